What follows belongs to an exercise in optimizing a design on an open flow for small area, a short achievable clock period and few clock cycles; a production flow would make more cautious choices. Only simulation tests tie the RTL to the original design; equivalence was not proved. Runs are listed by start time; runs that overlapped did not see each other's results, and the first one shown may already differ from the original design. Not every run is shown, and edits may drop behaviour that the tests do not exercise.

===== design/flow/run.sh =====
#!/bin/bash
# synth_recipe.tcl (not shown) runs the flow's synth.tcl, then flattens the netlist and writes it again
# the make line also repeats each setting of config.mk as NAME=value (left out here)
make -C /OpenROAD-flow-scripts/flow DESIGN_CONFIG=/design/flow/config.mk WORK_HOME=/design/flow/orfs CLKGATE_MAP_FILE= SYNTH_SCRIPT=/design/flow/synth_recipe.tcl finish

===== design/flow/constraint.sdc =====
create_clock -name core_clock -period 12.0 [get_ports {clk}]
set_input_delay 2.4000 -clock core_clock [delete_from_list [all_inputs] [get_ports {clk}]]
set_output_delay 2.4000 -clock core_clock [all_outputs]
set_load 0.01 [all_outputs]

===== design/flow/config.mk =====
export PLATFORM = sky130hd
export DESIGN_NAME = dfe_top
export DESIGN_NICKNAME = dfe_top
export VERILOG_FILES = /design/flow/design.v
export SDC_FILE = /design/flow/constraint.sdc
export NUM_CORES = 4
export LEC_CHECK = 0
export CAP_MARGIN = 20
export CORE_MARGIN = 2
export CORE_UTILIZATION = 40
export SLEW_MARGIN = 20
export SYNTH_MEMORY_MAX_BITS = 16384

===== design/flow/design.v =====
module dfe_delta_cb (
    input  wire [4:0]  idx,
    output reg  [5:0]  len,
    output reg  [31:0] bits
);
    always @(*) begin
        case (idx)
            5'd0: begin len = 6'd2; bits = 32'h00000000; end
            5'd1: begin len = 6'd2; bits = 32'h00000001; end
            5'd2: begin len = 6'd3; bits = 32'h00000004; end
            5'd3: begin len = 6'd3; bits = 32'h00000005; end
            5'd4: begin len = 6'd4; bits = 32'h0000000c; end
            5'd5: begin len = 6'd4; bits = 32'h0000000d; end
            5'd6: begin len = 6'd5; bits = 32'h0000001c; end
            5'd7: begin len = 6'd5; bits = 32'h0000001d; end
            5'd8: begin len = 6'd6; bits = 32'h0000003c; end
            5'd9: begin len = 6'd6; bits = 32'h0000003d; end
            5'd10: begin len = 6'd7; bits = 32'h0000007c; end
            5'd11: begin len = 6'd7; bits = 32'h0000007d; end
            5'd12: begin len = 6'd8; bits = 32'h000000fc; end
            5'd13: begin len = 6'd8; bits = 32'h000000fd; end
            5'd14: begin len = 6'd8; bits = 32'h000000fe; end
            5'd15: begin len = 6'd9; bits = 32'h000001fe; end
            5'd16: begin len = 6'd10; bits = 32'h000003fe; end
            5'd17: begin len = 6'd14; bits = 32'h00003ff2; end
            5'd18: begin len = 6'd14; bits = 32'h00003ff3; end
            5'd19: begin len = 6'd14; bits = 32'h00003ff4; end
            5'd20: begin len = 6'd14; bits = 32'h00003ff5; end
            5'd21: begin len = 6'd14; bits = 32'h00003ff6; end
            5'd22: begin len = 6'd14; bits = 32'h00003ff7; end
            5'd23: begin len = 6'd14; bits = 32'h00003ff8; end
            5'd24: begin len = 6'd14; bits = 32'h00003ff9; end
            5'd25: begin len = 6'd14; bits = 32'h00003ffa; end
            5'd26: begin len = 6'd14; bits = 32'h00003ffb; end
            5'd27: begin len = 6'd14; bits = 32'h00003ffc; end
            5'd28: begin len = 6'd14; bits = 32'h00003ffd; end
            5'd29: begin len = 6'd14; bits = 32'h00003ffe; end
            5'd30: begin len = 6'd14; bits = 32'h00003fff; end
            5'd31: begin len = 6'd13; bits = 32'h00001ff8; end
        endcase
    end
endmodule
module dfe_run_cb (
    input  wire [7:0]  idx,
    output reg  [5:0]  len,
    output reg  [31:0] bits
);
    always @(*) begin
        case (idx)
            8'd0: begin len = 6'd2; bits = 32'h00000000; end
            8'd1: begin len = 6'd3; bits = 32'h00000002; end
            8'd2: begin len = 6'd3; bits = 32'h00000003; end
            8'd3: begin len = 6'd3; bits = 32'h00000004; end
            8'd4: begin len = 6'd4; bits = 32'h0000000a; end
            8'd5: begin len = 6'd4; bits = 32'h0000000b; end
            8'd6: begin len = 6'd4; bits = 32'h0000000c; end
            8'd7: begin len = 6'd5; bits = 32'h0000001a; end
            8'd8: begin len = 6'd5; bits = 32'h0000001b; end
            8'd9: begin len = 6'd5; bits = 32'h0000001c; end
            8'd10: begin len = 6'd6; bits = 32'h0000003a; end
            8'd11: begin len = 6'd6; bits = 32'h0000003b; end
            8'd12: begin len = 6'd6; bits = 32'h0000003c; end
            8'd13: begin len = 6'd7; bits = 32'h0000007a; end
            8'd14: begin len = 6'd7; bits = 32'h0000007b; end
            8'd15: begin len = 6'd8; bits = 32'h000000fa; end
            8'd16: begin len = 6'd8; bits = 32'h000000fb; end
            8'd17: begin len = 6'd8; bits = 32'h000000fc; end
            8'd18: begin len = 6'd9; bits = 32'h000001fa; end
            8'd19: begin len = 6'd9; bits = 32'h000001fb; end
            8'd20: begin len = 6'd9; bits = 32'h000001fc; end
            8'd21: begin len = 6'd10; bits = 32'h000003fa; end
            8'd22: begin len = 6'd10; bits = 32'h000003fb; end
            8'd23: begin len = 6'd10; bits = 32'h000003fc; end
            8'd24: begin len = 6'd11; bits = 32'h000007fa; end
            8'd25: begin len = 6'd11; bits = 32'h000007fb; end
            8'd26: begin len = 6'd11; bits = 32'h000007fc; end
            8'd27: begin len = 6'd12; bits = 32'h00000ffa; end
            8'd28: begin len = 6'd12; bits = 32'h00000ffb; end
            8'd29: begin len = 6'd13; bits = 32'h00001ff8; end
            8'd30: begin len = 6'd13; bits = 32'h00001ff9; end
            8'd31: begin len = 6'd13; bits = 32'h00001ffa; end
            8'd32: begin len = 6'd14; bits = 32'h00003ff6; end
            8'd33: begin len = 6'd14; bits = 32'h00003ff7; end
            8'd34: begin len = 6'd14; bits = 32'h00003ff8; end
            8'd35: begin len = 6'd15; bits = 32'h00007ff2; end
            8'd36: begin len = 6'd15; bits = 32'h00007ff3; end
            8'd37: begin len = 6'd15; bits = 32'h00007ff4; end
            8'd38: begin len = 6'd16; bits = 32'h0000ffea; end
            8'd39: begin len = 6'd16; bits = 32'h0000ffeb; end
            8'd40: begin len = 6'd17; bits = 32'h0001ffd8; end
            8'd41: begin len = 6'd17; bits = 32'h0001ffd9; end
            8'd42: begin len = 6'd17; bits = 32'h0001ffda; end
            8'd43: begin len = 6'd18; bits = 32'h0003ffb6; end
            8'd44: begin len = 6'd18; bits = 32'h0003ffb7; end
            8'd45: begin len = 6'd18; bits = 32'h0003ffb8; end
            8'd46: begin len = 6'd19; bits = 32'h0007ff72; end
            8'd47: begin len = 6'd19; bits = 32'h0007ff73; end
            8'd48: begin len = 6'd19; bits = 32'h0007ff74; end
            8'd49: begin len = 6'd20; bits = 32'h000fff7a; end
            8'd50: begin len = 6'd20; bits = 32'h000fff7b; end
            8'd51: begin len = 6'd20; bits = 32'h000fff7c; end
            8'd52: begin len = 6'd20; bits = 32'h000fff7d; end
            8'd53: begin len = 6'd20; bits = 32'h000fff7e; end
            8'd54: begin len = 6'd20; bits = 32'h000fff7f; end
            8'd55: begin len = 6'd20; bits = 32'h000fff80; end
            8'd56: begin len = 6'd20; bits = 32'h000fff81; end
            8'd57: begin len = 6'd20; bits = 32'h000fff82; end
            8'd58: begin len = 6'd20; bits = 32'h000fff83; end
            8'd59: begin len = 6'd20; bits = 32'h000fff84; end
            8'd60: begin len = 6'd20; bits = 32'h000fff85; end
            8'd61: begin len = 6'd20; bits = 32'h000fff86; end
            8'd62: begin len = 6'd20; bits = 32'h000fff87; end
            8'd63: begin len = 6'd20; bits = 32'h000fff88; end
            8'd64: begin len = 6'd20; bits = 32'h000fff89; end
            8'd65: begin len = 6'd20; bits = 32'h000fff8a; end
            8'd66: begin len = 6'd20; bits = 32'h000fff8b; end
            8'd67: begin len = 6'd20; bits = 32'h000fff8c; end
            8'd68: begin len = 6'd20; bits = 32'h000fff8d; end
            8'd69: begin len = 6'd20; bits = 32'h000fff8e; end
            8'd70: begin len = 6'd20; bits = 32'h000fff8f; end
            8'd71: begin len = 6'd20; bits = 32'h000fff90; end
            8'd72: begin len = 6'd20; bits = 32'h000fff91; end
            8'd73: begin len = 6'd20; bits = 32'h000fff92; end
            8'd74: begin len = 6'd20; bits = 32'h000fff93; end
            8'd75: begin len = 6'd20; bits = 32'h000fff94; end
            8'd76: begin len = 6'd20; bits = 32'h000fff95; end
            8'd77: begin len = 6'd20; bits = 32'h000fff96; end
            8'd78: begin len = 6'd20; bits = 32'h000fff97; end
            8'd79: begin len = 6'd20; bits = 32'h000fff98; end
            8'd80: begin len = 6'd20; bits = 32'h000fff99; end
            8'd81: begin len = 6'd20; bits = 32'h000fff9a; end
            8'd82: begin len = 6'd20; bits = 32'h000fff9b; end
            8'd83: begin len = 6'd20; bits = 32'h000fff9c; end
            8'd84: begin len = 6'd20; bits = 32'h000fff9d; end
            8'd85: begin len = 6'd20; bits = 32'h000fff9e; end
            8'd86: begin len = 6'd20; bits = 32'h000fff9f; end
            8'd87: begin len = 6'd20; bits = 32'h000fffa0; end
            8'd88: begin len = 6'd20; bits = 32'h000fffa1; end
            8'd89: begin len = 6'd20; bits = 32'h000fffa2; end
            8'd90: begin len = 6'd20; bits = 32'h000fffa3; end
            8'd91: begin len = 6'd20; bits = 32'h000fffa4; end
            8'd92: begin len = 6'd20; bits = 32'h000fffa5; end
            8'd93: begin len = 6'd20; bits = 32'h000fffa6; end
            8'd94: begin len = 6'd20; bits = 32'h000fffa7; end
            8'd95: begin len = 6'd20; bits = 32'h000fffa8; end
            8'd96: begin len = 6'd20; bits = 32'h000fffa9; end
            8'd97: begin len = 6'd20; bits = 32'h000fffaa; end
            8'd98: begin len = 6'd20; bits = 32'h000fffab; end
            8'd99: begin len = 6'd20; bits = 32'h000fffac; end
            8'd100: begin len = 6'd20; bits = 32'h000fffad; end
            8'd101: begin len = 6'd20; bits = 32'h000fffae; end
            8'd102: begin len = 6'd20; bits = 32'h000fffaf; end
            8'd103: begin len = 6'd20; bits = 32'h000fffb0; end
            8'd104: begin len = 6'd20; bits = 32'h000fffb1; end
            8'd105: begin len = 6'd20; bits = 32'h000fffb2; end
            8'd106: begin len = 6'd20; bits = 32'h000fffb3; end
            8'd107: begin len = 6'd20; bits = 32'h000fffb4; end
            8'd108: begin len = 6'd20; bits = 32'h000fffb5; end
            8'd109: begin len = 6'd20; bits = 32'h000fffb6; end
            8'd110: begin len = 6'd20; bits = 32'h000fffb7; end
            8'd111: begin len = 6'd20; bits = 32'h000fffb8; end
            8'd112: begin len = 6'd20; bits = 32'h000fffb9; end
            8'd113: begin len = 6'd20; bits = 32'h000fffba; end
            8'd114: begin len = 6'd20; bits = 32'h000fffbb; end
            8'd115: begin len = 6'd20; bits = 32'h000fffbc; end
            8'd116: begin len = 6'd20; bits = 32'h000fffbd; end
            8'd117: begin len = 6'd20; bits = 32'h000fffbe; end
            8'd118: begin len = 6'd20; bits = 32'h000fffbf; end
            8'd119: begin len = 6'd20; bits = 32'h000fffc0; end
            8'd120: begin len = 6'd20; bits = 32'h000fffc1; end
            8'd121: begin len = 6'd20; bits = 32'h000fffc2; end
            8'd122: begin len = 6'd20; bits = 32'h000fffc3; end
            8'd123: begin len = 6'd20; bits = 32'h000fffc4; end
            8'd124: begin len = 6'd20; bits = 32'h000fffc5; end
            8'd125: begin len = 6'd20; bits = 32'h000fffc6; end
            8'd126: begin len = 6'd20; bits = 32'h000fffc7; end
            8'd127: begin len = 6'd20; bits = 32'h000fffc8; end
            8'd128: begin len = 6'd20; bits = 32'h000fffc9; end
            8'd129: begin len = 6'd20; bits = 32'h000fffca; end
            8'd130: begin len = 6'd20; bits = 32'h000fffcb; end
            8'd131: begin len = 6'd20; bits = 32'h000fffcc; end
            8'd132: begin len = 6'd20; bits = 32'h000fffcd; end
            8'd133: begin len = 6'd20; bits = 32'h000fffce; end
            8'd134: begin len = 6'd20; bits = 32'h000fffcf; end
            8'd135: begin len = 6'd20; bits = 32'h000fffd0; end
            8'd136: begin len = 6'd20; bits = 32'h000fffd1; end
            8'd137: begin len = 6'd20; bits = 32'h000fffd2; end
            8'd138: begin len = 6'd20; bits = 32'h000fffd3; end
            8'd139: begin len = 6'd20; bits = 32'h000fffd4; end
            8'd140: begin len = 6'd20; bits = 32'h000fffd5; end
            8'd141: begin len = 6'd20; bits = 32'h000fffd6; end
            8'd142: begin len = 6'd20; bits = 32'h000fffd7; end
            8'd143: begin len = 6'd20; bits = 32'h000fffd8; end
            8'd144: begin len = 6'd20; bits = 32'h000fffd9; end
            8'd145: begin len = 6'd20; bits = 32'h000fffda; end
            8'd146: begin len = 6'd20; bits = 32'h000fffdb; end
            8'd147: begin len = 6'd20; bits = 32'h000fffdc; end
            8'd148: begin len = 6'd20; bits = 32'h000fffdd; end
            8'd149: begin len = 6'd20; bits = 32'h000fffde; end
            8'd150: begin len = 6'd20; bits = 32'h000fffdf; end
            8'd151: begin len = 6'd20; bits = 32'h000fffe0; end
            8'd152: begin len = 6'd20; bits = 32'h000fffe1; end
            8'd153: begin len = 6'd20; bits = 32'h000fffe2; end
            8'd154: begin len = 6'd20; bits = 32'h000fffe3; end
            8'd155: begin len = 6'd20; bits = 32'h000fffe4; end
            8'd156: begin len = 6'd20; bits = 32'h000fffe5; end
            8'd157: begin len = 6'd20; bits = 32'h000fffe6; end
            8'd158: begin len = 6'd20; bits = 32'h000fffe7; end
            8'd159: begin len = 6'd20; bits = 32'h000fffe8; end
            8'd160: begin len = 6'd20; bits = 32'h000fffe9; end
            8'd161: begin len = 6'd20; bits = 32'h000fffea; end
            8'd162: begin len = 6'd20; bits = 32'h000fffeb; end
            8'd163: begin len = 6'd20; bits = 32'h000fffec; end
            8'd164: begin len = 6'd20; bits = 32'h000fffed; end
            8'd165: begin len = 6'd20; bits = 32'h000fffee; end
            8'd166: begin len = 6'd20; bits = 32'h000fffef; end
            8'd167: begin len = 6'd20; bits = 32'h000ffff0; end
            8'd168: begin len = 6'd20; bits = 32'h000ffff1; end
            8'd169: begin len = 6'd20; bits = 32'h000ffff2; end
            8'd170: begin len = 6'd20; bits = 32'h000ffff3; end
            8'd171: begin len = 6'd20; bits = 32'h000ffff4; end
            8'd172: begin len = 6'd20; bits = 32'h000ffff5; end
            8'd173: begin len = 6'd20; bits = 32'h000ffff6; end
            8'd174: begin len = 6'd20; bits = 32'h000ffff7; end
            8'd175: begin len = 6'd20; bits = 32'h000ffff8; end
            8'd176: begin len = 6'd20; bits = 32'h000ffff9; end
            8'd177: begin len = 6'd20; bits = 32'h000ffffa; end
            8'd178: begin len = 6'd20; bits = 32'h000ffffb; end
            8'd179: begin len = 6'd20; bits = 32'h000ffffc; end
            8'd180: begin len = 6'd20; bits = 32'h000ffffd; end
            8'd181: begin len = 6'd20; bits = 32'h000ffffe; end
            8'd182: begin len = 6'd20; bits = 32'h000fffff; end
            8'd183: begin len = 6'd19; bits = 32'h0007ff75; end
            8'd184: begin len = 6'd19; bits = 32'h0007ff76; end
            8'd185: begin len = 6'd19; bits = 32'h0007ff77; end
            8'd186: begin len = 6'd19; bits = 32'h0007ff78; end
            8'd187: begin len = 6'd19; bits = 32'h0007ff79; end
            8'd188: begin len = 6'd19; bits = 32'h0007ff7a; end
            8'd189: begin len = 6'd19; bits = 32'h0007ff7b; end
            8'd190: begin len = 6'd19; bits = 32'h0007ff7c; end
            8'd191: begin len = 6'd19; bits = 32'h0007ff7d; end
            8'd192: begin len = 6'd19; bits = 32'h0007ff7e; end
            8'd193: begin len = 6'd19; bits = 32'h0007ff7f; end
            8'd194: begin len = 6'd19; bits = 32'h0007ff80; end
            8'd195: begin len = 6'd19; bits = 32'h0007ff81; end
            8'd196: begin len = 6'd19; bits = 32'h0007ff82; end
            8'd197: begin len = 6'd19; bits = 32'h0007ff83; end
            8'd198: begin len = 6'd19; bits = 32'h0007ff84; end
            8'd199: begin len = 6'd19; bits = 32'h0007ff85; end
            8'd200: begin len = 6'd19; bits = 32'h0007ff86; end
            8'd201: begin len = 6'd19; bits = 32'h0007ff87; end
            8'd202: begin len = 6'd19; bits = 32'h0007ff88; end
            8'd203: begin len = 6'd19; bits = 32'h0007ff89; end
            8'd204: begin len = 6'd19; bits = 32'h0007ff8a; end
            8'd205: begin len = 6'd19; bits = 32'h0007ff8b; end
            8'd206: begin len = 6'd19; bits = 32'h0007ff8c; end
            8'd207: begin len = 6'd19; bits = 32'h0007ff8d; end
            8'd208: begin len = 6'd19; bits = 32'h0007ff8e; end
            8'd209: begin len = 6'd19; bits = 32'h0007ff8f; end
            8'd210: begin len = 6'd19; bits = 32'h0007ff90; end
            8'd211: begin len = 6'd19; bits = 32'h0007ff91; end
            8'd212: begin len = 6'd19; bits = 32'h0007ff92; end
            8'd213: begin len = 6'd19; bits = 32'h0007ff93; end
            8'd214: begin len = 6'd19; bits = 32'h0007ff94; end
            8'd215: begin len = 6'd19; bits = 32'h0007ff95; end
            8'd216: begin len = 6'd19; bits = 32'h0007ff96; end
            8'd217: begin len = 6'd19; bits = 32'h0007ff97; end
            8'd218: begin len = 6'd19; bits = 32'h0007ff98; end
            8'd219: begin len = 6'd19; bits = 32'h0007ff99; end
            8'd220: begin len = 6'd19; bits = 32'h0007ff9a; end
            8'd221: begin len = 6'd19; bits = 32'h0007ff9b; end
            8'd222: begin len = 6'd19; bits = 32'h0007ff9c; end
            8'd223: begin len = 6'd19; bits = 32'h0007ff9d; end
            8'd224: begin len = 6'd19; bits = 32'h0007ff9e; end
            8'd225: begin len = 6'd19; bits = 32'h0007ff9f; end
            8'd226: begin len = 6'd19; bits = 32'h0007ffa0; end
            8'd227: begin len = 6'd19; bits = 32'h0007ffa1; end
            8'd228: begin len = 6'd19; bits = 32'h0007ffa2; end
            8'd229: begin len = 6'd19; bits = 32'h0007ffa3; end
            8'd230: begin len = 6'd19; bits = 32'h0007ffa4; end
            8'd231: begin len = 6'd19; bits = 32'h0007ffa5; end
            8'd232: begin len = 6'd19; bits = 32'h0007ffa6; end
            8'd233: begin len = 6'd19; bits = 32'h0007ffa7; end
            8'd234: begin len = 6'd19; bits = 32'h0007ffa8; end
            8'd235: begin len = 6'd19; bits = 32'h0007ffa9; end
            8'd236: begin len = 6'd19; bits = 32'h0007ffaa; end
            8'd237: begin len = 6'd19; bits = 32'h0007ffab; end
            8'd238: begin len = 6'd19; bits = 32'h0007ffac; end
            8'd239: begin len = 6'd19; bits = 32'h0007ffad; end
            8'd240: begin len = 6'd19; bits = 32'h0007ffae; end
            8'd241: begin len = 6'd19; bits = 32'h0007ffaf; end
            8'd242: begin len = 6'd19; bits = 32'h0007ffb0; end
            8'd243: begin len = 6'd19; bits = 32'h0007ffb1; end
            8'd244: begin len = 6'd19; bits = 32'h0007ffb2; end
            8'd245: begin len = 6'd19; bits = 32'h0007ffb3; end
            8'd246: begin len = 6'd19; bits = 32'h0007ffb4; end
            8'd247: begin len = 6'd19; bits = 32'h0007ffb5; end
            8'd248: begin len = 6'd19; bits = 32'h0007ffb6; end
            8'd249: begin len = 6'd19; bits = 32'h0007ffb7; end
            8'd250: begin len = 6'd19; bits = 32'h0007ffb8; end
            8'd251: begin len = 6'd19; bits = 32'h0007ffb9; end
            8'd252: begin len = 6'd19; bits = 32'h0007ffba; end
            8'd253: begin len = 6'd19; bits = 32'h0007ffbb; end
            8'd254: begin len = 6'd19; bits = 32'h0007ffbc; end
            8'd255: begin len = 6'd7; bits = 32'h0000007c; end
        endcase
    end
endmodule
module dfe_top (
    input  wire        clk,
    input  wire        rst,
    input  wire        cmd_valid,
    output wire        cmd_ready,
    input  wire [63:0] cmd_data,
    input  wire [7:0]  reg_addr,
    output reg  [31:0] reg_rdata,
    output wire        sink_valid,
    output wire [7:0]  sink_data,
    input  wire        sink_ready,
    input  wire        sink_err
);
    localparam [1:0] S_UNCONF = 2'd0, S_IDLE = 2'd1, S_FRAME = 2'd2, S_ERROR = 2'd3;
    localparam [3:0] OP_NOP = 4'h0, OP_CONFIG = 4'h1, OP_FSTART = 4'h2, OP_PIXEL = 4'h3,
                     OP_PUTB = 4'h4, OP_FLUSH = 4'h5, OP_ENCD = 4'h6, OP_ENCR = 4'h7,
                     OP_CLEAR = 4'h8;
    localparam [7:0] R_OK = 8'h00, R_RESERVED = 8'h01, R_STATE = 8'h02, R_OPERAND = 8'h03,
                     R_MISMATCH = 8'h04, R_PENDING = 8'h05, R_OVERFLOW = 8'h06,
                     R_ABORT_SINK = 8'h10;
    localparam [3:0] Q_IDLE   = 4'd0,    
                     Q_RUN    = 4'd1,    
                     Q_RESC   = 4'd2,    
                     Q_DCODE  = 4'd3,    
                     Q_DRAW   = 4'd4,    
                     Q_PIXUPD = 4'd5,    
                     Q_ENDUPD = 4'd6,    
                     Q_FLUSH  = 4'd7,    
                     Q_PUT    = 4'd8,    
                     Q_EMIT   = 4'd9,    
                     Q_FEND   = 4'd10,   
                     Q_DONE   = 4'd11;   
    reg [1:0]  state;
    reg [15:0] cfg_w, cfg_h;
    reg [31:0] pix_idx;
    reg [31:0] run_len;
    reg [15:0] prev;
    reg [31:0] acc;
    reg [6:0]  free;
    reg [63:0] frame_bytes;
    reg [63:0] total_bytes;
    reg        done;
    reg [7:0]  last_resp;
    reg [7:0]  err_cause;
    reg [3:0]  step;
    reg [3:0]  ret_step;      
    reg [2:0]  emit_cnt;      
    reg        emit_word;     
    reg [31:0] rem_u;         
    reg [5:0]  rem_r;
    reg        end_phase;     
    reg        is_encr;       
    reg        is_pixel;      
    reg        pix_last;      
    reg [31:0] run_val;       
    reg [31:0] dval;          
    reg [15:0] pix_sample;    
    reg [5:0]  put_n_r;       
    reg [31:0] put_v_r;
    wire [31:0] length = cfg_w * cfg_h;
    assign cmd_ready = (step == Q_IDLE);
    wire [3:0]  op    = cmd_data[63:60];
    wire [15:0] c_w   = cmd_data[31:16];
    wire [15:0] c_h   = cmd_data[15:0];
    wire [31:0] c_a   = cmd_data[31:0];
    wire [5:0]  c_n   = cmd_data[37:32];
    reg reserved;
    always @(*) begin
        case (op)
            OP_NOP, OP_FLUSH, OP_CLEAR:           reserved = |cmd_data[59:0];
            OP_CONFIG, OP_FSTART, OP_PIXEL,
            OP_ENCD, OP_ENCR:                     reserved = |cmd_data[59:32];
            OP_PUTB:                              reserved = |cmd_data[59:38];
            default:                              reserved = 1'b1;
        endcase
    end
    reg state_ok;
    always @(*) begin
        case (op)
            OP_CONFIG:                       state_ok = (state == S_UNCONF) || (state == S_IDLE);
            OP_FSTART:                       state_ok = (state == S_IDLE);
            OP_PIXEL:                        state_ok = (state == S_FRAME);
            OP_PUTB, OP_FLUSH, OP_ENCD, OP_ENCR:
                                             state_ok = (state == S_UNCONF) || (state == S_IDLE);
            default:                         state_ok = 1'b1;
        endcase
    end
    wire acc_empty   = (free == 7'd32);
    wire operand_bad = ((op == OP_CONFIG) && ((c_w == 16'd0) || (c_h == 16'd0))) ||
                       ((op == OP_PUTB) && (c_n > 6'd32)) ||
                       ((op == OP_PIXEL) && (c_a[31:16] != 16'd0));
    wire mismatch    = (op == OP_FSTART) && ((c_w != cfg_w) || (c_h != cfg_h));
    wire pending     = ((op == OP_CONFIG) || (op == OP_FSTART)) && !acc_empty;
    wire overflow    = (op == OP_ENCD) && (c_a == 32'h8000_0000);
    reg [7:0] rej_code;
    always @(*) begin
        if (reserved)         rej_code = R_RESERVED;
        else if (!state_ok)   rej_code = R_STATE;
        else if (operand_bad) rej_code = R_OPERAND;
        else if (mismatch)    rej_code = R_MISMATCH;
        else if (pending)     rej_code = R_PENDING;
        else if (overflow)    rej_code = R_OVERFLOW;
        else                  rej_code = R_OK;
    end
    wire        pix_valid = (c_a[15:0] != 16'd0);           
    wire        is_last   = ((pix_idx + 32'd1) == length);
    function [5:0] bitlen32;
        input [31:0] m;
        integer i;
        begin
            bitlen32 = 6'd0;
            for (i = 0; i < 32; i = i + 1)
                if (m[i]) bitlen32 = i + 1;
        end
    endfunction
    wire [31:0] dmag  = dval[31] ? (32'd0 - dval) : dval;
    wire [5:0]  dcat  = bitlen32(dmag);                     
    wire [31:0] draw  = dval[31] ? (dval - 32'd1) : dval;   
    wire [7:0]  rcat  = (run_val > 32'd254) ? 8'd255 : run_val[7:0];
    wire [31:0] resc  = run_val - 32'd255;
    wire [5:0]  dcb_len, rcb_len;
    wire [31:0] dcb_bits, rcb_bits;
    dfe_delta_cb u_dcb (.idx(dcat[4:0]), .len(dcb_len), .bits(dcb_bits));
    dfe_run_cb   u_rcb (.idx(rcat),      .len(rcb_len), .bits(rcb_bits));
    reg [5:0]  put_n;
    reg [31:0] put_v;
    reg [3:0]  put_next;
    always @(*) begin
        put_n    = 6'd0;
        put_v    = 32'd0;
        put_next = Q_DONE;
        case (step)
            Q_RUN: begin
                put_n = rcb_len;
                put_v = rcb_bits;
                if (run_val > 32'd254)  put_next = Q_RESC;
                else if (end_phase)     put_next = Q_ENDUPD;
                else if (is_encr)       put_next = Q_DONE;
                else                    put_next = Q_DCODE;
            end
            Q_RESC: begin
                put_n = 6'd32;
                put_v = resc;
                if (end_phase)          put_next = Q_ENDUPD;
                else if (is_encr)       put_next = Q_DONE;
                else                    put_next = Q_DCODE;
            end
            Q_DCODE: begin
                put_n = dcb_len;
                put_v = dcb_bits;
                if (dcat != 6'd0)       put_next = Q_DRAW;
                else if (is_pixel)      put_next = Q_PIXUPD;
                else                    put_next = Q_DONE;
            end
            Q_DRAW: begin
                put_n = dcat;
                put_v = draw;
                put_next = is_pixel ? Q_PIXUPD : Q_DONE;
            end
            Q_PUT: begin
                put_n = put_n_r;
                put_v = put_v_r;
                put_next = Q_DONE;
            end
            default: ;
        endcase
    end
    wire        put_step = (step == Q_RUN) || (step == Q_RESC) || (step == Q_DCODE) ||
                           (step == Q_DRAW) || (step == Q_PUT);
    wire [63:0] put_mask = (64'd1 << put_n) - 64'd1;
    wire [31:0] put_u    = put_v & put_mask[31:0];
    wire        put_fast = ({1'b0, put_n} <= free);
    wire [6:0]  put_sh   = free - {1'b0, put_n};             
    wire [5:0]  put_r    = put_n - free[5:0];                
    wire [6:0]  occ      = 7'd32 - free;
    wire [2:0]  flush_nb = (occ + 7'd7) >> 3;
    assign sink_valid = (step == Q_EMIT);
    assign sink_data  = acc[31:24];
    always @(posedge clk) begin
        if (rst) begin
            state       <= S_UNCONF;
            cfg_w       <= 16'd0;
            cfg_h       <= 16'd0;
            pix_idx     <= 32'd0;
            run_len     <= 32'd0;
            prev        <= 16'd0;
            acc         <= 32'd0;
            free        <= 7'd32;
            frame_bytes <= 64'd0;
            total_bytes <= 64'd0;
            done        <= 1'b0;
            last_resp   <= R_OK;
            err_cause   <= 8'd0;
            step        <= Q_IDLE;
            ret_step    <= Q_IDLE;
            emit_cnt    <= 3'd0;
            emit_word   <= 1'b0;
            rem_u       <= 32'd0;
            rem_r       <= 6'd0;
            end_phase   <= 1'b0;
            is_encr     <= 1'b0;
            is_pixel    <= 1'b0;
            pix_last    <= 1'b0;
            run_val     <= 32'd0;
            dval        <= 32'd0;
            pix_sample  <= 16'd0;
            put_n_r     <= 6'd0;
            put_v_r     <= 32'd0;
        end else begin
            case (step)
                Q_IDLE: if (cmd_valid) begin
                    end_phase <= 1'b0;
                    is_encr   <= 1'b0;
                    is_pixel  <= 1'b0;
                    pix_last  <= 1'b0;
                    if (rej_code != R_OK) begin
                        last_resp <= rej_code;
                    end else begin
                        case (op)
                            OP_NOP: last_resp <= R_OK;
                            OP_CONFIG: begin
                                cfg_w       <= c_w;
                                cfg_h       <= c_h;
                                total_bytes <= 64'd0;
                                frame_bytes <= 64'd0;
                                done        <= 1'b0;
                                pix_idx     <= 32'd0;
                                run_len     <= 32'd0;
                                prev        <= 16'd0;
                                state       <= S_IDLE;
                                last_resp   <= R_OK;
                            end
                            OP_FSTART: begin
                                run_len     <= 32'd0;
                                prev        <= 16'd0;
                                pix_idx     <= 32'd0;
                                frame_bytes <= 64'd0;
                                done        <= 1'b0;
                                state       <= S_FRAME;
                                last_resp   <= R_OK;
                            end
                            OP_PIXEL: begin
                                pix_sample <= c_a[15:0];
                                pix_last   <= is_last;
                                if (pix_valid) begin
                                    is_pixel <= 1'b1;
                                    run_val  <= run_len;
                                    dval     <= {{16{1'b0}}, c_a[15:0]} - {{16{1'b0}}, prev};
                                    step     <= Q_RUN;
                                end else begin
                                    run_len <= run_len + 32'd1;
                                    pix_idx <= pix_idx + 32'd1;
                                    if (is_last) begin
                                        end_phase <= 1'b1;
                                        run_val   <= run_len + 32'd1;
                                        step      <= Q_RUN;
                                    end else begin
                                        last_resp <= R_OK;
                                    end
                                end
                            end
                            OP_PUTB: begin
                                put_n_r <= c_n;
                                put_v_r <= c_a;
                                step    <= Q_PUT;
                            end
                            OP_FLUSH: begin
                                ret_step <= Q_DONE;
                                step     <= Q_FLUSH;
                            end
                            OP_ENCD: begin
                                dval <= c_a;
                                step <= Q_DCODE;
                            end
                            OP_ENCR: begin
                                is_encr <= 1'b1;
                                run_val <= c_a;
                                step    <= Q_RUN;
                            end
                            OP_CLEAR: begin
                                acc       <= 32'd0;
                                free      <= 7'd32;
                                run_len   <= 32'd0;
                                prev      <= 16'd0;
                                pix_idx   <= 32'd0;
                                done      <= 1'b0;
                                err_cause <= 8'd0;
                                state     <= (cfg_w != 16'd0) ? S_IDLE : S_UNCONF;
                                last_resp <= R_OK;
                            end
                            default: last_resp <= R_RESERVED;
                        endcase
                    end
                end
                Q_RUN, Q_RESC, Q_DCODE, Q_DRAW, Q_PUT: begin
                    if (put_fast) begin
                        acc  <= acc | (put_u << put_sh);
                        free <= put_sh;
                        step <= put_next;
                    end else begin
                        acc       <= acc | (put_u >> put_r);
                        free      <= 7'd0;
                        rem_u     <= put_u;
                        rem_r     <= put_r;
                        emit_cnt  <= 3'd4;
                        emit_word <= 1'b1;
                        ret_step  <= put_next;
                        step      <= Q_EMIT;
                    end
                end
                Q_PIXUPD: begin
                    run_len <= 32'd0;
                    prev    <= pix_sample;
                    pix_idx <= pix_idx + 32'd1;
                    if (pix_last) begin
                        end_phase <= 1'b1;
                        run_val   <= 32'd0;
                        step      <= Q_RUN;
                    end else begin
                        step <= Q_DONE;
                    end
                end
                Q_ENDUPD: begin
                    run_len  <= 32'd0;
                    ret_step <= Q_FEND;
                    step     <= Q_FLUSH;
                end
                Q_FLUSH: begin
                    if (flush_nb == 3'd0) begin
                        acc  <= 32'd0;
                        free <= 7'd32;
                        step <= ret_step;
                    end else begin
                        emit_cnt  <= flush_nb;
                        emit_word <= 1'b0;
                        step      <= Q_EMIT;
                    end
                end
                Q_EMIT: if (sink_ready) begin
                    if (sink_err) begin
                        state     <= S_ERROR;
                        err_cause <= R_ABORT_SINK;
                        last_resp <= R_ABORT_SINK;
                        acc       <= 32'd0;
                        free      <= 7'd32;
                        done      <= 1'b0;
                        step      <= Q_IDLE;
                    end else begin
                        total_bytes <= total_bytes + 64'd1;
                        if (state == S_FRAME)
                            frame_bytes <= frame_bytes + 64'd1;
                        acc      <= acc << 8;
                        emit_cnt <= emit_cnt - 3'd1;
                        if (emit_cnt == 3'd1) begin
                            if (emit_word) begin
                                acc  <= rem_u << (6'd32 - rem_r);
                                free <= 7'd32 - {1'b0, rem_r};
                            end else begin
                                acc  <= 32'd0;
                                free <= 7'd32;
                            end
                            step <= ret_step;
                        end
                    end
                end
                Q_FEND: begin
                    state <= S_IDLE;
                    done  <= 1'b1;
                    step  <= Q_DONE;
                end
                Q_DONE: begin
                    last_resp <= R_OK;
                    step      <= Q_IDLE;
                end
                default: step <= Q_IDLE;
            endcase
        end
    end
    always @(*) begin
        case (reg_addr)
            8'h00: reg_rdata = {8'd0, err_cause, last_resp, 4'd0, acc_empty, done, state};
            8'h04: reg_rdata = {cfg_w, cfg_h};
            8'h08: reg_rdata = length;
            8'h0C: reg_rdata = pix_idx;
            8'h10: reg_rdata = run_len;
            8'h14: reg_rdata = {16'd0, prev};
            8'h18: reg_rdata = acc;
            8'h1C: reg_rdata = 32'd0;
            8'h20: reg_rdata = {25'd0, free};
            8'h24: reg_rdata = frame_bytes[31:0];
            8'h28: reg_rdata = frame_bytes[63:32];
            8'h2C: reg_rdata = total_bytes[31:0];
            8'h30: reg_rdata = total_bytes[63:32];
            8'h34: reg_rdata = 32'h0020_1020;    
            8'h38: reg_rdata = 32'd0;            
            8'h3C: reg_rdata = 32'd0;            
            default: reg_rdata = 32'd0;
        endcase
    end
endmodule

==> results of run 1 <==
[worst max-delay path by stage]
| stage | from | slack [ns] | to |
|---|---|---|---|
| floorplan | cfg_w[7] | 3.21 | reg_rdata[30] |
| global placement | cfg_w[8] | 1.90 | reg_rdata[30] |
| detailed placement | cfg_w[6] | 1.82 | reg_rdata[30] |
| CTS | cfg_w[6] | 1.08 | reg_rdata[30] |
| global route | cfg_h[6] | 0.61 | reg_rdata[30] |
| finish | cfg_w[13] | 0.94 | reg_rdata[30] |
[sequential cells by signal (all words and copies together), names as in the netlist, 2 cells and up]
| name | flops |
|---|---|
| cfg_w | 16 |
| emit_cnt | 3 |
| step | 4 |
| rem_r | 6 |
| run_val | 32 |
| state | 2 |
| pix_idx | 32 |
| pix_sample | 16 |
| total_bytes | 64 |
| rem_u | 32 |
| run_len | 32 |
| ret_step | 4 |
| put_n_r | 6 |
| put_v_r | 32 |
| cfg_h | 16 |
| frame_bytes | 64 |
| dval | 32 |
| last_resp | 4 |
| acc | 32 |
| prev | 16 |
| free | 7 |
[Yosys cell counts, drive strengths merged (30+ instances only)]
cell | n | share of area
a21oi | 381 | 0.042
nor2b | 32 | 0.0043
xnor2 | 149 | 0.028
mux2i | 154 | 0.033
nor2 | 721 | 0.059
nand3b | 42 | 0.0068
dfxtp | 459 | 0.20
inv | 341 | 0.028
xor2 | 199 | 0.037
nor3 | 136 | 0.016
nand3 | 186 | 0.020
and2 | 125 | 0.017
a21o | 35 | 0.0057
fa | 197 | 0.085
o22ai | 45 | 0.0063
buf | 72 | 0.0079
a31oi | 78 | 0.011
nor4 | 82 | 0.013
o21ai | 295 | 0.032
a221oi | 75 | 0.015
ha | 164 | 0.044
clkbuf | 398 | 0.032
o211ai | 54 | 0.0089
and3 | 81 | 0.011
a22oi | 131 | 0.021
nand4 | 81 | 0.011
o31ai | 30 | 0.0050
a211oi | 90 | 0.015
nand2 | 700 | 0.057
a22o | 78 | 0.015
or3 | 78 | 0.011
[cell type report]
cell class | instances | area [um^2] | share of cell area
multi-input combinational | 4928 | 34380 | 0.6737
sequential | 459 | 9190 | 0.1801
timing repair buffer | 263 | 2287 | 0.04482
tap | 1524 | 1907 | 0.03737
clock buffer | 78 | 1624 | 0.03183
inverter | 346 | 1301 | 0.02550
clock inverter | 27 | 336.6 | 0.006596
antenna | 1 | 2.502 | 0.00004904
[kinds of logic (layout without fill, tap and decap cells)]
kind of cell / after synthesis / count (layout) / synth area share
mux: 193 / 193 / 0.04869
xor+xnor: 349 / 349 / 0.06605
other cells: 0 / 1 / 0
compound gates: 1627 / 1627 / 0.2428
buf+inv: 816 / 714 / 0.06799
flops: 459 / 459 / 0.1977
simple gates: 2398 / 2398 / 0.2477
fa+ha+maj: 361 / 361 / 0.1290
[layer usage]
metal | share of wire | GRT usage
met1 | 0.40 | 0.4777
met2 | 0.43 | 0.5530
met3 | 0.10 | 0.07734
met4 | 0.062 | 0.1846
met5 | 0.000036 | 0
[stage by stage]
| stage | instances | cell area [um^2] | hold WS [ns] | utilization |
|---|---|---|---|---|
| 2_1_floorplan | 6203 | 46480 | 0.4344 | - |
| 3_3_place_gp | 7520 | 49060 | 0.4617 | 0.4239 |
| 3_5_place_dp | 7520 | 49060 | 0.4699 | 0.4239 |
| 4_1_cts | 7625 | 51020 | 0.4796 | 0.4408 |
| 5_1_grt | 7625 | 51030 | 0.5060 | 0.4409 |
| 6_report | 7626 | 51030 | 0.4767 | 0.4409 |
[worst max-delay path, cell delays in order (launching register included)]
cell and delay (ns):
dfxtp_1 1.02, nand2_1 0.23, fa_1 0.57, inv_1 0.05, fa_1 0.49, inv_1 0.06, fa_1 0.52, fa_1 0.45
fa_1 0.55, inv_1 0.06, fa_1 0.48, ha_1 0.38, a21o_1 0.20, a211o_1 0.29, a31oi_1 0.33, o21ai_0 0.34
o211ai_1 0.36, nand2b_1 0.09, a21oi_1 0.39, a21oi_1 0.15, xnor2_1 0.20, o211ai_1 0.19, clkdlybuf4s50_1 0.57
[layout by cell type, fill, tap and decap left out, types with 162 or more instances in the layout]
cell type	n
a21oi_1	375
dfxtp_1	458
fa_1	197
ha_1	162
inv_1	336
nand2_1	696
nand3_1	183
nor2_1	703
o21ai_0	277
xor2_1	195
==> impl_metrics.json, run 1 <==
{
  "end_kind": "primary output",
  "htreeDepth": 2,
  "cts-root-buf": "clkbuf_16",
  "hold_viol_final": 0,
  "reg2reg_to": "run_val[4]",
  "holdPathStages": 2,
  "grt_use_total": 0.3611,
  "grt_pass1_vias": 45410,
  "cp.arrival_ns": 8.66,
  "via_per_inst": 6.528,
  "period_share": 0.9217,
  "routed_wl_um": 221900,
  "dp_hpwl_um": 169700,
  "clk_pin_slew_worst_paths_ns": 0.06,
  "post-cts-setup-buffer-count": 0,
  "synth_flop_cell": "dfxtp_1",
  "synth_edf_count": 0,
  "finalSetupViolCount": 0,
  "finalSetupTns_ns": 0,
  "die_h_um": 344.9,
  "fin_skew_ns": 0.03482,
  "hp-start": "rem_r[1]",
  "syn_avg_cell_area_um2": 7.494,
  "ff2ff_path_depth": 25,
  "detail_route.wl_per_cell_um": 29.10,
  "grt_pass1_wl_um": 319600,
  "area_growth_pct": 9.779,
  "row_count": 125,
  "maxSlewHeadroom": 0.1344,
  "fp.dieArea_um2": 119000,
  "timing.rr.start": "cfg_w[6]",
  "synthDistinctLibCells": 128,
  "drt_iter0_markers": 7519,
  "drv_slew": 0,
  "numCtsBuffers": 56,
  "cts_resized": 0,
  "tightestPinTransition_ns": 1.288,
  "ys_seq_elements": 459,
  "core_area_um2": 115700,
  "die_x_um": 344.9,
  "hold_end": "rem_r[1]",
  "syn_area_um2": 46480,
  "cts_tree": "done",
  "fill_cells": 11690,
  "synth-async-reset-ratio": 0,
  "synth_warnings": 3,
  "port_buffers": 118,
  "clk_latency_ns": 0.69,
  "grt_antenna_before_repair": 4,
  "pin_count": 119,
  "initial_core_util": 0.4016,
  "ant_nets": 0,
  "seq_area_frac_synth": 0.1977,
  "min_period_ns": 11.06,
  "crit_type": "reg -> out",
  "clkSinkCount": 459,
  "critPathLaunchType": "flip-flop",
  "first_pass_iters": 10,
  "rsz0062_at_grt": "no",
  "drc": 0,
  "required_ns": 9.60,
  "gp_congestion": 1.039,
  "clock_path_buffers": 3,
  "clock.fmax_mhz": 90.42,
  "maxCapViolCount": 0,
  "nets": 6492,
  "pre_cts_ws_ns": 1.817,
  "synth_cells": 6203,
  "cp_max_fo": 20,
  "overflow": 0,
  "grt_max_degree": 132,
  "hold_class": "reg -> reg",
  "drive_gt1_frac": 0.07359,
  "vias": 49790,
  "status": "no timing/DRC/antenna violations",
  "worst_slack_ns": 0.9402,
  "cts_hold_buf": 0,
  "reg2reg_setup_slack_ns": 1.75,
  "postSynthNetCount": 6641
}
Testbench counts, summed over its fixed seeds: cycles 44,654.
Power of run 1 is not shown: the default activity estimate is doubtful for this run.
==> inputs of run 2 (changes only) <==
==> design/flow/design.v (replaced) <==
module dfe_delta_cb (
    input  wire [4:0]  idx,
    output reg  [5:0]  tlen,
    output reg  [44:0] bits
);
    always @(*) begin
        case (idx)
            5'd0: begin tlen = 6'd2; bits = 45'h000000000000; end
            5'd1: begin tlen = 6'd3; bits = 45'h000000000002; end
            5'd2: begin tlen = 6'd5; bits = 45'h000000000010; end
            5'd3: begin tlen = 6'd6; bits = 45'h000000000028; end
            5'd4: begin tlen = 6'd8; bits = 45'h0000000000c0; end
            5'd5: begin tlen = 6'd9; bits = 45'h0000000001a0; end
            5'd6: begin tlen = 6'd11; bits = 45'h000000000700; end
            5'd7: begin tlen = 6'd12; bits = 45'h000000000e80; end
            5'd8: begin tlen = 6'd14; bits = 45'h000000003c00; end
            5'd9: begin tlen = 6'd15; bits = 45'h000000007a00; end
            5'd10: begin tlen = 6'd17; bits = 45'h00000001f000; end
            5'd11: begin tlen = 6'd18; bits = 45'h00000003e800; end
            5'd12: begin tlen = 6'd20; bits = 45'h0000000fc000; end
            5'd13: begin tlen = 6'd21; bits = 45'h0000001fa000; end
            5'd14: begin tlen = 6'd22; bits = 45'h0000003f8000; end
            5'd15: begin tlen = 6'd24; bits = 45'h000000ff0000; end
            5'd16: begin tlen = 6'd26; bits = 45'h000003fe0000; end
            5'd17: begin tlen = 6'd31; bits = 45'h00007fe40000; end
            5'd18: begin tlen = 6'd32; bits = 45'h0000ffcc0000; end
            5'd19: begin tlen = 6'd33; bits = 45'h0001ffa00000; end
            5'd20: begin tlen = 6'd34; bits = 45'h0003ff500000; end
            5'd21: begin tlen = 6'd35; bits = 45'h0007fec00000; end
            5'd22: begin tlen = 6'd36; bits = 45'h000ffdc00000; end
            5'd23: begin tlen = 6'd37; bits = 45'h001ffc000000; end
            5'd24: begin tlen = 6'd38; bits = 45'h003ff9000000; end
            5'd25: begin tlen = 6'd39; bits = 45'h007ff4000000; end
            5'd26: begin tlen = 6'd40; bits = 45'h00ffec000000; end
            5'd27: begin tlen = 6'd41; bits = 45'h01ffe0000000; end
            5'd28: begin tlen = 6'd42; bits = 45'h03ffd0000000; end
            5'd29: begin tlen = 6'd43; bits = 45'h07ffc0000000; end
            5'd30: begin tlen = 6'd44; bits = 45'h0fffc0000000; end
            5'd31: begin tlen = 6'd44; bits = 45'h0ffc00000000; end
            default: begin tlen = 6'd0; bits = 45'h0; end
        endcase
    end
endmodule
module dfe_run_cb (
    input  wire [7:0]  idx,
    output reg  [4:0]  len,
    output reg  [19:0] bitsl
);
    always @(*) begin
        case (idx)
            8'd0: begin len = 5'd2; bitsl = 20'h00000; end
            8'd1: begin len = 5'd3; bitsl = 20'h40000; end
            8'd2: begin len = 5'd3; bitsl = 20'h60000; end
            8'd3: begin len = 5'd3; bitsl = 20'h80000; end
            8'd4: begin len = 5'd4; bitsl = 20'ha0000; end
            8'd5: begin len = 5'd4; bitsl = 20'hb0000; end
            8'd6: begin len = 5'd4; bitsl = 20'hc0000; end
            8'd7: begin len = 5'd5; bitsl = 20'hd0000; end
            8'd8: begin len = 5'd5; bitsl = 20'hd8000; end
            8'd9: begin len = 5'd5; bitsl = 20'he0000; end
            8'd10: begin len = 5'd6; bitsl = 20'he8000; end
            8'd11: begin len = 5'd6; bitsl = 20'hec000; end
            8'd12: begin len = 5'd6; bitsl = 20'hf0000; end
            8'd13: begin len = 5'd7; bitsl = 20'hf4000; end
            8'd14: begin len = 5'd7; bitsl = 20'hf6000; end
            8'd15: begin len = 5'd8; bitsl = 20'hfa000; end
            8'd16: begin len = 5'd8; bitsl = 20'hfb000; end
            8'd17: begin len = 5'd8; bitsl = 20'hfc000; end
            8'd18: begin len = 5'd9; bitsl = 20'hfd000; end
            8'd19: begin len = 5'd9; bitsl = 20'hfd800; end
            8'd20: begin len = 5'd9; bitsl = 20'hfe000; end
            8'd21: begin len = 5'd10; bitsl = 20'hfe800; end
            8'd22: begin len = 5'd10; bitsl = 20'hfec00; end
            8'd23: begin len = 5'd10; bitsl = 20'hff000; end
            8'd24: begin len = 5'd11; bitsl = 20'hff400; end
            8'd25: begin len = 5'd11; bitsl = 20'hff600; end
            8'd26: begin len = 5'd11; bitsl = 20'hff800; end
            8'd27: begin len = 5'd12; bitsl = 20'hffa00; end
            8'd28: begin len = 5'd12; bitsl = 20'hffb00; end
            8'd29: begin len = 5'd13; bitsl = 20'hffc00; end
            8'd30: begin len = 5'd13; bitsl = 20'hffc80; end
            8'd31: begin len = 5'd13; bitsl = 20'hffd00; end
            8'd32: begin len = 5'd14; bitsl = 20'hffd80; end
            8'd33: begin len = 5'd14; bitsl = 20'hffdc0; end
            8'd34: begin len = 5'd14; bitsl = 20'hffe00; end
            8'd35: begin len = 5'd15; bitsl = 20'hffe40; end
            8'd36: begin len = 5'd15; bitsl = 20'hffe60; end
            8'd37: begin len = 5'd15; bitsl = 20'hffe80; end
            8'd38: begin len = 5'd16; bitsl = 20'hffea0; end
            8'd39: begin len = 5'd16; bitsl = 20'hffeb0; end
            8'd40: begin len = 5'd17; bitsl = 20'hffec0; end
            8'd41: begin len = 5'd17; bitsl = 20'hffec8; end
            8'd42: begin len = 5'd17; bitsl = 20'hffed0; end
            8'd43: begin len = 5'd18; bitsl = 20'hffed8; end
            8'd44: begin len = 5'd18; bitsl = 20'hffedc; end
            8'd45: begin len = 5'd18; bitsl = 20'hffee0; end
            8'd46: begin len = 5'd19; bitsl = 20'hffee4; end
            8'd47: begin len = 5'd19; bitsl = 20'hffee6; end
            8'd48: begin len = 5'd19; bitsl = 20'hffee8; end
            8'd49: begin len = 5'd20; bitsl = 20'hfff7a; end
            8'd50: begin len = 5'd20; bitsl = 20'hfff7b; end
            8'd51: begin len = 5'd20; bitsl = 20'hfff7c; end
            8'd52: begin len = 5'd20; bitsl = 20'hfff7d; end
            8'd53: begin len = 5'd20; bitsl = 20'hfff7e; end
            8'd54: begin len = 5'd20; bitsl = 20'hfff7f; end
            8'd55: begin len = 5'd20; bitsl = 20'hfff80; end
            8'd56: begin len = 5'd20; bitsl = 20'hfff81; end
            8'd57: begin len = 5'd20; bitsl = 20'hfff82; end
            8'd58: begin len = 5'd20; bitsl = 20'hfff83; end
            8'd59: begin len = 5'd20; bitsl = 20'hfff84; end
            8'd60: begin len = 5'd20; bitsl = 20'hfff85; end
            8'd61: begin len = 5'd20; bitsl = 20'hfff86; end
            8'd62: begin len = 5'd20; bitsl = 20'hfff87; end
            8'd63: begin len = 5'd20; bitsl = 20'hfff88; end
            8'd64: begin len = 5'd20; bitsl = 20'hfff89; end
            8'd65: begin len = 5'd20; bitsl = 20'hfff8a; end
            8'd66: begin len = 5'd20; bitsl = 20'hfff8b; end
            8'd67: begin len = 5'd20; bitsl = 20'hfff8c; end
            8'd68: begin len = 5'd20; bitsl = 20'hfff8d; end
            8'd69: begin len = 5'd20; bitsl = 20'hfff8e; end
            8'd70: begin len = 5'd20; bitsl = 20'hfff8f; end
            8'd71: begin len = 5'd20; bitsl = 20'hfff90; end
            8'd72: begin len = 5'd20; bitsl = 20'hfff91; end
            8'd73: begin len = 5'd20; bitsl = 20'hfff92; end
            8'd74: begin len = 5'd20; bitsl = 20'hfff93; end
            8'd75: begin len = 5'd20; bitsl = 20'hfff94; end
            8'd76: begin len = 5'd20; bitsl = 20'hfff95; end
            8'd77: begin len = 5'd20; bitsl = 20'hfff96; end
            8'd78: begin len = 5'd20; bitsl = 20'hfff97; end
            8'd79: begin len = 5'd20; bitsl = 20'hfff98; end
            8'd80: begin len = 5'd20; bitsl = 20'hfff99; end
            8'd81: begin len = 5'd20; bitsl = 20'hfff9a; end
            8'd82: begin len = 5'd20; bitsl = 20'hfff9b; end
            8'd83: begin len = 5'd20; bitsl = 20'hfff9c; end
            8'd84: begin len = 5'd20; bitsl = 20'hfff9d; end
            8'd85: begin len = 5'd20; bitsl = 20'hfff9e; end
            8'd86: begin len = 5'd20; bitsl = 20'hfff9f; end
            8'd87: begin len = 5'd20; bitsl = 20'hfffa0; end
            8'd88: begin len = 5'd20; bitsl = 20'hfffa1; end
            8'd89: begin len = 5'd20; bitsl = 20'hfffa2; end
            8'd90: begin len = 5'd20; bitsl = 20'hfffa3; end
            8'd91: begin len = 5'd20; bitsl = 20'hfffa4; end
            8'd92: begin len = 5'd20; bitsl = 20'hfffa5; end
            8'd93: begin len = 5'd20; bitsl = 20'hfffa6; end
            8'd94: begin len = 5'd20; bitsl = 20'hfffa7; end
            8'd95: begin len = 5'd20; bitsl = 20'hfffa8; end
            8'd96: begin len = 5'd20; bitsl = 20'hfffa9; end
            8'd97: begin len = 5'd20; bitsl = 20'hfffaa; end
            8'd98: begin len = 5'd20; bitsl = 20'hfffab; end
            8'd99: begin len = 5'd20; bitsl = 20'hfffac; end
            8'd100: begin len = 5'd20; bitsl = 20'hfffad; end
            8'd101: begin len = 5'd20; bitsl = 20'hfffae; end
            8'd102: begin len = 5'd20; bitsl = 20'hfffaf; end
            8'd103: begin len = 5'd20; bitsl = 20'hfffb0; end
            8'd104: begin len = 5'd20; bitsl = 20'hfffb1; end
            8'd105: begin len = 5'd20; bitsl = 20'hfffb2; end
            8'd106: begin len = 5'd20; bitsl = 20'hfffb3; end
            8'd107: begin len = 5'd20; bitsl = 20'hfffb4; end
            8'd108: begin len = 5'd20; bitsl = 20'hfffb5; end
            8'd109: begin len = 5'd20; bitsl = 20'hfffb6; end
            8'd110: begin len = 5'd20; bitsl = 20'hfffb7; end
            8'd111: begin len = 5'd20; bitsl = 20'hfffb8; end
            8'd112: begin len = 5'd20; bitsl = 20'hfffb9; end
            8'd113: begin len = 5'd20; bitsl = 20'hfffba; end
            8'd114: begin len = 5'd20; bitsl = 20'hfffbb; end
            8'd115: begin len = 5'd20; bitsl = 20'hfffbc; end
            8'd116: begin len = 5'd20; bitsl = 20'hfffbd; end
            8'd117: begin len = 5'd20; bitsl = 20'hfffbe; end
            8'd118: begin len = 5'd20; bitsl = 20'hfffbf; end
            8'd119: begin len = 5'd20; bitsl = 20'hfffc0; end
            8'd120: begin len = 5'd20; bitsl = 20'hfffc1; end
            8'd121: begin len = 5'd20; bitsl = 20'hfffc2; end
            8'd122: begin len = 5'd20; bitsl = 20'hfffc3; end
            8'd123: begin len = 5'd20; bitsl = 20'hfffc4; end
            8'd124: begin len = 5'd20; bitsl = 20'hfffc5; end
            8'd125: begin len = 5'd20; bitsl = 20'hfffc6; end
            8'd126: begin len = 5'd20; bitsl = 20'hfffc7; end
            8'd127: begin len = 5'd20; bitsl = 20'hfffc8; end
            8'd128: begin len = 5'd20; bitsl = 20'hfffc9; end
            8'd129: begin len = 5'd20; bitsl = 20'hfffca; end
            8'd130: begin len = 5'd20; bitsl = 20'hfffcb; end
            8'd131: begin len = 5'd20; bitsl = 20'hfffcc; end
            8'd132: begin len = 5'd20; bitsl = 20'hfffcd; end
            8'd133: begin len = 5'd20; bitsl = 20'hfffce; end
            8'd134: begin len = 5'd20; bitsl = 20'hfffcf; end
            8'd135: begin len = 5'd20; bitsl = 20'hfffd0; end
            8'd136: begin len = 5'd20; bitsl = 20'hfffd1; end
            8'd137: begin len = 5'd20; bitsl = 20'hfffd2; end
            8'd138: begin len = 5'd20; bitsl = 20'hfffd3; end
            8'd139: begin len = 5'd20; bitsl = 20'hfffd4; end
            8'd140: begin len = 5'd20; bitsl = 20'hfffd5; end
            8'd141: begin len = 5'd20; bitsl = 20'hfffd6; end
            8'd142: begin len = 5'd20; bitsl = 20'hfffd7; end
            8'd143: begin len = 5'd20; bitsl = 20'hfffd8; end
            8'd144: begin len = 5'd20; bitsl = 20'hfffd9; end
            8'd145: begin len = 5'd20; bitsl = 20'hfffda; end
            8'd146: begin len = 5'd20; bitsl = 20'hfffdb; end
            8'd147: begin len = 5'd20; bitsl = 20'hfffdc; end
            8'd148: begin len = 5'd20; bitsl = 20'hfffdd; end
            8'd149: begin len = 5'd20; bitsl = 20'hfffde; end
            8'd150: begin len = 5'd20; bitsl = 20'hfffdf; end
            8'd151: begin len = 5'd20; bitsl = 20'hfffe0; end
            8'd152: begin len = 5'd20; bitsl = 20'hfffe1; end
            8'd153: begin len = 5'd20; bitsl = 20'hfffe2; end
            8'd154: begin len = 5'd20; bitsl = 20'hfffe3; end
            8'd155: begin len = 5'd20; bitsl = 20'hfffe4; end
            8'd156: begin len = 5'd20; bitsl = 20'hfffe5; end
            8'd157: begin len = 5'd20; bitsl = 20'hfffe6; end
            8'd158: begin len = 5'd20; bitsl = 20'hfffe7; end
            8'd159: begin len = 5'd20; bitsl = 20'hfffe8; end
            8'd160: begin len = 5'd20; bitsl = 20'hfffe9; end
            8'd161: begin len = 5'd20; bitsl = 20'hfffea; end
            8'd162: begin len = 5'd20; bitsl = 20'hfffeb; end
            8'd163: begin len = 5'd20; bitsl = 20'hfffec; end
            8'd164: begin len = 5'd20; bitsl = 20'hfffed; end
            8'd165: begin len = 5'd20; bitsl = 20'hfffee; end
            8'd166: begin len = 5'd20; bitsl = 20'hfffef; end
            8'd167: begin len = 5'd20; bitsl = 20'hffff0; end
            8'd168: begin len = 5'd20; bitsl = 20'hffff1; end
            8'd169: begin len = 5'd20; bitsl = 20'hffff2; end
            8'd170: begin len = 5'd20; bitsl = 20'hffff3; end
            8'd171: begin len = 5'd20; bitsl = 20'hffff4; end
            8'd172: begin len = 5'd20; bitsl = 20'hffff5; end
            8'd173: begin len = 5'd20; bitsl = 20'hffff6; end
            8'd174: begin len = 5'd20; bitsl = 20'hffff7; end
            8'd175: begin len = 5'd20; bitsl = 20'hffff8; end
            8'd176: begin len = 5'd20; bitsl = 20'hffff9; end
            8'd177: begin len = 5'd20; bitsl = 20'hffffa; end
            8'd178: begin len = 5'd20; bitsl = 20'hffffb; end
            8'd179: begin len = 5'd20; bitsl = 20'hffffc; end
            8'd180: begin len = 5'd20; bitsl = 20'hffffd; end
            8'd181: begin len = 5'd20; bitsl = 20'hffffe; end
            8'd182: begin len = 5'd20; bitsl = 20'hfffff; end
            8'd183: begin len = 5'd19; bitsl = 20'hffeea; end
            8'd184: begin len = 5'd19; bitsl = 20'hffeec; end
            8'd185: begin len = 5'd19; bitsl = 20'hffeee; end
            8'd186: begin len = 5'd19; bitsl = 20'hffef0; end
            8'd187: begin len = 5'd19; bitsl = 20'hffef2; end
            8'd188: begin len = 5'd19; bitsl = 20'hffef4; end
            8'd189: begin len = 5'd19; bitsl = 20'hffef6; end
            8'd190: begin len = 5'd19; bitsl = 20'hffef8; end
            8'd191: begin len = 5'd19; bitsl = 20'hffefa; end
            8'd192: begin len = 5'd19; bitsl = 20'hffefc; end
            8'd193: begin len = 5'd19; bitsl = 20'hffefe; end
            8'd194: begin len = 5'd19; bitsl = 20'hfff00; end
            8'd195: begin len = 5'd19; bitsl = 20'hfff02; end
            8'd196: begin len = 5'd19; bitsl = 20'hfff04; end
            8'd197: begin len = 5'd19; bitsl = 20'hfff06; end
            8'd198: begin len = 5'd19; bitsl = 20'hfff08; end
            8'd199: begin len = 5'd19; bitsl = 20'hfff0a; end
            8'd200: begin len = 5'd19; bitsl = 20'hfff0c; end
            8'd201: begin len = 5'd19; bitsl = 20'hfff0e; end
            8'd202: begin len = 5'd19; bitsl = 20'hfff10; end
            8'd203: begin len = 5'd19; bitsl = 20'hfff12; end
            8'd204: begin len = 5'd19; bitsl = 20'hfff14; end
            8'd205: begin len = 5'd19; bitsl = 20'hfff16; end
            8'd206: begin len = 5'd19; bitsl = 20'hfff18; end
            8'd207: begin len = 5'd19; bitsl = 20'hfff1a; end
            8'd208: begin len = 5'd19; bitsl = 20'hfff1c; end
            8'd209: begin len = 5'd19; bitsl = 20'hfff1e; end
            8'd210: begin len = 5'd19; bitsl = 20'hfff20; end
            8'd211: begin len = 5'd19; bitsl = 20'hfff22; end
            8'd212: begin len = 5'd19; bitsl = 20'hfff24; end
            8'd213: begin len = 5'd19; bitsl = 20'hfff26; end
            8'd214: begin len = 5'd19; bitsl = 20'hfff28; end
            8'd215: begin len = 5'd19; bitsl = 20'hfff2a; end
            8'd216: begin len = 5'd19; bitsl = 20'hfff2c; end
            8'd217: begin len = 5'd19; bitsl = 20'hfff2e; end
            8'd218: begin len = 5'd19; bitsl = 20'hfff30; end
            8'd219: begin len = 5'd19; bitsl = 20'hfff32; end
            8'd220: begin len = 5'd19; bitsl = 20'hfff34; end
            8'd221: begin len = 5'd19; bitsl = 20'hfff36; end
            8'd222: begin len = 5'd19; bitsl = 20'hfff38; end
            8'd223: begin len = 5'd19; bitsl = 20'hfff3a; end
            8'd224: begin len = 5'd19; bitsl = 20'hfff3c; end
            8'd225: begin len = 5'd19; bitsl = 20'hfff3e; end
            8'd226: begin len = 5'd19; bitsl = 20'hfff40; end
            8'd227: begin len = 5'd19; bitsl = 20'hfff42; end
            8'd228: begin len = 5'd19; bitsl = 20'hfff44; end
            8'd229: begin len = 5'd19; bitsl = 20'hfff46; end
            8'd230: begin len = 5'd19; bitsl = 20'hfff48; end
            8'd231: begin len = 5'd19; bitsl = 20'hfff4a; end
            8'd232: begin len = 5'd19; bitsl = 20'hfff4c; end
            8'd233: begin len = 5'd19; bitsl = 20'hfff4e; end
            8'd234: begin len = 5'd19; bitsl = 20'hfff50; end
            8'd235: begin len = 5'd19; bitsl = 20'hfff52; end
            8'd236: begin len = 5'd19; bitsl = 20'hfff54; end
            8'd237: begin len = 5'd19; bitsl = 20'hfff56; end
            8'd238: begin len = 5'd19; bitsl = 20'hfff58; end
            8'd239: begin len = 5'd19; bitsl = 20'hfff5a; end
            8'd240: begin len = 5'd19; bitsl = 20'hfff5c; end
            8'd241: begin len = 5'd19; bitsl = 20'hfff5e; end
            8'd242: begin len = 5'd19; bitsl = 20'hfff60; end
            8'd243: begin len = 5'd19; bitsl = 20'hfff62; end
            8'd244: begin len = 5'd19; bitsl = 20'hfff64; end
            8'd245: begin len = 5'd19; bitsl = 20'hfff66; end
            8'd246: begin len = 5'd19; bitsl = 20'hfff68; end
            8'd247: begin len = 5'd19; bitsl = 20'hfff6a; end
            8'd248: begin len = 5'd19; bitsl = 20'hfff6c; end
            8'd249: begin len = 5'd19; bitsl = 20'hfff6e; end
            8'd250: begin len = 5'd19; bitsl = 20'hfff70; end
            8'd251: begin len = 5'd19; bitsl = 20'hfff72; end
            8'd252: begin len = 5'd19; bitsl = 20'hfff74; end
            8'd253: begin len = 5'd19; bitsl = 20'hfff76; end
            8'd254: begin len = 5'd19; bitsl = 20'hfff78; end
            8'd255: begin len = 5'd7; bitsl = 20'hf8000; end
            default: begin len = 5'd0; bitsl = 20'h0; end
        endcase
    end
endmodule
module dfe_top (
    input  wire        clk,
    input  wire        rst,
    input  wire        cmd_valid,
    output wire        cmd_ready,
    input  wire [63:0] cmd_data,
    input  wire [7:0]  reg_addr,
    output reg  [31:0] reg_rdata,
    output wire        sink_valid,
    output wire [7:0]  sink_data,
    input  wire        sink_ready,
    input  wire        sink_err
);
    localparam [1:0] S_UNCONF = 2'd0, S_IDLE = 2'd1, S_FRAME = 2'd2, S_ERROR = 2'd3;
    localparam [3:0] OP_NOP = 4'h0, OP_CONFIG = 4'h1, OP_FSTART = 4'h2, OP_PIXEL = 4'h3,
                     OP_PUTB = 4'h4, OP_FLUSH = 4'h5, OP_ENCD = 4'h6, OP_ENCR = 4'h7,
                     OP_CLEAR = 4'h8;
    localparam [2:0] R_OK = 3'd0, R_RESERVED = 3'd1, R_STATE = 3'd2, R_OPERAND = 3'd3,
                     R_MISMATCH = 3'd4, R_PENDING = 3'd5, R_OVERFLOW = 3'd6,
                     R_ABORT = 3'd7;
    localparam [3:0] Q_IDLE   = 4'd0,    
                     Q_MUL    = 4'd1,    
                     Q_RUN    = 4'd2,    
                     Q_RESC   = 4'd3,    
                     Q_DELTA  = 4'd4,    
                     Q_PUT    = 4'd5,    
                     Q_PIXUPD = 4'd6,    
                     Q_ENDUPD = 4'd7,    
                     Q_FLUSH  = 4'd8,    
                     Q_EMIT   = 4'd9,    
                     Q_FEND   = 4'd10;   
    reg [1:0]  state;
    reg [15:0] cfg_w, cfg_h;
    reg [31:0] length;
    reg [31:0] pix_idx;
    reg [31:0] run_len;
    reg [15:0] prev;
    reg [77:0] win;
    reg [6:0]  occ;           
    reg [63:0] frame_bytes;
    reg [63:0] total_bytes;
    reg        done;
    reg [2:0]  resp;
    reg        err_abort;     
    reg [3:0]  step;
    reg [3:0]  ret_step;      
    reg [3:0]  cnt;           
    reg        flushing;      
    reg        closing;       
    reg        is_pixel;      
    reg        use_opnd;      
    reg        pix_last;      
    reg [31:0] opnd;          
    reg [5:0]  put_n;
    assign cmd_ready  = (step == Q_IDLE);
    assign sink_valid = (step == Q_EMIT);
    assign sink_data  = win[77:70];
    wire [3:0]  op    = cmd_data[63:60];
    wire [15:0] c_w   = cmd_data[31:16];
    wire [15:0] c_h   = cmd_data[15:0];
    wire [31:0] c_a   = cmd_data[31:0];
    wire [5:0]  c_n   = cmd_data[37:32];
    reg reserved;
    always @(*) begin
        case (op)
            OP_NOP, OP_FLUSH, OP_CLEAR:           reserved = |cmd_data[59:0];
            OP_CONFIG, OP_FSTART, OP_PIXEL,
            OP_ENCD, OP_ENCR:                     reserved = |cmd_data[59:32];
            OP_PUTB:                              reserved = |cmd_data[59:38];
            default:                              reserved = 1'b1;
        endcase
    end
    reg state_ok;
    always @(*) begin
        case (op)
            OP_CONFIG:                       state_ok = (state == S_UNCONF) || (state == S_IDLE);
            OP_FSTART:                       state_ok = (state == S_IDLE);
            OP_PIXEL:                        state_ok = (state == S_FRAME);
            OP_PUTB, OP_FLUSH, OP_ENCD, OP_ENCR:
                                             state_ok = (state == S_UNCONF) || (state == S_IDLE);
            default:                         state_ok = 1'b1;
        endcase
    end
    wire acc_empty   = (occ == 7'd0);
    wire operand_bad = ((op == OP_CONFIG) && ((c_w == 16'd0) || (c_h == 16'd0))) ||
                       ((op == OP_PUTB) && (c_n > 6'd32)) ||
                       ((op == OP_PIXEL) && (c_a[31:16] != 16'd0));
    wire mismatch    = (op == OP_FSTART) && ((c_w != cfg_w) || (c_h != cfg_h));
    wire pending     = ((op == OP_CONFIG) || (op == OP_FSTART)) && !acc_empty;
    wire overflow    = (op == OP_ENCD) && (c_a == 32'h8000_0000);
    reg [2:0] rej_code;
    always @(*) begin
        if (reserved)         rej_code = R_RESERVED;
        else if (!state_ok)   rej_code = R_STATE;
        else if (operand_bad) rej_code = R_OPERAND;
        else if (mismatch)    rej_code = R_MISMATCH;
        else if (pending)     rej_code = R_PENDING;
        else if (overflow)    rej_code = R_OVERFLOW;
        else                  rej_code = R_OK;
    end
    wire        pix_valid = (c_a[15:0] != 16'd0);           
    wire [31:0] pix_next  = pix_idx + 32'd1;
    wire        is_last   = (pix_next == length);
    wire        in_idle = (step == Q_IDLE);
    wire [31:0] dx   = in_idle ? {16'd0, c_a[15:0]} : opnd;
    wire [31:0] dy   = (in_idle || is_pixel) ? {16'd0, prev} : 32'd0;
    wire [31:0] dpos = dx - dy;
    wire [31:0] dneg = dy - dx;
    wire        dsgn = dpos[31];
    wire [31:0] dmag = dsgn ? dneg : dpos;
    reg  [4:0]  dcat;                                        
    integer i;
    always @(*) begin
        dcat = 5'd0;
        for (i = 0; i < 32; i = i + 1)
            if (dmag[i]) dcat = i + 1;
    end
    reg  [31:0] dmask;                                       
    always @(*) begin
        dmask[31] = dmag[31];
        for (i = 30; i >= 0; i = i - 1)
            dmask[i] = dmask[i + 1] | dmag[i];
    end
    wire [31:0] draw = (dsgn ? ~dmag : dmag) & dmask;        
    wire [5:0]  dtlen;
    wire [44:0] dcode;
    dfe_delta_cb u_dcb (.idx(dcat), .tlen(dtlen), .bits(dcode));
    wire [44:0] dbits = dcode | {13'd0, draw};
    wire [31:0] rval  = (use_opnd && !in_idle) ? opnd : run_len;
    wire        resc  = (rval > 32'd254);
    wire [7:0]  rcat  = resc ? 8'd255 : rval[7:0];
    wire [31:0] rraw  = rval - 32'd255;
    wire [4:0]  rlen;
    wire [19:0] rcode;
    dfe_run_cb u_rcb (.idx(rcat), .len(rlen), .bitsl(rcode));
    reg         ins_run;
    reg  [44:0] fv;
    reg  [5:0]  fn;
    always @(*) begin
        ins_run = 1'b0;
        fv      = 45'd0;
        fn      = 6'd0;
        case (step)
            Q_IDLE:  begin ins_run = 1'b1; fv = dbits; fn = dtlen; end
            Q_RUN:   begin ins_run = 1'b1; end
            Q_RESC:  begin fv = {13'd0, rraw}; fn = 6'd32; end
            Q_DELTA: begin fv = dbits; fn = dtlen; end
            Q_PUT:   begin fv = {13'd0, opnd & ~(32'hffff_ffff << put_n)}; fn = put_n; end
            default: ;
        endcase
    end
    wire [4:0]  rn      = ins_run ? rlen : 5'd0;
    wire [6:0]  run_end = occ + {2'd0, rn};
    wire [6:0]  occ_ins = run_end + {1'b0, fn};
    wire [6:0]  fsh     = 7'd78 - occ_ins;
    wire [77:0] run_ins = ins_run ? ({rcode, 58'd0} >> occ) : 78'd0;
    wire [77:0] win_ins = win | run_ins | ({33'd0, fv} << fsh);
    wire        ovf     = (occ_ins > 7'd32);
    reg  [3:0]  ins_next;
    always @(*) begin
        case (step)
            Q_RUN:   ins_next = resc ? Q_RESC : closing ? Q_ENDUPD : use_opnd ? Q_IDLE : Q_DELTA;
            Q_RESC:  ins_next = closing ? Q_ENDUPD : use_opnd ? Q_IDLE : Q_DELTA;
            Q_DELTA: ins_next = is_pixel ? Q_PIXUPD : Q_IDLE;
            default: ins_next = Q_IDLE;
        endcase
    end
    wire [6:0]  occ_sub8 = (occ > 7'd8) ? (occ - 7'd8) : 7'd0;
    wire [16:0] mul_sum = {1'b0, length[31:16]} + (length[0] ? {1'b0, cfg_w} : 17'd0);
    always @(posedge clk) begin
        if (rst) begin
            state       <= S_UNCONF;
            cfg_w       <= 16'd0;
            cfg_h       <= 16'd0;
            length      <= 32'd0;
            pix_idx     <= 32'd0;
            run_len     <= 32'd0;
            prev        <= 16'd0;
            win         <= 78'd0;
            occ         <= 7'd0;
            frame_bytes <= 64'd0;
            total_bytes <= 64'd0;
            done        <= 1'b0;
            resp        <= R_OK;
            err_abort   <= 1'b0;
            step        <= Q_IDLE;
        end else begin
            case (step)
                Q_IDLE: if (cmd_valid) begin
                    closing  <= 1'b0;
                    is_pixel <= 1'b0;
                    use_opnd <= 1'b0;
                    pix_last <= is_last;
                    resp     <= rej_code;
                    if (rej_code == R_OK) begin
                        case (op)
                            OP_CONFIG: begin
                                cfg_w       <= c_w;
                                cfg_h       <= c_h;
                                length      <= {16'd0, c_h};
                                cnt         <= 4'd0;
                                total_bytes <= 64'd0;
                                frame_bytes <= 64'd0;
                                done        <= 1'b0;
                                pix_idx     <= 32'd0;
                                run_len     <= 32'd0;
                                prev        <= 16'd0;
                                state       <= S_IDLE;
                                step        <= Q_MUL;
                            end
                            OP_FSTART: begin
                                run_len     <= 32'd0;
                                prev        <= 16'd0;
                                pix_idx     <= 32'd0;
                                frame_bytes <= 64'd0;
                                done        <= 1'b0;
                                state       <= S_FRAME;
                            end
                            OP_PIXEL: begin
                                opnd <= {16'd0, c_a[15:0]};
                                if (pix_valid) begin
                                    is_pixel <= 1'b1;
                                    if (resc) begin
                                        step <= Q_RUN;
                                    end else begin
                                        win <= win_ins;
                                        occ <= occ_ins;
                                        if (ovf) begin
                                            cnt      <= 4'd0;
                                            flushing <= 1'b0;
                                            ret_step <= Q_PIXUPD;
                                            step     <= Q_EMIT;
                                        end else if (is_last) begin
                                            step <= Q_PIXUPD;
                                        end else begin
                                            run_len <= 32'd0;
                                            prev    <= c_a[15:0];
                                            pix_idx <= pix_next;
                                        end
                                    end
                                end else begin
                                    run_len <= run_len + 32'd1;
                                    pix_idx <= pix_next;
                                    if (is_last) begin
                                        is_pixel <= 1'b1;
                                        closing  <= 1'b1;
                                        step     <= Q_RUN;
                                    end
                                end
                            end
                            OP_PUTB: begin
                                opnd  <= c_a;
                                put_n <= c_n;
                                step  <= Q_PUT;
                            end
                            OP_FLUSH: step <= Q_FLUSH;
                            OP_ENCD: begin
                                opnd <= c_a;
                                step <= Q_DELTA;
                            end
                            OP_ENCR: begin
                                opnd     <= c_a;
                                use_opnd <= 1'b1;
                                step     <= Q_RUN;
                            end
                            OP_CLEAR: begin
                                win       <= 78'd0;
                                occ       <= 7'd0;
                                run_len   <= 32'd0;
                                prev      <= 16'd0;
                                pix_idx   <= 32'd0;
                                done      <= 1'b0;
                                err_abort <= 1'b0;
                                state     <= (cfg_w != 16'd0) ? S_IDLE : S_UNCONF;
                            end
                            default: ;
                        endcase
                    end
                end
                Q_MUL: begin
                    length <= {mul_sum, length[15:1]};
                    cnt    <= cnt + 4'd1;
                    if (cnt == 4'd15) step <= Q_IDLE;
                end
                Q_RUN, Q_RESC, Q_DELTA, Q_PUT: begin
                    win <= win_ins;
                    occ <= occ_ins;
                    if (ovf) begin
                        cnt      <= 4'd0;
                        flushing <= 1'b0;
                        ret_step <= ins_next;
                        step     <= Q_EMIT;
                    end else begin
                        step <= ins_next;
                    end
                end
                Q_PIXUPD: begin
                    run_len <= 32'd0;
                    prev    <= opnd[15:0];
                    pix_idx <= pix_next;
                    if (pix_last) begin
                        closing <= 1'b1;
                        step    <= Q_RUN;
                    end else begin
                        step <= Q_IDLE;
                    end
                end
                Q_ENDUPD: begin
                    run_len <= 32'd0;
                    step    <= Q_FLUSH;
                end
                Q_FLUSH: begin
                    if (occ == 7'd0) begin
                        step <= closing ? Q_FEND : Q_IDLE;
                    end else begin
                        flushing <= 1'b1;
                        ret_step <= closing ? Q_FEND : Q_IDLE;
                        step     <= Q_EMIT;
                    end
                end
                Q_EMIT: if (sink_ready) begin
                    if (sink_err) begin
                        state     <= S_ERROR;
                        err_abort <= 1'b1;
                        resp      <= R_ABORT;
                        win       <= 78'd0;
                        occ       <= 7'd0;
                        done      <= 1'b0;
                        step      <= Q_IDLE;
                    end else begin
                        total_bytes <= total_bytes + 64'd1;
                        if (state == S_FRAME)
                            frame_bytes <= frame_bytes + 64'd1;
                        win <= {win[69:0], 8'd0};
                        occ <= occ_sub8;
                        cnt <= cnt + 4'd1;
                        if (flushing ? (occ <= 7'd8)
                                     : ((cnt[1:0] == 2'd3) && (occ <= 7'd40))) begin
                            if (ret_step == Q_PIXUPD && !pix_last) begin
                                run_len <= 32'd0;
                                prev    <= opnd[15:0];
                                pix_idx <= pix_next;
                                step    <= Q_IDLE;
                            end else begin
                                step <= ret_step;
                            end
                        end
                    end
                end
                Q_FEND: begin
                    state <= S_IDLE;
                    done  <= 1'b1;
                    step  <= Q_IDLE;
                end
                default: step <= Q_IDLE;
            endcase
        end
    end
    wire [7:0] last_resp = (resp == R_ABORT) ? 8'h10 : {5'd0, resp};
    wire [6:0] free      = 7'd32 - occ;
    always @(*) begin
        case (reg_addr)
            8'h00: reg_rdata = {8'd0, 3'd0, err_abort, 4'd0, last_resp, 4'd0, acc_empty, done, state};
            8'h04: reg_rdata = {cfg_w, cfg_h};
            8'h08: reg_rdata = length;
            8'h0C: reg_rdata = pix_idx;
            8'h10: reg_rdata = run_len;
            8'h14: reg_rdata = {16'd0, prev};
            8'h18: reg_rdata = win[77:46];
            8'h20: reg_rdata = {25'd0, free};
            8'h24: reg_rdata = frame_bytes[31:0];
            8'h28: reg_rdata = frame_bytes[63:32];
            8'h2C: reg_rdata = total_bytes[31:0];
            8'h30: reg_rdata = total_bytes[63:32];
            8'h34: reg_rdata = 32'h0020_1020;    
            default: reg_rdata = 32'd0;
        endcase
    end
endmodule
==> run 2 against run 1 <==
Compared with the run above: still clean; worst hold slack got worse by 0.0089 ns; clock-buffer cell count down 10; sequential share of layout area increased by 1.3 points; setup slack got worse by 0.58 ns; first-iteration DRC count rose by 1.4%; via count decreased by 3.6%; critical endpoint is now win[57].
==> impl_metrics.json, run 2 <==
{
  "htreeDepth": 2,
  "dp_hpwl_um": 169800,
  "drc": 0,
  "synth_common_cells": "712 x nor2_1, 548 x nand2_1, 401 x a21oi_1",
  "min_period_ns": 11.64,
  "clk_latency_ns": 0.66,
  "synth_edf_count": 51,
  "first_pass_iters": 6,
  "grt_pass1_vias": 43100,
  "synthDistinctLibCells": 116,
  "synth.most_common_cell": "nor2_1",
  "period_share": 0.9697,
  "detail_route.wl_per_cell_um": 31.21,
  "grt_max_degree": 95,
  "rsz0062_at_grt": "no",
  "seq_area_frac_synth": 0.2225,
  "postSynthNetCount": 5680,
  "maxCapViolCount": 0,
  "grt_antenna_before_repair": 14,
  "cpMostUsedCell": "nand2_1",
  "crit_buf_inv": 7,
  "drt_iter0_markers": 7623,
  "hold_class": "reg -> reg",
  "clkSinkCount": 419,
  "end_kind": "flip-flop",
  "fin_skew_ns": 0.04888,
  "maxSlewHeadroom": 0.2752,
  "drv_slew": 0,
  "port_buffers": 118,
  "required_ns": 12.52,
  "crit_type": "in -> reg",
  "synth_flop_cell": "dfxtp_1",
  "synth_warnings": 3,
  "grt_use_total": 0.4086,
  "row_count": 115,
  "die_h_um": 320.2,
  "initial_core_util": 0.4052,
  "syn_avg_cell_area_um2": 7.261,
  "synth_top_area_share": 0.1842,
  "final_cell_count_no_fill": 6987,
  "cp.arrival_ns": 12.16,
  "area_growth_pct": 15.08,
  "placed_cells": 6894,
  "numCtsBuffers": 46,
  "via_per_inst": 6.867,
  "clock.fmax_mhz": 85.94,
  "critPathLaunchType": "primary input",
  "hold_viol_final": 0,
  "routed_wl_um": 218100,
  "nets": 5831,
  "status": "no timing/DRC/antenna violations",
  "drive_gt1_frac": 0.1177,
  "gp_congestion": 1.032,
  "largest_register": "win",
  "layout_commonest_cell": "nor2_1",
  "clock_path_buffers": 3,
  "fp.dieArea_um2": 102500,
  "die_x_um": 320.2,
  "largestRegisters": "win x78, frame_bytes x64, total_bytes x64",
  "ant_nets": 0,
  "grt_pass1_wl_um": 311500,
  "final_cell_mix": "698 x nor2_1, 548 x nand2_1, 400 x a21oi_1",
  "cpMaxStageDelayCell": "a2111oi_0",
  "clk_pin_slew_worst_paths_ns": 0.06,
  "worst_slack_ns": 0.3633,
  "overflow": 0,
  "finalSetupViolCount": 0,
  "hold_ws_ns": 0.4678,
  "synth_largest_area_cell": "dfxtp_1",
  "vias": 47980,
  "ys_seq_elements": 419,
  "largest_reg_flops": 78,
  "cp_top_family": "compound AO/OA/AOI/OAI gates",
  "cp_max_fo": 31,
  "tightestPinTransition_ns": 1.070,
  "cts-root-buf": "clkbuf_16",
  "reg2reg_setup_slack_ns": 0.97,
  "slowest_delay_ns": 0.66,
  "cts_tree": "done",
  "pre_cts_ws_ns": -0.05828,
  "core_area_um2": 98710,
  "synth_area_leaders": "dfxtp_1 18%, nor2_1 6.7%, nand2_1 5.1%",
  "synth_cells": 5508,
  "pin_count": 119,
  "synth-async-reset-ratio": 0,
  "syn_area_um2": 39990,
  "cts_hold_buf": 0
}
[run 2: cell types whose count changed in the layout (fill, tap and decap cells not counted), sizes merged, moves of 51 or more]
cell,previous run,this run
dfxtp,459,368
edfxtp,0,51
nand2,700,548
and2,125,60
fa,197,9
inv,348,111
a22oi,131,71
ha,164,86
buf,146,402
[run 2: area by class of cell]
cell class / count / area, um^2
fill: 10110 / 52680
tap: 1287 / 1610
timing repair buffer: 519 / 4330
clock buffer: 68 / 1378
inverter: 116 / 436.7
antenna: 7 / 17.52
sequential: 419 / 8899
clock inverter: 14 / 188.9
multi-input combinational: 4557 / 29170
[run 2: worst reg2reg max path, delay by kind of cell, from the launching register on]
kind                       cells  cell delay (ns)
AOI/OAI and AO/OA             12             3.48
and+or+nand+nor               11             2.84
buffers and inverters          8             1.83
adders and majority gates      4             1.56
muxes                          1             0.51
xor gates and xnor gates       1             0.40
DFF                            1             0.30
[run 2: cells by family (layout without fill, tap and decap cells)]
logic type / count (synthesis) / after routing / synth area share
buffers and inverters: 532 / 717 / 0.05340
other: 0 / 7 / 0
AO/OA/AOI/OAI: 1691 / 1691 / 0.2966
XOR/XNOR: 329 / 329 / 0.07317
adder cells (fa/ha/maj): 95 / 95 / 0.03141
flip-flops: 419 / 419 / 0.2225
multiplexers: 198 / 198 / 0.05719
AND/OR/NAND/NOR: 2244 / 2244 / 0.2657
[run 2: stage by stage]
step,setup TNS [ns],utilization,cell area [um^2]
detailed placement,-0.09158,0.4496,44380
CTS,0,0.4655,45950
finish,0,0.4663,46030
global route,0,0.4661,46010
floorplan,0,-,39990
global placement,0,0.4496,44380
[run 2: path summary, 6_finish.rpt]
check / startpoint / to / cells past startpoint
max: cmd_data[14] / win[57] / 35
min: win[1] / win[1] / 2
max reg2reg: step[0] / win[57] / 37
min reg2reg: win[1] / win[1] / 2
[run 2: repair_timing]
item / CTS / global route
resized for setup: 0 / 3
setup buffers: 0 / 3
setup endpoints to repair: 0 / 7
[run 2: per-layer routing]
metal | vias to the layer above | part of all wire | global-route usage
li1 | 20930 | - | -
met1 | 23230 | 0.41 | 0.5489
met5 | - | 0.00038 | 0
met3 | 601 | 0.13 | 0.1256
met2 | 3202 | 0.40 | 0.5836
met4 | 12 | 0.062 | 0.2132
Testbench counts for the RTL of run 2, summed over its fixed seeds: cycles 12,882.
Power of run 2 is not shown: the default activity estimate is doubtful for this run.
==> inputs of run 3 (changes only) <==
--- a/design/flow/design.v
+++ b/design/flow/design.v
@@ -331,9 +331,7 @@
     localparam [3:0] Q_IDLE   = 4'd0,    
                      Q_MUL    = 4'd1,    
                      Q_RUN    = 4'd2,    
-                     Q_RESC   = 4'd3,    
                      Q_DELTA  = 4'd4,    
-                     Q_PUT    = 4'd5,    
                      Q_PIXUPD = 4'd6,    
                      Q_ENDUPD = 4'd7,    
                      Q_FLUSH  = 4'd8,    
@@ -358,10 +356,8 @@
     reg        flushing;      
     reg        closing;       
     reg        is_pixel;      
-    reg        use_opnd;      
     reg        pix_last;      
-    reg [31:0] opnd;          
-    reg [5:0]  put_n;
+    reg [15:0] sample;        
     assign cmd_ready  = (step == Q_IDLE);
     assign sink_valid = (step == Q_EMIT);
     assign sink_data  = win[77:70];
@@ -412,37 +408,44 @@
     wire [31:0] pix_next  = pix_idx + 32'd1;
     wire        is_last   = (pix_next == length);
     wire        in_idle = (step == Q_IDLE);
-    wire [31:0] dx   = in_idle ? {16'd0, c_a[15:0]} : opnd;
-    wire [31:0] dy   = (in_idle || is_pixel) ? {16'd0, prev} : 32'd0;
+    wire        op_encd = (op == OP_ENCD);
+    wire [31:0] dx   = in_idle ? c_a : {16'd0, sample};
+    wire [31:0] dy   = (in_idle && op_encd) ? 32'd0 : {16'd0, prev};
     wire [31:0] dpos = dx - dy;
     wire [31:0] dneg = dy - dx;
-    wire        dsgn = dpos[31];
-    wire [31:0] dmag = dsgn ? dneg : dpos;
-    reg  [4:0]  dcat;                                        
-    integer i;
-    always @(*) begin
-        dcat = 5'd0;
-        for (i = 0; i < 32; i = i + 1)
-            if (dmag[i]) dcat = i + 1;
-    end
-    reg  [31:0] dmask;                                       
-    always @(*) begin
-        dmask[31] = dmag[31];
-        for (i = 30; i >= 0; i = i - 1)
-            dmask[i] = dmask[i + 1] | dmag[i];
-    end
-    wire [31:0] draw = (dsgn ? ~dmag : dmag) & dmask;        
+    wire        dsgn = (in_idle && op_encd) ? c_a[31] : dpos[16];
+    function [4:0] bitlen;
+        input [31:0] m;
+        integer j;
+        begin
+            bitlen = 5'd0;
+            for (j = 0; j < 32; j = j + 1)
+                if (m[j]) bitlen = j + 1;
+        end
+    endfunction
+    function [31:0] smear;                                   
+        input [31:0] m;
+        integer j;
+        begin
+            smear[31] = m[31];
+            for (j = 30; j >= 0; j = j - 1)
+                smear[j] = smear[j + 1] | m[j];
+        end
+    endfunction
+    wire [4:0]  dcat  = dsgn ? bitlen(dneg) : bitlen(dpos);  
+    wire [31:0] dmask = dsgn ? smear(dneg) : smear(dpos);    
+    wire [31:0] draw  = (dsgn ? ~dneg : dpos) & dmask;       
     wire [5:0]  dtlen;
     wire [44:0] dcode;
     dfe_delta_cb u_dcb (.idx(dcat), .tlen(dtlen), .bits(dcode));
     wire [44:0] dbits = dcode | {13'd0, draw};
-    wire [31:0] rval  = (use_opnd && !in_idle) ? opnd : run_len;
+    wire [31:0] rval  = (in_idle && op == OP_ENCR) ? c_a : run_len;
     wire        resc  = (rval > 32'd254);
-    wire [7:0]  rcat  = resc ? 8'd255 : rval[7:0];
     wire [31:0] rraw  = rval - 32'd255;
     wire [4:0]  rlen;
     wire [19:0] rcode;
-    dfe_run_cb u_rcb (.idx(rcat), .len(rlen), .bitsl(rcode));
+    dfe_run_cb u_rcb (.idx(rval[7:0]), .len(rlen), .bitsl(rcode));
+    wire [44:0] rfield = {6'd0, 7'h7c, rraw};                
     reg         ins_run;
     reg  [44:0] fv;
     reg  [5:0]  fn;
@@ -451,30 +454,31 @@
         fv      = 45'd0;
         fn      = 6'd0;
         case (step)
-            Q_IDLE:  begin ins_run = 1'b1; fv = dbits; fn = dtlen; end
-            Q_RUN:   begin ins_run = 1'b1; end
-            Q_RESC:  begin fv = {13'd0, rraw}; fn = 6'd32; end
+            Q_IDLE: case (op)
+                OP_PIXEL: if (resc) begin fv = rfield; fn = 6'd39; end
+                          else begin ins_run = 1'b1; fv = dbits; fn = dtlen; end
+                OP_ENCR:  if (resc) begin fv = rfield; fn = 6'd39; end
+                          else ins_run = 1'b1;
+                OP_ENCD:  begin fv = dbits; fn = dtlen; end
+                OP_PUTB:  begin fv = {13'd0, c_a & ~(32'hffff_ffff << c_n)}; fn = c_n; end
+                default: ;
+            endcase
+            Q_RUN:   if (resc) begin fv = rfield; fn = 6'd39; end
+                     else ins_run = 1'b1;
             Q_DELTA: begin fv = dbits; fn = dtlen; end
-            Q_PUT:   begin fv = {13'd0, opnd & ~(32'hffff_ffff << put_n)}; fn = put_n; end
             default: ;
         endcase
     end
     wire [4:0]  rn      = ins_run ? rlen : 5'd0;
     wire [6:0]  run_end = occ + {2'd0, rn};
+    wire [6:0]  fbase   = 7'd78 - run_end;
+    wire [6:0]  fsh     = fbase - {1'b0, fn};
     wire [6:0]  occ_ins = run_end + {1'b0, fn};
-    wire [6:0]  fsh     = 7'd78 - occ_ins;
+    wire [6:0]  room    = 7'd32 - run_end;                   
+    wire        ovf     = (run_end > 7'd32) || ({1'b0, fn} > room);
     wire [77:0] run_ins = ins_run ? ({rcode, 58'd0} >> occ) : 78'd0;
     wire [77:0] win_ins = win | run_ins | ({33'd0, fv} << fsh);
-    wire        ovf     = (occ_ins > 7'd32);
-    reg  [3:0]  ins_next;
-    always @(*) begin
-        case (step)
-            Q_RUN:   ins_next = resc ? Q_RESC : closing ? Q_ENDUPD : use_opnd ? Q_IDLE : Q_DELTA;
-            Q_RESC:  ins_next = closing ? Q_ENDUPD : use_opnd ? Q_IDLE : Q_DELTA;
-            Q_DELTA: ins_next = is_pixel ? Q_PIXUPD : Q_IDLE;
-            default: ins_next = Q_IDLE;
-        endcase
-    end
+    wire [3:0]  ins_next = (step == Q_RUN) ? Q_ENDUPD : Q_PIXUPD;
     wire [6:0]  occ_sub8 = (occ > 7'd8) ? (occ - 7'd8) : 7'd0;
     wire [16:0] mul_sum = {1'b0, length[31:16]} + (length[0] ? {1'b0, cfg_w} : 17'd0);
     always @(posedge clk) begin
@@ -499,7 +503,6 @@
                 Q_IDLE: if (cmd_valid) begin
                     closing  <= 1'b0;
                     is_pixel <= 1'b0;
-                    use_opnd <= 1'b0;
                     pix_last <= is_last;
                     resp     <= rej_code;
                     if (rej_code == R_OK) begin
@@ -527,26 +530,24 @@
                                 state       <= S_FRAME;
                             end
                             OP_PIXEL: begin
-                                opnd <= {16'd0, c_a[15:0]};
+                                sample <= c_a[15:0];
                                 if (pix_valid) begin
                                     is_pixel <= 1'b1;
-                                    if (resc) begin
-                                        step <= Q_RUN;
+                                    win <= win_ins;
+                                    occ <= occ_ins;
+                                    if (ovf) begin
+                                        cnt      <= 4'd0;
+                                        flushing <= 1'b0;
+                                        ret_step <= resc ? Q_DELTA : Q_PIXUPD;
+                                        step     <= Q_EMIT;
+                                    end else if (resc) begin
+                                        step <= Q_DELTA;
+                                    end else if (is_last) begin
+                                        step <= Q_PIXUPD;
                                     end else begin
-                                        win <= win_ins;
-                                        occ <= occ_ins;
-                                        if (ovf) begin
-                                            cnt      <= 4'd0;
-                                            flushing <= 1'b0;
-                                            ret_step <= Q_PIXUPD;
-                                            step     <= Q_EMIT;
-                                        end else if (is_last) begin
-                                            step <= Q_PIXUPD;
-                                        end else begin
-                                            run_len <= 32'd0;
-                                            prev    <= c_a[15:0];
-                                            pix_idx <= pix_next;
-                                        end
+                                        run_len <= 32'd0;
+                                        prev    <= c_a[15:0];
+                                        pix_idx <= pix_next;
                                     end
                                 end else begin
                                     run_len <= run_len + 32'd1;
@@ -558,20 +559,16 @@
                                     end
                                 end
                             end
-                            OP_PUTB: begin
-                                opnd  <= c_a;
-                                put_n <= c_n;
-                                step  <= Q_PUT;
-                            end
                             OP_FLUSH: step <= Q_FLUSH;
-                            OP_ENCD: begin
-                                opnd <= c_a;
-                                step <= Q_DELTA;
-                            end
-                            OP_ENCR: begin
-                                opnd     <= c_a;
-                                use_opnd <= 1'b1;
-                                step     <= Q_RUN;
+                            OP_PUTB, OP_ENCD, OP_ENCR: begin
+                                win <= win_ins;
+                                occ <= occ_ins;
+                                if (ovf) begin
+                                    cnt      <= 4'd0;
+                                    flushing <= 1'b0;
+                                    ret_step <= Q_IDLE;
+                                    step     <= Q_EMIT;
+                                end
                             end
                             OP_CLEAR: begin
                                 win       <= 78'd0;
@@ -592,7 +589,7 @@
                     cnt    <= cnt + 4'd1;
                     if (cnt == 4'd15) step <= Q_IDLE;
                 end
-                Q_RUN, Q_RESC, Q_DELTA, Q_PUT: begin
+                Q_RUN, Q_DELTA: begin
                     win <= win_ins;
                     occ <= occ_ins;
                     if (ovf) begin
@@ -606,7 +603,7 @@
                 end
                 Q_PIXUPD: begin
                     run_len <= 32'd0;
-                    prev    <= opnd[15:0];
+                    prev    <= sample;
                     pix_idx <= pix_next;
                     if (pix_last) begin
                         closing <= 1'b1;
@@ -648,7 +645,7 @@
                                      : ((cnt[1:0] == 2'd3) && (occ <= 7'd40))) begin
                             if (ret_step == Q_PIXUPD && !pix_last) begin
                                 run_len <= 32'd0;
-                                prev    <= opnd[15:0];
+                                prev    <= sample;
                                 pix_idx <= pix_next;
                                 step    <= Q_IDLE;
                             end else begin
==> run 3 against run 2 <==
Compared with the run above: global-route usage fell by 1.0 points; critical path depth rose by 4; critical path type unchanged; utilization rose by 2.0 points; routed wire length fell by 4.7%; still clean; setup slack improved by 0.10 ns.
==> impl_metrics.json, run 3 <==
{
  "clk_latency_ns": 0.63,
  "cp.arrival_ns": 12.10,
  "cp.depth": 39,
  "synth_area_leaders": "dfxtp_1 19%, nor2_1 6.4%, a21oi_1 6.0%",
  "cts_resized": 0,
  "overflow": 0,
  "final_cell_mix": "652 x nor2_1, 642 x buf_4, 580 x nand2_1",
  "finalSetupViolCount": 0,
  "largestRegisters": "win x78, frame_bytes x64, total_bytes x64",
  "clk_pin_slew_worst_paths_ns": 0.06,
  "synth-async-reset-ratio": 0,
  "reg2reg_to": "win[71]",
  "clkSinkCount": 395,
  "drv_slew": 0,
  "required_ns": 12.56,
  "maxCapViolCount": 0,
  "routed_wl_um": 207900,
  "synth_common_cells": "664 x nor2_1, 581 x nand2_1, 467 x a21oi_1",
  "tightestPinTransition_ns": 1.160,
  "synth_largest_area_cell": "dfxtp_1",
  "post-cts-setup-buffer-count": 0,
  "largest_reg_flops": 78,
  "final_cell_count_no_fill": 7228,
  "reg2reg_setup_slack_ns": 1.14,
  "synthDistinctLibCells": 107,
  "critPathLaunchType": "primary input",
  "die_h_um": 316.9,
  "hold_class": "reg -> reg",
  "cpMaxStageDelayCell": "or4b_2",
  "cp_top_family": "compound AO/OA/AOI/OAI gates",
  "grt_max_degree": 150,
  "vias": 48050,
  "synth_flop_cell": "dfxtp_1",
  "rsz0062_at_grt": "no",
  "finalSetupTns_ns": 0,
  "pin_count": 119,
  "clock_path_buffers": 3,
  "synth_cells": 5512,
  "seq_area_frac_synth": 0.2088,
  "cts_hold_buf": 0,
  "row_count": 114,
  "endpoint": "win[71]",
  "htreeDepth": 2,
  "synth.most_common_cell": "nor2_1",
  "drt_iter0_markers": 7076,
  "area_growth_pct": 20.35,
  "status": "no timing/DRC/antenna violations",
  "first_pass_iters": 7,
  "fill_cells": 9800,
  "hold_viol_final": 0,
  "cts_tree": "done",
  "period_share": 0.9613,
  "fp.dieArea_um2": 100400,
  "crit_buf_inv": 9,
  "grt_pass1_vias": 43660,
  "placed_cell_area_um2": 45570,
  "synth_edf_count": 27,
  "synth_top_area_share": 0.1881,
  "grt_antenna_before_repair": 9,
  "fin_area_um2": 47140,
  "gp_congestion": 1.084,
  "cts-root-buf": "clkbuf_16",
  "grt_pass1_wl_um": 299400,
  "port_buffers": 118,
  "worst_slack_ns": 0.4639,
  "syn_avg_cell_area_um2": 7.106,
  "holdPathStages": 2,
  "placed_cells": 7143,
  "min_period_ns": 11.54,
  "die_x_um": 316.9,
  "pre_cts_ws_ns": 0.1634,
  "ff2ff_path_depth": 41,
  "cpMostUsedCell": "buf_4",
  "syn_area_um2": 39170,
  "via_per_inst": 6.648,
  "nets": 6108,
  "ant_nets": 0,
  "numCtsBuffers": 45,
  "largest_register": "win",
  "postSynthNetCount": 5706,
  "regArea_um2": 8178,
  "detail_route.wl_per_cell_um": 28.76,
  "ys_seq_elements": 395,
  "synth_warnings": 3,
  "fin_skew_ns": 0.02141,
  "dp_hpwl_um": 162400,
  "drc": 0,
  "cp-startpoint": "cmd_data[62]",
  "cp_max_fo": 11,
  "crit_type": "in -> reg",
  "slowest_delay_ns": 0.67,
  "initial_core_util": 0.4044,
  "end_kind": "flip-flop",
  "multi_input_area_um2": 29010,
  "timing.rr.start": "step[3]",
  "core_area_um2": 96850,
  "drive_gt1_frac": 0.1508,
  "clock.fmax_mhz": 86.68,
  "maxSlewHeadroom": 0.2240,
  "layout_commonest_cell": "nor2_1",
  "grt_use_total": 0.3985
}
==> run 3: how the worst min path moves through the flow <==
stage | start | endpoint | slack (ns)
2_1_floorplan | win[3] | win[3] | 0.43
3_3_place_gp | win[3] | win[3] | 0.45
3_5_place_dp | win[4] | win[4] | 0.46
4_1_cts | win[4] | win[4] | 0.48
5_1_grt | win[0] | win[0] | 0.50
6_report | win[3] | win[3] | 0.48
==> run 3: worst reg2reg max path: cells and delay by family (launching register included) <==
kind	cells	cell delay, ns
buf+inv	11	2.23
simple gates	10	2.97
xor+xnor	2	0.32
fa+ha+maj	4	1.18
compound gates	14	3.49
flops	1	0.61
==> run 3: cell families after synthesis <==
family / count (synthesis) / synth area share
AOI/OAI and AO/OA: 1781 / 0.3098
xor gates and xnor gates: 327 / 0.07312
adders and majority gates: 117 / 0.03833
buffers and inverters: 555 / 0.05446
DFF: 395 / 0.2088
muxes: 194 / 0.05715
and+or+nand+nor: 2143 / 0.2583
==> run 3: through the flow <==
stage,hold slack [ns],util
3_5_place_dp,0.4595,0.4705
4_1_cts,0.4766,0.4866
6_report,0.4768,0.4867
3_3_place_gp,0.4514,0.4705
5_1_grt,0.4997,0.4867
2_1_floorplan,0.4286,-
==> run 3: layer usage <==
| layer | track usage | wire [um] |
|---|---|---|
| met1 | 0.5402 | 84540 |
| met2 | 0.5856 | 85500 |
| met3 | 0.09821 | 25210 |
| met4 | 0.1993 | 12590 |
| met5 | 0 | 62 |
==> run 3: area by class of cell <==
cell class | instances | area share
repair buffers | 774 | 0.1333
clock buffers | 62 | 0.02673
clock inverters | 20 | 0.006370
inverters | 136 | 0.01086
flip-flops and latches | 395 | 0.1735
diodes | 3 | 0.0001592
multi-input cells | 4562 | 0.6153
well taps | 1276 | 0.03387
Testbench counts for the RTL of run 3, summed over its fixed seeds: cycles 12,882.
Power of run 3 is not shown: the default activity estimate is doubtful for this run.
==> inputs of run 4 (changes only) <==
--- a/design/flow/design.v
+++ b/design/flow/design.v
@@ -1,46 +1,92 @@
 module dfe_delta_cb (
     input  wire [4:0]  idx,
-    output reg  [5:0]  tlen,
-    output reg  [44:0] bits
+    output reg  [3:0]  len,
+    output reg  [13:0] codel
 );
     always @(*) begin
         case (idx)
-            5'd0: begin tlen = 6'd2; bits = 45'h000000000000; end
-            5'd1: begin tlen = 6'd3; bits = 45'h000000000002; end
-            5'd2: begin tlen = 6'd5; bits = 45'h000000000010; end
-            5'd3: begin tlen = 6'd6; bits = 45'h000000000028; end
-            5'd4: begin tlen = 6'd8; bits = 45'h0000000000c0; end
-            5'd5: begin tlen = 6'd9; bits = 45'h0000000001a0; end
-            5'd6: begin tlen = 6'd11; bits = 45'h000000000700; end
-            5'd7: begin tlen = 6'd12; bits = 45'h000000000e80; end
-            5'd8: begin tlen = 6'd14; bits = 45'h000000003c00; end
-            5'd9: begin tlen = 6'd15; bits = 45'h000000007a00; end
-            5'd10: begin tlen = 6'd17; bits = 45'h00000001f000; end
-            5'd11: begin tlen = 6'd18; bits = 45'h00000003e800; end
-            5'd12: begin tlen = 6'd20; bits = 45'h0000000fc000; end
-            5'd13: begin tlen = 6'd21; bits = 45'h0000001fa000; end
-            5'd14: begin tlen = 6'd22; bits = 45'h0000003f8000; end
-            5'd15: begin tlen = 6'd24; bits = 45'h000000ff0000; end
-            5'd16: begin tlen = 6'd26; bits = 45'h000003fe0000; end
-            5'd17: begin tlen = 6'd31; bits = 45'h00007fe40000; end
-            5'd18: begin tlen = 6'd32; bits = 45'h0000ffcc0000; end
-            5'd19: begin tlen = 6'd33; bits = 45'h0001ffa00000; end
-            5'd20: begin tlen = 6'd34; bits = 45'h0003ff500000; end
-            5'd21: begin tlen = 6'd35; bits = 45'h0007fec00000; end
-            5'd22: begin tlen = 6'd36; bits = 45'h000ffdc00000; end
-            5'd23: begin tlen = 6'd37; bits = 45'h001ffc000000; end
-            5'd24: begin tlen = 6'd38; bits = 45'h003ff9000000; end
-            5'd25: begin tlen = 6'd39; bits = 45'h007ff4000000; end
-            5'd26: begin tlen = 6'd40; bits = 45'h00ffec000000; end
-            5'd27: begin tlen = 6'd41; bits = 45'h01ffe0000000; end
-            5'd28: begin tlen = 6'd42; bits = 45'h03ffd0000000; end
-            5'd29: begin tlen = 6'd43; bits = 45'h07ffc0000000; end
-            5'd30: begin tlen = 6'd44; bits = 45'h0fffc0000000; end
-            5'd31: begin tlen = 6'd44; bits = 45'h0ffc00000000; end
-            default: begin tlen = 6'd0; bits = 45'h0; end
+            5'd0: begin len = 4'd2; codel = 14'h0000; end
+            5'd1: begin len = 4'd2; codel = 14'h1000; end
+            5'd2: begin len = 4'd3; codel = 14'h2000; end
+            5'd3: begin len = 4'd3; codel = 14'h2800; end
+            5'd4: begin len = 4'd4; codel = 14'h3000; end
+            5'd5: begin len = 4'd4; codel = 14'h3400; end
+            5'd6: begin len = 4'd5; codel = 14'h3800; end
+            5'd7: begin len = 4'd5; codel = 14'h3a00; end
+            5'd8: begin len = 4'd6; codel = 14'h3c00; end
+            5'd9: begin len = 4'd6; codel = 14'h3d00; end
+            5'd10: begin len = 4'd7; codel = 14'h3e00; end
+            5'd11: begin len = 4'd7; codel = 14'h3e80; end
+            5'd12: begin len = 4'd8; codel = 14'h3f00; end
+            5'd13: begin len = 4'd8; codel = 14'h3f40; end
+            5'd14: begin len = 4'd8; codel = 14'h3f80; end
+            5'd15: begin len = 4'd9; codel = 14'h3fc0; end
+            5'd16: begin len = 4'd10; codel = 14'h3fe0; end
+            5'd17: begin len = 4'd14; codel = 14'h3ff2; end
+            5'd18: begin len = 4'd14; codel = 14'h3ff3; end
+            5'd19: begin len = 4'd14; codel = 14'h3ff4; end
+            5'd20: begin len = 4'd14; codel = 14'h3ff5; end
+            5'd21: begin len = 4'd14; codel = 14'h3ff6; end
+            5'd22: begin len = 4'd14; codel = 14'h3ff7; end
+            5'd23: begin len = 4'd14; codel = 14'h3ff8; end
+            5'd24: begin len = 4'd14; codel = 14'h3ff9; end
+            5'd25: begin len = 4'd14; codel = 14'h3ffa; end
+            5'd26: begin len = 4'd14; codel = 14'h3ffb; end
+            5'd27: begin len = 4'd14; codel = 14'h3ffc; end
+            5'd28: begin len = 4'd14; codel = 14'h3ffd; end
+            5'd29: begin len = 4'd14; codel = 14'h3ffe; end
+            5'd30: begin len = 4'd14; codel = 14'h3fff; end
+            5'd31: begin len = 4'd13; codel = 14'h3ff0; end
+            default: begin len = 4'd0; codel = 14'h0; end
         endcase
     end
 endmodule
+module dfe_delta_fld (
+    input  wire [16:0] oh,
+    input  wire [15:0] raw,
+    output wire [25:0] fld,
+    output wire [4:0]  tlen
+);
+    wire [25:0] f0 = 26'h0000000;
+    wire [25:0] f1 = 26'h1000000 | ({10'd0, raw & 16'h0001} << 23);
+    wire [25:0] f2 = 26'h2000000 | ({10'd0, raw & 16'h0003} << 21);
+    wire [25:0] f3 = 26'h2800000 | ({10'd0, raw & 16'h0007} << 20);
+    wire [25:0] f4 = 26'h3000000 | ({10'd0, raw & 16'h000f} << 18);
+    wire [25:0] f5 = 26'h3400000 | ({10'd0, raw & 16'h001f} << 17);
+    wire [25:0] f6 = 26'h3800000 | ({10'd0, raw & 16'h003f} << 15);
+    wire [25:0] f7 = 26'h3a00000 | ({10'd0, raw & 16'h007f} << 14);
+    wire [25:0] f8 = 26'h3c00000 | ({10'd0, raw & 16'h00ff} << 12);
+    wire [25:0] f9 = 26'h3d00000 | ({10'd0, raw & 16'h01ff} << 11);
+    wire [25:0] f10 = 26'h3e00000 | ({10'd0, raw & 16'h03ff} << 9);
+    wire [25:0] f11 = 26'h3e80000 | ({10'd0, raw & 16'h07ff} << 8);
+    wire [25:0] f12 = 26'h3f00000 | ({10'd0, raw & 16'h0fff} << 6);
+    wire [25:0] f13 = 26'h3f40000 | ({10'd0, raw & 16'h1fff} << 5);
+    wire [25:0] f14 = 26'h3f80000 | ({10'd0, raw & 16'h3fff} << 4);
+    wire [25:0] f15 = 26'h3fc0000 | ({10'd0, raw & 16'h7fff} << 2);
+    wire [25:0] f16 = 26'h3fe0000 | ({10'd0, raw & 16'hffff} << 0);
+    assign fld = ({26{oh[0]}} & f0) |
+                 ({26{oh[1]}} & f1) |
+                 ({26{oh[2]}} & f2) |
+                 ({26{oh[3]}} & f3) |
+                 ({26{oh[4]}} & f4) |
+                 ({26{oh[5]}} & f5) |
+                 ({26{oh[6]}} & f6) |
+                 ({26{oh[7]}} & f7) |
+                 ({26{oh[8]}} & f8) |
+                 ({26{oh[9]}} & f9) |
+                 ({26{oh[10]}} & f10) |
+                 ({26{oh[11]}} & f11) |
+                 ({26{oh[12]}} & f12) |
+                 ({26{oh[13]}} & f13) |
+                 ({26{oh[14]}} & f14) |
+                 ({26{oh[15]}} & f15) |
+                 ({26{oh[16]}} & f16);
+    assign tlen[0] = oh[1] | oh[2] | oh[5] | oh[6] | oh[9] | oh[10] | oh[13];
+    assign tlen[1] = oh[0] | oh[1] | oh[3] | oh[6] | oh[8] | oh[9] | oh[11] | oh[14] | oh[16];
+    assign tlen[2] = oh[2] | oh[3] | oh[7] | oh[8] | oh[9] | oh[12] | oh[13] | oh[14];
+    assign tlen[3] = oh[4] | oh[5] | oh[6] | oh[7] | oh[8] | oh[9] | oh[15] | oh[16];
+    assign tlen[4] = oh[10] | oh[11] | oh[12] | oh[13] | oh[14] | oh[15] | oh[16];
+endmodule
 module dfe_run_cb (
     input  wire [7:0]  idx,
     output reg  [4:0]  len,
@@ -331,12 +377,16 @@
     localparam [3:0] Q_IDLE   = 4'd0,    
                      Q_MUL    = 4'd1,    
                      Q_RUN    = 4'd2,    
+                     Q_RESC   = 4'd3,    
                      Q_DELTA  = 4'd4,    
-                     Q_PIXUPD = 4'd6,    
-                     Q_ENDUPD = 4'd7,    
-                     Q_FLUSH  = 4'd8,    
-                     Q_EMIT   = 4'd9,    
-                     Q_FEND   = 4'd10;   
+                     Q_DCODE  = 4'd5,    
+                     Q_NORM   = 4'd6,    
+                     Q_RAW    = 4'd7,    
+                     Q_PIXUPD = 4'd8,    
+                     Q_ENDUPD = 4'd9,    
+                     Q_FLUSH  = 4'd10,   
+                     Q_EMIT   = 4'd11,   
+                     Q_FEND   = 4'd12;   
     reg [1:0]  state;
     reg [15:0] cfg_w, cfg_h;
     reg [31:0] length;
@@ -352,12 +402,14 @@
     reg        err_abort;     
     reg [3:0]  step;
     reg [3:0]  ret_step;      
-    reg [3:0]  cnt;           
+    reg [5:0]  cnt;           
+    reg [5:0]  raw_n;         
     reg        flushing;      
     reg        closing;       
-    reg        is_pixel;      
+    reg        use_opnd;      
+    reg        dneg_r;        
     reg        pix_last;      
-    reg [15:0] sample;        
+    reg [31:0] opnd;          
     assign cmd_ready  = (step == Q_IDLE);
     assign sink_valid = (step == Q_EMIT);
     assign sink_data  = win[77:70];
@@ -407,78 +459,74 @@
     wire        pix_valid = (c_a[15:0] != 16'd0);           
     wire [31:0] pix_next  = pix_idx + 32'd1;
     wire        is_last   = (pix_next == length);
-    wire        in_idle = (step == Q_IDLE);
-    wire        op_encd = (op == OP_ENCD);
-    wire [31:0] dx   = in_idle ? c_a : {16'd0, sample};
-    wire [31:0] dy   = (in_idle && op_encd) ? 32'd0 : {16'd0, prev};
-    wire [31:0] dpos = dx - dy;
-    wire [31:0] dneg = dy - dx;
-    wire        dsgn = (in_idle && op_encd) ? c_a[31] : dpos[16];
-    function [4:0] bitlen;
+    wire        in_idle   = (step == Q_IDLE);
+    wire [15:0] ps   = in_idle ? c_a[15:0] : opnd[15:0];
+    wire [16:0] pdp  = {1'b0, ps} - {1'b0, prev};
+    wire [16:0] pdn  = {1'b0, prev} - {1'b0, ps};
+    wire        psgn = pdp[16];                              
+    wire [15:0] pmag = psgn ? pdn[15:0] : pdp[15:0];
+    wire [15:0] praw = psgn ? ~pdn[15:0] : pdp[15:0];        
+    reg  [16:0] psm;                                         
+    integer i;
+    always @(*) begin
+        psm[16] = 1'b0;
+        for (i = 15; i >= 0; i = i - 1)
+            psm[i] = psm[i + 1] | pmag[i];
+    end
+    wire [16:0] dk = {psm[15:0], 1'b1} & ~psm[16:0];        
+    wire [25:0] dfld;
+    wire [4:0]  dflen;
+    dfe_delta_fld u_dfld (.oh(dk), .raw(praw), .fld(dfld), .tlen(dflen));
+    function [5:0] bitlen;
         input [31:0] m;
         integer j;
         begin
-            bitlen = 5'd0;
+            bitlen = 6'd0;
             for (j = 0; j < 32; j = j + 1)
                 if (m[j]) bitlen = j + 1;
         end
     endfunction
-    function [31:0] smear;                                   
-        input [31:0] m;
-        integer j;
-        begin
-            smear[31] = m[31];
-            for (j = 30; j >= 0; j = j - 1)
-                smear[j] = smear[j + 1] | m[j];
-        end
-    endfunction
-    wire [4:0]  dcat  = dsgn ? bitlen(dneg) : bitlen(dpos);  
-    wire [31:0] dmask = dsgn ? smear(dneg) : smear(dpos);    
-    wire [31:0] draw  = (dsgn ? ~dneg : dpos) & dmask;       
-    wire [5:0]  dtlen;
-    wire [44:0] dcode;
-    dfe_delta_cb u_dcb (.idx(dcat), .tlen(dtlen), .bits(dcode));
-    wire [44:0] dbits = dcode | {13'd0, draw};
-    wire [31:0] rval  = (in_idle && op == OP_ENCR) ? c_a : run_len;
+    wire [5:0]  ek = bitlen(dneg_r ? ~opnd : opnd);
+    wire [3:0]  eclen;
+    wire [13:0] ecode;
+    dfe_delta_cb u_dcb (.idx(ek[4:0]), .len(eclen), .codel(ecode));
+    wire [31:0] rval  = (use_opnd && !in_idle) ? opnd : run_len;
     wire        resc  = (rval > 32'd254);
+    wire [7:0]  rcat  = resc ? 8'd255 : rval[7:0];
     wire [31:0] rraw  = rval - 32'd255;
     wire [4:0]  rlen;
     wire [19:0] rcode;
-    dfe_run_cb u_rcb (.idx(rval[7:0]), .len(rlen), .bitsl(rcode));
-    wire [44:0] rfield = {6'd0, 7'h7c, rraw};                
-    reg         ins_run;
-    reg  [44:0] fv;
-    reg  [5:0]  fn;
+    dfe_run_cb u_rcb (.idx(rcat), .len(rlen), .bitsl(rcode));
+    reg  [31:0] gv;
+    reg  [5:0]  gn;
+    always @(*) begin
+        case (step)
+            Q_RESC:  begin gv = rraw;          gn = 6'd32; end
+            Q_DCODE: begin gv = {ecode, 18'd0}; gn = {2'd0, eclen}; end
+            Q_RAW:   begin gv = opnd;          gn = raw_n; end
+            default: begin gv = {rcode, 12'd0}; gn = {1'b0, rlen}; end    
+        endcase
+    end
+    wire        ins_d   = (step == Q_DELTA) || (in_idle && !resc);
+    wire [6:0]  gend    = (step == Q_DELTA) ? occ : occ + {1'b0, gn};
+    wire [6:0]  occ_ins = gend + (ins_d ? {2'd0, dflen} : 7'd0);
+    wire [77:0] g_ins   = (step == Q_DELTA) ? 78'd0 : ({gv, 46'd0} >> occ);
+    wire [77:0] d_ins   = ins_d ? ({dfld, 52'd0} >> gend) : 78'd0;
+    wire [77:0] win_ins = win | g_ins | d_ins;
+    wire [6:0]  room    = 7'd32 - gend;
+    wire        g_ovf   = (gend > 7'd32);
+    wire        ovf     = g_ovf || (ins_d && ({2'd0, dflen} > room));
+    wire [3:0]  after_run = closing ? Q_ENDUPD : use_opnd ? Q_IDLE : Q_DELTA;
+    reg  [3:0]  ins_next;
     always @(*) begin
-        ins_run = 1'b0;
-        fv      = 45'd0;
-        fn      = 6'd0;
         case (step)
-            Q_IDLE: case (op)
-                OP_PIXEL: if (resc) begin fv = rfield; fn = 6'd39; end
-                          else begin ins_run = 1'b1; fv = dbits; fn = dtlen; end
-                OP_ENCR:  if (resc) begin fv = rfield; fn = 6'd39; end
-                          else ins_run = 1'b1;
-                OP_ENCD:  begin fv = dbits; fn = dtlen; end
-                OP_PUTB:  begin fv = {13'd0, c_a & ~(32'hffff_ffff << c_n)}; fn = c_n; end
-                default: ;
-            endcase
-            Q_RUN:   if (resc) begin fv = rfield; fn = 6'd39; end
-                     else ins_run = 1'b1;
-            Q_DELTA: begin fv = dbits; fn = dtlen; end
-            default: ;
+            Q_RUN:   ins_next = resc ? Q_RESC : after_run;
+            Q_RESC:  ins_next = after_run;
+            Q_DELTA: ins_next = Q_PIXUPD;
+            Q_DCODE: ins_next = (ek == 6'd0) ? Q_IDLE : Q_NORM;
+            default: ins_next = Q_IDLE;                      
         endcase
     end
-    wire [4:0]  rn      = ins_run ? rlen : 5'd0;
-    wire [6:0]  run_end = occ + {2'd0, rn};
-    wire [6:0]  fbase   = 7'd78 - run_end;
-    wire [6:0]  fsh     = fbase - {1'b0, fn};
-    wire [6:0]  occ_ins = run_end + {1'b0, fn};
-    wire [6:0]  room    = 7'd32 - run_end;                   
-    wire        ovf     = (run_end > 7'd32) || ({1'b0, fn} > room);
-    wire [77:0] run_ins = ins_run ? ({rcode, 58'd0} >> occ) : 78'd0;
-    wire [77:0] win_ins = win | run_ins | ({33'd0, fv} << fsh);
-    wire [3:0]  ins_next = (step == Q_RUN) ? Q_ENDUPD : Q_PIXUPD;
     wire [6:0]  occ_sub8 = (occ > 7'd8) ? (occ - 7'd8) : 7'd0;
     wire [16:0] mul_sum = {1'b0, length[31:16]} + (length[0] ? {1'b0, cfg_w} : 17'd0);
     always @(posedge clk) begin
@@ -502,7 +550,7 @@
             case (step)
                 Q_IDLE: if (cmd_valid) begin
                     closing  <= 1'b0;
-                    is_pixel <= 1'b0;
+                    use_opnd <= 1'b0;
                     pix_last <= is_last;
                     resp     <= rej_code;
                     if (rej_code == R_OK) begin
@@ -511,7 +559,7 @@
                                 cfg_w       <= c_w;
                                 cfg_h       <= c_h;
                                 length      <= {16'd0, c_h};
-                                cnt         <= 4'd0;
+                                cnt         <= 6'd0;
                                 total_bytes <= 64'd0;
                                 frame_bytes <= 64'd0;
                                 done        <= 1'b0;
@@ -530,18 +578,17 @@
                                 state       <= S_FRAME;
                             end
                             OP_PIXEL: begin
-                                sample <= c_a[15:0];
+                                opnd <= {16'd0, c_a[15:0]};
                                 if (pix_valid) begin
-                                    is_pixel <= 1'b1;
                                     win <= win_ins;
                                     occ <= occ_ins;
                                     if (ovf) begin
-                                        cnt      <= 4'd0;
+                                        cnt      <= 6'd0;
                                         flushing <= 1'b0;
-                                        ret_step <= resc ? Q_DELTA : Q_PIXUPD;
+                                        ret_step <= resc ? Q_RESC : Q_PIXUPD;
                                         step     <= Q_EMIT;
                                     end else if (resc) begin
-                                        step <= Q_DELTA;
+                                        step <= Q_RESC;
                                     end else if (is_last) begin
                                         step <= Q_PIXUPD;
                                     end else begin
@@ -553,22 +600,27 @@
                                     run_len <= run_len + 32'd1;
                                     pix_idx <= pix_next;
                                     if (is_last) begin
-                                        is_pixel <= 1'b1;
-                                        closing  <= 1'b1;
-                                        step     <= Q_RUN;
+                                        closing <= 1'b1;
+                                        step    <= Q_RUN;
                                     end
                                 end
                             end
+                            OP_PUTB: begin
+                                opnd  <= c_a;
+                                raw_n <= c_n;
+                                cnt   <= c_n;
+                                step  <= Q_NORM;
+                            end
                             OP_FLUSH: step <= Q_FLUSH;
-                            OP_PUTB, OP_ENCD, OP_ENCR: begin
-                                win <= win_ins;
-                                occ <= occ_ins;
-                                if (ovf) begin
-                                    cnt      <= 4'd0;
-                                    flushing <= 1'b0;
-                                    ret_step <= Q_IDLE;
-                                    step     <= Q_EMIT;
-                                end
+                            OP_ENCD: begin
+                                opnd   <= c_a[31] ? (c_a - 32'd1) : c_a;
+                                dneg_r <= c_a[31];
+                                step   <= Q_DCODE;
+                            end
+                            OP_ENCR: begin
+                                opnd     <= c_a;
+                                use_opnd <= 1'b1;
+                                step     <= Q_RUN;
                             end
                             OP_CLEAR: begin
                                 win       <= 78'd0;
@@ -586,14 +638,18 @@
                 end
                 Q_MUL: begin
                     length <= {mul_sum, length[15:1]};
-                    cnt    <= cnt + 4'd1;
-                    if (cnt == 4'd15) step <= Q_IDLE;
+                    cnt    <= cnt + 6'd1;
+                    if (cnt == 6'd15) step <= Q_IDLE;
                 end
-                Q_RUN, Q_DELTA: begin
+                Q_RUN, Q_RESC, Q_DELTA, Q_DCODE, Q_RAW: begin
                     win <= win_ins;
                     occ <= occ_ins;
+                    if (step == Q_DCODE) begin
+                        raw_n <= ek;
+                        cnt   <= ek;
+                    end
                     if (ovf) begin
-                        cnt      <= 4'd0;
+                        cnt      <= 6'd0;
                         flushing <= 1'b0;
                         ret_step <= ins_next;
                         step     <= Q_EMIT;
@@ -601,9 +657,17 @@
                         step <= ins_next;
                     end
                 end
+                Q_NORM: begin
+                    if (cnt == 6'd32) begin
+                        step <= Q_RAW;
+                    end else begin
+                        opnd <= {opnd[30:0], 1'b0};
+                        cnt  <= cnt + 6'd1;
+                    end
+                end
                 Q_PIXUPD: begin
                     run_len <= 32'd0;
-                    prev    <= sample;
+                    prev    <= opnd[15:0];
                     pix_idx <= pix_next;
                     if (pix_last) begin
                         closing <= 1'b1;
@@ -640,15 +704,16 @@
                             frame_bytes <= frame_bytes + 64'd1;
                         win <= {win[69:0], 8'd0};
                         occ <= occ_sub8;
-                        cnt <= cnt + 4'd1;
+                        cnt <= cnt + 6'd1;
                         if (flushing ? (occ <= 7'd8)
                                      : ((cnt[1:0] == 2'd3) && (occ <= 7'd40))) begin
                             if (ret_step == Q_PIXUPD && !pix_last) begin
                                 run_len <= 32'd0;
-                                prev    <= sample;
+                                prev    <= opnd[15:0];
                                 pix_idx <= pix_next;
                                 step    <= Q_IDLE;
                             end else begin
+                                cnt  <= raw_n;
                                 step <= ret_step;
                             end
                         end
==> run 4 against run 3 <==
Compared with the run above: register-to-register slack better by 0.63 ns; setup slack better by 0.94 ns; synthesized area is 4.7% higher; die area is 4.6% higher; clock skew is 0.0087 ns higher; via count is 2.3% higher; critical path type unchanged.
==> impl_metrics.json, run 4 <==
{
  "end_kind": "flip-flop",
  "rsz0062_at_grt": "no",
  "placed_cells": 6970,
  "initial_core_util": 0.4030,
  "syn_area_um2": 41000,
  "grt_pass1_wl_um": 308900,
  "htreeDepth": 2,
  "largest_register": "win",
  "clock.fmax_mhz": 94.38,
  "crit_buf_inv": 2,
  "postSynthNetCount": 5939,
  "final_cell_count_no_fill": 7071,
  "drt_iter0_markers": 8134,
  "nets": 5828,
  "die_h_um": 324.2,
  "grt_antenna_before_repair": 7,
  "hold_class": "reg -> reg",
  "finalSetupViolCount": 0,
  "cp_max_fo": 23,
  "first_pass_iters": 8,
  "cp.arrival_ns": 11.19,
  "slowest_delay_ns": 0.84,
  "cts-root-buf": "clkbuf_16",
  "synth_largest_area_cell": "dfxtp_1",
  "via_per_inst": 6.953,
  "min_period_ns": 10.59,
  "clock_path_buffers": 3,
  "pin_count": 119,
  "detail_route.wl_per_cell_um": 30.55,
  "drv_slew": 0,
  "grt_use_total": 0.3954,
  "clk_pin_slew_worst_paths_ns": 0.06,
  "dp_hpwl_um": 164200,
  "fin_skew_ns": 0.03016,
  "die_x_um": 324.2,
  "synth_warnings": 3,
  "cts_tree": "done",
  "numCtsBuffers": 52,
  "synth_area_leaders": "dfxtp_1 18%, nand2_1 5.8%, nor2_1 5.7%",
  "syn_avg_cell_area_um2": 7.108,
  "maxCapViolCount": 0,
  "maxSlewHeadroom": 0.2292,
  "clkSinkCount": 421,
  "cpMaxStageDelayCell": "o21ai_0",
  "drc": 0,
  "hold_ws_ns": 0.5036,
  "ys_seq_elements": 421,
  "clk_latency_ns": 0.67,
  "seq_area_frac_synth": 0.2185,
  "port_buffers": 118,
  "final_cell_mix": "635 x nand2_1, 614 x nor2_1, 444 x a21oi_1",
  "synth.most_common_cell": "nand2_1",
  "finalSetupTns_ns": 0,
  "fp.dieArea_um2": 105100,
  "cp_top_family": "compound AO/OA/AOI/OAI gates",
  "hold_viol_final": 0,
  "cpMostUsedCell": "o21ai_0",
  "largestRegisters": "win x78, frame_bytes x64, total_bytes x64",
  "routed_wl_um": 216000,
  "vias": 49160,
  "ant_nets": 0,
  "status": "no timing/DRC/antenna violations",
  "largest_reg_flops": 78,
  "post-cts-setup-buffer-count": 0,
  "gp_congestion": 1.052,
  "synth-async-reset-ratio": 0,
  "synth_common_cells": "639 x nand2_1, 626 x nor2_1, 445 x a21oi_1",
  "period_share": 0.8829,
  "grt_max_degree": 85,
  "core_area_um2": 101700,
  "cts_hold_buf": 0,
  "required_ns": 12.59,
  "crit_type": "in -> reg",
  "grt_pass1_vias": 43500,
  "tightestPinTransition_ns": 1.147,
  "synth_flop_cell": "dfxtp_1",
  "synth_top_area_share": 0.1797,
  "synthDistinctLibCells": 115,
  "synth_edf_count": 53,
  "cts_resized": 0,
  "area_growth_pct": 10.70,
  "overflow": 0,
  "synth_cells": 5768,
  "drive_gt1_frac": 0.07946,
  "row_count": 117,
  "critPathLaunchType": "primary input",
  "layout_commonest_cell": "nand2_1"
}
run 4: cell count changes after synthesis, sizes merged, moves of 31 or more:
cell   previous run  this run
nand2           582       640
nor2            664       631
nor4             58        89
mux2i           137        80
nor3            126       186
buf              62        98
o21ai           304       355
nand3           210       257
run 4: layout make-up:
| cell class | instances | area [um^2] |
|---|---|---|
| multi-input combinational | 4757 | 29840 |
| fill | 10610 | 56350 |
| tap | 1368 | 1712 |
| clock inverter | 27 | 345.3 |
| antenna | 2 | 5.005 |
| inverter | 124 | 465.4 |
| sequential | 421 | 8960 |
| clock buffer | 71 | 1478 |
| timing repair buffer | 301 | 2589 |
run 4: per-layer routing:
metal / track usage / vias up / routed length, um
met5: 0 / - / 43
met4: 0.1989 / 6 / 13140
met3: 0.1042 / 644 / 28340
met2: 0.5605 / 3604 / 87110
met1: 0.5475 / 23390 / 87380
li1: - / 21520 / -
run 4: path summary, 6_finish.rpt:
kind	start	end	slack, ns	depth (start not counted)
worst max-delay path	cmd_data[1]	pix_idx[28]	1.41	28
worst min-delay path	cfg_h[6]	cfg_h[6]	0.50	2
worst max register to register	step[1]	pix_idx[28]	1.77	30
worst min register to register	cfg_h[6]	cfg_h[6]	0.50	2
run 4: stage by stage:
step                        util  setup slack [ns]  instance area (um^2)
after floorplan                -             2.838                 41000
after global placement    0.4277             1.199                 43520
after detailed placement  0.4278            0.9841                 43520
after CTS                 0.4457             1.646                 45350
after global routing      0.4461            0.7739                 45390
final                     0.4461             1.405                 45390
run 4: kinds of logic after synthesis:
group,count (synthesis),share of synthesized area
AOI/OAI and AO/OA,1881,0.3125
DFF,421,0.2185
muxes,145,0.04361
adders and majority gates,94,0.02960
xor gates and xnor gates,304,0.06494
buffers and inverters,590,0.05752
and+or+nand+nor,2333,0.2733
run 4: worst reg2reg max path, delay by kind of cell, from the launching register on:
kind            cells  cell delay, ns
compound gates     15            3.79
fa+ha+maj           2            0.88
buf+inv             2            0.59
flops               1            0.60
simple gates       11            4.29
Testbench counts for the RTL of run 4, summed over its fixed seeds: cycles 12,882.
Power of run 4 is not shown: the default activity estimate is doubtful for this run.
==> inputs of run 5 (changes only) <==
--- a/design/flow/design.v
+++ b/design/flow/design.v
@@ -490,7 +490,7 @@
     wire [3:0]  eclen;
     wire [13:0] ecode;
     dfe_delta_cb u_dcb (.idx(ek[4:0]), .len(eclen), .codel(ecode));
-    wire [31:0] rval  = (use_opnd && !in_idle) ? opnd : run_len;
+    wire [31:0] rval  = use_opnd ? opnd : run_len;
     wire        resc  = (rval > 32'd254);
     wire [7:0]  rcat  = resc ? 8'd255 : rval[7:0];
     wire [31:0] rraw  = rval - 32'd255;
--- a/design/flow/config.mk
+++ b/design/flow/config.mk
@@ -8,5 +8,6 @@
 export CAP_MARGIN = 20
 export CORE_MARGIN = 2
 export CORE_UTILIZATION = 40
+export SETUP_SLACK_MARGIN = 4
 export SLEW_MARGIN = 20
 export SYNTH_MEMORY_MAX_BITS = 16384
==> run 5 against run 4 <==
Compared with the run above: clock-buffer cell count fell by 2; die area fell by 0.88%; clock skew rose by 0.014 ns; critical path depth increased by 1; highest routed layer unchanged; sequential share of layout area is 1.1 points lower; first-iteration DRC count fell by 8.2%; via count rose by 0.82%; synthesized area down 0.89%; setup slack better by 2.5 ns; worst hold slack worse by 0.052 ns.
==> impl_metrics.json, run 5 <==
{
  "largest_reg_flops": 78,
  "core_area_um2": 100400,
  "initial_core_util": 0.4046,
  "synth_flop_cell": "dfxtp_1",
  "drive_gt1_frac": 0.1383,
  "crit_type": "in -> reg",
  "cts_tree": "done",
  "syn_avg_cell_area_um2": 7.119,
  "largest_register": "win",
  "period_share": 0.6778,
  "cp.depth": 29,
  "area_growth_pct": 18.24,
  "synth-async-reset-ratio": 0,
  "cpMaxStageDelayCell": "or4_4",
  "maxCapViolCount": 0,
  "routed_wl_um": 218000,
  "row_count": 116,
  "fin_skew_ns": 0.04452,
  "clkSinkCount": 421,
  "clk_latency_ns": 0.65,
  "synth_edf_count": 53,
  "drv_slew": 0,
  "die_x_um": 322.7,
  "synthDistinctLibCells": 112,
  "pin_count": 119,
  "synth_warnings": 3,
  "grt_pass1_wl_um": 310500,
  "ys_seq_elements": 421,
  "via_per_inst": 6.961,
  "cp_max_fo": 8,
  "tightestPinTransition_ns": 1.204,
  "synth_largest_area_cell": "dfxtp_1",
  "required_ns": 12.54,
  "syn_area_um2": 40640,
  "synth_common_cells": "622 x nand2_1, 606 x nor2_1, 462 x a21oi_1",
  "postSynthNetCount": 5879,
  "finalSetupViolCount": 0,
  "cp.arrival_ns": 8.68,
  "grt_pass1_vias": 44370,
  "final_cell_mix": "606 x nand2_1, 564 x nor2_1, 442 x a21oi_1",
  "crit_buf_inv": 7,
  "clk_pin_slew_worst_paths_ns": 0.06,
  "fill_cells": 10050,
  "ant_nets": 0,
  "clock_path_buffers": 3,
  "seq_area_frac_synth": 0.2205,
  "htreeDepth": 2,
  "synth.most_common_cell": "nand2_1",
  "cts-root-buf": "clkbuf_16",
  "drc": 0,
  "ff2ff_path_depth": 38,
  "layout_commonest_cell": "nand2_1",
  "grt_use_total": 0.3990,
  "drt_iter0_markers": 7464,
  "maxSlewHeadroom": 0.1763,
  "overflow": 0,
  "grt_max_degree": 90,
  "critPathLaunchType": "primary input",
  "die_h_um": 322.7,
  "synth_area_leaders": "dfxtp_1 18%, nand2_1 5.7%, a21oi_1 5.7%",
  "port_buffers": 118,
  "fp.dieArea_um2": 104200,
  "detail_route.wl_per_cell_um": 30.62,
  "rsz0062_at_grt": "yes",
  "grt_antenna_before_repair": 10,
  "first_pass_iters": 14,
  "dp_hpwl_um": 161500,
  "slowest_delay_ns": 0.60,
  "synth_top_area_share": 0.1813,
  "fin_util": 0.4784,
  "cts_hold_buf": 0,
  "synth_cells": 5708,
  "min_period_ns": 8.133,
  "holdPathStages": 2,
  "hold_class": "reg -> reg",
  "finalSetupTns_ns": 0,
  "vias": 49560,
  "gp_congestion": 1.053,
  "nets": 5887,
  "hold_viol_final": 0,
  "status": "no timing/DRC/antenna violations",
  "numCtsBuffers": 51,
  "end_kind": "flip-flop",
  "cp_top_family": "simple AND/OR/NAND/NOR gates",
  "largestRegisters": "win x78, frame_bytes x64, total_bytes x64",
  "clock.fmax_mhz": 122.9
}
[run 5: layout make-up]
class,count,area [um^2],area share
diodes,6,15.01,0.0003125
clock buffers,69,1495,0.03112
clock inverters,25,267.8,0.005573
inverters,134,540.5,0.01125
multi-input cells,4681,31010,0.6454
flip-flops and latches,421,8960,0.1865
well taps,1357,1698,0.03534
repair buffers,427,4061,0.08453
[run 5: path summary, 6_finish.rpt]
| check | startpoint | endpoint | slack (ns) |
|---|---|---|---|
| hold reg to reg | win[3] | win[3] | 0.45 |
| setup / recovery | cmd_data[4] | run_len[22] | 3.87 |
| setup reg to reg | use_opnd | run_len[22] | 3.89 |
| hold / removal | win[3] | win[3] | 0.45 |
[run 5: kinds of logic (layout without fill, tap and decap cells)]
| logic type | Yosys count | count (layout) | synth area share |
|---|---|---|---|
| simple gates | 2250 | 2254 | 0.2659 |
| flops | 421 | 421 | 0.2205 |
| mux | 142 | 142 | 0.04043 |
| xor+xnor | 310 | 310 | 0.06682 |
| fa+ha+maj | 94 | 94 | 0.02987 |
| compound gates | 1880 | 1881 | 0.3172 |
| other cells | 0 | 6 | 0 |
| buf+inv | 611 | 655 | 0.05927 |
[run 5: metrics by stage]
step | worst slack, ns | instance area [um^2] | cells | hold slack [ns]
final | 3.867 | 48050 | 7120 | 0.4520
after global placement | 1.882 | 43290 | 6872 | 0.4343
after global routing | 3.657 | 48030 | 7115 | 0.4909
after floorplan | 3.807 | 41100 | 5708 | 0.4228
after detailed placement | 1.658 | 43290 | 6872 | 0.4406
after CTS | 4.010 | 46470 | 7048 | 0.4490
[run 5: repair_timing]
item / in CTS / in global routing
endpoints found under the setup margin: 200 / 195
setup buffers: 72 / 53
gates resized for setup: 160 / 218
gates cloned: 10 / 13
pin swaps: 36 / 86
[run 5: layer usage]
layer | global-route usage | share of wire | vias up
li1 | - | - | 21550
met1 | 0.5133 | 0.39 | 23700
met2 | 0.5934 | 0.41 | 3503
met3 | 0.1010 | 0.12 | 802
met4 | 0.2523 | 0.080 | 6
met5 | 0 | 0.00021 | -
[run 5: tightest hold or removal path, delay by kind of cell (launching register included)]
family / cells / cell delay (ns)
flops: 1 / 0.31
simple gates: 1 / 0.05
compound gates: 1 / 0.05
Testbench counts for the RTL of run 5, summed over its fixed seeds: cycles 12,882.
Power of run 5 is not shown: the default activity estimate is doubtful for this run.
==> inputs of run 6 (changes only) <==
--- a/design/flow/config.mk
+++ b/design/flow/config.mk
@@ -5,6 +5,7 @@
 export SDC_FILE = /design/flow/constraint.sdc
 export NUM_CORES = 4
 export LEC_CHECK = 0
+export ABC_AREA = 1
 export CAP_MARGIN = 20
 export CORE_MARGIN = 2
 export CORE_UTILIZATION = 40
==> run 6 against run 5 <==
Compared with the run above: largest cell class unchanged; routed wire length decreased by 10%; via count is 3.7% lower; first-iteration DRC count shrank 11%.
==> impl_metrics.json, run 6 <==
{
  "status": "no timing/DRC/antenna violations",
  "wl_met2_um": 83150,
  "hp-start": "total_bytes[36]",
  "grt_use_total": 0.3776,
  "cp_top_family": "simple AND/OR/NAND/NOR gates",
  "postSynthNetCount": 6561,
  "top_layer": "met5",
  "placed_cell_area_um2": 40550,
  "ff2ff_path_depth": 58,
  "die_h_um": 312.9,
  "synth_common_cells": "1,412 x nand2_1, 765 x inv_1, 613 x a21oi_1",
  "cp.arrival_ns": 8.66,
  "row_count": 113,
  "crit_buf_inv": 12,
  "min_period_ns": 8.146,
  "synth-async-reset-ratio": 0,
  "maxSlewHeadroom": 0.1361,
  "grt_max_degree": 76,
  "synth_top_area_share": 0.1930,
  "core_area_um2": 94730,
  "maxCapViolCount": 0,
  "syn_avg_cell_area_um2": 5.974,
  "drv_slew": 0,
  "layout_commonest_cell": "nand2_1",
  "cts_hold_buf": 0,
  "finalSetupViolCount": 0,
  "wl_met3_um": 21350,
  "routed_wl_um": 195800,
  "cts-root-buf": "clkbuf_16",
  "numCtsBuffers": 53,
  "cts_tree": "done",
  "m1WireLength_um": 79320,
  "cp_max_fo": 3,
  "end_kind": "flip-flop",
  "dp_hpwl_um": 146900,
  "via_per_inst": 6.033,
  "critPathLaunchType": "primary input",
  "synth_warnings": 3,
  "ant_nets": 0,
  "reg2reg_setup_slack_ns": 4.00,
  "synthDistinctLibCells": 77,
  "htreeDepth": 2,
  "clk_latency_ns": 0.68,
  "drt_iter0_markers": 6659,
  "initial_core_util": 0.4030,
  "clkSinkCount": 421,
  "hold_end": "total_bytes[36]",
  "required_ns": 12.52,
  "largest_register": "win",
  "rsz0062_at_grt": "yes",
  "largestRegisters": "win x78, frame_bytes x64, total_bytes x64",
  "crit_type": "in -> reg",
  "clock_path_buffers": 3,
  "reg2reg_to": "run_len[15]",
  "vias": 47740,
  "pin_count": 119,
  "tightestPinTransition_ns": 1.284,
  "grt_pass1_vias": 42440,
  "fp.dieArea_um2": 97930,
  "area_growth_pct": 23.56,
  "synth_area_leaders": "dfxtp_1 19%, nand2_1 14%, a21oi_1 8.0%",
  "fin_area_um2": 47170,
  "synth.most_common_cell": "nand2_1",
  "detail_route.wl_per_cell_um": 24.75,
  "clock.fmax_mhz": 122.8,
  "gp_congestion": 1.054,
  "hold_class": "reg -> reg",
  "drive_gt1_frac": 0.1472,
  "seq_area_frac_synth": 0.2347,
  "die_x_um": 312.9,
  "fin_skew_ns": 0.04316,
  "hold_ws_ns": 0.4490,
  "final_cell_mix": "1,313 x nand2_1, 729 x inv_1, 573 x a21oi_1",
  "nets": 6772,
  "holdPathStages": 1,
  "cpMaxStageDelayCell": "fa_2",
  "ys_seq_elements": 421,
  "grt_antenna_before_repair": 5,
  "clk_pin_slew_worst_paths_ns": 0.06,
  "synth_largest_area_cell": "dfxtp_1",
  "largest_reg_flops": 78,
  "port_buffers": 118,
  "period_share": 0.6789,
  "synth_flop_cell": "dfxtp_1",
  "synth_edf_count": 53,
  "timing.rr.start": "step[0]",
  "overflow": 0,
  "grt_pass1_wl_um": 281400,
  "slowest_delay_ns": 0.35,
  "finalSetupTns_ns": 0,
  "syn_area_um2": 38180,
  "synth_cells": 6390,
  "hold_viol_final": 0,
  "drc": 0,
  "first_pass_iters": 6
}
[run 6: worst max-delay path by stage]
| stage | startpoint | endpoint | slack, ns | cells after the start |
|---|---|---|---|---|
| 2_1_floorplan | cmd_data[2] | run_len[16] | 4.00 | 50 |
| 3_3_place_gp | cmd_data[9] | run_len[19] | 1.59 | 43 |
| 3_5_place_dp | cmd_data[1] | run_len[19] | 1.35 | 45 |
| 4_1_cts | use_opnd | run_len[16] | 3.62 | 51 |
| 5_1_grt | cmd_data[0] | run_len[16] | 3.60 | 57 |
| 6_report | cmd_data[0] | run_len[15] | 3.85 | 55 |
[run 6: cell type report]
type / instances / area (um^2)
antenna: 4 / 10.01
clock buffer: 82 / 1599
clock inverter: 16 / 220.2
fill: 9844 / 47560
inverter: 804 / 3105
multi-input combinational: 4857 / 27300
sequential: 421 / 8960
tap: 1265 / 1583
timing repair buffer: 460 / 4360
timing repair inverter: 4 / 27.53
[run 6: what timing repair did]
action | CTS | global route
gates resized for setup | 268 | 483
setup buffers | 145 | 90
pin swaps | 89 | 182
endpoints found under the setup margin | 196 | 197
cloned | 6 | 6
[run 6: routing by layer]
layer,track usage,vias to the layer above
met2,0.5705,2881
met4,0.1904,4
li1,-,22080
met1,0.5052,22250
met3,0.08310,530
met5,0,-
[run 6: logic make-up (layout without fill, tap and decap cells)]
group | after synthesis | count (layout) | share of synthesized area
buf+inv | 1113 | 1366 | 0.1118
flops | 421 | 421 | 0.2347
fa+ha+maj | 94 | 94 | 0.03179
compound gates | 1628 | 1628 | 0.2434
other cells | 0 | 4 | 0
mux | 9 | 9 | 0.002360
xor+xnor | 163 | 163 | 0.03740
simple gates | 2962 | 2963 | 0.3386
[run 6: metrics by stage]
step / instances / utilization / setup slack, ns
after floorplan: 6390 / - / 4.002
after global placement: 7561 / 0.4277 / 1.586
after detailed placement: 7563 / 0.4281 / 1.354
after CTS: 7812 / 0.4689 / 3.623
after global routing: 7909 / 0.4978 / 3.602
final: 7913 / 0.4980 / 3.854
Power of run 6 is not shown: the default activity estimate is doubtful for this run.
==> inputs of run 7 (changes only) <==
==> design/flow/config.mk (replaced) <==
export PLATFORM = sky130hd
export DESIGN_NAME = dfe_top
export DESIGN_NICKNAME = dfe_top
export VERILOG_FILES = /design/flow/design.v
export SDC_FILE = /design/flow/constraint.sdc
export NUM_CORES = 4
export LEC_CHECK = 0
export CAP_MARGIN = 20
export CORE_MARGIN = 2
export CORE_UTILIZATION = 40
export SETUP_SLACK_MARGIN = 5
export SLEW_MARGIN = 20
export SYNTH_MEMORY_MAX_BITS = 16384
==> run 7 against run 6 <==
Compared with the run above: still clean; synthesized area up 6.4%; final cell count down 8.8%; sequential share of layout area down 1.2 points; utilization rose by 0.40 points; critical endpoint is now pix_idx[5].
==> impl_metrics.json, run 7 <==
{
  "die_x_um": 322.7,
  "gr-max-usage-layer": "met2",
  "layout_commonest_cell": "nand2_1",
  "grt_use_total": 0.4103,
  "ff2ff_path_depth": 35,
  "holdPathStages": 2,
  "synth-xor-area-share": 0.06682,
  "core_area_um2": 100400,
  "via_per_inst": 6.929,
  "detail_route.wl_per_cell_um": 30.95,
  "grt_max_degree": 100,
  "clk_pin_slew_worst_paths_ns": 0.07,
  "finalSetupViolCount": 0,
  "gp_congestion": 1.058,
  "final_cell_mix": "600 x nand2_1, 562 x nor2_1, 433 x a21oi_1",
  "fp.dieArea_um2": 104200,
  "cts_tree": "done",
  "status": "no timing/DRC/antenna violations",
  "die_h_um": 322.7,
  "regArea_um2": 8961,
  "numCtsBuffers": 52,
  "dp_hpwl_um": 163200,
  "port_buffers": 118,
  "hold_class": "reg -> reg",
  "synth_largest_area_cell": "dfxtp_1",
  "grt_pass1_vias": 45510,
  "pre_cts_ws_ns": 1.376,
  "first_pass_iters": 8,
  "crit_type": "reg -> reg",
  "synth_comb_area_leader": "compound AO/OA/AOI/OAI gates",
  "period_share": 0.6694,
  "hold_viol_final": 0,
  "min_period_ns": 8.032,
  "ant_nets": 0,
  "slowest_delay_ns": 0.61,
  "overflow": 0,
  "grt_antenna_before_repair": 7,
  "clock.fmax_mhz": 124.5,
  "synth_common_cells": "622 x nand2_1, 606 x nor2_1, 462 x a21oi_1",
  "synth_cells": 5708,
  "pin_count": 119,
  "drive_gt1_frac": 0.1811,
  "synth.most_common_cell": "nand2_1",
  "initial_core_util": 0.4046,
  "synth_area_leaders": "dfxtp_1 18%, nand2_1 5.7%, a21oi_1 5.7%",
  "cp.arrival_ns": 8.62,
  "area_growth_pct": 24.06,
  "clk_latency_ns": 0.66,
  "cp.depth": 35,
  "synth_warnings": 3,
  "drv_slew": 0,
  "synthMuxAreaShare": 0.04043,
  "maxCapViolCount": 0,
  "ys_seq_elements": 421,
  "syn_avg_cell_area_um2": 7.119,
  "largestRegisters": "win x78, frame_bytes x64, total_bytes x64",
  "cts_hold_buf": 0,
  "cp_max_fo": 35,
  "end_kind": "flip-flop",
  "row_count": 116,
  "cpMaxStageDelayCell": "or4b_2",
  "crit_buf_inv": 7,
  "synth-async-reset-ratio": 0,
  "finalSetupTns_ns": 0,
  "vias": 50020,
  "nets": 5988,
  "synth_flop_cell": "dfxtp_1",
  "gr-usage-met2": 0.6069,
  "hold_ws_ns": 0.4549,
  "postSynthNetCount": 5879,
  "synthDistinctLibCells": 112,
  "worst_slack_ns": 3.968,
  "synth_edf_count": 53,
  "drc": 0,
  "largest_register": "win",
  "critPathLaunchType": "flip-flop",
  "multi_input_area_um2": 32290,
  "clkSinkCount": 421,
  "rsz0062_at_grt": "yes",
  "maxSlewHeadroom": 0.1599,
  "grt_use_met1": 0.5227,
  "syn_area_um2": 40640,
  "synthAdderAreaFrac": 0.02987,
  "synth_top_area_share": 0.1813,
  "cts-root-buf": "clkbuf_16",
  "cp_top_family": "compound AO/OA/AOI/OAI gates",
  "synth_compound_area_frac": 0.3172,
  "synth-simple-area-share": 0.2659,
  "clock_path_buffers": 3,
  "routed_wl_um": 223400,
  "largest_reg_flops": 78,
  "tightestPinTransition_ns": 1.260,
  "met3_usage": 0.1072,
  "htreeDepth": 2,
  "drt_iter0_markers": 7922,
  "required_ns": 12.58,
  "seq_area_frac_synth": 0.2205,
  "fin_skew_ns": 0.02880,
  "fill_cells": 9872,
  "grt_pass1_wl_um": 319100
}
[run 7: changes by cell type after synthesis, moves of 78 or more]
| cell | before | now |
|---|---|---|
| xnor2_1 | 60 | 165 |
| nand3_1 | 465 | 228 |
| o21ai_0 | 531 | 326 |
| nand2_1 | 1412 | 622 |
| a21oi_1 | 613 | 462 |
| clkbuf_1 | 227 | 380 |
| or3_1 | 1 | 79 |
| and3_1 | 1 | 88 |
| inv_1 | 765 | 127 |
| mux2i_1 | 9 | 91 |
[run 7: timing repair]
| item | 4_1_cts | 5_1_grt |
|---|---|---|
| setup buffers | 163 | 71 |
| pin swaps | 125 | 86 |
| cloned | 21 | 2 |
| gates resized for setup | 523 | 176 |
| endpoints found under the setup margin | 332 | 288 |
[run 7: cells by family (layout without fill, tap and decap cells)]
family,count (synthesis),in the layout
simple gates,2250,2255
xor+xnor,310,310
mux,142,142
flops,421,421
compound gates,1880,1881
other cells,0,3
buf+inv,611,757
fa+ha+maj,94,94
[run 7: worst min-delay path: cells and delay by family (launching register included)]
| kind | cells | cell delay (ns) |
|---|---|---|
| DFF | 1 | 0.31 |
| and+or+nand+nor | 1 | 0.05 |
| AOI/OAI and AO/OA | 1 | 0.05 |
[run 7: path summary, 6_finish.rpt]
kind / from / end / slack [ns]
max: use_opnd / pix_idx[5] / 3.97
max reg2reg: use_opnd / pix_idx[5] / 3.97
min reg2reg: win[3] / win[3] / 0.45
min: win[3] / win[3] / 0.45
[run 7: layout make-up]
| cell class | count | area share |
|---|---|---|
| sequential | 421 | 0.1778 |
| inverter | 134 | 0.01095 |
| tap | 1357 | 0.03368 |
| clock buffer | 73 | 0.02996 |
| clock inverter | 24 | 0.005262 |
| multi-input combinational | 4682 | 0.6405 |
| timing repair buffer | 526 | 0.1017 |
| antenna | 3 | 0.0001489 |
[run 7: per-stage QoR]
stage,instance area (um^2),util,cells
2_1_floorplan,41320,-,5708
6_report,50410,0.5019,7220
4_1_cts,48900,0.4869,7144
5_1_grt,50410,0.5019,7219
3_3_place_gp,43390,0.4320,6863
3_5_place_dp,43390,0.4320,6863
[run 7: metal layers]
metal  share of wire  vias up
met4           0.084        4
met5         0.00013        -
li1                -    21730
met2            0.41     3470
met1            0.38    24020
met3            0.12      797
Power of run 7 is not shown: the default activity estimate is doubtful for this run.
==> inputs of run 8 (changes only) <==
--- a/design/flow/design.v
+++ b/design/flow/design.v
@@ -87,11 +87,53 @@
     assign tlen[3] = oh[4] | oh[5] | oh[6] | oh[7] | oh[8] | oh[9] | oh[15] | oh[16];
     assign tlen[4] = oh[10] | oh[11] | oh[12] | oh[13] | oh[14] | oh[15] | oh[16];
 endmodule
+module dfe_delta_ovf (
+    input  wire [6:0]  at,
+    input  wire [15:0] sm,
+    output wire        ovf
+);
+    wire g0 = ({1'b0, at} + 8'd2 > 8'd32);
+    wire g1 = ({1'b0, at} + 8'd3 > 8'd32);
+    wire g2 = ({1'b0, at} + 8'd5 > 8'd32);
+    wire g3 = ({1'b0, at} + 8'd6 > 8'd32);
+    wire g4 = ({1'b0, at} + 8'd8 > 8'd32);
+    wire g5 = ({1'b0, at} + 8'd9 > 8'd32);
+    wire g6 = ({1'b0, at} + 8'd11 > 8'd32);
+    wire g7 = ({1'b0, at} + 8'd12 > 8'd32);
+    wire g8 = ({1'b0, at} + 8'd14 > 8'd32);
+    wire g9 = ({1'b0, at} + 8'd15 > 8'd32);
+    wire g10 = ({1'b0, at} + 8'd17 > 8'd32);
+    wire g11 = ({1'b0, at} + 8'd18 > 8'd32);
+    wire g12 = ({1'b0, at} + 8'd20 > 8'd32);
+    wire g13 = ({1'b0, at} + 8'd21 > 8'd32);
+    wire g14 = ({1'b0, at} + 8'd22 > 8'd32);
+    wire g15 = ({1'b0, at} + 8'd24 > 8'd32);
+    wire g16 = ({1'b0, at} + 8'd26 > 8'd32);
+    assign ovf = g0 |
+                 (g1 & sm[0]) |
+                 (g2 & sm[1]) |
+                 (g3 & sm[2]) |
+                 (g4 & sm[3]) |
+                 (g5 & sm[4]) |
+                 (g6 & sm[5]) |
+                 (g7 & sm[6]) |
+                 (g8 & sm[7]) |
+                 (g9 & sm[8]) |
+                 (g10 & sm[9]) |
+                 (g11 & sm[10]) |
+                 (g12 & sm[11]) |
+                 (g13 & sm[12]) |
+                 (g14 & sm[13]) |
+                 (g15 & sm[14]) |
+                 (g16 & sm[15]);
+endmodule
 module dfe_run_cb (
     input  wire [7:0]  idx,
     output reg  [4:0]  len,
     output reg  [19:0] bitsl
 );
+    wire [7:0] lo20 = idx + 8'h49;
+    wire [7:0] lo19 = idx + 8'hbe;
     always @(*) begin
         case (idx)
             8'd0: begin len = 5'd2; bitsl = 20'h00000; end
@@ -143,214 +185,9 @@
             8'd46: begin len = 5'd19; bitsl = 20'hffee4; end
             8'd47: begin len = 5'd19; bitsl = 20'hffee6; end
             8'd48: begin len = 5'd19; bitsl = 20'hffee8; end
-            8'd49: begin len = 5'd20; bitsl = 20'hfff7a; end
-            8'd50: begin len = 5'd20; bitsl = 20'hfff7b; end
-            8'd51: begin len = 5'd20; bitsl = 20'hfff7c; end
-            8'd52: begin len = 5'd20; bitsl = 20'hfff7d; end
-            8'd53: begin len = 5'd20; bitsl = 20'hfff7e; end
-            8'd54: begin len = 5'd20; bitsl = 20'hfff7f; end
-            8'd55: begin len = 5'd20; bitsl = 20'hfff80; end
-            8'd56: begin len = 5'd20; bitsl = 20'hfff81; end
-            8'd57: begin len = 5'd20; bitsl = 20'hfff82; end
-            8'd58: begin len = 5'd20; bitsl = 20'hfff83; end
-            8'd59: begin len = 5'd20; bitsl = 20'hfff84; end
-            8'd60: begin len = 5'd20; bitsl = 20'hfff85; end
-            8'd61: begin len = 5'd20; bitsl = 20'hfff86; end
-            8'd62: begin len = 5'd20; bitsl = 20'hfff87; end
-            8'd63: begin len = 5'd20; bitsl = 20'hfff88; end
-            8'd64: begin len = 5'd20; bitsl = 20'hfff89; end
-            8'd65: begin len = 5'd20; bitsl = 20'hfff8a; end
-            8'd66: begin len = 5'd20; bitsl = 20'hfff8b; end
-            8'd67: begin len = 5'd20; bitsl = 20'hfff8c; end
-            8'd68: begin len = 5'd20; bitsl = 20'hfff8d; end
-            8'd69: begin len = 5'd20; bitsl = 20'hfff8e; end
-            8'd70: begin len = 5'd20; bitsl = 20'hfff8f; end
-            8'd71: begin len = 5'd20; bitsl = 20'hfff90; end
-            8'd72: begin len = 5'd20; bitsl = 20'hfff91; end
-            8'd73: begin len = 5'd20; bitsl = 20'hfff92; end
-            8'd74: begin len = 5'd20; bitsl = 20'hfff93; end
-            8'd75: begin len = 5'd20; bitsl = 20'hfff94; end
-            8'd76: begin len = 5'd20; bitsl = 20'hfff95; end
-            8'd77: begin len = 5'd20; bitsl = 20'hfff96; end
-            8'd78: begin len = 5'd20; bitsl = 20'hfff97; end
-            8'd79: begin len = 5'd20; bitsl = 20'hfff98; end
-            8'd80: begin len = 5'd20; bitsl = 20'hfff99; end
-            8'd81: begin len = 5'd20; bitsl = 20'hfff9a; end
-            8'd82: begin len = 5'd20; bitsl = 20'hfff9b; end
-            8'd83: begin len = 5'd20; bitsl = 20'hfff9c; end
-            8'd84: begin len = 5'd20; bitsl = 20'hfff9d; end
-            8'd85: begin len = 5'd20; bitsl = 20'hfff9e; end
-            8'd86: begin len = 5'd20; bitsl = 20'hfff9f; end
-            8'd87: begin len = 5'd20; bitsl = 20'hfffa0; end
-            8'd88: begin len = 5'd20; bitsl = 20'hfffa1; end
-            8'd89: begin len = 5'd20; bitsl = 20'hfffa2; end
-            8'd90: begin len = 5'd20; bitsl = 20'hfffa3; end
-            8'd91: begin len = 5'd20; bitsl = 20'hfffa4; end
-            8'd92: begin len = 5'd20; bitsl = 20'hfffa5; end
-            8'd93: begin len = 5'd20; bitsl = 20'hfffa6; end
-            8'd94: begin len = 5'd20; bitsl = 20'hfffa7; end
-            8'd95: begin len = 5'd20; bitsl = 20'hfffa8; end
-            8'd96: begin len = 5'd20; bitsl = 20'hfffa9; end
-            8'd97: begin len = 5'd20; bitsl = 20'hfffaa; end
-            8'd98: begin len = 5'd20; bitsl = 20'hfffab; end
-            8'd99: begin len = 5'd20; bitsl = 20'hfffac; end
-            8'd100: begin len = 5'd20; bitsl = 20'hfffad; end
-            8'd101: begin len = 5'd20; bitsl = 20'hfffae; end
-            8'd102: begin len = 5'd20; bitsl = 20'hfffaf; end
-            8'd103: begin len = 5'd20; bitsl = 20'hfffb0; end
-            8'd104: begin len = 5'd20; bitsl = 20'hfffb1; end
-            8'd105: begin len = 5'd20; bitsl = 20'hfffb2; end
-            8'd106: begin len = 5'd20; bitsl = 20'hfffb3; end
-            8'd107: begin len = 5'd20; bitsl = 20'hfffb4; end
-            8'd108: begin len = 5'd20; bitsl = 20'hfffb5; end
-            8'd109: begin len = 5'd20; bitsl = 20'hfffb6; end
-            8'd110: begin len = 5'd20; bitsl = 20'hfffb7; end
-            8'd111: begin len = 5'd20; bitsl = 20'hfffb8; end
-            8'd112: begin len = 5'd20; bitsl = 20'hfffb9; end
-            8'd113: begin len = 5'd20; bitsl = 20'hfffba; end
-            8'd114: begin len = 5'd20; bitsl = 20'hfffbb; end
-            8'd115: begin len = 5'd20; bitsl = 20'hfffbc; end
-            8'd116: begin len = 5'd20; bitsl = 20'hfffbd; end
-            8'd117: begin len = 5'd20; bitsl = 20'hfffbe; end
-            8'd118: begin len = 5'd20; bitsl = 20'hfffbf; end
-            8'd119: begin len = 5'd20; bitsl = 20'hfffc0; end
-            8'd120: begin len = 5'd20; bitsl = 20'hfffc1; end
-            8'd121: begin len = 5'd20; bitsl = 20'hfffc2; end
-            8'd122: begin len = 5'd20; bitsl = 20'hfffc3; end
-            8'd123: begin len = 5'd20; bitsl = 20'hfffc4; end
-            8'd124: begin len = 5'd20; bitsl = 20'hfffc5; end
-            8'd125: begin len = 5'd20; bitsl = 20'hfffc6; end
-            8'd126: begin len = 5'd20; bitsl = 20'hfffc7; end
-            8'd127: begin len = 5'd20; bitsl = 20'hfffc8; end
-            8'd128: begin len = 5'd20; bitsl = 20'hfffc9; end
-            8'd129: begin len = 5'd20; bitsl = 20'hfffca; end
-            8'd130: begin len = 5'd20; bitsl = 20'hfffcb; end
-            8'd131: begin len = 5'd20; bitsl = 20'hfffcc; end
-            8'd132: begin len = 5'd20; bitsl = 20'hfffcd; end
-            8'd133: begin len = 5'd20; bitsl = 20'hfffce; end
-            8'd134: begin len = 5'd20; bitsl = 20'hfffcf; end
-            8'd135: begin len = 5'd20; bitsl = 20'hfffd0; end
-            8'd136: begin len = 5'd20; bitsl = 20'hfffd1; end
-            8'd137: begin len = 5'd20; bitsl = 20'hfffd2; end
-            8'd138: begin len = 5'd20; bitsl = 20'hfffd3; end
-            8'd139: begin len = 5'd20; bitsl = 20'hfffd4; end
-            8'd140: begin len = 5'd20; bitsl = 20'hfffd5; end
-            8'd141: begin len = 5'd20; bitsl = 20'hfffd6; end
-            8'd142: begin len = 5'd20; bitsl = 20'hfffd7; end
-            8'd143: begin len = 5'd20; bitsl = 20'hfffd8; end
-            8'd144: begin len = 5'd20; bitsl = 20'hfffd9; end
-            8'd145: begin len = 5'd20; bitsl = 20'hfffda; end
-            8'd146: begin len = 5'd20; bitsl = 20'hfffdb; end
-            8'd147: begin len = 5'd20; bitsl = 20'hfffdc; end
-            8'd148: begin len = 5'd20; bitsl = 20'hfffdd; end
-            8'd149: begin len = 5'd20; bitsl = 20'hfffde; end
-            8'd150: begin len = 5'd20; bitsl = 20'hfffdf; end
-            8'd151: begin len = 5'd20; bitsl = 20'hfffe0; end
-            8'd152: begin len = 5'd20; bitsl = 20'hfffe1; end
-            8'd153: begin len = 5'd20; bitsl = 20'hfffe2; end
-            8'd154: begin len = 5'd20; bitsl = 20'hfffe3; end
-            8'd155: begin len = 5'd20; bitsl = 20'hfffe4; end
-            8'd156: begin len = 5'd20; bitsl = 20'hfffe5; end
-            8'd157: begin len = 5'd20; bitsl = 20'hfffe6; end
-            8'd158: begin len = 5'd20; bitsl = 20'hfffe7; end
-            8'd159: begin len = 5'd20; bitsl = 20'hfffe8; end
-            8'd160: begin len = 5'd20; bitsl = 20'hfffe9; end
-            8'd161: begin len = 5'd20; bitsl = 20'hfffea; end
-            8'd162: begin len = 5'd20; bitsl = 20'hfffeb; end
-            8'd163: begin len = 5'd20; bitsl = 20'hfffec; end
-            8'd164: begin len = 5'd20; bitsl = 20'hfffed; end
-            8'd165: begin len = 5'd20; bitsl = 20'hfffee; end
-            8'd166: begin len = 5'd20; bitsl = 20'hfffef; end
-            8'd167: begin len = 5'd20; bitsl = 20'hffff0; end
-            8'd168: begin len = 5'd20; bitsl = 20'hffff1; end
-            8'd169: begin len = 5'd20; bitsl = 20'hffff2; end
-            8'd170: begin len = 5'd20; bitsl = 20'hffff3; end
-            8'd171: begin len = 5'd20; bitsl = 20'hffff4; end
-            8'd172: begin len = 5'd20; bitsl = 20'hffff5; end
-            8'd173: begin len = 5'd20; bitsl = 20'hffff6; end
-            8'd174: begin len = 5'd20; bitsl = 20'hffff7; end
-            8'd175: begin len = 5'd20; bitsl = 20'hffff8; end
-            8'd176: begin len = 5'd20; bitsl = 20'hffff9; end
-            8'd177: begin len = 5'd20; bitsl = 20'hffffa; end
-            8'd178: begin len = 5'd20; bitsl = 20'hffffb; end
-            8'd179: begin len = 5'd20; bitsl = 20'hffffc; end
-            8'd180: begin len = 5'd20; bitsl = 20'hffffd; end
-            8'd181: begin len = 5'd20; bitsl = 20'hffffe; end
-            8'd182: begin len = 5'd20; bitsl = 20'hfffff; end
-            8'd183: begin len = 5'd19; bitsl = 20'hffeea; end
-            8'd184: begin len = 5'd19; bitsl = 20'hffeec; end
-            8'd185: begin len = 5'd19; bitsl = 20'hffeee; end
-            8'd186: begin len = 5'd19; bitsl = 20'hffef0; end
-            8'd187: begin len = 5'd19; bitsl = 20'hffef2; end
-            8'd188: begin len = 5'd19; bitsl = 20'hffef4; end
-            8'd189: begin len = 5'd19; bitsl = 20'hffef6; end
-            8'd190: begin len = 5'd19; bitsl = 20'hffef8; end
-            8'd191: begin len = 5'd19; bitsl = 20'hffefa; end
-            8'd192: begin len = 5'd19; bitsl = 20'hffefc; end
-            8'd193: begin len = 5'd19; bitsl = 20'hffefe; end
-            8'd194: begin len = 5'd19; bitsl = 20'hfff00; end
-            8'd195: begin len = 5'd19; bitsl = 20'hfff02; end
-            8'd196: begin len = 5'd19; bitsl = 20'hfff04; end
-            8'd197: begin len = 5'd19; bitsl = 20'hfff06; end
-            8'd198: begin len = 5'd19; bitsl = 20'hfff08; end
-            8'd199: begin len = 5'd19; bitsl = 20'hfff0a; end
-            8'd200: begin len = 5'd19; bitsl = 20'hfff0c; end
-            8'd201: begin len = 5'd19; bitsl = 20'hfff0e; end
-            8'd202: begin len = 5'd19; bitsl = 20'hfff10; end
-            8'd203: begin len = 5'd19; bitsl = 20'hfff12; end
-            8'd204: begin len = 5'd19; bitsl = 20'hfff14; end
-            8'd205: begin len = 5'd19; bitsl = 20'hfff16; end
-            8'd206: begin len = 5'd19; bitsl = 20'hfff18; end
-            8'd207: begin len = 5'd19; bitsl = 20'hfff1a; end
-            8'd208: begin len = 5'd19; bitsl = 20'hfff1c; end
-            8'd209: begin len = 5'd19; bitsl = 20'hfff1e; end
-            8'd210: begin len = 5'd19; bitsl = 20'hfff20; end
-            8'd211: begin len = 5'd19; bitsl = 20'hfff22; end
-            8'd212: begin len = 5'd19; bitsl = 20'hfff24; end
-            8'd213: begin len = 5'd19; bitsl = 20'hfff26; end
-            8'd214: begin len = 5'd19; bitsl = 20'hfff28; end
-            8'd215: begin len = 5'd19; bitsl = 20'hfff2a; end
-            8'd216: begin len = 5'd19; bitsl = 20'hfff2c; end
-            8'd217: begin len = 5'd19; bitsl = 20'hfff2e; end
-            8'd218: begin len = 5'd19; bitsl = 20'hfff30; end
-            8'd219: begin len = 5'd19; bitsl = 20'hfff32; end
-            8'd220: begin len = 5'd19; bitsl = 20'hfff34; end
-            8'd221: begin len = 5'd19; bitsl = 20'hfff36; end
-            8'd222: begin len = 5'd19; bitsl = 20'hfff38; end
-            8'd223: begin len = 5'd19; bitsl = 20'hfff3a; end
-            8'd224: begin len = 5'd19; bitsl = 20'hfff3c; end
-            8'd225: begin len = 5'd19; bitsl = 20'hfff3e; end
-            8'd226: begin len = 5'd19; bitsl = 20'hfff40; end
-            8'd227: begin len = 5'd19; bitsl = 20'hfff42; end
-            8'd228: begin len = 5'd19; bitsl = 20'hfff44; end
-            8'd229: begin len = 5'd19; bitsl = 20'hfff46; end
-            8'd230: begin len = 5'd19; bitsl = 20'hfff48; end
-            8'd231: begin len = 5'd19; bitsl = 20'hfff4a; end
-            8'd232: begin len = 5'd19; bitsl = 20'hfff4c; end
-            8'd233: begin len = 5'd19; bitsl = 20'hfff4e; end
-            8'd234: begin len = 5'd19; bitsl = 20'hfff50; end
-            8'd235: begin len = 5'd19; bitsl = 20'hfff52; end
-            8'd236: begin len = 5'd19; bitsl = 20'hfff54; end
-            8'd237: begin len = 5'd19; bitsl = 20'hfff56; end
-            8'd238: begin len = 5'd19; bitsl = 20'hfff58; end
-            8'd239: begin len = 5'd19; bitsl = 20'hfff5a; end
-            8'd240: begin len = 5'd19; bitsl = 20'hfff5c; end
-            8'd241: begin len = 5'd19; bitsl = 20'hfff5e; end
-            8'd242: begin len = 5'd19; bitsl = 20'hfff60; end
-            8'd243: begin len = 5'd19; bitsl = 20'hfff62; end
-            8'd244: begin len = 5'd19; bitsl = 20'hfff64; end
-            8'd245: begin len = 5'd19; bitsl = 20'hfff66; end
-            8'd246: begin len = 5'd19; bitsl = 20'hfff68; end
-            8'd247: begin len = 5'd19; bitsl = 20'hfff6a; end
-            8'd248: begin len = 5'd19; bitsl = 20'hfff6c; end
-            8'd249: begin len = 5'd19; bitsl = 20'hfff6e; end
-            8'd250: begin len = 5'd19; bitsl = 20'hfff70; end
-            8'd251: begin len = 5'd19; bitsl = 20'hfff72; end
-            8'd252: begin len = 5'd19; bitsl = 20'hfff74; end
-            8'd253: begin len = 5'd19; bitsl = 20'hfff76; end
-            8'd254: begin len = 5'd19; bitsl = 20'hfff78; end
             8'd255: begin len = 5'd7; bitsl = 20'hf8000; end
-            default: begin len = 5'd0; bitsl = 20'h0; end
+            default: if (idx >= 8'd183) begin len = 5'd19; bitsl = {11'h7ff, lo19, 1'b0}; end
+                     else begin len = 5'd20; bitsl = {12'hfff, lo20}; end
         endcase
     end
 endmodule
@@ -393,6 +230,9 @@
     reg [31:0] pix_idx;
     reg [31:0] run_len;
     reg [15:0] prev;
+    reg [4:0]  rc_len;        
+    reg [19:0] rc_code;       
+    reg        rc_esc;        
     reg [77:0] win;
     reg [6:0]  occ;           
     reg [63:0] frame_bytes;
@@ -491,12 +331,13 @@
     wire [13:0] ecode;
     dfe_delta_cb u_dcb (.idx(ek[4:0]), .len(eclen), .codel(ecode));
     wire [31:0] rval  = use_opnd ? opnd : run_len;
-    wire        resc  = (rval > 32'd254);
-    wire [7:0]  rcat  = resc ? 8'd255 : rval[7:0];
+    wire [31:0] rnext = (op == OP_ENCR) ? c_a : (run_len + 32'd1);
+    wire        nesc  = (rnext > 32'd254);
+    wire [7:0]  rcat  = nesc ? 8'd255 : rnext[7:0];
     wire [31:0] rraw  = rval - 32'd255;
-    wire [4:0]  rlen;
-    wire [19:0] rcode;
-    dfe_run_cb u_rcb (.idx(rcat), .len(rlen), .bitsl(rcode));
+    wire [4:0]  nlen;
+    wire [19:0] ncode;
+    dfe_run_cb u_rcb (.idx(rcat), .len(nlen), .bitsl(ncode));
     reg  [31:0] gv;
     reg  [5:0]  gn;
     always @(*) begin
@@ -504,23 +345,24 @@
             Q_RESC:  begin gv = rraw;          gn = 6'd32; end
             Q_DCODE: begin gv = {ecode, 18'd0}; gn = {2'd0, eclen}; end
             Q_RAW:   begin gv = opnd;          gn = raw_n; end
-            default: begin gv = {rcode, 12'd0}; gn = {1'b0, rlen}; end    
+            default: begin gv = {rc_code, 12'd0}; gn = {1'b0, rc_len}; end  
         endcase
     end
-    wire        ins_d   = (step == Q_DELTA) || (in_idle && !resc);
-    wire [6:0]  gend    = (step == Q_DELTA) ? occ : occ + {1'b0, gn};
-    wire [6:0]  occ_ins = gend + (ins_d ? {2'd0, dflen} : 7'd0);
+    wire        ins_d   = (step == Q_DELTA) || (in_idle && !rc_esc);
+    wire [6:0]  gend    = occ + {1'b0, gn};
+    wire [6:0]  dpos_at = (step == Q_DELTA) ? occ : occ + {2'd0, rc_len};    
+    wire [6:0]  occ_ins = ins_d ? dpos_at + {2'd0, dflen} : gend;
     wire [77:0] g_ins   = (step == Q_DELTA) ? 78'd0 : ({gv, 46'd0} >> occ);
-    wire [77:0] d_ins   = ins_d ? ({dfld, 52'd0} >> gend) : 78'd0;
+    wire [77:0] d_ins   = ins_d ? ({dfld, 52'd0} >> dpos_at) : 78'd0;
     wire [77:0] win_ins = win | g_ins | d_ins;
-    wire [6:0]  room    = 7'd32 - gend;
-    wire        g_ovf   = (gend > 7'd32);
-    wire        ovf     = g_ovf || (ins_d && ({2'd0, dflen} > room));
+    wire        d_ovf;
+    dfe_delta_ovf u_dovf (.at(dpos_at), .sm(psm[15:0]), .ovf(d_ovf));
+    wire        ovf     = ins_d ? d_ovf : (gend > 7'd32);
     wire [3:0]  after_run = closing ? Q_ENDUPD : use_opnd ? Q_IDLE : Q_DELTA;
     reg  [3:0]  ins_next;
     always @(*) begin
         case (step)
-            Q_RUN:   ins_next = resc ? Q_RESC : after_run;
+            Q_RUN:   ins_next = rc_esc ? Q_RESC : after_run;
             Q_RESC:  ins_next = after_run;
             Q_DELTA: ins_next = Q_PIXUPD;
             Q_DCODE: ins_next = (ek == 6'd0) ? Q_IDLE : Q_NORM;
@@ -536,7 +378,7 @@
             cfg_h       <= 16'd0;
             length      <= 32'd0;
             pix_idx     <= 32'd0;
-            run_len     <= 32'd0;
+            run_len     <= 32'd0; rc_len <= 5'd2; rc_code <= 20'd0; rc_esc <= 1'b0;
             prev        <= 16'd0;
             win         <= 78'd0;
             occ         <= 7'd0;
@@ -564,13 +406,13 @@
                                 frame_bytes <= 64'd0;
                                 done        <= 1'b0;
                                 pix_idx     <= 32'd0;
-                                run_len     <= 32'd0;
+                                run_len     <= 32'd0; rc_len <= 5'd2; rc_code <= 20'd0; rc_esc <= 1'b0;
                                 prev        <= 16'd0;
                                 state       <= S_IDLE;
                                 step        <= Q_MUL;
                             end
                             OP_FSTART: begin
-                                run_len     <= 32'd0;
+                                run_len     <= 32'd0; rc_len <= 5'd2; rc_code <= 20'd0; rc_esc <= 1'b0;
                                 prev        <= 16'd0;
                                 pix_idx     <= 32'd0;
                                 frame_bytes <= 64'd0;
@@ -585,19 +427,19 @@
                                     if (ovf) begin
                                         cnt      <= 6'd0;
                                         flushing <= 1'b0;
-                                        ret_step <= resc ? Q_RESC : Q_PIXUPD;
+                                        ret_step <= rc_esc ? Q_RESC : Q_PIXUPD;
                                         step     <= Q_EMIT;
-                                    end else if (resc) begin
+                                    end else if (rc_esc) begin
                                         step <= Q_RESC;
                                     end else if (is_last) begin
                                         step <= Q_PIXUPD;
                                     end else begin
-                                        run_len <= 32'd0;
+                                        run_len <= 32'd0; rc_len <= 5'd2; rc_code <= 20'd0; rc_esc <= 1'b0;
                                         prev    <= c_a[15:0];
                                         pix_idx <= pix_next;
                                     end
                                 end else begin
-                                    run_len <= run_len + 32'd1;
+                                    run_len <= run_len + 32'd1; rc_len <= nlen; rc_code <= ncode; rc_esc <= nesc;
                                     pix_idx <= pix_next;
                                     if (is_last) begin
                                         closing <= 1'b1;
@@ -620,12 +462,15 @@
                             OP_ENCR: begin
                                 opnd     <= c_a;
                                 use_opnd <= 1'b1;
+                                rc_len   <= nlen;
+                                rc_code  <= ncode;
+                                rc_esc   <= nesc;
                                 step     <= Q_RUN;
                             end
                             OP_CLEAR: begin
                                 win       <= 78'd0;
                                 occ       <= 7'd0;
-                                run_len   <= 32'd0;
+                                run_len   <= 32'd0; rc_len <= 5'd2; rc_code <= 20'd0; rc_esc <= 1'b0;
                                 prev      <= 16'd0;
                                 pix_idx   <= 32'd0;
                                 done      <= 1'b0;
@@ -666,7 +511,7 @@
                     end
                 end
                 Q_PIXUPD: begin
-                    run_len <= 32'd0;
+                    run_len <= 32'd0; rc_len <= 5'd2; rc_code <= 20'd0; rc_esc <= 1'b0;
                     prev    <= opnd[15:0];
                     pix_idx <= pix_next;
                     if (pix_last) begin
@@ -677,7 +522,7 @@
                     end
                 end
                 Q_ENDUPD: begin
-                    run_len <= 32'd0;
+                    run_len <= 32'd0; rc_len <= 5'd2; rc_code <= 20'd0; rc_esc <= 1'b0;
                     step    <= Q_FLUSH;
                 end
                 Q_FLUSH: begin
@@ -708,7 +553,7 @@
                         if (flushing ? (occ <= 7'd8)
                                      : ((cnt[1:0] == 2'd3) && (occ <= 7'd40))) begin
                             if (ret_step == Q_PIXUPD && !pix_last) begin
-                                run_len <= 32'd0;
+                                run_len <= 32'd0; rc_len <= 5'd2; rc_code <= 20'd0; rc_esc <= 1'b0;
                                 prev    <= opnd[15:0];
                                 pix_idx <= pix_next;
                                 step    <= Q_IDLE;
==> run 8 against run 7 <==
Compared with the run above: still clean on timing, DRC and antenna; via count rose by 7.9%; clock skew fell by 0.0066 ns; final cell count grew 5.4%; sequential share of layout area grew 0.24 points; routed wire length is 9.3% higher; flip-flop and latch count is 26 higher; maximum frequency is 14% higher; synthesized cell count is 5.9% higher; highest routed layer unchanged.
==> impl_metrics.json, run 8 <==
{
  "synth_flop_cell": "dfxtp_1",
  "drt_iter0_markers": 8434,
  "cts-root-buf": "clkbuf_16",
  "clock.fmax_mhz": 141.9,
  "area_growth_pct": 22.41,
  "crit_type": "in -> reg",
  "ff2ff_path_depth": 24,
  "wl_met2_um": 101900,
  "fin_area_um2": 52640,
  "top_layer": "met5",
  "die_x_um": 331.9,
  "finalSetupTns_ns": 0,
  "min_period_ns": 7.047,
  "clock_path_buffers": 3,
  "tightestPinTransition_ns": 1.295,
  "reg2reg_setup_slack_ns": 5.05,
  "synth-async-reset-ratio": 0,
  "first_pass_iters": 9,
  "period_share": 0.5873,
  "drv_slew": 0,
  "synth_cells": 6047,
  "maxCapViolCount": 0,
  "largestRegisters": "win x78, frame_bytes x64, total_bytes x64",
  "finalSetupViolCount": 0,
  "grt_pass1_vias": 48590,
  "grt_pass1_wl_um": 343300,
  "clk_pin_slew_worst_paths_ns": 0.06,
  "largest_register": "win",
  "cts_tree": "done",
  "die_h_um": 331.9,
  "layout_commonest_cell": "nor2_1",
  "hold_viol_final": 0,
  "endpoint": "prev[8]",
  "reg2reg_to": "prev[5]",
  "vias": 53990,
  "multi_input_area_um2": 34060,
  "grt_max_degree": 123,
  "drc": 0,
  "overflow": 0,
  "grt_use_total": 0.4148,
  "drive_gt1_frac": 0.1752,
  "via_per_inst": 7.093,
  "dp_hpwl_um": 175700,
  "clk_latency_ns": 0.67,
  "synth_common_cells": "662 x nor2_1, 572 x nand2_1, 504 x a21oi_1",
  "required_ns": 12.56,
  "row_count": 120,
  "synth.most_common_cell": "nor2_1",
  "synth_top_area_share": 0.1834,
  "hold_class": "reg -> reg",
  "wl_met3_um": 30020,
  "cp-startpoint": "cmd_data[5]",
  "numCtsBuffers": 55,
  "gp_congestion": 1.058,
  "rsz0062_at_grt": "yes",
  "timing.rr.start": "step[2]",
  "fin_skew_ns": 0.02217,
  "syn_avg_cell_area_um2": 7.112,
  "postSynthNetCount": 6220,
  "final_cell_mix": "619 x nor2_1, 538 x nand2_1, 467 x a21oi_1",
  "initial_core_util": 0.4023,
  "port_buffers": 118,
  "core_area_um2": 106900,
  "m1WireLength_um": 91800,
  "synth_area_leaders": "dfxtp_1 18%, a21oi_1 5.9%, nor2_1 5.8%",
  "maxSlewHeadroom": 0.1338,
  "end_kind": "flip-flop",
  "detail_route.wl_per_cell_um": 32.10,
  "fp.dieArea_um2": 110100,
  "fill_cells": 10580,
  "status": "no timing/DRC/antenna violations",
  "synth_edf_count": 53,
  "regArea_um2": 9482,
  "synthDistinctLibCells": 103,
  "synth_warnings": 3,
  "critPathLaunchType": "primary input",
  "pin_count": 119,
  "placed_cell_area_um2": 45550,
  "ys_seq_elements": 447,
  "grt_antenna_before_repair": 7,
  "syn_area_um2": 43000,
  "hold_ws_ns": 0.4963,
  "cts_hold_buf": 0,
  "cp.arrival_ns": 7.60,
  "clkSinkCount": 447,
  "synth_largest_area_cell": "dfxtp_1",
  "nets": 6338,
  "largest_reg_flops": 78,
  "cp_max_fo": 13,
  "routed_wl_um": 244300,
  "htreeDepth": 2,
  "ant_nets": 0,
  "seq_area_frac_synth": 0.2204
}
-- run 8: changes by cell type in the layout (fill, tap and decap cells not counted), sizes merged, moves of 15 or more --
| cell | change |
|---|---|
| o21ai | +72 |
| nor2 | +57 |
| nand2 | -50 |
| nand3 | +43 |
| a21oi | +41 |
| dfxtp | +26 |
| buf | +23 |
| nand2b | +22 |
| dlygate4sd2 | -16 |
| mux2i | +16 |
| nand4 | +16 |
| a22o | +15 |
| nor4 | +15 |
| o31ai | +15 |
-- run 8: final cells by class --
type,count,area share
Clock inverter,24,0.005134
Clock buffer,73,0.02938
Inverter,129,0.009531
Antenna cell,3,0.0001426
Sequential cell,447,0.1801
Timing Repair Buffer,544,0.09533
Multi-Input combinational cell,4988,0.6470
Tap cell,1403,0.03335
-- run 8: per-stage QoR --
| step | worst slack, ns | cells | util |
|---|---|---|---|
| after floorplan | 5.003 | 6047 | - |
| after global placement | 2.356 | 7238 | 0.4260 |
| after detailed placement | 2.217 | 7238 | 0.4261 |
| after CTS | 4.925 | 7475 | 0.4703 |
| after global routing | 4.924 | 7608 | 0.4924 |
| final | 4.953 | 7611 | 0.4924 |
-- run 8: how the worst min path moves through the flow --
stage | end | cells after the start | start | slack [ns]
finish | done | 2 | done | 0.50
detailed placement | done | 2 | done | 0.48
global placement | done | 2 | done | 0.47
floorplan | rc_code[11] | 2 | rc_code[11] | 0.43
CTS | done | 2 | done | 0.50
global route | done | 2 | done | 0.51
-- run 8: what timing repair did --
action	in CTS	in global routing
hold endpoints to repair	0	0
setup endpoints to repair	314	279
setup buffers	129	121
pin swaps	98	130
resized for setup	486	281
gates cloned	11	12
-- run 8: per-layer routing --
metal / track usage / vias up
li1: - / 23140
met1: 0.5196 / 25780
met2: 0.6204 / 4031
met3: 0.1137 / 1027
met4: 0.2777 / 6
met5: 0.007382 / -
-- run 8: cells by family after synthesis --
logic type / share of synthesized area
buffers and inverters: 0.05653
adder cells (fa/ha/maj): 0.02898
XOR/XNOR: 0.06090
AND/OR/NAND/NOR: 0.2649
flip-flops: 0.2204
multiplexers: 0.04175
AO/OA/AOI/OAI: 0.3266
-- run 8: worst max-delay path, stage by stage --
cell and delay, ns:
clkdlybuf4s18_2 0.34, buf_4 0.28, or3_1 0.49, nor3_4 0.27, nand4_1 0.50, nor4_2 0.50, nand3b_1 0.30, nor4_2 0.08
buf_4 0.19, nor2_2 0.42, a21o_2 0.32, a211o_1 0.55, a31o_2 0.26, o22ai_4 0.12, buf_6 0.17, clkbuf_16 0.16
a311oi_1 0.24
Testbench counts for the RTL of run 8, summed over its fixed seeds: cycles 12,882.
Power of run 8 is not shown: the default activity estimate is doubtful for this run.
==> inputs of run 9 (changes only) <==
--- a/design/flow/design.v
+++ b/design/flow/design.v
@@ -431,12 +431,14 @@
                                         step     <= Q_EMIT;
                                     end else if (rc_esc) begin
                                         step <= Q_RESC;
-                                    end else if (is_last) begin
-                                        step <= Q_PIXUPD;
                                     end else begin
                                         run_len <= 32'd0; rc_len <= 5'd2; rc_code <= 20'd0; rc_esc <= 1'b0;
                                         prev    <= c_a[15:0];
                                         pix_idx <= pix_next;
+                                        if (is_last) begin
+                                            closing <= 1'b1;
+                                            step    <= Q_RUN;
+                                        end
                                     end
                                 end else begin
                                     run_len <= run_len + 32'd1; rc_len <= nlen; rc_code <= ncode; rc_esc <= nesc;
@@ -498,6 +500,11 @@
                         flushing <= 1'b0;
                         ret_step <= ins_next;
                         step     <= Q_EMIT;
+                    end else if (step == Q_RUN && closing && !rc_esc) begin
+                        run_len <= 32'd0; rc_len <= 5'd2; rc_code <= 20'd0; rc_esc <= 1'b0;
+                        flushing <= 1'b1;
+                        ret_step <= Q_FEND;
+                        step     <= Q_EMIT;
                     end else begin
                         step <= ins_next;
                     end
@@ -523,7 +530,9 @@
                 end
                 Q_ENDUPD: begin
                     run_len <= 32'd0; rc_len <= 5'd2; rc_code <= 20'd0; rc_esc <= 1'b0;
-                    step    <= Q_FLUSH;
+                    flushing <= 1'b1;
+                    ret_step <= Q_FEND;
+                    step     <= Q_EMIT;
                 end
                 Q_FLUSH: begin
                     if (occ == 7'd0) begin
@@ -552,11 +561,16 @@
                         cnt <= cnt + 6'd1;
                         if (flushing ? (occ <= 7'd8)
                                      : ((cnt[1:0] == 2'd3) && (occ <= 7'd40))) begin
-                            if (ret_step == Q_PIXUPD && !pix_last) begin
+                            if (ret_step == Q_PIXUPD) begin
                                 run_len <= 32'd0; rc_len <= 5'd2; rc_code <= 20'd0; rc_esc <= 1'b0;
                                 prev    <= opnd[15:0];
                                 pix_idx <= pix_next;
-                                step    <= Q_IDLE;
+                                closing <= pix_last;
+                                step    <= pix_last ? Q_RUN : Q_IDLE;
+                            end else if (ret_step == Q_FEND) begin
+                                state <= S_IDLE;
+                                done  <= 1'b1;
+                                step  <= Q_IDLE;
                             end else begin
                                 cnt  <= raw_n;
                                 step <= ret_step;
--- a/design/flow/config.mk
+++ b/design/flow/config.mk
@@ -11,3 +11,4 @@
 export SETUP_SLACK_MARGIN = 5
 export SLEW_MARGIN = 20
 export SYNTH_MEMORY_MAX_BITS = 16384
+export TNS_END_PERCENT = 5
==> run 9 against run 8 <==
Compared with the run above: highest routed layer unchanged; critical path type is now in -> out; still clean on timing, DRC and antenna; critical endpoint is now reg_rdata[2]; synthesized area grew 0.54%; register-to-register slack better by 0.07 ns; maximum frequency fell by 3.6%; utilization decreased by 1.2 points.
==> impl_metrics.json, run 9 <==
{
  "status": "no timing/DRC/antenna violations",
  "drv_slew": 0,
  "synth_edf_count": 53,
  "cp_max_fo": 15,
  "ys_seq_elements": 447,
  "first_pass_iters": 8,
  "via_per_inst": 7.013,
  "port_buffers": 118,
  "die_x_um": 332.8,
  "fin_util": 0.4808,
  "synth.most_common_cell": "nor2_1",
  "maxCapViolCount": 0,
  "cts_hold_buf": 0,
  "rsz0062_at_grt": "yes",
  "clk_latency_ns": 0.73,
  "largestRegisters": "win x78, frame_bytes x64, total_bytes x64",
  "cts_tree": "done",
  "end_kind": "primary output",
  "hold_viol_final": 0,
  "die_h_um": 332.8,
  "synth_common_cells": "660 x nor2_1, 592 x nand2_1, 544 x a21oi_1",
  "required_ns": 9.60,
  "gp_congestion": 1.022,
  "maxSlewHeadroom": 0.1374,
  "detail_route.wl_per_cell_um": 30.53,
  "largest_reg_flops": 78,
  "nets": 6313,
  "fp.dieArea_um2": 110700,
  "area_growth_pct": 19.21,
  "cp.arrival_ns": 4.91,
  "finalSetupTns_ns": 0,
  "crit_type": "in -> out",
  "synth_flop_cell": "dfxtp_1",
  "pin_count": 119,
  "grt_pass1_vias": 47310,
  "largest_register": "win",
  "drt_iter0_markers": 7892,
  "clock_path_buffers": 3,
  "clkSinkCount": 447,
  "min_period_ns": 7.313,
  "syn_avg_cell_area_um2": 7.072,
  "synth_largest_area_cell": "dfxtp_1",
  "numCtsBuffers": 56,
  "fin_skew_ns": 0.07467,
  "vias": 53190,
  "hold_class": "reg -> reg",
  "fin_area_um2": 51540,
  "syn_area_um2": 43240,
  "grt_max_degree": 86,
  "core_area_um2": 107200,
  "synthDistinctLibCells": 114,
  "grt_use_total": 0.3932,
  "finalSetupViolCount": 0,
  "cts-root-buf": "clkbuf_16",
  "routed_wl_um": 231600,
  "postSynthNetCount": 6291,
  "critPathLaunchType": "primary input",
  "overflow": 0,
  "initial_core_util": 0.4033,
  "layout_commonest_cell": "nor2_1",
  "synth_warnings": 3,
  "tightestPinTransition_ns": 1.287,
  "final_cell_mix": "618 x nor2_1, 570 x nand2_1, 515 x a21oi_1",
  "drc": 0,
  "clock.fmax_mhz": 136.7,
  "synth-async-reset-ratio": 0,
  "synth_area_leaders": "dfxtp_1 18%, a21oi_1 6.3%, nor2_1 5.7%",
  "htreeDepth": 2,
  "clk_pin_slew_worst_paths_ns": 0.06,
  "dp_hpwl_um": 168300,
  "row_count": 120,
  "synth_cells": 6114,
  "ant_nets": 0,
  "drive_gt1_frac": 0.1502,
  "grt_antenna_before_repair": 9,
  "period_share": 0.6094,
  "placed_cell_area_um2": 45590,
  "synth_top_area_share": 0.1824,
  "grt_pass1_wl_um": 330500,
  "seq_area_frac_synth": 0.2192
}
## run 9: cell count changes after synthesis, moves of 20 or more
cell	previous run	this run
nand2_1	572	592
xor2_1	147	108
xnor2_1	152	174
a21oi_1	504	544
o31ai_1	61	39
nor3_1	199	229
## run 9: layout make-up
cell class,instances,area (um^2)
Multi-Input combinational cell,5014,33610
Fill cell,10850,55660
Inverter,140,541.8
Antenna cell,2,5.005
Tap cell,1403,1755
Sequential cell,447,9480
Clock inverter,24,327.8
Clock buffer,77,1531
Timing Repair Buffer,477,4289
## run 9: repair_timing
action | 4_1_cts | 5_1_grt
gates cloned | 6 | 4
pin swaps | 58 | 104
endpoints found under the setup margin | 379 | 334
setup buffers | 86 | 106
gates resized for setup | 315 | 279
## run 9: cells by family after synthesis
family                     synth area share
AOI/OAI and AO/OA                    0.3274
buffers and inverters               0.05956
xor gates and xnor gates            0.05713
and+or+nand+nor                      0.2685
adders and majority gates           0.02998
DFF                                  0.2192
muxes                               0.03817
## run 9: final timing paths
kind                     from           end  slack, ns  depth (start not counted)
hold reg to reg   rc_code[11]   rc_code[11]       0.45                          2
hold / removal    rc_code[11]   rc_code[11]       0.45                          2
setup / recovery  reg_addr[4]  reg_rdata[2]       4.69                          8
setup reg to reg      step[3]       win[34]       5.12                         26
## run 9: routing by layer
| metal | GRT usage | up-vias | wire, um |
|---|---|---|---|
| li1 | - | 23150 | - |
| met1 | 0.5124 | 25390 | 89090 |
| met2 | 0.5833 | 3835 | 96450 |
| met3 | 0.1024 | 793 | 29490 |
| met4 | 0.2297 | 14 | 16450 |
| met5 | 0 | - | 91 |
## run 9: critical path, stage by stage
cell	delay (ns)
clkdlybuf4s50_1	0.46
or4_4	0.62
nor2_4	0.22
buf_12	0.21
a22o_1	0.15
a221oi_1	0.04
nand3_1	0.21
clkdlybuf4s50_1	0.59
## run 9: stage by stage
stage | setup WS, ns | hold WS (ns) | instances
floorplan | 4.721 | 0.4163 | 6114
global placement | 2.444 | 0.4305 | 7278
detailed placement | 2.340 | 0.4391 | 7278
CTS | 4.728 | 0.4471 | 7471
global route | 4.644 | 0.4625 | 7582
finish | 4.687 | 0.4457 | 7584
Testbench counts for the RTL of run 9, summed over its fixed seeds: cycles 12,820.
Power of run 9 is not shown: the default activity estimate is doubtful for this run.
==> inputs of run 10 (changes only) <==
--- a/design/flow/design.v
+++ b/design/flow/design.v
@@ -233,8 +233,11 @@
     reg [4:0]  rc_len;        
     reg [19:0] rc_code;       
     reg        rc_esc;        
-    reg [77:0] win;
+    reg [31:0] acc;
     reg [6:0]  occ;           
+    reg [6:0]  occ0;          
+    reg [3:0]  istep;         
+    reg        word2;         
     reg [63:0] frame_bytes;
     reg [63:0] total_bytes;
     reg        done;
@@ -252,7 +255,7 @@
     reg [31:0] opnd;          
     assign cmd_ready  = (step == Q_IDLE);
     assign sink_valid = (step == Q_EMIT);
-    assign sink_data  = win[77:70];
+    assign sink_data  = acc[31:24];
     wire [3:0]  op    = cmd_data[63:60];
     wire [15:0] c_w   = cmd_data[31:16];
     wire [15:0] c_h   = cmd_data[15:0];
@@ -338,23 +341,26 @@
     wire [4:0]  nlen;
     wire [19:0] ncode;
     dfe_run_cb u_rcb (.idx(rcat), .len(nlen), .bitsl(ncode));
+    wire        emit    = (step == Q_EMIT);
+    wire [3:0]  cur     = emit ? istep : step;
+    wire [6:0]  ocs     = emit ? occ0 : occ;
     reg  [31:0] gv;
     reg  [5:0]  gn;
     always @(*) begin
-        case (step)
+        case (cur)
             Q_RESC:  begin gv = rraw;          gn = 6'd32; end
             Q_DCODE: begin gv = {ecode, 18'd0}; gn = {2'd0, eclen}; end
             Q_RAW:   begin gv = opnd;          gn = raw_n; end
             default: begin gv = {rc_code, 12'd0}; gn = {1'b0, rc_len}; end  
         endcase
     end
-    wire        ins_d   = (step == Q_DELTA) || (in_idle && !rc_esc);
-    wire [6:0]  gend    = occ + {1'b0, gn};
-    wire [6:0]  dpos_at = (step == Q_DELTA) ? occ : occ + {2'd0, rc_len};    
+    wire        ins_d   = (cur == Q_DELTA) || ((cur == Q_IDLE) && !rc_esc);
+    wire [6:0]  gend    = ocs + {1'b0, gn};
+    wire [6:0]  dpos_at = (cur == Q_DELTA) ? ocs : ocs + {2'd0, rc_len};    
     wire [6:0]  occ_ins = ins_d ? dpos_at + {2'd0, dflen} : gend;
-    wire [77:0] g_ins   = (step == Q_DELTA) ? 78'd0 : ({gv, 46'd0} >> occ);
+    wire [77:0] g_ins   = (cur == Q_DELTA) ? 78'd0 : ({gv, 46'd0} >> ocs);
     wire [77:0] d_ins   = ins_d ? ({dfld, 52'd0} >> dpos_at) : 78'd0;
-    wire [77:0] win_ins = win | g_ins | d_ins;
+    wire [77:0] win_ins = {acc, 46'd0} | g_ins | d_ins;
     wire        d_ovf;
     dfe_delta_ovf u_dovf (.at(dpos_at), .sm(psm[15:0]), .ovf(d_ovf));
     wire        ovf     = ins_d ? d_ovf : (gend > 7'd32);
@@ -380,7 +386,7 @@
             pix_idx     <= 32'd0;
             run_len     <= 32'd0; rc_len <= 5'd2; rc_code <= 20'd0; rc_esc <= 1'b0;
             prev        <= 16'd0;
-            win         <= 78'd0;
+            acc         <= 32'd0;
             occ         <= 7'd0;
             frame_bytes <= 64'd0;
             total_bytes <= 64'd0;
@@ -422,8 +428,11 @@
                             OP_PIXEL: begin
                                 opnd <= {16'd0, c_a[15:0]};
                                 if (pix_valid) begin
-                                    win <= win_ins;
-                                    occ <= occ_ins;
+                                    acc   <= win_ins[77:46];
+                                    occ   <= occ_ins;
+                                    occ0  <= occ;
+                                    istep <= Q_IDLE;
+                                    word2 <= 1'b0;
                                     if (ovf) begin
                                         cnt      <= 6'd0;
                                         flushing <= 1'b0;
@@ -470,7 +479,7 @@
                                 step     <= Q_RUN;
                             end
                             OP_CLEAR: begin
-                                win       <= 78'd0;
+                                acc       <= 32'd0;
                                 occ       <= 7'd0;
                                 run_len   <= 32'd0; rc_len <= 5'd2; rc_code <= 20'd0; rc_esc <= 1'b0;
                                 prev      <= 16'd0;
@@ -489,8 +498,11 @@
                     if (cnt == 6'd15) step <= Q_IDLE;
                 end
                 Q_RUN, Q_RESC, Q_DELTA, Q_DCODE, Q_RAW: begin
-                    win <= win_ins;
-                    occ <= occ_ins;
+                    acc   <= win_ins[77:46];
+                    occ   <= occ_ins;
+                    occ0  <= occ;
+                    istep <= step;
+                    word2 <= 1'b0;
                     if (step == Q_DCODE) begin
                         raw_n <= ek;
                         cnt   <= ek;
@@ -548,7 +560,7 @@
                         state     <= S_ERROR;
                         err_abort <= 1'b1;
                         resp      <= R_ABORT;
-                        win       <= 78'd0;
+                        acc       <= 32'd0;
                         occ       <= 7'd0;
                         done      <= 1'b0;
                         step      <= Q_IDLE;
@@ -556,7 +568,11 @@
                         total_bytes <= total_bytes + 64'd1;
                         if (state == S_FRAME)
                             frame_bytes <= frame_bytes + 64'd1;
-                        win <= {win[69:0], 8'd0};
+                        acc <= {acc[23:0], 8'd0};
+                        if (!flushing && cnt[1:0] == 2'd3) begin
+                            acc   <= word2 ? {win_ins[13:0], 18'd0} : win_ins[45:14];
+                            word2 <= 1'b1;
+                        end
                         occ <= occ_sub8;
                         cnt <= cnt + 6'd1;
                         if (flushing ? (occ <= 7'd8)
@@ -597,7 +613,7 @@
             8'h0C: reg_rdata = pix_idx;
             8'h10: reg_rdata = run_len;
             8'h14: reg_rdata = {16'd0, prev};
-            8'h18: reg_rdata = win[77:46];
+            8'h18: reg_rdata = acc;
             8'h20: reg_rdata = {25'd0, free};
             8'h24: reg_rdata = frame_bytes[31:0];
             8'h28: reg_rdata = frame_bytes[63:32];
--- a/design/flow/config.mk
+++ b/design/flow/config.mk
@@ -11,4 +11,3 @@
 export SETUP_SLACK_MARGIN = 5
 export SLEW_MARGIN = 20
 export SYNTH_MEMORY_MAX_BITS = 16384
-export TNS_END_PERCENT = 5
==> run 10 against run 9 <==
Compared with the run above: first-iteration DRC count rose by 4.5%; synthesized cell count shrank 3.1%; synthesized area decreased by 3.6%; final cell count up 0.26%; global-route usage up 3.8 points; cell area rose by 2.1%; largest cell class unchanged.
==> impl_metrics.json, run 10 <==
{
  "tightestPinTransition_ns": 1.347,
  "rsz0062_at_grt": "yes",
  "die_x_um": 326.7,
  "clock_path_buffers": 3,
  "holdPathStages": 2,
  "fill_cells": 10210,
  "ys_seq_elements": 413,
  "drv_slew": 0,
  "synth_top_area_share": 0.1672,
  "period_share": 0.5940,
  "detail_route.wl_per_cell_um": 32.28,
  "hold_end": "rc_code[18]",
  "port_buffers": 118,
  "largestRegisters": "frame_bytes x64, total_bytes x64",
  "cp_max_fo": 8,
  "gp_congestion": 1.060,
  "min_period_ns": 7.128,
  "synth-async-reset-ratio": 0,
  "clock.fmax_mhz": 140.3,
  "grt_use_total": 0.4309,
  "required_ns": 12.52,
  "syn_avg_cell_area_um2": 7.032,
  "htreeDepth": 2,
  "synth_warnings": 3,
  "via_per_inst": 7.017,
  "overflow": 0,
  "postSynthNetCount": 6097,
  "hold_class": "reg -> reg",
  "final_cell_mix": "614 x nand2_1, 602 x nor2_1, 429 x buf_4",
  "reg2reg_to": "rc_len[1]",
  "synth.most_common_cell": "nand2_1",
  "routed_wl_um": 245400,
  "slowest_delay_ns": 0.44,
  "finalSetupViolCount": 0,
  "grt_max_degree": 151,
  "cp_top_family": "compound AO/OA/AOI/OAI gates",
  "maxCapViolCount": 0,
  "grt_antenna_before_repair": 9,
  "grt_pass1_vias": 47720,
  "maxSlewHeadroom": 0.09249,
  "area_growth_pct": 26.25,
  "numCtsBuffers": 52,
  "synth_edf_count": 65,
  "vias": 53360,
  "synth_largest_area_cell": "dfxtp_1",
  "synthDistinctLibCells": 122,
  "cts_tree": "done",
  "ff2ff_path_depth": 25,
  "end_kind": "flip-flop",
  "timing.rr.start": "dneg_r",
  "crit_type": "in -> reg",
  "hp-start": "rc_code[18]",
  "synth_flop_cell": "dfxtp_1",
  "ant_nets": 0,
  "clk_pin_slew_worst_paths_ns": 0.06,
  "cp.arrival_ns": 7.65,
  "hold_viol_final": 0,
  "fin_skew_ns": 0.01797,
  "pin_count": 119,
  "cpMaxStageDelayCell": "a221oi_4",
  "critPathLaunchType": "primary input",
  "multi_input_area_um2": 33850,
  "drive_gt1_frac": 0.2052,
  "die_h_um": 326.7,
  "fp.dieArea_um2": 106800,
  "dp_hpwl_um": 177900,
  "clkSinkCount": 413,
  "grt_pass1_wl_um": 342400,
  "status": "no timing/DRC/antenna violations",
  "regArea_um2": 8924,
  "nets": 6349,
  "clk_latency_ns": 0.65,
  "core_area_um2": 103300,
  "drt_iter0_markers": 8245,
  "layout_commonest_cell": "nand2_1",
  "reg2reg_setup_slack_ns": 5.13,
  "synth_area_leaders": "dfxtp_1 17%, nand2_1 6.0%, nor2_1 5.9%",
  "cpMostUsedCell": "buf_4",
  "finalSetupTns_ns": 0,
  "cts-root-buf": "clkbuf_16",
  "synth_cells": 5925,
  "seq_area_frac_synth": 0.2140,
  "first_pass_iters": 10,
  "drc": 0,
  "synth_common_cells": "665 x nand2_1, 652 x nor2_1, 454 x a21oi_1",
  "syn_area_um2": 41670,
  "row_count": 118,
  "initial_core_util": 0.4032,
  "crit_buf_inv": 7
}
## run 10: cell count changes after synthesis, sizes merged, moves of 18 or more
cell	before	now
a211oi	137	70
a21oi	545	455
a221oi	113	89
buf	99	121
clkbuf	416	335
dfxtp	394	348
nand2	592	666
nand4	97	79
nor3	235	192
xnor2	174	148
xor2	108	153
## run 10: worst register-to-register path, delay by kind of cell (launching register included)
kind | cells | cell delay [ns]
buf+inv | 2 | 0.47
simple gates | 7 | 1.86
xor+xnor | 1 | 0.18
mux | 1 | 0.10
fa+ha+maj | 2 | 0.50
flops | 1 | 0.38
compound gates | 12 | 3.25
## run 10: metrics by stage
step                std cells    util  hold WS (ns)  setup slack [ns]  cell area, um^2
floorplan                5925       -        0.4064             4.828            41890
global placement         7130  0.4284        0.4462             1.774            44280
detailed placement       7130  0.4285        0.4544             1.675            44290
CTS                      7444  0.4839        0.4673             4.797            50010
global route             7598  0.5089        0.5014             4.654            52590
finish                   7604  0.5090        0.4708             4.872            52610
## run 10: cell families after synthesis
| group | Yosys count | share of synthesized area |
|---|---|---|
| XOR/XNOR | 301 | 0.06327 |
| AO/OA/AOI/OAI | 1977 | 0.3237 |
| buffers and inverters | 588 | 0.05624 |
| AND/OR/NAND/NOR | 2418 | 0.2794 |
| flip-flops | 413 | 0.2140 |
| other | 1 | 0.00009000 |
| multiplexers | 132 | 0.03357 |
| adder cells (fa/ha/maj) | 95 | 0.02961 |
## run 10: worst max-delay path by stage
| stage | cells past startpoint | slack, ns | to | start |
|---|---|---|---|---|
| floorplan | 27 | 4.83 | occ[6] | cmd_data[0] |
| global placement | 20 | 1.77 | run_len[3] | cmd_data[1] |
| detailed placement | 20 | 1.68 | run_len[3] | cmd_data[1] |
| CTS | 7 | 4.80 | reg_rdata[0] | reg_addr[0] |
| global route | 31 | 4.65 | occ[5] | cmd_data[8] |
| finish | 25 | 4.87 | acc[31] | cmd_data[3] |
## run 10: per-layer routing
metal | vias up | share of wire | GRT usage
met2 | 3999 | 0.42 | 0.6488
met5 | - | 0.00042 | 0
met3 | 1066 | 0.12 | 0.1201
met1 | 25450 | 0.37 | 0.5333
li1 | 22840 | - | -
met4 | 4 | 0.088 | 0.2940
## run 10: final cells by class
| cell class | count | share of cell area |
|---|---|---|
| multi-input combinational | 4934 | 0.6434 |
| sequential | 413 | 0.1696 |
| timing repair buffer | 644 | 0.1098 |
| tap | 1380 | 0.03282 |
| clock buffer | 66 | 0.02785 |
| inverter | 132 | 0.01013 |
| clock inverter | 29 | 0.006018 |
| antenna | 6 | 0.0002854 |
## run 10: repair_timing
item | in CTS | in global routing
cloned | 13 | 7
hold buffers | 0 | 0
resized for setup | 545 | 352
pin swaps | 147 | 193
setup buffers | 206 | 147
endpoints found under the setup margin | 284 | 220
Testbench counts for the RTL of run 10, summed over its fixed seeds: cycles 12,820.
Power of run 10 is not shown: the default activity estimate is doubtful for this run.
==> inputs of run 11 (changes only) <==
==> design/flow/flow/run.sh (new file) <==
#!/bin/bash
set -e
export SETUP_SLACK_MARGIN=5.5
export BUFFER_PORTS_ARGS="-buffer_cell sky130_fd_sc_hd__buf_2"
cp standard.sh standard_sh_copy.log
bash standard.sh > standard.log 2>&1
==> design/flow/standard.sh (new file) <==
#!/bin/bash
# synth_recipe.tcl (not shown) runs the flow's synth.tcl, then flattens the netlist and writes it again
# the make line also repeats each setting of config.mk as NAME=value (left out here)
make -C /OpenROAD-flow-scripts/flow DESIGN_CONFIG=/design/flow/config.mk WORK_HOME=/design/flow/orfs CLKGATE_MAP_FILE= SYNTH_SCRIPT=/design/flow/synth_recipe.tcl "${@:-finish}"
--- a/design/flow/config.mk
+++ b/design/flow/config.mk
@@ -8,6 +8,5 @@
 export CAP_MARGIN = 20
 export CORE_MARGIN = 2
 export CORE_UTILIZATION = 40
-export SETUP_SLACK_MARGIN = 5
 export SLEW_MARGIN = 20
 export SYNTH_MEMORY_MAX_BITS = 16384
removed: design/flow/run.sh
==> run 11 against run 10 <==
Compared with the run above: largest cell class unchanged; synthesized area unchanged; critical path type unchanged; synthesized cell count unchanged; utilization up 0.36 points; final cell count down 0.68%; still clean on timing, DRC and antenna; global-route usage up 0.81 points; routed wire length up 1.4%; critical path depth up 1.
==> impl_metrics.json, run 11 <==
{
  "initial_core_util": 0.4032,
  "tightestPinTransition_ns": 1.218,
  "drive_gt1_frac": 0.2351,
  "synth_edf_count": 65,
  "hold_viol_final": 0,
  "cp_top_family": "compound AO/OA/AOI/OAI gates",
  "fin_area_um2": 52980,
  "nets": 6303,
  "largestRegisters": "frame_bytes x64, total_bytes x64",
  "synth_largest_area_cell": "dfxtp_1",
  "drc": 0,
  "cp_max_fo": 11,
  "period_share": 0.5833,
  "cp.arrival_ns": 7.51,
  "clkSinkCount": 413,
  "routed_wl_um": 248800,
  "synthDistinctLibCells": 122,
  "drv_slew": 0,
  "min_period_ns": 7.000,
  "required_ns": 12.51,
  "die_h_um": 326.7,
  "end_kind": "flip-flop",
  "grt_antenna_before_repair": 5,
  "vias": 53580,
  "first_pass_iters": 10,
  "synth_common_cells": "665 x nand2_1, 652 x nor2_1, 454 x a21oi_1",
  "synth_warnings": 3,
  "status": "no timing/DRC/antenna violations",
  "synth_top_area_share": 0.1672,
  "postSynthNetCount": 6097,
  "port_buffers": 118,
  "cpMaxStageDelayCell": "or4_1",
  "fin_skew_ns": 0.02057,
  "syn_area_um2": 41670,
  "cts_hold_buf": 0,
  "final_cell_mix": "618 x nand2_1, 579 x nor2_1, 390 x a21oi_1",
  "gp_congestion": 1.022,
  "pin_count": 119,
  "dp_hpwl_um": 178600,
  "pre_cts_ws_ns": 2.364,
  "crit_type": "in -> reg",
  "grt_pass1_vias": 48790,
  "grt_max_degree": 67,
  "cts-root-buf": "clkbuf_16",
  "finalSetupTns_ns": 0,
  "hold_ws_ns": 0.4791,
  "cpMostUsedCell": "a21o_1",
  "ys_seq_elements": 413,
  "synth.most_common_cell": "nand2_1",
  "drt_iter0_markers": 8549,
  "grt_pass1_wl_um": 348400,
  "clk_pin_slew_worst_paths_ns": 0.06,
  "core_area_um2": 103300,
  "seq_area_frac_synth": 0.2140,
  "layout_commonest_cell": "nand2_1",
  "numCtsBuffers": 50,
  "area_growth_pct": 27.16,
  "grt_use_total": 0.4390,
  "synth_flop_cell": "dfxtp_1",
  "hold_class": "reg -> reg",
  "finalSetupViolCount": 0,
  "rsz0062_at_grt": "yes",
  "synth_area_leaders": "dfxtp_1 17%, nand2_1 6.0%, nor2_1 5.9%",
  "via_per_inst": 7.095,
  "slowest_delay_ns": 0.62,
  "ant_nets": 0,
  "worst_slack_ns": 5.000,
  "synth-async-reset-ratio": 0,
  "maxSlewHeadroom": 0.1825,
  "clock.fmax_mhz": 142.9,
  "clk_latency_ns": 0.66,
  "detail_route.wl_per_cell_um": 32.94,
  "syn_avg_cell_area_um2": 7.032,
  "die_x_um": 326.7,
  "htreeDepth": 2,
  "clock_path_buffers": 3,
  "row_count": 118,
  "crit_buf_inv": 2,
  "placed_cell_area_um2": 43720,
  "critPathLaunchType": "primary input",
  "fp.dieArea_um2": 106800,
  "maxCapViolCount": 0,
  "cts_tree": "done",
  "synth_cells": 5925,
  "overflow": 0
}
-- run 11: path summary, 6_finish.rpt --
kind | slack, ns | depth (start not counted) | end | start
min reg2reg | 0.48 | 2 | rc_code[19] | rc_code[19]
min | 0.48 | 2 | rc_code[19] | rc_code[19]
max reg2reg | 5.18 | 30 | occ[5] | step[1]
max | 5.00 | 26 | occ[5] | cmd_data[11]
-- run 11: stage by stage --
stage | utilization | std cells
detailed placement | 0.4230 | 7115
finish | 0.5127 | 7552
floorplan | - | 5925
global route | 0.5125 | 7547
CTS | 0.4865 | 7429
global placement | 0.4229 | 7115
-- run 11: worst register-to-register path, delay by kind of cell (launching register included) --
| family | cells | cell delay (ns) |
|---|---|---|
| AND/OR/NAND/NOR | 11 | 2.30 |
| XOR/XNOR | 1 | 0.13 |
| multiplexers | 1 | 0.35 |
| buffers and inverters | 4 | 1.12 |
| adder cells (fa/ha/maj) | 2 | 0.49 |
| flip-flops | 1 | 0.30 |
| AO/OA/AOI/OAI | 11 | 1.96 |
-- run 11: final cells by class --
| cell class | count | area [um^2] |
|---|---|---|
| Clock buffer | 72 | 1519 |
| Multi-Input combinational cell | 4941 | 34830 |
| Fill cell | 10190 | 50370 |
| Timing Repair inverter | 1 | 8.758 |
| Inverter | 132 | 548.0 |
| Timing Repair Buffer | 592 | 5261 |
| Clock inverter | 16 | 153.9 |
| Antenna cell | 5 | 12.51 |
| Sequential cell | 413 | 8920 |
| Tap cell | 1380 | 1727 |
-- run 11: repair_timing --
| action | CTS | global route |
|---|---|---|
| pin swaps | 220 | 199 |
| cloned | 26 | 6 |
| setup endpoints to repair | 243 | 226 |
| gates resized for setup | 618 | 371 |
| setup buffers | 200 | 112 |
-- run 11: layer usage --
layer	share of wire	routed length, um	GRT usage
met1	0.37	92600	0.5482
met2	0.42	104500	0.6625
met3	0.12	29950	0.1117
met4	0.087	21720	0.3006
met5	0.00014	36	0
-- run 11: cell families (layout without fill, tap and decap cells) --
kind of cell | count (synthesis) | in the layout | synth area share
DFF | 413 | 413 | 0.2140
xor gates and xnor gates | 301 | 301 | 0.06327
and+or+nand+nor | 2418 | 2431 | 0.2794
adders and majority gates | 95 | 95 | 0.02961
other | 1 | 6 | 0.00009000
AOI/OAI and AO/OA | 1977 | 1980 | 0.3237
muxes | 132 | 133 | 0.03357
buffers and inverters | 588 | 813 | 0.05624
Power of run 11 is not shown: the default activity estimate is doubtful for this run.
==> inputs of run 12 (changes only) <==
--- a/design/flow/design.v
+++ b/design/flow/design.v
@@ -228,11 +228,13 @@
     reg [15:0] cfg_w, cfg_h;
     reg [31:0] length;
     reg [31:0] pix_idx;
-    reg [31:0] run_len;
+    reg [31:0] run_len;       
     reg [15:0] prev;
-    reg [4:0]  rc_len;        
-    reg [19:0] rc_code;       
-    reg        rc_esc;        
+    reg [4:0]  rc_len_r;      
+    reg [19:0] rc_code_r;     
+    reg        rc_esc_r;      
+    reg        run_zero;      
+    reg        pix_pend;      
     reg [31:0] acc;
     reg [6:0]  occ;           
     reg [6:0]  occ0;          
@@ -304,8 +306,9 @@
     wire        is_last   = (pix_next == length);
     wire        in_idle   = (step == Q_IDLE);
     wire [15:0] ps   = in_idle ? c_a[15:0] : opnd[15:0];
-    wire [16:0] pdp  = {1'b0, ps} - {1'b0, prev};
-    wire [16:0] pdn  = {1'b0, prev} - {1'b0, ps};
+    wire [15:0] pp   = in_idle ? prev : opnd[31:16];       
+    wire [16:0] pdp  = {1'b0, ps} - {1'b0, pp};
+    wire [16:0] pdn  = {1'b0, pp} - {1'b0, ps};
     wire        psgn = pdp[16];                              
     wire [15:0] pmag = psgn ? pdn[15:0] : pdp[15:0];
     wire [15:0] praw = psgn ? ~pdn[15:0] : pdp[15:0];        
@@ -333,8 +336,13 @@
     wire [3:0]  eclen;
     wire [13:0] ecode;
     dfe_delta_cb u_dcb (.idx(ek[4:0]), .len(eclen), .codel(ecode));
-    wire [31:0] rval  = use_opnd ? opnd : run_len;
-    wire [31:0] rnext = (op == OP_ENCR) ? c_a : (run_len + 32'd1);
+    wire [4:0]  rc_len  = run_zero ? 5'd2  : rc_len_r;
+    wire [19:0] rc_code = run_zero ? 20'd0 : rc_code_r;
+    wire        rc_esc  = !run_zero && rc_esc_r;
+    wire [31:0] run_len_eff = run_zero ? 32'd0 : run_len;
+    wire [31:0] run_inc = run_len_eff + 32'd1;
+    wire [31:0] rval  = use_opnd ? opnd : run_len_eff;
+    wire [31:0] rnext = (op == OP_ENCR) ? c_a : run_inc;
     wire        nesc  = (rnext > 32'd254);
     wire [7:0]  rcat  = nesc ? 8'd255 : rnext[7:0];
     wire [31:0] rraw  = rval - 32'd255;
@@ -384,7 +392,7 @@
             cfg_h       <= 16'd0;
             length      <= 32'd0;
             pix_idx     <= 32'd0;
-            run_len     <= 32'd0; rc_len <= 5'd2; rc_code <= 20'd0; rc_esc <= 1'b0;
+            run_zero <= 1'b1;
             prev        <= 16'd0;
             acc         <= 32'd0;
             occ         <= 7'd0;
@@ -394,6 +402,7 @@
             resp        <= R_OK;
             err_abort   <= 1'b0;
             step        <= Q_IDLE;
+            pix_pend    <= 1'b0;
         end else begin
             case (step)
                 Q_IDLE: if (cmd_valid) begin
@@ -412,13 +421,13 @@
                                 frame_bytes <= 64'd0;
                                 done        <= 1'b0;
                                 pix_idx     <= 32'd0;
-                                run_len     <= 32'd0; rc_len <= 5'd2; rc_code <= 20'd0; rc_esc <= 1'b0;
+                                run_zero <= 1'b1;
                                 prev        <= 16'd0;
                                 state       <= S_IDLE;
                                 step        <= Q_MUL;
                             end
                             OP_FSTART: begin
-                                run_len     <= 32'd0; rc_len <= 5'd2; rc_code <= 20'd0; rc_esc <= 1'b0;
+                                run_zero <= 1'b1;
                                 prev        <= 16'd0;
                                 pix_idx     <= 32'd0;
                                 frame_bytes <= 64'd0;
@@ -426,8 +435,11 @@
                                 state       <= S_FRAME;
                             end
                             OP_PIXEL: begin
-                                opnd <= {16'd0, c_a[15:0]};
+                                opnd    <= {prev, c_a[15:0]};
+                                pix_idx <= pix_next;
+                                pix_pend <= pix_valid && (ovf || rc_esc);
                                 if (pix_valid) begin
+                                    prev  <= c_a[15:0];
                                     acc   <= win_ins[77:46];
                                     occ   <= occ_ins;
                                     occ0  <= occ;
@@ -441,17 +453,14 @@
                                     end else if (rc_esc) begin
                                         step <= Q_RESC;
                                     end else begin
-                                        run_len <= 32'd0; rc_len <= 5'd2; rc_code <= 20'd0; rc_esc <= 1'b0;
-                                        prev    <= c_a[15:0];
-                                        pix_idx <= pix_next;
+                                        run_zero <= 1'b1;
                                         if (is_last) begin
                                             closing <= 1'b1;
                                             step    <= Q_RUN;
                                         end
                                     end
                                 end else begin
-                                    run_len <= run_len + 32'd1; rc_len <= nlen; rc_code <= ncode; rc_esc <= nesc;
-                                    pix_idx <= pix_next;
+                                    run_len <= run_inc; rc_len_r <= nlen; rc_code_r <= ncode; rc_esc_r <= nesc; run_zero <= 1'b0;
                                     if (is_last) begin
                                         closing <= 1'b1;
                                         step    <= Q_RUN;
@@ -473,15 +482,17 @@
                             OP_ENCR: begin
                                 opnd     <= c_a;
                                 use_opnd <= 1'b1;
-                                rc_len   <= nlen;
-                                rc_code  <= ncode;
-                                rc_esc   <= nesc;
+                                run_len  <= run_len_eff;
+                                rc_len_r  <= nlen;
+                                rc_code_r <= ncode;
+                                rc_esc_r  <= nesc;
+                                run_zero  <= 1'b0;
                                 step     <= Q_RUN;
                             end
                             OP_CLEAR: begin
                                 acc       <= 32'd0;
                                 occ       <= 7'd0;
-                                run_len   <= 32'd0; rc_len <= 5'd2; rc_code <= 20'd0; rc_esc <= 1'b0;
+                                run_zero <= 1'b1;
                                 prev      <= 16'd0;
                                 pix_idx   <= 32'd0;
                                 done      <= 1'b0;
@@ -513,7 +524,7 @@
                         ret_step <= ins_next;
                         step     <= Q_EMIT;
                     end else if (step == Q_RUN && closing && !rc_esc) begin
-                        run_len <= 32'd0; rc_len <= 5'd2; rc_code <= 20'd0; rc_esc <= 1'b0;
+                        run_zero <= 1'b1;
                         flushing <= 1'b1;
                         ret_step <= Q_FEND;
                         step     <= Q_EMIT;
@@ -530,9 +541,8 @@
                     end
                 end
                 Q_PIXUPD: begin
-                    run_len <= 32'd0; rc_len <= 5'd2; rc_code <= 20'd0; rc_esc <= 1'b0;
-                    prev    <= opnd[15:0];
-                    pix_idx <= pix_next;
+                    run_zero <= 1'b1;
+                    pix_pend <= 1'b0;
                     if (pix_last) begin
                         closing <= 1'b1;
                         step    <= Q_RUN;
@@ -541,7 +551,7 @@
                     end
                 end
                 Q_ENDUPD: begin
-                    run_len <= 32'd0; rc_len <= 5'd2; rc_code <= 20'd0; rc_esc <= 1'b0;
+                    run_zero <= 1'b1;
                     flushing <= 1'b1;
                     ret_step <= Q_FEND;
                     step     <= Q_EMIT;
@@ -564,6 +574,11 @@
                         occ       <= 7'd0;
                         done      <= 1'b0;
                         step      <= Q_IDLE;
+                        if (pix_pend) begin
+                            pix_idx <= pix_idx - 32'd1;
+                            prev    <= opnd[31:16];
+                        end
+                        pix_pend  <= 1'b0;
                     end else begin
                         total_bytes <= total_bytes + 64'd1;
                         if (state == S_FRAME)
@@ -578,9 +593,8 @@
                         if (flushing ? (occ <= 7'd8)
                                      : ((cnt[1:0] == 2'd3) && (occ <= 7'd40))) begin
                             if (ret_step == Q_PIXUPD) begin
-                                run_len <= 32'd0; rc_len <= 5'd2; rc_code <= 20'd0; rc_esc <= 1'b0;
-                                prev    <= opnd[15:0];
-                                pix_idx <= pix_next;
+                                run_zero <= 1'b1;
+                                pix_pend <= 1'b0;
                                 closing <= pix_last;
                                 step    <= pix_last ? Q_RUN : Q_IDLE;
                             end else if (ret_step == Q_FEND) begin
@@ -611,7 +625,7 @@
             8'h04: reg_rdata = {cfg_w, cfg_h};
             8'h08: reg_rdata = length;
             8'h0C: reg_rdata = pix_idx;
-            8'h10: reg_rdata = run_len;
+            8'h10: reg_rdata = run_len_eff;
             8'h14: reg_rdata = {16'd0, prev};
             8'h18: reg_rdata = acc;
             8'h20: reg_rdata = {25'd0, free};
==> design/flow/run.sh (new file) <==
#!/bin/bash
# synth_recipe.tcl (not shown) runs the flow's synth.tcl, then flattens the netlist and writes it again
# the make line also repeats each setting of config.mk as NAME=value (left out here)
make -C /OpenROAD-flow-scripts/flow DESIGN_CONFIG=/design/flow/config.mk WORK_HOME=/design/flow/orfs CLKGATE_MAP_FILE= SYNTH_SCRIPT=/design/flow/synth_recipe.tcl finish
--- a/design/flow/config.mk
+++ b/design/flow/config.mk
@@ -8,5 +8,6 @@
 export CAP_MARGIN = 20
 export CORE_MARGIN = 2
 export CORE_UTILIZATION = 40
+export SETUP_SLACK_MARGIN = 5
 export SLEW_MARGIN = 20
 export SYNTH_MEMORY_MAX_BITS = 16384
removed: design/flow/flow/run.sh
removed: design/flow/standard.sh
==> run 12 against run 11 <==
Compared with the run above: still clean; non-clock buffer count shrank 77; synthesized area up 3.5%; global-route usage down 2.0 points; flip-flop and latch count is 2 higher; utilization fell by 2.6 points; via count is 1.2% higher; critical path type unchanged; highest routed layer unchanged.
==> impl_metrics.json, run 12 <==
{
  "clk_latency_ns": 0.71,
  "pin_count": 119,
  "end_kind": "flip-flop",
  "m1WireLength_um": 93800,
  "synth-simple-area-share": 0.2817,
  "synth_compound_area_frac": 0.3200,
  "ys_seq_elements": 415,
  "synth_top_area_share": 0.1355,
  "dp_hpwl_um": 178500,
  "maxCapViolCount": 0,
  "detail_route.wl_per_cell_um": 31.84,
  "die_h_um": 332.4,
  "syn_area_um2": 43140,
  "grt_pass1_wl_um": 346300,
  "grt_use_total": 0.4190,
  "postSynthNetCount": 6351,
  "row_count": 120,
  "grt_pass1_vias": 48250,
  "synth_flop_cell": "dfxtp_1",
  "first_pass_iters": 10,
  "tightestPinTransition_ns": 1.265,
  "drv_slew": 0,
  "syn_avg_cell_area_um2": 6.989,
  "rsz0062_at_grt": "yes",
  "crit_type": "in -> reg",
  "routed_wl_um": 245400,
  "synthDistinctLibCells": 118,
  "core_area_um2": 107100,
  "via_per_inst": 7.037,
  "synth.most_common_cell": "nand2_1",
  "cts_tree": "done",
  "area_growth_pct": 20.69,
  "cp_max_fo": 9,
  "top_layer": "met5",
  "seq_area_frac_synth": 0.2211,
  "synth_cells": 6173,
  "die_x_um": 332.4,
  "clk_pin_slew_worst_paths_ns": 0.06,
  "drive_gt1_frac": 0.1558,
  "cts-root-buf": "clkbuf_16",
  "synth-async-reset-ratio": 0,
  "fin_skew_ns": 0.06579,
  "numCtsBuffers": 54,
  "initial_core_util": 0.4030,
  "grt_max_degree": 72,
  "cp.arrival_ns": 7.67,
  "synth_edf_count": 123,
  "maxSlewHeadroom": 0.1527,
  "period_share": 0.5917,
  "synth_common_cells": "748 x nand2_1, 715 x nor2_1, 472 x a21oi_1",
  "hold_viol_final": 0,
  "final_cell_mix": "706 x nand2_1, 683 x nor2_1, 428 x a21oi_1",
  "critPathLaunchType": "primary input",
  "vias": 54240,
  "gp_congestion": 1.053,
  "layout_commonest_cell": "nand2_1",
  "synthAdderAreaFrac": 0.03034,
  "min_period_ns": 7.101,
  "synth_largest_area_cell": "dfxtp_1",
  "fill_cells": 10720,
  "synth_comb_area_leader": "compound AO/OA/AOI/OAI gates",
  "finalSetupViolCount": 0,
  "wl_met2_um": 99480,
  "finalSetupTns_ns": 0,
  "clock.fmax_mhz": 140.8,
  "ant_nets": 0,
  "drc": 0,
  "synth-xor-area-share": 0.06334,
  "wl_met3_um": 31810,
  "overflow": 0,
  "hold_class": "reg -> reg",
  "clkSinkCount": 415,
  "nets": 6436,
  "grt_antenna_before_repair": 19,
  "drt_iter0_markers": 8968,
  "synth_area_leaders": "dfxtp_1 14%, edfxtp_1 8.6%, nand2_1 6.5%",
  "htreeDepth": 2,
  "largestRegisters": "frame_bytes x64, total_bytes x64",
  "synth_warnings": 3,
  "status": "no timing/DRC/antenna violations",
  "fp.dieArea_um2": 110500,
  "clock_path_buffers": 3,
  "port_buffers": 118,
  "required_ns": 12.56,
  "synthMuxAreaShare": 0.02555
}
==> run 12: cell count changes after synthesis, sizes merged, moves of 30 or more <==
cell / previous run / this run
nor2: 654 / 716
clkbuf: 335 / 403
edfxtp: 65 / 123
nand2: 666 / 749
mux2i: 97 / 64
buf: 121 / 89
a22o: 65 / 35
dfxtp: 348 / 292
==> run 12: repair_timing <==
item | CTS | global route
hold buffers | 0 | 0
gates cloned | 10 | 4
resized for setup | 450 | 220
setup buffers | 122 | 101
endpoints found under the setup margin | 182 | 173
pin swaps | 82 | 82
hold endpoints to repair | 0 | 0
==> run 12: logic make-up after synthesis <==
group           Yosys count
buf+inv                 637
fa+ha+maj               101
simple gates           2567
compound gates         2044
other cells               1
flops                   415
mux                      96
xor+xnor                312
==> run 12: per-stage QoR <==
step	instance area [um^2]	utilization	instances	setup slack, ns	hold slack (ns)
6_report	52060	0.4863	7708	4.899	0.4858
2_1_floorplan	43270	-	6173	4.720	0.4064
5_1_grt	52050	0.4863	7704	4.716	0.5181
3_3_place_gp	45650	0.4265	7366	2.180	0.4597
4_1_cts	50380	0.4706	7598	4.751	0.4822
3_5_place_dp	45670	0.4266	7367	2.166	0.4718
==> run 12: critical path, stage by stage <==
cell and delay [ns]:
clkbuf_4 0.20, nand2_2 0.11, o21ai_4 0.12, ha_4 0.33
buf_4 0.12, nand4_1 0.24, buf_4 0.23, a211oi_2 0.21
a311oi_2 0.07, a21boi_4 0.19, or2_4 0.25, a211o_4 0.35
or4_4 0.60, nor2_4 0.18, o211ai_1 0.11, nand4b_1 0.16
ha_2 0.21, inv_2 0.04, fa_2 0.34, nor2b_2 0.14
o21ai_1 0.08, nand2b_1 0.13, a21oi_2 0.08, or3_1 0.33
a311oi_2 0.23, o21ai_1 0.08, a21oi_1 0.12
==> run 12: area by class of cell <==
cell class                      instances  area, um^2  area share
Tap cell                             1403        1755     0.03372
Multi-Input combinational cell       5126       33650      0.6464
Timing Repair Buffer                  515        4659     0.08949
Clock inverter                         27       289.0    0.005551
Clock buffer                           72        1563     0.03002
Sequential cell                       415        9540      0.1832
Antenna cell                            4       10.01   0.0001923
Inverter                              145       588.1     0.01129
Timing Repair inverter                  1       5.005  0.00009613
==> run 12: per-layer routing <==
layer | vias up | track usage
li1 | 23320 | -
met1 | 25820 | 0.5478
met2 | 4175 | 0.6029
met3 | 902 | 0.1116
met4 | 30 | 0.2776
met5 | - | 0
==> run 12: final timing paths <==
path              slack (ns)  cells after the start         to   startpoint
setup / recovery        4.90                     27     occ[6]  cmd_data[4]
hold / removal          0.49                      2  cfg_h[15]    cfg_h[15]
setup reg to reg        4.99                     30     occ[6]      step[0]
hold reg to reg         0.49                      2  cfg_h[15]    cfg_h[15]
Testbench counts for the RTL of run 12, summed over its fixed seeds: cycles 12,820.
Power of run 12 is not shown: the default activity estimate is doubtful for this run.
==> inputs of run 13 (changes only) <==
--- a/design/flow/design.v
+++ b/design/flow/design.v
@@ -87,46 +87,6 @@
     assign tlen[3] = oh[4] | oh[5] | oh[6] | oh[7] | oh[8] | oh[9] | oh[15] | oh[16];
     assign tlen[4] = oh[10] | oh[11] | oh[12] | oh[13] | oh[14] | oh[15] | oh[16];
 endmodule
-module dfe_delta_ovf (
-    input  wire [6:0]  at,
-    input  wire [15:0] sm,
-    output wire        ovf
-);
-    wire g0 = ({1'b0, at} + 8'd2 > 8'd32);
-    wire g1 = ({1'b0, at} + 8'd3 > 8'd32);
-    wire g2 = ({1'b0, at} + 8'd5 > 8'd32);
-    wire g3 = ({1'b0, at} + 8'd6 > 8'd32);
-    wire g4 = ({1'b0, at} + 8'd8 > 8'd32);
-    wire g5 = ({1'b0, at} + 8'd9 > 8'd32);
-    wire g6 = ({1'b0, at} + 8'd11 > 8'd32);
-    wire g7 = ({1'b0, at} + 8'd12 > 8'd32);
-    wire g8 = ({1'b0, at} + 8'd14 > 8'd32);
-    wire g9 = ({1'b0, at} + 8'd15 > 8'd32);
-    wire g10 = ({1'b0, at} + 8'd17 > 8'd32);
-    wire g11 = ({1'b0, at} + 8'd18 > 8'd32);
-    wire g12 = ({1'b0, at} + 8'd20 > 8'd32);
-    wire g13 = ({1'b0, at} + 8'd21 > 8'd32);
-    wire g14 = ({1'b0, at} + 8'd22 > 8'd32);
-    wire g15 = ({1'b0, at} + 8'd24 > 8'd32);
-    wire g16 = ({1'b0, at} + 8'd26 > 8'd32);
-    assign ovf = g0 |
-                 (g1 & sm[0]) |
-                 (g2 & sm[1]) |
-                 (g3 & sm[2]) |
-                 (g4 & sm[3]) |
-                 (g5 & sm[4]) |
-                 (g6 & sm[5]) |
-                 (g7 & sm[6]) |
-                 (g8 & sm[7]) |
-                 (g9 & sm[8]) |
-                 (g10 & sm[9]) |
-                 (g11 & sm[10]) |
-                 (g12 & sm[11]) |
-                 (g13 & sm[12]) |
-                 (g14 & sm[13]) |
-                 (g15 & sm[14]) |
-                 (g16 & sm[15]);
-endmodule
 module dfe_run_cb (
     input  wire [7:0]  idx,
     output reg  [4:0]  len,
@@ -223,23 +183,30 @@
                      Q_ENDUPD = 4'd9,    
                      Q_FLUSH  = 4'd10,   
                      Q_EMIT   = 4'd11,   
-                     Q_FEND   = 4'd12;   
+                     Q_FEND   = 4'd12,   
+                     Q_LRESC  = 4'd13,   
+                     Q_LDCODE = 4'd14;   
     reg [1:0]  state;
     reg [15:0] cfg_w, cfg_h;
     reg [31:0] length;
     reg [31:0] pix_idx;
     reg [31:0] run_len;       
     reg [15:0] prev;
-    reg [4:0]  rc_len_r;      
-    reg [19:0] rc_code_r;     
+    reg [5:0]  rc_len_r;
+    reg [31:0] rc_code_r;
     reg        rc_esc_r;      
     reg        run_zero;      
+    reg        pv;            
+    reg        pv_ovf;        
+    reg        pbig;          
+    reg [25:0] pfld;          
+    reg [4:0]  pflen;         
     reg        pix_pend;      
     reg [31:0] acc;
     reg [6:0]  occ;           
-    reg [6:0]  occ0;          
+    reg [6:0]  ocnt;          
+    reg [6:0]  pbase;         
     reg [3:0]  istep;         
-    reg        word2;         
     reg [63:0] frame_bytes;
     reg [63:0] total_bytes;
     reg        done;
@@ -255,9 +222,6 @@
     reg        dneg_r;        
     reg        pix_last;      
     reg [31:0] opnd;          
-    assign cmd_ready  = (step == Q_IDLE);
-    assign sink_valid = (step == Q_EMIT);
-    assign sink_data  = acc[31:24];
     wire [3:0]  op    = cmd_data[63:60];
     wire [15:0] c_w   = cmd_data[31:16];
     wire [15:0] c_h   = cmd_data[15:0];
@@ -284,7 +248,7 @@
             default:                         state_ok = 1'b1;
         endcase
     end
-    wire acc_empty   = (occ == 7'd0);
+    wire acc_empty   = !pv && (occ == 7'd0);                 
     wire operand_bad = ((op == OP_CONFIG) && ((c_w == 16'd0) || (c_h == 16'd0))) ||
                        ((op == OP_PUTB) && (c_n > 6'd32)) ||
                        ((op == OP_PIXEL) && (c_a[31:16] != 16'd0));
@@ -305,8 +269,8 @@
     wire [31:0] pix_next  = pix_idx + 32'd1;
     wire        is_last   = (pix_next == length);
     wire        in_idle   = (step == Q_IDLE);
-    wire [15:0] ps   = in_idle ? c_a[15:0] : opnd[15:0];
-    wire [15:0] pp   = in_idle ? prev : opnd[31:16];       
+    wire [15:0] ps   = c_a[15:0];
+    wire [15:0] pp   = prev;
     wire [16:0] pdp  = {1'b0, ps} - {1'b0, pp};
     wire [16:0] pdn  = {1'b0, pp} - {1'b0, ps};
     wire        psgn = pdp[16];                              
@@ -336,10 +300,10 @@
     wire [3:0]  eclen;
     wire [13:0] ecode;
     dfe_delta_cb u_dcb (.idx(ek[4:0]), .len(eclen), .codel(ecode));
-    wire [4:0]  rc_len  = run_zero ? 5'd2  : rc_len_r;
-    wire [19:0] rc_code = run_zero ? 20'd0 : rc_code_r;
+    wire [5:0]  rc_len  = run_zero ? 6'd2  : rc_len_r;
+    wire [31:0] rc_code = run_zero ? 32'd0 : rc_code_r;
     wire        rc_esc  = !run_zero && rc_esc_r;
-    wire [31:0] run_len_eff = run_zero ? 32'd0 : run_len;
+    wire [31:0] run_len_eff = (run_zero || pv) ? 32'd0 : run_len;
     wire [31:0] run_inc = run_len_eff + 32'd1;
     wire [31:0] rval  = use_opnd ? opnd : run_len_eff;
     wire [31:0] rnext = (op == OP_ENCR) ? c_a : run_inc;
@@ -351,39 +315,50 @@
     dfe_run_cb u_rcb (.idx(rcat), .len(nlen), .bitsl(ncode));
     wire        emit    = (step == Q_EMIT);
     wire [3:0]  cur     = emit ? istep : step;
-    wire [6:0]  ocs     = emit ? occ0 : occ;
-    reg  [31:0] gv;
-    reg  [5:0]  gn;
+    wire [6:0]  ocs     = occ;
+    wire        g_on    = (cur != Q_DELTA) && ((cur != Q_IDLE) || pv || emit);
+    wire [31:0] gv      = g_on ? rc_code : 32'd0;
+    wire [5:0]  gn      = g_on ? rc_len : 6'd0;
+    wire        ins_d   = (cur == Q_DELTA) || ((cur == Q_IDLE) && (pv || emit) && !rc_esc && !pbig);
+    wire [6:0]  gend    = ocs + {1'b0, gn};
+    wire [6:0]  dpos_at = (cur == Q_DELTA) ? ocs : pbase;   
+    wire [6:0]  occ_ins = ins_d ? dpos_at + {2'd0, pflen} : gend;
+    wire [77:0] g_ins   = {gv, 46'd0} >> ocs;
+    wire [77:0] d_ins   = ins_d ? ({pfld, 52'd0} >> dpos_at) : 78'd0;
+    wire [77:0] win_ins = {acc, 46'd0} | g_ins | d_ins;
+    wire        ovf     = (occ_ins > 7'd32);
+    wire        pv_busy = pv && (pv_ovf || rc_esc || pix_last);
+    assign cmd_ready  = in_idle && !pv_busy;
+    assign sink_valid = (step == Q_EMIT) || (in_idle && pv && pv_ovf);
+    wire [6:0]  occ_nx  = pv ? occ_ins : occ;
+    wire [6:0]  base_nx = occ_nx + (pv ? 7'd2 : {1'b0, rc_len});
+    wire [6:0]  room_nx = 7'd32 - base_nx;
+    wire        ovf_nx  = (base_nx > 7'd32) ||
+                          (!(!pv && rc_esc) && ({2'd0, dflen} > room_nx));
+    wire [6:0]  room64  = 7'd64 - base_nx;
+    wire        big_nx  = !(!pv && rc_esc) && ({2'd0, dflen} > room64);
+    reg  [7:0]  acc_byte;
     always @(*) begin
-        case (cur)
-            Q_RESC:  begin gv = rraw;          gn = 6'd32; end
-            Q_DCODE: begin gv = {ecode, 18'd0}; gn = {2'd0, eclen}; end
-            Q_RAW:   begin gv = opnd;          gn = raw_n; end
-            default: begin gv = {rc_code, 12'd0}; gn = {1'b0, rc_len}; end  
+        case (cnt[1:0])
+            2'd0:    acc_byte = acc[31:24];
+            2'd1:    acc_byte = acc[23:16];
+            2'd2:    acc_byte = acc[15:8];
+            default: acc_byte = acc[7:0];
         endcase
     end
-    wire        ins_d   = (cur == Q_DELTA) || ((cur == Q_IDLE) && !rc_esc);
-    wire [6:0]  gend    = ocs + {1'b0, gn};
-    wire [6:0]  dpos_at = (cur == Q_DELTA) ? ocs : ocs + {2'd0, rc_len};    
-    wire [6:0]  occ_ins = ins_d ? dpos_at + {2'd0, dflen} : gend;
-    wire [77:0] g_ins   = (cur == Q_DELTA) ? 78'd0 : ({gv, 46'd0} >> ocs);
-    wire [77:0] d_ins   = ins_d ? ({dfld, 52'd0} >> dpos_at) : 78'd0;
-    wire [77:0] win_ins = {acc, 46'd0} | g_ins | d_ins;
-    wire        d_ovf;
-    dfe_delta_ovf u_dovf (.at(dpos_at), .sm(psm[15:0]), .ovf(d_ovf));
-    wire        ovf     = ins_d ? d_ovf : (gend > 7'd32);
+    assign sink_data  = (step == Q_EMIT) ? acc_byte : win_ins[77:70];
     wire [3:0]  after_run = closing ? Q_ENDUPD : use_opnd ? Q_IDLE : Q_DELTA;
     reg  [3:0]  ins_next;
     always @(*) begin
         case (step)
-            Q_RUN:   ins_next = rc_esc ? Q_RESC : after_run;
+            Q_RUN:   ins_next = rc_esc ? Q_LRESC : after_run;
             Q_RESC:  ins_next = after_run;
             Q_DELTA: ins_next = Q_PIXUPD;
-            Q_DCODE: ins_next = (ek == 6'd0) ? Q_IDLE : Q_NORM;
+            Q_DCODE: ins_next = (raw_n == 6'd0) ? Q_IDLE : Q_NORM;
             default: ins_next = Q_IDLE;                      
         endcase
     end
-    wire [6:0]  occ_sub8 = (occ > 7'd8) ? (occ - 7'd8) : 7'd0;
+    wire [6:0]  ocnt_sub8 = (ocnt > 7'd8) ? (ocnt - 7'd8) : 7'd0;
     wire [16:0] mul_sum = {1'b0, length[31:16]} + (length[0] ? {1'b0, cfg_w} : 17'd0);
     always @(posedge clk) begin
         if (rst) begin
@@ -403,9 +378,54 @@
             err_abort   <= 1'b0;
             step        <= Q_IDLE;
             pix_pend    <= 1'b0;
+            pv          <= 1'b0;
         end else begin
             case (step)
-                Q_IDLE: if (cmd_valid) begin
+                Q_IDLE: begin
+                  if (pv) begin
+                    if (pv_ovf) begin
+                        if (sink_ready) begin
+                            pv <= 1'b0;
+                            if (sink_err) begin
+                                state     <= S_ERROR;
+                                err_abort <= 1'b1;
+                                resp      <= R_ABORT;
+                                acc       <= 32'd0;
+                                occ       <= 7'd0;
+                                done      <= 1'b0;
+                                pix_idx   <= pix_idx - 32'd1;
+                                prev      <= opnd[31:16];
+                                pix_pend  <= 1'b0;
+                            end else begin
+                                total_bytes <= total_bytes + 64'd1;
+                                if (state == S_FRAME)
+                                    frame_bytes <= frame_bytes + 64'd1;
+                                acc      <= win_ins[77:46];
+                                ocnt     <= occ_ins - 7'd8;
+                                istep    <= Q_IDLE;
+                                cnt      <= 6'd1;
+                                flushing <= 1'b0;
+                                ret_step <= rc_esc ? Q_LRESC : pbig ? Q_DELTA : Q_PIXUPD;
+                                step     <= Q_EMIT;
+                            end
+                        end
+                    end else begin
+                        pv  <= 1'b0;
+                        acc <= win_ins[77:46];
+                        occ <= occ_ins;
+                        if (rc_esc) begin
+                            step <= Q_LRESC;
+                        end else begin
+                            run_zero <= 1'b1;
+                            pix_pend <= 1'b0;
+                            if (pix_last) begin
+                                closing <= 1'b1;
+                                step    <= Q_RUN;
+                            end
+                        end
+                    end
+                  end
+                  if (cmd_valid && !pv_busy) begin
                     closing  <= 1'b0;
                     use_opnd <= 1'b0;
                     pix_last <= is_last;
@@ -435,32 +455,19 @@
                                 state       <= S_FRAME;
                             end
                             OP_PIXEL: begin
-                                opnd    <= {prev, c_a[15:0]};
                                 pix_idx <= pix_next;
-                                pix_pend <= pix_valid && (ovf || rc_esc);
                                 if (pix_valid) begin
-                                    prev  <= c_a[15:0];
-                                    acc   <= win_ins[77:46];
-                                    occ   <= occ_ins;
-                                    occ0  <= occ;
-                                    istep <= Q_IDLE;
-                                    word2 <= 1'b0;
-                                    if (ovf) begin
-                                        cnt      <= 6'd0;
-                                        flushing <= 1'b0;
-                                        ret_step <= rc_esc ? Q_RESC : Q_PIXUPD;
-                                        step     <= Q_EMIT;
-                                    end else if (rc_esc) begin
-                                        step <= Q_RESC;
-                                    end else begin
-                                        run_zero <= 1'b1;
-                                        if (is_last) begin
-                                            closing <= 1'b1;
-                                            step    <= Q_RUN;
-                                        end
-                                    end
+                                    opnd     <= {prev, c_a[15:0]};
+                                    prev     <= c_a[15:0];
+                                    pfld     <= dfld;
+                                    pflen    <= dflen;
+                                    pv       <= 1'b1;
+                                    pv_ovf   <= ovf_nx;
+                                    pbase    <= base_nx;
+                                    pbig     <= big_nx;
+                                    pix_pend <= 1'b1;
                                 end else begin
-                                    run_len <= run_inc; rc_len_r <= nlen; rc_code_r <= ncode; rc_esc_r <= nesc; run_zero <= 1'b0;
+                                    run_len <= run_inc; rc_len_r <= {1'b0, nlen}; rc_code_r <= {ncode, 12'd0}; rc_esc_r <= nesc; run_zero <= 1'b0;
                                     if (is_last) begin
                                         closing <= 1'b1;
                                         step    <= Q_RUN;
@@ -468,23 +475,25 @@
                                 end
                             end
                             OP_PUTB: begin
-                                opnd  <= c_a;
-                                raw_n <= c_n;
-                                cnt   <= c_n;
-                                step  <= Q_NORM;
+                                opnd    <= c_a;
+                                raw_n   <= c_n;
+                                cnt     <= c_n;
+                                run_len <= run_len_eff;
+                                step    <= Q_NORM;
                             end
                             OP_FLUSH: step <= Q_FLUSH;
                             OP_ENCD: begin
-                                opnd   <= c_a[31] ? (c_a - 32'd1) : c_a;
-                                dneg_r <= c_a[31];
-                                step   <= Q_DCODE;
+                                opnd    <= c_a[31] ? (c_a - 32'd1) : c_a;
+                                dneg_r  <= c_a[31];
+                                run_len <= run_len_eff;
+                                step    <= Q_LDCODE;
                             end
                             OP_ENCR: begin
                                 opnd     <= c_a;
                                 use_opnd <= 1'b1;
                                 run_len  <= run_len_eff;
-                                rc_len_r  <= nlen;
-                                rc_code_r <= ncode;
+                                rc_len_r  <= {1'b0, nlen};
+                                rc_code_r <= {ncode, 12'd0};
                                 rc_esc_r  <= nesc;
                                 run_zero  <= 1'b0;
                                 step     <= Q_RUN;
@@ -502,6 +511,7 @@
                             default: ;
                         endcase
                     end
+                  end
                 end
                 Q_MUL: begin
                     length <= {mul_sum, length[15:1]};
@@ -510,14 +520,11 @@
                 end
                 Q_RUN, Q_RESC, Q_DELTA, Q_DCODE, Q_RAW: begin
                     acc   <= win_ins[77:46];
-                    occ   <= occ_ins;
-                    occ0  <= occ;
+                    ocnt  <= occ_ins;
+                    if (!ovf) occ <= occ_ins;
                     istep <= step;
-                    word2 <= 1'b0;
-                    if (step == Q_DCODE) begin
-                        raw_n <= ek;
-                        cnt   <= ek;
-                    end
+                    if (step == Q_DCODE)
+                        cnt <= raw_n;
                     if (ovf) begin
                         cnt      <= 6'd0;
                         flushing <= 1'b0;
@@ -526,15 +533,35 @@
                     end else if (step == Q_RUN && closing && !rc_esc) begin
                         run_zero <= 1'b1;
                         flushing <= 1'b1;
+                        cnt      <= 6'd0;
                         ret_step <= Q_FEND;
                         step     <= Q_EMIT;
                     end else begin
                         step <= ins_next;
                     end
                 end
+                Q_LRESC: begin
+                    rc_code_r <= rraw;
+                    rc_len_r  <= 6'd32;
+                    rc_esc_r  <= 1'b0;
+                    run_zero  <= 1'b0;
+                    step      <= Q_RESC;
+                end
+                Q_LDCODE: begin
+                    rc_code_r <= {ecode, 18'd0};
+                    rc_len_r  <= {2'd0, eclen};
+                    rc_esc_r  <= 1'b0;
+                    run_zero  <= 1'b0;
+                    raw_n     <= ek;
+                    step      <= Q_DCODE;
+                end
                 Q_NORM: begin
                     if (cnt == 6'd32) begin
-                        step <= Q_RAW;
+                        rc_code_r <= opnd;
+                        rc_len_r  <= raw_n;
+                        rc_esc_r  <= 1'b0;
+                        run_zero  <= 1'b0;
+                        step      <= Q_RAW;
                     end else begin
                         opnd <= {opnd[30:0], 1'b0};
                         cnt  <= cnt + 6'd1;
@@ -553,6 +580,8 @@
                 Q_ENDUPD: begin
                     run_zero <= 1'b1;
                     flushing <= 1'b1;
+                    cnt      <= 6'd0;
+                    ocnt     <= occ;
                     ret_step <= Q_FEND;
                     step     <= Q_EMIT;
                 end
@@ -561,6 +590,8 @@
                         step <= closing ? Q_FEND : Q_IDLE;
                     end else begin
                         flushing <= 1'b1;
+                        cnt      <= 6'd0;
+                        ocnt     <= occ;
                         ret_step <= closing ? Q_FEND : Q_IDLE;
                         step     <= Q_EMIT;
                     end
@@ -583,15 +614,16 @@
                         total_bytes <= total_bytes + 64'd1;
                         if (state == S_FRAME)
                             frame_bytes <= frame_bytes + 64'd1;
-                        acc <= {acc[23:0], 8'd0};
+                        if (flushing && ocnt <= 7'd8)
+                            acc <= 32'd0;                    
                         if (!flushing && cnt[1:0] == 2'd3) begin
-                            acc   <= word2 ? {win_ins[13:0], 18'd0} : win_ins[45:14];
-                            word2 <= 1'b1;
+                            acc   <= win_ins[45:14];
                         end
-                        occ <= occ_sub8;
-                        cnt <= cnt + 6'd1;
-                        if (flushing ? (occ <= 7'd8)
-                                     : ((cnt[1:0] == 2'd3) && (occ <= 7'd40))) begin
+                        ocnt <= ocnt_sub8;
+                        cnt  <= cnt + 6'd1;
+                        if (flushing ? (ocnt <= 7'd8)
+                                     : ((cnt[1:0] == 2'd3) && (ocnt <= 7'd40))) begin
+                            occ <= ocnt_sub8;
                             if (ret_step == Q_PIXUPD) begin
                                 run_zero <= 1'b1;
                                 pix_pend <= 1'b0;
@@ -618,7 +650,7 @@
         end
     end
     wire [7:0] last_resp = (resp == R_ABORT) ? 8'h10 : {5'd0, resp};
-    wire [6:0] free      = 7'd32 - occ;
+    wire [6:0] free      = 7'd32 - occ_ins;                  
     always @(*) begin
         case (reg_addr)
             8'h00: reg_rdata = {8'd0, 3'd0, err_abort, 4'd0, last_resp, 4'd0, acc_empty, done, state};
@@ -627,7 +659,7 @@
             8'h0C: reg_rdata = pix_idx;
             8'h10: reg_rdata = run_len_eff;
             8'h14: reg_rdata = {16'd0, prev};
-            8'h18: reg_rdata = acc;
+            8'h18: reg_rdata = win_ins[77:46];    
             8'h20: reg_rdata = {25'd0, free};
             8'h24: reg_rdata = frame_bytes[31:0];
             8'h28: reg_rdata = frame_bytes[63:32];
==> design/flow/flow/run.sh (new file) <==
#!/bin/bash
set -e
export SETUP_SLACK_MARGIN=5.7
export BUFFER_PORTS_ARGS="-buffer_cell sky130_fd_sc_hd__buf_2"
cp standard.sh standard_sh_copy.log
bash standard.sh > standard.log 2>&1
==> design/flow/standard.sh (new file) <==
#!/bin/bash
# synth_recipe.tcl (not shown) runs the flow's synth.tcl, then flattens the netlist and writes it again
# the make line also repeats each setting of config.mk as NAME=value (left out here)
make -C /OpenROAD-flow-scripts/flow DESIGN_CONFIG=/design/flow/config.mk WORK_HOME=/design/flow/orfs CLKGATE_MAP_FILE= SYNTH_SCRIPT=/design/flow/synth_recipe.tcl "${@:-finish}"
==> design/flow/config.mk (replaced) <==
export PLATFORM = sky130hd
export DESIGN_NAME = dfe_top
export DESIGN_NICKNAME = dfe_top
export VERILOG_FILES = /design/flow/design.v
export SDC_FILE = /design/flow/constraint.sdc
export NUM_CORES = 4
export LEC_CHECK = 0
export CAP_MARGIN = 30
export CORE_MARGIN = 2
export CORE_UTILIZATION = 40
export SLEW_MARGIN = 20
export SYNTH_MEMORY_MAX_BITS = 16384
removed: design/flow/run.sh
==> run 13 against run 12 <==
Compared with the run above: non-clock buffer count fell by 16; maximum frequency rose by 1.0%; clock-buffer cell count shrank 1; clock skew up 0.0026 ns; setup slack improved by 0.072 ns.
==> impl_metrics.json, run 13 <==
{
  "grt_antenna_before_repair": 21,
  "fill_cells": 10280,
  "cts-root-buf": "clkbuf_16",
  "clock_path_buffers": 3,
  "drc": 0,
  "grt_max_degree": 64,
  "status": "no timing/DRC/antenna violations",
  "grt_pass1_vias": 44940,
  "reg2reg_setup_slack_ns": 5.84,
  "synth_comb_area_leader": "simple AND/OR/NAND/NOR gates",
  "core_area_um2": 105000,
  "port_buffers": 118,
  "crit_buf_inv": 3,
  "finalSetupTns_ns": 0,
  "hold_end": "acc[0]",
  "timing.rr.start": "run_zero",
  "gp_congestion": 1.087,
  "reg2reg_to": "rc_code_r[29]",
  "hp-start": "acc[0]",
  "hold_viol_final": 0,
  "clk_pin_slew_worst_paths_ns": 0.07,
  "nets": 6146,
  "crit_type": "reg -> out",
  "drt_iter0_markers": 7970,
  "first_pass_iters": 6,
  "hold_class": "reg -> reg",
  "die_x_um": 328.9,
  "layout_commonest_cell": "nand2_1",
  "initial_core_util": 0.4023,
  "min_period_ns": 7.029,
  "vias": 50500,
  "synth_flop_cell": "dfxtp_1",
  "cp_max_fo": 7,
  "via_per_inst": 6.804,
  "multi_input_area_um2": 31450,
  "drv_slew": 0,
  "holdPathStages": 2,
  "dp_hpwl_um": 170500,
  "seq_area_frac_synth": 0.2633,
  "synth_area_leaders": "dfxtp_1 14%, edfxtp_1 12%, nand2_1 6.6%",
  "synth_common_cells": "748 x nand2_1, 701 x nor2_1, 513 x a21oi_1",
  "finalSetupViolCount": 0,
  "hold_ws_ns": 0.4799,
  "synth-async-reset-ratio": 0,
  "ant_nets": 0,
  "ys_seq_elements": 468,
  "synth.most_common_cell": "nand2_1",
  "cp_top_family": "compound AO/OA/AOI/OAI gates",
  "synth_edf_count": 175,
  "synth_warnings": 3,
  "largestRegisters": "frame_bytes x64, total_bytes x64",
  "fp.dieArea_um2": 108200,
  "final_cell_mix": "730 x nand2_1, 658 x nor2_1, 473 x a21oi_1",
  "synthAdderAreaFrac": 0.03158,
  "cp.arrival_ns": 4.63,
  "routed_wl_um": 233500,
  "pin_count": 119,
  "grt_pass1_wl_um": 326000,
  "syn_area_um2": 42230,
  "tightestPinTransition_ns": 1.100,
  "slowest_delay_ns": 0.41,
  "grt_use_total": 0.4117,
  "htreeDepth": 2,
  "row_count": 119,
  "synth_top_area_share": 0.1389,
  "numCtsBuffers": 59,
  "synth_cells": 5832,
  "synth_compound_area_frac": 0.2656,
  "worstPathCellList": "buf_12, nand2_4, or3_4, a211oi_4, nor2_2, buf_6, and2_4, ha_4, fa_2, a21oi_2, nor2_1, nor2_2, o21bai_1, a21o_1, a221oi_2, o32ai_4, xnor2_1, a21oi_2, o221ai_2, buf_2",
  "fin_skew_ns": 0.06840,
  "critPathLaunchType": "flip-flop",
  "overflow": 0,
  "ff2ff_path_depth": 26,
  "die_h_um": 328.9,
  "rsz0062_at_grt": "yes",
  "synthDistinctLibCells": 99,
  "maxSlewHeadroom": 0.2610,
  "synth_largest_area_cell": "dfxtp_1",
  "end_kind": "primary output",
  "cpMaxStageDelayCell": "or3_4",
  "maxCapViolCount": 0,
  "syn_avg_cell_area_um2": 7.241,
  "period_share": 0.5858,
  "cts_hold_buf": 0,
  "regArea_um2": 11140,
  "clk_latency_ns": 0.74,
  "synth-simple-area-share": 0.2693,
  "synth-xor-area-share": 0.07238,
  "clock.fmax_mhz": 142.3,
  "area_growth_pct": 21.95,
  "detail_route.wl_per_cell_um": 31.46,
  "synthMuxAreaShare": 0.04705,
  "drive_gt1_frac": 0.1762,
  "postSynthNetCount": 6012,
  "cts_tree": "done",
  "clkSinkCount": 468,
  "required_ns": 9.60
}
run 13: cell count changes in the layout (fill, tap and decap cells not counted), moves of 33 or more:
cell | before | now
buf_2 | 3 | 107
clkdlybuf4s50_1 | 59 | 0
mux2i_1 | 55 | 114
edfxtp_1 | 123 | 175
a21oi_1 | 428 | 473
xnor2_1 | 150 | 194
nand3_1 | 236 | 195
buf_4 | 336 | 298
a311oi_1 | 59 | 26
run 13: how the worst max path moves through the flow:
| stage | startpoint | to | slack, ns | depth (start not counted) |
|---|---|---|---|---|
| 5_1_grt | step[1] | reg_rdata[6] | 4.80 | 20 |
| 4_1_cts | step[2] | reg_rdata[1] | 4.95 | 18 |
| 3_5_place_dp | step[0] | reg_rdata[1] | 3.26 | 14 |
| 2_1_floorplan | cmd_data[1] | pv_ovf | 4.84 | 25 |
| 3_3_place_gp | step[0] | reg_rdata[1] | 3.37 | 14 |
| 6_report | step[1] | reg_rdata[6] | 4.97 | 20 |
run 13: metal layers:
layer  vias up  routed length (um)  global-route usage
li1      21770                   -                   -
met1     24170               88190              0.5288
met2      3705               94870              0.5834
met3       826               31300              0.1377
met4        20               18840              0.2737
met5         -                 312                   0
run 13: cell type report:
class / instances / area share
Clock inverter: 41 / 0.01144
Timing Repair Buffer: 499 / 0.08469
Sequential cell: 468 / 0.2163
Clock buffer: 71 / 0.03173
Inverter: 125 / 0.01030
Multi-Input combinational cell: 4810 / 0.6106
Antenna cell: 14 / 0.0006803
Tap cell: 1391 / 0.03379
Timing Repair inverter: 3 / 0.0004373
run 13: worst min-delay path: cells and delay by family, from the launching register on:
kind / cells / cell delay [ns]
flops: 1 / 0.32
compound gates: 1 / 0.05
simple gates: 1 / 0.06
run 13: cell families after synthesis:
group | after synthesis
xor+xnor | 349
simple gates | 2427
fa+ha+maj | 103
mux | 175
other cells | 1
compound gates | 1748
buf+inv | 561
flops | 468
run 13: timing repair:
| action | CTS | global route |
|---|---|---|
| setup buffers | 148 | 83 |
| pin swaps | 108 | 94 |
| gates resized for setup | 379 | 157 |
| cloned | 21 | 3 |
| endpoints found under the setup margin | 280 | 180 |
run 13: per-stage QoR:
stage | setup WS, ns | area [um^2] | util | instances
6_report | 4.971 | 51500 | 0.4906 | 7422
5_1_grt | 4.796 | 51480 | 0.4904 | 7414
4_1_cts | 4.952 | 49970 | 0.4761 | 7318
3_5_place_dp | 3.263 | 44470 | 0.4237 | 7037
3_3_place_gp | 3.372 | 44340 | 0.4224 | 7025
2_1_floorplan | 4.845 | 42800 | - | 5832
Testbench counts for the RTL of run 13, summed over its fixed seeds: cycles 12,836.
Power of run 13 is not shown: the default activity estimate is doubtful for this run.
==> inputs of run 14 (changes only) <==
==> design/flow/run.sh (new file) <==
#!/bin/bash
# synth_recipe.tcl (not shown) runs the flow's synth.tcl, then flattens the netlist and writes it again
# the make line also repeats each setting of config.mk as NAME=value (left out here)
make -C /OpenROAD-flow-scripts/flow DESIGN_CONFIG=/design/flow/config.mk WORK_HOME=/design/flow/orfs CLKGATE_MAP_FILE= SYNTH_SCRIPT=/design/flow/synth_recipe.tcl finish
--- a/design/flow/config.mk
+++ b/design/flow/config.mk
@@ -5,8 +5,9 @@
 export SDC_FILE = /design/flow/constraint.sdc
 export NUM_CORES = 4
 export LEC_CHECK = 0
-export CAP_MARGIN = 30
+export CAP_MARGIN = 20
 export CORE_MARGIN = 2
 export CORE_UTILIZATION = 40
+export SETUP_SLACK_MARGIN = 5
 export SLEW_MARGIN = 20
 export SYNTH_MEMORY_MAX_BITS = 16384
removed: design/flow/flow/run.sh
removed: design/flow/standard.sh
==> run 14 against run 13 <==
Compared with the run above: worst hold slack got worse by 0.010 ns; first-iteration DRC count decreased by 0.41%; routed wire length increased by 0.22%; non-clock buffer count decreased by 48; flip-flop and latch count unchanged; clock-buffer cell count increased by 16; clock skew increased by 0.0080 ns.
==> impl_metrics.json, run 14 <==
{
  "grt_use_total": 0.4130,
  "detail_route.wl_per_cell_um": 31.78,
  "pin_count": 119,
  "syn_area_um2": 42230,
  "synthDistinctLibCells": 99,
  "maxCapViolCount": 0,
  "numCtsBuffers": 60,
  "htreeDepth": 2,
  "min_period_ns": 7.092,
  "grt_pass1_vias": 44670,
  "synth_largest_area_cell": "dfxtp_1",
  "ys_seq_elements": 468,
  "via_per_inst": 6.775,
  "required_ns": 9.60,
  "synth_warnings": 3,
  "cts_hold_buf": 0,
  "tightestPinTransition_ns": 1.164,
  "clk_pin_slew_worst_paths_ns": 0.06,
  "initial_core_util": 0.4023,
  "clock_path_buffers": 3,
  "period_share": 0.5910,
  "synth_common_cells": "748 x nand2_1, 701 x nor2_1, 513 x a21oi_1",
  "cp_top_family": "simple AND/OR/NAND/NOR gates",
  "hold_viol_final": 0,
  "vias": 49890,
  "cpMaxStageDelayCell": "or4_4",
  "rsz0062_at_grt": "yes",
  "worstPathCellList": "dlygate4sd2_1, or4_4, buf_4, buf_12, or2_4, nor2_1, a21oi_1, nand3_1, a21oi_2, o221ai_2, buf_2",
  "grt_pass1_wl_um": 326900,
  "fin_util": 0.4845,
  "synth_cells": 5832,
  "finalSetupTns_ns": 0,
  "cts_tree": "done",
  "clk_latency_ns": 0.73,
  "seq_area_frac_synth": 0.2633,
  "crit_buf_inv": 4,
  "synth_edf_count": 175,
  "drc": 0,
  "synth.most_common_cell": "nand2_1",
  "crit_type": "in -> out",
  "maxSlewHeadroom": 0.2225,
  "clkSinkCount": 468,
  "synth-async-reset-ratio": 0,
  "cts-root-buf": "clkbuf_16",
  "cp_max_fo": 8,
  "synth_flop_cell": "dfxtp_1",
  "fin_skew_ns": 0.07640,
  "area_growth_pct": 20.43,
  "core_area_um2": 105000,
  "end_kind": "primary output",
  "fp.dieArea_um2": 108200,
  "synth_top_area_share": 0.1389,
  "postSynthNetCount": 6012,
  "first_pass_iters": 11,
  "die_x_um": 328.9,
  "syn_avg_cell_area_um2": 7.241,
  "routed_wl_um": 234000,
  "ant_nets": 0,
  "nets": 6100,
  "status": "no timing/DRC/antenna violations",
  "drt_iter0_markers": 7937,
  "layout_commonest_cell": "nand2_1",
  "hold_class": "reg -> reg",
  "grt_antenna_before_repair": 14,
  "gp_congestion": 1.080,
  "synth_area_leaders": "dfxtp_1 14%, edfxtp_1 12%, nand2_1 6.6%",
  "drv_slew": 0,
  "cp.arrival_ns": 4.69,
  "drive_gt1_frac": 0.1476,
  "port_buffers": 118,
  "die_h_um": 328.9,
  "slowest_delay_ns": 0.61,
  "largestRegisters": "frame_bytes x64, total_bytes x64",
  "overflow": 0,
  "grt_max_degree": 78,
  "critPathLaunchType": "primary input",
  "row_count": 119,
  "dp_hpwl_um": 172800,
  "finalSetupViolCount": 0,
  "clock.fmax_mhz": 141.0,
  "final_cell_mix": "732 x nand2_1, 662 x nor2_1, 480 x a21oi_1"
}
-- run 14: cell counts after synthesis --
Identical to the previous run, type by type.
-- run 14: routing by layer --
metal | wire (um) | global-route usage
met1 | 90600 | 0.5409
met2 | 96600 | 0.5969
met3 | 28300 | 0.1079
met4 | 18470 | 0.2711
met5 | 63 | 0
-- run 14: worst paths after layout --
| path | from | to | slack, ns | cells after the start |
|---|---|---|---|---|
| setup / recovery | reg_addr[1] | reg_rdata[6] | 4.91 | 11 |
| hold / removal | pix_pend | pix_pend | 0.47 | 2 |
| setup reg to reg | run_zero | rc_code_r[19] | 5.13 | 28 |
| hold reg to reg | pix_pend | pix_pend | 0.47 | 2 |
-- run 14: worst min-delay path: stages, from the launching register on --
cell and delay, ns:
dfxtp_1 0.31, o41ai_1 0.06, a21oi_1 0.06
-- run 14: repair_timing --
item | in CTS | in global routing
setup endpoints to repair | 454 | 66
gates resized for setup | 490 | 168
setup buffers | 110 | 77
cloned | 22 | 5
pin swaps | 100 | 96
-- run 14: final cells by class --
cell class	count	area, um^2
Antenna cell	4	10.01
Clock buffer	87	1777
Clock inverter	24	352.8
Fill cell	10530	54110
Inverter	125	570.5
Multi-Input combinational cell	4810	31040
Sequential cell	468	11140
Tap cell	1391	1740
Timing Repair Buffer	451	4182
Timing Repair inverter	4	42.54
-- run 14: per-stage QoR --
step                hold slack, ns  instance area [um^2]  setup slack [ns]  std cells
floorplan                   0.4370                 42470             4.837       5832
global placement            0.4726                 44800             2.678       7034
detailed placement          0.4598                 44800             2.639       7034
CTS                         0.4682                 49710             4.855       7277
global route                0.4956                 50850             4.800       7360
finish                      0.4696                 50860             4.908       7364
-- run 14: kinds of logic (layout without fill, tap and decap cells) --
group | after synthesis | in the layout | synth area share
buffers and inverters | 561 | 691 | 0.05057
AOI/OAI and AO/OA | 1748 | 1749 | 0.2656
DFF | 468 | 468 | 0.2633
and+or+nand+nor | 2427 | 2433 | 0.2693
xor gates and xnor gates | 349 | 349 | 0.07238
adders and majority gates | 103 | 103 | 0.03158
other | 1 | 5 | 0.00008880
muxes | 175 | 175 | 0.04705
Power of run 14 is not shown: the default activity estimate is doubtful for this run.
==> inputs of run 15 (changes only) <==
--- a/design/flow/design.v
+++ b/design/flow/design.v
@@ -185,7 +185,8 @@
                      Q_EMIT   = 4'd11,   
                      Q_FEND   = 4'd12,   
                      Q_LRESC  = 4'd13,   
-                     Q_LDCODE = 4'd14;   
+                     Q_LDCODE = 4'd14,   
+                     Q_LDELTA = 4'd15;   
     reg [1:0]  state;
     reg [15:0] cfg_w, cfg_h;
     reg [31:0] length;
@@ -206,7 +207,7 @@
     reg [6:0]  occ;           
     reg [6:0]  ocnt;          
     reg [6:0]  pbase;         
-    reg [3:0]  istep;         
+    reg        d_en;          
     reg [63:0] frame_bytes;
     reg [63:0] total_bytes;
     reg        done;
@@ -313,15 +314,12 @@
     wire [4:0]  nlen;
     wire [19:0] ncode;
     dfe_run_cb u_rcb (.idx(rcat), .len(nlen), .bitsl(ncode));
-    wire        emit    = (step == Q_EMIT);
-    wire [3:0]  cur     = emit ? istep : step;
     wire [6:0]  ocs     = occ;
-    wire        g_on    = (cur != Q_DELTA) && ((cur != Q_IDLE) || pv || emit);
-    wire [31:0] gv      = g_on ? rc_code : 32'd0;
-    wire [5:0]  gn      = g_on ? rc_len : 6'd0;
-    wire        ins_d   = (cur == Q_DELTA) || ((cur == Q_IDLE) && (pv || emit) && !rc_esc && !pbig);
+    wire [31:0] gv      = rc_code;
+    wire [5:0]  gn      = rc_len;
+    wire        ins_d   = d_en;
     wire [6:0]  gend    = ocs + {1'b0, gn};
-    wire [6:0]  dpos_at = (cur == Q_DELTA) ? ocs : pbase;   
+    wire [6:0]  dpos_at = pbase;                            
     wire [6:0]  occ_ins = ins_d ? dpos_at + {2'd0, pflen} : gend;
     wire [77:0] g_ins   = {gv, 46'd0} >> ocs;
     wire [77:0] d_ins   = ins_d ? ({pfld, 52'd0} >> dpos_at) : 78'd0;
@@ -347,7 +345,7 @@
         endcase
     end
     assign sink_data  = (step == Q_EMIT) ? acc_byte : win_ins[77:70];
-    wire [3:0]  after_run = closing ? Q_ENDUPD : use_opnd ? Q_IDLE : Q_DELTA;
+    wire [3:0]  after_run = closing ? Q_ENDUPD : use_opnd ? Q_IDLE : Q_LDELTA;
     reg  [3:0]  ins_next;
     always @(*) begin
         case (step)
@@ -379,6 +377,7 @@
             step        <= Q_IDLE;
             pix_pend    <= 1'b0;
             pv          <= 1'b0;
+            d_en        <= 1'b0;
         end else begin
             case (step)
                 Q_IDLE: begin
@@ -396,23 +395,24 @@
                                 pix_idx   <= pix_idx - 32'd1;
                                 prev      <= opnd[31:16];
                                 pix_pend  <= 1'b0;
+                                d_en      <= 1'b0;
                             end else begin
                                 total_bytes <= total_bytes + 64'd1;
                                 if (state == S_FRAME)
                                     frame_bytes <= frame_bytes + 64'd1;
                                 acc      <= win_ins[77:46];
                                 ocnt     <= occ_ins - 7'd8;
-                                istep    <= Q_IDLE;
                                 cnt      <= 6'd1;
                                 flushing <= 1'b0;
-                                ret_step <= rc_esc ? Q_LRESC : pbig ? Q_DELTA : Q_PIXUPD;
+                                ret_step <= rc_esc ? Q_LRESC : pbig ? Q_LDELTA : Q_PIXUPD;
                                 step     <= Q_EMIT;
                             end
                         end
                     end else begin
-                        pv  <= 1'b0;
-                        acc <= win_ins[77:46];
-                        occ <= occ_ins;
+                        pv   <= 1'b0;
+                        d_en <= 1'b0;
+                        acc  <= win_ins[77:46];
+                        occ  <= occ_ins;
                         if (rc_esc) begin
                             step <= Q_LRESC;
                         end else begin
@@ -465,6 +465,7 @@
                                     pv_ovf   <= ovf_nx;
                                     pbase    <= base_nx;
                                     pbig     <= big_nx;
+                                    d_en     <= !(!pv && rc_esc) && !big_nx;
                                     pix_pend <= 1'b1;
                                 end else begin
                                     run_len <= run_inc; rc_len_r <= {1'b0, nlen}; rc_code_r <= {ncode, 12'd0}; rc_esc_r <= nesc; run_zero <= 1'b0;
@@ -522,7 +523,6 @@
                     acc   <= win_ins[77:46];
                     ocnt  <= occ_ins;
                     if (!ovf) occ <= occ_ins;
-                    istep <= step;
                     if (step == Q_DCODE)
                         cnt <= raw_n;
                     if (ovf) begin
@@ -547,6 +547,15 @@
                     run_zero  <= 1'b0;
                     step      <= Q_RESC;
                 end
+                Q_LDELTA: begin
+                    d_en      <= 1'b1;
+                    pbase     <= occ;
+                    rc_code_r <= 32'd0;
+                    rc_len_r  <= 6'd0;
+                    rc_esc_r  <= 1'b0;
+                    run_zero  <= 1'b0;
+                    step      <= Q_DELTA;
+                end
                 Q_LDCODE: begin
                     rc_code_r <= {ecode, 18'd0};
                     rc_len_r  <= {2'd0, eclen};
@@ -570,6 +579,7 @@
                 Q_PIXUPD: begin
                     run_zero <= 1'b1;
                     pix_pend <= 1'b0;
+                    d_en     <= 1'b0;
                     if (pix_last) begin
                         closing <= 1'b1;
                         step    <= Q_RUN;
@@ -610,6 +620,7 @@
                             prev    <= opnd[31:16];
                         end
                         pix_pend  <= 1'b0;
+                        d_en      <= 1'b0;
                     end else begin
                         total_bytes <= total_bytes + 64'd1;
                         if (state == S_FRAME)
@@ -627,6 +638,7 @@
                             if (ret_step == Q_PIXUPD) begin
                                 run_zero <= 1'b1;
                                 pix_pend <= 1'b0;
+                                d_en     <= 1'b0;
                                 closing <= pix_last;
                                 step    <= pix_last ? Q_RUN : Q_IDLE;
                             end else if (ret_step == Q_FEND) begin
@@ -650,7 +662,7 @@
         end
     end
     wire [7:0] last_resp = (resp == R_ABORT) ? 8'h10 : {5'd0, resp};
-    wire [6:0] free      = 7'd32 - occ_ins;                  
+    wire [6:0] free      = 7'd32 - (pv ? occ_ins : occ);     
     always @(*) begin
         case (reg_addr)
             8'h00: reg_rdata = {8'd0, 3'd0, err_abort, 4'd0, last_resp, 4'd0, acc_empty, done, state};
@@ -659,7 +671,7 @@
             8'h0C: reg_rdata = pix_idx;
             8'h10: reg_rdata = run_len_eff;
             8'h14: reg_rdata = {16'd0, prev};
-            8'h18: reg_rdata = win_ins[77:46];    
+            8'h18: reg_rdata = pv ? win_ins[77:46] : acc;    
             8'h20: reg_rdata = {25'd0, free};
             8'h24: reg_rdata = frame_bytes[31:0];
             8'h28: reg_rdata = frame_bytes[63:32];
==> design/flow/flow/run.sh (new file) <==
#!/bin/bash
set -e
export SETUP_SLACK_MARGIN=5.7
export BUFFER_PORTS_ARGS="-buffer_cell sky130_fd_sc_hd__buf_2"
cp standard.sh standard_sh_copy.log
bash standard.sh > standard.log 2>&1
==> design/flow/standard.sh (new file) <==
#!/bin/bash
# synth_recipe.tcl (not shown) runs the flow's synth.tcl, then flattens the netlist and writes it again
# the make line also repeats each setting of config.mk as NAME=value (left out here)
make -C /OpenROAD-flow-scripts/flow DESIGN_CONFIG=/design/flow/config.mk WORK_HOME=/design/flow/orfs CLKGATE_MAP_FILE= SYNTH_SCRIPT=/design/flow/synth_recipe.tcl "${@:-finish}"
==> design/flow/config.mk (replaced) <==
export PLATFORM = sky130hd
export DESIGN_NAME = dfe_top
export DESIGN_NICKNAME = dfe_top
export VERILOG_FILES = /design/flow/design.v
export SDC_FILE = /design/flow/constraint.sdc
export NUM_CORES = 4
export LEC_CHECK = 0
export CAP_MARGIN = 30
export CORE_MARGIN = 2
export CORE_UTILIZATION = 40
export SLEW_MARGIN = 20
export SYNTH_MEMORY_MAX_BITS = 16384
removed: design/flow/run.sh
==> run 15 against run 14 <==
Compared with the run above: clock skew grew 0.0056 ns; via count grew 5.5%; worst hold slack gained 0.018 ns; maximum frequency grew 3.1%; critical path depth shrank 3; still clean.
==> impl_metrics.json, run 15 <==
{
  "finalSetupTns_ns": 0,
  "gp_congestion": 1.063,
  "rsz0062_at_grt": "yes",
  "port_buffers": 118,
  "drc": 0,
  "fp.dieArea_um2": 112000,
  "cp.arrival_ns": 4.48,
  "syn_area_um2": 43720,
  "tightestPinTransition_ns": 1.180,
  "core_area_um2": 108700,
  "grt_use_total": 0.4106,
  "routed_wl_um": 242700,
  "area_growth_pct": 19.36,
  "grt_antenna_before_repair": 19,
  "cp_max_fo": 5,
  "via_per_inst": 6.979,
  "synth.most_common_cell": "nand2_1",
  "drt_iter0_markers": 8857,
  "crit_type": "in -> out",
  "vias": 52650,
  "first_pass_iters": 9,
  "grt_max_degree": 83,
  "largestRegisters": "frame_bytes x64, total_bytes x64",
  "synth_area_leaders": "dfxtp_1 13%, edfxtp_1 12%, nand2_1 6.2%",
  "syn_avg_cell_area_um2": 7.278,
  "nets": 6250,
  "clkSinkCount": 465,
  "end_kind": "primary output",
  "ant_nets": 0,
  "final_cell_mix": "715 x nand2_1, 611 x nor2_1, 444 x a21oi_1",
  "synth_cells": 6007,
  "initial_core_util": 0.4022,
  "synth_edf_count": 171,
  "drv_slew": 0,
  "min_period_ns": 6.881,
  "fin_skew_ns": 0.08205,
  "synth-async-reset-ratio": 0,
  "required_ns": 9.60,
  "finalSetupViolCount": 0,
  "row_count": 121,
  "synth_largest_area_cell": "dfxtp_1",
  "maxSlewHeadroom": 0.2135,
  "htreeDepth": 2,
  "clk_latency_ns": 0.74,
  "die_h_um": 334.6,
  "clock.fmax_mhz": 145.3,
  "pin_count": 119,
  "clock_path_buffers": 3,
  "fin_util": 0.4800,
  "status": "no timing/DRC/antenna violations",
  "seq_area_frac_synth": 0.2521,
  "hold_class": "reg -> reg",
  "worst_slack_ns": 5.119,
  "layout_commonest_cell": "nand2_1",
  "die_x_um": 334.6,
  "postSynthNetCount": 6182,
  "numCtsBuffers": 59,
  "synthDistinctLibCells": 108,
  "period_share": 0.5734,
  "ys_seq_elements": 465,
  "dp_hpwl_um": 179400,
  "drive_gt1_frac": 0.1669,
  "clk_pin_slew_worst_paths_ns": 0.06,
  "synth_top_area_share": 0.1346,
  "synth_flop_cell": "dfxtp_1",
  "pre_cts_ws_ns": 3.630,
  "grt_pass1_wl_um": 339700,
  "cts-root-buf": "clkbuf_16",
  "hold_ws_ns": 0.4879,
  "grt_pass1_vias": 46810,
  "fill_cells": 10790,
  "synth_common_cells": "725 x nand2_1, 645 x nor2_1, 463 x a21oi_1",
  "critPathLaunchType": "primary input",
  "overflow": 0,
  "synth_warnings": 3,
  "detail_route.wl_per_cell_um": 32.18,
  "cts_tree": "done",
  "maxCapViolCount": 0,
  "hold_viol_final": 0
}
## run 15: changes by cell type after synthesis, moves of 25 or more
cell,delta
o21ai_0,+66
nand3_1,+32
xor2_1,-41
a21oi_1,-50
mux2i_1,-25
nor2_1,-56
## run 15: timing repair
action                     CTS  global route
gates cloned                 8             3
setup buffers               90           117
hold buffers                 0             0
pin swaps                   74           111
gates resized for setup    288           217
setup endpoints to repair   96           204
## run 15: cell families (layout without fill, tap and decap cells)
logic type               Yosys count  in the layout  share of synthesized area
AO/OA/AOI/OAI                   1853           1853                     0.2779
XOR/XNOR                         310            310                    0.06374
adder cells (fa/ha/maj)           98             98                    0.02908
buffers and inverters            617            730                    0.05464
flip-flops                       465            465                     0.2521
multiplexers                     180            180                    0.05029
other                              0              8                          0
AND/OR/NAND/NOR                 2484           2486                     0.2723
## run 15: area by class of cell
type                    instances  area, um^2  area share
repair inverters                1       7.507   0.0001439
clock inverters                35       579.3     0.01110
multi-input cells            4927       32480      0.6224
flip-flops and latches        465       11030      0.2113
diodes                          8       20.02   0.0003837
clock buffers                  73        1589     0.03045
well taps                    1414        1769     0.03391
repair buffers                482        4120     0.07896
inverters                     139       590.6     0.01132
## run 15: routing by layer
layer | vias to the layer above | part of all wire | global-route usage
met2 | 3951 | 0.40 | 0.5843
met1 | 25150 | 0.38 | 0.5446
met5 | - | 0.00043 | 0
met4 | 18 | 0.074 | 0.2438
met3 | 908 | 0.14 | 0.1238
li1 | 22620 | - | -
## run 15: final timing paths
check	depth (start not counted)	slack, ns	endpoint	from
min reg2reg	2	0.49	done	done
min	2	0.49	done	done
max reg2reg	22	5.74	rc_code_r[15]	pv
max	8	5.12	reg_rdata[10]	reg_addr[5]
## run 15: stage by stage
step                cell area [um^2]  cells
finish                         52180   7544
global route                   52160   7536
CTS                            50190   7411
detailed placement             45850   7205
global placement               45800   7199
floorplan                      44320   6007
## run 15: critical path, stage by stage
cell and delay (ns):
buf_8 0.08, or4_4 0.22, nor2_4 0.08, buf_8 0.15
buf_6 0.12, a222oi_1 0.84, o211ai_1 0.34, buf_2 0.25
Testbench counts for the RTL of run 15, summed over its fixed seeds: cycles 12,836.
Power of run 15 is not shown: the default activity estimate is doubtful for this run.
==> inputs of run 16 (changes only) <==
==> design/flow/run.sh (new file) <==
#!/bin/bash
# synth_recipe.tcl (not shown) runs the flow's synth.tcl, then flattens the netlist and writes it again
# the make line also repeats each setting of config.mk as NAME=value (left out here)
make -C /OpenROAD-flow-scripts/flow DESIGN_CONFIG=/design/flow/config.mk WORK_HOME=/design/flow/orfs CLKGATE_MAP_FILE= SYNTH_SCRIPT=/design/flow/synth_recipe.tcl finish
--- a/design/flow/config.mk
+++ b/design/flow/config.mk
@@ -5,8 +5,9 @@
 export SDC_FILE = /design/flow/constraint.sdc
 export NUM_CORES = 4
 export LEC_CHECK = 0
-export CAP_MARGIN = 30
+export CAP_MARGIN = 20
 export CORE_MARGIN = 2
 export CORE_UTILIZATION = 40
+export SETUP_SLACK_MARGIN = 5
 export SLEW_MARGIN = 20
 export SYNTH_MEMORY_MAX_BITS = 16384
removed: design/flow/flow/run.sh
removed: design/flow/standard.sh
==> run 16 against run 15 <==
Compared with the run above: critical path depth fell by 1; synthesized cell count did not move; clock-buffer cell count rose by 15; cell area fell by 3.8%; critical path type is now reg -> out; largest cell class unchanged.
==> impl_metrics.json, run 16 <==
{
  "crit_type": "reg -> out",
  "fin_skew_ns": 0.05581,
  "cts-root-buf": "clkbuf_16",
  "synth_edf_count": 171,
  "nets": 6130,
  "top_layer": "met5",
  "slowest_delay_ns": 0.67,
  "synth_top_area_share": 0.1346,
  "die_h_um": 334.6,
  "wl_met2_um": 93680,
  "core_area_um2": 108700,
  "timing.rr.start": "pv",
  "ff2ff_path_depth": 20,
  "port_buffers": 118,
  "status": "no timing/DRC/antenna violations",
  "drt_iter0_markers": 9021,
  "initial_core_util": 0.4022,
  "cts_tree": "done",
  "cp.arrival_ns": 4.63,
  "m1WireLength_um": 88770,
  "drive_gt1_frac": 0.1148,
  "first_pass_iters": 10,
  "min_period_ns": 7.033,
  "cpMaxStageDelayCell": "nor2b_2",
  "grt_pass1_wl_um": 328800,
  "seq_area_frac_synth": 0.2521,
  "rsz0062_at_grt": "yes",
  "synth_flop_cell": "dfxtp_1",
  "clkSinkCount": 465,
  "cts_hold_buf": 0,
  "finalSetupTns_ns": 0,
  "routed_wl_um": 232000,
  "clock.fmax_mhz": 142.2,
  "hold_end": "pix_pend",
  "maxCapViolCount": 0,
  "fin_util": 0.4616,
  "drc": 0,
  "holdPathStages": 2,
  "synth_warnings": 3,
  "fp.dieArea_um2": 112000,
  "dp_hpwl_um": 173300,
  "ant_nets": 0,
  "syn_area_um2": 43720,
  "clock_path_buffers": 3,
  "grt_use_total": 0.3945,
  "synth_compound_area_frac": 0.2779,
  "hold_class": "reg -> reg",
  "synth_largest_area_cell": "dfxtp_1",
  "row_count": 121,
  "synth_cells": 6007,
  "detail_route.wl_per_cell_um": 31.27,
  "clk_latency_ns": 0.72,
  "htreeDepth": 2,
  "gp_congestion": 1.080,
  "die_x_um": 334.6,
  "tightestPinTransition_ns": 1.244,
  "finalSetupViolCount": 0,
  "hp-start": "pix_pend",
  "reg2reg_to": "rc_code_r[26]",
  "syn_avg_cell_area_um2": 7.278,
  "worstPathCellList": "nor2b_2, nand3_4, nand2_1, buf_4, nand2_1, clkinvlp_4, clkdlybuf4s50_1",
  "clk_pin_slew_worst_paths_ns": 0.07,
  "synthMuxAreaShare": 0.05029,
  "synth_comb_area_leader": "compound AO/OA/AOI/OAI gates",
  "numCtsBuffers": 58,
  "drv_slew": 0,
  "cp_max_fo": 34,
  "synth-simple-area-share": 0.2723,
  "synth_common_cells": "725 x nand2_1, 645 x nor2_1, 463 x a21oi_1",
  "layout_commonest_cell": "nand2_1",
  "required_ns": 9.60,
  "via_per_inst": 7.019,
  "wl_met3_um": 32580,
  "end_kind": "primary output",
  "cpMostUsedCell": "nand2_1",
  "maxSlewHeadroom": 0.1658,
  "reg2reg_setup_slack_ns": 4.98,
  "synthAdderAreaFrac": 0.02908,
  "final_cell_mix": "722 x nand2_1, 620 x nor2_1, 451 x a21oi_1",
  "critPathLaunchType": "flip-flop",
  "area_growth_pct": 14.79,
  "synth_area_leaders": "dfxtp_1 13%, edfxtp_1 12%, nand2_1 6.2%",
  "grt_max_degree": 125,
  "largestRegisters": "frame_bytes x64, total_bytes x64",
  "synthDistinctLibCells": 108,
  "period_share": 0.5861,
  "overflow": 0,
  "postSynthNetCount": 6182,
  "synth-xor-area-share": 0.06374,
  "pin_count": 119,
  "synth.most_common_cell": "nand2_1",
  "ys_seq_elements": 465,
  "hold_viol_final": 0,
  "grt_antenna_before_repair": 19,
  "synth-async-reset-ratio": 0,
  "vias": 52070,
  "grt_pass1_vias": 46360
}
==> run 16: metrics by stage <==
stage	hold WS, ns	cells	setup slack (ns)	instance area, um^2
global route	0.5190	7414	4.874	50170
floorplan	0.4485	6007	5.022	43840
detailed placement	0.4717	7201	2.688	46140
CTS	0.4810	7378	4.965	49600
finish	0.4809	7419	4.967	50180
global placement	0.4583	7201	2.701	46140
==> run 16: final cells by class <==
class                      instances  area, um^2
timing repair inverter             1       5.005
clock buffer                      88        1684
antenna                            5       12.51
timing repair buffer             363        3286
inverter                         139       558.0
sequential                       465       11030
multi-input combinational       4927       31600
clock inverter                    17       244.0
tap                             1414        1769
fill                           10960       58520
==> run 16: worst max-delay path: cells and delay by family, from the launching register on <==
kind | cells | cell delay [ns]
buffers and inverters | 3 | 1.41
flip-flops | 1 | 0.33
AND/OR/NAND/NOR | 4 | 2.16
==> run 16: per-layer routing <==
metal / GRT usage / vias to the layer above
li1: - / 22340
met1: 0.5182 / 24870
met2: 0.5584 / 3974
met3: 0.1321 / 859
met4: 0.2324 / 30
met5: 0 / -
==> run 16: worst max-delay path by stage <==
stage | from | end | slack [ns] | depth (start not counted)
2_1_floorplan | cmd_data[3] | d_en | 5.02 | 24
3_3_place_gp | cmd_data[60] | rc_len_r[2] | 2.70 | 20
3_5_place_dp | cmd_data[60] | rc_code_r[26] | 2.69 | 21
4_1_cts | reg_addr[6] | reg_rdata[10] | 4.96 | 9
5_1_grt | cmd_data[7] | d_en | 4.87 | 27
6_report | step[3] | sink_valid | 4.97 | 7
==> run 16: repair_timing <==
| item | CTS | global route |
|---|---|---|
| gates cloned | 7 | 1 |
| setup buffers | 65 | 33 |
| setup endpoints to repair | 72 | 48 |
| pin swaps | 61 | 33 |
| hold endpoints to repair | 0 | 0 |
| resized for setup | 329 | 99 |
==> run 16: kinds of logic after synthesis <==
kind of cell	count (synthesis)
AOI/OAI and AO/OA	1853
and+or+nand+nor	2484
buffers and inverters	617
muxes	180
DFF	465
xor gates and xnor gates	310
adders and majority gates	98
Power of run 16 is not shown: the default activity estimate is doubtful for this run.
==> inputs of run 17 (changes only) <==
==> design/flow/flow/run.sh (new file) <==
#!/bin/bash
set -e
export SETUP_SLACK_MARGIN=5.0
export BUFFER_PORTS_ARGS="-buffer_cell sky130_fd_sc_hd__buf_2"
cp standard.sh standard_sh_copy.log
bash standard.sh > standard.log 2>&1
==> design/flow/standard.sh (new file) <==
#!/bin/bash
# synth_recipe.tcl (not shown) runs the flow's synth.tcl, then flattens the netlist and writes it again
# the make line also repeats each setting of config.mk as NAME=value (left out here)
make -C /OpenROAD-flow-scripts/flow DESIGN_CONFIG=/design/flow/config.mk WORK_HOME=/design/flow/orfs CLKGATE_MAP_FILE= SYNTH_SCRIPT=/design/flow/synth_recipe.tcl "${@:-finish}"
==> design/flow/config.mk (replaced) <==
export PLATFORM = sky130hd
export DESIGN_NAME = dfe_top
export DESIGN_NICKNAME = dfe_top
export VERILOG_FILES = /design/flow/design.v
export SDC_FILE = /design/flow/constraint.sdc
export NUM_CORES = 4
export LEC_CHECK = 0
export CAP_MARGIN = 30
export CORE_MARGIN = 2
export CORE_UTILIZATION = 40
export SLEW_MARGIN = 20
export SYNTH_MEMORY_MAX_BITS = 16384
removed: design/flow/run.sh
==> run 17 against run 16 <==
Compared with the run above: maximum frequency is 0.23% lower; critical path depth is 4 higher; worst hold slack better by 0.012 ns; utilization is 1.2 points lower; sequential share of layout area is 0.60 points higher; synthesized cell count stayed put; routed wire length is 1.3% higher; non-clock buffer count is 63 lower; largest cell class unchanged; final cell count is 0.73% lower; die area stayed put.
==> impl_metrics.json, run 17 <==
{
  "first_pass_iters": 12,
  "synth_common_cells": "725 x nand2_1, 645 x nor2_1, 463 x a21oi_1",
  "fp.dieArea_um2": 112000,
  "synth_largest_area_cell": "dfxtp_1",
  "grt_max_degree": 93,
  "syn_area_um2": 43720,
  "grt_pass1_wl_um": 332600,
  "final_cell_mix": "721 x nand2_1, 622 x nor2_1, 454 x o21ai_0",
  "synthDistinctLibCells": 108,
  "cp_max_fo": 33,
  "clock_path_buffers": 3,
  "critPathLaunchType": "primary input",
  "worstPathCellList": "buf_2, or4_4, nand4b_1, nor4_1, o221a_2, nand2_1, nor3_2, nand2_1, nor2_4, nand2_1, a311oi_1",
  "initial_core_util": 0.4022,
  "nets": 6066,
  "synth.most_common_cell": "nand2_1",
  "cpMostUsedCell": "nand2_1",
  "crit_buf_inv": 1,
  "postSynthNetCount": 6182,
  "largestRegisters": "frame_bytes x64, total_bytes x64",
  "drc": 0,
  "drive_gt1_frac": 0.1169,
  "drv_slew": 0,
  "tightestPinTransition_ns": 1.215,
  "synth_warnings": 3,
  "drt_iter0_markers": 8694,
  "grt_use_total": 0.4001,
  "maxCapViolCount": 0,
  "core_area_um2": 108700,
  "dp_hpwl_um": 178100,
  "routed_wl_um": 235000,
  "cts-root-buf": "clkbuf_16",
  "layout_commonest_cell": "nand2_1",
  "cts_tree": "done",
  "finalSetupTns_ns": 0,
  "required_ns": 12.63,
  "numCtsBuffers": 57,
  "pin_count": 119,
  "detail_route.wl_per_cell_um": 31.90,
  "vias": 51660,
  "clk_pin_slew_worst_paths_ns": 0.06,
  "via_per_inst": 7.014,
  "area_growth_pct": 11.70,
  "die_x_um": 334.6,
  "port_buffers": 118,
  "reg2reg_setup_slack_ns": 5.17,
  "synth-async-reset-ratio": 0,
  "crit_type": "in -> reg",
  "cpMaxStageDelayCell": "nor2_4",
  "ys_seq_elements": 465,
  "maxSlewHeadroom": 0.1903,
  "overflow": 0,
  "gp_congestion": 1.094,
  "htreeDepth": 2,
  "cp_top_family": "simple AND/OR/NAND/NOR gates",
  "ff2ff_path_depth": 21,
  "reg2reg_to": "rc_code_r[12]",
  "synth_flop_cell": "dfxtp_1",
  "hp-start": "done",
  "slowest_delay_ns": 0.89,
  "row_count": 121,
  "hold_class": "reg -> reg",
  "hold_viol_final": 0,
  "ant_nets": 0,
  "clk_latency_ns": 0.72,
  "synth_top_area_share": 0.1346,
  "status": "no timing/DRC/antenna violations",
  "cp.arrival_ns": 7.68,
  "clkSinkCount": 465,
  "timing.rr.start": "run_len[3]",
  "rsz0062_at_grt": "yes",
  "die_h_um": 334.6,
  "grt_antenna_before_repair": 33,
  "fin_skew_ns": 0.05410,
  "holdPathStages": 2,
  "cts_hold_buf": 0,
  "grt_pass1_vias": 45690,
  "end_kind": "flip-flop",
  "synth_area_leaders": "dfxtp_1 13%, edfxtp_1 12%, nand2_1 6.2%",
  "seq_area_frac_synth": 0.2521,
  "synth_edf_count": 171,
  "synth_cells": 6007,
  "syn_avg_cell_area_um2": 7.278,
  "finalSetupViolCount": 0,
  "hold_end": "done",
  "clock.fmax_mhz": 141.9,
  "period_share": 0.5875,
  "min_period_ns": 7.050
}
[run 17: cell counts after synthesis]
Identical to the previous run, type by type.
[run 17: how the worst max path moves through the flow]
stage | startpoint | endpoint | slack (ns) | cells past startpoint
2_1_floorplan | cmd_data[3] | d_en | 5.02 | 24
3_3_place_gp | cmd_data[61] | rc_code_r[26] | 3.03 | 23
3_5_place_dp | cmd_data[61] | rc_code_r[12] | 3.05 | 20
4_1_cts | reg_addr[1] | reg_rdata[20] | 4.94 | 11
5_1_grt | cmd_data[11] | d_en | 4.91 | 25
6_report | cmd_data[12] | length[15] | 4.95 | 11
[run 17: worst register-to-register path: stages, from the launching register on]
cell and delay [ns]:
edfxtp_1 0.71, and4_1 0.52, nand3_1 0.26, or3_1 0.44, or4_1 0.49, mux2i_1 0.14, or4_1 0.62, a211oi_4 0.38
buf_4 0.21, and3_2 0.28, inv_1 0.14, ha_2 0.29, or2_2 0.38, nor2_2 0.17, a21oi_1 0.06, a221oi_1 0.30
o2111a_1 0.24, o211ai_1 0.12, nand3_1 0.13, o211a_4 0.27, nand2_1 0.09, o311ai_1 0.34
[run 17: per-layer routing]
| metal | routed length, um | track usage | up-vias |
|---|---|---|---|
| met5 | 253 | 0 | - |
| met4 | 14940 | 0.2128 | 32 |
| met3 | 32110 | 0.1332 | 782 |
| met2 | 96040 | 0.5690 | 3825 |
| met1 | 91620 | 0.5325 | 24780 |
| li1 | - | - | 22240 |
[run 17: area by class of cell]
cell class / instances / area [um^2]
Tap cell: 1414 / 1769
Timing Repair Buffer: 300 / 2125
Multi-Input combinational cell: 4928 / 31350
Clock buffer: 77 / 1672
Inverter: 139 / 535.5
Fill cell: 11150 / 59870
Sequential cell: 465 / 11020
Clock inverter: 30 / 324.1
Antenna cell: 12 / 30.03
[run 17: kinds of logic (layout without fill, tap and decap cells)]
logic type / Yosys count / after routing / synth area share
AO/OA/AOI/OAI: 1853 / 1853 / 0.2779
XOR/XNOR: 310 / 310 / 0.06374
adder cells (fa/ha/maj): 98 / 98 / 0.02908
buffers and inverters: 617 / 546 / 0.05464
flip-flops: 465 / 465 / 0.2521
multiplexers: 180 / 180 / 0.05029
other: 0 / 12 / 0
AND/OR/NAND/NOR: 2484 / 2487 / 0.2723
[run 17: what timing repair did]
| action | CTS | global route |
|---|---|---|
| setup buffers | 15 | 27 |
| gates resized for setup | 89 | 105 |
| gates cloned | 2 | 1 |
| endpoints found under the setup margin | 57 | 41 |
| pin swaps | 11 | 17 |
[run 17: per-stage QoR]
step | instances | hold slack, ns | cell area, um^2 | util | setup slack [ns]
after floorplan | 6007 | 0.4485 | 43840 | - | 5.022
after global placement | 7190 | 0.4610 | 45460 | 0.4182 | 3.033
after detailed placement | 7198 | 0.4735 | 45520 | 0.4188 | 3.047
after CTS | 7322 | 0.4842 | 48100 | 0.4425 | 4.935
after global routing | 7354 | 0.5262 | 48800 | 0.4490 | 4.911
final | 7365 | 0.4925 | 48830 | 0.4492 | 4.950
Power of run 17 is not shown: the default activity estimate is doubtful for this run.
==> inputs of run 18 (changes only) <==
==> design/flow/run.sh (new file) <==
#!/bin/bash
# synth_recipe.tcl (not shown) runs the flow's synth.tcl, then flattens the netlist and writes it again
# the make line also repeats each setting of config.mk as NAME=value (left out here)
make -C /OpenROAD-flow-scripts/flow DESIGN_CONFIG=/design/flow/config.mk WORK_HOME=/design/flow/orfs CLKGATE_MAP_FILE= SYNTH_SCRIPT=/design/flow/synth_recipe.tcl finish
--- a/design/flow/config.mk
+++ b/design/flow/config.mk
@@ -5,8 +5,10 @@
 export SDC_FILE = /design/flow/constraint.sdc
 export NUM_CORES = 4
 export LEC_CHECK = 0
-export CAP_MARGIN = 30
+export CAP_MARGIN = 20
 export CORE_MARGIN = 2
 export CORE_UTILIZATION = 40
+export CTS_BUF_LIST = sky130_fd_sc_hd__clkbuf_8
+export SETUP_SLACK_MARGIN = 5
 export SLEW_MARGIN = 20
 export SYNTH_MEMORY_MAX_BITS = 16384
removed: design/flow/flow/run.sh
removed: design/flow/standard.sh
==> run 18 against run 17 <==
Compared with the run above: clock-buffer cell count up 27; synthesized area did not move; global-route usage decreased by 0.52 points; first-iteration DRC count up 1.1%; synthesized cell count is the same; die area stayed put; clock skew grew 0.024 ns; critical endpoint is now reg_rdata[4]; highest routed layer unchanged.
==> impl_metrics.json, run 18 <==
{
  "status": "no timing/DRC/antenna violations",
  "final_cell_mix": "722 x nand2_1, 621 x nor2_1, 453 x a21oi_1",
  "grt_pass1_vias": 46540,
  "core_area_um2": 108700,
  "synthDistinctLibCells": 108,
  "hold_viol_final": 0,
  "synth_edf_count": 171,
  "numCtsBuffers": 92,
  "required_ns": 9.60,
  "synth_area_leaders": "dfxtp_1 13%, edfxtp_1 12%, nand2_1 6.2%",
  "drt_iter0_markers": 8786,
  "cp.arrival_ns": 4.67,
  "clk_latency_ns": 0.81,
  "drv_slew": 0,
  "fin_area_um2": 49960,
  "synth_flop_cell": "dfxtp_1",
  "syn_avg_cell_area_um2": 7.278,
  "crit_type": "in -> out",
  "synth_cells": 6007,
  "min_period_ns": 7.073,
  "seq_area_frac_synth": 0.2521,
  "fin_util": 0.4596,
  "ys_seq_elements": 465,
  "port_buffers": 118,
  "cts_hold_buf": 0,
  "clock.fmax_mhz": 141.4,
  "slowest_delay_ns": 0.64,
  "gp_congestion": 1.080,
  "critPathLaunchType": "primary input",
  "synth_top_area_share": 0.1346,
  "layout_commonest_cell": "nand2_1",
  "synth-async-reset-ratio": 0,
  "die_h_um": 334.6,
  "period_share": 0.5894,
  "largestRegisters": "frame_bytes x64, total_bytes x64",
  "dp_hpwl_um": 173300,
  "grt_use_total": 0.3949,
  "cts-root-buf": "clkbuf_8",
  "fp.dieArea_um2": 112000,
  "vias": 52050,
  "grt_pass1_wl_um": 328800,
  "regArea_um2": 11030,
  "overflow": 0,
  "worstPathCellList": "dlygate4sd2_1, or4_4, nor2_4, buf_12, a22o_1, a221oi_1, nand3_1, a21oi_2, o211ai_1, buf_2",
  "area_growth_pct": 14.27,
  "finalSetupTns_ns": 0,
  "end_kind": "primary output",
  "detail_route.wl_per_cell_um": 31.04,
  "cp_max_fo": 11,
  "maxCapViolCount": 0,
  "tightestPinTransition_ns": 1.218,
  "rsz0062_at_grt": "yes",
  "ant_nets": 0,
  "nets": 6144,
  "maxSlewHeadroom": 0.1877,
  "finalSetupViolCount": 0,
  "first_pass_iters": 11,
  "cpMaxStageDelayCell": "or4_4",
  "fin_skew_ns": 0.07826,
  "drive_gt1_frac": 0.1170,
  "via_per_inst": 6.971,
  "cts_tree": "done",
  "synth_common_cells": "725 x nand2_1, 645 x nor2_1, 463 x a21oi_1",
  "hold_class": "reg -> reg",
  "initial_core_util": 0.4022,
  "clk_pin_slew_worst_paths_ns": 0.06,
  "row_count": 121,
  "pin_count": 119,
  "routed_wl_um": 231800,
  "multi_input_area_um2": 31610,
  "synth.most_common_cell": "nand2_1",
  "synth_warnings": 3,
  "grt_max_degree": 125,
  "holdPathStages": 2,
  "synth_largest_area_cell": "dfxtp_1",
  "drc": 0,
  "clkSinkCount": 465,
  "htreeDepth": 3,
  "final_cell_count_no_fill": 7466,
  "die_x_um": 334.6,
  "postSynthNetCount": 6182,
  "syn_area_um2": 43720,
  "clock_path_buffers": 3,
  "fill_cells": 11040,
  "placed_cells": 7201,
  "ff2ff_path_depth": 21,
  "grt_antenna_before_repair": 19,
  "crit_buf_inv": 3,
  "cp_top_family": "simple AND/OR/NAND/NOR gates",
  "placed_cell_area_um2": 46140,
  "cp.depth": 10
}
[run 18: cell count changes in the layout (fill, tap and decap cells not counted), sizes merged, moves of 2 or more]
cell,previous run,this run
diode,12,10
dlygate4sd2,0,22
buf,290,234
clkdlybuf4s50,0,67
clkbuf,87,114
clkinvlp,5,8
clkdlybuf4s15,0,8
inv,137,168
[run 18: tightest hold or removal path, delay by kind of cell (launching register included)]
family | cells | cell delay, ns
flops | 1 | 0.31
compound gates | 2 | 0.13
[run 18: cells by family after synthesis]
kind of cell | count (synthesis) | synth area share
buf+inv | 617 | 0.05464
fa+ha+maj | 98 | 0.02908
compound gates | 1853 | 0.2779
xor+xnor | 310 | 0.06374
flops | 465 | 0.2521
mux | 180 | 0.05029
simple gates | 2484 | 0.2723
[run 18: path summary, 6_finish.rpt]
check,startpoint,end,slack [ns]
max,reg_addr[6],reg_rdata[4],4.93
max reg2reg,run_len[3],rc_code_r[19],5.11
min reg2reg,pix_pend,pix_pend,0.48
min,pix_pend,pix_pend,0.48
[run 18: final cells by class]
cell class | instances | share of cell area
clock buffer | 104 | 0.02865
inverter | 139 | 0.01105
clock inverter | 63 | 0.008816
multi-input combinational | 4927 | 0.6328
sequential | 465 | 0.2208
timing repair buffer | 343 | 0.06191
antenna | 10 | 0.0005009
tap | 1414 | 0.03541
timing repair inverter | 1 | 0.0001002
[run 18: per-layer routing]
metal	global-route usage	part of all wire	wire (um)
met1	0.5187	0.38	88900
met2	0.5571	0.40	93830
met3	0.1348	0.14	32480
met4	0.2321	0.071	16420
met5	0	0.00064	149
[run 18: repair_timing]
action | in CTS | in global routing
setup buffers | 54 | 26
pin swaps | 58 | 37
resized for setup | 306 | 99
cloned | 5 | 1
setup endpoints to repair | 66 | 49
[run 18: metrics by stage]
stage / hold slack [ns] / worst slack, ns
2_1_floorplan: 0.4485 / 5.022
3_3_place_gp: 0.4583 / 2.701
3_5_place_dp: 0.4717 / 2.688
4_1_cts: 0.4806 / 5.002
5_1_grt: 0.5194 / 4.906
6_report: 0.4826 / 4.927
Power of run 18 is not shown: the default activity estimate is doubtful for this run.
==> inputs of run 19 (changes only) <==
==> design/flow/flow/run.sh (new file) <==
#!/bin/bash
set -e
export SETUP_SLACK_MARGIN=5.0
export BUFFER_PORTS_ARGS="-buffer_cell sky130_fd_sc_hd__buf_2"
cp standard.sh standard_sh_copy.log
bash standard.sh > standard.log 2>&1
==> design/flow/standard.sh (new file) <==
#!/bin/bash
# synth_recipe.tcl (not shown) runs the flow's synth.tcl, then flattens the netlist and writes it again
# the make line also repeats each setting of config.mk as NAME=value (left out here)
make -C /OpenROAD-flow-scripts/flow DESIGN_CONFIG=/design/flow/config.mk WORK_HOME=/design/flow/orfs CLKGATE_MAP_FILE= SYNTH_SCRIPT=/design/flow/synth_recipe.tcl "${@:-finish}"
==> design/flow/config.mk (replaced) <==
export PLATFORM = sky130hd
export DESIGN_NAME = dfe_top
export DESIGN_NICKNAME = dfe_top
export VERILOG_FILES = /design/flow/design.v
export SDC_FILE = /design/flow/constraint.sdc
export NUM_CORES = 4
export LEC_CHECK = 0
export CAP_MARGIN = 30
export CORE_MARGIN = 2
export CORE_UTILIZATION = 40
export CTS_BUF_LIST = sky130_fd_sc_hd__clkbuf_8
export SLEW_MARGIN = 20
export SYNTH_MEMORY_MAX_BITS = 16384
removed: design/flow/run.sh
==> run 19 against run 18 <==
Compared with the run above: still clean on timing, DRC and antenna; synthesized cell count unchanged; flip-flop and latch count stayed put; die area unchanged; final cell count fell by 0.48%; maximum frequency about the same; sequential share of layout area up 0.61 points; via count shrank 0.24%; critical path depth down 1; critical path type unchanged.
==> impl_metrics.json, run 19 <==
{
  "drive_gt1_frac": 0.1197,
  "synth-simple-area-share": 0.2723,
  "hold_viol_final": 0,
  "via_per_inst": 6.988,
  "drt_iter0_markers": 8828,
  "grt_max_degree": 93,
  "clock_path_buffers": 3,
  "clock.fmax_mhz": 141.5,
  "drc": 0,
  "synth_flop_cell": "dfxtp_1",
  "cp_max_fo": 32,
  "synth_comb_area_leader": "compound AO/OA/AOI/OAI gates",
  "overflow": 0,
  "slowest_delay_ns": 0.47,
  "cp.arrival_ns": 4.67,
  "initial_core_util": 0.4022,
  "grt_pass1_vias": 46030,
  "largestRegisters": "frame_bytes x64, total_bytes x64",
  "synthAdderAreaFrac": 0.02908,
  "critPathLaunchType": "primary input",
  "synth_top_area_share": 0.1346,
  "dp_hpwl_um": 178100,
  "syn_avg_cell_area_um2": 7.278,
  "maxSlewHeadroom": 0.08536,
  "syn_area_um2": 43720,
  "pin_count": 119,
  "core_area_um2": 108700,
  "clk_latency_ns": 0.85,
  "grt_antenna_before_repair": 29,
  "synth-async-reset-ratio": 0,
  "synthMuxAreaShare": 0.05029,
  "required_ns": 9.60,
  "synth_area_leaders": "dfxtp_1 13%, edfxtp_1 12%, nand2_1 6.2%",
  "row_count": 121,
  "crit_type": "in -> out",
  "layout_commonest_cell": "nand2_1",
  "fp.dieArea_um2": 112000,
  "synth-xor-area-share": 0.06374,
  "fin_area_um2": 48590,
  "synth_compound_area_frac": 0.2779,
  "synth_cells": 6007,
  "synth_largest_area_cell": "dfxtp_1",
  "vias": 51920,
  "tightestPinTransition_ns": 1.372,
  "clk_pin_slew_worst_paths_ns": 0.06,
  "worstPathCellList": "buf_2, nand2b_2, nor2_2, clkbuf_8, a22oi_1, nand3_1, a21oi_2, o21ai_0, buf_2",
  "ant_nets": 0,
  "cts-root-buf": "clkbuf_8",
  "rsz0062_at_grt": "yes",
  "min_period_ns": 7.067,
  "period_share": 0.5889,
  "die_x_um": 334.6,
  "end_kind": "primary output",
  "cpMaxStageDelayCell": "a22oi_1",
  "die_h_um": 334.6,
  "first_pass_iters": 14,
  "synth_common_cells": "725 x nand2_1, 645 x nor2_1, 463 x a21oi_1",
  "detail_route.wl_per_cell_um": 31.73,
  "seq_area_frac_synth": 0.2521,
  "synth_warnings": 3,
  "grt_pass1_wl_um": 333600,
  "fin_skew_ns": 0.05745,
  "htreeDepth": 3,
  "clkSinkCount": 465,
  "synthDistinctLibCells": 108,
  "finalSetupTns_ns": 0,
  "synth.most_common_cell": "nand2_1",
  "synth_edf_count": 171,
  "ys_seq_elements": 465,
  "hold_class": "reg -> reg",
  "cts_tree": "done",
  "routed_wl_um": 235700,
  "numCtsBuffers": 93,
  "nets": 6095,
  "finalSetupViolCount": 0,
  "final_cell_mix": "721 x nand2_1, 623 x nor2_1, 454 x o21ai_0",
  "cpMostUsedCell": "buf_2",
  "gp_congestion": 1.094,
  "drv_slew": 0,
  "status": "no timing/DRC/antenna violations",
  "area_growth_pct": 11.14,
  "maxCapViolCount": 0,
  "grt_use_total": 0.4022,
  "postSynthNetCount": 6182,
  "port_buffers": 118,
  "placed_cell_area_um2": 45520
}
run 19: cell counts after synthesis:
Identical to the previous run, type by type.
run 19: cells by family (layout without fill, tap and decap cells):
kind of cell / count (synthesis) / count (layout)
other cells: 0 / 20
fa+ha+maj: 98 / 98
xor+xnor: 310 / 310
simple gates: 2484 / 2487
flops: 465 / 465
buf+inv: 617 / 603
compound gates: 1853 / 1853
mux: 180 / 180
run 19: layout make-up:
class / instances / area (um^2)
antenna: 20 / 50.05
clock buffer: 109 / 1500
clock inverter: 62 / 359.1
fill: 11190 / 60110
inverter: 139 / 531.8
multi-input combinational: 4928 / 31290
sequential: 465 / 11020
tap: 1414 / 1769
timing repair buffer: 292 / 2063
timing repair inverter: 1 / 5.005
run 19: worst paths after layout:
check	from	to	slack (ns)	cells after the start
worst min register to register	done	done	0.50	2
worst max register to register	run_len[6]	rc_code_r[12]	5.14	21
worst max-delay path	reg_addr[2]	reg_rdata[24]	4.93	9
worst min-delay path	done	done	0.50	2
run 19: critical path, delay by kind of cell:
kind                   cells  cell delay [ns]
buffers and inverters      3             0.57
AOI/OAI and AO/OA          3             1.00
and+or+nand+nor            3             0.65
run 19: through the flow:
| stage | util | instances | hold slack [ns] | setup slack (ns) |
|---|---|---|---|---|
| finish | 0.4470 | 7430 | 0.4997 | 4.933 |
| global placement | 0.4182 | 7190 | 0.4610 | 3.033 |
| global route | 0.4467 | 7416 | 0.5263 | 4.959 |
| floorplan | - | 6007 | 0.4485 | 5.022 |
| CTS | 0.4400 | 7384 | 0.4840 | 4.998 |
| detailed placement | 0.4188 | 7198 | 0.4735 | 3.047 |
run 19: layer usage:
metal / share of wire / track usage / routed length (um)
met5: 0.00094 / 0 / 221
met4: 0.062 / 0.2097 / 14540
met3: 0.14 / 0.1347 / 31930
met2: 0.41 / 0.5723 / 96530
met1: 0.39 / 0.5360 / 92500
run 19: timing repair:
item,CTS,global route
setup endpoints to repair,57,42
hold endpoints to repair,0,0
setup buffers,13,21
pin swaps,12,16
gates resized for setup,75,108
hold buffers,0,0
gates cloned,2,3
Power of run 19 is not shown: the default activity estimate is doubtful for this run.
==> inputs of run 20 (changes only) <==
==> design/flow/config.mk (replaced) <==
export PLATFORM = sky130hd
export DESIGN_NAME = dfe_top
export DESIGN_NICKNAME = dfe_top
export VERILOG_FILES = /design/flow/design.v
export SDC_FILE = /design/flow/constraint.sdc
export NUM_CORES = 4
export LEC_CHECK = 0
export CAP_MARGIN = 20
export CORE_MARGIN = 2
export CORE_UTILIZATION = 40
export SLEW_MARGIN = 20
export SYNTH_MEMORY_MAX_BITS = 16384
==> run 20 against run 19 <==
Compared with the run above: die area stayed put; worst hold slack worse by 0.015 ns; non-clock buffer count is 5 lower; setup slack worse by 0.071 ns; critical path depth is 1 lower; final cell count is 1.0% lower; synthesized cell count stayed put; clock skew is 0.027 ns higher; routed wire length is 0.12% lower; flip-flop and latch count stayed put; clock-buffer cell count is 34 lower; synthesized area stayed put.
==> impl_metrics.json, run 20 <==
{
  "status": "no timing/DRC/antenna violations",
  "critPathLaunchType": "primary input",
  "wl_met2_um": 95560,
  "crit_type": "in -> out",
  "syn_avg_cell_area_um2": 7.278,
  "clk_pin_slew_worst_paths_ns": 0.07,
  "gp_congestion": 1.094,
  "clock.fmax_mhz": 140.1,
  "cts-root-buf": "clkbuf_16",
  "via_per_inst": 7.022,
  "finalSetupTns_ns": 0,
  "clkSinkCount": 465,
  "reg2reg_setup_slack_ns": 5.13,
  "synthDistinctLibCells": 108,
  "routed_wl_um": 235400,
  "tightestPinTransition_ns": 1.240,
  "required_ns": 9.60,
  "nets": 6056,
  "worstPathCellList": "buf_2, nor3_1, nand2b_2, or2_4, o21ai_0, a221oi_1, o2111ai_1, buf_2",
  "hold_viol_final": 0,
  "synth_flop_cell": "dfxtp_1",
  "first_pass_iters": 13,
  "rsz0062_at_grt": "yes",
  "ys_seq_elements": 465,
  "hold_class": "reg -> reg",
  "htreeDepth": 2,
  "grt_antenna_before_repair": 26,
  "hp-start": "done",
  "overflow": 0,
  "drt_iter0_markers": 8472,
  "finalSetupViolCount": 0,
  "synth_warnings": 3,
  "seq_area_frac_synth": 0.2521,
  "synth-async-reset-ratio": 0,
  "grt_pass1_wl_um": 331900,
  "cp_max_fo": 11,
  "wl_met3_um": 32200,
  "ff2ff_path_depth": 22,
  "synth_cells": 6007,
  "timing.rr.start": "run_zero",
  "clock_path_buffers": 3,
  "fin_util": 0.4491,
  "grt_max_degree": 93,
  "m1WireLength_um": 91740,
  "fp.dieArea_um2": 112000,
  "layout_commonest_cell": "nand2_1",
  "pin_count": 119,
  "synth_edf_count": 171,
  "cpMaxStageDelayCell": "o21ai_0",
  "synth.most_common_cell": "nand2_1",
  "drc": 0,
  "maxCapViolCount": 0,
  "core_area_um2": 108700,
  "detail_route.wl_per_cell_um": 32.02,
  "synth_area_leaders": "dfxtp_1 13%, edfxtp_1 12%, nand2_1 6.2%",
  "maxSlewHeadroom": 0.1732,
  "period_share": 0.5948,
  "end_kind": "primary output",
  "slowest_delay_ns": 0.60,
  "die_x_um": 334.6,
  "drv_slew": 0,
  "area_growth_pct": 11.67,
  "cp.arrival_ns": 4.74,
  "holdPathStages": 2,
  "die_h_um": 334.6,
  "synth_largest_area_cell": "dfxtp_1",
  "ant_nets": 0,
  "syn_area_um2": 43720,
  "synth_top_area_share": 0.1346,
  "cpMostUsedCell": "buf_2",
  "min_period_ns": 7.138,
  "top_layer": "met5",
  "cts_tree": "done",
  "grt_use_total": 0.3995,
  "hold_end": "done",
  "drive_gt1_frac": 0.1145,
  "clk_latency_ns": 0.74,
  "dp_hpwl_um": 177900,
  "reg2reg_to": "rc_code_r[12]",
  "numCtsBuffers": 59,
  "row_count": 121,
  "grt_pass1_vias": 45650,
  "fin_skew_ns": 0.08417,
  "postSynthNetCount": 6182,
  "largestRegisters": "frame_bytes x64, total_bytes x64",
  "vias": 51630,
  "final_cell_mix": "721 x nand2_1, 623 x nor2_1, 453 x o21ai_0",
  "port_buffers": 118,
  "synth_common_cells": "725 x nand2_1, 645 x nor2_1, 463 x a21oi_1",
  "initial_core_util": 0.4022
}
[run 20: critical path: cells and delay by family]
kind / cells / cell delay, ns
AOI/OAI and AO/OA: 3 / 0.98
buffers and inverters: 2 / 0.34
and+or+nand+nor: 3 / 1.02
[run 20: routing by layer]
metal,track usage,vias to the layer above
li1,-,22200
met1,0.5241,24930
met2,0.5682,3684
met3,0.1392,781
met4,0.2218,32
met5,0,-
[run 20: layout make-up]
cell class	count	area, um^2
Antenna cell	8	20.02
Clock buffer	75	1617
Clock inverter	35	554.3
Fill cell	11190	59880
Inverter	139	533.0
Multi-Input combinational cell	4928	31270
Sequential cell	465	11020
Tap cell	1414	1769
Timing Repair Buffer	287	2028
Timing Repair inverter	1	5.005
[run 20: repair_timing]
action,in CTS,in global routing
cloned,2,4
resized for setup,91,91
endpoints found under the hold margin,0,0
hold buffers,0,0
endpoints found under the setup margin,57,41
pin swaps,9,18
setup buffers,14,21
[run 20: worst max path at each step]
stage,startpoint,endpoint,slack [ns],cells past startpoint
2_1_floorplan,cmd_data[3],d_en,5.02,24
3_3_place_gp,cmd_data[61],rc_code_r[26],3.03,23
3_5_place_dp,cmd_data[61],rc_code_r[26],3.02,21
4_1_cts,reg_addr[3],reg_rdata[5],4.98,11
5_1_grt,cmd_data[1],d_en,4.88,25
6_report,reg_addr[1],reg_rdata[19],4.86,8
[run 20: kinds of logic (layout without fill, tap and decap cells)]
| group | count (synthesis) | in the layout | synth area share |
|---|---|---|---|
| other | 0 | 8 | 0 |
| AO/OA/AOI/OAI | 1853 | 1853 | 0.2779 |
| flip-flops | 465 | 465 | 0.2521 |
| buffers and inverters | 617 | 537 | 0.05464 |
| AND/OR/NAND/NOR | 2484 | 2487 | 0.2723 |
| XOR/XNOR | 310 | 310 | 0.06374 |
| adder cells (fa/ha/maj) | 98 | 98 | 0.02908 |
| multiplexers | 180 | 180 | 0.05029 |
[run 20: per-stage QoR]
stage | std cells | hold WS, ns | setup WS, ns | area (um^2)
floorplan | 6007 | 0.4485 | 5.022 | 43840
global placement | 7190 | 0.4610 | 3.033 | 45460
detailed placement | 7191 | 0.4697 | 3.019 | 45470
CTS | 7317 | 0.4784 | 4.984 | 48180
global route | 7346 | 0.5153 | 4.883 | 48800
finish | 7352 | 0.4851 | 4.862 | 48820
Power of run 20 is not shown: the default activity estimate is doubtful for this run.
==> inputs of run 21 (changes only) <==
==> design/flow/flow/run.sh (replaced) <==
#!/bin/bash
set -e
export SETUP_SLACK_MARGIN=5.3
export BUFFER_PORTS_ARGS="-buffer_cell sky130_fd_sc_hd__buf_2"
cp standard.sh standard_sh_copy.log
bash standard.sh > standard.log 2>&1
--- a/design/flow/config.mk
+++ b/design/flow/config.mk
@@ -5,8 +5,9 @@
 export SDC_FILE = /design/flow/constraint.sdc
 export NUM_CORES = 4
 export LEC_CHECK = 0
-export CAP_MARGIN = 20
+export CAP_MARGIN = 30
 export CORE_MARGIN = 2
 export CORE_UTILIZATION = 40
+export CTS_BUF_LIST = sky130_fd_sc_hd__clkbuf_8
 export SLEW_MARGIN = 20
 export SYNTH_MEMORY_MAX_BITS = 16384
==> run 21 against run 20 <==
Compared with the run above: synthesized area unchanged; utilization up 1.4 points; clock skew down 0.031 ns; critical path depth down 1; setup slack improved by 0.15 ns; non-clock buffer count up 73; sequential share of layout area fell by 0.68 points; highest routed layer unchanged.
==> impl_metrics.json, run 21 <==
{
  "status": "no timing/DRC/antenna violations",
  "required_ns": 9.60,
  "largestRegisters": "frame_bytes x64, total_bytes x64",
  "worst_slack_ns": 5.008,
  "drv_slew": 0,
  "first_pass_iters": 14,
  "grt_pass1_vias": 46900,
  "gp_congestion": 1.069,
  "hold_viol_final": 0,
  "fill_cells": 11040,
  "grt_pass1_wl_um": 339500,
  "synth_area_leaders": "dfxtp_1 13%, edfxtp_1 12%, nand2_1 6.2%",
  "fin_skew_ns": 0.05334,
  "grt_max_degree": 93,
  "cp_max_fo": 7,
  "crit_type": "in -> out",
  "maxCapViolCount": 0,
  "nets": 6165,
  "pre_cts_ws_ns": 2.921,
  "initial_core_util": 0.4022,
  "syn_avg_cell_area_um2": 7.278,
  "final_cell_mix": "720 x nand2_1, 613 x nor2_1, 450 x a21oi_1",
  "cts-root-buf": "clkbuf_8",
  "port_buffers": 118,
  "synth_top_area_share": 0.1346,
  "critPathLaunchType": "primary input",
  "cts_tree": "done",
  "tightestPinTransition_ns": 1.313,
  "clock_path_buffers": 3,
  "dp_hpwl_um": 177800,
  "vias": 52320,
  "fin_area_um2": 50330,
  "drc": 0,
  "clkSinkCount": 465,
  "drive_gt1_frac": 0.1450,
  "fp.dieArea_um2": 112000,
  "maxSlewHeadroom": 0.1250,
  "placed_cells": 7197,
  "ant_nets": 0,
  "htreeDepth": 3,
  "synth_warnings": 3,
  "synthDistinctLibCells": 108,
  "synth_largest_area_cell": "dfxtp_1",
  "synth_cells": 6007,
  "cts_hold_buf": 0,
  "synth.most_common_cell": "nand2_1",
  "syn_area_um2": 43720,
  "ff2ff_path_depth": 22,
  "reg2reg_setup_slack_ns": 5.41,
  "cp.arrival_ns": 4.59,
  "clk_latency_ns": 0.83,
  "clock.fmax_mhz": 143.0,
  "end_kind": "primary output",
  "postSynthNetCount": 6182,
  "row_count": 121,
  "placed_cell_area_um2": 45660,
  "layout_commonest_cell": "nand2_1",
  "pin_count": 119,
  "synth_flop_cell": "dfxtp_1",
  "synth-async-reset-ratio": 0,
  "clk_pin_slew_worst_paths_ns": 0.06,
  "period_share": 0.5827,
  "drt_iter0_markers": 8939,
  "seq_area_frac_synth": 0.2521,
  "rsz0062_at_grt": "yes",
  "synth_common_cells": "725 x nand2_1, 645 x nor2_1, 463 x a21oi_1",
  "finalSetupTns_ns": 0,
  "ys_seq_elements": 465,
  "core_area_um2": 108700,
  "grt_use_total": 0.4104,
  "final_cell_count_no_fill": 7484,
  "grt_antenna_before_repair": 21,
  "overflow": 0,
  "hold_class": "reg -> reg",
  "area_growth_pct": 15.12,
  "detail_route.wl_per_cell_um": 32.28,
  "die_x_um": 334.6,
  "finalSetupViolCount": 0,
  "min_period_ns": 6.992,
  "via_per_inst": 6.991,
  "numCtsBuffers": 92,
  "holdPathStages": 2,
  "synth_edf_count": 171,
  "routed_wl_um": 241600,
  "die_h_um": 334.6
}
==> run 21: cell count changes in the layout (fill, tap and decap cells not counted), sizes merged, moves of 2 or more <==
| cell | previous run | this run |
|---|---|---|
| buf | 278 | 345 |
| diode | 8 | 6 |
| clkbuf | 84 | 120 |
| inv | 136 | 168 |
| bufbuf | 0 | 6 |
| bufinv | 12 | 3 |
==> run 21: stage by stage <==
step | utilization | hold slack (ns)
2_1_floorplan | - | 0.4485
3_3_place_gp | 0.4198 | 0.4558
3_5_place_dp | 0.4201 | 0.4743
4_1_cts | 0.4525 | 0.4826
5_1_grt | 0.4629 | 0.4983
6_report | 0.4630 | 0.4838
==> run 21: layout make-up <==
type	instances	area, um^2	share of cell area
Antenna cell	6	15.01	0.0002983
Timing Repair inverter	1	5.005	0.00009945
Timing Repair Buffer	360	3062	0.06084
Clock buffer	111	1528	0.03036
Inverter	139	546.8	0.01086
Sequential cell	465	11020	0.2191
Tap cell	1414	1769	0.03515
Clock inverter	57	409.1	0.008130
Multi-Input combinational cell	4931	31970	0.6352
==> run 21: worst max-delay path, cell delays in order <==
cell and delay [ns]:
buf_6 0.07, or4_4 0.22, nor2_4 0.09, buf_12 0.15, a222oi_1 1.11, o211ai_1 0.30, buf_2 0.24
==> run 21: repair_timing <==
action	in CTS	in global routing
gates cloned	14	5
setup buffers	43	49
endpoints found under the setup margin	62	66
gates resized for setup	220	135
endpoints found under the hold margin	0	0
pin swaps	40	66
==> run 21: logic make-up after synthesis <==
kind of cell	synth area share
DFF	0.2521
xor gates and xnor gates	0.06374
and+or+nand+nor	0.2723
adders and majority gates	0.02908
buffers and inverters	0.05464
AOI/OAI and AO/OA	0.2779
muxes	0.05029
==> run 21: path summary, 6_finish.rpt <==
check                   start       endpoint
setup reg to reg     run_zero  rc_code_r[13]
hold reg to reg          done           done
setup / recovery  reg_addr[6]  reg_rdata[10]
hold / removal           done           done
==> run 21: per-layer routing <==
metal	track usage	vias to the layer above	wire length, um
met1	0.5419	25170	93380
met4	0.2274	26	16280
met2	0.5859	3865	98290
met3	0.1350	823	33460
li1	-	22440	-
met5	0	-	170
Power of run 21 is not shown: the default activity estimate is doubtful for this run.
==> inputs of run 22 (changes only) <==
==> design/flow/flow/run.sh (replaced) <==
#!/bin/bash
set -e
export SETUP_SLACK_MARGIN=5.0
export BUFFER_PORTS_ARGS="-buffer_cell sky130_fd_sc_hd__buf_2"
cp standard.sh standard_sh_copy.log
bash standard.sh > standard.log 2>&1
--- a/design/flow/config.mk
+++ b/design/flow/config.mk
@@ -9,5 +9,6 @@
 export CORE_MARGIN = 2
 export CORE_UTILIZATION = 40
 export CTS_BUF_LIST = sky130_fd_sc_hd__clkbuf_8
+export CTS_CLUSTER_SIZE = 30
 export SLEW_MARGIN = 20
 export SYNTH_MEMORY_MAX_BITS = 16384
==> run 22 against run 21 <==
Compared with the run above: setup slack got worse by 0.075 ns; synthesized cell count is the same; critical path depth grew 2; flip-flop and latch count is the same; sequential share of layout area up 0.78 points; non-clock buffer count down 68; worst hold slack better by 0.016 ns.
==> impl_metrics.json, run 22 <==
{
  "status": "no timing/DRC/antenna violations",
  "cts_hold_buf": 0,
  "regArea_um2": 11020,
  "synthDistinctLibCells": 108,
  "critPathLaunchType": "primary input",
  "grt_pass1_wl_um": 333600,
  "required_ns": 9.60,
  "m1WireLength_um": 92500,
  "cts_tree": "done",
  "overflow": 0,
  "synth-async-reset-ratio": 0,
  "largestRegisters": "frame_bytes x64, total_bytes x64",
  "period_share": 0.5889,
  "synth_edf_count": 171,
  "end_kind": "primary output",
  "drv_slew": 0,
  "finalSetupViolCount": 0,
  "first_pass_iters": 14,
  "synth_cells": 6007,
  "cp-startpoint": "reg_addr[2]",
  "grt_pass1_vias": 46030,
  "cts-root-buf": "clkbuf_8",
  "hold_viol_final": 0,
  "initial_core_util": 0.4022,
  "numCtsBuffers": 93,
  "synth.most_common_cell": "nand2_1",
  "clk_pin_slew_worst_paths_ns": 0.06,
  "port_buffers": 118,
  "core_area_um2": 108700,
  "hp-start": "done",
  "crit_buf_inv": 3,
  "seq_area_frac_synth": 0.2521,
  "syn_area_um2": 43720,
  "syn_avg_cell_area_um2": 7.278,
  "die_h_um": 334.6,
  "top_layer": "met5",
  "min_period_ns": 7.067,
  "detail_route.wl_per_cell_um": 31.73,
  "ys_seq_elements": 465,
  "synth_flop_cell": "dfxtp_1",
  "area_growth_pct": 11.14,
  "synth_largest_area_cell": "dfxtp_1",
  "postSynthNetCount": 6182,
  "rsz0062_at_grt": "yes",
  "final_cell_mix": "721 x nand2_1, 623 x nor2_1, 454 x o21ai_0",
  "die_x_um": 334.6,
  "hold_ws_ns": 0.4997,
  "maxCapViolCount": 0,
  "htreeDepth": 3,
  "fin_skew_ns": 0.05745,
  "synth_warnings": 3,
  "synth_top_area_share": 0.1346,
  "gp_congestion": 1.094,
  "via_per_inst": 6.988,
  "grt_antenna_before_repair": 29,
  "dp_hpwl_um": 178100,
  "clock_path_buffers": 3,
  "wl_met3_um": 31930,
  "synth_area_leaders": "dfxtp_1 13%, edfxtp_1 12%, nand2_1 6.2%",
  "cpMaxStageDelayCell": "a22oi_1",
  "cp_top_family": "compound AO/OA/AOI/OAI gates",
  "clock.fmax_mhz": 141.5,
  "pin_count": 119,
  "worstPathCellList": "buf_2, nand2b_2, nor2_2, clkbuf_8, a22oi_1, nand3_1, a21oi_2, o21ai_0, buf_2",
  "synth_common_cells": "725 x nand2_1, 645 x nor2_1, 463 x a21oi_1",
  "maxSlewHeadroom": 0.08536,
  "clkSinkCount": 465,
  "finalSetupTns_ns": 0,
  "timing.rr.start": "run_len[6]",
  "multi_input_area_um2": 31290,
  "slowest_delay_ns": 0.47,
  "cpMostUsedCell": "buf_2",
  "clk_latency_ns": 0.85,
  "wl_met2_um": 96530,
  "nets": 6095,
  "drive_gt1_frac": 0.1197,
  "cp_max_fo": 32,
  "drt_iter0_markers": 8828,
  "tightestPinTransition_ns": 1.372,
  "routed_wl_um": 235700,
  "grt_use_total": 0.4022,
  "fill_cells": 11190,
  "crit_type": "in -> out",
  "fp.dieArea_um2": 112000,
  "hold_class": "reg -> reg",
  "layout_commonest_cell": "nand2_1",
  "grt_max_degree": 93,
  "row_count": 121,
  "drc": 0,
  "ant_nets": 0,
  "cp.arrival_ns": 4.67,
  "vias": 51920
}
==> run 22: cell counts after synthesis <==
No cell type changed its count.
==> run 22: cells by family (layout without fill, tap and decap cells) <==
family	after synthesis	after routing	synth area share
multiplexers	180	180	0.05029
flip-flops	465	465	0.2521
XOR/XNOR	310	310	0.06374
AO/OA/AOI/OAI	1853	1853	0.2779
other	0	20	0
AND/OR/NAND/NOR	2484	2487	0.2723
adder cells (fa/ha/maj)	98	98	0.02908
buffers and inverters	617	603	0.05464
==> run 22: layer usage <==
layer,vias to the layer above,GRT usage
met5,-,0
met4,14,0.2097
met3,785,0.1347
met2,3814,0.5723
met1,24990,0.5360
li1,22310,-
==> run 22: through the flow <==
stage          area [um^2]  worst slack [ns]  std cells    util
2_1_floorplan        43840             5.022       6007       -
3_3_place_gp         45460             3.033       7190  0.4182
3_5_place_dp         45520             3.047       7198  0.4188
4_1_cts              47830             4.998       7384  0.4400
5_1_grt              48550             4.959       7416  0.4467
6_report             48590             4.933       7430  0.4470
==> run 22: final cells by class <==
cell class	instances	share of cell area
multi-input cells	4928	0.6439
flip-flops and latches	465	0.2269
repair buffers	292	0.04246
well taps	1414	0.03641
clock buffers	109	0.03088
inverters	139	0.01094
clock inverters	62	0.007390
diodes	20	0.001030
repair inverters	1	0.0001030
==> run 22: worst paths after layout <==
kind                                       to  slack, ns  cells past startpoint
worst min-delay path                     done       0.50                      2
worst max register to register  rc_code_r[12]       5.14                     21
worst max-delay path            reg_rdata[24]       4.93                      9
worst min register to register           done       0.50                      2
==> run 22: worst register-to-register path, delay by kind of cell (launching register included) <==
kind | cells | cell delay, ns
AOI/OAI and AO/OA | 7 | 1.71
buffers and inverters | 2 | 0.39
and+or+nand+nor | 10 | 3.48
adders and majority gates | 1 | 0.31
DFF | 1 | 0.63
muxes | 1 | 0.14
==> run 22: repair_timing <==
item,in CTS,in global routing
gates resized for setup,75,108
pin swaps,12,16
setup buffers,13,21
cloned,2,3
setup endpoints to repair,57,42
Power of run 22 is not shown: the default activity estimate is doubtful for this run.

==> what the ideal ports hide <==
In the flow no input, the clock included, has a driving cell. The finished layouts below were timed again as built, in two steps.
Step 1 sets driving cells, clkbuf_16 on the clock port and buf_2 on the other inputs (assumed; they add their load-dependent delay and slew).
Step 2 times the ports against the registers' clock, not the clock port: input delays grow and output delays shrink by t, the midpoint of the rising clock arrivals with the driver on.
Three values: no drivers, after step 1, after step 2; two values: the first two.
run | shift t [ns] | slack for setup (ns) | worst setup path after step 2
run 1 | 0.744 | 0.940 / 0.870 / 1.615 | register to output
run 2 | 0.710 | 0.363 / 0.412 / -0.298 | input to register
run 3 | 0.678 | 0.464 / 0.503 / -0.176 | input to register
run 4 | 0.730 | 1.405 / 1.438 / 0.709 | input to register
run 5 | 0.700 | 3.867 / 3.893 / 3.196 | input to register
run 6 | 0.726 | 3.854 / 3.888 / 3.163 | input to register
run 7 | 0.722 | 3.968 / 3.968 / 3.292 | input to register
run 8 | 0.732 | 4.953 / 5.002 / 4.271 | input to register
run 9 | 0.770 | 4.687 / 4.665 / 4.124 | input to register
run 10 | 0.714 | 4.872 / 4.881 / 4.166 | input to register
run 11 | 0.716 | 5.000 / 5.023 / 4.307 | input to register
run 12 | 0.748 | 4.899 / 4.903 / 4.154 | input to register
run 13 | 0.781 | 4.971 / 4.892 / 4.496 | input to register
run 14 | 0.772 | 4.908 / 4.869 / 4.375 | input to register
run 15 | 0.779 | 5.119 / 5.065 / 4.856 | input to register
run 16 | 0.766 | 4.967 / 4.889 / 4.303 | input to register
run 17 | 0.768 | 4.950 / 4.950 / 4.182 | input to register
run 18 | 0.854 | 4.927 / 4.909 / 4.171 | input to register
run 19 | 0.897 | 4.933 / 4.889 / 4.250 | input to register
run 20 | 0.778 | 4.862 / 4.842 / 4.352 | input to register
run 21 | 0.871 | 5.008 / 4.957 / 4.548 | input to register
run 22 | 0.897 | 4.933 / 4.889 / 4.250 | input to register
Met with ideal ports but missed after step 2: setup timing in run 2 and run 3. For run 17, which loses most, drivers alone change the setup slack by 0.000 ns; drivers and shift together by -0.768 ns.
